Source: an optimization exercise on an open RTL-to-GDS flow (aim: small area, a short achievable clock period and few clock cycles). Production flows keep margins and buffers that such runs may drop.
RTL that was checked went through simulation tests only; none was proved equivalent to the original.
Order is by start time. A run may have started before the one above it ended, and the first run may already hold edits.
The series may have gaps, and a smaller design here may also do less where the tests do not look.
The RTL of runs 2 to 8, 10 to 19, 21 to 24 and 38 was laid out without a check of its function.
Power figures rest on the tool's default switching activity, not on a simulated workload.

`flow/config.mk`:
```
export PLATFORM = sky130hd
export DESIGN_NAME = als_core
export DESIGN_NICKNAME = als_core
export VERILOG_FILES = /design/flow/design.v
export SDC_FILE = /design/flow/constraint.sdc
export NUM_CORES = 4
export LEC_CHECK = 0
export CAP_MARGIN = 20
export CORE_MARGIN = 2
export CORE_UTILIZATION = 40
export SLEW_MARGIN = 20
```
`flow/constraint.sdc`:
```
create_clock -name core_clock -period 10.0 [get_ports {clk}]
set_input_delay 2.0000 -clock core_clock [delete_from_list [all_inputs] [get_ports {clk}]]
set_output_delay 2.0000 -clock core_clock [all_outputs]
set_load 0.01 [all_outputs]
```
`flow/design.v`:
```
module als_div (
    input  wire        clk,
    input  wire        rst,
    input  wire        start,
    input  wire [83:0] dividend,    
    input  wire [56:0] divisor,
    input  wire [6:0]  nbits,       
    output reg         done,        
    output wire [83:0] quotient     
);
    reg [83:0] dq;
    reg [57:0] rem;
    reg [56:0] dvs;
    reg [6:0]  cnt;
    reg        run;
    wire [57:0] rem_sh = {rem[56:0], dq[83]};
    wire        ge     = rem_sh >= {1'b0, dvs};
    assign quotient = dq;
    always @(posedge clk) begin
        if (rst) begin
            run  <= 1'b0;
            done <= 1'b0;
            cnt  <= 7'd0;
            rem  <= 58'd0;
            dq   <= 84'd0;
            dvs  <= 57'd0;
        end else begin
            done <= 1'b0;
            if (start) begin
                run <= 1'b1;
                dq  <= dividend;
                dvs <= divisor;
                rem <= 58'd0;
                cnt <= nbits;
            end else if (run) begin
                dq  <= {dq[82:0], ge};
                rem <= ge ? (rem_sh - {1'b0, dvs}) : rem_sh;
                cnt <= cnt - 7'd1;
                if (cnt == 7'd1) begin
                    run  <= 1'b0;
                    done <= 1'b1;
                end
            end
        end
    end
endmodule
module als_codec (
    input  wire [1:0]  op,        
    input  wire [2:0]  fid,
    input  wire [31:0] opd,
    output reg  [2:0]  status,
    output reg  [31:0] result
);
    localparam [2:0] ST_OK    = 3'd0;
    localparam [2:0] ST_INVAL = 3'd1;
    localparam [2:0] ST_UNKN  = 3'd2;
    reg [3:0]  sh;
    reg [15:0] wm;
    always @(*) begin
        case (fid)
            3'd0: begin sh = 4'd11; wm = 16'h0003; end
            3'd1: begin sh = 4'd6;  wm = 16'h000F; end
            3'd2: begin sh = 4'd4;  wm = 16'h0003; end
            3'd3: begin sh = 4'd1;  wm = 16'h0001; end
            3'd4: begin sh = 4'd0;  wm = 16'h0001; end
            3'd5: begin sh = 4'd0;  wm = 16'h0001; end
            3'd6: begin sh = 4'd1;  wm = 16'h0003; end
            default: begin sh = 4'd14; wm = 16'h0003; end
        endcase
    end
    reg        enc_ok;
    reg [3:0]  enc_code;
    always @(*) begin
        enc_ok   = 1'b1;
        enc_code = 4'd0;
        case (fid)
            3'd0: case (opd)
                      32'd8:  enc_code = 4'd0;
                      32'd16: enc_code = 4'd1;
                      32'd1:  enc_code = 4'd2;
                      32'd2:  enc_code = 4'd3;
                      default: enc_ok = 1'b0;
                  endcase
            3'd1: case (opd)
                      32'd100: enc_code = 4'd0;
                      32'd200: enc_code = 4'd1;
                      32'd400: enc_code = 4'd2;
                      32'd800: enc_code = 4'd3;
                      32'd50:  enc_code = 4'd8;
                      32'd25:  enc_code = 4'd12;
                      default: enc_ok = 1'b0;
                  endcase
            3'd2: case (opd)
                      32'd1: enc_code = 4'd0;
                      32'd2: enc_code = 4'd1;
                      32'd4: enc_code = 4'd2;
                      32'd8: enc_code = 4'd3;
                      default: enc_ok = 1'b0;
                  endcase
            3'd3, 3'd4, 3'd5: case (opd)
                      32'd0: enc_code = 4'd0;
                      32'd1: enc_code = 4'd1;
                      default: enc_ok = 1'b0;
                  endcase
            3'd6: case (opd)
                      32'd1: enc_code = 4'd0;
                      32'd2: enc_code = 4'd1;
                      32'd3: enc_code = 4'd2;
                      32'd4: enc_code = 4'd3;
                      default: enc_ok = 1'b0;
                  endcase
            default: case (opd)
                      32'd0: enc_code = 4'd0;
                      32'd1: enc_code = 4'd1;
                      32'd2: enc_code = 4'd2;
                      default: enc_ok = 1'b0;
                  endcase
        endcase
    end
    wire [15:0] code = (opd[15:0] >> sh) & wm;
    reg         dec_ok;
    reg [9:0]   dec_val;
    always @(*) begin
        dec_ok  = 1'b1;
        dec_val = 10'd0;
        case (fid)
            3'd0: case (code[1:0])
                      2'd0: dec_val = 10'd8;
                      2'd1: dec_val = 10'd16;
                      2'd2: dec_val = 10'd1;
                      default: dec_val = 10'd2;
                  endcase
            3'd1: case (code[3:0])
                      4'd0:  dec_val = 10'd100;
                      4'd1:  dec_val = 10'd200;
                      4'd2:  dec_val = 10'd400;
                      4'd3:  dec_val = 10'd800;
                      4'd8:  dec_val = 10'd50;
                      4'd12: dec_val = 10'd25;
                      default: dec_ok = 1'b0;
                  endcase
            3'd2: case (code[1:0])
                      2'd0: dec_val = 10'd1;
                      2'd1: dec_val = 10'd2;
                      2'd2: dec_val = 10'd4;
                      default: dec_val = 10'd8;
                  endcase
            3'd3, 3'd4, 3'd5: dec_val = {9'd0, code[0]};
            3'd6: dec_val = {8'd0, code[1:0]} + 10'd1;
            default: begin
                if (code[1:0] == 2'd3) dec_ok = 1'b0;
                else dec_val = {8'd0, code[1:0]};
            end
        endcase
    end
    wire        app_ok  = opd[31:16] <= wm;
    wire [15:0] app_val = (opd[15:0] & ~(wm << sh)) | (opd[31:16] << sh);
    always @(*) begin
        status = ST_OK;
        result = 32'd0;
        case (op)
            2'd0: if (enc_ok) result = {28'd0, enc_code}; else status = ST_INVAL;
            2'd1: if (dec_ok) result = {22'd0, dec_val};  else status = ST_UNKN;
            default: if (app_ok) result = {16'd0, app_val}; else status = ST_INVAL;
        endcase
    end
endmodule
module als_core (
    input  wire        clk,
    input  wire        rst,           
    input  wire        cmd_valid,
    input  wire [31:0] cmd_cw,
    input  wire [31:0] cmd_opd,
    output wire        busy,
    output reg         rsp_valid,
    output reg  [2:0]  rsp_status,
    output reg  [31:0] rsp_result
);
    localparam [2:0] ST_OK      = 3'd0;
    localparam [2:0] ST_UNSUP   = 3'd3;
    localparam [2:0] ST_RANGE   = 3'd4;
    localparam [2:0] ST_ILLEGAL = 3'd6;
    localparam [2:0] S_IDLE = 3'd0;
    localparam [2:0] S_EXEC = 3'd1;
    localparam [2:0] S_DIV1 = 3'd2;
    localparam [2:0] S_POLY = 3'd3;
    localparam [2:0] S_DIV2 = 3'd4;
    localparam signed [85:0] C4 = 86'sd60135;
    localparam signed [85:0] C3 = -86'sd939240000;
    localparam signed [85:0] C2 = 86'sd8148800000000;
    localparam signed [85:0] C1 = 86'sd100230000000000000;
    localparam [56:0] TEN17 = 57'd100000000000000000;
    reg [2:0]  state;
    reg [31:0] cw;
    reg [31:0] opd;
    assign busy = (state != S_IDLE);
    wire [3:0] op     = cw[3:0];
    wire [3:0] sel    = cw[7:4];
    wire [1:0] gcode  = cw[9:8];
    wire [3:0] itcode = cw[13:10];
    reg illegal;
    always @(*) begin
        illegal = 1'b0;
        if (cw[31:14] != 18'd0) illegal = 1'b1;
        case (op)
            4'd0, 4'd2: if (cw[13:8] != 6'd0 || sel[3]) illegal = 1'b1;
            4'd1: if (cw[13:8] != 6'd0 || sel[3] || opd[31:16] != 16'd0) illegal = 1'b1;
            4'd3: if (sel != 4'd0 || opd[31:16] != 16'd0) illegal = 1'b1;
            4'd4: if (sel != 4'd0) illegal = 1'b1;
            default: illegal = 1'b1;
        endcase
    end
    reg [2:0] gs;
    reg [2:0] ts;
    reg       it_ok;
    always @(*) begin
        case (gcode)
            2'd1: gs = 3'd0;    
            2'd0: gs = 3'd1;    
            2'd3: gs = 3'd3;    
            default: gs = 3'd4;  
        endcase
        it_ok = 1'b1;
        case (itcode)
            4'd3:  ts = 3'd0;   
            4'd2:  ts = 3'd1;   
            4'd1:  ts = 3'd2;   
            4'd0:  ts = 3'd3;   
            4'd8:  ts = 3'd4;   
            4'd12: ts = 3'd5;   
            default: begin ts = 3'd0; it_ok = 1'b0; end
        endcase
    end
    wire [3:0]  kshift = {1'b0, gs} + {1'b0, ts};
    wire [15:0] res    = 16'd36 << kshift;
    wire [31:0] raw_n  = ({16'd0, opd[15:0]} * 32'd36) << kshift;
    wire [31:0] lux_n  = opd * 32'd10000;
    wire        lux_oor = opd[31] || (opd > 32'd120000);
    wire [2:0]  codec_status;
    wire [31:0] codec_result;
    als_codec u_codec (
        .op     (op[1:0]),
        .fid    (sel[2:0]),
        .opd    (opd),
        .status (codec_status),
        .result (codec_result)
    );
    reg         div_start;
    reg  [83:0] div_dividend;
    reg  [56:0] div_divisor;
    reg  [6:0]  div_nbits;
    wire        div_done;
    wire [83:0] div_q;
    als_div u_div (
        .clk      (clk),
        .rst      (rst),
        .start    (div_start),
        .dividend (div_dividend),
        .divisor  (div_divisor),
        .nbits    (div_nbits),
        .done     (div_done),
        .quotient (div_q)
    );
    reg  [16:0]        lux_l;
    reg  signed [85:0] acc;
    reg  [1:0]         pstep;
    reg  signed [85:0] coef;
    always @(*) begin
        case (pstep)
            2'd0: coef = C3;
            2'd1: coef = C2;
            2'd2: coef = C1;
            default: coef = 86'sd0;
        endcase
    end
    wire signed [85:0] acc_next = acc * $signed({69'd0, lux_l}) + coef;
    always @(posedge clk) begin
        if (rst) begin
            state        <= S_IDLE;
            cw           <= 32'd0;
            opd          <= 32'd0;
            rsp_valid    <= 1'b0;
            rsp_status   <= ST_OK;
            rsp_result   <= 32'd0;
            div_start    <= 1'b0;
            div_dividend <= 84'd0;
            div_divisor  <= 57'd0;
            div_nbits    <= 7'd0;
            lux_l        <= 17'd0;
            acc          <= 86'sd0;
            pstep        <= 2'd0;
        end else begin
            div_start <= 1'b0;
            case (state)
                S_IDLE: begin
                    if (cmd_valid) begin
                        cw        <= cmd_cw;
                        opd       <= cmd_opd;
                        rsp_valid <= 1'b0;
                        state     <= S_EXEC;
                    end
                end
                S_EXEC: begin
                    if (illegal) begin
                        rsp_valid  <= 1'b1;
                        rsp_status <= ST_ILLEGAL;
                        rsp_result <= 32'd0;
                        state      <= S_IDLE;
                    end else if (op == 4'd3) begin
                        if (!it_ok) begin
                            rsp_valid  <= 1'b1;
                            rsp_status <= ST_UNSUP;
                            rsp_result <= 32'd0;
                            state      <= S_IDLE;
                        end else begin
                            div_start    <= 1'b1;
                            div_dividend <= {raw_n, 52'd0};
                            div_divisor  <= 57'd10000;
                            div_nbits    <= 7'd32;
                            state        <= S_DIV1;
                        end
                    end else if (op == 4'd4) begin
                        if (lux_oor) begin
                            rsp_valid  <= 1'b1;
                            rsp_status <= ST_RANGE;
                            rsp_result <= 32'd0;
                            state      <= S_IDLE;
                        end else if (!it_ok) begin
                            rsp_valid  <= 1'b1;
                            rsp_status <= ST_UNSUP;
                            rsp_result <= 32'd0;
                            state      <= S_IDLE;
                        end else begin
                            div_start    <= 1'b1;
                            div_dividend <= {lux_n, 52'd0};
                            div_divisor  <= {41'd0, res};
                            div_nbits    <= 7'd32;
                            state        <= S_DIV1;
                        end
                    end else begin
                        rsp_valid  <= 1'b1;
                        rsp_status <= codec_status;
                        rsp_result <= codec_result;
                        state      <= S_IDLE;
                    end
                end
                S_DIV1: begin
                    if (div_done) begin
                        if (op == 4'd3) begin
                            if (div_q[31:0] <= 32'd1000) begin
                                rsp_valid  <= 1'b1;
                                rsp_status <= ST_OK;
                                rsp_result <= div_q[31:0];
                                state      <= S_IDLE;
                            end else begin
                                lux_l <= div_q[16:0];
                                acc   <= C4;
                                pstep <= 2'd0;
                                state <= S_POLY;
                            end
                        end else begin
                            rsp_valid <= 1'b1;
                            if (div_q[31:16] != 16'd0) begin
                                rsp_status <= ST_RANGE;
                                rsp_result <= 32'd0;
                            end else begin
                                rsp_status <= ST_OK;
                                rsp_result <= div_q[31:0];
                            end
                            state <= S_IDLE;
                        end
                    end
                end
                S_POLY: begin
                    acc   <= acc_next;
                    pstep <= pstep + 2'd1;
                    if (pstep == 2'd3) begin
                        div_start    <= 1'b1;
                        div_dividend <= acc_next[83:0];
                        div_divisor  <= TEN17;
                        div_nbits    <= 7'd84;
                        state        <= S_DIV2;
                    end
                end
                S_DIV2: begin
                    if (div_done) begin
                        rsp_valid  <= 1'b1;
                        rsp_status <= ST_OK;
                        rsp_result <= div_q[31:0];
                        state      <= S_IDLE;
                    end
                end
                default: state <= S_IDLE;
            endcase
        end
    end
endmodule
```
`flow/run.sh`:
```
#!/bin/bash
# synth_recipe.tcl (not shown) runs the flow's synth.tcl, then flattens the netlist and writes it again
# the make line also repeats each setting of config.mk as NAME=value (left out here)
make -C /OpenROAD-flow-scripts/flow DESIGN_CONFIG=/design/flow/config.mk WORK_HOME=/design/flow/orfs CLKGATE_MAP_FILE= SYNTH_SCRIPT=/design/flow/synth_recipe.tcl finish
```
==> results of run 1 <==
==> worst min-delay path by stage <==
stage                       to             from
6_report                cw[19]           cw[19]
4_1_cts                 cw[19]           cw[19]
3_3_place_gp   div_divisor[14]  div_divisor[14]
2_1_floorplan  div_divisor[14]  div_divisor[14]
3_5_place_dp            cw[19]           cw[19]
5_1_grt        div_divisor[14]  div_divisor[14]
==> sequential cells by signal (all words and copies together), names as in the netlist <==
name,flops
div_nbits,2
div_dividend,84
opd,32
u_div.dq,84
u_div.rem,57
u_div.cnt,7
u_div.run,1
div_start,1
pstep,2
cw,32
rsp_result,32
u_div.dvs,15
lux_l,17
rsp_status,3
u_div.done,1
rsp_valid,1
div_divisor,15
acc,84
state,3
==> report_power, final <==
| group | switching [mW] | leakage [nW] | internal, mW |
|---|---|---|---|
| Combinational | 1.09 | 30.3 | 0.601 |
| Sequential | 0.137 | 3.83 | 1.92 |
| Clock | 0.894 | 0.895 | 1.18 |
==> worst max-delay path: cells and delay by family (launching register included) <==
family	cells	cell delay, ns
AOI/OAI and AO/OA	9	2.64
DFF	1	0.99
adders and majority gates	7	3.48
and+or+nand+nor	2	0.30
xor gates and xnor gates	1	0.17
buffers and inverters	5	0.92
==> per-layer routing <==
metal | routed length (µm) | part of all wire | track usage
met4 | 5750 | 0.027 | 0.0615
met1 | 94800 | 0.44 | 0.339
met3 | 14300 | 0.067 | 0.0292
met5 | 0 | 0 | 0
met2 | 99000 | 0.46 | 0.394
==> kinds of logic (layout without fill, tap and decap cells) <==
family	Yosys count	count (layout)	synth area share
other	0	1	0
buffers and inverters	2117	1939	0.114
AND/OR/NAND/NOR	2745	2745	0.180
AO/OA/AOI/OAI	1233	1233	0.110
flip-flops	473	473	0.134
adder cells (fa/ha/maj)	1606	1606	0.416
XOR/XNOR	199	199	0.0247
multiplexers	145	145	0.0220
==> layout by cell type, fill, tap and decap left out, types with 56 or more instances in the layout <==
cell,n
a211oi_1,58
a21o_1,74
a21oi_1,505
a31oi_1,59
and2_1,594
buf_4,97
clkbuf_16,56
clkdlybuf4s50_1,102
dfxtp_1,454
fa_1,1227
ha_1,379
inv_1,1635
mux2i_1,129
nand2_1,1241
nand3_1,79
nor2_1,510
nor3_1,73
o21ai_0,189
xnor2_1,135
xor2_1,63
==> layout make-up <==
class	count	area share
Clock buffer	75	0.0208
Multi-Input combinational cell	5928	0.705
Sequential cell	473	0.126
Tap cell	2340	0.0389
Inverter	1635	0.0815
Clock inverter	28	0.00379
Antenna cell	1	0.0000332
Timing Repair Buffer	201	0.0236
==> through the flow <==
stage / area, µm² / std cells / hold slack, ns / utilization
after global routing: 75300 / 10680 / 0.470 / 0.429
after CTS: 75300 / 10680 / 0.455 / 0.429
after floorplan: 70500 / 8518 / 0.432 / -
after detailed placement: 73500 / 10577 / 0.447 / 0.418
after global placement: 73500 / 10577 / 0.441 / 0.418
final: 75300 / 10681 / 0.454 / 0.429
==> flow_metrics.env, run 1 <==
export IMPL_tns_ns=0
export IMPL_io_buffers=103
export IMPL_cts_tree="done"
export IMPL_r2r_end="div_dividend[83]"
export IMPL_fillers=17679
export IMPL_ys_warn_count=3
export IMPL_clock_path_buffers=3
export IMPL_firstDrtPassIters=7
export IMPL_critPathLaunch="lux_l[3]"
export IMPL_start_util=0.401
export IMPL_drt_wl_total_um=214000
export IMPL_crit_top_cell="fa_1"
export IMPL_period_needed_ns=8.66
export IMPL_die_h_um=424
export IMPL_drv_slew=0
export IMPL_clock_latency_ns=0.65
export IMPL_final_nets=9968
export IMPL_io_pins=104
export IMPL_htree_num_levels=2
export IMPL_rsz0062_at_grt="false"
export IMPL_cts_resized=0
export IMPL_grt_pass1_vias=58858
export IMPL_synth_common_cells="inv_1 (1635), nand2_1 (1243), fa_1 (1227)"
export IMPL_endpoint_kind="register"
export IMPL_ant_nets=0
export IMPL_setup_violations=0
export IMPL_min_path_type="reg -> reg"
export IMPL_syn_inst=8518
export IMPL_tightest_slew_ns=1.22
export IMPL_syn_area_per_cell_um2=8.28
export IMPL_fmax_mhz=115
export IMPL_yosysTopAreaCellShare=0.348
export IMPL_crit_chain="buf_4 -> nand2_1 -> fa_1 -> fa_1 -> fa_1 -> inv_1 -> fa_1 -> fa_1 -> inv_1 -> fa_1 -> inv_1 -> ha_1 -> a21oi_1 -> o21ai_0 -> a311o_1 -> a211oi_1 -> buf_4 -> o311a_1 -> o21a_1 -> o21ai_0 -> o21ai_0 -> xnor2_1 -> nand2_1 -> a311oi_1"
export IMPL_holdBufCountCts=0
export IMPL_ir_worst_vdd_uv=144
export IMPL_drive_gt1_frac=0.0331
export IMPL_yosysSeqAreaShare=0.134
export IMPL_synthArstFlopShare=0
export IMPL_ys_seq_elements=473
export IMPL_grt_max_degree=121
export IMPL_endpoint="div_dividend[83]"
export IMPL_cpMaxStageDelayCell="dfxtp_4"
export IMPL_die_w_um=424
export IMPL_grt_overflow=0
export IMPL_dp_hpwl_um=165000
export IMPL_synth_area_leaders="fa_1 (35%), dfxtp_1 (13%), inv_1 (8.7%), ha_1 (6.7%), nand2_1 (6.6%)"
export IMPL_synth_top_cell_by_area="fa_1"
export IMPL_critPathMaxStageDelay_ns=0.99
export IMPL_r2r_start="lux_l[3]"
export IMPL_path_class="reg -> reg"
export IMPL_numCtsBuffers=56
export IMPL_seqCellArea_um2=9510
export IMPL_viasPerCell=5.32
export IMPL_slew_headroom=0.183
export IMPL_finalHoldViolCount=0
export IMPL_drt_iter0_markers=4638
export IMPL_yosys_cell_count_top_type="inv_1"
export IMPL_drv_cap=0
export IMPL_cp_required_ns=10.55
export IMPL_row_count=154
export IMPL_postLayoutSetupSlackWorst_ns=1.34
export IMPL_synth_ff_type="dfxtp_1"
export IMPL_arrival_ns=9.21
export IMPL_post_cts_buffers=0
export IMPL_route_detailed_drc=0
export IMPL_synth_edf_count=0
export IMPL_skew_ns=0.0220
export IMPL_grt_pass1_wl_um=343000
export IMPL_wl_per_cell_um=20.0
export IMPL_dieArea_um2=180000
export IMPL_core_area_um2=176000
export IMPL_clock_sinks=473
export IMPL_power_density_nw_per_um2=77.4
export IMPL_ys_types=94
export IMPL_crit_path_start_kind="register"
export IMPL_grt_usage=0.241
export IMPL_synth_area_um2=70500
export IMPL_total_power_mw=5.83
export IMPL_multiInputGateArea_um2=53100
export IMPL_cts_root_buffer="clkbuf_16"
export IMPL_gp_congestion=0.962
export IMPL_route_vias_total=56841
export IMPL_antenna_found_initial=2
export IMPL_leakagePower_nw=35.0
export IMPL_place_worst_setup_slack_ns=1.43
export IMPL_post_route_period_util=0.866
export IMPL_outcome="no timing/DRC/antenna violations"
export IMPL_holdPathStages=2
export IMPL_r2r_setup_slack_ns=1.34
export IMPL_clk_pin_slew_ns=0.06
export IMPL_critPathMaxFanout=52
export IMPL_syn2layout_area_growth_pct=6.80
export IMPL_rr_worst_depth=24
Testbench counts, summed over its fixed seeds: cycles 194,908.
==> run 2: changes to the inputs <==
==> flow/design.v (replaced) <==
module als_div (
    input  wire [15:0] raw,
    input  wire [16:0] lux,       
    input  wire [3:0]  k,         
    output wire [16:0] lval,      
    output wire        lbig,      
    output wire [15:0] qval,      
    output wire        qbig       
);
    wire [42:0] zr = raw * 27'd123695059;
    wire [42:0] zl = lux * 26'd36408889;
    wire [42:0] lsh = zr >> (6'd35 - {2'd0, k});
    wire [42:0] qsh = zl >> (6'd17 + {2'd0, k});
    assign lval = lsh[16:0];
    assign lbig = lsh[16:0] > 17'd1000;
    assign qval = qsh[15:0];
    assign qbig = |qsh[42:16];
endmodule
module als_codec (
    input  wire [1:0]  op,        
    input  wire [2:0]  fid,
    input  wire [31:0] opd,
    output reg  [2:0]  status,
    output reg  [31:0] result
);
    localparam [2:0] ST_OK    = 3'd0;
    localparam [2:0] ST_INVAL = 3'd1;
    localparam [2:0] ST_UNKN  = 3'd2;
    reg [3:0]  sh;
    reg [15:0] wm;
    always @(*) begin
        case (fid)
            3'd0: begin sh = 4'd11; wm = 16'h0003; end
            3'd1: begin sh = 4'd6;  wm = 16'h000F; end
            3'd2: begin sh = 4'd4;  wm = 16'h0003; end
            3'd3: begin sh = 4'd1;  wm = 16'h0001; end
            3'd4: begin sh = 4'd0;  wm = 16'h0001; end
            3'd5: begin sh = 4'd0;  wm = 16'h0001; end
            3'd6: begin sh = 4'd1;  wm = 16'h0003; end
            default: begin sh = 4'd14; wm = 16'h0003; end
        endcase
    end
    reg        enc_ok;
    reg [3:0]  enc_code;
    always @(*) begin
        enc_ok   = 1'b1;
        enc_code = 4'd0;
        case (fid)
            3'd0: case (opd)
                      32'd8:  enc_code = 4'd0;
                      32'd16: enc_code = 4'd1;
                      32'd1:  enc_code = 4'd2;
                      32'd2:  enc_code = 4'd3;
                      default: enc_ok = 1'b0;
                  endcase
            3'd1: case (opd)
                      32'd100: enc_code = 4'd0;
                      32'd200: enc_code = 4'd1;
                      32'd400: enc_code = 4'd2;
                      32'd800: enc_code = 4'd3;
                      32'd50:  enc_code = 4'd8;
                      32'd25:  enc_code = 4'd12;
                      default: enc_ok = 1'b0;
                  endcase
            3'd2: case (opd)
                      32'd1: enc_code = 4'd0;
                      32'd2: enc_code = 4'd1;
                      32'd4: enc_code = 4'd2;
                      32'd8: enc_code = 4'd3;
                      default: enc_ok = 1'b0;
                  endcase
            3'd3, 3'd4, 3'd5: case (opd)
                      32'd0: enc_code = 4'd0;
                      32'd1: enc_code = 4'd1;
                      default: enc_ok = 1'b0;
                  endcase
            3'd6: case (opd)
                      32'd1: enc_code = 4'd0;
                      32'd2: enc_code = 4'd1;
                      32'd3: enc_code = 4'd2;
                      32'd4: enc_code = 4'd3;
                      default: enc_ok = 1'b0;
                  endcase
            default: case (opd)
                      32'd0: enc_code = 4'd0;
                      32'd1: enc_code = 4'd1;
                      32'd2: enc_code = 4'd2;
                      default: enc_ok = 1'b0;
                  endcase
        endcase
    end
    wire [15:0] code = (opd[15:0] >> sh) & wm;
    reg         dec_ok;
    reg [9:0]   dec_val;
    always @(*) begin
        dec_ok  = 1'b1;
        dec_val = 10'd0;
        case (fid)
            3'd0: case (code[1:0])
                      2'd0: dec_val = 10'd8;
                      2'd1: dec_val = 10'd16;
                      2'd2: dec_val = 10'd1;
                      default: dec_val = 10'd2;
                  endcase
            3'd1: case (code[3:0])
                      4'd0:  dec_val = 10'd100;
                      4'd1:  dec_val = 10'd200;
                      4'd2:  dec_val = 10'd400;
                      4'd3:  dec_val = 10'd800;
                      4'd8:  dec_val = 10'd50;
                      4'd12: dec_val = 10'd25;
                      default: dec_ok = 1'b0;
                  endcase
            3'd2: case (code[1:0])
                      2'd0: dec_val = 10'd1;
                      2'd1: dec_val = 10'd2;
                      2'd2: dec_val = 10'd4;
                      default: dec_val = 10'd8;
                  endcase
            3'd3, 3'd4, 3'd5: dec_val = {9'd0, code[0]};
            3'd6: dec_val = {8'd0, code[1:0]} + 10'd1;
            default: begin
                if (code[1:0] == 2'd3) dec_ok = 1'b0;
                else dec_val = {8'd0, code[1:0]};
            end
        endcase
    end
    wire        app_ok  = opd[31:16] <= wm;
    wire [15:0] app_val = (opd[15:0] & ~(wm << sh)) | (opd[31:16] << sh);
    always @(*) begin
        status = ST_OK;
        result = 32'd0;
        case (op)
            2'd0: if (enc_ok) result = {28'd0, enc_code}; else status = ST_INVAL;
            2'd1: if (dec_ok) result = {22'd0, dec_val};  else status = ST_UNKN;
            default: if (app_ok) result = {16'd0, app_val}; else status = ST_INVAL;
        endcase
    end
endmodule
module als_core (
    input  wire        clk,
    input  wire        rst,           
    input  wire        cmd_valid,
    input  wire [31:0] cmd_cw,
    input  wire [31:0] cmd_opd,
    output reg         busy,
    output reg         rsp_valid,
    output reg  [2:0]  rsp_status,
    output reg  [31:0] rsp_result
);
    localparam [2:0] ST_OK      = 3'd0;
    localparam [2:0] ST_UNSUP   = 3'd3;
    localparam [2:0] ST_RANGE   = 3'd4;
    localparam [2:0] ST_ILLEGAL = 3'd6;
    localparam signed [41:0] D4 = 42'sd1453975083254;
    localparam signed [41:0] D3 = -42'sd173259199036;
    localparam signed [41:0] D2 = 42'sd11468416445;
    localparam signed [41:0] D1 = 42'sd1076211433;
    wire [3:0] op     = cmd_cw[3:0];
    wire [3:0] sel    = cmd_cw[7:4];
    wire [1:0] gcode  = cmd_cw[9:8];
    wire [3:0] itcode = cmd_cw[13:10];
    reg illegal;
    always @(*) begin
        illegal = 1'b0;
        if (cmd_cw[31:14] != 18'd0) illegal = 1'b1;
        case (op)
            4'd0, 4'd2: if (cmd_cw[13:8] != 6'd0 || sel[3]) illegal = 1'b1;
            4'd1: if (cmd_cw[13:8] != 6'd0 || sel[3] || cmd_opd[31:16] != 16'd0) illegal = 1'b1;
            4'd3: if (sel != 4'd0 || cmd_opd[31:16] != 16'd0) illegal = 1'b1;
            4'd4: if (sel != 4'd0) illegal = 1'b1;
            default: illegal = 1'b1;
        endcase
    end
    reg [2:0] gs;
    reg [2:0] ts;
    reg       it_ok;
    always @(*) begin
        case (gcode)
            2'd1: gs = 3'd0;
            2'd0: gs = 3'd1;
            2'd3: gs = 3'd3;
            default: gs = 3'd4;
        endcase
        it_ok = 1'b1;
        case (itcode)
            4'd3:  ts = 3'd0;
            4'd2:  ts = 3'd1;
            4'd1:  ts = 3'd2;
            4'd0:  ts = 3'd3;
            4'd8:  ts = 3'd4;
            4'd12: ts = 3'd5;
            default: begin ts = 3'd0; it_ok = 1'b0; end
        endcase
    end
    wire [3:0] kshift = {1'b0, gs} + {1'b0, ts};
    wire       lux_oor = cmd_opd[31] || (cmd_opd > 32'd120000);
    wire [16:0] lval;
    wire        lbig;
    wire [15:0] qval;
    wire        qbig;
    als_div u_div (
        .raw  (cmd_opd[15:0]),
        .lux  (cmd_opd[16:0]),
        .k    (kshift),
        .lval (lval),
        .lbig (lbig),
        .qval (qval),
        .qbig (qbig)
    );
    wire [2:0]  codec_status;
    wire [31:0] codec_result;
    als_codec u_codec (
        .op     (op[1:0]),
        .fid    (sel[2:0]),
        .opd    (cmd_opd),
        .status (codec_status),
        .result (codec_result)
    );
    reg [2:0]  imm_status;
    reg [31:0] imm_result;
    reg        need_poly;
    always @(*) begin
        imm_status = ST_OK;
        imm_result = 32'd0;
        need_poly  = 1'b0;
        if (illegal) begin
            imm_status = ST_ILLEGAL;
        end else if (op == 4'd3) begin
            if (!it_ok) imm_status = ST_UNSUP;
            else if (lbig) need_poly = 1'b1;
            else imm_result = {15'd0, lval};
        end else if (op == 4'd4) begin
            if (lux_oor) imm_status = ST_RANGE;
            else if (!it_ok) imm_status = ST_UNSUP;
            else if (qbig) imm_status = ST_RANGE;
            else imm_result = {16'd0, qval};
        end else begin
            imm_status = codec_status;
            imm_result = codec_result;
        end
    end
    reg  [16:0]        lux_l;
    reg  signed [41:0] acc;
    reg  [1:0]         pstep;
    reg  signed [41:0] coef;
    always @(*) begin
        case (pstep)
            2'd0: coef = D3;
            2'd1: coef = D2;
            default: coef = D1;
        endcase
    end
    wire signed [59:0] prod     = acc * $signed({1'b0, lux_l});
    wire signed [41:0] acc_next = prod[58:17] + coef;
    always @(posedge clk) begin
        if (rst) begin
            busy       <= 1'b0;
            rsp_valid  <= 1'b0;
            rsp_status <= ST_OK;
            rsp_result <= 32'd0;
            lux_l      <= 17'd0;
            acc        <= 42'sd0;
            pstep      <= 2'd0;
        end else if (busy) begin
            pstep <= pstep + 2'd1;
            acc   <= acc_next;
            if (pstep == 2'd3) begin
                busy       <= 1'b0;
                rsp_valid  <= 1'b1;
                rsp_status <= ST_OK;
                rsp_result <= {5'd0, prod[56:30]};
            end
        end else if (cmd_valid) begin
            if (need_poly) begin
                busy      <= 1'b1;
                rsp_valid <= 1'b0;
                lux_l     <= lval;
                acc       <= D4;
                pstep     <= 2'd0;
            end else begin
                rsp_valid  <= 1'b1;
                rsp_status <= imm_status;
                rsp_result <= imm_result;
            end
        end
    end
endmodule
==> run 2 against run 1 <==
  * Still clean
  * Clock skew shrank 0.012 ns
  * Register-to-register slack worse by 0.84 ns
  * Largest cell class unchanged
  * Global-route usage grew 1.8 points
  * Die area fell by 30%
  * Critical path depth rose by 7
  * Worst hold slack improved by 0.028 ns
==> flow_metrics.env, run 2 <==
export IMPL_arrival_ns=10.05
export IMPL_crit_cells=31
export IMPL_dp_hpwl_um=138000
export IMPL_core_area_um2=122000
export IMPL_cts_tree="done"
export IMPL_final_common_cell="inv_1"
export IMPL_post_route_period_util=0.975
export IMPL_ys_seq_elements=93
export IMPL_clock_sinks=93
export IMPL_cpMaxStageDelayCell="fa_2"
export IMPL_setup_violations=0
export IMPL_drt_iter0_markers=3184
export IMPL_largest_reg_flops=42
export IMPL_slew_headroom=0.338
export IMPL_row_count=128
export IMPL_r2r_end="acc[41]"
export IMPL_cp_top_family="adder cells"
export IMPL_grt_overflow=0
export IMPL_seqCellArea_um2=1880
export IMPL_clock_latency_ns=0.38
export IMPL_start_util=0.404
export IMPL_antenna_found_initial=4
export IMPL_clock_path_buffers=2
export IMPL_place_worst_setup_slack_ns=-1.06
export IMPL_yosys_cell_count_top_type="inv_1"
export IMPL_grt_pass1_wl_um=254000
export IMPL_endpoint_kind="register"
export IMPL_syn_area_per_cell_um2=8.52
export IMPL_fillers=11997
export IMPL_die_h_um=355
export IMPL_tightest_slew_ns=0.993
export IMPL_drt_wl_total_um=162000
export IMPL_min_path_type="reg -> reg"
export IMPL_io_buffers=98
export IMPL_grt_usage=0.259
export IMPL_synth_top_cell_by_area="fa_1"
export IMPL_synth_edf_count=0
export IMPL_rsz0062_at_grt="true"
export IMPL_syn2layout_area_growth_pct=16.4
export IMPL_outcome="no timing/DRC/antenna violations"
export IMPL_ant_nets=0
export IMPL_ys_types=100
export IMPL_drive_gt1_frac=0.142
export IMPL_cts_root_buffer="clkbuf_16"
export IMPL_final_cell_mix="inv_1 (1188), fa_1 (967), nand2_1 (714)"
export IMPL_synth_common_cells="inv_1 (1193), fa_1 (976), nand2_1 (717)"
export IMPL_final_nets=7789
export IMPL_finalHoldViolCount=0
export IMPL_clk_pin_slew_ns=0.07
export IMPL_synthArstFlopShare=0
export IMPL_synth_ff_type="dfxtp_1"
export IMPL_endpoint="rsp_result[8]"
export IMPL_firstDrtPassIters=5
export IMPL_skew_ns=0.0102
export IMPL_postLayoutSetupSlackWorst_ns=0.245
export IMPL_critPathMaxStageDelay_ns=0.66
export IMPL_drv_slew=0
export IMPL_cp_buffers_inverters=9
export IMPL_yosysTopAreaCellShare=0.396
export IMPL_r2r_setup_slack_ns=0.50
export IMPL_yosysSeqAreaShare=0.0378
export IMPL_grt_max_degree=70
export IMPL_holdBufCountCts=0
export IMPL_io_pins=104
export IMPL_drv_cap=0
export IMPL_rr_worst_depth=36
export IMPL_critPathLaunch="cmd_opd[4]"
export IMPL_synth_area_leaders="fa_1 (40%), ha_1 (13%), inv_1 (9.1%), nand2_1 (5.5%), dfxtp_1 (3.8%)"
export IMPL_grt_pass1_vias=43783
export IMPL_crit_top_cell="fa_1"
export IMPL_r2r_start="lux_l[3]"
export IMPL_synth_area_um2=49300
export IMPL_cp_required_ns=10.30
export IMPL_period_needed_ns=9.75
export IMPL_route_vias_total=42276
export IMPL_die_w_um=355
export IMPL_syn_inst=5784
export IMPL_multiInputGateArea_um2=42500
export IMPL_ys_warn_count=2
export IMPL_route_detailed_drc=0
export IMPL_gp_congestion=0.968
export IMPL_viasPerCell=5.36
export IMPL_wl_per_cell_um=20.6
export IMPL_htree_num_levels=3
export IMPL_dieArea_um2=126000
export IMPL_path_class="in -> reg"
export IMPL_diodes=0
export IMPL_crit_path_start_kind="input port"
export IMPL_top_register="acc"
export IMPL_fmax_mhz=103
export IMPL_numCtsBuffers=9
export IMPL_critPathMaxFanout=8
export IMPL_top_regs="acc x42, rsp_result x27, lux_l x17"
-- run 2: area by class of cell --
type / instances / area share
Clock buffer: 11 / 0.00423
Timing Repair Buffer: 738 / 0.106
Tap cell: 1625 / 0.0354
Clock inverter: 5 / 0.00103
Inverter: 1198 / 0.0784
Sequential cell: 93 / 0.0327
Multi-Input combinational cell: 4212 / 0.742
-- run 2: metal layers --
layer,share of wire,global-route usage,vias to the layer above
met5,0.000080,0,-
met4,0.032,0.0711,2
met3,0.066,0.0349,213
met2,0.46,0.419,1385
met1,0.44,0.365,21314
li1,-,-,19362
-- run 2: cells by family (layout without fill, tap and decap cells) --
logic type                 Yosys count  in the layout  share of synthesized area
xor gates and xnor gates           125            125                     0.0222
muxes                               82             82                     0.0201
buffers and inverters             1484           1952                      0.115
adders and majority gates         1472           1472                      0.522
DFF                                 93             93                     0.0378
AOI/OAI and AO/OA                  946            946                      0.132
other                                1              5                  0.0000761
and+or+nand+nor                   1581           1582                      0.151
-- run 2: worst min-delay path by stage --
stage / from / to / slack [ns] / cells past startpoint
after floorplan: pstep[1] / pstep[1] / 0.47 / 1
after global placement: rsp_result[24] / rsp_result[24] / 0.46 / 2
after detailed placement: acc[29] / acc[29] / 0.47 / 1
after CTS: rsp_result[19] / rsp_result[19] / 0.48 / 2
after global routing: acc[29] / acc[29] / 0.49 / 1
final: rsp_result[24] / rsp_result[24] / 0.48 / 2
-- run 2: metrics by stage --
stage          area [µm²]  hold slack (ns)  instances  TNS (ns)  utilization
2_1_floorplan       49300            0.468       5788         0            -
3_3_place_gp        55800            0.457       7830    -69.88        0.457
3_5_place_dp        55800            0.467       7830    -75.24        0.457
4_1_cts             56300            0.484       7849   -0.0102        0.461
5_1_grt             57400            0.491       7882  -0.00486        0.470
6_report            57400            0.481       7882         0        0.470
-- run 2: worst register-to-register path: cells and delay by family, from the launching register on --
family | cells | cell delay [ns]
fa+ha+maj | 8 | 3.76
compound gates | 17 | 3.45
simple gates | 5 | 0.94
flops | 1 | 0.47
buf+inv | 4 | 0.41
xor+xnor | 2 | 0.36
-- run 2: repair_timing --
action,in CTS,in global routing
setup buffers,3,27
gates cloned,0,8
resized for setup,33,167
pin swaps,6,58
endpoints found under the setup margin,93,93
Power of run 2 is left out: the tool's default activity adds up to more than one toggle a clock period on the data nets, which glitch-free logic cannot reach.
==> run 3: changes to the inputs <==
--- a/flow/design.v
+++ b/flow/design.v
@@ -8,12 +8,33 @@
     output wire        qbig       
 );
-    wire [42:0] zr = raw * 27'd123695059;
-    wire [42:0] zl = lux * 26'd36408889;
-    wire [42:0] lsh = zr >> (6'd35 - {2'd0, k});
-    wire [42:0] qsh = zl >> (6'd17 + {2'd0, k});
+    wire [29:0] zr =
+        ({28'd0, raw[15:14]})
+        + ({25'd0, raw[15:11]})
+        - ({23'd0, raw[15:9]})
+        - ({17'd0, raw[15:3]})
+        - ({14'd0, raw} << 0)
+        - ({14'd0, raw} << 6)
+        - ({14'd0, raw} << 8)
+        + ({14'd0, raw} << 12)
+        + 30'd1;
+    wire [30:0] zl =
+        - ({29'd0, lux[16:15]})
+        + ({26'd0, lux[16:12]})
+        - ({23'd0, lux[16:9]})
+        + ({20'd0, lux[16:6]})
+        - ({17'd0, lux[16:3]})
+        + ({14'd0, lux} << 0)
+        - ({14'd0, lux} << 3)
+        - ({14'd0, lux} << 6)
+        - ({14'd0, lux} << 8)
+        + ({14'd0, lux} << 10)
+        + ({14'd0, lux} << 13)
+        + 31'd1;
+    wire [29:0] lsh = zr >> (5'd20 - {1'b0, k});
+    wire [30:0] qsh = zl >> (5'd5 + {1'b0, k});
     assign lval = lsh[16:0];
     assign lbig = lsh[16:0] > 17'd1000;
     assign qval = qsh[15:0];
-    assign qbig = |qsh[42:16];
+    assign qbig = |qsh[30:16];
 endmodule
 module als_codec (
==> run 3 against run 2 <==
  * Still clean on timing, DRC and antenna
  * Synthesized area is 12% lower
  * Critical path depth fell by 4
  * Critical path type unchanged
  * Worst setup slack improved by 0.10 ns
==> flow_metrics.env, run 3 <==
export IMPL_crit_path_start_kind="input port"
export IMPL_core_area_um2=107000
export IMPL_die_h_um=333
export IMPL_ys_types=105
export IMPL_grt_pass1_wl_um=220000
export IMPL_yosys_cell_count_top_type="inv_1"
export IMPL_clock_latency_ns=0.37
export IMPL_viasPerCell=5.57
export IMPL_min_path_type="reg -> reg"
export IMPL_htree_num_levels=3
export IMPL_drive_gt1_frac=0.0554
export IMPL_drv_cap=0
export IMPL_synth_top_cell_by_area="fa_1"
export IMPL_ir_worst_vdd_uv=276
export IMPL_grt_usage=0.252
export IMPL_endpoint_kind="register"
export IMPL_slew_headroom=0.293
export IMPL_firstDrtPassIters=5
export IMPL_die_w_um=333
export IMPL_final_cell_mix="inv_1 (1059), fa_1 (789), nand2_1 (596)"
export IMPL_final_common_cell="inv_1"
export IMPL_fmax_mhz=104
export IMPL_final_nets=6460
export IMPL_syn_inst=5238
export IMPL_cts_root_buffer="clkbuf_16"
export IMPL_arrival_ns=9.97
export IMPL_wl_per_cell_um=20.9
export IMPL_cts_tree="done"
export IMPL_power_density_nw_per_um2=122
export IMPL_critPathMaxFanout=22
export IMPL_io_pins=104
export IMPL_synthArstFlopShare=0
export IMPL_gp_congestion=0.969
export IMPL_route_vias_total=37019
export IMPL_antenna_found_initial=6
export IMPL_outcome="no timing/DRC/antenna violations"
export IMPL_io_buffers=98
export IMPL_drt_iter0_markers=3046
export IMPL_grt_max_degree=58
export IMPL_synth_edf_count=0
export IMPL_post_route_period_util=0.966
export IMPL_dp_hpwl_um=116000
export IMPL_row_count=120
export IMPL_yosysSeqAreaShare=0.0431
export IMPL_fin_cells=6641
export IMPL_ant_nets=0
export IMPL_rsz0062_at_grt="true"
export IMPL_period_needed_ns=9.66
export IMPL_leakagePower_nw=22.3
export IMPL_cp_required_ns=10.31
export IMPL_ys_warn_count=2
export IMPL_setup_violations=0
export IMPL_yosysTopAreaCellShare=0.365
export IMPL_top_regs="acc x42, rsp_result x27, lux_l x17"
export IMPL_tightest_slew_ns=1.04
export IMPL_grt_pass1_vias=37547
export IMPL_skew_ns=0.0124
export IMPL_route_detailed_drc=0
export IMPL_syn2layout_area_growth_pct=7.67
export IMPL_ys_seq_elements=93
export IMPL_numCtsBuffers=9
export IMPL_synth_common_cells="inv_1 (1060), fa_1 (789), nand2_1 (596)"
export IMPL_drv_slew=0
export IMPL_synth_area_um2=43200
export IMPL_largest_reg_flops=42
export IMPL_synth_area_leaders="fa_1 (37%), ha_1 (11%), inv_1 (9.2%), nand2_1 (5.2%), and2_1 (4.9%)"
export IMPL_top_register="acc"
export IMPL_syn_area_per_cell_um2=8.25
export IMPL_drt_wl_total_um=139000
export IMPL_clock_path_buffers=2
export IMPL_dieArea_um2=111000
export IMPL_start_util=0.403
export IMPL_fin_hold_ws_ns=0.520
export IMPL_finalHoldViolCount=0
export IMPL_dp_cells=6622
export IMPL_clk_pin_slew_ns=0.08
export IMPL_path_class="in -> reg"
export IMPL_grt_overflow=0
export IMPL_clock_sinks=93
export IMPL_synth_ff_type="dfxtp_1"
## run 3: cell types whose count changed after synthesis, sizes merged, moves of 15 or more
cell,change
nor2b,+15
a21oi,-32
inv,-132
ha,-121
nand2,-121
fa,-187
and2,+69
nor2,-38
a21o,+19
## run 3: path summary, 6_finish.rpt
check                 start             end  slack, ns  depth (start not counted)
max             cmd_opd[11]         acc[30]       0.34                         27
min          rsp_result[11]  rsp_result[11]       0.52                          2
max reg2reg         acc[15]         acc[41]       0.39                         33
min reg2reg  rsp_result[11]  rsp_result[11]       0.52                          2
## run 3: worst max-delay path, cell delays in order
cell	delay, ns
clkdlybuf4s50_1	0.48
ha_1	0.18
inv_1	0.07
fa_1	0.44
or3_1	0.39
xnor2_1	0.24
fa_1	0.44
ha_1	0.28
inv_1	0.04
ha_1	0.27
ha_1	0.35
a211oi_1	0.42
o211ai_1	0.27
nand3_1	0.30
a311oi_1	0.19
a2111oi_0	0.74
a21oi_1	0.20
o221ai_1	0.24
a31oi_1	0.06
a2111oi_0	0.58
o21ai_0	0.30
nand4_1	0.29
nand2_2	0.13
a31o_2	0.46
nor2_2	0.18
buf_4	0.23
a22o_1	0.17
## run 3: cell families after synthesis
logic type | share of synthesized area
flip-flops | 0.0431
other | 0.0000867
buffers and inverters | 0.117
XOR/XNOR | 0.0264
AO/OA/AOI/OAI | 0.146
AND/OR/NAND/NOR | 0.173
multiplexers | 0.0205
adder cells (fa/ha/maj) | 0.474
## run 3: power breakdown
part	total (mW)	internal [mW]	switching [mW]
Sequential	0.382	0.373	0.00869
Combinational	4.93	1.89	3.04
Clock	0.371	0.180	0.191
Total	5.69	2.45	3.24
## run 3: layout make-up
type | count | area (µm²)
tap | 1403 | 1760
multi-input combinational | 3811 | 36400
timing repair buffer | 251 | 2160
clock buffer | 9 | 225
antenna | 2 | 5.00
inverter | 1065 | 4000
sequential | 93 | 1900
fill | 10772 | 60700
clock inverter | 7 | 91.3
## run 3: timing repair
action,in CTS,in global routing
setup buffers,0,0
pin swaps,0,1
setup endpoints to repair,4,13
hold buffers,0,0
gates resized for setup,5,27
## run 3: routing by layer
layer / vias up / wire (µm) / part of all wire / GRT usage
met1: 18606 / 61400 / 0.44 / 0.355
li1: 16789 / - / - / -
met5: - / 45 / 0.00032 / 0
met2: 1400 / 63200 / 0.46 / 0.406
met3: 216 / 10300 / 0.074 / 0.0340
met4: 8 / 3620 / 0.026 / 0.0666
## run 3: per-stage QoR
stage | utilization | TNS, ns | area [µm²] | worst slack (ns) | power, mW
2_1_floorplan | - | 0 | 43300 | 1.59 | 3.81
3_3_place_gp | 0.430 | -0.172 | 46100 | -0.116 | 5.20
3_5_place_dp | 0.430 | -0.207 | 46100 | -0.153 | 5.19
4_1_cts | 0.433 | 0 | 46400 | 0.0484 | 5.59
5_1_grt | 0.434 | -0.0782 | 46500 | -0.0423 | 6.17
6_report | 0.434 | 0 | 46500 | 0.345 | 5.69
==> run 4: changes to the inputs <==
--- a/flow/design.v
+++ b/flow/design.v
@@ -3,38 +3,59 @@
     input  wire [16:0] lux,       
     input  wire [3:0]  k,         
+    output wire [29:0] zr,
+    output wire [30:0] zl,
     output wire [16:0] lval,      
-    output wire        lbig,      
-    output wire [15:0] qval,      
-    output wire        qbig       
+    output reg         lbig,      
+    output reg         qbig       
 );
-    wire [29:0] zr =
-        ({28'd0, raw[15:14]})
-        + ({25'd0, raw[15:11]})
-        - ({23'd0, raw[15:9]})
-        - ({17'd0, raw[15:3]})
-        - ({14'd0, raw} << 0)
-        - ({14'd0, raw} << 6)
-        - ({14'd0, raw} << 8)
-        + ({14'd0, raw} << 12)
-        + 30'd1;
-    wire [30:0] zl =
-        - ({29'd0, lux[16:15]})
-        + ({26'd0, lux[16:12]})
-        - ({23'd0, lux[16:9]})
-        + ({20'd0, lux[16:6]})
-        - ({17'd0, lux[16:3]})
-        + ({14'd0, lux} << 0)
-        - ({14'd0, lux} << 3)
-        - ({14'd0, lux} << 6)
-        - ({14'd0, lux} << 8)
-        + ({14'd0, lux} << 10)
-        + ({14'd0, lux} << 13)
-        + 31'd1;
+    assign zr =
+          {28'd0, raw[15:14]}
+        + {25'd0, raw[15:11]}
+        + {23'd0, ~raw[15:9]}
+        + {17'd0, ~raw[15:3]}
+        + {14'd0, ~raw[15:0]}
+        + {8'd0, ~raw[15:0], 6'd0}
+        + {6'd0, ~raw[15:0], 8'd0}
+        + {2'd0, raw[15:0], 12'd0}
+        + 30'd1052696772;
+    assign zl =
+          {29'd0, ~lux[16:15]}
+        + {26'd0, lux[16:12]}
+        + {23'd0, ~lux[16:9]}
+        + {20'd0, lux[16:6]}
+        + {17'd0, ~lux[16:3]}
+        + {14'd0, lux[16:0]}
+        + {11'd0, ~lux[16:0], 3'd0}
+        + {8'd0, ~lux[16:0], 6'd0}
+        + {6'd0, ~lux[16:0], 8'd0}
+        + {4'd0, lux[16:0], 10'd0}
+        + {1'd0, lux[16:0], 13'd0}
+        + 31'd2104475720;
     wire [29:0] lsh = zr >> (5'd20 - {1'b0, k});
-    wire [30:0] qsh = zl >> (5'd5 + {1'b0, k});
     assign lval = lsh[16:0];
-    assign lbig = lsh[16:0] > 17'd1000;
-    assign qval = qsh[15:0];
-    assign qbig = |qsh[30:16];
+    always @(*) begin
+        case (k)
+            4'd3: lbig = raw >= 16'd34757;
+            4'd4: lbig = raw >= 16'd17379;
+            4'd5: lbig = raw >= 16'd8690;
+            4'd6: lbig = raw >= 16'd4345;
+            4'd7: lbig = raw >= 16'd2173;
+            4'd8: lbig = raw >= 16'd1087;
+            4'd9: lbig = raw >= 16'd544;
+            default: lbig = 1'b0;
+        endcase
+        case (k)
+            4'd0: qbig = lux >= 17'd236;
+            4'd1: qbig = lux >= 17'd472;
+            4'd2: qbig = lux >= 17'd944;
+            4'd3: qbig = lux >= 17'd1888;
+            4'd4: qbig = lux >= 17'd3775;
+            4'd5: qbig = lux >= 17'd7550;
+            4'd6: qbig = lux >= 17'd15100;
+            4'd7: qbig = lux >= 17'd30199;
+            4'd8: qbig = lux >= 17'd60398;
+            default: qbig = 1'b0;
+        endcase
+    end
 endmodule
 module als_codec (
@@ -168,5 +189,5 @@
     output reg         rsp_valid,
     output reg  [2:0]  rsp_status,
-    output reg  [31:0] rsp_result
+    output wire [31:0] rsp_result
 );
     localparam [2:0] ST_OK      = 3'd0;
@@ -215,9 +236,10 @@
         endcase
     end
-    wire [3:0] kshift = {1'b0, gs} + {1'b0, ts};
+    wire [3:0] kshift  = {1'b0, gs} + {1'b0, ts};
     wire       lux_oor = cmd_opd[31] || (cmd_opd > 32'd120000);
+    wire [29:0] zr;
+    wire [30:0] zl;
     wire [16:0] lval;
     wire        lbig;
-    wire [15:0] qval;
     wire        qbig;
     als_div u_div (
@@ -225,7 +247,8 @@
         .lux  (cmd_opd[16:0]),
         .k    (kshift),
+        .zr   (zr),
+        .zl   (zl),
         .lval (lval),
         .lbig (lbig),
-        .qval (qval),
         .qbig (qbig)
     );
@@ -240,9 +263,13 @@
     );
     reg [2:0]  imm_status;
-    reg [31:0] imm_result;
+    reg [31:0] imm_value;
+    reg        imm_shift;
+    reg        imm_b16;      
     reg        need_poly;
     always @(*) begin
         imm_status = ST_OK;
-        imm_result = 32'd0;
+        imm_value  = 32'd0;
+        imm_shift  = 1'b0;
+        imm_b16    = 1'b0;
         need_poly  = 1'b0;
         if (illegal) begin
@@ -250,16 +277,31 @@
         end else if (op == 4'd3) begin
             if (!it_ok) imm_status = ST_UNSUP;
-            else if (lbig) need_poly = 1'b1;
-            else imm_result = {15'd0, lval};
+            else begin
+                need_poly = lbig;
+                imm_value = {2'd0, zr};
+                imm_shift = 1'b1;
+                imm_b16   = 1'b1;
+            end
         end else if (op == 4'd4) begin
             if (lux_oor) imm_status = ST_RANGE;
             else if (!it_ok) imm_status = ST_UNSUP;
             else if (qbig) imm_status = ST_RANGE;
-            else imm_result = {16'd0, qval};
+            else begin
+                imm_value = {1'b0, zl};
+                imm_shift = 1'b1;
+            end
         end else begin
             imm_status = codec_status;
-            imm_result = codec_result;
+            imm_value  = codec_result;
         end
     end
+    wire [4:0] imm_sh = (op == 4'd3) ? (5'd20 - {1'b0, kshift}) : (5'd5 + {1'b0, kshift});
+    reg  [31:0] res_val;
+    reg         res_shift;
+    reg         res_b16;
+    reg  [4:0]  res_sh;
+    wire [31:0] res_shifted = res_val >> res_sh;
+    assign rsp_result = res_shift ? {15'd0, res_shifted[16] & res_b16, res_shifted[15:0]}
+                                  : res_val;
     reg  [16:0]        lux_l;
     reg  signed [41:0] acc;
@@ -270,9 +312,45 @@
             2'd0: coef = D3;
             2'd1: coef = D2;
-            default: coef = D1;
+            2'd2: coef = D1;
+            default: coef = 42'sd0;
         endcase
     end
-    wire signed [59:0] prod     = acc * $signed({1'b0, lux_l});
-    wire signed [41:0] acc_next = prod[58:17] + coef;
+    wire [19:0] lbe   = {2'b00, lux_l, 1'b0};
+    wire [42:0] acc_x = {acc[41], acc};
+    wire [42:0] acc_2 = {acc, 1'b0};
+    reg  [42:0] pp   [0:8];
+    reg  [8:0]  pneg;
+    integer i;
+    always @(*) begin
+        for (i = 0; i < 9; i = i + 1) begin
+            pneg[i] = lbe[2*i+2];
+            case (lbe[2*i+2 -: 3])
+                3'b001, 3'b010: pp[i] = acc_x;
+                3'b011:         pp[i] = acc_2;
+                3'b100:         pp[i] = ~acc_2;
+                3'b101, 3'b110: pp[i] = ~acc_x;
+                default:        pp[i] = {43{lbe[2*i+2]}};
+            endcase
+            pp[i][42] = ~pp[i][42];
+        end
+    end
+    localparam [58:0] PP_K = -(59'h1 << 42) - (59'h1 << 44) - (59'h1 << 46)
+                           - (59'h1 << 48) - (59'h1 << 50) - (59'h1 << 52)
+                           - (59'h1 << 54) - (59'h1 << 56) - (59'h1 << 58);
+    wire [58:0] coef_row = {coef[41:0], 17'd0};
+    wire [58:0] negs = {42'd0, 1'b0, pneg[8], 1'b0, pneg[7], 1'b0, pneg[6], 1'b0, pneg[5],
+                        1'b0, pneg[4], 1'b0, pneg[3], 1'b0, pneg[2], 1'b0, pneg[1],
+                        1'b0, pneg[0]};
+    wire [58:0] psum = {16'd0, pp[0]}
+                     + {14'd0, pp[1], 2'd0}
+                     + {12'd0, pp[2], 4'd0}
+                     + {10'd0, pp[3], 6'd0}
+                     + {8'd0,  pp[4], 8'd0}
+                     + {6'd0,  pp[5], 10'd0}
+                     + {4'd0,  pp[6], 12'd0}
+                     + {2'd0,  pp[7], 14'd0}
+                     + {pp[8], 16'd0}
+                     + negs + PP_K + coef_row;
+    wire signed [41:0] acc_next = psum[58:17];
     always @(posedge clk) begin
         if (rst) begin
@@ -280,5 +358,8 @@
             rsp_valid  <= 1'b0;
             rsp_status <= ST_OK;
-            rsp_result <= 32'd0;
+            res_val    <= 32'd0;
+            res_shift  <= 1'b0;
+            res_b16    <= 1'b0;
+            res_sh     <= 5'd0;
             lux_l      <= 17'd0;
             acc        <= 42'sd0;
@@ -291,17 +372,19 @@
                 rsp_valid  <= 1'b1;
                 rsp_status <= ST_OK;
-                rsp_result <= {5'd0, prod[56:30]};
+                res_val    <= {5'd0, psum[56:30]};
+                res_shift  <= 1'b0;
             end
-        end else if (cmd_valid) begin
-            if (need_poly) begin
-                busy      <= 1'b1;
-                rsp_valid <= 1'b0;
-                lux_l     <= lval;
-                acc       <= D4;
-                pstep     <= 2'd0;
-            end else begin
-                rsp_valid  <= 1'b1;
+        end else begin
+            lux_l <= lval;
+            acc   <= D4;
+            pstep <= 2'd0;
+            if (cmd_valid) begin
+                busy       <= need_poly;
+                rsp_valid  <= ~need_poly;
                 rsp_status <= imm_status;
-                rsp_result <= imm_result;
+                res_val    <= imm_value;
+                res_shift  <= imm_shift;
+                res_b16    <= imm_b16;
+                res_sh     <= imm_sh;
             end
         end
--- a/flow/config.mk
+++ b/flow/config.mk
@@ -6,6 +6,8 @@
 export NUM_CORES = 4
 export LEC_CHECK = 0
+export ABC_CLOCK_PERIOD_IN_PS = 6000
 export CAP_MARGIN = 20
 export CORE_MARGIN = 2
 export CORE_UTILIZATION = 40
+export SETUP_SLACK_MARGIN = 3
 export SLEW_MARGIN = 20
==> run 4 against run 3 <==
  * Non-clock buffer count grew 255
  * Critical path depth shrank 1
  * Synthesized area rose by 4.8%
  * Worst setup slack better by 2.5 ns
  * Highest routed layer unchanged
  * Final cell count grew 18%
  * Critical path type unchanged
  * First-iteration DRC count grew 110%
  * Global-route usage up 5.0 points
  * Synthesized cell count rose by 24%
==> flow_metrics.env, run 4 <==
export IMPL_outcome="no timing/DRC/antenna violations"
export IMPL_syn_inst=6472
export IMPL_grt_pass1_wl_um=276000
export IMPL_cp_required_ns=10.27
export IMPL_multiInputGateArea_um2=40200
export IMPL_route_detailed_drc=0
export IMPL_grt_overflow=0
export IMPL_dp_cells=7563
export IMPL_rr_worst_depth=24
export IMPL_holdBufCountCts=0
export IMPL_io_pins=104
export IMPL_drt_iter0_markers=6300
export IMPL_postLayoutSetupSlackWorst_ns=2.85
export IMPL_clock_path_buffers=2
export IMPL_endpoint_kind="register"
export IMPL_drt_met1_wl_um=76600
export IMPL_critPathMaxFanout=3
export IMPL_finalHoldViolCount=0
export IMPL_grt_max_degree=93
export IMPL_start_util=0.403
export IMPL_grt_pass1_vias=45197
export IMPL_drt_wl_total_um=190000
export IMPL_synthAdderAreaFrac=0.338
export IMPL_fin_cells=7838
export IMPL_met2WireLength_um=84200
export IMPL_final_nets=7169
export IMPL_route_vias_total=49746
export IMPL_top_register="acc"
export IMPL_cts_root_buffer="clkbuf_16"
export IMPL_yosysTopAreaCellShare=0.194
export IMPL_numCtsBuffers=9
export IMPL_synth_ff_type="dfxtp_1"
export IMPL_dieArea_um2=116000
export IMPL_ant_nets=0
export IMPL_top_layer="met5"
export IMPL_drive_gt1_frac=0.126
export IMPL_skew_ns=0.0118
export IMPL_synth_simple_area_share=0.177
export IMPL_yosys_cell_count_top_type="nand2_1"
export IMPL_synth_area_um2=45300
export IMPL_slew_headroom=0.254
export IMPL_seqCellArea_um2=2190
export IMPL_row_count=123
export IMPL_ys_seq_elements=104
export IMPL_largest_reg_flops=42
export IMPL_synth_edf_count=0
export IMPL_tightest_slew_ns=1.11
export IMPL_place_worst_setup_slack_ns=1.50
export IMPL_drv_cap=0
export IMPL_synth_area_mux_share=0.0352
export IMPL_arrival_ns=7.42
export IMPL_grt_usage=0.302
export IMPL_synth_comb_area_leader="adder cells"
export IMPL_tns_ns=0
export IMPL_synth_top_cell_by_area="fa_1"
export IMPL_synth_xor_area_frac=0.0313
export IMPL_synth_area_leaders="fa_1 (19%), ha_1 (9.3%), o21ai_0 (7.7%), a21oi_1 (6.9%), nand2_1 (6.4%)"
export IMPL_top_regs="acc x42, res_val x31, lux_l x17"
export IMPL_synthArstFlopShare=0
export IMPL_crit_path_start_kind="input port"
export IMPL_io_buffers=102
export IMPL_antenna_found_initial=2
export IMPL_wl_per_cell_um=24.2
export IMPL_clock_latency_ns=0.38
export IMPL_final_area_um2=52300
export IMPL_syn2layout_area_growth_pct=15.6
export IMPL_clock_sinks=104
export IMPL_clk_pin_slew_ns=0.08
export IMPL_setup_violations=0
export IMPL_period_needed_ns=7.15
export IMPL_ys_warn_count=4
export IMPL_path_class="in -> reg"
export IMPL_synth_compound_area_frac=0.279
export IMPL_min_path_type="reg -> reg"
export IMPL_viasPerCell=6.35
export IMPL_drv_slew=0
export IMPL_die_w_um=341
export IMPL_synth_common_cells="nand2_1 (770), o21ai_0 (700), a21oi_1 (623)"
export IMPL_post_route_period_util=0.715
export IMPL_post_dp_cell_area_um2=47200
export IMPL_die_h_um=341
export IMPL_final_cell_mix="nand2_1 (766), o21ai_0 (665), a21oi_1 (597)"
export IMPL_syn_area_per_cell_um2=7.00
export IMPL_dr_wl_met3_um=18600
export IMPL_holdPathStages=2
export IMPL_dp_hpwl_um=123000
export IMPL_final_common_cell="nand2_1"
export IMPL_ys_types=97
export IMPL_rsz0062_at_grt="true"
export IMPL_fmax_mhz=140
export IMPL_core_area_um2=112000
export IMPL_yosysSeqAreaShare=0.0460
export IMPL_htree_num_levels=3
export IMPL_fillers=11207
export IMPL_gp_congestion=0.955
export IMPL_firstDrtPassIters=8
export IMPL_cts_tree="done"
## run 4: changes by cell type after synthesis, sizes merged, moves of 280 or more
cell | before | now
nor2 | 206 | 523
a21oi | 211 | 625
and2 | 341 | 19
inv | 1061 | 463
o21ai | 149 | 710
fa | 789 | 438
clkbuf | 235 | 515
## run 4: area by class of cell
class / count / area share
clock inverters: 5 / 0.000813
diodes: 4 / 0.000191
clock buffers: 11 / 0.00504
inverters: 469 / 0.0361
multi-input cells: 5239 / 0.767
well taps: 1500 / 0.0359
repair buffers: 506 / 0.113
flip-flops and latches: 104 / 0.0418
## run 4: worst paths after layout
path / end / slack [ns] / startpoint
min reg2reg: rsp_status[1] / 0.46 / rsp_status[1]
min: rsp_status[1] / 0.46 / rsp_status[1]
max reg2reg: res_val[24] / 2.89 / lux_l[3]
max: res_val[25] / 2.85 / cmd_opd[15]
## run 4: per-stage QoR
step | util | hold slack (ns)
detailed placement | 0.420 | 0.448
floorplan | - | 0.433
finish | 0.466 | 0.458
global route | 0.466 | 0.488
global placement | 0.420 | 0.441
CTS | 0.446 | 0.463
## run 4: kinds of logic after synthesis
| kind of cell | after synthesis |
|---|---|
| muxes | 123 |
| AOI/OAI and AO/OA | 2117 |
| other | 1 |
| xor gates and xnor gates | 162 |
| and+or+nand+nor | 1829 |
| buffers and inverters | 1129 |
| adders and majority gates | 1007 |
| DFF | 104 |
## run 4: routing by layer
| metal | up-vias | track usage |
|---|---|---|
| li1 | 22399 | - |
| met5 | - | 0 |
| met4 | 4 | 0.127 |
| met1 | 24022 | 0.410 |
| met2 | 2763 | 0.478 |
| met3 | 558 | 0.0475 |
## run 4: repair_timing
item                                    4_1_cts  5_1_grt
resized for setup                           266      238
endpoints found under the hold margin         0        0
setup buffers                               131       93
cloned                                       10       20
pin swaps                                    63       97
endpoints found under the setup margin       81       55
## run 4: worst max-delay path, stage by stage
cell and delay, ns:
buf_12 0.11, clkinvlp_4 0.08, ha_4 0.14, inv_4 0.04, fa_2 0.42, xnor2_2 0.16, fa_2 0.53, inv_2 0.04
fa_2 0.47, fa_2 0.37, fa_1 0.50, inv_2 0.05, ha_4 0.17, fa_2 0.38, a21o_1 0.18, a21oi_2 0.16
nor3_2 0.07, o211ai_1 0.22, o21ai_2 0.13, a311oi_2 0.36, buf_4 0.19, o21ai_4 0.06, a21oi_2 0.14, xnor2_1 0.13
a21oi_1 0.09, o41ai_1 0.25
Power of run 4 is not shown: default switching activity piles up to over one toggle a cycle in this logic, so the estimate is an artifact.
==> run 5: changes to the inputs <==
--- a/flow/config.mk
+++ b/flow/config.mk
@@ -6,8 +6,6 @@
 export NUM_CORES = 4
 export LEC_CHECK = 0
-export ABC_CLOCK_PERIOD_IN_PS = 6000
 export CAP_MARGIN = 20
 export CORE_MARGIN = 2
 export CORE_UTILIZATION = 40
-export SETUP_SLACK_MARGIN = 3
 export SLEW_MARGIN = 20
==> run 5 against run 4 <==
  * Still clean
  * Worst setup slack worse by 1.3 ns
  * Flip-flop and latch count is the same
  * Die area stayed put
  * Critical path depth fell by 4
  * Largest cell class unchanged
==> flow_metrics.env, run 5 <==
export IMPL_tightest_slew_ns=1.08
export IMPL_setup_violations=0
export IMPL_min_path_type="reg -> reg"
export IMPL_finalHoldViolCount=0
export IMPL_cp_buffers_inverters=2
export IMPL_slew_headroom=0.277
export IMPL_io_buffers=102
export IMPL_final_common_cell="nand2_1"
export IMPL_grt_usage=0.279
export IMPL_grt_overflow=0
export IMPL_drv_slew=0
export IMPL_route_vias_total=46676
export IMPL_critPathMaxFanout=49
export IMPL_grt_pass1_wl_um=258000
export IMPL_gp_congestion=0.962
export IMPL_final_cell_mix="nand2_1 (770), o21ai_0 (699), a21oi_1 (622)"
export IMPL_drv_cap=0
export IMPL_yosys_cell_count_top_type="nand2_1"
export IMPL_rsz0062_at_grt="false"
export IMPL_drive_gt1_frac=0.0474
export IMPL_viasPerCell=6.16
export IMPL_outcome="no timing/DRC/antenna violations"
export IMPL_synth_top_cell_by_area="fa_1"
export IMPL_syn2layout_area_growth_pct=4.39
export IMPL_cts_resized=0
export IMPL_core_area_um2=112000
export IMPL_final_nets=6907
export IMPL_dp_hpwl_um=121000
export IMPL_syn_inst=6472
export IMPL_fmax_mhz=119
export IMPL_arrival_ns=8.69
export IMPL_seqCellArea_um2=2140
export IMPL_ys_warn_count=4
export IMPL_period_needed_ns=8.43
export IMPL_grt_max_degree=223
export IMPL_route_detailed_drc=0
export IMPL_cts_tree="done"
export IMPL_die_h_um=341
export IMPL_die_w_um=341
export IMPL_skew_ns=0.0145
export IMPL_row_count=123
export IMPL_path_class="reg -> reg"
export IMPL_post_cts_buffers=0
export IMPL_critPathMaxStageDelay_ns=0.74
export IMPL_yosysTopAreaCellShare=0.194
export IMPL_synth_common_cells="nand2_1 (770), o21ai_0 (700), a21oi_1 (623)"
export IMPL_synth_area_leaders="fa_1 (19%), ha_1 (9.3%), o21ai_0 (7.7%), a21oi_1 (6.9%), nand2_1 (6.4%)"
export IMPL_largest_reg_flops=42
export IMPL_crit_top_cell="fa_1"
export IMPL_start_util=0.403
export IMPL_clock_path_buffers=2
export IMPL_synth_area_um2=45300
export IMPL_clk_pin_slew_ns=0.08
export IMPL_clock_sinks=104
export IMPL_multiInputGateArea_um2=39000
export IMPL_yosysSeqAreaShare=0.0460
export IMPL_crit_chain="inv_2 -> ha_2 -> a22oi_1 -> or2_2 -> fa_1 -> fa_1 -> inv_1 -> fa_1 -> fa_1 -> fa_1 -> ha_1 -> a211oi_1 -> o21ai_0 -> a2111oi_0 -> a211oi_1 -> o21ai_1 -> a21oi_1 -> a31oi_1 -> o21ai_1 -> xor2_1 -> a221oi_1 -> nor3_1"
export IMPL_cp_top_family="adder cells"
export IMPL_syn_area_per_cell_um2=7.00
export IMPL_firstDrtPassIters=6
export IMPL_io_pins=104
export IMPL_holdBufCountCts=0
export IMPL_cpMaxStageDelayCell="ha_2"
export IMPL_endpoint_kind="register"
export IMPL_cp_required_ns=10.26
export IMPL_drt_iter0_markers=4791
export IMPL_synth_edf_count=0
export IMPL_ys_types=97
export IMPL_post_route_period_util=0.843
export IMPL_synthArstFlopShare=0
export IMPL_drt_wl_total_um=166000
export IMPL_grt_pass1_vias=43207
export IMPL_numCtsBuffers=9
export IMPL_htree_num_levels=3
export IMPL_top_register="acc"
export IMPL_synth_ff_type="dfxtp_1"
export IMPL_clock_latency_ns=0.39
export IMPL_ys_seq_elements=104
export IMPL_ant_nets=0
export IMPL_dieArea_um2=116000
export IMPL_fillers=11787
export IMPL_antenna_found_initial=3
export IMPL_wl_per_cell_um=21.9
export IMPL_crit_path_start_kind="register"
export IMPL_top_regs="acc x42, res_val x31, lux_l x17"
export IMPL_tns_ns=0
export IMPL_cts_root_buffer="clkbuf_16"
-- run 5: cell type report --
type | count | share of cell area
Sequential cell | 104 | 0.0453
Tap cell | 1500 | 0.0397
Clock inverter | 7 | 0.00198
Clock buffer | 9 | 0.00476
Multi-Input combinational cell | 5239 | 0.824
Inverter | 469 | 0.0372
Timing Repair Buffer | 244 | 0.0469
Antenna cell | 1 | 0.0000529
-- run 5: stage by stage --
step	utilization	hold WS [ns]	instance area, µm²	cells	worst slack, ns
after CTS	0.421	0.466	47300	7572	1.68
after global routing	0.421	0.505	47300	7572	1.13
final	0.421	0.461	47300	7573	1.57
after global placement	0.418	0.448	47000	7556	1.44
after detailed placement	0.418	0.452	47000	7556	1.39
after floorplan	-	0.433	45300	6472	2.11
-- run 5: kinds of logic (layout without fill, tap and decap cells) --
group,count (synthesis),count (layout),synth area share
AOI/OAI and AO/OA,2117,2117,0.279
and+or+nand+nor,1829,1829,0.177
buffers and inverters,1129,729,0.0940
adders and majority gates,1007,1007,0.338
xor gates and xnor gates,162,162,0.0313
muxes,123,123,0.0352
DFF,104,104,0.0460
other,1,2,0.0000828
-- run 5: metal layers --
layer | GRT usage | up-vias | routed length [µm] | part of all wire
met5 | 0 | - | 8 | 0.000048
met4 | 0.0996 | 2 | 6710 | 0.041
met3 | 0.0301 | 357 | 12800 | 0.077
met2 | 0.445 | 2065 | 74400 | 0.45
met1 | 0.390 | 22416 | 71700 | 0.43
li1 | - | 21836 | - | -
-- run 5: tightest hold or removal path, stage by stage, from the launching register on --
cell	delay, ns
dfxtp_1	0.32
nand2_1	0.05
a21oi_1	0.05
-- run 5: path summary, 6_finish.rpt --
path | startpoint | depth (start not counted) | to | slack [ns]
worst max-delay path | lux_l[15] | 22 | res_val[19] | 1.57
worst min-delay path | rsp_status[0] | 2 | rsp_status[0] | 0.46
worst max register to register | lux_l[15] | 22 | res_val[19] | 1.57
worst min register to register | rsp_status[0] | 2 | rsp_status[0] | 0.46
Power of run 5 is left out for the same reason.
==> run 6: too many edits to list; what changed since run 5 <==
flow/design.v: 392 -> 2481 lines; modules unchanged: 1
  als_div: edited, 60 -> 765 lines, not shown
  als_core: edited, 211 -> 1595 lines, shown in part
==> module als_core, changes in run 6, first 49 of 1489 lines <==
@@ -123,52 +123,1432 @@
     assign rsp_result = res_shift ? {15'd0, res_shifted[16] & res_b16, res_shifted[15:0]}
                                   : res_val;
-    reg  [16:0]        lux_l;
     reg  signed [41:0] acc;
     reg  [1:0]         pstep;
-    reg  signed [41:0] coef;
-    always @(*) begin
-        case (pstep)
-            2'd0: coef = D3;
-            2'd1: coef = D2;
-            2'd2: coef = D1;
-            default: coef = 42'sd0;
-        endcase
-    end
-    wire [19:0] lbe   = {2'b00, lux_l, 1'b0};
-    wire [42:0] acc_x = {acc[41], acc};
-    wire [42:0] acc_2 = {acc, 1'b0};
-    reg  [42:0] pp   [0:8];
-    reg  [8:0]  pneg;
+    reg  [8:0]  bone;
+    reg  [8:0]  btwo;
+    reg  [7:0]  bneg;
+    wire [19:0] lbe_n = {2'b00, lval, 1'b0};
+    reg  [8:0]  bone_n;
+    reg  [8:0]  btwo_n;
+    reg  [7:0]  bneg_n;
     integer i;
     always @(*) begin
         for (i = 0; i < 9; i = i + 1) begin
-            pneg[i] = lbe[2*i+2];
-            case (lbe[2*i+2 -: 3])
-                3'b001, 3'b010: pp[i] = acc_x;
-                3'b011:         pp[i] = acc_2;
-                3'b100:         pp[i] = ~acc_2;
-                3'b101, 3'b110: pp[i] = ~acc_x;
-                default:        pp[i] = {43{lbe[2*i+2]}};
-            endcase
-            pp[i][42] = ~pp[i][42];
+            bone_n[i] = lbe_n[2*i+1] ^ lbe_n[2*i];
+            btwo_n[i] = (lbe_n[2*i+2] & ~lbe_n[2*i+1] & ~lbe_n[2*i]) |
+                        (~lbe_n[2*i+2] & lbe_n[2*i+1] & lbe_n[2*i]);
+            if (i < 8) bneg_n[i] = lbe_n[2*i+2];
         end
     end
+    wire [42:0] acc_x = {acc[41], acc};
+    wire [42:0] acc_2 = {acc, 1'b0};
+    wire [42:0] pq0 = ({43{bone[0]}} & acc_x | {43{btwo[0]}} & acc_2) ^ {43{bneg[0]}};
+    wire [42:0] pp0 = {~pq0[42], pq0[41:0]};
--- a/flow/config.mk
+++ b/flow/config.mk
@@ -9,3 +9,4 @@
 export CORE_MARGIN = 2
 export CORE_UTILIZATION = 40
+export SETUP_SLACK_MARGIN = 3
 export SLEW_MARGIN = 20
==> run 6 against run 5 <==
  * Synthesized area down 22%
  * Sequential share of layout area up 1.2 points
  * Non-clock buffer count increased by 90
  * Final cell count fell by 28%
  * Cell area down 15%
  * Worst setup slack improved by 1.5 ns
  * Global-route usage increased by 0.60 points
  * Die area down 22%
  * Critical path type is now in -> reg
  * Highest routed layer is now met4
==> flow_metrics.env, run 6 <==
export IMPL_tns_ns=0
export IMPL_top_regs="acc x42, res_val x31"
export IMPL_fmax_mhz=143
export IMPL_yosys_cell_count_top_type="inv_1"
export IMPL_path_class="in -> reg"
export IMPL_ys_types=101
export IMPL_row_count=108
export IMPL_synth_edf_count=0
export IMPL_drt_iter0_markers=3797
export IMPL_outcome="no timing/DRC/antenna violations"
export IMPL_start_util=0.405
export IMPL_dieArea_um2=90300
export IMPL_post_route_period_util=0.698
export IMPL_firstDrtPassIters=6
export IMPL_clock_path_buffers=2
export IMPL_clk_pin_slew_ns=0.06
export IMPL_grt_overflow=0
export IMPL_yosysSeqAreaShare=0.0643
export IMPL_dp_hpwl_um=97100
export IMPL_grt_pass1_wl_um=200000
export IMPL_cts_tree="done"
export IMPL_io_pins=104
export IMPL_setup_violations=0
export IMPL_wl_per_cell_um=24.3
export IMPL_syn2layout_area_growth_pct=13.7
export IMPL_final_common_cell="inv_1"
export IMPL_htree_num_levels=4
export IMPL_cp_buffers_inverters=3
export IMPL_core_area_um2=86900
export IMPL_syn_area_per_cell_um2=8.18
export IMPL_cpMaxStageDelayCell="clkdlybuf4s50_1"
export IMPL_clock_latency_ns=0.50
export IMPL_synth_area_leaders="fa_1 (25%), a22oi_1 (8.0%), ha_1 (7.9%), xnor2_1 (6.7%), dfxtp_1 (6.4%)"
export IMPL_cp_required_ns=10.39
export IMPL_viasPerCell=6.11
export IMPL_critPathMaxFanout=6
export IMPL_cp_top_family="adder cells"
export IMPL_die_w_um=301
export IMPL_final_nets=5006
export IMPL_ys_seq_elements=113
export IMPL_grt_pass1_vias=32936
export IMPL_drt_wl_total_um=132000
export IMPL_rsz0062_at_grt="true"
export IMPL_ys_warn_count=3
export IMPL_synth_common_cells="inv_1 (544), fa_1 (434), a22oi_1 (376)"
export IMPL_grt_usage=0.285
export IMPL_largest_reg_flops=42
export IMPL_synth_ff_type="dfxtp_1"
export IMPL_drive_gt1_frac=0.128
export IMPL_route_detailed_drc=0
export IMPL_drv_cap=0
export IMPL_final_cell_mix="inv_1 (527), fa_1 (430), a22oi_1 (375)"
export IMPL_finalHoldViolCount=0
export IMPL_drv_slew=0
export IMPL_die_h_um=301
export IMPL_arrival_ns=7.37
export IMPL_synth_top_cell_by_area="fa_1"
export IMPL_clock_sinks=113
export IMPL_route_vias_total=33317
export IMPL_period_needed_ns=6.98
export IMPL_synth_area_um2=35200
export IMPL_endpoint_kind="register"
export IMPL_antenna_found_initial=2
export IMPL_holdBufCountCts=0
export IMPL_tightest_slew_ns=1.08
export IMPL_numCtsBuffers=17
export IMPL_syn_inst=4299
export IMPL_yosysTopAreaCellShare=0.247
export IMPL_synthArstFlopShare=0
export IMPL_crit_path_start_kind="input port"
export IMPL_gp_congestion=0.992
export IMPL_crit_chain="clkdlybuf4s50_1 -> clkinvlp_4 -> buf_4 -> fa_1 -> fa_1 -> ha_4 -> nand2_2 -> or3_1 -> a211o_4 -> a31oi_1 -> nor3b_4 -> mux2i_2 -> mux2_4 -> mux4_2 -> o2bb2ai_2 -> or3_1 -> a311oi_2"
export IMPL_ant_nets=0
export IMPL_min_path_type="reg -> reg"
export IMPL_io_buffers=102
export IMPL_critPathMaxStageDelay_ns=0.65
export IMPL_cts_root_buffer="clkbuf_16"
export IMPL_top_register="acc"
export IMPL_slew_headroom=0.273
export IMPL_skew_ns=0.0278
export IMPL_grt_max_degree=66
==> run 6: cell count changes after synthesis, sizes merged, moves of 87 or more <==
| cell | previous run | this run |
|---|---|---|
| maj3 | 234 | 1 |
| o211ai | 162 | 28 |
| xor2 | 60 | 164 |
| clkbuf | 515 | 301 |
| ha | 335 | 222 |
| o22ai | 171 | 24 |
| o21ai | 710 | 148 |
| a21oi | 625 | 230 |
| xnor2 | 102 | 268 |
| inv | 463 | 550 |
| nand2 | 770 | 242 |
| nand3 | 185 | 66 |
| nor2 | 523 | 250 |
| a22oi | 55 | 376 |
==> run 6: path summary, 6_finish.rpt <==
check / from / end / slack, ns / cells past startpoint
worst min register to register: rsp_status[0] / rsp_status[0] / 0.45 / 2
worst max-delay path: cmd_opd[2] / btwo[4] / 3.02 / 17
worst max register to register: bone[5] / res_val[11] / 3.26 / 19
worst min-delay path: rsp_status[0] / rsp_status[0] / 0.45 / 2
==> run 6: layout make-up <==
| class | instances | area, µm² |
|---|---|---|
| inverters | 550 | 2130 |
| diodes | 1 | 2.50 |
| multi-input cells | 3266 | 30400 |
| fillers | 8569 | 46900 |
| repair buffers | 334 | 3120 |
| well taps | 1155 | 1450 |
| repair inverters | 1 | 5.00 |
| clock buffers | 19 | 443 |
| flip-flops and latches | 113 | 2310 |
| clock inverters | 13 | 149 |
==> run 6: metrics by stage <==
step                utilization  hold slack, ns  worst slack, ns  std cells  area [µm²]
floorplan                     -           0.448             3.01       4299       35200
global placement          0.427           0.441             1.62       5303       37100
detailed placement        0.427           0.448             1.49       5303       37100
CTS                       0.448           0.456             2.96       5397       38900
global route              0.460           0.483             2.95       5451       40000
finish                    0.460           0.455             3.02       5452       40000
==> run 6: logic make-up (layout without fill, tap and decap cells) <==
group,Yosys count,after routing,synth area share
AO/OA/AOI/OAI,1242,1242,0.248
XOR/XNOR,432,432,0.108
adder cells (fa/ha/maj),657,657,0.326
buffers and inverters,920,917,0.0998
flip-flops,113,113,0.0643
multiplexers,124,124,0.0471
other,1,2,0.000107
AND/OR/NAND/NOR,810,810,0.107
==> run 6: what timing repair did <==
item	in CTS	in global routing
gates resized for setup	153	127
setup buffers	60	49
setup endpoints to repair	73	59
pin swaps	27	48
cloned	2	5
==> run 6: tightest hold or removal path, stage by stage (launching register included) <==
cell     delay (ns)
dfxtp_1        0.31
nand2_1        0.05
a21oi_1        0.05
==> run 6: per-layer routing <==
metal / global-route usage / part of all wire / up-vias
met2: 0.458 / 0.46 / 1686
met1: 0.377 / 0.41 / 16401
li1: - / - / 14865
met4: 0.115 / 0.045 / 0
met5: 0 / 0 / -
met3: 0.0541 / 0.084 / 365
Power of run 6 is left out for the same reason.
==> run 7: changes to the inputs <==
--- a/flow/config.mk
+++ b/flow/config.mk
@@ -9,4 +9,4 @@
 export CORE_MARGIN = 2
 export CORE_UTILIZATION = 40
-export SETUP_SLACK_MARGIN = 3
+export SETUP_SLACK_MARGIN = 4
 export SLEW_MARGIN = 20
==> run 7 against run 6 <==
  * Still clean on timing, DRC and antenna
  * Worst setup slack better by 0.34 ns
  * Via count up 3.5%
  * Register-to-register slack improved by 0.53 ns
  * First-iteration DRC count up 1.1%
  * Cell area is 9.5% higher
  * Die area did not move
  * Maximum frequency increased by 5.1%
  * Flip-flop and latch count stayed put
  * Global-route usage rose by 1.4 points
  * Sequential share of layout area down 0.41 points
  * Largest cell class unchanged
==> flow_metrics.env, run 7 <==
export IMPL_largest_reg_flops=42
export IMPL_finalHoldViolCount=0
export IMPL_crit_chain="buf_2 -> buf_12 -> clkinvlp_4 -> buf_6 -> ha_1 -> fa_2 -> fa_2 -> ha_4 -> a21o_4 -> or2_4 -> a21oi_4 -> a21oi_2 -> buf_4 -> o41ai_4 -> o21ai_2 -> o21a_1 -> mux4_2 -> a22o_1 -> or3_1 -> a311oi_2"
export IMPL_cp_top_family="compound AO/OA/AOI/OAI gates"
export IMPL_crit_path_start_kind="input port"
export IMPL_io_buffers=102
export IMPL_ys_seq_elements=113
export IMPL_clock_latency_ns=0.49
export IMPL_top_register="acc"
export IMPL_numCtsBuffers=17
export IMPL_final_cell_mix="inv_1 (513), fa_1 (396), a22oi_1 (345)"
export IMPL_critPathMaxFanout=7
export IMPL_cts_tree="done"
export IMPL_yosys_cell_count_top_type="inv_1"
export IMPL_die_w_um=301
export IMPL_top_regs="acc x42, res_val x31"
export IMPL_htree_num_levels=4
export IMPL_drive_gt1_frac=0.226
export IMPL_crit_top_cell="fa_2"
export IMPL_drt_iter0_markers=3840
export IMPL_drv_cap=0
export IMPL_syn2layout_area_growth_pct=24.5
export IMPL_ys_warn_count=3
export IMPL_slew_headroom=0.403
export IMPL_cp_required_ns=10.39
export IMPL_synth_common_cells="inv_1 (544), fa_1 (434), a22oi_1 (376)"
export IMPL_synth_edf_count=0
export IMPL_route_detailed_drc=0
export IMPL_firstDrtPassIters=8
export IMPL_grt_pass1_vias=34156
export IMPL_viasPerCell=6.18
export IMPL_route_vias_total=34496
export IMPL_ant_nets=0
export IMPL_synth_area_um2=35200
export IMPL_final_nets=5141
export IMPL_cpMaxStageDelayCell="fa_2"
export IMPL_r2r_setup_slack_ns=3.79
export IMPL_die_h_um=301
export IMPL_post_route_period_util=0.664
export IMPL_synth_area_leaders="fa_1 (25%), a22oi_1 (8.0%), ha_1 (7.9%), xnor2_1 (6.7%), dfxtp_1 (6.4%)"
export IMPL_drt_wl_total_um=138000
export IMPL_dieArea_um2=90300
export IMPL_critPathMaxStageDelay_ns=0.55
export IMPL_syn_area_per_cell_um2=8.18
export IMPL_syn_inst=4299
export IMPL_period_needed_ns=6.64
export IMPL_outcome="no timing/DRC/antenna violations"
export IMPL_yosysTopAreaCellShare=0.247
export IMPL_core_area_um2=86900
export IMPL_row_count=108
export IMPL_grt_usage=0.299
export IMPL_dp_cells=5303
export IMPL_utilization=0.504
export IMPL_setup_violations=0
export IMPL_final_common_cell="inv_1"
export IMPL_wl_per_cell_um=24.8
export IMPL_tns_ns=0
export IMPL_endpoint_kind="register"
export IMPL_path_class="in -> reg"
export IMPL_cp_buffers_inverters=5
export IMPL_min_path_type="reg -> reg"
export IMPL_cts_root_buffer="clkbuf_16"
export IMPL_rsz0062_at_grt="true"
export IMPL_grt_pass1_wl_um=210000
export IMPL_drv_slew=0
export IMPL_skew_ns=0.0122
export IMPL_arrival_ns=7.03
export IMPL_diodes=0
export IMPL_fillers=8123
export IMPL_fin_cells=5586
export IMPL_synth_ff_type="dfxtp_1"
export IMPL_grt_overflow=0
export IMPL_fmax_mhz=151
export IMPL_clock_sinks=113
export IMPL_tightest_slew_ns=0.893
export IMPL_gp_congestion=1.01
export IMPL_yosysSeqAreaShare=0.0643
export IMPL_dp_hpwl_um=96400
export IMPL_clk_pin_slew_ns=0.05
export IMPL_grt_max_degree=65
export IMPL_ys_types=101
export IMPL_io_pins=104
export IMPL_clock_path_buffers=2
export IMPL_antenna_found_initial=1
export IMPL_synth_top_cell_by_area="fa_1"
export IMPL_synthArstFlopShare=0
export IMPL_start_util=0.405
## run 7: cell types whose count changed in the layout (fill, tap and decap cells not counted), moves of 34 or more
cell | before | now
buf_4 | 204 | 241
buf_6 | 5 | 72
fa_1 | 430 | 396
fa_2 | 4 | 38
ha_1 | 199 | 158
## run 7: worst paths after layout
check,from,endpoint,cells after the start
max,cmd_opd[12],btwo[6],20
max reg2reg,btwo[0],acc[41],25
min,rsp_status[2],rsp_status[2],2
min reg2reg,rsp_status[2],rsp_status[2],2
## run 7: metal layers
layer	vias up	wire (µm)	global-route usage
met4	4	7530	0.137
met5	-	77	0
li1	15129	-	-
met1	17153	54800	0.386
met2	1777	65100	0.493
met3	433	10900	0.0473
## run 7: timing repair
action / in CTS / in global routing
pin swaps: 206 / 157
cloned: 11 / 1
setup endpoints to repair: 90 / 76
gates resized for setup: 607 / 232
hold buffers: 0 / 0
endpoints found under the hold margin: 0 / 0
setup buffers: 188 / 51
## run 7: kinds of logic (layout without fill, tap and decap cells)
group | count (synthesis) | count (layout) | synth area share
adder cells (fa/ha/maj) | 657 | 657 | 0.326
buffers and inverters | 920 | 1052 | 0.0998
XOR/XNOR | 432 | 432 | 0.108
AO/OA/AOI/OAI | 1242 | 1242 | 0.248
AND/OR/NAND/NOR | 810 | 810 | 0.107
other | 1 | 1 | 0.000107
multiplexers | 124 | 124 | 0.0471
flip-flops | 113 | 113 | 0.0643
## run 7: area by class of cell
class	instances	area, µm²	share of cell area
Timing Repair Buffer	470	4870	0.111
Clock inverter	13	210	0.00480
Inverter	550	2150	0.0491
Sequential cell	113	2350	0.0536
Clock buffer	19	433	0.00989
Tap cell	1155	1450	0.0330
Multi-Input combinational cell	3266	32300	0.738
## run 7: worst min-delay path: stages (launching register included)
cell and delay [ns]:
dfxtp_1 0.31, nand2_1 0.06, a21oi_1 0.05
## run 7: stage by stage
step / hold WS (ns) / setup slack (ns) / area, µm²
floorplan: 0.448 / 3.11 / 35500
global placement: 0.457 / 1.47 / 37300
detailed placement: 0.463 / 1.42 / 37300
CTS: 0.469 / 3.45 / 42300
global route: 0.485 / 3.26 / 43800
finish: 0.467 / 3.36 / 43800
Power of run 7 is left out for the same reason.
--- run 8: outline of the changes from run 7 ---
flow/design.v: 2481 -> 2394 lines; modules unchanged: 1
  als_div: edited, 765 -> 679 lines, shown in part
  als_core: edited, 1595 -> 1594 lines
==> module als_div as of run 8, first 47 of 679 lines <==
module als_div (
    input  wire [16:0] x,         
    input  wire        is_r,      
    input  wire [3:0]  k,         
    output wire [30:0] z,
    output wire [16:0] lval,      
    output reg         lbig,      
    output reg         qbig       
);
    wire is_l = ~is_r;
    wire tz_1;
    wire tz_2;
    assign tz_1 = (~x[0] & is_r) ^ (x[0] & is_l) ^ ~x[3];
    assign tz_2 = ((~x[0] & is_r) & (x[0] & is_l)) | (~x[3] & ((~x[0] & is_r) ^ (x[0] & is_l)));
    wire tz_3;
    wire tz_4;
    assign tz_3 = (x[6] & is_l) ^ ~x[9];
    assign tz_4 = (x[6] & is_l) & ~x[9];
    wire tz_5;
    wire tz_6;
    assign tz_5 = (~x[1] & is_r) ^ (x[1] & is_l) ^ ~x[4];
    assign tz_6 = ((~x[1] & is_r) & (x[1] & is_l)) | (~x[4] & ((~x[1] & is_r) ^ (x[1] & is_l)));
    wire tz_7;
    wire tz_8;
    assign tz_7 = (x[7] & is_l) ^ ~x[10] ^ (x[12] & is_r);
    assign tz_8 = ((x[7] & is_l) & ~x[10]) | ((x[12] & is_r) & ((x[7] & is_l) ^ ~x[10]));
    wire tz_9;
    wire tz_10;
    assign tz_9 = (x[13] & is_l) ^ (x[15] & is_r);
    assign tz_10 = (x[13] & is_l) & (x[15] & is_r);
    wire tz_11;
    wire tz_12;
    assign tz_11 = (~x[2] & is_r) ^ (x[2] & is_l) ^ ~x[5];
    assign tz_12 = ((~x[2] & is_r) & (x[2] & is_l)) | (~x[5] & ((~x[2] & is_r) ^ (x[2] & is_l)));
    wire tz_13;
    wire tz_14;
    assign tz_13 = (x[8] & is_l) ^ ~x[11] ^ (x[13] & is_r);
    assign tz_14 = ((x[8] & is_l) & ~x[11]) | ((x[13] & is_r) & ((x[8] & is_l) ^ ~x[11]));
    wire tz_15;
    wire tz_16;
    assign tz_15 = (x[14] & is_l) ^ is_r;
    assign tz_16 = (x[14] & is_l) & is_r;
    wire tz_17;
    wire tz_18;
    assign tz_17 = (~x[3] & is_r) ^ (x[3] & is_l) ^ (~x[0] & is_l);
    assign tz_18 = ((~x[3] & is_r) & (x[3] & is_l)) | ((~x[0] & is_l) & ((~x[3] & is_r) ^ (x[3] & is_l)));
    wire tz_19;
==> module als_core, changes in run 8 <==
@@ -57,15 +57,14 @@
     wire [3:0] kshift  = {1'b0, gs} + {1'b0, ts};
     wire       lux_oor = cmd_opd[31] || (cmd_opd > 32'd120000);
-    wire [29:0] zr;
-    wire [30:0] zl;
+    wire       is_r2l  = (op == 4'd3);
+    wire [30:0] z;
     wire [16:0] lval;
     wire        lbig;
     wire        qbig;
     als_div u_div (
-        .raw  (cmd_opd[15:0]),
-        .lux  (cmd_opd[16:0]),
+        .x    ({cmd_opd[16] & ~is_r2l, cmd_opd[15:0]}),
+        .is_r (is_r2l),
         .k    (kshift),
-        .zr   (zr),
-        .zl   (zl),
+        .z    (z),
         .lval (lval),
         .lbig (lbig),
@@ -98,5 +97,5 @@
             else begin
                 need_poly = lbig;
-                imm_value = {2'd0, zr};
+                imm_value = {1'd0, z};
                 imm_shift = 1'b1;
                 imm_b16   = 1'b1;
@@ -107,5 +106,5 @@
             else if (qbig) imm_status = ST_RANGE;
             else begin
-                imm_value = {1'b0, zl};
+                imm_value = {1'b0, z};
                 imm_shift = 1'b1;
             end
--- a/flow/config.mk
+++ b/flow/config.mk
@@ -9,4 +9,4 @@
 export CORE_MARGIN = 2
 export CORE_UTILIZATION = 40
-export SETUP_SLACK_MARGIN = 4
+export SETUP_SLACK_MARGIN = 3
 export SLEW_MARGIN = 20
==> run 8 against run 7 <==
  * Still clean
  * Wire length shrank 5.2%
  * Synthesized area fell by 2.8%
  * Worst setup slack got worse by 1.1 ns
  * Cell area fell by 8.5%
  * Critical endpoint is now btwo[3]
  * Highest routed layer unchanged
==> flow_metrics.env, run 8 <==
export IMPL_row_count=107
export IMPL_crit_path_start_kind="input port"
export IMPL_core_area_um2=85000
export IMPL_drt_iter0_markers=3468
export IMPL_io_buffers=102
export IMPL_yosysTopAreaCellShare=0.242
export IMPL_grt_pass1_vias=33095
export IMPL_yosys_cell_count_top_type="inv_1"
export IMPL_cts_root_buffer="clkbuf_16"
export IMPL_synthAdderAreaFrac=0.320
export IMPL_top_regs="acc x42, res_val x31"
export IMPL_clock_latency_ns=0.46
export IMPL_wl_per_cell_um=24.5
export IMPL_setup_violations=0
export IMPL_die_w_um=296
export IMPL_ys_seq_elements=113
export IMPL_met2_usage=0.476
export IMPL_final_common_cell="inv_1"
export IMPL_htree_num_levels=4
export IMPL_arrival_ns=8.07
export IMPL_grt_overflow=0
export IMPL_path_class="in -> reg"
export IMPL_synth_area_mux_share=0.0463
export IMPL_synth_ff_type="dfxtp_1"
export IMPL_grt_usage=0.298
export IMPL_critPathMaxFanout=7
export IMPL_synth_comb_area_leader="adder cells"
export IMPL_post_route_period_util=0.770
export IMPL_drive_gt1_frac=0.172
export IMPL_synth_area_um2=34200
export IMPL_clock_sinks=113
export IMPL_cp_required_ns=10.37
export IMPL_die_h_um=296
export IMPL_cts_tree="done"
export IMPL_gr_usage_met1=0.404
export IMPL_syn2layout_area_growth_pct=17.2
export IMPL_yosysSeqAreaShare=0.0661
export IMPL_grt_pass1_wl_um=202000
export IMPL_route_detailed_drc=0
export IMPL_rsz0062_at_grt="true"
export IMPL_dp_hpwl_um=96500
export IMPL_top_register="acc"
export IMPL_ys_types=106
export IMPL_grt_use_met3=0.0455
export IMPL_holdBufCountCts=0
export IMPL_firstDrtPassIters=6
export IMPL_min_path_type="reg -> reg"
export IMPL_grt_busiest_layer="met2"
export IMPL_tns_ns=0
export IMPL_drt_wl_total_um=131000
export IMPL_synth_simple_area_share=0.110
export IMPL_syn_area_per_cell_um2=8.16
export IMPL_synth_common_cells="inv_1 (521), fa_1 (413), a22oi_1 (359)"
export IMPL_final_nets=4898
export IMPL_tightest_slew_ns=0.915
export IMPL_clock_path_buffers=2
export IMPL_period_needed_ns=7.70
export IMPL_dieArea_um2=87900
export IMPL_drv_cap=0
export IMPL_syn_inst=4191
export IMPL_antenna_found_initial=5
export IMPL_clk_pin_slew_ns=0.06
export IMPL_synth_xor_area_frac=0.109
export IMPL_drv_slew=0
export IMPL_grt_max_degree=65
export IMPL_ant_nets=0
export IMPL_slew_headroom=0.390
export IMPL_synth_edf_count=0
export IMPL_numCtsBuffers=17
export IMPL_ys_warn_count=3
export IMPL_synth_top_cell_by_area="fa_1"
export IMPL_finalHoldViolCount=0
export IMPL_route_vias_total=33109
export IMPL_final_cell_mix="inv_1 (506), fa_1 (401), a22oi_1 (358)"
export IMPL_largest_reg_flops=42
export IMPL_gp_congestion=0.997
export IMPL_io_pins=104
export IMPL_synthArstFlopShare=0
export IMPL_synth_area_leaders="fa_1 (24%), a22oi_1 (7.9%), ha_1 (7.8%), xnor2_1 (7.4%), dfxtp_1 (6.6%)"
export IMPL_fmax_mhz=130
export IMPL_fillers=8265
export IMPL_viasPerCell=6.17
export IMPL_synth_compound_area_frac=0.245
export IMPL_start_util=0.402
export IMPL_endpoint_kind="register"
export IMPL_outcome="no timing/DRC/antenna violations"
export IMPL_skew_ns=0.0123
run 8: changes by cell type in the layout (fill, tap and decap cells not counted), sizes merged, moves of 11 or more:
cell and change:
a211oi -15, o31ai -11, inv -15, xor2 -27
nand2b -11, buf -99, a31oi +11, xnor2 +20
nand2 -25, a22oi -17, fa -21
run 8: cells by family (layout without fill, tap and decap cells):
kind of cell               count (synthesis)  after routing
buffers and inverters                    906            932
AOI/OAI and AO/OA                       1207           1207
other                                      2              7
and+or+nand+nor                          797            797
xor gates and xnor gates                 425            425
adders and majority gates                627            627
DFF                                      113            113
muxes                                    114            114
run 8: worst max-delay path: stages:
cell,delay (ns)
buf_8,0.10
nor2_4,0.10
and3_4,0.26
inv_8,0.09
buf_16,0.15
ha_1,0.28
ha_1,0.19
a31o_2,0.22
fa_1,0.46
fa_1,0.51
fa_2,0.62
ha_4,0.24
nand2_2,0.08
a211oi_4,0.04
buf_6,0.14
buf_4,0.13
o211a_1,0.24
or3_4,0.37
and2_4,0.19
mux2_4,0.29
and2_1,0.17
o21ai_2,0.20
a31oi_4,0.13
o22ai_2,0.24
or3b_1,0.37
a311oi_1,0.24
run 8: cell type report:
class / instances / area, µm² / area share
clock inverter: 12 / 133 / 0.00331
clock buffer: 20 / 447 / 0.0111
sequential: 113 / 2310 / 0.0577
multi-input combinational: 3173 / 30400 / 0.758
timing repair buffer: 370 / 3330 / 0.0830
antenna: 4 / 10.0 / 0.000250
tap: 1144 / 1430 / 0.0357
inverter: 530 / 2030 / 0.0507
run 8: routing by layer:
layer,part of all wire,vias up
met2,0.46,1734
met3,0.092,304
met1,0.41,16511
met4,0.040,2
met5,0.000099,-
li1,-,14558
run 8: worst paths after layout:
check,from,end,slack [ns],cells past startpoint
max,cmd_cw[2],btwo[3],2.30,26
min,pstep[0],pstep[0],0.47,1
min reg2reg,pstep[0],pstep[0],0.47,1
max reg2reg,bone[2],res_val[14],3.22,21
run 8: what timing repair did:
action                     CTS  global route
pin swaps                  114            36
setup endpoints to repair   64            74
gates cloned                 6             0
gates resized for setup    355           106
setup buffers              106            31
run 8: metrics by stage:
step                hold WS [ns]  setup WS (ns)  instance area (µm²)  std cells   util
floorplan                  0.433           2.16                34600       4192      -
global placement           0.450          0.374                36400       5187  0.429
detailed placement         0.460          0.372                36400       5187  0.429
CTS                        0.474           2.38                39400       5331  0.463
global route               0.498           2.10                40100       5362  0.471
finish                     0.472           2.30                40100       5366  0.471
Power of run 8 is left out for the same reason.
==> run 9: too many edits to list; what changed since run 8 <==
flow/design.v: 2394 -> 2346 lines; modules unchanged: 1
  als_div: edited, 679 -> 765 lines, not shown
  als_core: edited, 1594 -> 1460 lines, shown in part
==> module als_core, changes in run 9, first 50 of 1981 lines <==
@@ -14,8 +14,8 @@
     localparam [2:0] ST_RANGE   = 3'd4;
     localparam [2:0] ST_ILLEGAL = 3'd6;
-    localparam signed [41:0] D4 = 42'sd1453975083254;
-    localparam signed [41:0] D3 = -42'sd173259199036;
-    localparam signed [41:0] D2 = 42'sd11468416445;
-    localparam signed [41:0] D1 = 42'sd1076211433;
+    localparam signed [42:0] D4 = 43'sd2907950166499;
+    localparam signed [42:0] D3 = -43'sd346518398073;
+    localparam signed [42:0] D2 = 43'sd22936832901;
+    localparam signed [42:0] D1 = 43'sd2152422862;
     wire [3:0] op     = cmd_cw[3:0];
     wire [3:0] sel    = cmd_cw[7:4];
@@ -57,14 +57,15 @@
     wire [3:0] kshift  = {1'b0, gs} + {1'b0, ts};
     wire       lux_oor = cmd_opd[31] || (cmd_opd > 32'd120000);
-    wire       is_r2l  = (op == 4'd3);
-    wire [30:0] z;
+    wire [29:0] zr;
+    wire [30:0] zl;
     wire [16:0] lval;
     wire        lbig;
     wire        qbig;
     als_div u_div (
-        .x    ({cmd_opd[16] & ~is_r2l, cmd_opd[15:0]}),
-        .is_r (is_r2l),
+        .raw  (cmd_opd[15:0]),
+        .lux  (cmd_opd[16:0]),
         .k    (kshift),
-        .z    (z),
+        .zr   (zr),
+        .zl   (zl),
         .lval (lval),
         .lbig (lbig),
@@ -97,5 +98,5 @@
             else begin
                 need_poly = lbig;
-                imm_value = {1'd0, z};
+                imm_value = {2'd0, zr};
                 imm_shift = 1'b1;
                 imm_b16   = 1'b1;
@@ -106,5 +107,5 @@
             else if (qbig) imm_status = ST_RANGE;
             else begin
-                imm_value = {1'b0, z};
+                imm_value = {1'b0, zl};
                 imm_shift = 1'b1;
             end
@@ -122,5 +123,5 @@
     assign rsp_result = res_shift ? {15'd0, res_shifted[16] & res_b16, res_shifted[15:0]}
==> run 9 against run 8 <==
  * Critical path type unchanged
  * Global-route usage down 1.5 points
  * Via count down 6.5%
  * Wire length down 7.5%
  * Cell area down 6.3%
  * Core utilization down 1.2 points
  * Flip-flop and latch count up 1
  * Synthesized area down 3.8%
==> flow_metrics.env, run 9 <==
export IMPL_wl_per_cell_um=23.7
export IMPL_synth_ff_type="dfxtp_1"
export IMPL_skew_ns=0.0191
export IMPL_viasPerCell=6.06
export IMPL_r2r_start="acc[18]"
export IMPL_drt_iter0_markers=3330
export IMPL_ys_seq_elements=114
export IMPL_cp_required_ns=10.38
export IMPL_dp_cells=4997
export IMPL_ys_types=97
export IMPL_r2r_end="res_val[2]"
export IMPL_yosysSeqAreaShare=0.0694
export IMPL_ant_nets=0
export IMPL_grt_usage=0.283
export IMPL_tightest_slew_ns=1.06
export IMPL_final_cell_mix="inv_1 (532), fa_1 (409), a22oi_1 (335)"
export IMPL_endpoint_kind="register"
export IMPL_cts_tree="done"
export IMPL_grt_pass1_wl_um=187000
export IMPL_row_count=105
export IMPL_outcome="no timing/DRC/antenna violations"
export IMPL_path_class="in -> reg"
export IMPL_holdPathStages=2
export IMPL_antenna_found_initial=2
export IMPL_min_path_type="reg -> reg"
export IMPL_tns_ns=0
export IMPL_largest_reg_flops=43
export IMPL_drt_wl_total_um=121000
export IMPL_numCtsBuffers=17
export IMPL_die_w_um=291
export IMPL_period_needed_ns=6.90
export IMPL_grt_overflow=0
export IMPL_fin_cells=5113
export IMPL_route_detailed_drc=0
export IMPL_htree_num_levels=4
export IMPL_clock_sinks=114
export IMPL_drv_slew=0
export IMPL_syn2layout_area_growth_pct=14.1
export IMPL_ys_warn_count=3
export IMPL_yosysTopAreaCellShare=0.251
export IMPL_rsz0062_at_grt="true"
export IMPL_top_regs="acc x43, res_val x31"
export IMPL_route_vias_total=30972
export IMPL_rr_worst_depth=24
export IMPL_setup_violations=0
export IMPL_synthArstFlopShare=0
export IMPL_crit_path_start_kind="input port"
export IMPL_fmax_mhz=145
export IMPL_start_util=0.403
export IMPL_drive_gt1_frac=0.124
export IMPL_slew_headroom=0.294
export IMPL_final_nets=4718
export IMPL_io_buffers=102
export IMPL_critPathMaxFanout=6
export IMPL_yosys_cell_count_top_type="inv_1"
export IMPL_grt_max_degree=55
export IMPL_endpoint="btwo[6]"
export IMPL_finalHoldViolCount=0
export IMPL_firstDrtPassIters=8
export IMPL_clk_pin_slew_ns=0.05
export IMPL_core_area_um2=81700
export IMPL_clock_path_buffers=2
export IMPL_post_route_period_util=0.690
export IMPL_r2r_setup_slack_ns=3.27
export IMPL_synth_area_leaders="fa_1 (25%), ha_1 (7.9%), a22oi_1 (7.7%), dfxtp_1 (6.9%), inv_1 (6.3%)"
export IMPL_grt_pass1_vias=30623
export IMPL_syn_area_per_cell_um2=8.16
export IMPL_io_pins=104
export IMPL_top_register="acc"
export IMPL_synth_top_cell_by_area="fa_1"
export IMPL_final_common_cell="inv_1"
export IMPL_postLayoutSetupSlackWorst_ns=3.10
export IMPL_drv_cap=0
export IMPL_synth_edf_count=0
export IMPL_syn_inst=4030
export IMPL_fin_hold_ws_ns=0.454
export IMPL_synth_area_um2=32900
export IMPL_gp_congestion=0.962
export IMPL_clock_latency_ns=0.48
export IMPL_place_worst_setup_slack_ns=1.47
export IMPL_dieArea_um2=84600
export IMPL_cts_root_buffer="clkbuf_16"
export IMPL_arrival_ns=7.28
export IMPL_synth_common_cells="inv_1 (550), fa_1 (413), a22oi_1 (336)"
export IMPL_critPathLaunch="cmd_opd[0]"
export IMPL_die_h_um=291
export IMPL_dp_hpwl_um=91600
==> run 9: changes by cell type after synthesis, moves of 16 or more <==
cell / before / now
a211oi_1: 53 / 37
a22oi_1: 359 / 336
a31oi_1: 57 / 26
clkbuf_1: 291 / 270
inv_1: 521 / 550
mux4_2: 33 / 16
nand2_1: 217 / 193
nand3_1: 67 / 49
xnor2_1: 288 / 193
xor2_1: 137 / 207
==> run 9: final cells by class <==
| class | count | area (µm²) |
|---|---|---|
| diodes | 1 | 2.50 |
| repair buffers | 310 | 2910 |
| clock buffers | 20 | 457 |
| clock inverters | 12 | 133 |
| fillers | 8013 | 44200 |
| flip-flops and latches | 114 | 2330 |
| multi-input cells | 3032 | 28200 |
| well taps | 1070 | 1340 |
| inverters | 554 | 2140 |
==> run 9: how the worst min path moves through the flow <==
stage | endpoint | slack [ns] | from
finish | rsp_status[1] | 0.45 | rsp_status[1]
CTS | rsp_status[1] | 0.46 | rsp_status[1]
global route | rsp_status[1] | 0.48 | rsp_status[1]
detailed placement | rsp_status[1] | 0.45 | rsp_status[1]
floorplan | res_b16 | 0.44 | res_b16
global placement | res_sh[0] | 0.44 | res_sh[0]
==> run 9: cells by family after synthesis <==
group                    Yosys count  share of synthesized area
flip-flops                       114                     0.0694
AO/OA/AOI/OAI                   1150                      0.244
buffers and inverters            884                      0.102
other                              1                   0.000114
multiplexers                     104                     0.0385
AND/OR/NAND/NOR                  754                      0.109
XOR/XNOR                         400                      0.106
adder cells (fa/ha/maj)          623                      0.331
==> run 9: per-stage QoR <==
| stage | cell area [µm²] | util |
|---|---|---|
| 2_1_floorplan | 32900 | - |
| 3_3_place_gp | 35000 | 0.428 |
| 3_5_place_dp | 35000 | 0.428 |
| 4_1_cts | 36800 | 0.450 |
| 5_1_grt | 37500 | 0.459 |
| 6_report | 37500 | 0.459 |
==> run 9: per-layer routing <==
metal | GRT usage | share of wire | vias to the layer above
met5 | 0 | 0 | -
met4 | 0.108 | 0.043 | 0
met3 | 0.0361 | 0.070 | 293
met2 | 0.474 | 0.48 | 1469
met1 | 0.370 | 0.41 | 15376
li1 | - | - | 13834
==> run 9: critical path, cell delays in order <==
cell and delay, ns:
clkdlybuf4s50_1 0.50, buf_12 0.11, clkinvlp_4 0.13, buf_4 0.18, fa_2 0.56, fa_1 0.40, inv_1 0.09, ha_4 0.23
a211o_4 0.39, buf_12 0.14, a211oi_4 0.27, o211ai_1 0.18, buf_4 0.18, a21oi_4 0.21, nand2_2 0.10, buf_4 0.17
a311o_1 0.34, a32oi_2 0.23, o311ai_4 0.19, or3_1 0.40, a311oi_2 0.25
==> run 9: repair_timing <==
action	4_1_cts	5_1_grt
gates cloned	2	0
gates resized for setup	179	121
hold buffers	0	0
setup endpoints to repair	70	56
pin swaps	31	47
setup buffers	44	36
Testbench counts for the RTL of run 9, summed over its fixed seeds: cycles 8,288.
Power of run 9 is left out for the same reason.
==> run 10: changes to the inputs <==
--- a/flow/design.v
+++ b/flow/design.v
@@ -1009,5 +1009,6 @@
     assign rsp_result = res_shift ? {15'd0, res_shifted[16] & res_b16, res_shifted[15:0]}
                                   : res_val;
-    reg  signed [42:0] acc;
+    reg  [10:0]        acc_hi;
+    wire signed [42:0] acc = {acc_hi, res_val};
     reg  [1:0]         pstep;
     reg  [8:0]  bone;
@@ -2315,9 +2316,9 @@
             btwo       <= 9'd0;
             bneg       <= 8'd0;
-            acc        <= 43'sd0;
+            acc_hi     <= 11'd0;
             pstep      <= 2'd0;
         end else if (busy) begin
-            pstep <= pstep + 2'd1;
-            acc   <= acc_next;
+            pstep  <= pstep + 2'd1;
+            acc_hi <= acc_next[42:32];
             if (pstep == 2'd3) begin
                 busy       <= 1'b0;
@@ -2326,16 +2327,18 @@
                 res_val    <= {5'd0, psum[57:31]};
                 res_shift  <= 1'b0;
+            end else begin
+                res_val    <= acc_next[31:0];
             end
         end else begin
-            bone  <= bone_n;
-            btwo  <= btwo_n;
-            bneg  <= bneg_n;
-            acc   <= D4;
-            pstep <= 2'd0;
+            bone   <= bone_n;
+            btwo   <= btwo_n;
+            bneg   <= bneg_n;
+            acc_hi <= D4[42:32];
+            pstep  <= 2'd0;
             if (cmd_valid) begin
                 busy       <= need_poly;
                 rsp_valid  <= ~need_poly;
                 rsp_status <= imm_status;
-                res_val    <= imm_value;
+                res_val    <= need_poly ? D4[31:0] : imm_value;
                 res_shift  <= imm_shift;
                 res_b16    <= imm_b16;
==> run 10 against run 9 <==
  * Core utilization increased by 0.28 points
  * Maximum frequency decreased by 1.4%
  * Clock-buffer cell count decreased by 11
  * Still clean
  * Non-clock buffer count increased by 16
  * Via count increased by 5.3%
  * Worst hold slack improved by 0.0044 ns
  * Global-route usage increased by 3.3 points
  * Synthesized cell count increased by 1.6%
  * Highest routed layer is now met5
  * Critical path depth increased by 1
==> flow_metrics.env, run 10 <==
export IMPL_start_util=0.406
export IMPL_multiInputGateArea_um2=28900
export IMPL_crit_path_start_kind="register"
export IMPL_grt_max_degree=51
export IMPL_route_detailed_drc=0
export IMPL_rsz0062_at_grt="false"
export IMPL_tightest_slew_ns=1.11
export IMPL_antenna_found_initial=2
export IMPL_cts_root_buffer="clkbuf_16"
export IMPL_seqCellArea_um2=1730
export IMPL_row_count=104
export IMPL_synth_edf_count=0
export IMPL_critPathMaxFanout=17
export IMPL_synth_common_cells="inv_1 (513), fa_1 (413), a22oi_1 (348)"
export IMPL_period_needed_ns=7.00
export IMPL_syn_area_per_cell_um2=8.01
export IMPL_min_path_type="reg -> reg"
export IMPL_synth_ff_type="dfxtp_1"
export IMPL_cp_required_ns=10.28
export IMPL_outcome="no timing/DRC/antenna violations"
export IMPL_r2r_setup_slack_ns=3.00
export IMPL_grt_overflow=0
export IMPL_clock_sinks=83
export IMPL_grt_pass1_wl_um=205000
export IMPL_die_w_um=290
export IMPL_arrival_ns=7.27
export IMPL_holdPathStages=2
export IMPL_ys_types=96
export IMPL_cts_tree="done"
export IMPL_final_cell_mix="inv_1 (501), fa_1 (411), a22oi_1 (346)"
export IMPL_final_common_cell="inv_1"
export IMPL_fmax_mhz=143
export IMPL_clock_latency_ns=0.37
export IMPL_yosysTopAreaCellShare=0.252
export IMPL_tns_ns=0
export IMPL_core_area_um2=80800
export IMPL_synthArstFlopShare=0
export IMPL_numCtsBuffers=9
export IMPL_synth_top_cell_by_area="fa_1"
export IMPL_setup_violations=0
export IMPL_path_class="reg -> reg"
export IMPL_route_vias_total=32629
export IMPL_synth_area_leaders="fa_1 (25%), ha_1 (8.0%), a22oi_1 (8.0%), inv_1 (5.9%), xnor2_1 (5.4%)"
export IMPL_drt_iter0_markers=3827
export IMPL_io_pins=104
export IMPL_drt_wl_total_um=136000
export IMPL_gp_congestion=0.979
export IMPL_syn2layout_area_growth_pct=14.0
export IMPL_synth_area_um2=32800
export IMPL_dieArea_um2=84300
export IMPL_wl_per_cell_um=26.4
export IMPL_post_route_period_util=0.700
export IMPL_clk_pin_slew_ns=0.07
export IMPL_top_regs="res_val x32, acc_hi x11"
export IMPL_viasPerCell=6.32
export IMPL_drv_slew=0
export IMPL_holdBufCountCts=0
export IMPL_firstDrtPassIters=6
export IMPL_fillers=8057
export IMPL_io_buffers=103
export IMPL_grt_usage=0.315
export IMPL_ant_nets=0
export IMPL_htree_num_levels=3
export IMPL_yosys_cell_count_top_type="inv_1"
export IMPL_dp_hpwl_um=98700
export IMPL_drive_gt1_frac=0.130
export IMPL_slew_headroom=0.259
export IMPL_largest_reg_flops=32
export IMPL_endpoint_kind="register"
export IMPL_ys_warn_count=3
export IMPL_skew_ns=0.0153
export IMPL_die_h_um=290
export IMPL_rr_worst_depth=22
export IMPL_finalHoldViolCount=0
export IMPL_top_register="res_val"
export IMPL_ys_seq_elements=83
export IMPL_clock_path_buffers=2
export IMPL_grt_pass1_vias=32276
export IMPL_drv_cap=0
export IMPL_final_nets=4788
export IMPL_syn_inst=4093
export IMPL_yosysSeqAreaShare=0.0507
-- run 10: cell families (layout without fill, tap and decap cells) --
logic type,after synthesis,count (layout),synth area share
adders and majority gates,622,622,0.332
and+or+nand+nor,824,824,0.118
DFF,83,83,0.0507
other,0,1,0
muxes,110,110,0.0399
AOI/OAI and AO/OA,1207,1207,0.255
buffers and inverters,852,863,0.0985
xor gates and xnor gates,395,395,0.106
-- run 10: per-stage QoR --
step	instance area [µm²]	hold WS (ns)	cells	utilization	setup WS, ns
floorplan	32800	0.436	4093	-	3.04
global placement	34800	0.446	5039	0.430	1.37
detailed placement	34800	0.451	5039	0.430	1.29
CTS	36600	0.462	5127	0.453	2.98
global route	37400	0.487	5164	0.462	2.99
finish	37400	0.459	5165	0.462	3.00
-- run 10: what timing repair did --
action | CTS | global route
resized for setup | 223 | 142
pin swaps | 23 | 36
setup buffers | 66 | 37
cloned | 6 | 0
setup endpoints to repair | 55 | 56
-- run 10: path summary, 6_finish.rpt --
| check | start | endpoint |
|---|---|---|
| worst max register to register | bneg[2] | res_val[28] |
| worst max-delay path | bneg[2] | res_val[28] |
| worst min-delay path | res_b16 | res_b16 |
| worst min register to register | res_b16 | res_b16 |
-- run 10: final cells by class --
type,count,area share
Clock buffer,9,0.00603
Timing Repair Buffer,326,0.0825
Sequential cell,83,0.0462
Antenna cell,1,0.0000670
Inverter,520,0.0535
Tap cell,1060,0.0355
Timing Repair inverter,1,0.000234
Multi-Input combinational cell,3158,0.774
Clock inverter,7,0.00204
-- run 10: critical path, stage by stage (launching register included) --
cell	delay, ns
dfxtp_2	0.67
buf_6	0.33
xnor2_1	0.13
fa_1	0.50
inv_1	0.05
fa_1	0.48
fa_1	0.41
fa_1	0.52
inv_1	0.06
fa_1	0.46
ha_1	0.37
nand3_1	0.13
or2_2	0.32
o22ai_2	0.18
o21ai_1	0.25
a21o_1	0.26
nand3_1	0.15
a21oi_2	0.10
o21ai_0	0.35
a21oi_1	0.15
xnor2_1	0.59
a221oi_1	0.19
a211oi_1	0.23
-- run 10: per-layer routing --
metal	GRT usage	routed length [µm]	share of wire	up-vias
met3	0.0626	14700	0.11	399
met1	0.427	55200	0.41	15969
met2	0.490	59900	0.44	2081
li1	-	-	-	14178
met4	0.129	6370	0.047	2
met5	0.00170	7	0.000051	-
Power of run 10 is left out for the same reason.
==> run 11: changes to the inputs <==
--- a/flow/config.mk
+++ b/flow/config.mk
@@ -9,4 +9,4 @@
 export CORE_MARGIN = 2
 export CORE_UTILIZATION = 40
-export SETUP_SLACK_MARGIN = 3
+export SETUP_SLACK_MARGIN = 2.5
 export SLEW_MARGIN = 20
==> run 11 against run 10 <==
  * Critical path depth decreased by 1
  * Wire length decreased by 2.2%
  * Maximum frequency decreased by 5.2%
  * Core utilization decreased by 1.7 points
  * Register-to-register slack got worse by 0.25 ns
  * Flip-flop and latch count unchanged
  * Sequential share of layout area increased by 0.15 points
  * First-iteration DRC count decreased by 0.34%
  * Worst hold slack improved by 0.0098 ns
  * Clock-buffer cell count increased by 1
  * Critical path type is now in -> reg
==> flow_metrics.env, run 11 <==
export IMPL_clock_path_buffers=2
export IMPL_die_h_um=290
export IMPL_holdPathStages=2
export IMPL_io_pins=104
export IMPL_setup_violations=0
export IMPL_viasPerCell=6.32
export IMPL_dp_hpwl_um=97700
export IMPL_row_count=104
export IMPL_drv_slew=0
export IMPL_tns_ns=0
export IMPL_r2r_end="res_val[25]"
export IMPL_synth_area_um2=32800
export IMPL_route_vias_total=32173
export IMPL_fmax_mhz=136
export IMPL_wl_per_cell_um=26.1
export IMPL_yosysTopAreaCellShare=0.252
export IMPL_crit_cells=21
export IMPL_skew_ns=0.0121
export IMPL_endpoint_kind="register"
export IMPL_synth_ff_type="dfxtp_1"
export IMPL_path_class="in -> reg"
export IMPL_drt_wl_total_um=133000
export IMPL_cp_required_ns=10.23
export IMPL_ant_nets=0
export IMPL_top_regs="res_val x32, acc_hi x11"
export IMPL_drt_iter0_markers=3814
export IMPL_firstDrtPassIters=7
export IMPL_holdPathEnd="rsp_status[1]"
export IMPL_ys_types=96
export IMPL_min_path_type="reg -> reg"
export IMPL_grt_pass1_wl_um=202000
export IMPL_cts_tree="done"
export IMPL_final_nets=4717
export IMPL_die_w_um=290
export IMPL_cp_buffers_inverters=6
export IMPL_cpMaxStageDelayCell="fa_1"
export IMPL_cts_root_buffer="clkbuf_16"
export IMPL_dieArea_um2=84300
export IMPL_synth_edf_count=0
export IMPL_syn_inst=4093
export IMPL_htree_num_levels=3
export IMPL_ys_warn_count=3
export IMPL_arrival_ns=7.61
export IMPL_antenna_found_initial=1
export IMPL_syn2layout_area_growth_pct=9.71
export IMPL_synthArstFlopShare=0
export IMPL_yosys_cell_count_top_type="inv_1"
export IMPL_synth_area_leaders="fa_1 (25%), ha_1 (8.0%), a22oi_1 (8.0%), inv_1 (5.9%), xnor2_1 (5.4%)"
export IMPL_tightest_slew_ns=1.16
export IMPL_route_detailed_drc=0
export IMPL_top_register="res_val"
export IMPL_numCtsBuffers=9
export IMPL_period_needed_ns=7.38
export IMPL_yosysSeqAreaShare=0.0507
export IMPL_grt_pass1_vias=31753
export IMPL_start_util=0.406
export IMPL_final_cell_mix="inv_1 (504), fa_1 (413), a22oi_1 (346)"
export IMPL_outcome="no timing/DRC/antenna violations"
export IMPL_critPathMaxStageDelay_ns=0.54
export IMPL_drive_gt1_frac=0.0925
export IMPL_core_area_um2=80800
export IMPL_post_route_period_util=0.738
export IMPL_crit_path_start_kind="input port"
export IMPL_grt_max_degree=65
export IMPL_syn_area_per_cell_um2=8.01
export IMPL_io_buffers=103
export IMPL_ys_seq_elements=83
export IMPL_grt_usage=0.309
export IMPL_gp_congestion=0.978
export IMPL_rsz0062_at_grt="true"
export IMPL_synth_common_cells="inv_1 (513), fa_1 (413), a22oi_1 (348)"
export IMPL_fillers=8117
export IMPL_clock_sinks=83
export IMPL_crit_chain="clkdlybuf4s50_1 -> buf_8 -> clkinv_1 -> buf_6 -> fa_1 -> fa_1 -> ha_4 -> a21o_1 -> or3_4 -> o211ai_4 -> a311oi_2 -> nor3_4 -> and2_2 -> mux2i_1 -> o2bb2ai_1 -> o311ai_1 -> buf_4 -> inv_1 -> ha_1 -> mux2i_1 -> nor2_1"
export IMPL_finalHoldViolCount=0
export IMPL_cp_top_family="adder cells"
export IMPL_critPathMaxFanout=20
export IMPL_clk_pin_slew_ns=0.07
export IMPL_grt_overflow=0
export IMPL_r2r_setup_slack_ns=2.75
export IMPL_largest_reg_flops=32
export IMPL_r2r_start="res_val[23]"
export IMPL_drv_cap=0
export IMPL_clock_latency_ns=0.37
export IMPL_rr_worst_depth=21
export IMPL_holdBufCountCts=0
export IMPL_final_common_cell="inv_1"
export IMPL_hold_start="rsp_status[1]"
export IMPL_synth_top_cell_by_area="fa_1"
export IMPL_slew_headroom=0.221
==> run 11: kinds of logic after synthesis <==
| kind of cell | after synthesis | share of synthesized area |
|---|---|---|
| xor gates and xnor gates | 395 | 0.106 |
| and+or+nand+nor | 824 | 0.118 |
| muxes | 110 | 0.0399 |
| DFF | 83 | 0.0507 |
| AOI/OAI and AO/OA | 1207 | 0.255 |
| buffers and inverters | 852 | 0.0985 |
| adders and majority gates | 622 | 0.332 |
==> run 11: final cells by class <==
cell class	count	area [µm²]	area share
diodes	1	2.50	0.0000696
inverters	520	1990	0.0554
well taps	1060	1330	0.0369
clock inverters	6	72.6	0.00202
clock buffers	10	250	0.00696
repair buffers	256	2310	0.0642
flip-flops and latches	83	1720	0.0477
multi-input cells	3158	28300	0.787
==> run 11: worst max path at each step <==
stage | startpoint | to | slack (ns)
after floorplan | cmd_opd[13] | res_val[25] | 2.67
after global placement | cmd_opd[8] | res_val[25] | 1.66
after detailed placement | cmd_opd[8] | res_val[25] | 1.48
after CTS | cmd_opd[14] | res_val[25] | 2.44
after global routing | cmd_opd[13] | res_val[25] | 2.41
final | cmd_opd[14] | bone[3] | 2.62
==> run 11: per-stage QoR <==
stage	utilization	cells	setup slack (ns)	instance area (µm²)	hold WS, ns
floorplan	-	4093	2.67	32800	0.436
global placement	0.430	5036	1.66	34700	0.449
detailed placement	0.430	5036	1.48	34700	0.460
CTS	0.438	5069	2.44	35400	0.471
global route	0.445	5093	2.41	36000	0.501
finish	0.445	5094	2.62	36000	0.469
==> run 11: timing repair <==
action / CTS / global route
gates cloned: 0 / 2
resized for setup: 38 / 96
endpoints found under the setup margin: 37 / 54
setup buffers: 17 / 22
pin swaps: 0 / 11
==> run 11: layer usage <==
layer / vias up / wire length [µm] / track usage
li1: 14020 / - / -
met5: - / 0 / 0
met1: 15839 / 53400 / 0.416
met2: 1995 / 60100 / 0.493
met4: 0 / 5670 / 0.115
met3: 319 / 14000 / 0.0570
==> run 11: tightest hold or removal path, cell delays in order (launching register included) <==
cell and delay [ns]:
dfxtp_1 0.31, nand2_1 0.05, a21oi_1 0.05
Power of run 11 is left out for the same reason.
==> run 12: changes to the inputs <==
--- a/flow/config.mk
+++ b/flow/config.mk
@@ -6,7 +6,8 @@
 export NUM_CORES = 4
 export LEC_CHECK = 0
+export ABC_AREA = 1
 export CAP_MARGIN = 20
 export CORE_MARGIN = 2
 export CORE_UTILIZATION = 40
-export SETUP_SLACK_MARGIN = 2.5
+export SETUP_SLACK_MARGIN = 3
 export SLEW_MARGIN = 20
==> run 12 against run 11 <==
  * Still clean
  * Wire length grew 7.6%
  * Critical path type unchanged
  * Largest cell class unchanged
  * Synthesized cell count grew 24%
  * Clock-buffer cell count up 1
  * Sequential share of layout area decreased by 0.26 points
  * Non-clock buffer count is 58 lower
  * Register-to-register slack improved by 0.51 ns
  * Worst setup slack better by 0.50 ns
  * Final cell count is 21% higher
  * Critical path depth unchanged
  * Flip-flop and latch count is the same
  * First-iteration DRC count is 8.6% higher
==> flow_metrics.env, run 12 <==
export IMPL_numCtsBuffers=9
export IMPL_cts_tree="done"
export IMPL_drive_gt1_frac=0.0709
export IMPL_fmax_mhz=145
export IMPL_outcome="no timing/DRC/antenna violations"
export IMPL_drt_wl_total_um=143000
export IMPL_clock_latency_ns=0.38
export IMPL_cpMaxStageDelayCell="fa_1"
export IMPL_ys_types=74
export IMPL_crit_path_start_kind="input port"
export IMPL_final_common_cell="nand2_1"
export IMPL_drv_slew=0
export IMPL_gp_congestion=1.03
export IMPL_grt_usage=0.320
export IMPL_critPathMaxStageDelay_ns=0.56
export IMPL_io_buffers=103
export IMPL_wl_per_cell_um=23.3
export IMPL_synth_ff_type="dfxtp_1"
export IMPL_route_detailed_drc=0
export IMPL_cp_required_ns=10.28
export IMPL_synth_area_mux_share=0.00582
export IMPL_htree_num_levels=3
export IMPL_grt_overflow=0
export IMPL_slew_headroom=0.292
export IMPL_grt_max_degree=66
export IMPL_finalHoldViolCount=0
export IMPL_post_route_period_util=0.688
export IMPL_grt_pass1_wl_um=217000
export IMPL_rsz0062_at_grt="true"
export IMPL_core_area_um2=85100
export IMPL_synth_area_leaders="fa_1 (24%), nand2_1 (10%), inv_1 (9.9%), xor2_1 (8.2%), ha_1 (7.6%)"
export IMPL_start_util=0.404
export IMPL_largest_reg_flops=32
export IMPL_antenna_found_initial=5
export IMPL_endpoint_kind="register"
export IMPL_row_count=107
export IMPL_syn_inst=5056
export IMPL_synthArstFlopShare=0
export IMPL_synth_edf_count=0
export IMPL_fin_hold_ws_ns=0.471
export IMPL_die_h_um=297
export IMPL_route_vias_total=35593
export IMPL_synth_top_cell_by_area="fa_1"
export IMPL_yosys_cell_count_top_type="nand2_1"
export IMPL_drv_cap=0
export IMPL_cp_top_family="adder cells"
export IMPL_tns_ns=0
export IMPL_viasPerCell=5.78
export IMPL_final_nets=5703
export IMPL_top_regs="res_val x32, acc_hi x11"
export IMPL_firstDrtPassIters=6
export IMPL_yosysSeqAreaShare=0.0483
export IMPL_clock_path_buffers=2
export IMPL_crit_chain="clkdlybuf4s50_1 -> buf_8 -> clkinvlp_4 -> buf_4 -> fa_1 -> fa_1 -> fa_1 -> fa_1 -> ha_2 -> nand2_1 -> nor2_1 -> inv_1 -> nor3_1 -> a21oi_1 -> o21ai_0 -> xnor2_1 -> o21ai_0 -> nand2_1 -> nand4_1 -> nand2_1 -> inv_1"
export IMPL_path_class="in -> reg"
export IMPL_ant_nets=0
export IMPL_min_path_type="reg -> reg"
export IMPL_io_pins=104
export IMPL_syn2layout_area_growth_pct=7.56
export IMPL_dieArea_um2=88400
export IMPL_cts_root_buffer="clkbuf_16"
export IMPL_drt_iter0_markers=4143
export IMPL_cp_buffers_inverters=6
export IMPL_grt_pass1_vias=34635
export IMPL_skew_ns=0.0106
export IMPL_synthAdderAreaFrac=0.316
export IMPL_critPathMaxFanout=13
export IMPL_die_w_um=297
export IMPL_synth_simple_area_share=0.234
export IMPL_yosysTopAreaCellShare=0.240
export IMPL_synth_common_cells="nand2_1 (961), inv_1 (906), fa_1 (413)"
export IMPL_synth_comb_area_leader="adder cells"
export IMPL_ys_seq_elements=83
export IMPL_dp_hpwl_um=111000
export IMPL_synth_compound_area_frac=0.171
export IMPL_clock_sinks=83
export IMPL_top_register="res_val"
export IMPL_synth_area_um2=34400
export IMPL_ys_warn_count=3
export IMPL_arrival_ns=7.16
export IMPL_crit_top_cell="fa_1"
export IMPL_diodes=0
export IMPL_final_cell_mix="nand2_1 (958), inv_1 (901), fa_1 (413)"
export IMPL_syn_area_per_cell_um2=6.80
export IMPL_clk_pin_slew_ns=0.07
export IMPL_synth_xor_area_frac=0.0874
export IMPL_tightest_slew_ns=1.06
export IMPL_period_needed_ns=6.88
export IMPL_setup_violations=0
-- run 12: cell types whose count changed after synthesis, moves of 61 or more --
cell,previous run,this run
o22ai_1,26,346
clkbuf_1,268,164
xnor2_1,202,17
inv_1,513,906
o21ai_1,8,69
nand2_1,233,961
nand3_1,69,303
xor2_1,192,323
a22oi_1,348,12
-- run 12: cells by family after synthesis --
| kind of cell | count (synthesis) |
|---|---|
| AO/OA/AOI/OAI | 984 |
| XOR/XNOR | 341 |
| flip-flops | 83 |
| buffers and inverters | 1231 |
| AND/OR/NAND/NOR | 1775 |
| multiplexers | 20 |
| adder cells (fa/ha/maj) | 622 |
-- run 12: routing by layer --
metal  vias to the layer above  part of all wire  GRT usage
met5                         -           0.00036          0
met4                         8             0.030     0.0964
met3                       262              0.11     0.0679
met2                      2005              0.43      0.485
met1                     17118              0.43      0.454
li1                      16200                 -          -
-- run 12: final timing paths --
path	start	to	slack, ns	cells past startpoint
hold / removal	btwo[5]	btwo[5]	0.47	2
hold reg to reg	btwo[5]	btwo[5]	0.47	2
setup / recovery	cmd_opd[10]	res_val[19]	3.12	21
setup reg to reg	res_val[26]	res_val[18]	3.26	23
-- run 12: per-stage QoR --
| step | util | setup slack [ns] | std cells | area (µm²) |
|---|---|---|---|---|
| 2_1_floorplan | - | 3.81 | 5056 | 34400 |
| 3_3_place_gp | 0.428 | 2.49 | 6135 | 36400 |
| 3_5_place_dp | 0.428 | 2.53 | 6136 | 36500 |
| 4_1_cts | 0.432 | 3.02 | 6154 | 36800 |
| 5_1_grt | 0.435 | 2.95 | 6163 | 37000 |
| 6_report | 0.435 | 3.12 | 6163 | 37000 |
-- run 12: what timing repair did --
action,4_1_cts,5_1_grt
endpoints found under the setup margin,3,44
gates resized for setup,1,43
hold buffers,0,0
cloned,0,0
setup buffers,2,8
-- run 12: final cells by class --
type | count | area [µm²]
clock buffers | 11 | 243
clock inverters | 5 | 60.1
fillers | 9044 | 48100
inverters | 980 | 3720
multi-input cells | 3742 | 28100
flip-flops and latches | 83 | 1670
well taps | 1144 | 1430
repair buffers | 198 | 1810
-- run 12: tightest hold or removal path, delay by kind of cell (launching register included) --
| family | cells | cell delay [ns] |
|---|---|---|
| simple gates | 2 | 0.10 |
| flops | 1 | 0.32 |
Power of run 12 is left out for the same reason.
==> run 13: changes to the inputs <==
--- a/flow/design.v
+++ b/flow/design.v
@@ -737,6 +737,17 @@
     assign zl = {1'b1, tl_238, tl_236, tl_234, tl_232, tl_230, tl_228, tl_226, tl_224, tl_222, tl_220, tl_218, tl_216, tl_214, tl_212, tl_210, tl_208, tl_206, tl_204, tl_202, tl_200, tl_198, tl_196, tl_194, tl_192, tl_190, tl_188, tl_186, tl_184, tl_182, tl_127}
               + {tl_240, tl_239, tl_237, tl_235, tl_233, tl_231, tl_229, tl_227, tl_225, tl_223, tl_221, tl_219, tl_217, tl_215, tl_213, tl_211, tl_209, tl_207, tl_205, tl_203, tl_201, tl_199, tl_197, tl_195, tl_193, tl_191, tl_189, tl_187, tl_185, tl_183, tl_181};
-    wire [29:0] lsh = zr >> (5'd20 - {1'b0, k});
-    assign lval = lsh[16:0];
+    reg [16:0] lsel;
+    always @(*) begin
+        case (k)
+            4'd3: lsel = zr >> 17;
+            4'd4: lsel = zr >> 16;
+            4'd5: lsel = zr >> 15;
+            4'd6: lsel = zr >> 14;
+            4'd7: lsel = zr >> 13;
+            4'd8: lsel = zr >> 12;
+            default: lsel = zr >> 11;
+        endcase
+    end
+    assign lval = lsel;
     always @(*) begin
         case (k)
@@ -1009,6 +1020,5 @@
     assign rsp_result = res_shift ? {15'd0, res_shifted[16] & res_b16, res_shifted[15:0]}
                                   : res_val;
-    reg  [10:0]        acc_hi;
-    wire signed [42:0] acc = {acc_hi, res_val};
+    reg  signed [42:0] acc;
     reg  [1:0]         pstep;
     reg  [8:0]  bone;
@@ -2316,9 +2326,9 @@
             btwo       <= 9'd0;
             bneg       <= 8'd0;
-            acc_hi     <= 11'd0;
+            acc        <= 43'sd0;
             pstep      <= 2'd0;
         end else if (busy) begin
-            pstep  <= pstep + 2'd1;
-            acc_hi <= acc_next[42:32];
+            pstep <= pstep + 2'd1;
+            acc   <= acc_next;
             if (pstep == 2'd3) begin
                 busy       <= 1'b0;
@@ -2327,18 +2337,16 @@
                 res_val    <= {5'd0, psum[57:31]};
                 res_shift  <= 1'b0;
-            end else begin
-                res_val    <= acc_next[31:0];
             end
         end else begin
-            bone   <= bone_n;
-            btwo   <= btwo_n;
-            bneg   <= bneg_n;
-            acc_hi <= D4[42:32];
-            pstep  <= 2'd0;
+            bone  <= bone_n;
+            btwo  <= btwo_n;
+            bneg  <= bneg_n;
+            acc   <= D4;
+            pstep <= 2'd0;
             if (cmd_valid) begin
                 busy       <= need_poly;
                 rsp_valid  <= ~need_poly;
                 rsp_status <= imm_status;
-                res_val    <= need_poly ? D4[31:0] : imm_value;
+                res_val    <= imm_value;
                 res_shift  <= imm_shift;
                 res_b16    <= imm_b16;
==> run 13 against run 12 <==
  * Synthesized cell count decreased by 0.65%
  * Die area decreased by 1.1%
  * Maximum frequency decreased by 0.13%
  * Flip-flop and latch count increased by 31
  * Highest routed layer unchanged
  * Worst hold slack got worse by 0.0046 ns
  * Sequential share of layout area increased by 1.6 points
  * Final cell count increased by 0.24%
  * Via count decreased by 0.16%
  * Clock-buffer cell count increased by 9
  * First-iteration DRC count increased by 0.46%
==> flow_metrics.env, run 13 <==
export IMPL_ys_warn_count=3
export IMPL_drt_iter0_markers=4162
export IMPL_setup_violations=0
export IMPL_r2r_end="res_val[16]"
export IMPL_syn2layout_area_growth_pct=9.02
export IMPL_diodes=0
export IMPL_synthArstFlopShare=0
export IMPL_synth_top_cell_by_area="fa_1"
export IMPL_synth_ff_type="dfxtp_1"
export IMPL_final_nets=5720
export IMPL_crit_chain="clkdlybuf4s50_1 -> buf_4 -> clkinvlp_4 -> ha_1 -> fa_1 -> fa_1 -> inv_1 -> fa_1 -> ha_1 -> nand2_1 -> nor2_1 -> nor2_1 -> nand3_1 -> nand2_1 -> nand2_1 -> a21oi_1 -> xor2_1 -> o21ai_1 -> nand2_1 -> nand3_1 -> nand2_1 -> inv_1"
export IMPL_grt_overflow=0
export IMPL_ant_nets=0
export IMPL_drv_slew=0
export IMPL_top_register="acc"
export IMPL_cts_tree="done"
export IMPL_route_vias_total=35536
export IMPL_holdPathEnd="rsp_status[0]"
export IMPL_synth_area_um2=34000
export IMPL_syn_inst=5023
export IMPL_grt_max_degree=49
export IMPL_syn_area_per_cell_um2=6.77
export IMPL_grt_pass1_vias=34477
export IMPL_clock_sinks=114
export IMPL_endpoint_kind="register"
export IMPL_viasPerCell=5.75
export IMPL_critPathMaxFanout=17
export IMPL_cp_required_ns=10.35
export IMPL_fin_cells=6178
export IMPL_dp_hpwl_um=111000
export IMPL_die_h_um=296
export IMPL_finalHoldViolCount=0
export IMPL_skew_ns=0.0179
export IMPL_ys_seq_elements=114
export IMPL_r2r_setup_slack_ns=3.16
export IMPL_period_needed_ns=6.89
export IMPL_holdPathStages=2
export IMPL_drv_cap=0
export IMPL_grt_pass1_wl_um=216000
export IMPL_yosysTopAreaCellShare=0.243
export IMPL_final_common_cell="inv_1"
export IMPL_synth_area_leaders="fa_1 (24%), inv_1 (11%), nand2_1 (10%), xor2_1 (8.3%), ha_1 (7.7%)"
export IMPL_antenna_found_initial=3
export IMPL_htree_num_levels=4
export IMPL_die_w_um=296
export IMPL_dp_cells=6120
export IMPL_io_buffers=102
export IMPL_wl_per_cell_um=23.1
export IMPL_cpMaxStageDelayCell="fa_1"
export IMPL_numCtsBuffers=17
export IMPL_arrival_ns=7.24
export IMPL_row_count=106
export IMPL_post_route_period_util=0.689
export IMPL_tns_ns=0
export IMPL_fmax_mhz=145
export IMPL_tightest_slew_ns=1.11
export IMPL_hold_start="rsp_status[0]"
export IMPL_cp_top_family="adder cells"
export IMPL_yosys_cell_count_top_type="inv_1"
export IMPL_grt_usage=0.326
export IMPL_fin_hold_ws_ns=0.466
export IMPL_cp_buffers_inverters=5
export IMPL_gp_congestion=1.01
export IMPL_min_path_type="reg -> reg"
export IMPL_largest_reg_flops=43
export IMPL_ys_types=66
export IMPL_cts_root_buffer="clkbuf_16"
export IMPL_clk_pin_slew_ns=0.06
export IMPL_start_util=0.405
export IMPL_drt_wl_total_um=143000
export IMPL_top_regs="acc x43, res_val x31"
export IMPL_dieArea_um2=87400
export IMPL_clock_latency_ns=0.46
export IMPL_io_pins=104
export IMPL_crit_path_start_kind="input port"
export IMPL_rr_worst_depth=21
export IMPL_synth_edf_count=0
export IMPL_firstDrtPassIters=7
export IMPL_rsz0062_at_grt="true"
export IMPL_final_cell_mix="inv_1 (943), nand2_1 (926), fa_1 (413)"
export IMPL_clock_path_buffers=2
export IMPL_synth_common_cells="inv_1 (952), nand2_1 (930), fa_1 (413)"
export IMPL_drive_gt1_frac=0.0494
export IMPL_outcome="no timing/DRC/antenna violations"
export IMPL_path_class="in -> reg"
export IMPL_critPathMaxStageDelay_ns=0.52
export IMPL_slew_headroom=0.253
export IMPL_yosysSeqAreaShare=0.0671
export IMPL_r2r_start="acc[37]"
export IMPL_crit_top_cell="nand2_1"
export IMPL_route_detailed_drc=0
export IMPL_core_area_um2=84000
[run 13: cell count changes in the layout (fill, tap and decap cells not counted), sizes merged, moves of 19 or more]
cell    change
a21oi      +20
dfxtp      +31
clkinv     +20
o21ai      +19
nand3      -55
inv        +25
nand2      -66
nor2       +54
nand4      -22
[run 13: what timing repair did]
item | 4_1_cts | 5_1_grt
setup endpoints to repair | 33 | 39
gates resized for setup | 9 | 42
hold buffers | 0 | 0
setup buffers | 9 | 17
[run 13: final cells by class]
class                   count  area [µm²]
multi-input cells        3668       27100
flip-flops and latches    114        2280
clock buffers              20         467
well taps                1134        1420
inverters                1027        3920
clock inverters            12         120
fillers                  8885       46900
repair buffers            203        1810
[run 13: kinds of logic after synthesis]
group                      share of synthesized area
xor gates and xnor gates                      0.0885
and+or+nand+nor                                0.213
buffers and inverters                          0.139
AOI/OAI and AO/OA                              0.169
DFF                                           0.0671
adders and majority gates                      0.320
other                                       0.000110
muxes                                        0.00327
[run 13: worst reg2reg max path, stage by stage, from the launching register on]
cell and delay, ns:
dfxtp_1 0.39, clkinv_1 0.67, o22ai_1 0.41, xor2_1 0.13, fa_1 0.50, inv_1 0.05
fa_1 0.47, inv_1 0.06, fa_1 0.40, fa_1 0.44, fa_1 0.74, ha_1 0.39
a21oi_1 0.26, nor2_1 0.06, nor2_1 0.33, o21ai_0 0.17, a21oi_1 0.26, nand3_1 0.24
o21ai_0 0.46, nand3_1 0.19, nand2_1 0.09, inv_1 0.04
[run 13: stage by stage]
step | instance area [µm²] | utilization | setup WS, ns
global route | 37100 | 0.442 | 2.96
global placement | 36200 | 0.431 | 1.93
CTS | 36800 | 0.439 | 3.01
detailed placement | 36200 | 0.431 | 1.99
finish | 37100 | 0.442 | 3.11
floorplan | 34000 | - | 3.63
[run 13: how the worst max path moves through the flow]
stage	startpoint	end	slack [ns]	cells after the start
finish	cmd_opd[11]	res_val[16]	3.11	22
global route	bone[2]	acc[42]	2.96	22
CTS	cmd_opd[16]	res_val[8]	3.01	21
detailed placement	cmd_opd[5]	bone[2]	1.99	27
global placement	cmd_opd[5]	bone[1]	1.93	23
floorplan	cmd_opd[13]	bone[8]	3.63	23
[run 13: routing by layer]
layer	global-route usage	vias to the layer above	part of all wire
met5	0	-	0.00029
met4	0.105	6	0.035
met3	0.0991	321	0.13
met2	0.482	2187	0.42
met1	0.454	16983	0.42
li1	-	16039	-
Power of run 13 is left out for the same reason.
==> run 14: changes to the inputs <==
==> flow/design.v: back to that of run 10 <==
--- a/flow/config.mk
+++ b/flow/config.mk
@@ -6,8 +6,7 @@
 export NUM_CORES = 4
 export LEC_CHECK = 0
-export ABC_AREA = 1
 export CAP_MARGIN = 20
 export CORE_MARGIN = 2
 export CORE_UTILIZATION = 40
-export SETUP_SLACK_MARGIN = 3
+export SETUP_SLACK_MARGIN = 3.5
 export SLEW_MARGIN = 20
==> run 14 against run 13 <==
  * Critical endpoint is now btwo[2]
  * Die area shrank 3.6%
  * Worst setup slack gained 0.24 ns
  * Register-to-register slack gained 0.33 ns
  * Maximum frequency grew 3.6%
  * Clock skew fell by 0.0032 ns
  * Worst hold slack got worse by 0.0049 ns
  * Cell area rose by 6.6%
  * Global-route usage shrank 0.054 points
  * Sequential share of layout area is 1.6 points lower
  * Core utilization up 4.7 points
==> flow_metrics.env, run 14 <==
export IMPL_outcome="no timing/DRC/antenna violations"
export IMPL_slew_headroom=0.242
export IMPL_tns_ns=0
export IMPL_ys_seq_elements=83
export IMPL_critPathMaxFanout=11
export IMPL_rsz0062_at_grt="true"
export IMPL_synth_compound_area_frac=0.255
export IMPL_holdBufCountCts=0
export IMPL_synth_area_mux_share=0.0399
export IMPL_synth_xor_area_frac=0.106
export IMPL_die_w_um=290
export IMPL_final_nets=4885
export IMPL_clock_latency_ns=0.37
export IMPL_cts_tree="done"
export IMPL_ys_warn_count=3
export IMPL_clock_sinks=83
export IMPL_fmax_mhz=150
export IMPL_route_vias_total=33449
export IMPL_largest_reg_flops=32
export IMPL_ys_types=96
export IMPL_top_regs="res_val x32, acc_hi x11"
export IMPL_fillers=7866
export IMPL_drv_cap=0
export IMPL_synthAdderAreaFrac=0.332
export IMPL_row_count=104
export IMPL_tightest_slew_ns=1.13
export IMPL_clk_pin_slew_ns=0.07
export IMPL_drive_gt1_frac=0.187
export IMPL_ant_nets=0
export IMPL_final_common_cell="inv_1"
export IMPL_grt_usage=0.326
export IMPL_start_util=0.406
export IMPL_dr_wl_met3_um=14500
export IMPL_fin_hold_ws_ns=0.461
export IMPL_post_route_period_util=0.665
export IMPL_firstDrtPassIters=9
export IMPL_synth_common_cells="inv_1 (513), fa_1 (413), a22oi_1 (348)"
export IMPL_finalHoldViolCount=0
export IMPL_io_pins=104
export IMPL_met2WireLength_um=63500
export IMPL_synth_area_leaders="fa_1 (25%), ha_1 (8.0%), a22oi_1 (8.0%), inv_1 (5.9%), xnor2_1 (5.4%)"
export IMPL_viasPerCell=6.36
export IMPL_yosysTopAreaCellShare=0.252
export IMPL_wl_per_cell_um=27.0
export IMPL_antenna_found_initial=3
export IMPL_numCtsBuffers=9
export IMPL_grt_pass1_vias=32648
export IMPL_htree_num_levels=3
export IMPL_setup_violations=0
export IMPL_io_buffers=103
export IMPL_route_detailed_drc=0
export IMPL_syn_inst=4093
export IMPL_syn_area_per_cell_um2=8.01
export IMPL_dieArea_um2=84300
export IMPL_dp_hpwl_um=99300
export IMPL_synthArstFlopShare=0
export IMPL_top_layer="met5"
export IMPL_arrival_ns=6.92
export IMPL_drt_iter0_markers=4052
export IMPL_grt_overflow=0
export IMPL_grt_pass1_wl_um=211000
export IMPL_gp_congestion=0.965
export IMPL_min_path_type="reg -> reg"
export IMPL_path_class="in -> reg"
export IMPL_period_needed_ns=6.65
export IMPL_syn2layout_area_growth_pct=20.6
export IMPL_clock_path_buffers=2
export IMPL_synth_comb_area_leader="adder cells"
export IMPL_top_register="res_val"
export IMPL_synth_area_um2=32800
export IMPL_die_h_um=290
export IMPL_skew_ns=0.0147
export IMPL_drv_slew=0
export IMPL_seqCellArea_um2=1800
export IMPL_drt_met1_wl_um=55200
export IMPL_yosysSeqAreaShare=0.0507
export IMPL_synth_ff_type="dfxtp_1"
export IMPL_yosys_cell_count_top_type="inv_1"
export IMPL_synth_simple_area_share=0.118
export IMPL_synth_top_cell_by_area="fa_1"
export IMPL_cts_root_buffer="clkbuf_16"
export IMPL_grt_max_degree=53
export IMPL_core_area_um2=80800
export IMPL_synth_edf_count=0
export IMPL_drt_wl_total_um=142000
export IMPL_endpoint_kind="register"
export IMPL_crit_path_start_kind="input port"
export IMPL_cp_required_ns=10.27
export IMPL_utilization=0.489
export IMPL_final_cell_mix="inv_1 (486), fa_1 (402), a22oi_1 (343)"
export IMPL_multiInputGateArea_um2=29900
## run 14: cell types whose count changed after synthesis, moves of 40 or more
cell / delta
clkinv_1: -44
clkbuf_1: +120
nor2b_1: +40
a21o_1: +54
inv_1: -439
nor2_1: -79
nand3_1: -200
o22ai_1: -324
nand2_1: -697
xnor2_1: +184
xor2_1: -132
mux2i_1: +61
o21ai_0: -89
a22oi_1: +344
## run 14: metrics by stage
step / worst slack (ns) / instances / instance area [µm²]
final: 3.35 / 5263 / 39500
after floorplan: 3.35 / 4093 / 33200
after global routing: 3.19 / 5261 / 39500
after global placement: 1.60 / 5030 / 35000
after detailed placement: 1.59 / 5030 / 35000
after CTS: 3.37 / 5192 / 38000
## run 14: final cells by class
class | instances | area share
timing repair inverter | 1 | 0.000222
multi-input combinational | 3158 | 0.755
inverter | 520 | 0.0516
clock buffer | 10 | 0.00605
clock inverter | 6 | 0.00180
timing repair buffer | 423 | 0.106
tap | 1060 | 0.0335
antenna | 2 | 0.000127
sequential | 83 | 0.0456
## run 14: kinds of logic (layout without fill, tap and decap cells)
family,Yosys count,in the layout
buffers and inverters,852,960
AND/OR/NAND/NOR,824,824
adder cells (fa/ha/maj),622,622
multiplexers,110,110
other,0,2
AO/OA/AOI/OAI,1207,1207
XOR/XNOR,395,395
flip-flops,83,83
## run 14: worst max-delay path, stage by stage
cell and delay (ns):
buf_2 0.15, clkinv_4 0.12, buf_12 0.18, fa_1 0.47, fa_1 0.63, ha_4 0.23, a21o_1 0.18, or3_4 0.44
o2111ai_2 0.22, o211ai_1 0.14, buf_4 0.18, xor2_4 0.15, mux2_4 0.27, mux4_2 0.49, nand2_1 0.09, a21oi_1 0.06
a311o_1 0.33, or3_1 0.33, a311oi_2 0.24
## run 14: final timing paths
path,from,to,slack [ns],cells after the start
hold / removal,res_b16,res_b16,0.46,2
setup / recovery,cmd_opd[14],btwo[2],3.35,19
hold reg to reg,res_b16,res_b16,0.46,2
setup reg to reg,res_val[22],res_val[25],3.49,23
## run 14: what timing repair did
item | in CTS | in global routing
setup buffers | 139 | 68
cloned | 7 | 1
gates resized for setup | 394 | 224
setup endpoints to repair | 69 | 61
pin swaps | 81 | 97
## run 14: per-layer routing
layer  up-vias  GRT usage
li1      14368          -
met5         -          0
met4         2      0.172
met2      2067      0.511
met1     16562      0.431
met3       450     0.0538
Power of run 14 is left out for the same reason.
==> run 15: changes to the inputs <==
--- a/flow/design.v
+++ b/flow/design.v
@@ -737,6 +737,17 @@
     assign zl = {1'b1, tl_238, tl_236, tl_234, tl_232, tl_230, tl_228, tl_226, tl_224, tl_222, tl_220, tl_218, tl_216, tl_214, tl_212, tl_210, tl_208, tl_206, tl_204, tl_202, tl_200, tl_198, tl_196, tl_194, tl_192, tl_190, tl_188, tl_186, tl_184, tl_182, tl_127}
               + {tl_240, tl_239, tl_237, tl_235, tl_233, tl_231, tl_229, tl_227, tl_225, tl_223, tl_221, tl_219, tl_217, tl_215, tl_213, tl_211, tl_209, tl_207, tl_205, tl_203, tl_201, tl_199, tl_197, tl_195, tl_193, tl_191, tl_189, tl_187, tl_185, tl_183, tl_181};
-    wire [29:0] lsh = zr >> (5'd20 - {1'b0, k});
-    assign lval = lsh[16:0];
+    reg [16:0] lsel;
+    always @(*) begin
+        case (k)
+            4'd3: lsel = zr >> 17;
+            4'd4: lsel = zr >> 16;
+            4'd5: lsel = zr >> 15;
+            4'd6: lsel = zr >> 14;
+            4'd7: lsel = zr >> 13;
+            4'd8: lsel = zr >> 12;
+            default: lsel = zr >> 11;
+        endcase
+    end
+    assign lval = lsel;
     always @(*) begin
         case (k)
@@ -1009,6 +1020,5 @@
     assign rsp_result = res_shift ? {15'd0, res_shifted[16] & res_b16, res_shifted[15:0]}
                                   : res_val;
-    reg  [10:0]        acc_hi;
-    wire signed [42:0] acc = {acc_hi, res_val};
+    reg  signed [42:0] acc;
     reg  [1:0]         pstep;
     reg  [8:0]  bone;
@@ -2301,6 +2311,444 @@
     assign mt_621 = pp8[43] ^ kc[59];
     assign mt_622 = pp8[43] & kc[59];
-    wire [59:0] psum = {mt_620, mt_618, mt_616, mt_614, mt_612, mt_610, mt_608, mt_606, mt_604, mt_602, mt_600, mt_598, mt_596, mt_594, mt_592, mt_590, mt_588, mt_586, mt_584, mt_582, mt_580, mt_578, mt_576, mt_574, mt_572, mt_570, mt_568, mt_566, mt_564, mt_562, mt_560, mt_558, mt_556, mt_554, mt_552, mt_550, mt_548, mt_546, mt_544, mt_542, mt_540, mt_538, mt_536, mt_534, mt_532, mt_530, mt_439, 1'b0, 1'b0, 1'b0, 1'b0, 1'b0, 1'b0, 1'b0, 1'b0, 1'b0, 1'b0, 1'b0, 1'b0, 1'b0}
-                     + {mt_621, mt_619, mt_617, mt_615, mt_613, mt_611, mt_609, mt_607, mt_605, mt_603, mt_601, mt_599, mt_597, mt_595, mt_593, mt_591, mt_589, mt_587, mt_585, mt_583, mt_581, mt_579, mt_577, mt_575, mt_573, mt_571, mt_569, mt_567, mt_565, mt_563, mt_561, mt_559, mt_557, mt_555, mt_553, mt_551, mt_549, mt_547, mt_545, mt_543, mt_541, mt_539, mt_537, mt_535, mt_533, mt_531, mt_529, 1'b0, 1'b0, 1'b0, 1'b0, 1'b0, 1'b0, 1'b0, 1'b0, 1'b0, 1'b0, 1'b0, 1'b0, 1'b0};
+    wire [59:0] mA = {mt_620, mt_618, mt_616, mt_614, mt_612, mt_610, mt_608, mt_606, mt_604, mt_602, mt_600, mt_598, mt_596, mt_594, mt_592, mt_590, mt_588, mt_586, mt_584, mt_582, mt_580, mt_578, mt_576, mt_574, mt_572, mt_570, mt_568, mt_566, mt_564, mt_562, mt_560, mt_558, mt_556, mt_554, mt_552, mt_550, mt_548, mt_546, mt_544, mt_542, mt_540, mt_538, mt_536, mt_534, mt_532, mt_530, mt_439, 1'b0, 1'b0, 1'b0, 1'b0, 1'b0, 1'b0, 1'b0, 1'b0, 1'b0, 1'b0, 1'b0, 1'b0, 1'b0};
+    wire [59:0] mB = {mt_621, mt_619, mt_617, mt_615, mt_613, mt_611, mt_609, mt_607, mt_605, mt_603, mt_601, mt_599, mt_597, mt_595, mt_593, mt_591, mt_589, mt_587, mt_585, mt_583, mt_581, mt_579, mt_577, mt_575, mt_573, mt_571, mt_569, mt_567, mt_565, mt_563, mt_561, mt_559, mt_557, mt_555, mt_553, mt_551, mt_549, mt_547, mt_545, mt_543, mt_541, mt_539, mt_537, mt_535, mt_533, mt_531, mt_529, 1'b0, 1'b0, 1'b0, 1'b0, 1'b0, 1'b0, 1'b0, 1'b0, 1'b0, 1'b0, 1'b0, 1'b0, 1'b0};
+    wire [46:0] mAh = mA[59:13];
+    wire [46:0] mBh = mB[59:13];
+    wire [46:0] ma_g0 = mAh & mBh;
+    wire [46:0] ma_p0 = mAh ^ mBh;
+    wire ma_g1_1 = ma_g0[1] | (ma_p0[1] & ma_g0[0]);
+    wire ma_g1_2 = ma_g0[2] | (ma_p0[2] & ma_g0[1]);
+    wire ma_p1_2 = ma_p0[2] & ma_p0[1];
+    wire ma_g1_3 = ma_g0[3] | (ma_p0[3] & ma_g0[2]);
+    wire ma_p1_3 = ma_p0[3] & ma_p0[2];
+    wire ma_g1_4 = ma_g0[4] | (ma_p0[4] & ma_g0[3]);
+    wire ma_p1_4 = ma_p0[4] & ma_p0[3];
+    wire ma_g1_5 = ma_g0[5] | (ma_p0[5] & ma_g0[4]);
+    wire ma_p1_5 = ma_p0[5] & ma_p0[4];
+    wire ma_g1_6 = ma_g0[6] | (ma_p0[6] & ma_g0[5]);
+    wire ma_p1_6 = ma_p0[6] & ma_p0[5];
+    wire ma_g1_7 = ma_g0[7] | (ma_p0[7] & ma_g0[6]);
+    wire ma_p1_7 = ma_p0[7] & ma_p0[6];
+    wire ma_g1_8 = ma_g0[8] | (ma_p0[8] & ma_g0[7]);
+    wire ma_p1_8 = ma_p0[8] & ma_p0[7];
+    wire ma_g1_9 = ma_g0[9] | (ma_p0[9] & ma_g0[8]);
+    wire ma_p1_9 = ma_p0[9] & ma_p0[8];
+    wire ma_g1_10 = ma_g0[10] | (ma_p0[10] & ma_g0[9]);
+    wire ma_p1_10 = ma_p0[10] & ma_p0[9];
+    wire ma_g1_11 = ma_g0[11] | (ma_p0[11] & ma_g0[10]);
+    wire ma_p1_11 = ma_p0[11] & ma_p0[10];
+    wire ma_g1_12 = ma_g0[12] | (ma_p0[12] & ma_g0[11]);
+    wire ma_p1_12 = ma_p0[12] & ma_p0[11];
+    wire ma_g1_13 = ma_g0[13] | (ma_p0[13] & ma_g0[12]);
+    wire ma_p1_13 = ma_p0[13] & ma_p0[12];
+    wire ma_g1_14 = ma_g0[14] | (ma_p0[14] & ma_g0[13]);
+    wire ma_p1_14 = ma_p0[14] & ma_p0[13];
+    wire ma_g1_15 = ma_g0[15] | (ma_p0[15] & ma_g0[14]);
+    wire ma_p1_15 = ma_p0[15] & ma_p0[14];
+    wire ma_g1_16 = ma_g0[16] | (ma_p0[16] & ma_g0[15]);
+    wire ma_p1_16 = ma_p0[16] & ma_p0[15];
+    wire ma_g1_17 = ma_g0[17] | (ma_p0[17] & ma_g0[16]);
+    wire ma_p1_17 = ma_p0[17] & ma_p0[16];
+    wire ma_g1_18 = ma_g0[18] | (ma_p0[18] & ma_g0[17]);
+    wire ma_p1_18 = ma_p0[18] & ma_p0[17];
+    wire ma_g1_19 = ma_g0[19] | (ma_p0[19] & ma_g0[18]);
+    wire ma_p1_19 = ma_p0[19] & ma_p0[18];
+    wire ma_g1_20 = ma_g0[20] | (ma_p0[20] & ma_g0[19]);
+    wire ma_p1_20 = ma_p0[20] & ma_p0[19];
+    wire ma_g1_21 = ma_g0[21] | (ma_p0[21] & ma_g0[20]);
+    wire ma_p1_21 = ma_p0[21] & ma_p0[20];
+    wire ma_g1_22 = ma_g0[22] | (ma_p0[22] & ma_g0[21]);
+    wire ma_p1_22 = ma_p0[22] & ma_p0[21];
+    wire ma_g1_23 = ma_g0[23] | (ma_p0[23] & ma_g0[22]);
+    wire ma_p1_23 = ma_p0[23] & ma_p0[22];
+    wire ma_g1_24 = ma_g0[24] | (ma_p0[24] & ma_g0[23]);
+    wire ma_p1_24 = ma_p0[24] & ma_p0[23];
+    wire ma_g1_25 = ma_g0[25] | (ma_p0[25] & ma_g0[24]);
+    wire ma_p1_25 = ma_p0[25] & ma_p0[24];
+    wire ma_g1_26 = ma_g0[26] | (ma_p0[26] & ma_g0[25]);
+    wire ma_p1_26 = ma_p0[26] & ma_p0[25];
+    wire ma_g1_27 = ma_g0[27] | (ma_p0[27] & ma_g0[26]);
+    wire ma_p1_27 = ma_p0[27] & ma_p0[26];
+    wire ma_g1_28 = ma_g0[28] | (ma_p0[28] & ma_g0[27]);
+    wire ma_p1_28 = ma_p0[28] & ma_p0[27];
+    wire ma_g1_29 = ma_g0[29] | (ma_p0[29] & ma_g0[28]);
+    wire ma_p1_29 = ma_p0[29] & ma_p0[28];
+    wire ma_g1_30 = ma_g0[30] | (ma_p0[30] & ma_g0[29]);
+    wire ma_p1_30 = ma_p0[30] & ma_p0[29];
+    wire ma_g1_31 = ma_g0[31] | (ma_p0[31] & ma_g0[30]);
+    wire ma_p1_31 = ma_p0[31] & ma_p0[30];
+    wire ma_g1_32 = ma_g0[32] | (ma_p0[32] & ma_g0[31]);
+    wire ma_p1_32 = ma_p0[32] & ma_p0[31];
+    wire ma_g1_33 = ma_g0[33] | (ma_p0[33] & ma_g0[32]);
+    wire ma_p1_33 = ma_p0[33] & ma_p0[32];
+    wire ma_g1_34 = ma_g0[34] | (ma_p0[34] & ma_g0[33]);
+    wire ma_p1_34 = ma_p0[34] & ma_p0[33];
+    wire ma_g1_35 = ma_g0[35] | (ma_p0[35] & ma_g0[34]);
+    wire ma_p1_35 = ma_p0[35] & ma_p0[34];
+    wire ma_g1_36 = ma_g0[36] | (ma_p0[36] & ma_g0[35]);
+    wire ma_p1_36 = ma_p0[36] & ma_p0[35];
+    wire ma_g1_37 = ma_g0[37] | (ma_p0[37] & ma_g0[36]);
+    wire ma_p1_37 = ma_p0[37] & ma_p0[36];
+    wire ma_g1_38 = ma_g0[38] | (ma_p0[38] & ma_g0[37]);
+    wire ma_p1_38 = ma_p0[38] & ma_p0[37];
+    wire ma_g1_39 = ma_g0[39] | (ma_p0[39] & ma_g0[38]);
+    wire ma_p1_39 = ma_p0[39] & ma_p0[38];
+    wire ma_g1_40 = ma_g0[40] | (ma_p0[40] & ma_g0[39]);
+    wire ma_p1_40 = ma_p0[40] & ma_p0[39];
+    wire ma_g1_41 = ma_g0[41] | (ma_p0[41] & ma_g0[40]);
+    wire ma_p1_41 = ma_p0[41] & ma_p0[40];
+    wire ma_g1_42 = ma_g0[42] | (ma_p0[42] & ma_g0[41]);
+    wire ma_p1_42 = ma_p0[42] & ma_p0[41];
+    wire ma_g1_43 = ma_g0[43] | (ma_p0[43] & ma_g0[42]);
+    wire ma_p1_43 = ma_p0[43] & ma_p0[42];
+    wire ma_g1_44 = ma_g0[44] | (ma_p0[44] & ma_g0[43]);
+    wire ma_p1_44 = ma_p0[44] & ma_p0[43];
+    wire ma_g1_45 = ma_g0[45] | (ma_p0[45] & ma_g0[44]);
+    wire ma_p1_45 = ma_p0[45] & ma_p0[44];
+    wire ma_g1_46 = ma_g0[46] | (ma_p0[46] & ma_g0[45]);
+    wire ma_p1_46 = ma_p0[46] & ma_p0[45];
+    wire ma_g2_2 = ma_g1_2 | (ma_p1_2 & ma_g0[0]);
+    wire ma_g2_3 = ma_g1_3 | (ma_p1_3 & ma_g1_1);
+    wire ma_p2_3 = ma_p1_3 & ma_p0[1];
+    wire ma_g2_4 = ma_g1_4 | (ma_p1_4 & ma_g1_2);
+    wire ma_p2_4 = ma_p1_4 & ma_p1_2;
+    wire ma_g2_5 = ma_g1_5 | (ma_p1_5 & ma_g1_3);
+    wire ma_p2_5 = ma_p1_5 & ma_p1_3;
+    wire ma_g2_6 = ma_g1_6 | (ma_p1_6 & ma_g1_4);
+    wire ma_p2_6 = ma_p1_6 & ma_p1_4;
+    wire ma_g2_7 = ma_g1_7 | (ma_p1_7 & ma_g1_5);
+    wire ma_p2_7 = ma_p1_7 & ma_p1_5;
+    wire ma_g2_8 = ma_g1_8 | (ma_p1_8 & ma_g1_6);
+    wire ma_p2_8 = ma_p1_8 & ma_p1_6;
+    wire ma_g2_9 = ma_g1_9 | (ma_p1_9 & ma_g1_7);
+    wire ma_p2_9 = ma_p1_9 & ma_p1_7;
+    wire ma_g2_10 = ma_g1_10 | (ma_p1_10 & ma_g1_8);
+    wire ma_p2_10 = ma_p1_10 & ma_p1_8;
+    wire ma_g2_11 = ma_g1_11 | (ma_p1_11 & ma_g1_9);
+    wire ma_p2_11 = ma_p1_11 & ma_p1_9;
+    wire ma_g2_12 = ma_g1_12 | (ma_p1_12 & ma_g1_10);
+    wire ma_p2_12 = ma_p1_12 & ma_p1_10;
+    wire ma_g2_13 = ma_g1_13 | (ma_p1_13 & ma_g1_11);
+    wire ma_p2_13 = ma_p1_13 & ma_p1_11;
+    wire ma_g2_14 = ma_g1_14 | (ma_p1_14 & ma_g1_12);
+    wire ma_p2_14 = ma_p1_14 & ma_p1_12;
+    wire ma_g2_15 = ma_g1_15 | (ma_p1_15 & ma_g1_13);
+    wire ma_p2_15 = ma_p1_15 & ma_p1_13;
+    wire ma_g2_16 = ma_g1_16 | (ma_p1_16 & ma_g1_14);
+    wire ma_p2_16 = ma_p1_16 & ma_p1_14;
+    wire ma_g2_17 = ma_g1_17 | (ma_p1_17 & ma_g1_15);
+    wire ma_p2_17 = ma_p1_17 & ma_p1_15;
+    wire ma_g2_18 = ma_g1_18 | (ma_p1_18 & ma_g1_16);
+    wire ma_p2_18 = ma_p1_18 & ma_p1_16;
+    wire ma_g2_19 = ma_g1_19 | (ma_p1_19 & ma_g1_17);
+    wire ma_p2_19 = ma_p1_19 & ma_p1_17;
+    wire ma_g2_20 = ma_g1_20 | (ma_p1_20 & ma_g1_18);
+    wire ma_p2_20 = ma_p1_20 & ma_p1_18;
+    wire ma_g2_21 = ma_g1_21 | (ma_p1_21 & ma_g1_19);
+    wire ma_p2_21 = ma_p1_21 & ma_p1_19;
+    wire ma_g2_22 = ma_g1_22 | (ma_p1_22 & ma_g1_20);
+    wire ma_p2_22 = ma_p1_22 & ma_p1_20;
+    wire ma_g2_23 = ma_g1_23 | (ma_p1_23 & ma_g1_21);
+    wire ma_p2_23 = ma_p1_23 & ma_p1_21;
+    wire ma_g2_24 = ma_g1_24 | (ma_p1_24 & ma_g1_22);
+    wire ma_p2_24 = ma_p1_24 & ma_p1_22;
+    wire ma_g2_25 = ma_g1_25 | (ma_p1_25 & ma_g1_23);
+    wire ma_p2_25 = ma_p1_25 & ma_p1_23;
+    wire ma_g2_26 = ma_g1_26 | (ma_p1_26 & ma_g1_24);
+    wire ma_p2_26 = ma_p1_26 & ma_p1_24;
+    wire ma_g2_27 = ma_g1_27 | (ma_p1_27 & ma_g1_25);
+    wire ma_p2_27 = ma_p1_27 & ma_p1_25;
+    wire ma_g2_28 = ma_g1_28 | (ma_p1_28 & ma_g1_26);
+    wire ma_p2_28 = ma_p1_28 & ma_p1_26;
+    wire ma_g2_29 = ma_g1_29 | (ma_p1_29 & ma_g1_27);
+    wire ma_p2_29 = ma_p1_29 & ma_p1_27;
+    wire ma_g2_30 = ma_g1_30 | (ma_p1_30 & ma_g1_28);
+    wire ma_p2_30 = ma_p1_30 & ma_p1_28;
+    wire ma_g2_31 = ma_g1_31 | (ma_p1_31 & ma_g1_29);
+    wire ma_p2_31 = ma_p1_31 & ma_p1_29;
+    wire ma_g2_32 = ma_g1_32 | (ma_p1_32 & ma_g1_30);
+    wire ma_p2_32 = ma_p1_32 & ma_p1_30;
+    wire ma_g2_33 = ma_g1_33 | (ma_p1_33 & ma_g1_31);
+    wire ma_p2_33 = ma_p1_33 & ma_p1_31;
+    wire ma_g2_34 = ma_g1_34 | (ma_p1_34 & ma_g1_32);
+    wire ma_p2_34 = ma_p1_34 & ma_p1_32;
+    wire ma_g2_35 = ma_g1_35 | (ma_p1_35 & ma_g1_33);
+    wire ma_p2_35 = ma_p1_35 & ma_p1_33;
+    wire ma_g2_36 = ma_g1_36 | (ma_p1_36 & ma_g1_34);
+    wire ma_p2_36 = ma_p1_36 & ma_p1_34;
+    wire ma_g2_37 = ma_g1_37 | (ma_p1_37 & ma_g1_35);
+    wire ma_p2_37 = ma_p1_37 & ma_p1_35;
+    wire ma_g2_38 = ma_g1_38 | (ma_p1_38 & ma_g1_36);
+    wire ma_p2_38 = ma_p1_38 & ma_p1_36;
+    wire ma_g2_39 = ma_g1_39 | (ma_p1_39 & ma_g1_37);
+    wire ma_p2_39 = ma_p1_39 & ma_p1_37;
+    wire ma_g2_40 = ma_g1_40 | (ma_p1_40 & ma_g1_38);
+    wire ma_p2_40 = ma_p1_40 & ma_p1_38;
+    wire ma_g2_41 = ma_g1_41 | (ma_p1_41 & ma_g1_39);
+    wire ma_p2_41 = ma_p1_41 & ma_p1_39;
+    wire ma_g2_42 = ma_g1_42 | (ma_p1_42 & ma_g1_40);
+    wire ma_p2_42 = ma_p1_42 & ma_p1_40;
+    wire ma_g2_43 = ma_g1_43 | (ma_p1_43 & ma_g1_41);
+    wire ma_p2_43 = ma_p1_43 & ma_p1_41;
+    wire ma_g2_44 = ma_g1_44 | (ma_p1_44 & ma_g1_42);
+    wire ma_p2_44 = ma_p1_44 & ma_p1_42;
+    wire ma_g2_45 = ma_g1_45 | (ma_p1_45 & ma_g1_43);
+    wire ma_p2_45 = ma_p1_45 & ma_p1_43;
+    wire ma_g2_46 = ma_g1_46 | (ma_p1_46 & ma_g1_44);
+    wire ma_p2_46 = ma_p1_46 & ma_p1_44;
+    wire ma_g3_4 = ma_g2_4 | (ma_p2_4 & ma_g0[0]);
+    wire ma_g3_5 = ma_g2_5 | (ma_p2_5 & ma_g1_1);
+    wire ma_p3_5 = ma_p2_5 & ma_p0[1];
+    wire ma_g3_6 = ma_g2_6 | (ma_p2_6 & ma_g2_2);
+    wire ma_p3_6 = ma_p2_6 & ma_p1_2;
+    wire ma_g3_7 = ma_g2_7 | (ma_p2_7 & ma_g2_3);
+    wire ma_p3_7 = ma_p2_7 & ma_p2_3;
+    wire ma_g3_8 = ma_g2_8 | (ma_p2_8 & ma_g2_4);
+    wire ma_p3_8 = ma_p2_8 & ma_p2_4;
+    wire ma_g3_9 = ma_g2_9 | (ma_p2_9 & ma_g2_5);
+    wire ma_p3_9 = ma_p2_9 & ma_p2_5;
+    wire ma_g3_10 = ma_g2_10 | (ma_p2_10 & ma_g2_6);
+    wire ma_p3_10 = ma_p2_10 & ma_p2_6;
+    wire ma_g3_11 = ma_g2_11 | (ma_p2_11 & ma_g2_7);
+    wire ma_p3_11 = ma_p2_11 & ma_p2_7;
+    wire ma_g3_12 = ma_g2_12 | (ma_p2_12 & ma_g2_8);
+    wire ma_p3_12 = ma_p2_12 & ma_p2_8;
+    wire ma_g3_13 = ma_g2_13 | (ma_p2_13 & ma_g2_9);
+    wire ma_p3_13 = ma_p2_13 & ma_p2_9;
+    wire ma_g3_14 = ma_g2_14 | (ma_p2_14 & ma_g2_10);
+    wire ma_p3_14 = ma_p2_14 & ma_p2_10;
+    wire ma_g3_15 = ma_g2_15 | (ma_p2_15 & ma_g2_11);
+    wire ma_p3_15 = ma_p2_15 & ma_p2_11;
+    wire ma_g3_16 = ma_g2_16 | (ma_p2_16 & ma_g2_12);
+    wire ma_p3_16 = ma_p2_16 & ma_p2_12;
+    wire ma_g3_17 = ma_g2_17 | (ma_p2_17 & ma_g2_13);
+    wire ma_p3_17 = ma_p2_17 & ma_p2_13;
+    wire ma_g3_18 = ma_g2_18 | (ma_p2_18 & ma_g2_14);
+    wire ma_p3_18 = ma_p2_18 & ma_p2_14;
+    wire ma_g3_19 = ma_g2_19 | (ma_p2_19 & ma_g2_15);
+    wire ma_p3_19 = ma_p2_19 & ma_p2_15;
+    wire ma_g3_20 = ma_g2_20 | (ma_p2_20 & ma_g2_16);
+    wire ma_p3_20 = ma_p2_20 & ma_p2_16;
+    wire ma_g3_21 = ma_g2_21 | (ma_p2_21 & ma_g2_17);
+    wire ma_p3_21 = ma_p2_21 & ma_p2_17;
+    wire ma_g3_22 = ma_g2_22 | (ma_p2_22 & ma_g2_18);
+    wire ma_p3_22 = ma_p2_22 & ma_p2_18;
+    wire ma_g3_23 = ma_g2_23 | (ma_p2_23 & ma_g2_19);
+    wire ma_p3_23 = ma_p2_23 & ma_p2_19;
+    wire ma_g3_24 = ma_g2_24 | (ma_p2_24 & ma_g2_20);
+    wire ma_p3_24 = ma_p2_24 & ma_p2_20;
+    wire ma_g3_25 = ma_g2_25 | (ma_p2_25 & ma_g2_21);
+    wire ma_p3_25 = ma_p2_25 & ma_p2_21;
+    wire ma_g3_26 = ma_g2_26 | (ma_p2_26 & ma_g2_22);
+    wire ma_p3_26 = ma_p2_26 & ma_p2_22;
+    wire ma_g3_27 = ma_g2_27 | (ma_p2_27 & ma_g2_23);
+    wire ma_p3_27 = ma_p2_27 & ma_p2_23;
+    wire ma_g3_28 = ma_g2_28 | (ma_p2_28 & ma_g2_24);
+    wire ma_p3_28 = ma_p2_28 & ma_p2_24;
+    wire ma_g3_29 = ma_g2_29 | (ma_p2_29 & ma_g2_25);
+    wire ma_p3_29 = ma_p2_29 & ma_p2_25;
+    wire ma_g3_30 = ma_g2_30 | (ma_p2_30 & ma_g2_26);
+    wire ma_p3_30 = ma_p2_30 & ma_p2_26;
+    wire ma_g3_31 = ma_g2_31 | (ma_p2_31 & ma_g2_27);
+    wire ma_p3_31 = ma_p2_31 & ma_p2_27;
+    wire ma_g3_32 = ma_g2_32 | (ma_p2_32 & ma_g2_28);
+    wire ma_p3_32 = ma_p2_32 & ma_p2_28;
+    wire ma_g3_33 = ma_g2_33 | (ma_p2_33 & ma_g2_29);
+    wire ma_p3_33 = ma_p2_33 & ma_p2_29;
+    wire ma_g3_34 = ma_g2_34 | (ma_p2_34 & ma_g2_30);
+    wire ma_p3_34 = ma_p2_34 & ma_p2_30;
+    wire ma_g3_35 = ma_g2_35 | (ma_p2_35 & ma_g2_31);
+    wire ma_p3_35 = ma_p2_35 & ma_p2_31;
+    wire ma_g3_36 = ma_g2_36 | (ma_p2_36 & ma_g2_32);
+    wire ma_p3_36 = ma_p2_36 & ma_p2_32;
+    wire ma_g3_37 = ma_g2_37 | (ma_p2_37 & ma_g2_33);
+    wire ma_p3_37 = ma_p2_37 & ma_p2_33;
+    wire ma_g3_38 = ma_g2_38 | (ma_p2_38 & ma_g2_34);
+    wire ma_p3_38 = ma_p2_38 & ma_p2_34;
+    wire ma_g3_39 = ma_g2_39 | (ma_p2_39 & ma_g2_35);
+    wire ma_p3_39 = ma_p2_39 & ma_p2_35;
+    wire ma_g3_40 = ma_g2_40 | (ma_p2_40 & ma_g2_36);
+    wire ma_p3_40 = ma_p2_40 & ma_p2_36;
+    wire ma_g3_41 = ma_g2_41 | (ma_p2_41 & ma_g2_37);
+    wire ma_p3_41 = ma_p2_41 & ma_p2_37;
+    wire ma_g3_42 = ma_g2_42 | (ma_p2_42 & ma_g2_38);
+    wire ma_p3_42 = ma_p2_42 & ma_p2_38;
+    wire ma_g3_43 = ma_g2_43 | (ma_p2_43 & ma_g2_39);
+    wire ma_p3_43 = ma_p2_43 & ma_p2_39;
+    wire ma_g3_44 = ma_g2_44 | (ma_p2_44 & ma_g2_40);
+    wire ma_p3_44 = ma_p2_44 & ma_p2_40;
+    wire ma_g3_45 = ma_g2_45 | (ma_p2_45 & ma_g2_41);
+    wire ma_p3_45 = ma_p2_45 & ma_p2_41;
+    wire ma_g3_46 = ma_g2_46 | (ma_p2_46 & ma_g2_42);
+    wire ma_p3_46 = ma_p2_46 & ma_p2_42;
+    wire ma_g4_8 = ma_g3_8 | (ma_p3_8 & ma_g0[0]);
+    wire ma_g4_9 = ma_g3_9 | (ma_p3_9 & ma_g1_1);
+    wire ma_p4_9 = ma_p3_9 & ma_p0[1];
+    wire ma_g4_10 = ma_g3_10 | (ma_p3_10 & ma_g2_2);
+    wire ma_p4_10 = ma_p3_10 & ma_p1_2;
+    wire ma_g4_11 = ma_g3_11 | (ma_p3_11 & ma_g2_3);
+    wire ma_p4_11 = ma_p3_11 & ma_p2_3;
+    wire ma_g4_12 = ma_g3_12 | (ma_p3_12 & ma_g3_4);
+    wire ma_p4_12 = ma_p3_12 & ma_p2_4;
+    wire ma_g4_13 = ma_g3_13 | (ma_p3_13 & ma_g3_5);
+    wire ma_p4_13 = ma_p3_13 & ma_p3_5;
+    wire ma_g4_14 = ma_g3_14 | (ma_p3_14 & ma_g3_6);
+    wire ma_p4_14 = ma_p3_14 & ma_p3_6;
+    wire ma_g4_15 = ma_g3_15 | (ma_p3_15 & ma_g3_7);
+    wire ma_p4_15 = ma_p3_15 & ma_p3_7;
+    wire ma_g4_16 = ma_g3_16 | (ma_p3_16 & ma_g3_8);
+    wire ma_p4_16 = ma_p3_16 & ma_p3_8;
+    wire ma_g4_17 = ma_g3_17 | (ma_p3_17 & ma_g3_9);
+    wire ma_p4_17 = ma_p3_17 & ma_p3_9;
+    wire ma_g4_18 = ma_g3_18 | (ma_p3_18 & ma_g3_10);
+    wire ma_p4_18 = ma_p3_18 & ma_p3_10;
+    wire ma_g4_19 = ma_g3_19 | (ma_p3_19 & ma_g3_11);
+    wire ma_p4_19 = ma_p3_19 & ma_p3_11;
+    wire ma_g4_20 = ma_g3_20 | (ma_p3_20 & ma_g3_12);
+    wire ma_p4_20 = ma_p3_20 & ma_p3_12;
+    wire ma_g4_21 = ma_g3_21 | (ma_p3_21 & ma_g3_13);
+    wire ma_p4_21 = ma_p3_21 & ma_p3_13;
+    wire ma_g4_22 = ma_g3_22 | (ma_p3_22 & ma_g3_14);
+    wire ma_p4_22 = ma_p3_22 & ma_p3_14;
+    wire ma_g4_23 = ma_g3_23 | (ma_p3_23 & ma_g3_15);
+    wire ma_p4_23 = ma_p3_23 & ma_p3_15;
+    wire ma_g4_24 = ma_g3_24 | (ma_p3_24 & ma_g3_16);
+    wire ma_p4_24 = ma_p3_24 & ma_p3_16;
+    wire ma_g4_25 = ma_g3_25 | (ma_p3_25 & ma_g3_17);
+    wire ma_p4_25 = ma_p3_25 & ma_p3_17;
+    wire ma_g4_26 = ma_g3_26 | (ma_p3_26 & ma_g3_18);
+    wire ma_p4_26 = ma_p3_26 & ma_p3_18;
+    wire ma_g4_27 = ma_g3_27 | (ma_p3_27 & ma_g3_19);
+    wire ma_p4_27 = ma_p3_27 & ma_p3_19;
+    wire ma_g4_28 = ma_g3_28 | (ma_p3_28 & ma_g3_20);
+    wire ma_p4_28 = ma_p3_28 & ma_p3_20;
+    wire ma_g4_29 = ma_g3_29 | (ma_p3_29 & ma_g3_21);
+    wire ma_p4_29 = ma_p3_29 & ma_p3_21;
+    wire ma_g4_30 = ma_g3_30 | (ma_p3_30 & ma_g3_22);
+    wire ma_p4_30 = ma_p3_30 & ma_p3_22;
+    wire ma_g4_31 = ma_g3_31 | (ma_p3_31 & ma_g3_23);
+    wire ma_p4_31 = ma_p3_31 & ma_p3_23;
+    wire ma_g4_32 = ma_g3_32 | (ma_p3_32 & ma_g3_24);
+    wire ma_p4_32 = ma_p3_32 & ma_p3_24;
+    wire ma_g4_33 = ma_g3_33 | (ma_p3_33 & ma_g3_25);
+    wire ma_p4_33 = ma_p3_33 & ma_p3_25;
+    wire ma_g4_34 = ma_g3_34 | (ma_p3_34 & ma_g3_26);
+    wire ma_p4_34 = ma_p3_34 & ma_p3_26;
+    wire ma_g4_35 = ma_g3_35 | (ma_p3_35 & ma_g3_27);
+    wire ma_p4_35 = ma_p3_35 & ma_p3_27;
+    wire ma_g4_36 = ma_g3_36 | (ma_p3_36 & ma_g3_28);
+    wire ma_p4_36 = ma_p3_36 & ma_p3_28;
+    wire ma_g4_37 = ma_g3_37 | (ma_p3_37 & ma_g3_29);
+    wire ma_p4_37 = ma_p3_37 & ma_p3_29;
+    wire ma_g4_38 = ma_g3_38 | (ma_p3_38 & ma_g3_30);
+    wire ma_p4_38 = ma_p3_38 & ma_p3_30;
+    wire ma_g4_39 = ma_g3_39 | (ma_p3_39 & ma_g3_31);
+    wire ma_p4_39 = ma_p3_39 & ma_p3_31;
+    wire ma_g4_40 = ma_g3_40 | (ma_p3_40 & ma_g3_32);
+    wire ma_p4_40 = ma_p3_40 & ma_p3_32;
+    wire ma_g4_41 = ma_g3_41 | (ma_p3_41 & ma_g3_33);
+    wire ma_p4_41 = ma_p3_41 & ma_p3_33;
+    wire ma_g4_42 = ma_g3_42 | (ma_p3_42 & ma_g3_34);
+    wire ma_p4_42 = ma_p3_42 & ma_p3_34;
+    wire ma_g4_43 = ma_g3_43 | (ma_p3_43 & ma_g3_35);
+    wire ma_p4_43 = ma_p3_43 & ma_p3_35;
+    wire ma_g4_44 = ma_g3_44 | (ma_p3_44 & ma_g3_36);
+    wire ma_p4_44 = ma_p3_44 & ma_p3_36;
+    wire ma_g4_45 = ma_g3_45 | (ma_p3_45 & ma_g3_37);
+    wire ma_p4_45 = ma_p3_45 & ma_p3_37;
+    wire ma_g4_46 = ma_g3_46 | (ma_p3_46 & ma_g3_38);
+    wire ma_p4_46 = ma_p3_46 & ma_p3_38;
+    wire ma_g5_16 = ma_g4_16 | (ma_p4_16 & ma_g0[0]);
+    wire ma_g5_17 = ma_g4_17 | (ma_p4_17 & ma_g1_1);
+    wire ma_p5_17 = ma_p4_17 & ma_p0[1];
+    wire ma_g5_18 = ma_g4_18 | (ma_p4_18 & ma_g2_2);
+    wire ma_p5_18 = ma_p4_18 & ma_p1_2;
+    wire ma_g5_19 = ma_g4_19 | (ma_p4_19 & ma_g2_3);
+    wire ma_p5_19 = ma_p4_19 & ma_p2_3;
+    wire ma_g5_20 = ma_g4_20 | (ma_p4_20 & ma_g3_4);
+    wire ma_p5_20 = ma_p4_20 & ma_p2_4;
+    wire ma_g5_21 = ma_g4_21 | (ma_p4_21 & ma_g3_5);
+    wire ma_p5_21 = ma_p4_21 & ma_p3_5;
+    wire ma_g5_22 = ma_g4_22 | (ma_p4_22 & ma_g3_6);
+    wire ma_p5_22 = ma_p4_22 & ma_p3_6;
+    wire ma_g5_23 = ma_g4_23 | (ma_p4_23 & ma_g3_7);
+    wire ma_p5_23 = ma_p4_23 & ma_p3_7;
+    wire ma_g5_24 = ma_g4_24 | (ma_p4_24 & ma_g4_8);
+    wire ma_p5_24 = ma_p4_24 & ma_p3_8;
+    wire ma_g5_25 = ma_g4_25 | (ma_p4_25 & ma_g4_9);
+    wire ma_p5_25 = ma_p4_25 & ma_p4_9;
+    wire ma_g5_26 = ma_g4_26 | (ma_p4_26 & ma_g4_10);
+    wire ma_p5_26 = ma_p4_26 & ma_p4_10;
+    wire ma_g5_27 = ma_g4_27 | (ma_p4_27 & ma_g4_11);
+    wire ma_p5_27 = ma_p4_27 & ma_p4_11;
+    wire ma_g5_28 = ma_g4_28 | (ma_p4_28 & ma_g4_12);
+    wire ma_p5_28 = ma_p4_28 & ma_p4_12;
+    wire ma_g5_29 = ma_g4_29 | (ma_p4_29 & ma_g4_13);
+    wire ma_p5_29 = ma_p4_29 & ma_p4_13;
+    wire ma_g5_30 = ma_g4_30 | (ma_p4_30 & ma_g4_14);
+    wire ma_p5_30 = ma_p4_30 & ma_p4_14;
+    wire ma_g5_31 = ma_g4_31 | (ma_p4_31 & ma_g4_15);
+    wire ma_p5_31 = ma_p4_31 & ma_p4_15;
+    wire ma_g5_32 = ma_g4_32 | (ma_p4_32 & ma_g4_16);
+    wire ma_p5_32 = ma_p4_32 & ma_p4_16;
+    wire ma_g5_33 = ma_g4_33 | (ma_p4_33 & ma_g4_17);
+    wire ma_p5_33 = ma_p4_33 & ma_p4_17;
+    wire ma_g5_34 = ma_g4_34 | (ma_p4_34 & ma_g4_18);
+    wire ma_p5_34 = ma_p4_34 & ma_p4_18;
+    wire ma_g5_35 = ma_g4_35 | (ma_p4_35 & ma_g4_19);
+    wire ma_p5_35 = ma_p4_35 & ma_p4_19;
+    wire ma_g5_36 = ma_g4_36 | (ma_p4_36 & ma_g4_20);
+    wire ma_p5_36 = ma_p4_36 & ma_p4_20;
+    wire ma_g5_37 = ma_g4_37 | (ma_p4_37 & ma_g4_21);
+    wire ma_p5_37 = ma_p4_37 & ma_p4_21;
+    wire ma_g5_38 = ma_g4_38 | (ma_p4_38 & ma_g4_22);
+    wire ma_p5_38 = ma_p4_38 & ma_p4_22;
+    wire ma_g5_39 = ma_g4_39 | (ma_p4_39 & ma_g4_23);
+    wire ma_p5_39 = ma_p4_39 & ma_p4_23;
+    wire ma_g5_40 = ma_g4_40 | (ma_p4_40 & ma_g4_24);
+    wire ma_p5_40 = ma_p4_40 & ma_p4_24;
+    wire ma_g5_41 = ma_g4_41 | (ma_p4_41 & ma_g4_25);
+    wire ma_p5_41 = ma_p4_41 & ma_p4_25;
+    wire ma_g5_42 = ma_g4_42 | (ma_p4_42 & ma_g4_26);
+    wire ma_p5_42 = ma_p4_42 & ma_p4_26;
+    wire ma_g5_43 = ma_g4_43 | (ma_p4_43 & ma_g4_27);
+    wire ma_p5_43 = ma_p4_43 & ma_p4_27;
+    wire ma_g5_44 = ma_g4_44 | (ma_p4_44 & ma_g4_28);
+    wire ma_p5_44 = ma_p4_44 & ma_p4_28;
+    wire ma_g5_45 = ma_g4_45 | (ma_p4_45 & ma_g4_29);
+    wire ma_p5_45 = ma_p4_45 & ma_p4_29;
+    wire ma_g5_46 = ma_g4_46 | (ma_p4_46 & ma_g4_30);
+    wire ma_p5_46 = ma_p4_46 & ma_p4_30;
+    wire ma_g6_32 = ma_g5_32 | (ma_p5_32 & ma_g0[0]);
+    wire ma_g6_33 = ma_g5_33 | (ma_p5_33 & ma_g1_1);
+    wire ma_p6_33 = ma_p5_33 & ma_p0[1];
+    wire ma_g6_34 = ma_g5_34 | (ma_p5_34 & ma_g2_2);
+    wire ma_p6_34 = ma_p5_34 & ma_p1_2;
+    wire ma_g6_35 = ma_g5_35 | (ma_p5_35 & ma_g2_3);
+    wire ma_p6_35 = ma_p5_35 & ma_p2_3;
+    wire ma_g6_36 = ma_g5_36 | (ma_p5_36 & ma_g3_4);
+    wire ma_p6_36 = ma_p5_36 & ma_p2_4;
+    wire ma_g6_37 = ma_g5_37 | (ma_p5_37 & ma_g3_5);
+    wire ma_p6_37 = ma_p5_37 & ma_p3_5;
+    wire ma_g6_38 = ma_g5_38 | (ma_p5_38 & ma_g3_6);
+    wire ma_p6_38 = ma_p5_38 & ma_p3_6;
+    wire ma_g6_39 = ma_g5_39 | (ma_p5_39 & ma_g3_7);
+    wire ma_p6_39 = ma_p5_39 & ma_p3_7;
+    wire ma_g6_40 = ma_g5_40 | (ma_p5_40 & ma_g4_8);
+    wire ma_p6_40 = ma_p5_40 & ma_p3_8;
+    wire ma_g6_41 = ma_g5_41 | (ma_p5_41 & ma_g4_9);
+    wire ma_p6_41 = ma_p5_41 & ma_p4_9;
+    wire ma_g6_42 = ma_g5_42 | (ma_p5_42 & ma_g4_10);
+    wire ma_p6_42 = ma_p5_42 & ma_p4_10;
+    wire ma_g6_43 = ma_g5_43 | (ma_p5_43 & ma_g4_11);
+    wire ma_p6_43 = ma_p5_43 & ma_p4_11;
+    wire ma_g6_44 = ma_g5_44 | (ma_p5_44 & ma_g4_12);
+    wire ma_p6_44 = ma_p5_44 & ma_p4_12;
+    wire ma_g6_45 = ma_g5_45 | (ma_p5_45 & ma_g4_13);
+    wire ma_p6_45 = ma_p5_45 & ma_p4_13;
+    wire ma_g6_46 = ma_g5_46 | (ma_p5_46 & ma_g4_14);
+    wire ma_p6_46 = ma_p5_46 & ma_p4_14;
+    wire [46:0] ma_s = {ma_p0[46] ^ ma_g6_45, ma_p0[45] ^ ma_g6_44, ma_p0[44] ^ ma_g6_43, ma_p0[43] ^ ma_g6_42, ma_p0[42] ^ ma_g6_41, ma_p0[41] ^ ma_g6_40, ma_p0[40] ^ ma_g6_39, ma_p0[39] ^ ma_g6_38, ma_p0[38] ^ ma_g6_37, ma_p0[37] ^ ma_g6_36, ma_p0[36] ^ ma_g6_35, ma_p0[35] ^ ma_g6_34, ma_p0[34] ^ ma_g6_33, ma_p0[33] ^ ma_g6_32, ma_p0[32] ^ ma_g5_31, ma_p0[31] ^ ma_g5_30, ma_p0[30] ^ ma_g5_29, ma_p0[29] ^ ma_g5_28, ma_p0[28] ^ ma_g5_27, ma_p0[27] ^ ma_g5_26, ma_p0[26] ^ ma_g5_25, ma_p0[25] ^ ma_g5_24, ma_p0[24] ^ ma_g5_23, ma_p0[23] ^ ma_g5_22, ma_p0[22] ^ ma_g5_21, ma_p0[21] ^ ma_g5_20, ma_p0[20] ^ ma_g5_19, ma_p0[19] ^ ma_g5_18, ma_p0[18] ^ ma_g5_17, ma_p0[17] ^ ma_g5_16, ma_p0[16] ^ ma_g4_15, ma_p0[15] ^ ma_g4_14, ma_p0[14] ^ ma_g4_13, ma_p0[13] ^ ma_g4_12, ma_p0[12] ^ ma_g4_11, ma_p0[11] ^ ma_g4_10, ma_p0[10] ^ ma_g4_9, ma_p0[9] ^ ma_g4_8, ma_p0[8] ^ ma_g3_7, ma_p0[7] ^ ma_g3_6, ma_p0[6] ^ ma_g3_5, ma_p0[5] ^ ma_g3_4, ma_p0[4] ^ ma_g2_3, ma_p0[3] ^ ma_g2_2, ma_p0[2] ^ ma_g1_1, ma_p0[1] ^ ma_g0[0], ma_p0[0]};
+    wire [59:0] psum = {ma_s, 13'd0};
     wire signed [42:0] acc_next = psum[59:17];
     always @(posedge clk) begin
@@ -2316,9 +2764,9 @@
             btwo       <= 9'd0;
             bneg       <= 8'd0;
-            acc_hi     <= 11'd0;
+            acc        <= 43'sd0;
             pstep      <= 2'd0;
         end else if (busy) begin
-            pstep  <= pstep + 2'd1;
-            acc_hi <= acc_next[42:32];
+            pstep <= pstep + 2'd1;
+            acc   <= acc_next;
             if (pstep == 2'd3) begin
                 busy       <= 1'b0;
@@ -2327,18 +2775,16 @@
                 res_val    <= {5'd0, psum[57:31]};
                 res_shift  <= 1'b0;
-            end else begin
-                res_val    <= acc_next[31:0];
             end
         end else begin
-            bone   <= bone_n;
-            btwo   <= btwo_n;
-            bneg   <= bneg_n;
-            acc_hi <= D4[42:32];
-            pstep  <= 2'd0;
+            bone  <= bone_n;
+            btwo  <= btwo_n;
+            bneg  <= bneg_n;
+            acc   <= D4;
+            pstep <= 2'd0;
             if (cmd_valid) begin
                 busy       <= need_poly;
                 rsp_valid  <= ~need_poly;
                 rsp_status <= imm_status;
-                res_val    <= need_poly ? D4[31:0] : imm_value;
+                res_val    <= imm_value;
                 res_shift  <= imm_shift;
                 res_b16    <= imm_b16;
--- a/flow/config.mk
+++ b/flow/config.mk
@@ -6,7 +6,8 @@
 export NUM_CORES = 4
 export LEC_CHECK = 0
+export ABC_AREA = 1
 export CAP_MARGIN = 20
 export CORE_MARGIN = 2
 export CORE_UTILIZATION = 40
-export SETUP_SLACK_MARGIN = 3.5
+export SETUP_SLACK_MARGIN = 3
 export SLEW_MARGIN = 20
==> run 15 against run 14 <==
  * Worst hold slack worse by 0.0014 ns
  * Sequential share of layout area up 1.7 points
  * Flip-flop and latch count up 31
  * Clock skew up 0.0011 ns
  * Via count up 3.2%
  * Non-clock buffer count down 218
  * Critical path depth up 6
  * Wire length down 3.2%
  * Synthesized area up 2.6%
  * Synthesized cell count up 18%
==> flow_metrics.env, run 15 <==
export IMPL_dp_hpwl_um=104000
export IMPL_synth_ff_type="dfxtp_1"
export IMPL_arrival_ns=7.09
export IMPL_cp_required_ns=10.29
export IMPL_ys_types=68
export IMPL_rsz0062_at_grt="true"
export IMPL_syn_area_per_cell_um2=6.96
export IMPL_row_count=106
export IMPL_synth_area_leaders="fa_1 (25%), inv_1 (9.7%), nand2_1 (8.5%), xor2_1 (8.4%), ha_1 (7.8%)"
export IMPL_final_common_cell="inv_1"
export IMPL_largest_reg_flops=43
export IMPL_skew_ns=0.0158
export IMPL_core_area_um2=83400
export IMPL_clock_latency_ns=0.45
export IMPL_route_detailed_drc=0
export IMPL_endpoint_kind="register"
export IMPL_top_regs="acc x43, res_val x31"
export IMPL_numCtsBuffers=17
export IMPL_clock_path_buffers=2
export IMPL_drt_iter0_markers=3551
export IMPL_drv_cap=0
export IMPL_synth_top_cell_by_area="fa_1"
export IMPL_grt_pass1_wl_um=209000
export IMPL_synth_edf_count=0
export IMPL_drt_wl_total_um=137000
export IMPL_drv_slew=0
export IMPL_route_vias_total=34524
export IMPL_io_buffers=102
export IMPL_fmax_mhz=147
export IMPL_post_dp_cell_area_um2=35600
export IMPL_firstDrtPassIters=6
export IMPL_cts_tree="done"
export IMPL_wl_per_cell_um=23.2
export IMPL_yosysTopAreaCellShare=0.246
export IMPL_clock_sinks=114
export IMPL_antenna_found_initial=0
export IMPL_holdBufCountCts=0
export IMPL_path_class="in -> reg"
export IMPL_grt_overflow=0
export IMPL_slew_headroom=0.302
export IMPL_dieArea_um2=86400
export IMPL_dp_cells=5867
export IMPL_syn_inst=4829
export IMPL_fin_cells=5924
export IMPL_viasPerCell=5.83
export IMPL_die_h_um=294
export IMPL_start_util=0.403
export IMPL_period_needed_ns=6.80
export IMPL_outcome="no timing/DRC/antenna violations"
export IMPL_htree_num_levels=4
export IMPL_final_cell_mix="inv_1 (859), nand2_1 (759), fa_1 (413)"
export IMPL_die_w_um=294
export IMPL_finalHoldViolCount=0
export IMPL_synth_common_cells="inv_1 (865), nand2_1 (763), fa_1 (413)"
export IMPL_clk_pin_slew_ns=0.05
export IMPL_ys_seq_elements=114
export IMPL_grt_max_degree=51
export IMPL_tns_ns=0
export IMPL_grt_pass1_vias=34106
export IMPL_yosys_cell_count_top_type="inv_1"
export IMPL_top_register="acc"
export IMPL_crit_path_start_kind="input port"
export IMPL_synthArstFlopShare=0
export IMPL_tightest_slew_ns=1.05
export IMPL_critPathMaxFanout=15
export IMPL_ys_warn_count=3
export IMPL_final_nets=5521
export IMPL_io_pins=104
export IMPL_setup_violations=0
export IMPL_syn2layout_area_growth_pct=8.95
export IMPL_post_route_period_util=0.680
export IMPL_fillers=8661
export IMPL_grt_usage=0.318
export IMPL_ant_nets=0
export IMPL_yosysSeqAreaShare=0.0679
export IMPL_cts_root_buffer="clkbuf_16"
export IMPL_gp_congestion=1.02
export IMPL_drive_gt1_frac=0.0634
export IMPL_synth_area_um2=33600
export IMPL_min_path_type="reg -> reg"
export IMPL_final_area_um2=36600
-- run 15: changes by cell type after synthesis, sizes merged, moves of 46 or more --
cell / delta
nor2: +55
nand3: +166
mux2i: -60
o21ai: +127
inv: +392
xor2: +132
a22oi: -347
o22ai: +329
nand2: +546
clkbuf: -105
clkinv: +46
xnor2: -182
-- run 15: cell type report --
| cell class | instances | area, µm² | area share |
|---|---|---|---|
| clock inverter | 14 | 134 | 0.00365 |
| clock buffer | 17 | 425 | 0.0116 |
| timing repair buffer | 205 | 1810 | 0.0493 |
| sequential | 114 | 2290 | 0.0624 |
| tap | 1080 | 1350 | 0.0369 |
| multi-input combinational | 3534 | 26900 | 0.735 |
| antenna | 1 | 2.50 | 0.0000683 |
| inverter | 958 | 3680 | 0.100 |
| timing repair inverter | 1 | 5.00 | 0.000137 |
-- run 15: metrics by stage --
| step | hold slack (ns) | utilization | setup WS (ns) |
|---|---|---|---|
| floorplan | 0.441 | - | 3.77 |
| global placement | 0.454 | 0.427 | 1.79 |
| detailed placement | 0.455 | 0.427 | 1.80 |
| CTS | 0.464 | 0.435 | 2.97 |
| global route | 0.492 | 0.439 | 2.97 |
| finish | 0.460 | 0.439 | 3.20 |
-- run 15: what timing repair did --
action,4_1_cts,5_1_grt
hold endpoints to repair,0,0
endpoints found under the setup margin,24,54
gates resized for setup,14,56
cloned,0,1
setup buffers,7,17
pin swaps,0,2
-- run 15: kinds of logic (layout without fill, tap and decap cells) --
group | Yosys count | in the layout | synth area share
AO/OA/AOI/OAI | 1074 | 1074 | 0.187
XOR/XNOR | 345 | 345 | 0.0903
adder cells (fa/ha/maj) | 623 | 623 | 0.324
buffers and inverters | 1181 | 1195 | 0.135
flip-flops | 114 | 114 | 0.0679
multiplexers | 11 | 11 | 0.00328
other | 1 | 2 | 0.000112
AND/OR/NAND/NOR | 1480 | 1480 | 0.192
-- run 15: final timing paths --
| path | from | cells after the start | slack, ns | end |
|---|---|---|---|---|
| min | btwo[5] | 2 | 0.46 | btwo[5] |
| max | cmd_opd[12] | 25 | 3.20 | bone[5] |
| max reg2reg | acc[14] | 23 | 3.27 | res_val[19] |
| min reg2reg | btwo[5] | 2 | 0.46 | btwo[5] |
-- run 15: metal layers --
layer | up-vias | track usage | share of wire
met5 | - | 0 | 0
met4 | 0 | 0.195 | 0.070
met3 | 392 | 0.0691 | 0.096
met2 | 1835 | 0.495 | 0.44
met1 | 16667 | 0.403 | 0.40
li1 | 15630 | - | -
-- run 15: critical path, cell delays in order --
cell and delay, ns:
clkdlybuf4s50_1 0.49, buf_8 0.23, clkinvlp_4 0.27, buf_4 0.28, ha_1 0.23, fa_1 0.51
fa_1 0.42, ha_1 0.41, a21oi_2 0.21, nor2_1 0.06, nor2_1 0.15, nand2_1 0.17
nand2_1 0.09, nand2_1 0.09, nand3b_1 0.17, nand4_1 0.23, nand2_2 0.19, nor2_1 0.05
nor2_1 0.11, nand2_1 0.07, o21bai_1 0.18, inv_1 0.09, ha_1 0.27, nand2_1 0.06
o21ai_0 0.06
Power of run 15 is left out for the same reason.
==> run 16: changes to the inputs <==
--- a/flow/design.v
+++ b/flow/design.v
@@ -1022,18 +1022,16 @@
     reg  signed [42:0] acc;
     reg  [1:0]         pstep;
+    reg  [16:0] lux_l;
+    wire [19:0] lbe = {2'b00, lux_l, 1'b0};
     reg  [8:0]  bone;
     reg  [8:0]  btwo;
     reg  [7:0]  bneg;
-    wire [19:0] lbe_n = {2'b00, lval, 1'b0};
-    reg  [8:0]  bone_n;
-    reg  [8:0]  btwo_n;
-    reg  [7:0]  bneg_n;
     integer i;
     always @(*) begin
         for (i = 0; i < 9; i = i + 1) begin
-            bone_n[i] = lbe_n[2*i+1] ^ lbe_n[2*i];
-            btwo_n[i] = (lbe_n[2*i+2] & ~lbe_n[2*i+1] & ~lbe_n[2*i]) |
-                        (~lbe_n[2*i+2] & lbe_n[2*i+1] & lbe_n[2*i]);
-            if (i < 8) bneg_n[i] = lbe_n[2*i+2] & ~(lbe_n[2*i+1] & lbe_n[2*i]);
+            bone[i] = lbe[2*i+1] ^ lbe[2*i];
+            btwo[i] = (lbe[2*i+2] & ~lbe[2*i+1] & ~lbe[2*i]) |
+                      (~lbe[2*i+2] & lbe[2*i+1] & lbe[2*i]);
+            if (i < 8) bneg[i] = lbe[2*i+2] & ~(lbe[2*i+1] & lbe[2*i]);
         end
     end
@@ -2761,7 +2759,5 @@
             res_b16    <= 1'b0;
             res_sh     <= 5'd0;
-            bone       <= 9'd0;
-            btwo       <= 9'd0;
-            bneg       <= 8'd0;
+            lux_l      <= 17'd0;
             acc        <= 43'sd0;
             pstep      <= 2'd0;
@@ -2777,7 +2773,5 @@
             end
         end else begin
-            bone  <= bone_n;
-            btwo  <= btwo_n;
-            bneg  <= bneg_n;
+            lux_l <= lval;
             acc   <= D4;
             pstep <= 2'd0;
==> run 16 against run 15 <==
  * Sequential share of layout area is 0.29 points lower
  * Worst hold slack better by 0.029 ns
  * First-iteration DRC count is 3.3% lower
  * Worst setup slack worse by 0.018 ns
  * Critical path depth is 7 lower
  * Clock-buffer cell count is 7 lower
  * Final cell count is 4.1% lower
  * Cell area is 3.4% lower
  * Register-to-register slack worse by 0.06 ns
  * Via count is 3.6% lower
  * Non-clock buffer count is 18 higher
  * Critical endpoint is now res_val[30]
  * Largest cell class unchanged
  * Highest routed layer is now met5
==> flow_metrics.env, run 16 <==
export IMPL_min_path_type="reg -> reg"
export IMPL_drt_iter0_markers=3433
export IMPL_grt_overflow=0
export IMPL_holdPathEnd="lux_l[15]"
export IMPL_clk_pin_slew_ns=0.08
export IMPL_holdPathStages=2
export IMPL_yosys_cell_count_top_type="inv_1"
export IMPL_final_nets=5304
export IMPL_dp_hpwl_um=103000
export IMPL_syn2layout_area_growth_pct=9.81
export IMPL_largest_reg_flops=43
export IMPL_route_detailed_drc=0
export IMPL_yosysSeqAreaShare=0.0653
export IMPL_top_register="acc"
export IMPL_ant_nets=0
export IMPL_ys_types=66
export IMPL_rsz0062_at_grt="true"
export IMPL_endpoint_kind="register"
export IMPL_tns_ns=0
export IMPL_critPathMaxFanout=11
export IMPL_drv_cap=0
export IMPL_critPathLaunch="cmd_opd[13]"
export IMPL_numCtsBuffers=9
export IMPL_yosysTopAreaCellShare=0.257
export IMPL_dp_cells=5631
export IMPL_period_needed_ns=6.82
export IMPL_synth_area_leaders="fa_1 (26%), inv_1 (9.6%), xor2_1 (8.9%), ha_1 (8.1%), nand2_1 (7.8%)"
export IMPL_utilization=0.441
export IMPL_synth_common_cells="inv_1 (821), nand2_1 (672), fa_1 (413)"
export IMPL_syn_inst=4591
export IMPL_hold_start="lux_l[15]"
export IMPL_antenna_found_initial=1
export IMPL_io_pins=104
export IMPL_outcome="no timing/DRC/antenna violations"
export IMPL_io_buffers=102
export IMPL_critPathMaxStageDelay_ns=0.56
export IMPL_crit_top_cell="fa_1"
export IMPL_tightest_slew_ns=1.05
export IMPL_synthArstFlopShare=0
export IMPL_cp_top_family="adder cells"
export IMPL_cp_required_ns=10.32
export IMPL_grt_pass1_vias=32540
export IMPL_gp_congestion=0.999
export IMPL_arrival_ns=7.13
export IMPL_route_vias_total=33276
export IMPL_clock_sinks=105
export IMPL_r2r_start="lux_l[8]"
export IMPL_grt_pass1_wl_um=201000
export IMPL_rr_worst_depth=24
export IMPL_finalHoldViolCount=0
export IMPL_ys_seq_elements=105
export IMPL_final_area_um2=35400
export IMPL_r2r_end="res_val[23]"
export IMPL_drive_gt1_frac=0.0608
export IMPL_grt_max_degree=49
export IMPL_cp_buffers_inverters=3
export IMPL_synth_area_um2=32200
export IMPL_die_h_um=288
export IMPL_post_dp_cell_area_um2=34400
export IMPL_synth_top_cell_by_area="fa_1"
export IMPL_setup_violations=0
export IMPL_syn_area_per_cell_um2=7.02
export IMPL_synth_edf_count=0
export IMPL_grt_usage=0.319
export IMPL_dieArea_um2=82800
export IMPL_wl_per_cell_um=23.5
export IMPL_top_regs="acc x43, res_val x31, lux_l x17"
export IMPL_die_w_um=288
export IMPL_final_cell_mix="inv_1 (811), nand2_1 (671), fa_1 (412)"
export IMPL_htree_num_levels=3
export IMPL_post_route_period_util=0.682
export IMPL_clock_path_buffers=2
export IMPL_core_area_um2=80200
export IMPL_cts_tree="done"
export IMPL_slew_headroom=0.298
export IMPL_path_class="in -> reg"
export IMPL_ys_warn_count=3
export IMPL_r2r_setup_slack_ns=3.21
export IMPL_synth_ff_type="dfxtp_1"
export IMPL_drt_wl_total_um=133000
export IMPL_final_common_cell="inv_1"
export IMPL_fin_cells=5681
export IMPL_start_util=0.402
export IMPL_cts_root_buffer="clkbuf_16"
export IMPL_viasPerCell=5.86
export IMPL_fmax_mhz=147
export IMPL_clock_latency_ns=0.39
export IMPL_crit_chain="clkdlybuf4s50_1 -> buf_4 -> clkinvlp_4 -> fa_2 -> fa_1 -> fa_1 -> fa_1 -> ha_1 -> a21oi_2 -> o21ai_0 -> a21oi_1 -> nand3_1 -> a21o_1 -> a21oi_4 -> o21ai_4 -> xor2_2 -> nand2_1 -> a21oi_1"
export IMPL_row_count=104
export IMPL_cpMaxStageDelayCell="fa_1"
export IMPL_drv_slew=0
export IMPL_firstDrtPassIters=6
export IMPL_skew_ns=0.0103
export IMPL_crit_path_start_kind="input port"
==> run 16: cell count changes after synthesis, moves of 9 or more <==
cell     before  now
o21ai_1      40   24
a21o_1       24    9
nand3_1     226  209
o31ai_1      14    2
inv_1       865  821
dfxtp_1     114  105
inv_2        39   17
a21oi_1     243  254
o22ai_1     355  364
nor3_1       53   32
nand2_1     763  672
o21ai_0     261  284
nor2_1      283  306
==> run 16: kinds of logic after synthesis <==
family,count (synthesis),share of synthesized area
DFF,105,0.0653
buffers and inverters,1093,0.129
other,1,0.000116
and+or+nand+nor,1342,0.178
muxes,12,0.00381
AOI/OAI and AO/OA,1069,0.192
xor gates and xnor gates,347,0.0946
adders and majority gates,622,0.338
==> run 16: worst register-to-register path, cell delays in order (launching register included) <==
cell and delay (ns):
dfxtp_1 0.43, ha_1 0.27, inv_1 0.76, buf_4 0.47, o22ai_1 0.18, xor2_1 0.20, fa_1 0.46, fa_1 0.54
inv_1 0.05, fa_1 0.51, fa_1 0.46, ha_1 0.50, nand2_1 0.13, nor2_1 0.16, inv_1 0.08, nor2_1 0.18
inv_1 0.05, o21ai_0 0.38, nand4_1 0.24, a31o_2 0.29, nand3_1 0.07, nand2_1 0.10, inv_1 0.10, nand3_1 0.08
nand2_1 0.08
==> run 16: repair_timing <==
action,4_1_cts,5_1_grt
hold buffers,0,0
setup endpoints to repair,53,68
pin swaps,1,6
setup buffers,19,14
gates resized for setup,25,67
==> run 16: worst max-delay path by stage <==
stage / slack [ns] / to / depth (start not counted)
after floorplan: 3.83 / res_val[26] / 17
after global placement: 1.83 / res_val[30] / 18
after detailed placement: 1.79 / res_val[30] / 18
after CTS: 2.81 / res_val[30] / 19
after global routing: 2.88 / res_val[6] / 28
final: 3.18 / res_val[30] / 18
==> run 16: cell type report <==
type	count	area, µm²
multi-input cells	3393	26300
inverters	883	3360
flip-flops and latches	105	2110
clock inverters	6	57.6
well taps	1060	1330
repair buffers	223	1990
diodes	1	2.50
fillers	8438	44800
clock buffers	10	239
==> run 16: through the flow <==
step | setup WS [ns] | hold slack [ns]
3_3_place_gp | 1.83 | 0.468
6_report | 3.18 | 0.489
5_1_grt | 2.88 | 0.521
2_1_floorplan | 3.83 | 0.448
3_5_place_dp | 1.79 | 0.466
4_1_cts | 2.81 | 0.487
==> run 16: layer usage <==
metal	GRT usage	routed length, µm
met1	0.417	54100
met5	0	13
met2	0.514	60700
met3	0.0452	10800
met4	0.161	7840
Power of run 16 is left out for the same reason.
==> run 17: changes to the inputs <==
--- a/flow/design.v
+++ b/flow/design.v
@@ -1017,8 +1017,10 @@
     reg         res_b16;
     reg  [4:0]  res_sh;
-    wire [31:0] res_shifted = res_val >> res_sh;
-    assign rsp_result = res_shift ? {15'd0, res_shifted[16] & res_b16, res_shifted[15:0]}
-                                  : res_val;
+    reg         res_acc;     
     reg  signed [42:0] acc;
+    wire [31:0] res_shifted = res_val >> res_sh;
+    assign rsp_result = res_acc   ? {5'd0, acc[40:14]} :
+                        res_shift ? {15'd0, res_shifted[16] & res_b16, res_shifted[15:0]} :
+                                    res_val;
     reg  [1:0]         pstep;
     reg  [16:0] lux_l;
@@ -2759,4 +2761,5 @@
             res_b16    <= 1'b0;
             res_sh     <= 5'd0;
+            res_acc    <= 1'b0;
             lux_l      <= 17'd0;
             acc        <= 43'sd0;
@@ -2766,15 +2769,13 @@
             acc   <= acc_next;
             if (pstep == 2'd3) begin
-                busy       <= 1'b0;
-                rsp_valid  <= 1'b1;
-                rsp_status <= ST_OK;
-                res_val    <= {5'd0, psum[57:31]};
-                res_shift  <= 1'b0;
+                busy      <= 1'b0;
+                rsp_valid <= 1'b1;
+                res_acc   <= 1'b1;
             end
         end else begin
             lux_l <= lval;
-            acc   <= D4;
             pstep <= 2'd0;
             if (cmd_valid) begin
+                acc        <= D4;
                 busy       <= need_poly;
                 rsp_valid  <= ~need_poly;
@@ -2784,4 +2785,5 @@
                 res_b16    <= imm_b16;
                 res_sh     <= imm_sh;
+                res_acc    <= 1'b0;
             end
         end
==> run 17 against run 16 <==
  * Still clean on timing, DRC and antenna
  * Flip-flop and latch count up 1
  * Wire length up 5.2%
  * Die area up 1.3%
  * Clock skew up 0.011 ns
  * Worst hold slack worse by 0.017 ns
  * Cell area up 0.27%
  * Global-route usage up 1.2 points
  * Register-to-register slack worse by 0.04 ns
==> flow_metrics.env, run 17 <==
export IMPL_critPathLaunch="cmd_opd[13]"
export IMPL_cpMaxStageDelayCell="xor2_1"
export IMPL_core_area_um2=80700
export IMPL_drive_gt1_frac=0.0512
export IMPL_yosysTopAreaCellShare=0.253
export IMPL_hold_start="acc[9]"
export IMPL_final_common_cell="inv_1"
export IMPL_finalHoldViolCount=0
export IMPL_ant_nets=0
export IMPL_min_path_type="reg -> reg"
export IMPL_viasPerCell=5.98
export IMPL_yosys_cell_count_top_type="inv_1"
export IMPL_synthArstFlopShare=0
export IMPL_fmax_mhz=144
export IMPL_grt_overflow=0
export IMPL_endpoint_kind="register"
export IMPL_final_cell_mix="inv_1 (808), nand2_1 (700), fa_1 (412)"
export IMPL_syn_inst=4645
export IMPL_synth_area_um2=32600
export IMPL_synth_ff_type="dfxtp_1"
export IMPL_antenna_found_initial=2
export IMPL_drv_slew=0
export IMPL_drv_cap=0
export IMPL_place_worst_setup_slack_ns=2.43
export IMPL_setup_violations=0
export IMPL_top_regs="acc x43, res_val x31, lux_l x17"
export IMPL_r2r_start="lux_l[1]"
export IMPL_grt_pass1_wl_um=210000
export IMPL_rsz0062_at_grt="true"
export IMPL_final_nets=5349
export IMPL_slew_headroom=0.221
export IMPL_cp_required_ns=10.32
export IMPL_wl_per_cell_um=24.5
export IMPL_clock_latency_ns=0.40
export IMPL_arrival_ns=7.25
export IMPL_synth_area_leaders="fa_1 (25%), inv_1 (9.4%), xor2_1 (8.8%), nand2_1 (8.1%), ha_1 (8.1%)"
export IMPL_clock_sinks=106
export IMPL_fillers=8485
export IMPL_route_vias_total=34245
export IMPL_syn_area_per_cell_um2=7.03
export IMPL_ys_seq_elements=106
export IMPL_ys_warn_count=3
export IMPL_diodes=0
export IMPL_drt_iter0_markers=3499
export IMPL_post_dp_cell_area_um2=34900
export IMPL_postLayoutSetupSlackWorst_ns=3.07
export IMPL_io_pins=104
export IMPL_final_area_um2=35500
export IMPL_cts_tree="done"
export IMPL_route_detailed_drc=0
export IMPL_skew_ns=0.0217
export IMPL_grt_pass1_vias=33674
export IMPL_clock_path_buffers=2
export IMPL_dieArea_um2=83900
export IMPL_grt_max_degree=53
export IMPL_largest_reg_flops=43
export IMPL_synth_common_cells="inv_1 (814), nand2_1 (702), fa_1 (413)"
export IMPL_critPathMaxStageDelay_ns=0.63
export IMPL_cts_root_buffer="clkbuf_16"
export IMPL_crit_path_start_kind="input port"
export IMPL_die_h_um=290
export IMPL_period_needed_ns=6.93
export IMPL_path_class="in -> reg"
export IMPL_row_count=104
export IMPL_io_buffers=102
export IMPL_synth_edf_count=0
export IMPL_tns_ns=0
export IMPL_holdBufCountCts=0
export IMPL_tightest_slew_ns=1.17
export IMPL_grt_usage=0.331
export IMPL_synth_top_cell_by_area="fa_1"
export IMPL_htree_num_levels=3
export IMPL_yosysSeqAreaShare=0.0650
export IMPL_ys_types=57
export IMPL_post_route_period_util=0.693
export IMPL_clk_pin_slew_ns=0.10
export IMPL_crit_chain="clkdlybuf4s50_1 -> buf_4 -> clkinv_1 -> buf_4 -> fa_1 -> fa_1 -> inv_1 -> fa_1 -> ha_1 -> inv_1 -> nor3_1 -> nand3_1 -> nand3_1 -> inv_1 -> o21ai_0 -> xor2_1 -> nand2_1 -> nand3_1 -> nand2_1 -> o21ai_1"
export IMPL_die_w_um=290
export IMPL_critPathMaxFanout=17
export IMPL_top_register="acc"
export IMPL_numCtsBuffers=9
export IMPL_start_util=0.404
export IMPL_gp_congestion=1.02
export IMPL_syn2layout_area_growth_pct=8.67
export IMPL_outcome="no timing/DRC/antenna violations"
export IMPL_firstDrtPassIters=6
export IMPL_drt_wl_total_um=140000
export IMPL_dp_hpwl_um=105000
==> run 17: cell types whose count changed after synthesis, moves of 9 or more <==
cell      previous run  this run
o21ai_1             24        43
nor3_1              32        46
nand2_1            672       702
nand3_1            209       195
or2_2               15        28
o221ai_1             4        22
o211ai_1            29        51
nor2_1             306       266
a21oi_1            254       241
o22ai_1            364       377
o21ai_0            284       275
==> run 17: final timing paths <==
path	end	slack, ns	cells past startpoint
max reg2reg	acc[39]	3.17	25
min	acc[9]	0.47	2
min reg2reg	acc[9]	0.47	2
max	res_val[14]	3.07	20
==> run 17: routing by layer <==
metal / wire [µm] / GRT usage / vias to the layer above
li1: - / - / 15248
met1: 57400 / 0.440 / 16616
met2: 62400 / 0.522 / 1984
met3: 14000 / 0.0700 / 393
met4: 6580 / 0.142 / 4
met5: 21 / 0 / -
==> run 17: logic make-up after synthesis <==
| logic type | after synthesis | synth area share |
|---|---|---|
| compound gates | 1121 | 0.202 |
| other cells | 1 | 0.000115 |
| buf+inv | 1094 | 0.127 |
| xor+xnor | 343 | 0.0921 |
| flops | 106 | 0.0650 |
| mux | 18 | 0.00556 |
| fa+ha+maj | 623 | 0.334 |
| simple gates | 1339 | 0.175 |
==> run 17: stage by stage <==
stage / cells / hold WS [ns] / util
6_report: 5724 / 0.472 / 0.440
3_5_place_dp: 5686 / 0.458 / 0.433
2_1_floorplan: 4645 / 0.445 / -
5_1_grt: 5724 / 0.489 / 0.440
3_3_place_gp: 5686 / 0.453 / 0.433
4_1_cts: 5702 / 0.473 / 0.436
==> run 17: layout make-up <==
class | count | area [µm²] | area share
sequential | 106 | 2120 | 0.0599
tap | 1060 | 1330 | 0.0374
inverter | 876 | 3310 | 0.0935
clock inverter | 7 | 71.3 | 0.00201
multi-input combinational | 3446 | 26500 | 0.747
timing repair buffer | 220 | 1910 | 0.0538
clock buffer | 9 | 225 | 0.00635
==> run 17: what timing repair did <==
item	in CTS	in global routing
pin swaps	0	3
setup buffers	0	21
cloned	0	1
resized for setup	2	33
setup endpoints to repair	6	50
==> run 17: worst max-delay path, delay by kind of cell <==
family	cells	cell delay, ns
AND/OR/NAND/NOR	6	1.16
XOR/XNOR	1	0.63
adder cells (fa/ha/maj)	4	1.69
buffers and inverters	7	1.36
AO/OA/AOI/OAI	2	0.36
Power of run 17 is left out for the same reason.
==> run 18: changes to the inputs <==
--- a/flow/design.v
+++ b/flow/design.v
@@ -786,67 +786,80 @@
     localparam [2:0] ST_UNKN  = 3'd2;
     reg [3:0]  sh;
-    reg [15:0] wm;
+    reg [3:0]  wm;
     always @(*) begin
         case (fid)
-            3'd0: begin sh = 4'd11; wm = 16'h0003; end
-            3'd1: begin sh = 4'd6;  wm = 16'h000F; end
-            3'd2: begin sh = 4'd4;  wm = 16'h0003; end
-            3'd3: begin sh = 4'd1;  wm = 16'h0001; end
-            3'd4: begin sh = 4'd0;  wm = 16'h0001; end
-            3'd5: begin sh = 4'd0;  wm = 16'h0001; end
-            3'd6: begin sh = 4'd1;  wm = 16'h0003; end
-            default: begin sh = 4'd14; wm = 16'h0003; end
+            3'd0: begin sh = 4'd11; wm = 4'h3; end
+            3'd1: begin sh = 4'd6;  wm = 4'hF; end
+            3'd2: begin sh = 4'd4;  wm = 4'h3; end
+            3'd3: begin sh = 4'd1;  wm = 4'h1; end
+            3'd4: begin sh = 4'd0;  wm = 4'h1; end
+            3'd5: begin sh = 4'd0;  wm = 4'h1; end
+            3'd6: begin sh = 4'd1;  wm = 4'h3; end
+            default: begin sh = 4'd14; wm = 4'h3; end
         endcase
     end
+    wire       hi0 = (opd[31:10] == 22'd0);
+    wire [9:0] v   = opd[9:0];
     reg        enc_ok;
     reg [3:0]  enc_code;
     always @(*) begin
-        enc_ok   = 1'b1;
+        enc_ok   = hi0;
         enc_code = 4'd0;
         case (fid)
-            3'd0: case (opd)
-                      32'd8:  enc_code = 4'd0;
-                      32'd16: enc_code = 4'd1;
-                      32'd1:  enc_code = 4'd2;
-                      32'd2:  enc_code = 4'd3;
+            3'd0: case (v)
+                      10'd8:  enc_code = 4'd0;
+                      10'd16: enc_code = 4'd1;
+                      10'd1:  enc_code = 4'd2;
+                      10'd2:  enc_code = 4'd3;
                       default: enc_ok = 1'b0;
                   endcase
-            3'd1: case (opd)
-                      32'd100: enc_code = 4'd0;
-                      32'd200: enc_code = 4'd1;
-                      32'd400: enc_code = 4'd2;
-                      32'd800: enc_code = 4'd3;
-                      32'd50:  enc_code = 4'd8;
-                      32'd25:  enc_code = 4'd12;
+            3'd1: case (v)
+                      10'd100: enc_code = 4'd0;
+                      10'd200: enc_code = 4'd1;
+                      10'd400: enc_code = 4'd2;
+                      10'd800: enc_code = 4'd3;
+                      10'd50:  enc_code = 4'd8;
+                      10'd25:  enc_code = 4'd12;
                       default: enc_ok = 1'b0;
                   endcase
-            3'd2: case (opd)
-                      32'd1: enc_code = 4'd0;
-                      32'd2: enc_code = 4'd1;
-                      32'd4: enc_code = 4'd2;
-                      32'd8: enc_code = 4'd3;
+            3'd2: case (v)
+                      10'd1: enc_code = 4'd0;
+                      10'd2: enc_code = 4'd1;
+                      10'd4: enc_code = 4'd2;
+                      10'd8: enc_code = 4'd3;
                       default: enc_ok = 1'b0;
                   endcase
-            3'd3, 3'd4, 3'd5: case (opd)
-                      32'd0: enc_code = 4'd0;
-                      32'd1: enc_code = 4'd1;
+            3'd3, 3'd4, 3'd5: case (v)
+                      10'd0: enc_code = 4'd0;
+                      10'd1: enc_code = 4'd1;
                       default: enc_ok = 1'b0;
                   endcase
-            3'd6: case (opd)
-                      32'd1: enc_code = 4'd0;
-                      32'd2: enc_code = 4'd1;
-                      32'd3: enc_code = 4'd2;
-                      32'd4: enc_code = 4'd3;
+            3'd6: case (v)
+                      10'd1: enc_code = 4'd0;
+                      10'd2: enc_code = 4'd1;
+                      10'd3: enc_code = 4'd2;
+                      10'd4: enc_code = 4'd3;
                       default: enc_ok = 1'b0;
                   endcase
-            default: case (opd)
-                      32'd0: enc_code = 4'd0;
-                      32'd1: enc_code = 4'd1;
-                      32'd2: enc_code = 4'd2;
+            default: case (v)
+                      10'd0: enc_code = 4'd0;
+                      10'd1: enc_code = 4'd1;
+                      10'd2: enc_code = 4'd2;
                       default: enc_ok = 1'b0;
                   endcase
         endcase
     end
-    wire [15:0] code = (opd[15:0] >> sh) & wm;
+    reg [3:0] code;
+    always @(*) begin
+        case (fid)
+            3'd0: code = {2'd0, opd[12:11]};
+            3'd1: code = opd[9:6];
+            3'd2: code = {2'd0, opd[5:4]};
+            3'd3: code = {3'd0, opd[1]};
+            3'd4, 3'd5: code = {3'd0, opd[0]};
+            3'd6: code = {2'd0, opd[2:1]};
+            default: code = {2'd0, opd[15:14]};
+        endcase
+    end
     reg         dec_ok;
     reg [9:0]   dec_val;
@@ -884,6 +897,6 @@
         endcase
     end
-    wire        app_ok  = opd[31:16] <= wm;
-    wire [15:0] app_val = (opd[15:0] & ~(wm << sh)) | (opd[31:16] << sh);
+    wire        app_ok  = (opd[31:20] == 12'd0) && (opd[19:16] <= wm);
+    wire [15:0] app_val = (opd[15:0] & ~({12'd0, wm} << sh)) | ({12'd0, opd[19:16]} << sh);
     always @(*) begin
         status = ST_OK;
@@ -979,5 +992,5 @@
     );
     reg [2:0]  imm_status;
-    reg [31:0] imm_value;
+    reg [24:0] imm_value;    
     reg        imm_shift;
     reg        imm_b16;      
@@ -985,5 +998,5 @@
     always @(*) begin
         imm_status = ST_OK;
-        imm_value  = 32'd0;
+        imm_value  = 25'd0;
         imm_shift  = 1'b0;
         imm_b16    = 1'b0;
@@ -995,5 +1008,5 @@
             else begin
                 need_poly = lbig;
-                imm_value = {2'd0, zr};
+                imm_value = {1'b0, zr[28:5]};
                 imm_shift = 1'b1;
                 imm_b16   = 1'b1;
@@ -1004,23 +1017,23 @@
             else if (qbig) imm_status = ST_RANGE;
             else begin
-                imm_value = {1'b0, zl};
+                imm_value = zl[29:5];
                 imm_shift = 1'b1;
             end
         end else begin
             imm_status = codec_status;
-            imm_value  = codec_result;
+            imm_value  = {9'd0, codec_result[15:0]};
         end
     end
-    wire [4:0] imm_sh = (op == 4'd3) ? (5'd20 - {1'b0, kshift}) : (5'd5 + {1'b0, kshift});
-    reg  [31:0] res_val;
+    wire [3:0] imm_sh = (op == 4'd3) ? (4'd15 - kshift) : kshift;
+    reg  [24:0] res_val;
     reg         res_shift;
     reg         res_b16;
-    reg  [4:0]  res_sh;
+    reg  [3:0]  res_sh;
     reg         res_acc;     
     reg  signed [42:0] acc;
-    wire [31:0] res_shifted = res_val >> res_sh;
+    wire [24:0] res_shifted = res_val >> res_sh;
     assign rsp_result = res_acc   ? {5'd0, acc[40:14]} :
                         res_shift ? {15'd0, res_shifted[16] & res_b16, res_shifted[15:0]} :
-                                    res_val;
+                                    {16'd0, res_val[15:0]};
     reg  [1:0]         pstep;
     reg  [16:0] lux_l;
@@ -2757,8 +2770,8 @@
             rsp_valid  <= 1'b0;
             rsp_status <= ST_OK;
-            res_val    <= 32'd0;
+            res_val    <= 25'd0;
             res_shift  <= 1'b0;
             res_b16    <= 1'b0;
-            res_sh     <= 5'd0;
+            res_sh     <= 4'd0;
             res_acc    <= 1'b0;
             lux_l      <= 17'd0;
==> run 18 against run 17 <==
  * Critical path depth rose by 3
  * First-iteration DRC count fell by 18%
  * Wire length fell by 1.2%
  * Clock skew rose by 0.0027 ns
  * Worst hold slack got worse by 0.0012 ns
  * Largest cell class unchanged
  * Cell area fell by 0.27%
  * Still clean on timing, DRC and antenna
  * Register-to-register slack improved by 0.02 ns
  * Flip-flop and latch count fell by 7
  * Die area rose by 0.13%
  * Core utilization fell by 0.12 points
==> flow_metrics.env, run 18 <==
export IMPL_ys_warn_count=3
export IMPL_clk_pin_slew_ns=0.08
export IMPL_viasPerCell=5.62
export IMPL_ys_types=55
export IMPL_synth_area_um2=32700
export IMPL_fin_hold_ws_ns=0.471
export IMPL_ant_nets=0
export IMPL_core_area_um2=80700
export IMPL_die_h_um=290
export IMPL_wl_per_cell_um=23.3
export IMPL_top_regs="acc x43, res_val x25, lux_l x17"
export IMPL_route_vias_total=33465
export IMPL_tightest_slew_ns=1.21
export IMPL_endpoint_kind="register"
export IMPL_yosys_cell_count_top_type="nand2_1"
export IMPL_slew_headroom=0.189
export IMPL_synthArstFlopShare=0
export IMPL_grt_max_degree=50
export IMPL_final_nets=5573
export IMPL_row_count=104
export IMPL_start_util=0.405
export IMPL_drive_gt1_frac=0.0382
export IMPL_route_detailed_drc=0
export IMPL_grt_usage=0.327
export IMPL_yosysTopAreaCellShare=0.252
export IMPL_post_route_period_util=0.681
export IMPL_final_cell_mix="nand2_1 (1010), inv_1 (914), fa_1 (411)"
export IMPL_period_needed_ns=6.81
export IMPL_hold_start="acc[4]"
export IMPL_tns_ns=0
export IMPL_arrival_ns=7.11
export IMPL_cts_root_buffer="clkbuf_16"
export IMPL_clock_latency_ns=0.42
export IMPL_largest_reg_flops=43
export IMPL_dieArea_um2=84000
export IMPL_die_w_um=290
export IMPL_min_path_type="reg -> reg"
export IMPL_holdPathEnd="acc[4]"
export IMPL_ys_seq_elements=99
export IMPL_htree_num_levels=3
export IMPL_outcome="no timing/DRC/antenna violations"
export IMPL_final_common_cell="nand2_1"
export IMPL_utilization=0.438
export IMPL_syn2layout_area_growth_pct=8.22
export IMPL_drt_iter0_markers=2871
export IMPL_numCtsBuffers=9
export IMPL_firstDrtPassIters=8
export IMPL_critPathMaxFanout=33
export IMPL_antenna_found_initial=1
export IMPL_cp_buffers_inverters=6
export IMPL_synth_top_cell_by_area="fa_1"
export IMPL_synth_edf_count=0
export IMPL_io_buffers=98
export IMPL_drt_wl_total_um=139000
export IMPL_clock_sinks=99
export IMPL_top_register="acc"
export IMPL_path_class="reg -> reg"
export IMPL_io_pins=104
export IMPL_dp_hpwl_um=107000
export IMPL_r2r_start="lux_l[1]"
export IMPL_clock_path_buffers=2
export IMPL_grt_overflow=0
export IMPL_crit_chain="buf_4 -> ha_1 -> inv_1 -> buf_4 -> o22ai_1 -> xor2_1 -> fa_1 -> fa_1 -> inv_1 -> fa_1 -> fa_1 -> inv_1 -> fa_1 -> ha_1 -> a21oi_1 -> o21ai_0 -> a21oi_1 -> nand2_1 -> a21boi_0 -> or2_2 -> nand3_1 -> o211ai_1 -> inv_1"
export IMPL_setup_violations=0
export IMPL_synth_common_cells="nand2_1 (1011), inv_1 (919), fa_1 (411)"
export IMPL_grt_pass1_vias=34651
export IMPL_skew_ns=0.0244
export IMPL_cp_top_family="adder cells"
export IMPL_gp_congestion=1.01
export IMPL_critPathMaxStageDelay_ns=0.55
export IMPL_yosysSeqAreaShare=0.0607
export IMPL_cp_required_ns=10.30
export IMPL_syn_area_per_cell_um2=6.69
export IMPL_crit_path_start_kind="register"
export IMPL_rr_worst_depth=23
export IMPL_r2r_setup_slack_ns=3.19
export IMPL_cts_tree="done"
export IMPL_syn_inst=4885
export IMPL_holdBufCountCts=0
export IMPL_synth_ff_type="dfxtp_1"
export IMPL_crit_top_cell="fa_1"
export IMPL_grt_pass1_wl_um=210000
export IMPL_rsz0062_at_grt="false"
export IMPL_synth_area_leaders="fa_1 (25%), nand2_1 (12%), inv_1 (11%), xor2_1 (8.6%), ha_1 (7.8%)"
export IMPL_drv_slew=0
export IMPL_r2r_end="acc[18]"
export IMPL_fmax_mhz=147
export IMPL_holdPathStages=2
export IMPL_finalHoldViolCount=0
export IMPL_cpMaxStageDelayCell="dfxtp_4"
export IMPL_drv_cap=0
## run 18: cell types whose count changed after synthesis, sizes merged, moves of 14 or more
| cell | before | now |
|---|---|---|
| or2 | 28 | 13 |
| nand2 | 707 | 1012 |
| o22ai | 377 | 342 |
| nor4 | 20 | 1 |
| o21ai | 318 | 239 |
| o211ai | 51 | 26 |
| a21oi | 241 | 206 |
| nor2 | 276 | 400 |
| nand4 | 44 | 58 |
| inv | 829 | 936 |
| nand3 | 198 | 229 |
| nor3 | 49 | 34 |
## run 18: worst register-to-register path, stage by stage (launching register included)
cell	delay, ns
dfxtp_4	0.55
buf_4	0.39
ha_1	0.30
inv_1	0.05
buf_4	0.40
o22ai_1	0.16
xor2_1	0.20
fa_1	0.55
fa_1	0.55
inv_1	0.07
fa_1	0.38
fa_1	0.52
inv_1	0.05
fa_1	0.45
ha_1	0.35
a21oi_1	0.31
o21ai_0	0.26
a21oi_1	0.26
nand2_1	0.19
a21boi_0	0.31
or2_2	0.17
nand3_1	0.06
o211ai_1	0.12
inv_1	0.06
## run 18: area by class of cell
| class | instances | area [µm²] |
|---|---|---|
| Clock inverter | 7 | 91.3 |
| Tap cell | 1060 | 1330 |
| Timing Repair Buffer | 193 | 1720 |
| Fill cell | 8657 | 45300 |
| Inverter | 974 | 3680 |
| Antenna cell | 2 | 5.00 |
| Multi-Input combinational cell | 3614 | 26300 |
| Sequential cell | 99 | 1990 |
| Clock buffer | 9 | 225 |
## run 18: what timing repair did
item,4_1_cts,5_1_grt
setup buffers,3,22
gates resized for setup,5,9
setup endpoints to repair,33,41
## run 18: logic make-up (layout without fill, tap and decap cells)
family | after synthesis | after routing | synth area share
xor gates and xnor gates | 323 | 323 | 0.0866
AOI/OAI and AO/OA | 891 | 891 | 0.158
muxes | 10 | 10 | 0.00310
DFF | 99 | 99 | 0.0607
other | 1 | 7 | 0.000115
and+or+nand+nor | 1770 | 1770 | 0.225
adders and majority gates | 615 | 615 | 0.330
buffers and inverters | 1176 | 1183 | 0.137
## run 18: worst max path at each step
| stage | start | end | slack [ns] | depth (start not counted) |
|---|---|---|---|---|
| floorplan | cmd_opd[12] | res_val[7] | 4.21 | 16 |
| global placement | cmd_opd[14] | res_val[13] | 2.36 | 18 |
| detailed placement | cmd_opd[14] | res_val[13] | 2.22 | 18 |
| CTS | cmd_opd[14] | res_val[13] | 2.97 | 18 |
| global route | cmd_opd[16] | res_val[23] | 3.02 | 20 |
| finish | lux_l[1] | acc[18] | 3.19 | 23 |
## run 18: per-stage QoR
stage               area (µm²)  worst slack, ns  std cells
finish                   35400             3.19       5958
global route             35400             3.02       5956
CTS                      35100             2.97       5934
detailed placement       34800             2.22       5915
global placement         34800             2.36       5915
floorplan                32700             4.21       4889
## run 18: routing by layer
layer,routed length (µm),track usage,vias to the layer above
li1,-,-,15511
met2,66300,0.563,1638
met3,10100,0.0518,461
met5,0,0,-
met1,52500,0.378,15855
met4,10000,0.216,0
Power of run 18 is left out for the same reason.
==> run 19: changes to the inputs <==
--- a/flow/config.mk
+++ b/flow/config.mk
@@ -10,4 +10,4 @@
 export CORE_MARGIN = 2
 export CORE_UTILIZATION = 40
-export SETUP_SLACK_MARGIN = 3
+export SETUP_SLACK_MARGIN = 3.5
 export SLEW_MARGIN = 20
==> run 19 against run 18 <==
  * Synthesized area did not move
  * Worst hold slack barely moved
  * Core utilization rose by 0.36 points
  * Via count rose by 0.49%
  * Final cell count rose by 0.30%
  * Still clean
  * Maximum frequency rose by 6.9%
  * Flip-flop and latch count did not move
  * Sequential share of layout area barely moved
  * Die area did not move
==> flow_metrics.env, run 19 <==
export IMPL_synth_edf_count=0
export IMPL_endpoint="acc[39]"
export IMPL_viasPerCell=5.63
export IMPL_cp_required_ns=10.32
export IMPL_yosysSeqAreaShare=0.0607
export IMPL_firstDrtPassIters=6
export IMPL_drt_iter0_markers=2805
export IMPL_tns_ns=0
export IMPL_synth_top_cell_by_area="fa_1"
export IMPL_grt_pass1_wl_um=211000
export IMPL_io_buffers=98
export IMPL_r2r_start="lux_l[1]"
export IMPL_rsz0062_at_grt="false"
export IMPL_syn_area_per_cell_um2=6.69
export IMPL_dp_hpwl_um=107000
export IMPL_r2r_end="acc[39]"
export IMPL_skew_ns=0.0240
export IMPL_synthArstFlopShare=0
export IMPL_tightest_slew_ns=1.21
export IMPL_dieArea_um2=84000
export IMPL_crit_path_start_kind="register"
export IMPL_clock_latency_ns=0.42
export IMPL_yosys_cell_count_top_type="nand2_1"
export IMPL_syn2layout_area_growth_pct=9.11
export IMPL_io_pins=104
export IMPL_final_cell_mix="nand2_1 (1007), inv_1 (909), fa_1 (410)"
export IMPL_setup_violations=0
export IMPL_clock_sinks=99
export IMPL_ant_nets=0
export IMPL_cts_root_buffer="clkbuf_16"
export IMPL_finalHoldViolCount=0
export IMPL_drt_wl_total_um=139000
export IMPL_clk_pin_slew_ns=0.10
export IMPL_gp_congestion=1.01
export IMPL_ys_warn_count=3
export IMPL_endpoint_kind="register"
export IMPL_min_path_type="reg -> reg"
export IMPL_critPathLaunch="lux_l[1]"
export IMPL_arrival_ns=6.69
export IMPL_final_common_cell="nand2_1"
export IMPL_grt_usage=0.328
export IMPL_ys_seq_elements=99
export IMPL_critPathMaxFanout=33
export IMPL_route_detailed_drc=0
export IMPL_cts_tree="done"
export IMPL_r2r_setup_slack_ns=3.63
export IMPL_outcome="no timing/DRC/antenna violations"
export IMPL_clock_path_buffers=2
export IMPL_top_register="acc"
export IMPL_holdBufCountCts=0
export IMPL_synth_area_leaders="fa_1 (25%), nand2_1 (12%), inv_1 (11%), xor2_1 (8.6%), ha_1 (7.8%)"
export IMPL_die_h_um=290
export IMPL_path_class="reg -> reg"
export IMPL_numCtsBuffers=9
export IMPL_final_nets=5592
export IMPL_start_util=0.405
export IMPL_top_regs="acc x43, res_val x25, lux_l x17"
export IMPL_yosysTopAreaCellShare=0.252
export IMPL_htree_num_levels=3
export IMPL_fmax_mhz=157
export IMPL_wl_per_cell_um=23.3
export IMPL_core_area_um2=80700
export IMPL_synth_area_um2=32700
export IMPL_slew_headroom=0.194
export IMPL_grt_pass1_vias=34692
export IMPL_antenna_found_initial=0
export IMPL_drive_gt1_frac=0.0484
export IMPL_grt_max_degree=50
export IMPL_synth_common_cells="nand2_1 (1011), inv_1 (919), fa_1 (411)"
export IMPL_rr_worst_depth=24
export IMPL_drv_slew=0
export IMPL_grt_overflow=0
export IMPL_drv_cap=0
export IMPL_row_count=104
export IMPL_ys_types=55
export IMPL_syn_inst=4885
export IMPL_largest_reg_flops=43
export IMPL_die_w_um=290
export IMPL_route_vias_total=33629
export IMPL_synth_ff_type="dfxtp_1"
export IMPL_period_needed_ns=6.37
export IMPL_post_route_period_util=0.637
-- run 19: cell counts after synthesis --
No cell type changed its count.
-- run 19: area by class of cell --
cell class                 count  area, µm²
tap                         1060       1330
sequential                    99       1990
timing repair buffer         212       1910
fill                        8611      45000
clock buffer                   9        225
antenna                        1       2.50
multi-input combinational   3614      26400
inverter                     974       3730
clock inverter                 7       91.3
-- run 19: metrics by stage --
| step | setup slack (ns) | hold WS, ns | instance area (µm²) | instances | util |
|---|---|---|---|---|---|
| after floorplan | 4.21 | 0.427 | 32700 | 4889 | - |
| after global placement | 2.36 | 0.446 | 34800 | 5915 | 0.431 |
| after detailed placement | 2.22 | 0.456 | 34800 | 5915 | 0.431 |
| after CTS | 3.50 | 0.471 | 35300 | 5948 | 0.437 |
| after global routing | 3.50 | 0.489 | 35700 | 5975 | 0.442 |
| final | 3.63 | 0.471 | 35700 | 5976 | 0.442 |
-- run 19: cell families (layout without fill, tap and decap cells) --
group | Yosys count | count (layout) | synth area share
compound gates | 891 | 891 | 0.158
fa+ha+maj | 615 | 615 | 0.330
flops | 99 | 99 | 0.0607
buf+inv | 1176 | 1202 | 0.137
simple gates | 1770 | 1770 | 0.225
other cells | 1 | 6 | 0.000115
xor+xnor | 323 | 323 | 0.0866
mux | 10 | 10 | 0.00310
-- run 19: critical path, cell delays in order (launching register included) --
cell,delay (ns)
dfxtp_4,0.40
buf_6,0.24
ha_1,0.27
inv_1,0.06
buf_6,0.29
o22ai_1,0.14
xor2_1,0.18
fa_1,0.54
inv_1,0.06
fa_1,0.47
fa_1,0.41
fa_1,0.51
inv_1,0.05
fa_1,0.44
ha_1,0.39
a21oi_1,0.39
o21ai_0,0.25
a21oi_1,0.35
nor2_1,0.11
o21bai_1,0.26
nand3_1,0.11
nand2_1,0.07
nand3_1,0.09
nand2_1,0.12
inv_1,0.04
-- run 19: worst min path at each step --
stage	start	end	slack (ns)	cells after the start
global placement	res_b16	res_b16	0.45	2
CTS	res_b16	res_b16	0.47	2
global route	acc[4]	acc[4]	0.49	2
finish	acc[29]	acc[29]	0.47	2
floorplan	res_b16	res_b16	0.43	2
detailed placement	res_b16	res_b16	0.46	2
-- run 19: what timing repair did --
item                       CTS  global route
setup endpoints to repair   80            67
setup buffers               17            27
pin swaps                    0             1
resized for setup           26            50
-- run 19: per-layer routing --
layer	part of all wire	wire, µm	GRT usage
met1	0.38	52800	0.381
met2	0.47	66000	0.562
met3	0.071	9960	0.0489
met4	0.076	10600	0.220
met5	0	0	0
Power of run 19 is left out for the same reason.
==> run 20: changes to the inputs <==
--- a/flow/design.v
+++ b/flow/design.v
@@ -786,80 +786,67 @@
     localparam [2:0] ST_UNKN  = 3'd2;
     reg [3:0]  sh;
-    reg [3:0]  wm;
+    reg [15:0] wm;
     always @(*) begin
         case (fid)
-            3'd0: begin sh = 4'd11; wm = 4'h3; end
-            3'd1: begin sh = 4'd6;  wm = 4'hF; end
-            3'd2: begin sh = 4'd4;  wm = 4'h3; end
-            3'd3: begin sh = 4'd1;  wm = 4'h1; end
-            3'd4: begin sh = 4'd0;  wm = 4'h1; end
-            3'd5: begin sh = 4'd0;  wm = 4'h1; end
-            3'd6: begin sh = 4'd1;  wm = 4'h3; end
-            default: begin sh = 4'd14; wm = 4'h3; end
+            3'd0: begin sh = 4'd11; wm = 16'h0003; end
+            3'd1: begin sh = 4'd6;  wm = 16'h000F; end
+            3'd2: begin sh = 4'd4;  wm = 16'h0003; end
+            3'd3: begin sh = 4'd1;  wm = 16'h0001; end
+            3'd4: begin sh = 4'd0;  wm = 16'h0001; end
+            3'd5: begin sh = 4'd0;  wm = 16'h0001; end
+            3'd6: begin sh = 4'd1;  wm = 16'h0003; end
+            default: begin sh = 4'd14; wm = 16'h0003; end
         endcase
     end
-    wire       hi0 = (opd[31:10] == 22'd0);
-    wire [9:0] v   = opd[9:0];
     reg        enc_ok;
     reg [3:0]  enc_code;
     always @(*) begin
-        enc_ok   = hi0;
+        enc_ok   = 1'b1;
         enc_code = 4'd0;
         case (fid)
-            3'd0: case (v)
-                      10'd8:  enc_code = 4'd0;
-                      10'd16: enc_code = 4'd1;
-                      10'd1:  enc_code = 4'd2;
-                      10'd2:  enc_code = 4'd3;
+            3'd0: case (opd)
+                      32'd8:  enc_code = 4'd0;
+                      32'd16: enc_code = 4'd1;
+                      32'd1:  enc_code = 4'd2;
+                      32'd2:  enc_code = 4'd3;
                       default: enc_ok = 1'b0;
                   endcase
-            3'd1: case (v)
-                      10'd100: enc_code = 4'd0;
-                      10'd200: enc_code = 4'd1;
-                      10'd400: enc_code = 4'd2;
-                      10'd800: enc_code = 4'd3;
-                      10'd50:  enc_code = 4'd8;
-                      10'd25:  enc_code = 4'd12;
+            3'd1: case (opd)
+                      32'd100: enc_code = 4'd0;
+                      32'd200: enc_code = 4'd1;
+                      32'd400: enc_code = 4'd2;
+                      32'd800: enc_code = 4'd3;
+                      32'd50:  enc_code = 4'd8;
+                      32'd25:  enc_code = 4'd12;
                       default: enc_ok = 1'b0;
                   endcase
-            3'd2: case (v)
-                      10'd1: enc_code = 4'd0;
-                      10'd2: enc_code = 4'd1;
-                      10'd4: enc_code = 4'd2;
-                      10'd8: enc_code = 4'd3;
+            3'd2: case (opd)
+                      32'd1: enc_code = 4'd0;
+                      32'd2: enc_code = 4'd1;
+                      32'd4: enc_code = 4'd2;
+                      32'd8: enc_code = 4'd3;
                       default: enc_ok = 1'b0;
                   endcase
-            3'd3, 3'd4, 3'd5: case (v)
-                      10'd0: enc_code = 4'd0;
-                      10'd1: enc_code = 4'd1;
+            3'd3, 3'd4, 3'd5: case (opd)
+                      32'd0: enc_code = 4'd0;
+                      32'd1: enc_code = 4'd1;
                       default: enc_ok = 1'b0;
                   endcase
-            3'd6: case (v)
-                      10'd1: enc_code = 4'd0;
-                      10'd2: enc_code = 4'd1;
-                      10'd3: enc_code = 4'd2;
-                      10'd4: enc_code = 4'd3;
+            3'd6: case (opd)
+                      32'd1: enc_code = 4'd0;
+                      32'd2: enc_code = 4'd1;
+                      32'd3: enc_code = 4'd2;
+                      32'd4: enc_code = 4'd3;
                       default: enc_ok = 1'b0;
                   endcase
-            default: case (v)
-                      10'd0: enc_code = 4'd0;
-                      10'd1: enc_code = 4'd1;
-                      10'd2: enc_code = 4'd2;
+            default: case (opd)
+                      32'd0: enc_code = 4'd0;
+                      32'd1: enc_code = 4'd1;
+                      32'd2: enc_code = 4'd2;
                       default: enc_ok = 1'b0;
                   endcase
         endcase
     end
-    reg [3:0] code;
-    always @(*) begin
-        case (fid)
-            3'd0: code = {2'd0, opd[12:11]};
-            3'd1: code = opd[9:6];
-            3'd2: code = {2'd0, opd[5:4]};
-            3'd3: code = {3'd0, opd[1]};
-            3'd4, 3'd5: code = {3'd0, opd[0]};
-            3'd6: code = {2'd0, opd[2:1]};
-            default: code = {2'd0, opd[15:14]};
-        endcase
-    end
+    wire [15:0] code = (opd[15:0] >> sh) & wm;
     reg         dec_ok;
     reg [9:0]   dec_val;
@@ -897,6 +884,6 @@
         endcase
     end
-    wire        app_ok  = (opd[31:20] == 12'd0) && (opd[19:16] <= wm);
-    wire [15:0] app_val = (opd[15:0] & ~({12'd0, wm} << sh)) | ({12'd0, opd[19:16]} << sh);
+    wire        app_ok  = opd[31:16] <= wm;
+    wire [15:0] app_val = (opd[15:0] & ~(wm << sh)) | (opd[31:16] << sh);
     always @(*) begin
         status = ST_OK;
--- a/flow/config.mk
+++ b/flow/config.mk
@@ -10,4 +10,4 @@
 export CORE_MARGIN = 2
 export CORE_UTILIZATION = 40
-export SETUP_SLACK_MARGIN = 3.5
+export SETUP_SLACK_MARGIN = 3
 export SLEW_MARGIN = 20
==> run 20 against run 19 <==
  * Still clean on timing, DRC and antenna
  * First-iteration DRC count increased by 15%
  * Non-clock buffer count decreased by 20
  * Worst setup slack got worse by 0.41 ns
  * Via count decreased by 1.7%
  * Critical path type is now in -> reg
  * Critical endpoint is now lux_l[4]
==> flow_metrics.env, run 20 <==
export IMPL_io_buffers=98
export IMPL_tns_ns=0
export IMPL_synth_area_um2=32200
export IMPL_slew_headroom=0.248
export IMPL_final_common_cell="inv_1"
export IMPL_synth_edf_count=0
export IMPL_wl_per_cell_um=23.4
export IMPL_drive_gt1_frac=0.0547
export IMPL_syn_inst=4590
export IMPL_route_vias_total=33058
export IMPL_die_h_um=288
export IMPL_largest_reg_flops=43
export IMPL_clk_pin_slew_ns=0.07
export IMPL_numCtsBuffers=9
export IMPL_synth_compound_area_frac=0.192
export IMPL_start_util=0.402
export IMPL_yosysSeqAreaShare=0.0615
export IMPL_dieArea_um2=82800
export IMPL_crit_top_cell="nand2_1"
export IMPL_die_w_um=288
export IMPL_synthAdderAreaFrac=0.335
export IMPL_arrival_ns=7.08
export IMPL_firstDrtPassIters=6
export IMPL_top_regs="acc x43, res_val x25, lux_l x17"
export IMPL_ys_warn_count=3
export IMPL_post_dp_cell_area_um2=34300
export IMPL_grt_pass1_vias=32988
export IMPL_grt_overflow=0
export IMPL_min_path_type="reg -> reg"
export IMPL_antenna_found_initial=0
export IMPL_path_class="in -> reg"
export IMPL_crit_chain="clkdlybuf4s50_1 -> buf_4 -> inv_1 -> ha_1 -> fa_1 -> fa_1 -> ha_1 -> nand2_1 -> inv_1 -> a21oi_1 -> nand2_1 -> nand2_1 -> nand3_1 -> xnor2_1 -> inv_1 -> nand2_1 -> o21ai_0 -> nor2_1 -> nand4_1 -> nand2_1 -> nand2_1"
export IMPL_rsz0062_at_grt="false"
export IMPL_clock_sinks=99
export IMPL_syn_area_per_cell_um2=7.02
export IMPL_period_needed_ns=6.78
export IMPL_ys_types=65
export IMPL_synthArstFlopShare=0
export IMPL_tightest_slew_ns=1.12
export IMPL_grt_max_degree=49
export IMPL_row_count=104
export IMPL_io_pins=104
export IMPL_synth_simple_area_share=0.186
export IMPL_cts_tree="done"
export IMPL_crit_path_start_kind="input port"
export IMPL_clock_latency_ns=0.40
export IMPL_drt_wl_total_um=132000
export IMPL_core_area_um2=80200
export IMPL_grt_pass1_wl_um=202000
export IMPL_yosysTopAreaCellShare=0.256
export IMPL_route_detailed_drc=0
export IMPL_synth_xor_area_frac=0.0897
export IMPL_post_route_period_util=0.678
export IMPL_drv_cap=0
export IMPL_top_register="acc"
export IMPL_final_area_um2=34800
export IMPL_outcome="no timing/DRC/antenna violations"
export IMPL_final_nets=5264
export IMPL_ys_seq_elements=99
export IMPL_synth_area_mux_share=0.00346
export IMPL_synth_common_cells="inv_1 (825), nand2_1 (746), fa_1 (411)"
export IMPL_yosys_cell_count_top_type="inv_1"
export IMPL_syn2layout_area_growth_pct=8.08
export IMPL_grt_usage=0.319
export IMPL_ant_nets=0
export IMPL_cp_top_family="adder cells"
export IMPL_cpMaxStageDelayCell="xnor2_1"
export IMPL_critPathMaxStageDelay_ns=0.59
export IMPL_dp_hpwl_um=99900
export IMPL_cp_required_ns=10.29
export IMPL_finalHoldViolCount=0
export IMPL_drt_iter0_markers=3236
export IMPL_cp_buffers_inverters=5
export IMPL_skew_ns=0.0146
export IMPL_cts_root_buffer="clkbuf_16"
export IMPL_gp_congestion=1.02
export IMPL_critPathMaxFanout=13
export IMPL_synth_top_cell_by_area="fa_1"
export IMPL_drv_slew=0
export IMPL_synth_area_leaders="fa_1 (26%), inv_1 (9.6%), nand2_1 (8.7%), xor2_1 (8.6%), ha_1 (7.9%)"
export IMPL_synth_comb_area_leader="adder cells"
export IMPL_clock_path_buffers=2
export IMPL_synth_ff_type="dfxtp_1"
export IMPL_viasPerCell=5.85
export IMPL_final_cell_mix="inv_1 (814), nand2_1 (746), fa_1 (411)"
export IMPL_fmax_mhz=147
export IMPL_setup_violations=0
export IMPL_endpoint_kind="register"
export IMPL_htree_num_levels=3
-- run 20: changes by cell type after synthesis, sizes merged, moves of 13 or more --
cell / previous run / this run
a21oi: 206 / 219
nand4: 58 / 44
nand3: 229 / 201
buf: 48 / 64
a21o: 9 / 26
o21ai: 239 / 271
nand2: 1012 / 765
a31oi: 10 / 28
o22ai: 342 / 364
nor2: 400 / 284
inv: 936 / 850
nor4: 1 / 18
-- run 20: cell families (layout without fill, tap and decap cells) --
kind of cell,Yosys count,after routing
flip-flops,99,99
AND/OR/NAND/NOR,1391,1391
adder cells (fa/ha/maj),615,615
buffers and inverters,1108,1101
AO/OA/AOI/OAI,1036,1036
XOR/XNOR,329,329
multiplexers,11,11
other,1,6
-- run 20: area by class of cell --
class	count	area [µm²]
Antenna cell	1	2.50
Clock buffer	11	243
Clock inverter	5	52.6
Fill cell	8504	45400
Inverter	893	3400
Multi-Input combinational cell	3387	26100
Sequential cell	99	1990
Tap cell	1060	1330
Timing Repair Buffer	192	1700
-- run 20: stage by stage --
step	setup WS [ns]	hold WS, ns	instances	utilization
after floorplan	4.01	0.437	4594	-
after global placement	2.21	0.449	5615	0.428
after CTS	3.02	0.469	5634	0.432
after detailed placement	2.13	0.456	5615	0.428
final	3.22	0.465	5648	0.434
after global routing	2.98	0.493	5647	0.434
-- run 20: worst paths after layout --
kind	endpoint	depth (start not counted)	slack [ns]	from
setup / recovery	lux_l[4]	21	3.22	cmd_opd[7]
hold / removal	rsp_status[0]	2	0.46	rsp_status[0]
setup reg to reg	acc[26]	23	3.32	lux_l[3]
hold reg to reg	rsp_status[0]	2	0.46	rsp_status[0]
-- run 20: tightest hold or removal path, stage by stage, from the launching register on --
cell     delay [ns]
dfxtp_1        0.31
nand2_1        0.06
nand2_1        0.05
-- run 20: layer usage --
| metal | track usage | vias to the layer above | share of wire |
|---|---|---|---|
| met3 | 0.0687 | 369 | 0.097 |
| li1 | - | 14907 | - |
| met1 | 0.420 | 15941 | 0.41 |
| met2 | 0.505 | 1839 | 0.44 |
| met5 | 0.00581 | - | 0.00047 |
| met4 | 0.138 | 2 | 0.047 |
-- run 20: timing repair --
| item | CTS | global route |
|---|---|---|
| setup endpoints to repair | 33 | 51 |
| hold buffers | 0 | 0 |
| gates resized for setup | 5 | 28 |
| setup buffers | 3 | 13 |
Testbench counts for the RTL of run 20, summed over its fixed seeds: cycles 8,288.
Power of run 20 is left out for the same reason.
==> run 21: changes to the inputs <==
==> flow/design.v: back to that of run 18 <==
--- a/flow/config.mk
+++ b/flow/config.mk
@@ -10,4 +10,4 @@
 export CORE_MARGIN = 2
 export CORE_UTILIZATION = 40
-export SETUP_SLACK_MARGIN = 3
+export SETUP_SLACK_MARGIN = 4.0
 export SLEW_MARGIN = 20
==> run 21 against run 20 <==
  * Still clean
  * First-iteration DRC count decreased by 9.4%
  * Largest cell class unchanged
  * Synthesized cell count increased by 6.4%
  * Register-to-register slack improved by 0.78 ns
  * Core utilization increased by 2.6 points
  * Sequential share of layout area decreased by 0.35 points
  * Die area increased by 1.5%
  * Clock-buffer cell count decreased by 2
  * Critical path depth increased by 3
==> flow_metrics.env, run 21 <==
export IMPL_tns_ns=0
export IMPL_fillers=8525
export IMPL_cpMaxStageDelayCell="fa_1"
export IMPL_top_register="acc"
export IMPL_yosysTopAreaCellShare=0.252
export IMPL_holdPathEnd="acc[3]"
export IMPL_grt_usage=0.331
export IMPL_grt_overflow=0
export IMPL_finalHoldViolCount=0
export IMPL_min_path_type="reg -> reg"
export IMPL_syn_inst=4885
export IMPL_synth_ff_type="dfxtp_1"
export IMPL_cp_buffers_inverters=6
export IMPL_endpoint_kind="register"
export IMPL_critPathMaxFanout=17
export IMPL_cp_required_ns=10.32
export IMPL_final_nets=5628
export IMPL_tightest_slew_ns=1.01
export IMPL_syn_area_per_cell_um2=6.69
export IMPL_ant_nets=0
export IMPL_die_w_um=290
export IMPL_top_regs="acc x43, res_val x25, lux_l x17"
export IMPL_clock_sinks=99
export IMPL_crit_top_cell="fa_1"
export IMPL_hold_start="acc[3]"
export IMPL_gp_congestion=1.01
export IMPL_synth_area_um2=32700
export IMPL_largest_reg_flops=43
export IMPL_skew_ns=0.0258
export IMPL_crit_chain="buf_12 -> ha_1 -> inv_2 -> buf_12 -> o22ai_1 -> xor2_1 -> fa_1 -> inv_1 -> fa_1 -> fa_1 -> fa_1 -> inv_1 -> fa_1 -> ha_4 -> a21oi_2 -> o21ai_0 -> a21oi_2 -> nor2_1 -> o21bai_1 -> nand3_1 -> nand2_1 -> nand3_1 -> nand2_1 -> inv_1"
export IMPL_drive_gt1_frac=0.0957
export IMPL_cts_root_buffer="clkbuf_16"
export IMPL_clock_path_buffers=2
export IMPL_r2r_setup_slack_ns=4.10
export IMPL_ys_seq_elements=99
export IMPL_critPathMaxStageDelay_ns=0.57
export IMPL_antenna_found_initial=0
export IMPL_ys_types=55
export IMPL_drt_iter0_markers=2931
export IMPL_cp_top_family="adder cells"
export IMPL_synth_top_cell_by_area="fa_1"
export IMPL_synthArstFlopShare=0
export IMPL_rr_worst_depth=24
export IMPL_cts_tree="done"
export IMPL_grt_pass1_vias=34827
export IMPL_drt_wl_total_um=142000
export IMPL_route_detailed_drc=0
export IMPL_synth_edf_count=0
export IMPL_period_needed_ns=5.90
export IMPL_core_area_um2=80700
export IMPL_dieArea_um2=84000
export IMPL_final_common_cell="nand2_1"
export IMPL_final_cell_mix="nand2_1 (977), inv_1 (898), fa_1 (408)"
export IMPL_clock_latency_ns=0.42
export IMPL_numCtsBuffers=9
export IMPL_fmax_mhz=169
export IMPL_syn2layout_area_growth_pct=13.5
export IMPL_path_class="reg -> reg"
export IMPL_outcome="no timing/DRC/antenna violations"
export IMPL_io_pins=104
export IMPL_grt_max_degree=50
export IMPL_route_vias_total=34105
export IMPL_start_util=0.405
export IMPL_clk_pin_slew_ns=0.10
export IMPL_yosys_cell_count_top_type="nand2_1"
export IMPL_post_route_period_util=0.590
export IMPL_drv_cap=0
export IMPL_slew_headroom=0.324
export IMPL_r2r_start="lux_l[1]"
export IMPL_wl_per_cell_um=23.6
export IMPL_setup_violations=0
export IMPL_viasPerCell=5.67
export IMPL_holdPathStages=2
export IMPL_rsz0062_at_grt="true"
export IMPL_row_count=104
export IMPL_firstDrtPassIters=7
export IMPL_ys_warn_count=3
export IMPL_grt_pass1_wl_um=212000
export IMPL_synth_common_cells="nand2_1 (1011), inv_1 (919), fa_1 (411)"
export IMPL_io_buffers=98
export IMPL_yosysSeqAreaShare=0.0607
export IMPL_r2r_end="acc[39]"
export IMPL_diodes=0
export IMPL_crit_path_start_kind="register"
export IMPL_drv_slew=0
export IMPL_synth_area_leaders="fa_1 (25%), nand2_1 (12%), inv_1 (11%), xor2_1 (8.6%), ha_1 (7.8%)"
export IMPL_die_h_um=290
export IMPL_arrival_ns=6.22
export IMPL_dp_hpwl_um=107000
export IMPL_htree_num_levels=3
==> run 21: cell count changes in the layout (fill, tap and decap cells not counted), moves of 37 or more <==
| cell | change |
|---|---|
| inv_1 | +84 |
| nor2_1 | +73 |
| nand2_1 | +231 |
| a21oi_1 | -44 |
| o21ai_0 | -37 |
| ha_1 | -42 |
==> run 21: metal layers <==
layer / track usage / share of wire / wire [µm] / vias up
met5: 0 / 0 / 0 / -
met4: 0.222 / 0.075 / 10600 / 0
met3: 0.0541 / 0.076 / 10800 / 496
met2: 0.566 / 0.48 / 67400 / 1754
met1: 0.383 / 0.37 / 52800 / 16212
li1: - / - / - / 15643
==> run 21: logic make-up after synthesis <==
logic type | after synthesis | share of synthesized area
multiplexers | 10 | 0.00310
other | 1 | 0.000115
flip-flops | 99 | 0.0607
XOR/XNOR | 323 | 0.0866
AND/OR/NAND/NOR | 1770 | 0.225
buffers and inverters | 1176 | 0.137
adder cells (fa/ha/maj) | 615 | 0.330
AO/OA/AOI/OAI | 891 | 0.158
==> run 21: how the worst max path moves through the flow <==
stage               cells past startpoint  slack, ns   startpoint          end
finish                                 24       4.10     lux_l[1]      acc[39]
global route                           24       3.96  cmd_opd[15]     lux_l[9]
CTS                                    19       3.97  cmd_opd[11]  res_val[13]
global placement                       18       2.36  cmd_opd[14]  res_val[13]
floorplan                              16       4.21  cmd_opd[12]   res_val[7]
detailed placement                     18       2.22  cmd_opd[14]  res_val[13]
==> run 21: metrics by stage <==
step | util | cell area, µm² | setup slack [ns] | cells | hold WS [ns]
2_1_floorplan | - | 32700 | 4.21 | 4889 | 0.427
3_3_place_gp | 0.431 | 34800 | 2.36 | 5915 | 0.446
3_5_place_dp | 0.431 | 34800 | 2.22 | 5915 | 0.456
4_1_cts | 0.444 | 35900 | 3.97 | 5975 | 0.471
5_1_grt | 0.460 | 37100 | 3.96 | 6011 | 0.489
6_report | 0.460 | 37100 | 4.10 | 6011 | 0.472
==> run 21: worst register-to-register path, stage by stage, from the launching register on <==
cell      delay [ns]
dfxtp_4         0.41
buf_12          0.19
ha_1            0.27
inv_2           0.14
buf_12          0.20
o22ai_1         0.12
xor2_1          0.19
fa_1            0.52
inv_1           0.05
fa_1            0.37
fa_1            0.40
fa_1            0.57
inv_1           0.06
fa_1            0.57
ha_4            0.25
a21oi_2         0.24
o21ai_0         0.21
a21oi_2         0.26
nor2_1          0.11
o21bai_1        0.26
nand3_1         0.11
nand2_1         0.07
nand3_1         0.09
nand2_1         0.12
inv_1           0.04
==> run 21: what timing repair did <==
item,4_1_cts,5_1_grt
hold buffers,0,0
setup buffers,44,35
endpoints found under the setup margin,82,81
resized for setup,136,267
pin swaps,3,31
hold endpoints to repair,0,0
cloned,0,1
==> run 21: cell type report <==
| cell class | count | area, µm² | area share |
|---|---|---|---|
| Multi-Input combinational cell | 3614 | 27300 | 0.736 |
| Clock buffer | 9 | 225 | 0.00607 |
| Sequential cell | 99 | 1990 | 0.0536 |
| Tap cell | 1060 | 1330 | 0.0358 |
| Inverter | 974 | 3780 | 0.102 |
| Timing Repair Buffer | 248 | 2390 | 0.0645 |
| Clock inverter | 7 | 91.3 | 0.00246 |
Power of run 21 is left out for the same reason.
==> run 22: changes to the inputs <==
--- a/flow/config.mk
+++ b/flow/config.mk
@@ -10,4 +10,4 @@
 export CORE_MARGIN = 2
 export CORE_UTILIZATION = 40
-export SETUP_SLACK_MARGIN = 4.0
+export SETUP_SLACK_MARGIN = 5.0
 export SLEW_MARGIN = 20
==> run 22 against run 21 <==
  * Core utilization grew 8.2 points
  * Clock-buffer cell count unchanged
  * Highest routed layer unchanged
  * Final cell count up 4.0%
  * Synthesized area did not move
  * Critical endpoint is now acc[37]
  * Synthesized cell count stayed put
  * Largest cell class unchanged
  * Global-route usage is 1.5 points higher
  * Sequential share of layout area shrank 0.77 points
  * Worst hold slack lost 0.0033 ns
==> flow_metrics.env, run 22 <==
export IMPL_outcome="no timing/DRC/antenna violations"
export IMPL_path_class="reg -> reg"
export IMPL_yosys_cell_count_top_type="nand2_1"
export IMPL_core_area_um2=80700
export IMPL_start_util=0.405
export IMPL_crit_path_start_kind="register"
export IMPL_drt_wl_total_um=153000
export IMPL_wl_per_cell_um=24.4
export IMPL_holdBufCountCts=0
export IMPL_crit_cells=23
export IMPL_grt_usage=0.346
export IMPL_min_path_type="reg -> reg"
export IMPL_dp_cells=5921
export IMPL_cts_root_buffer="clkbuf_16"
export IMPL_ant_nets=0
export IMPL_route_vias_total=35964
export IMPL_synth_edf_count=0
export IMPL_endpoint_kind="register"
export IMPL_critPathMaxFanout=35
export IMPL_syn_inst=4885
export IMPL_clock_sinks=99
export IMPL_grt_max_degree=50
export IMPL_viasPerCell=5.75
export IMPL_drv_slew=0
export IMPL_drv_cap=0
export IMPL_post_route_period_util=0.568
export IMPL_fmax_mhz=176
export IMPL_synthArstFlopShare=0
export IMPL_grt_overflow=0
export IMPL_rsz0062_at_grt="true"
export IMPL_synth_common_cells="nand2_1 (1011), inv_1 (919), fa_1 (411)"
export IMPL_syn_area_per_cell_um2=6.69
export IMPL_die_w_um=290
export IMPL_final_nets=5867
export IMPL_utilization=0.542
export IMPL_clk_pin_slew_ns=0.09
export IMPL_dieArea_um2=84000
export IMPL_ys_types=55
export IMPL_route_detailed_drc=0
export IMPL_critPathMaxStageDelay_ns=0.57
export IMPL_firstDrtPassIters=17
export IMPL_r2r_start="lux_l[3]"
export IMPL_clock_path_buffers=2
export IMPL_synth_ff_type="dfxtp_1"
export IMPL_antenna_found_initial=0
export IMPL_numCtsBuffers=9
export IMPL_top_regs="acc x43, res_val x25, lux_l x17"
export IMPL_drt_iter0_markers=3613
export IMPL_fin_cells=6251
export IMPL_cts_tree="done"
export IMPL_cp_required_ns=10.31
export IMPL_tns_ns=0
export IMPL_yosysTopAreaCellShare=0.252
export IMPL_rr_worst_depth=23
export IMPL_postLayoutSetupSlackWorst_ns=4.32
export IMPL_synth_area_um2=32700
export IMPL_gp_congestion=1.03
export IMPL_critPathLaunch="lux_l[3]"
export IMPL_cp_buffers_inverters=6
export IMPL_syn2layout_area_growth_pct=33.8
export IMPL_arrival_ns=5.98
export IMPL_grt_pass1_vias=35547
export IMPL_cp_top_family="adder cells"
export IMPL_largest_reg_flops=43
export IMPL_endpoint="acc[37]"
export IMPL_htree_num_levels=3
export IMPL_finalHoldViolCount=0
export IMPL_cpMaxStageDelayCell="fa_2"
export IMPL_slew_headroom=0.293
export IMPL_ys_warn_count=3
export IMPL_final_common_cell="inv_1"
export IMPL_die_h_um=290
export IMPL_setup_violations=0
export IMPL_drive_gt1_frac=0.267
export IMPL_crit_chain="ha_1 -> clkinv_2 -> buf_12 -> o22ai_2 -> xor2_1 -> fa_1 -> fa_2 -> inv_2 -> fa_2 -> inv_2 -> fa_1 -> fa_1 -> ha_4 -> nand2_4 -> nor2_4 -> nand2_2 -> o211ai_1 -> buf_4 -> nand4_1 -> nand4_1 -> nand3_2 -> nand2_2 -> inv_2"
export IMPL_synth_area_leaders="fa_1 (25%), nand2_1 (12%), inv_1 (11%), xor2_1 (8.6%), ha_1 (7.8%)"
export IMPL_period_needed_ns=5.68
export IMPL_tightest_slew_ns=1.06
export IMPL_io_buffers=98
export IMPL_r2r_end="acc[37]"
export IMPL_final_cell_mix="inv_1 (805), nand2_1 (799), fa_1 (343)"
export IMPL_row_count=104
export IMPL_clock_latency_ns=0.40
export IMPL_io_pins=104
export IMPL_r2r_setup_slack_ns=4.32
export IMPL_grt_pass1_wl_um=221000
export IMPL_synth_top_cell_by_area="fa_1"
export IMPL_dp_hpwl_um=110000
export IMPL_place_worst_setup_slack_ns=2.88
export IMPL_ys_seq_elements=99
export IMPL_yosysSeqAreaShare=0.0607
export IMPL_top_register="acc"
export IMPL_skew_ns=0.0195
-- run 22: repair_timing --
action / CTS / global route
setup buffers: 200 / 102
pin swaps: 341 / 322
setup endpoints to repair: 107 / 106
gates cloned: 6 / 5
resized for setup: 901 / 438
-- run 22: metrics by stage --
| step | hold slack, ns | cell area, µm² |
|---|---|---|
| after floorplan | 0.427 | 33600 |
| after global placement | 0.454 | 35700 |
| after detailed placement | 0.458 | 35700 |
| after CTS | 0.472 | 41000 |
| after global routing | 0.489 | 43700 |
| final | 0.469 | 43700 |
-- run 22: tightest hold or removal path, cell delays in order (launching register included) --
cell,delay [ns]
dfxtp_1,0.32
nand2_1,0.06
a21oi_1,0.05
-- run 22: final cells by class --
| type | instances | area [µm²] |
|---|---|---|
| Multi-Input combinational cell | 3615 | 31300 |
| Antenna cell | 1 | 2.50 |
| Fill cell | 7777 | 37000 |
| Timing Repair inverter | 2 | 15.0 |
| Clock buffer | 9 | 225 |
| Timing Repair Buffer | 484 | 4920 |
| Sequential cell | 99 | 2010 |
| Clock inverter | 7 | 93.8 |
| Tap cell | 1060 | 1330 |
| Inverter | 974 | 3860 |
-- run 22: metal layers --
| layer | wire (µm) | track usage | up-vias |
|---|---|---|---|
| li1 | - | - | 16094 |
| met5 | 0 | 0 | - |
| met3 | 12900 | 0.0606 | 567 |
| met4 | 12500 | 0.233 | 0 |
| met2 | 70600 | 0.575 | 2034 |
| met1 | 56500 | 0.411 | 17269 |
-- run 22: how the worst min path moves through the flow --
stage               startpoint  cells past startpoint       to  slack, ns
floorplan              res_b16                      2  res_b16       0.43
global placement        acc[3]                      2   acc[3]       0.45
detailed placement      acc[9]                      2   acc[9]       0.46
CTS                     acc[9]                      2   acc[9]       0.47
global route           acc[16]                      2  acc[16]       0.49
finish                  acc[2]                      2   acc[2]       0.47
-- run 22: kinds of logic (layout without fill, tap and decap cells) --
| group | Yosys count | count (layout) | synth area share |
|---|---|---|---|
| buffers and inverters | 1176 | 1476 | 0.137 |
| adder cells (fa/ha/maj) | 615 | 615 | 0.330 |
| flip-flops | 99 | 99 | 0.0607 |
| multiplexers | 10 | 10 | 0.00310 |
| XOR/XNOR | 323 | 323 | 0.0866 |
| other | 1 | 6 | 0.000115 |
| AO/OA/AOI/OAI | 891 | 892 | 0.158 |
| AND/OR/NAND/NOR | 1770 | 1770 | 0.225 |
Power of run 22 is left out for the same reason.
==> run 23: changes to the inputs <==
--- a/flow/config.mk
+++ b/flow/config.mk
@@ -10,4 +10,4 @@
 export CORE_MARGIN = 2
 export CORE_UTILIZATION = 40
-export SETUP_SLACK_MARGIN = 5.0
+export SETUP_SLACK_MARGIN = 4.5
 export SLEW_MARGIN = 20
==> run 23 against run 22 <==
  * Worst hold slack got worse by 0.0055 ns
  * Largest cell class unchanged
  * Sequential share of layout area increased by 0.36 points
  * Flip-flop and latch count unchanged
  * Synthesized area unchanged
  * Still clean on timing, DRC and antenna
  * Critical path depth decreased by 2
  * Wire length decreased by 4.4%
  * Core utilization decreased by 4.2 points
==> flow_metrics.env, run 23 <==
export IMPL_syn2layout_area_growth_pct=23.4
export IMPL_final_cell_mix="nand2_1 (898), inv_1 (877), fa_1 (378)"
export IMPL_clock_sinks=99
export IMPL_viasPerCell=5.76
export IMPL_top_regs="acc x43, res_val x25, lux_l x17"
export IMPL_finalHoldViolCount=0
export IMPL_final_common_cell="nand2_1"
export IMPL_ys_seq_elements=99
export IMPL_syn_inst=4885
export IMPL_outcome="no timing/DRC/antenna violations"
export IMPL_syn_area_per_cell_um2=6.69
export IMPL_gp_congestion=1.04
export IMPL_largest_reg_flops=43
export IMPL_ys_warn_count=3
export IMPL_grt_overflow=0
export IMPL_io_pins=104
export IMPL_cts_tree="done"
export IMPL_grt_pass1_wl_um=216000
export IMPL_critPathMaxStageDelay_ns=0.54
export IMPL_top_register="acc"
export IMPL_grt_max_degree=47
export IMPL_die_h_um=290
export IMPL_yosysSeqAreaShare=0.0607
export IMPL_yosys_cell_count_top_type="nand2_1"
export IMPL_synth_area_um2=32700
export IMPL_hold_start="res_b16"
export IMPL_row_count=104
export IMPL_firstDrtPassIters=8
export IMPL_dieArea_um2=84000
export IMPL_holdPathStages=2
export IMPL_r2r_start="acc[17]"
export IMPL_wl_per_cell_um=23.7
export IMPL_utilization=0.500
export IMPL_grt_pass1_vias=35378
export IMPL_tns_ns=0
export IMPL_synth_edf_count=0
export IMPL_final_nets=5762
export IMPL_synthArstFlopShare=0
export IMPL_drive_gt1_frac=0.180
export IMPL_clock_path_buffers=2
export IMPL_drv_slew=0
export IMPL_io_buffers=98
export IMPL_fin_hold_ws_ns=0.463
export IMPL_ant_nets=0
export IMPL_cp_top_family="adder cells"
export IMPL_drt_iter0_markers=3117
export IMPL_tightest_slew_ns=0.991
export IMPL_slew_headroom=0.338
export IMPL_endpoint_kind="register"
export IMPL_min_path_type="reg -> reg"
export IMPL_holdPathEnd="res_b16"
export IMPL_post_route_period_util=0.563
export IMPL_setup_violations=0
export IMPL_crit_path_start_kind="register"
export IMPL_arrival_ns=5.88
export IMPL_rr_worst_depth=21
export IMPL_cp_buffers_inverters=4
export IMPL_route_detailed_drc=0
export IMPL_ys_types=55
export IMPL_numCtsBuffers=9
export IMPL_die_w_um=290
export IMPL_drt_wl_total_um=146000
export IMPL_fmax_mhz=178
export IMPL_route_vias_total=35391
export IMPL_clock_latency_ns=0.41
export IMPL_seqCellArea_um2=2000
export IMPL_path_class="reg -> reg"
export IMPL_yosysTopAreaCellShare=0.252
export IMPL_diodes=0
export IMPL_antenna_found_initial=0
export IMPL_grt_usage=0.336
export IMPL_multiInputGateArea_um2=29000
export IMPL_synth_top_cell_by_area="fa_1"
export IMPL_synth_area_leaders="fa_1 (25%), nand2_1 (12%), inv_1 (11%), xor2_1 (8.6%), ha_1 (7.8%)"
export IMPL_skew_ns=0.0183
export IMPL_rsz0062_at_grt="true"
export IMPL_core_area_um2=80700
export IMPL_start_util=0.405
export IMPL_drv_cap=0
export IMPL_htree_num_levels=3
export IMPL_r2r_setup_slack_ns=4.37
export IMPL_synth_common_cells="nand2_1 (1011), inv_1 (919), fa_1 (411)"
export IMPL_crit_chain="clkinvlp_4 -> o22ai_2 -> xor2_1 -> fa_1 -> fa_2 -> inv_1 -> fa_2 -> fa_1 -> inv_1 -> fa_1 -> ha_4 -> nand2_2 -> nor2_4 -> nand2_1 -> o211ai_1 -> buf_4 -> nand2_1 -> nand2_2 -> a21oi_1 -> o21ai_1 -> a21oi_1"
export IMPL_clk_pin_slew_ns=0.09
export IMPL_period_needed_ns=5.63
export IMPL_cts_root_buffer="clkbuf_16"
export IMPL_critPathMaxFanout=20
export IMPL_r2r_end="acc[21]"
export IMPL_cpMaxStageDelayCell="fa_2"
export IMPL_fillers=8108
export IMPL_crit_top_cell="fa_1"
export IMPL_synth_ff_type="dfxtp_1"
export IMPL_dp_hpwl_um=105000
export IMPL_cp_required_ns=10.25
-- run 23: cell counts after synthesis --
Identical to the previous run, type by type.
-- run 23: final cells by class --
class | count | share of cell area
repair buffers | 379 | 0.0947
clock buffers | 9 | 0.00558
repair inverters | 3 | 0.000372
multi-input cells | 3614 | 0.720
flip-flops and latches | 99 | 0.0495
clock inverters | 7 | 0.00208
inverters | 974 | 0.0949
well taps | 1060 | 0.0329
-- run 23: metrics by stage --
| step | std cells | setup slack [ns] | area, µm² |
|---|---|---|---|
| 2_1_floorplan | 4889 | 4.47 | 32900 |
| 3_3_place_gp | 5919 | 2.41 | 35000 |
| 3_5_place_dp | 5919 | 2.41 | 35000 |
| 4_1_cts | 6078 | 4.47 | 38600 |
| 5_1_grt | 6145 | 4.19 | 40300 |
| 6_report | 6145 | 4.37 | 40300 |
-- run 23: how the worst max path moves through the flow --
stage	startpoint	to	slack, ns	depth (start not counted)
6_report	acc[17]	acc[21]	4.37	21
5_1_grt	acc[17]	acc[25]	4.19	22
4_1_cts	lux_l[1]	acc[19]	4.47	25
3_5_place_dp	cmd_opd[12]	res_val[9]	2.41	17
3_3_place_gp	cmd_opd[12]	res_val[9]	2.41	18
2_1_floorplan	cmd_opd[14]	res_val[13]	4.47	18
-- run 23: cells by family after synthesis --
family / after synthesis / share of synthesized area
buffers and inverters: 1176 / 0.137
muxes: 10 / 0.00310
xor gates and xnor gates: 323 / 0.0866
DFF: 99 / 0.0607
other: 1 / 0.000115
and+or+nand+nor: 1770 / 0.225
AOI/OAI and AO/OA: 891 / 0.158
adders and majority gates: 615 / 0.330
-- run 23: worst min-delay path, delay by kind of cell, from the launching register on --
kind / cells / cell delay, ns
flops: 1 / 0.32
simple gates: 2 / 0.10
-- run 23: routing by layer --
layer / share of wire / track usage
met1: 0.37 / 0.394
met2: 0.47 / 0.567
met3: 0.082 / 0.0527
met4: 0.083 / 0.229
met5: 0 / 0
-- run 23: what timing repair did --
action	in CTS	in global routing
hold buffers	0	0
pin swaps	128	137
setup buffers	136	62
cloned	7	5
gates resized for setup	569	322
setup endpoints to repair	89	89
Power of run 23 is left out for the same reason.
==> run 24: changes to the inputs <==
--- a/flow/design.v
+++ b/flow/design.v
@@ -1032,9 +1032,9 @@
     reg         res_acc;     
     reg  signed [42:0] acc;
+    reg  [1:0]         pstep;
     wire [24:0] res_shifted = res_val >> res_sh;
     assign rsp_result = res_acc   ? {5'd0, acc[40:14]} :
                         res_shift ? {15'd0, res_shifted[16] & res_b16, res_shifted[15:0]} :
                                     {16'd0, res_val[15:0]};
-    reg  [1:0]         pstep;
     reg  [16:0] lux_l;
     wire [19:0] lbe = {2'b00, lux_l, 1'b0};
--- a/flow/config.mk
+++ b/flow/config.mk
@@ -10,4 +10,4 @@
 export CORE_MARGIN = 2
 export CORE_UTILIZATION = 40
-export SETUP_SLACK_MARGIN = 4.5
+export SETUP_SLACK_MARGIN = 4.0
 export SLEW_MARGIN = 20
==> run 24 against run 23 <==
  * Still clean on timing, DRC and antenna
  * Worst hold slack better by 0.0088 ns
  * Flip-flop and latch count unchanged
  * Register-to-register slack worse by 0.28 ns
  * Critical path type unchanged
==> flow_metrics.env, run 24 <==
export IMPL_grt_pass1_wl_um=212000
export IMPL_clock_sinks=99
export IMPL_clock_path_buffers=2
export IMPL_dp_hpwl_um=107000
export IMPL_grt_max_degree=50
export IMPL_yosysSeqAreaShare=0.0607
export IMPL_viasPerCell=5.67
export IMPL_drt_wl_total_um=142000
export IMPL_fin_hold_ws_ns=0.472
export IMPL_numCtsBuffers=9
export IMPL_grt_pass1_vias=34827
export IMPL_crit_path_start_kind="register"
export IMPL_yosys_cell_count_top_type="nand2_1"
export IMPL_ys_seq_elements=99
export IMPL_clock_latency_ns=0.42
export IMPL_synth_area_leaders="fa_1 (25%), nand2_1 (12%), inv_1 (11%), xor2_1 (8.6%), ha_1 (7.8%)"
export IMPL_tightest_slew_ns=1.01
export IMPL_ys_types=55
export IMPL_yosysTopAreaCellShare=0.252
export IMPL_firstDrtPassIters=7
export IMPL_fin_cells=6011
export IMPL_top_regs="acc x43, res_val x25, lux_l x17"
export IMPL_ys_warn_count=3
export IMPL_drt_iter0_markers=2931
export IMPL_dieArea_um2=84000
export IMPL_drv_cap=0
export IMPL_slew_headroom=0.324
export IMPL_arrival_ns=6.22
export IMPL_drv_slew=0
export IMPL_dp_cells=5915
export IMPL_rsz0062_at_grt="true"
export IMPL_drive_gt1_frac=0.0957
export IMPL_final_cell_mix="nand2_1 (977), inv_1 (898), fa_1 (408)"
export IMPL_outcome="no timing/DRC/antenna violations"
export IMPL_final_nets=5628
export IMPL_synth_common_cells="nand2_1 (1011), inv_1 (919), fa_1 (411)"
export IMPL_route_vias_total=34105
export IMPL_synth_ff_type="dfxtp_1"
export IMPL_final_common_cell="nand2_1"
export IMPL_gp_congestion=1.01
export IMPL_synthAdderAreaFrac=0.330
export IMPL_synth_comb_area_leader="adder cells"
export IMPL_synth_area_mux_share=0.00310
export IMPL_route_detailed_drc=0
export IMPL_grt_usage=0.331
export IMPL_cts_tree="done"
export IMPL_ant_nets=0
export IMPL_cts_root_buffer="clkbuf_16"
export IMPL_period_needed_ns=5.90
export IMPL_top_register="acc"
export IMPL_io_pins=104
export IMPL_synth_top_cell_by_area="fa_1"
export IMPL_cp_required_ns=10.32
export IMPL_finalHoldViolCount=0
export IMPL_diodes=0
export IMPL_skew_ns=0.0258
export IMPL_grt_overflow=0
export IMPL_synth_simple_area_share=0.225
export IMPL_synth_edf_count=0
export IMPL_path_class="reg -> reg"
export IMPL_min_path_type="reg -> reg"
export IMPL_die_h_um=290
export IMPL_tns_ns=0
export IMPL_endpoint_kind="register"
export IMPL_wl_per_cell_um=23.6
export IMPL_synth_xor_area_frac=0.0866
export IMPL_fmax_mhz=169
export IMPL_htree_num_levels=3
export IMPL_synth_compound_area_frac=0.158
export IMPL_syn2layout_area_growth_pct=13.5
export IMPL_syn_area_per_cell_um2=6.69
export IMPL_die_w_um=290
export IMPL_largest_reg_flops=43
export IMPL_syn_inst=4885
export IMPL_synthArstFlopShare=0
export IMPL_setup_violations=0
export IMPL_start_util=0.405
export IMPL_core_area_um2=80700
export IMPL_io_buffers=98
export IMPL_critPathMaxFanout=17
export IMPL_post_route_period_util=0.590
export IMPL_clk_pin_slew_ns=0.10
export IMPL_row_count=104
export IMPL_antenna_found_initial=0
export IMPL_synth_area_um2=32700
-- run 24: cell counts after synthesis --
No cell type changed its count.
-- run 24: stage by stage --
step	cell area, µm²	util	setup slack (ns)
after detailed placement	34800	0.431	2.22
final	37100	0.460	4.10
after global routing	37100	0.460	3.96
after floorplan	32700	-	4.21
after CTS	35900	0.444	3.97
after global placement	34800	0.431	2.36
-- run 24: what timing repair did --
action / 4_1_cts / 5_1_grt
pin swaps: 3 / 31
hold buffers: 0 / 0
endpoints found under the setup margin: 82 / 81
setup buffers: 44 / 35
gates resized for setup: 136 / 267
gates cloned: 0 / 1
-- run 24: kinds of logic after synthesis --
family / count (synthesis)
mux: 10
xor+xnor: 323
other cells: 1
fa+ha+maj: 615
buf+inv: 1176
flops: 99
simple gates: 1770
compound gates: 891
-- run 24: routing by layer --
layer  global-route usage  vias to the layer above  wire (µm)
met4                0.222                        0      10600
met3               0.0541                      496      10800
li1                     -                    15643          -
met5                    0                        -          0
met1                0.383                    16212      52800
met2                0.566                     1754      67400
-- run 24: final cells by class --
type                       instances  area [µm²]
clock buffer                       9         225
clock inverter                     7        91.3
fill                            8525       43600
inverter                         974        3780
multi-input combinational       3614       27300
sequential                        99        1990
tap                             1060        1330
timing repair buffer             248        2390
-- run 24: critical path, cell delays in order, from the launching register on --
cell and delay (ns):
dfxtp_4 0.41, buf_12 0.19, ha_1 0.26, inv_2 0.14
buf_12 0.20, o22ai_1 0.11, xor2_1 0.19, fa_1 0.52
inv_1 0.05, fa_1 0.37, fa_1 0.40, fa_1 0.57
inv_1 0.06, fa_1 0.57, ha_4 0.24, a21oi_2 0.24
o21ai_0 0.21, a21oi_2 0.26, nor2_1 0.11, o21bai_1 0.26
nand3_1 0.11, nand2_1 0.07, nand3_1 0.09, nand2_1 0.12
inv_1 0.04
-- run 24: worst paths after layout --
check                           startpoint  endpoint  slack, ns  cells past startpoint
worst max-delay path              lux_l[1]   acc[39]       4.10                     24
worst min-delay path                acc[3]    acc[3]       0.47                      2
worst max register to register    lux_l[1]   acc[39]       4.10                     24
worst min register to register      acc[3]    acc[3]       0.47                      2
Power of run 24 is left out for the same reason.
==> run 25: changes to the inputs <==
--- a/flow/design.v
+++ b/flow/design.v
@@ -1037,16 +1037,18 @@
                         res_shift ? {15'd0, res_shifted[16] & res_b16, res_shifted[15:0]} :
                                     {16'd0, res_val[15:0]};
-    reg  [16:0] lux_l;
-    wire [19:0] lbe = {2'b00, lux_l, 1'b0};
     reg  [8:0]  bone;
     reg  [8:0]  btwo;
     reg  [7:0]  bneg;
+    wire [19:0] lbe = {2'b00, lval, 1'b0};
+    reg  [8:0]  bone_n;
+    reg  [8:0]  btwo_n;
+    reg  [7:0]  bneg_n;
     integer i;
     always @(*) begin
         for (i = 0; i < 9; i = i + 1) begin
-            bone[i] = lbe[2*i+1] ^ lbe[2*i];
-            btwo[i] = (lbe[2*i+2] & ~lbe[2*i+1] & ~lbe[2*i]) |
-                      (~lbe[2*i+2] & lbe[2*i+1] & lbe[2*i]);
-            if (i < 8) bneg[i] = lbe[2*i+2] & ~(lbe[2*i+1] & lbe[2*i]);
+            bone_n[i] = lbe[2*i+1] ^ lbe[2*i];
+            btwo_n[i] = (lbe[2*i+2] & ~lbe[2*i+1] & ~lbe[2*i]) |
+                        (~lbe[2*i+2] & lbe[2*i+1] & lbe[2*i]);
+            if (i < 8) bneg_n[i] = lbe[2*i+2] & ~(lbe[2*i+1] & lbe[2*i]);
         end
     end
@@ -2775,5 +2777,7 @@
             res_sh     <= 4'd0;
             res_acc    <= 1'b0;
-            lux_l      <= 17'd0;
+            bone       <= 9'd0;
+            btwo       <= 9'd0;
+            bneg       <= 8'd0;
             acc        <= 43'sd0;
             pstep      <= 2'd0;
@@ -2787,5 +2791,7 @@
             end
         end else begin
-            lux_l <= lval;
+            bone  <= bone_n;
+            btwo  <= btwo_n;
+            bneg  <= bneg_n;
             pstep <= 2'd0;
             if (cmd_valid) begin
--- a/flow/config.mk
+++ b/flow/config.mk
@@ -10,4 +10,4 @@
 export CORE_MARGIN = 2
 export CORE_UTILIZATION = 40
-export SETUP_SLACK_MARGIN = 4.0
+export SETUP_SLACK_MARGIN = 4.25
 export SLEW_MARGIN = 20
==> run 25 against run 24 <==
  * Flip-flop and latch count grew 9
  * Core utilization increased by 3.2 points
  * Critical endpoint is now bone[5]
  * Global-route usage is 1.7 points lower
  * Critical path type is now in -> reg
  * Clock-buffer cell count is the same
==> flow_metrics.env, run 25 <==
export IMPL_ys_types=63
export IMPL_period_needed_ns=5.82
export IMPL_path_class="in -> reg"
export IMPL_slew_headroom=0.421
export IMPL_critPathMaxFanout=5
export IMPL_numCtsBuffers=9
export IMPL_cp_required_ns=10.28
export IMPL_skew_ns=0.0313
export IMPL_fmax_mhz=172
export IMPL_hold_start="acc[2]"
export IMPL_outcome="no timing/DRC/antenna violations"
export IMPL_grt_pass1_vias=33309
export IMPL_final_cell_mix="inv_1 (850), nand2_1 (725), fa_1 (394)"
export IMPL_route_vias_total=34152
export IMPL_wl_per_cell_um=23.0
export IMPL_final_common_cell="inv_1"
export IMPL_top_regs="acc x43, res_val x25"
export IMPL_io_pins=104
export IMPL_ys_warn_count=3
export IMPL_synthArstFlopShare=0
export IMPL_antenna_found_initial=0
export IMPL_grt_max_degree=43
export IMPL_rsz0062_at_grt="true"
export IMPL_endpoint_kind="register"
export IMPL_synth_common_cells="inv_1 (889), nand2_1 (827), fa_1 (412)"
export IMPL_fin_cells=5969
export IMPL_syn_area_per_cell_um2=6.94
export IMPL_top_register="acc"
export IMPL_io_buffers=98
export IMPL_syn_inst=4709
export IMPL_clock_sinks=108
export IMPL_grt_usage=0.315
export IMPL_viasPerCell=5.72
export IMPL_largest_reg_flops=43
export IMPL_yosys_cell_count_top_type="inv_1"
export IMPL_row_count=104
export IMPL_htree_num_levels=3
export IMPL_synth_top_cell_by_area="fa_1"
export IMPL_dp_cells=5756
export IMPL_synth_area_leaders="fa_1 (25%), inv_1 (10%), nand2_1 (9.5%), xor2_1 (8.5%), ha_1 (7.9%)"
export IMPL_yosysTopAreaCellShare=0.252
export IMPL_ys_seq_elements=108
export IMPL_grt_overflow=0
export IMPL_dieArea_um2=84000
export IMPL_drv_cap=0
export IMPL_clk_pin_slew_ns=0.08
export IMPL_tightest_slew_ns=0.868
export IMPL_core_area_um2=80700
export IMPL_clock_path_buffers=2
export IMPL_synth_edf_count=0
export IMPL_cts_tree="done"
export IMPL_dp_hpwl_um=101000
export IMPL_synth_area_um2=32700
export IMPL_grt_pass1_wl_um=204000
export IMPL_drive_gt1_frac=0.175
export IMPL_drt_wl_total_um=137000
export IMPL_crit_path_start_kind="input port"
export IMPL_drv_slew=0
export IMPL_diodes=0
export IMPL_r2r_start="bone[0]"
export IMPL_route_detailed_drc=0
export IMPL_clock_latency_ns=0.42
export IMPL_finalHoldViolCount=0
export IMPL_setup_violations=0
export IMPL_firstDrtPassIters=7
export IMPL_utilization=0.492
export IMPL_place_worst_setup_slack_ns=2.41
export IMPL_syn2layout_area_growth_pct=21.4
export IMPL_ant_nets=0
export IMPL_arrival_ns=6.10
export IMPL_holdBufCountCts=0
export IMPL_start_util=0.405
export IMPL_yosysSeqAreaShare=0.0662
export IMPL_gp_congestion=1.01
export IMPL_min_path_type="reg -> reg"
export IMPL_die_h_um=290
export IMPL_tns_ns=0
export IMPL_drt_iter0_markers=3156
export IMPL_post_route_period_util=0.582
export IMPL_cts_root_buffer="clkbuf_16"
export IMPL_critPathLaunch="cmd_opd[13]"
export IMPL_final_nets=5589
export IMPL_die_w_um=290
export IMPL_postLayoutSetupSlackWorst_ns=4.18
export IMPL_synth_ff_type="dfxtp_1"
-- run 25: cell types whose count changed after synthesis, moves of 15 or more --
| cell | previous run | this run |
|---|---|---|
| clkbuf_1 | 154 | 139 |
| nor2_1 | 382 | 283 |
| inv_1 | 919 | 889 |
| nand4_1 | 57 | 40 |
| nand2_1 | 1011 | 827 |
| a31oi_1 | 10 | 25 |
| o22ai_1 | 342 | 357 |
-- run 25: timing repair --
item | 4_1_cts | 5_1_grt
hold endpoints to repair | 0 | 0
setup endpoints to repair | 87 | 97
resized for setup | 374 | 408
setup buffers | 101 | 92
pin swaps | 92 | 159
gates cloned | 0 | 4
-- run 25: area by class of cell --
cell class | count | area (µm²)
Fill cell | 8119 | 41000
Multi-Input combinational cell | 3440 | 28300
Inverter | 968 | 3850
Timing Repair Buffer | 376 | 3680
Sequential cell | 108 | 2200
Tap cell | 1060 | 1330
Clock buffer | 9 | 225
Clock inverter | 7 | 80.1
Timing Repair inverter | 1 | 5.00
-- run 25: per-stage QoR --
stage               hold WS [ns]  cell area, µm²
floorplan                  0.441           32900
global placement           0.453           35000
detailed placement         0.457           35000
CTS                        0.473           37400
global route               0.488           39700
finish                     0.471           39700
-- run 25: cell families (layout without fill, tap and decap cells) --
group,Yosys count,after routing,share of synthesized area
and+or+nand+nor,1516,1516,0.198
buffers and inverters,1165,1361,0.137
AOI/OAI and AO/OA,954,954,0.174
adders and majority gates,618,618,0.331
xor gates and xnor gates,333,333,0.0895
DFF,108,108,0.0662
muxes,14,14,0.00433
other,1,5,0.000115
-- run 25: worst max-delay path, stage by stage --
cell and delay (ns):
buf_6 0.08, buf_12 0.11, clkinvlp_4 0.12, buf_12 0.16
fa_2 0.39, fa_1 0.55, inv_2 0.04, fa_1 0.54
ha_4 0.23, buf_6 0.12, nand2_4 0.08, inv_4 0.05
nand2_4 0.05, inv_2 0.03, nand2_2 0.05, nand2_2 0.09
nand2_2 0.08, nand4_1 0.23, buf_4 0.23, nand3_2 0.06
nand3_2 0.10, nor2_2 0.15, nand2_1 0.07, nand2_2 0.08
inv_2 0.05, ha_4 0.21, nand2_2 0.05, o21ai_0 0.07
-- run 25: per-layer routing --
layer | global-route usage | routed length (µm)
met1 | 0.402 | 55100
met2 | 0.512 | 62600
met3 | 0.0414 | 10800
met4 | 0.182 | 8900
met5 | 0 | 0
-- run 25: worst paths after layout --
kind | end | slack (ns) | cells after the start
min reg2reg | acc[2] | 0.47 | 2
min | acc[2] | 0.47 | 2
max | bone[5] | 4.18 | 28
max reg2reg | acc[37] | 4.39 | 23
Testbench counts for the RTL of run 25, summed over its fixed seeds: cycles 8,288.
Power of run 25 is left out for the same reason.
==> run 26: changes to the inputs <==
--- a/flow/config.mk
+++ b/flow/config.mk
@@ -10,4 +10,4 @@
 export CORE_MARGIN = 2
 export CORE_UTILIZATION = 40
-export SETUP_SLACK_MARGIN = 4.25
+export SETUP_SLACK_MARGIN = 4.5
 export SLEW_MARGIN = 20
==> run 26 against run 25 <==
  * Global-route usage grew 0.87 points
  * Core utilization grew 3.3 points
  * Maximum frequency grew 4.3%
  * Sequential share of layout area shrank 0.31 points
  * Critical endpoint is now bone[6]
==> flow_metrics.env, run 26 <==
export IMPL_top_regs="acc x43, res_val x25"
export IMPL_die_w_um=290
export IMPL_top_layer="met5"
export IMPL_fin_cells=6069
export IMPL_synth_top_cell_by_area="fa_1"
export IMPL_viasPerCell=5.77
export IMPL_clock_sinks=108
export IMPL_synth_ff_type="dfxtp_1"
export IMPL_wl_per_cell_um=23.7
export IMPL_gp_congestion=0.996
export IMPL_endpoint_kind="register"
export IMPL_cp_required_ns=10.27
export IMPL_yosysSeqAreaShare=0.0662
export IMPL_row_count=104
export IMPL_utilization=0.525
export IMPL_syn2layout_area_growth_pct=29.6
export IMPL_tns_ns=0
export IMPL_slew_headroom=0.356
export IMPL_r2r_start="btwo[2]"
export IMPL_grt_usage=0.323
export IMPL_largest_reg_flops=43
export IMPL_top_register="acc"
export IMPL_arrival_ns=5.86
export IMPL_synthArstFlopShare=0
export IMPL_drv_cap=0
export IMPL_outcome="no timing/DRC/antenna violations"
export IMPL_syn_inst=4709
export IMPL_min_path_type="reg -> reg"
export IMPL_period_needed_ns=5.58
export IMPL_start_util=0.405
export IMPL_finalHoldViolCount=0
export IMPL_die_h_um=290
export IMPL_yosys_cell_count_top_type="inv_1"
export IMPL_post_route_period_util=0.558
export IMPL_yosysTopAreaCellShare=0.252
export IMPL_firstDrtPassIters=6
export IMPL_grt_pass1_wl_um=210000
export IMPL_synth_edf_count=0
export IMPL_setup_violations=0
export IMPL_final_common_cell="inv_1"
export IMPL_dr_wl_met3_um=12500
export IMPL_fin_hold_ws_ns=0.466
export IMPL_final_nets=5687
export IMPL_holdPathStages=2
export IMPL_grt_overflow=0
export IMPL_antenna_found_initial=1
export IMPL_ys_types=63
export IMPL_cts_tree="done"
export IMPL_route_detailed_drc=0
export IMPL_cts_root_buffer="clkbuf_16"
export IMPL_io_buffers=98
export IMPL_tightest_slew_ns=0.965
export IMPL_holdPathEnd="btwo[5]"
export IMPL_drive_gt1_frac=0.253
export IMPL_io_pins=104
export IMPL_ys_seq_elements=108
export IMPL_numCtsBuffers=9
export IMPL_drt_met1_wl_um=55300
export IMPL_r2r_end="acc[37]"
export IMPL_dieArea_um2=84000
export IMPL_ys_warn_count=3
export IMPL_grt_pass1_vias=34358
export IMPL_ant_nets=0
export IMPL_hold_start="btwo[5]"
export IMPL_drv_slew=0
export IMPL_clk_pin_slew_ns=0.08
export IMPL_rsz0062_at_grt="true"
export IMPL_path_class="in -> reg"
export IMPL_synth_area_um2=32700
export IMPL_clock_latency_ns=0.42
export IMPL_htree_num_levels=3
export IMPL_drt_iter0_markers=3740
export IMPL_critPathMaxFanout=7
export IMPL_clock_path_buffers=2
export IMPL_synth_common_cells="inv_1 (889), nand2_1 (827), fa_1 (412)"
export IMPL_syn_area_per_cell_um2=6.94
export IMPL_rr_worst_depth=24
export IMPL_fmax_mhz=179
export IMPL_core_area_um2=80700
export IMPL_skew_ns=0.0274
export IMPL_synth_area_leaders="fa_1 (25%), inv_1 (10%), nand2_1 (9.5%), xor2_1 (8.5%), ha_1 (7.9%)"
export IMPL_met2WireLength_um=65000
export IMPL_final_cell_mix="inv_1 (812), nand2_1 (652), fa_1 (362)"
export IMPL_crit_path_start_kind="input port"
export IMPL_dp_hpwl_um=102000
export IMPL_drt_wl_total_um=144000
export IMPL_route_vias_total=35016
export IMPL_grt_max_degree=43
export IMPL_r2r_setup_slack_ns=4.50
export IMPL_dp_cells=5744
-- run 26: timing repair --
item	CTS	global route
endpoints found under the setup margin	93	89
setup buffers	161	131
hold buffers	0	0
gates cloned	0	15
gates resized for setup	531	713
pin swaps	164	275
-- run 26: routing by layer --
layer,GRT usage,vias up
li1,-,15724
met5,0,-
met1,0.407,16822
met2,0.522,1935
met3,0.0497,533
met4,0.200,2
-- run 26: per-stage QoR --
stage          cell area [µm²]  setup WS (ns)
3_5_place_dp             35000           2.61
5_1_grt                  42400           4.25
4_1_cts                  38400           4.44
6_report                 42400           4.42
2_1_floorplan            33000           4.21
3_3_place_gp             35000           2.65
-- run 26: worst max path at each step --
stage / start / end / cells past startpoint / slack (ns)
6_report: cmd_opd[13] / bone[6] / 25 / 4.42
2_1_floorplan: cmd_opd[13] / res_val[19] / 21 / 4.21
5_1_grt: cmd_opd[13] / bone[6] / 27 / 4.25
3_3_place_gp: cmd_opd[10] / bone[5] / 24 / 2.65
4_1_cts: acc[32] / acc[40] / 22 / 4.44
3_5_place_dp: cmd_opd[10] / bone[3] / 22 / 2.61
-- run 26: cell families (layout without fill, tap and decap cells) --
family | Yosys count | in the layout | synth area share
AO/OA/AOI/OAI | 954 | 954 | 0.174
XOR/XNOR | 333 | 333 | 0.0895
adder cells (fa/ha/maj) | 618 | 618 | 0.331
buffers and inverters | 1165 | 1459 | 0.137
flip-flops | 108 | 108 | 0.0662
multiplexers | 14 | 14 | 0.00433
other | 1 | 7 | 0.000115
AND/OR/NAND/NOR | 1516 | 1516 | 0.198
-- run 26: area by class of cell --
class	instances	area, µm²
diodes	2	5.00
clock buffers	10	239
clock inverters	6	57.6
fillers	7813	38300
inverters	968	3940
multi-input cells	3440	29800
flip-flops and latches	108	2220
well taps	1060	1330
repair buffers	474	4730
repair inverters	1	8.76
-- run 26: worst max-delay path: stages --
cell        delay [ns]
buf_6             0.07
buf_12            0.10
clkinvlp_4        0.13
buf_12            0.17
fa_2              0.33
fa_1              0.51
inv_2             0.05
fa_2              0.55
ha_4              0.23
nand2_4           0.09
nor2_4            0.05
nand2_2           0.07
nand3_4           0.12
nand2_4           0.09
nand2_4           0.06
nand2_4           0.10
nand2_4           0.09
nor2_4            0.24
o21ai_2           0.09
nand2_1           0.08
inv_1             0.06
a21oi_2           0.22
ha_4              0.23
nand2_1           0.06
o21ai_1           0.06
Power of run 26 is left out for the same reason.
==> run 27: changes to the inputs <==
--- a/flow/config.mk
+++ b/flow/config.mk
@@ -10,4 +10,4 @@
 export CORE_MARGIN = 2
 export CORE_UTILIZATION = 40
-export SETUP_SLACK_MARGIN = 4.5
+export SETUP_SLACK_MARGIN = 4.0
 export SLEW_MARGIN = 20
==> run 27 against run 26 <==
  * Clock-buffer cell count shrank 1
  * Maximum frequency shrank 4.2%
  * Sequential share of layout area grew 0.62 points
  * Flip-flop and latch count is the same
  * Register-to-register slack lost 0.30 ns
  * Worst setup slack lost 0.24 ns
  * Synthesized area is the same
  * Die area is the same
  * Worst hold slack gained 0.0018 ns
  * Global-route usage shrank 1.2 points
  * Synthesized cell count is the same
  * Non-clock buffer count shrank 199
  * Largest cell class unchanged
==> flow_metrics.env, run 27 <==
export IMPL_outcome="no timing/DRC/antenna violations"
export IMPL_yosysSeqAreaShare=0.0662
export IMPL_route_detailed_drc=0
export IMPL_post_route_period_util=0.583
export IMPL_grt_pass1_vias=33115
export IMPL_drive_gt1_frac=0.106
export IMPL_synth_area_um2=32700
export IMPL_syn2layout_area_growth_pct=13.9
export IMPL_drv_cap=0
export IMPL_path_class="in -> reg"
export IMPL_cp_required_ns=10.30
export IMPL_ys_types=63
export IMPL_drv_slew=0
export IMPL_firstDrtPassIters=8
export IMPL_route_vias_total=33617
export IMPL_grt_pass1_wl_um=202000
export IMPL_ys_warn_count=3
export IMPL_critPathMaxStageDelay_ns=0.55
export IMPL_io_pins=104
export IMPL_die_w_um=290
export IMPL_endpoint_kind="register"
export IMPL_die_h_um=290
export IMPL_final_nets=5487
export IMPL_synth_edf_count=0
export IMPL_slew_headroom=0.265
export IMPL_crit_path_start_kind="input port"
export IMPL_core_area_um2=80700
export IMPL_final_common_cell="inv_1"
export IMPL_cpMaxStageDelayCell="fa_1"
export IMPL_ant_nets=0
export IMPL_fillers=8426
export IMPL_clock_path_buffers=2
export IMPL_min_path_type="reg -> reg"
export IMPL_grt_usage=0.312
export IMPL_syn_area_per_cell_um2=6.94
export IMPL_drt_iter0_markers=3146
export IMPL_grt_overflow=0
export IMPL_start_util=0.405
export IMPL_skew_ns=0.0376
export IMPL_synth_ff_type="dfxtp_1"
export IMPL_wl_per_cell_um=22.8
export IMPL_holdBufCountCts=0
export IMPL_drt_wl_total_um=134000
export IMPL_crit_top_cell="nand2_1"
export IMPL_period_needed_ns=5.83
export IMPL_top_regs="acc x43, res_val x25"
export IMPL_clock_latency_ns=0.43
export IMPL_final_cell_mix="inv_1 (876), nand2_1 (786), fa_1 (407)"
export IMPL_htree_num_levels=3
export IMPL_setup_violations=0
export IMPL_synthArstFlopShare=0
export IMPL_clock_sinks=108
export IMPL_ys_seq_elements=108
export IMPL_antenna_found_initial=0
export IMPL_synth_common_cells="inv_1 (889), nand2_1 (827), fa_1 (412)"
export IMPL_fmax_mhz=172
export IMPL_numCtsBuffers=9
export IMPL_crit_chain="clkdlybuf4s50_1 -> buf_8 -> buf_6 -> fa_1 -> ha_1 -> inv_1 -> fa_1 -> fa_2 -> ha_4 -> nand2_1 -> nor2_1 -> inv_1 -> nor3_2 -> nand3_1 -> nand3_2 -> nand2_1 -> nand2_1 -> xnor2_1 -> nor2_1 -> o21ai_0 -> nand2_1"
export IMPL_syn_inst=4709
export IMPL_dp_hpwl_um=99900
export IMPL_dieArea_um2=84000
export IMPL_top_register="acc"
export IMPL_gp_congestion=0.976
export IMPL_yosys_cell_count_top_type="inv_1"
export IMPL_io_buffers=98
export IMPL_viasPerCell=5.73
export IMPL_cts_tree="done"
export IMPL_tightest_slew_ns=1.10
export IMPL_synth_top_cell_by_area="fa_1"
export IMPL_tns_ns=0
export IMPL_arrival_ns=6.13
export IMPL_clk_pin_slew_ns=0.08
export IMPL_critPathMaxFanout=8
export IMPL_synth_area_leaders="fa_1 (25%), inv_1 (10%), nand2_1 (9.5%), xor2_1 (8.5%), ha_1 (7.9%)"
export IMPL_rsz0062_at_grt="true"
export IMPL_cts_root_buffer="clkbuf_16"
export IMPL_row_count=104
export IMPL_largest_reg_flops=43
export IMPL_yosysTopAreaCellShare=0.252
export IMPL_grt_max_degree=43
export IMPL_finalHoldViolCount=0
-- run 27: area by class of cell --
cell class | count | area (µm²) | area share
multi-input combinational | 3440 | 27000 | 0.725
tap | 1060 | 1330 | 0.0356
clock buffer | 9 | 225 | 0.00605
sequential | 108 | 2180 | 0.0585
clock inverter | 6 | 47.5 | 0.00128
timing repair buffer | 275 | 2690 | 0.0723
inverter | 968 | 3760 | 0.101
antenna | 1 | 2.50 | 0.0000672
-- run 27: kinds of logic after synthesis --
family                   after synthesis  synth area share
flip-flops                           108            0.0662
AO/OA/AOI/OAI                        954             0.174
adder cells (fa/ha/maj)              618             0.331
XOR/XNOR                             333            0.0895
AND/OR/NAND/NOR                     1516             0.198
buffers and inverters               1165             0.137
multiplexers                          14           0.00433
other                                  1          0.000115
-- run 27: metrics by stage --
stage               instance area [µm²]  setup slack [ns]   util  instances  hold WS (ns)
floorplan                         32700              3.94      -       4713         0.441
global placement                  34700              2.65  0.431       5750         0.451
detailed placement                34700              2.64  0.431       5750         0.455
CTS                               36400              4.00  0.451       5828         0.467
global route                      37200              3.97  0.461       5866         0.490
finish                            37200              4.17  0.461       5867         0.468
-- run 27: final timing paths --
check	endpoint	cells past startpoint	slack (ns)	startpoint
min	btwo[5]	2	0.47	btwo[5]
min reg2reg	btwo[5]	2	0.47	btwo[5]
max	res_val[18]	21	4.17	cmd_opd[8]
max reg2reg	acc[39]	24	4.20	acc[27]
-- run 27: routing by layer --
metal | share of wire | wire length [µm] | track usage
met5 | 0 | 0 | 0
met4 | 0.067 | 9030 | 0.175
met3 | 0.083 | 11000 | 0.0483
met2 | 0.44 | 59100 | 0.496
met1 | 0.41 | 54600 | 0.405
-- run 27: repair_timing --
item | in CTS | in global routing
setup buffers | 63 | 38
gates resized for setup | 218 | 177
pin swaps | 39 | 57
endpoints found under the setup margin | 85 | 78
-- run 27: critical path, delay by kind of cell --
family	cells	cell delay, ns
compound gates	1	0.15
xor+xnor	1	0.12
fa+ha+maj	5	2.06
buf+inv	5	0.84
simple gates	9	0.94
Power of run 27 is left out for the same reason.
==> run 28: changes to the inputs <==
==> flow/flow/run.sh (new file) <==
#!/bin/bash
# The standard layout, with the port buffers made of buf_4 cells instead
# of the default clkdlybuf4s50_1 delay cells. Everything else (synthesis,
# floorplan, power grid, placement, CTS, routing) is standard.sh unchanged.
set -euo pipefail
export BUFFER_PORTS_ARGS="-buffer_cell sky130_fd_sc_hd__buf_4"
bash standard.sh > standard_make.log 2>&1
==> flow/standard.sh (new file) <==
#!/bin/bash
# synth_recipe.tcl (not shown) runs the flow's synth.tcl, then flattens the netlist and writes it again
# the make line also repeats each setting of config.mk as NAME=value (left out here)
make -C /OpenROAD-flow-scripts/flow DESIGN_CONFIG=/design/flow/config.mk WORK_HOME=/design/flow/orfs CLKGATE_MAP_FILE= SYNTH_SCRIPT=/design/flow/synth_recipe.tcl "${@:-finish}"
--- a/flow/config.mk
+++ b/flow/config.mk
@@ -10,4 +10,4 @@
 export CORE_MARGIN = 2
 export CORE_UTILIZATION = 40
-export SETUP_SLACK_MARGIN = 4.0
+export SETUP_SLACK_MARGIN = 4.5
 export SLEW_MARGIN = 20
removed: flow/run.sh
==> run 28 against run 27 <==
  * Still clean
  * Sequential share of layout area down 0.28 points
  * Critical path type unchanged
  * Flip-flop and latch count unchanged
  * Final cell count up 0.39%
==> flow_metrics.env, run 28 <==
export IMPL_clk_pin_slew_ns=0.09
export IMPL_postLayoutSetupSlackWorst_ns=4.36
export IMPL_crit_top_cell="nand2_1"
export IMPL_clock_path_buffers=2
export IMPL_drv_slew=0
export IMPL_synthArstFlopShare=0
export IMPL_synth_xor_area_frac=0.0895
export IMPL_viasPerCell=5.76
export IMPL_fillers=8087
export IMPL_dieArea_um2=84000
export IMPL_drive_gt1_frac=0.205
export IMPL_tightest_slew_ns=1.07
export IMPL_syn_area_per_cell_um2=6.94
export IMPL_drt_wl_total_um=139000
export IMPL_place_worst_setup_slack_ns=2.91
export IMPL_drv_cap=0
export IMPL_synth_edf_count=0
export IMPL_die_w_um=290
export IMPL_grt_pass1_wl_um=208000
export IMPL_core_area_um2=80700
export IMPL_synth_simple_area_share=0.198
export IMPL_critPathMaxFanout=7
export IMPL_io_pins=104
export IMPL_post_dp_cell_area_um2=34700
export IMPL_antenna_found_initial=0
export IMPL_gp_congestion=0.989
export IMPL_synthAdderAreaFrac=0.331
export IMPL_largest_reg_flops=43
export IMPL_synth_compound_area_frac=0.174
export IMPL_top_register="acc"
export IMPL_top_regs="acc x43, res_val x25"
export IMPL_yosysTopAreaCellShare=0.252
export IMPL_wl_per_cell_um=23.6
export IMPL_start_util=0.405
export IMPL_crit_path_start_kind="input port"
export IMPL_grt_max_degree=44
export IMPL_ys_types=63
export IMPL_dp_hpwl_um=103000
export IMPL_synth_comb_area_leader="adder cells"
export IMPL_synth_area_mux_share=0.00433
export IMPL_fmax_mhz=177
export IMPL_skew_ns=0.0216
export IMPL_seqCellArea_um2=2200
export IMPL_cp_required_ns=10.35
export IMPL_clock_sinks=108
export IMPL_die_h_um=290
export IMPL_route_vias_total=33951
export IMPL_numCtsBuffers=9
export IMPL_cts_root_buffer="clkbuf_16"
export IMPL_cpMaxStageDelayCell="fa_1"
export IMPL_post_route_period_util=0.564
export IMPL_outcome="no timing/DRC/antenna violations"
export IMPL_setup_violations=0
export IMPL_clock_latency_ns=0.42
export IMPL_synth_area_um2=32700
export IMPL_io_buffers=98
export IMPL_ant_nets=0
export IMPL_holdBufCountCts=0
export IMPL_endpoint_kind="register"
export IMPL_route_detailed_drc=0
export IMPL_arrival_ns=6.00
export IMPL_utilization=0.491
export IMPL_grt_usage=0.321
export IMPL_firstDrtPassIters=5
export IMPL_slew_headroom=0.285
export IMPL_min_path_type="reg -> reg"
export IMPL_crit_chain="buf_16 -> clkinvlp_4 -> buf_12 -> buf_8 -> ha_4 -> inv_6 -> fa_2 -> fa_1 -> fa_1 -> ha_4 -> nand2_4 -> nor2_4 -> nand4_1 -> o211ai_1 -> buf_4 -> buf_4 -> nand4_1 -> nand2_2 -> nor2_1 -> nor2_1 -> nand2_1 -> nand2_1 -> nand2_1 -> nand2_1"
export IMPL_grt_overflow=0
export IMPL_synth_area_leaders="fa_1 (25%), inv_1 (10%), nand2_1 (9.5%), xor2_1 (8.5%), ha_1 (7.9%)"
export IMPL_final_area_um2=39600
export IMPL_ys_warn_count=3
export IMPL_htree_num_levels=3
export IMPL_drt_iter0_markers=3186
export IMPL_grt_pass1_vias=33939
export IMPL_diodes=0
export IMPL_period_needed_ns=5.64
export IMPL_final_nets=5510
export IMPL_tns_ns=0
export IMPL_critPathMaxStageDelay_ns=0.53
export IMPL_rr_worst_depth=22
export IMPL_final_common_cell="inv_1"
export IMPL_synth_common_cells="inv_1 (889), nand2_1 (827), fa_1 (412)"
export IMPL_final_cell_mix="inv_1 (845), nand2_1 (693), fa_1 (389)"
export IMPL_yosysSeqAreaShare=0.0662
export IMPL_synth_top_cell_by_area="fa_1"
export IMPL_rsz0062_at_grt="true"
export IMPL_synth_ff_type="dfxtp_1"
export IMPL_syn_inst=4709
export IMPL_finalHoldViolCount=0
export IMPL_yosys_cell_count_top_type="inv_1"
export IMPL_ys_seq_elements=108
export IMPL_holdPathStages=2
export IMPL_path_class="in -> reg"
export IMPL_syn2layout_area_growth_pct=21.1
export IMPL_multiInputGateArea_um2=28900
export IMPL_row_count=104
export IMPL_cts_tree="done"
-- run 28: cell types whose count changed in the layout (fill, tap and decap cells not counted), moves of 29 or more --
cell             change
inv_1               -31
o21ai_0             -33
nand2_4             +29
buf_4               +89
nand3_1             -35
nand2_2             +64
clkdlybuf4s50_1     -83
ha_1                -34
ha_4                +31
nor2_1              -32
nand2_1             -93
-- run 28: cell families after synthesis --
logic type	count (synthesis)
buffers and inverters	1165
adder cells (fa/ha/maj)	618
other	1
XOR/XNOR	333
multiplexers	14
AO/OA/AOI/OAI	954
flip-flops	108
AND/OR/NAND/NOR	1516
-- run 28: worst max-delay path, delay by kind of cell --
kind	cells	cell delay, ns
AOI/OAI and AO/OA	1	0.28
adders and majority gates	5	1.98
buffers and inverters	7	0.80
and+or+nand+nor	11	0.94
-- run 28: path summary, 6_finish.rpt --
check / start / endpoint / slack (ns)
setup / recovery: cmd_opd[13] / res_val[21] / 4.36
hold / removal: btwo[1] / btwo[1] / 0.47
setup reg to reg: btwo[2] / acc[39] / 4.37
hold reg to reg: btwo[1] / btwo[1] / 0.47
-- run 28: what timing repair did --
| item | CTS | global route |
|---|---|---|
| hold endpoints to repair | 0 | 0 |
| gates resized for setup | 393 | 464 |
| setup buffers | 64 | 80 |
| gates cloned | 2 | 1 |
| pin swaps | 82 | 178 |
| setup endpoints to repair | 90 | 94 |
-- run 28: layout make-up --
type | count | share of cell area
Tap cell | 1060 | 0.0335
Sequential cell | 108 | 0.0556
Multi-Input combinational cell | 3440 | 0.731
Clock inverter | 7 | 0.00243
Timing Repair Buffer | 298 | 0.0723
Inverter | 968 | 0.0991
Clock buffer | 9 | 0.00569
-- run 28: through the flow --
stage,hold WS (ns),std cells
finish,0.472,5890
global route,0.492,5890
CTS,0.472,5809
detailed placement,0.458,5727
global placement,0.451,5727
floorplan,0.441,4713
-- run 28: routing by layer --
metal / vias to the layer above / share of wire / wire length, µm / track usage
met5: - / 0 / 0 / 0
met3: 443 / 0.080 / 11100 / 0.0510
met1: 16340 / 0.39 / 54600 / 0.400
met4: 0 / 0.071 / 9910 / 0.199
met2: 1802 / 0.46 / 63600 / 0.522
li1: 15366 / - / - / -
Power of run 28 is left out for the same reason.
==> run 29: changes to the inputs <==
==> flow/run.sh (new file) <==
#!/bin/bash
# synth_recipe.tcl (not shown) runs the flow's synth.tcl, then flattens the netlist and writes it again
# the make line also repeats each setting of config.mk as NAME=value (left out here)
make -C /OpenROAD-flow-scripts/flow DESIGN_CONFIG=/design/flow/config.mk WORK_HOME=/design/flow/orfs CLKGATE_MAP_FILE= SYNTH_SCRIPT=/design/flow/synth_recipe.tcl finish
--- a/flow/config.mk
+++ b/flow/config.mk
@@ -9,5 +9,5 @@
 export CAP_MARGIN = 20
 export CORE_MARGIN = 2
-export CORE_UTILIZATION = 40
-export SETUP_SLACK_MARGIN = 4.5
+export CORE_UTILIZATION = 65
+export SETUP_SLACK_MARGIN = 4.0
 export SLEW_MARGIN = 20
removed: flow/flow/run.sh
removed: flow/standard.sh
==> run 29 against run 28 <==
  * Wire length decreased by 0.44%
  * Highest routed layer is now met5
  * Non-clock buffer count increased by 14
  * Critical path depth unchanged
  * Synthesized area unchanged
  * Synthesized cell count unchanged
==> flow_metrics.env, run 29 <==
export IMPL_outcome="no timing/DRC/antenna violations"
export IMPL_drive_gt1_frac=0.138
export IMPL_top_register="acc"
export IMPL_grt_overflow=0
export IMPL_numCtsBuffers=9
export IMPL_viasPerCell=6.60
export IMPL_die_h_um=228
export IMPL_cp_required_ns=10.30
export IMPL_drt_wl_total_um=139000
export IMPL_yosys_cell_count_top_type="inv_1"
export IMPL_critPathLaunch="cmd_opd[2]"
export IMPL_syn_area_per_cell_um2=6.94
export IMPL_grt_pass1_wl_um=201000
export IMPL_ys_warn_count=3
export IMPL_wl_per_cell_um=25.1
export IMPL_clock_latency_ns=0.41
export IMPL_synth_area_leaders="fa_1 (25%), inv_1 (10%), nand2_1 (9.5%), xor2_1 (8.5%), ha_1 (7.9%)"
export IMPL_clk_pin_slew_ns=0.09
export IMPL_top_regs="acc x43, res_val x25"
export IMPL_path_class="in -> reg"
export IMPL_clock_sinks=108
export IMPL_final_nets=5526
export IMPL_firstDrtPassIters=11
export IMPL_yosysSeqAreaShare=0.0662
export IMPL_hold_start="acc[4]"
export IMPL_crit_path_start_kind="input port"
export IMPL_period_needed_ns=6.02
export IMPL_tns_ns=0
export IMPL_ys_seq_elements=108
export IMPL_grt_max_degree=43
export IMPL_drv_slew=0
export IMPL_syn2layout_area_growth_pct=15.5
export IMPL_finalHoldViolCount=0
export IMPL_post_route_period_util=0.602
export IMPL_min_path_type="reg -> reg"
export IMPL_tightest_slew_ns=1.07
export IMPL_arrival_ns=6.32
export IMPL_critPathMaxFanout=7
export IMPL_drt_iter0_markers=5782
export IMPL_multiInputGateArea_um2=27700
export IMPL_gp_congestion=1.08
export IMPL_io_pins=104
export IMPL_synth_edf_count=0
export IMPL_htree_num_levels=3
export IMPL_synth_area_um2=32700
export IMPL_synth_common_cells="inv_1 (889), nand2_1 (827), fa_1 (412)"
export IMPL_fmax_mhz=166
export IMPL_r2r_start="btwo[0]"
export IMPL_skew_ns=0.0196
export IMPL_seqCellArea_um2=2180
export IMPL_final_common_cell="inv_1"
export IMPL_dp_hpwl_um=96400
export IMPL_cts_root_buffer="clkbuf_16"
export IMPL_dieArea_um2=52100
export IMPL_ys_types=63
export IMPL_setup_violations=0
export IMPL_utilization=0.757
export IMPL_route_vias_total=36434
export IMPL_yosysTopAreaCellShare=0.252
export IMPL_rsz0062_at_grt="true"
export IMPL_start_util=0.655
export IMPL_cts_tree="done"
export IMPL_synth_ff_type="dfxtp_1"
export IMPL_drv_cap=0
export IMPL_ant_nets=0
export IMPL_fillers=3802
export IMPL_io_buffers=98
export IMPL_syn_inst=4709
export IMPL_antenna_found_initial=1
export IMPL_synth_top_cell_by_area="fa_1"
export IMPL_core_area_um2=49900
export IMPL_slew_headroom=0.282
export IMPL_diodes=0
export IMPL_final_cell_mix="inv_1 (866), nand2_1 (754), fa_1 (401)"
export IMPL_synthArstFlopShare=0
export IMPL_route_detailed_drc=0
export IMPL_grt_pass1_vias=35774
export IMPL_largest_reg_flops=43
export IMPL_holdBufCountCts=0
export IMPL_clock_path_buffers=2
export IMPL_endpoint_kind="register"
export IMPL_row_count=82
export IMPL_grt_usage=0.500
export IMPL_die_w_um=228
## run 29: final timing paths
check	end	slack, ns	cells past startpoint
max	res_val[19]	3.98	24
min	acc[4]	0.47	2
max reg2reg	acc[38]	4.00	25
min reg2reg	acc[4]	0.47	2
## run 29: worst max-delay path, stage by stage
cell and delay, ns:
clkdlybuf4s50_1 0.52, buf_8 0.13, clkinvlp_4 0.09, buf_6 0.17, fa_1 0.49, inv_1 0.11
fa_1 0.43, inv_2 0.08, fa_1 0.46, ha_4 0.32, nand2_1 0.12, nor2_2 0.16
nand4_1 0.11, o211ai_1 0.19, buf_4 0.17, nand2_1 0.07, a31oi_2 0.21, nand2_1 0.12
nand2_2 0.08, nand2_1 0.06, nand2_1 0.06, nand2_1 0.05, nand3b_1 0.08, nand2_1 0.05
## run 29: repair_timing
action	CTS	global route
gates resized for setup	251	293
gates cloned	2	4
setup buffers	61	81
endpoints found under the hold margin	0	0
setup endpoints to repair	85	84
pin swaps	43	90
## run 29: area by class of cell
class,instances,share of cell area
Inverter,968,0.0999
Tap cell,672,0.0223
Timing Repair inverter,2,0.000398
Sequential cell,108,0.0577
Clock inverter,7,0.00192
Timing Repair Buffer,312,0.0789
Clock buffer,9,0.00597
Multi-Input combinational cell,3440,0.733
## run 29: cell families (layout without fill, tap and decap cells)
group                      count (synthesis)  after routing  share of synthesized area
and+or+nand+nor                         1516           1516                      0.198
muxes                                     14             14                    0.00433
xor gates and xnor gates                 333            333                     0.0895
DFF                                      108            108                     0.0662
buffers and inverters                   1165           1298                      0.137
other                                      1              5                   0.000115
AOI/OAI and AO/OA                        954            954                      0.174
adders and majority gates                618            618                      0.331
## run 29: per-layer routing
| metal | up-vias | GRT usage | wire length [µm] |
|---|---|---|---|
| met1 | 16597 | 0.545 | 43300 |
| li1 | 15398 | - | - |
| met3 | 1233 | 0.152 | 18100 |
| met2 | 3204 | 0.783 | 60000 |
| met4 | 2 | 0.459 | 17300 |
| met5 | - | 0.0101 | 9 |
## run 29: through the flow
step	setup WS [ns]	cells	hold WS [ns]	cell area (µm²)
3_5_place_dp	2.72	5354	0.457	34200
5_1_grt	3.81	5518	0.494	37800
6_report	3.98	5518	0.471	37800
3_3_place_gp	2.81	5354	0.452	34200
2_1_floorplan	3.94	4713	0.441	32700
4_1_cts	4.00	5433	0.471	36000
Power of run 29 is left out for the same reason.
==> run 30: changes to the inputs <==
--- a/flow/config.mk
+++ b/flow/config.mk
@@ -9,5 +9,5 @@
 export CAP_MARGIN = 20
 export CORE_MARGIN = 2
-export CORE_UTILIZATION = 65
+export CORE_UTILIZATION = 55
 export SETUP_SLACK_MARGIN = 4.0
 export SLEW_MARGIN = 20
==> run 30 against run 29 <==
  * Still clean on timing, DRC and antenna
  * Synthesized cell count did not move
  * First-iteration DRC count fell by 35%
  * Worst hold slack worse by 0.0016 ns
  * Critical path depth fell by 2
  * Non-clock buffer count shrank 37
  * Flip-flop and latch count did not move
  * Final cell count is 1.2% higher
  * Cell area is 1.4% lower
  * Maximum frequency is 0.61% higher
  * Critical endpoint is now acc[18]
  * Highest routed layer unchanged
==> flow_metrics.env, run 30 <==
export IMPL_post_route_period_util=0.599
export IMPL_final_cell_mix="inv_1 (867), nand2_1 (765), fa_1 (402)"
export IMPL_htree_num_levels=3
export IMPL_synth_area_mux_share=0.00433
export IMPL_grt_pass1_wl_um=200000
export IMPL_clock_latency_ns=0.40
export IMPL_synth_area_um2=32700
export IMPL_period_needed_ns=5.99
export IMPL_io_buffers=98
export IMPL_firstDrtPassIters=7
export IMPL_syn_inst=4709
export IMPL_ys_seq_elements=108
export IMPL_synth_top_cell_by_area="fa_1"
export IMPL_yosysTopAreaCellShare=0.252
export IMPL_top_register="acc"
export IMPL_drt_wl_total_um=135000
export IMPL_start_util=0.555
export IMPL_gp_congestion=1.10
export IMPL_cts_tree="done"
export IMPL_syn_area_per_cell_um2=6.94
export IMPL_die_w_um=248
export IMPL_final_nets=5489
export IMPL_synthAdderAreaFrac=0.331
export IMPL_yosysSeqAreaShare=0.0662
export IMPL_fillers=5558
export IMPL_drv_cap=0
export IMPL_ant_nets=0
export IMPL_io_pins=104
export IMPL_synth_area_leaders="fa_1 (25%), inv_1 (10%), nand2_1 (9.5%), xor2_1 (8.5%), ha_1 (7.9%)"
export IMPL_dr_wl_met3_um=13700
export IMPL_syn2layout_area_growth_pct=14.0
export IMPL_synthArstFlopShare=0
export IMPL_ys_types=63
export IMPL_grt_overflow=0
export IMPL_crit_path_start_kind="register"
export IMPL_synth_edf_count=0
export IMPL_holdBufCountCts=0
export IMPL_core_area_um2=58900
export IMPL_min_path_type="reg -> reg"
export IMPL_dp_hpwl_um=99800
export IMPL_slew_headroom=0.308
export IMPL_finalHoldViolCount=0
export IMPL_grt_usage=0.434
export IMPL_skew_ns=0.0182
export IMPL_grt_pass1_vias=33345
export IMPL_place_worst_setup_slack_ns=2.65
export IMPL_die_h_um=248
export IMPL_largest_reg_flops=43
export IMPL_top_regs="acc x43, res_val x25"
export IMPL_diodes=0
export IMPL_outcome="no timing/DRC/antenna violations"
export IMPL_grt_max_degree=44
export IMPL_endpoint_kind="register"
export IMPL_synth_xor_area_frac=0.0895
export IMPL_top_layer="met5"
export IMPL_critPathMaxFanout=12
export IMPL_row_count=89
export IMPL_synth_simple_area_share=0.198
export IMPL_fmax_mhz=167
export IMPL_synth_ff_type="dfxtp_1"
export IMPL_route_detailed_drc=0
export IMPL_setup_violations=0
export IMPL_drt_iter0_markers=3778
export IMPL_yosys_cell_count_top_type="inv_1"
export IMPL_arrival_ns=6.27
export IMPL_postLayoutSetupSlackWorst_ns=4.01
export IMPL_clock_path_buffers=2
export IMPL_route_vias_total=34320
export IMPL_drive_gt1_frac=0.122
export IMPL_viasPerCell=6.15
export IMPL_cp_required_ns=10.28
export IMPL_antenna_found_initial=3
export IMPL_path_class="reg -> reg"
export IMPL_final_common_cell="inv_1"
export IMPL_tns_ns=0
export IMPL_tightest_slew_ns=1.04
export IMPL_dieArea_um2=61400
export IMPL_drv_slew=0
export IMPL_clk_pin_slew_ns=0.09
export IMPL_ys_warn_count=3
export IMPL_cts_root_buffer="clkbuf_16"
export IMPL_clock_sinks=108
export IMPL_rsz0062_at_grt="true"
export IMPL_synth_common_cells="inv_1 (889), nand2_1 (827), fa_1 (412)"
export IMPL_synth_compound_area_frac=0.174
export IMPL_numCtsBuffers=9
export IMPL_met2WireLength_um=61600
export IMPL_synth_comb_area_leader="adder cells"
export IMPL_wl_per_cell_um=24.2
export IMPL_drt_met1_wl_um=47500
run 30: cell families after synthesis:
family	Yosys count
flops	108
compound gates	954
buf+inv	1165
mux	14
simple gates	1516
fa+ha+maj	618
xor+xnor	333
other cells	1
run 30: per-stage QoR:
stage	instance area [µm²]	hold WS [ns]	cells	utilization
4_1_cts	36000	0.469	5525	0.611
6_report	37200	0.469	5582	0.632
3_3_place_gp	34400	0.454	5460	0.583
3_5_place_dp	34400	0.456	5460	0.583
5_1_grt	37200	0.495	5582	0.632
2_1_floorplan	32700	0.441	4713	-
run 30: worst paths after layout:
| kind | slack (ns) | depth (start not counted) | endpoint | from |
|---|---|---|---|---|
| worst min register to register | 0.47 | 2 | acc[9] | acc[9] |
| worst max-delay path | 4.01 | 22 | acc[18] | btwo[0] |
| worst min-delay path | 0.47 | 2 | acc[9] | acc[9] |
| worst max register to register | 4.01 | 22 | acc[18] | btwo[0] |
run 30: final cells by class:
type | count | area, µm² | area share
inverter | 968 | 3780 | 0.102
clock buffer | 9 | 225 | 0.00605
clock inverter | 7 | 67.6 | 0.00181
timing repair buffer | 275 | 2610 | 0.0702
timing repair inverter | 2 | 15.0 | 0.000403
multi-input combinational | 3440 | 27400 | 0.735
sequential | 108 | 2180 | 0.0585
tap | 773 | 967 | 0.0260
run 30: routing by layer:
metal,vias to the layer above,GRT usage
li1,15328,-
met5,-,0
met1,16124,0.491
met2,2188,0.706
met3,678,0.105
met4,2,0.336
run 30: critical path: stages (launching register included):
cell and delay, ns:
dfxtp_4 0.41, clkinvlp_4 0.16, buf_4 0.22, o22ai_1 0.21, xor2_1 0.14, fa_1 0.56, inv_1 0.05, fa_1 0.47
fa_1 0.40, fa_1 0.51, inv_1 0.05, fa_1 0.50, ha_2 0.36, a21oi_1 0.25, o21ai_0 0.16, a21oi_1 0.32
nand2_1 0.15, a21oi_2 0.28, o21ai_0 0.21, a21oi_1 0.16, o21ai_0 0.12, o211ai_1 0.11, inv_1 0.06
run 30: what timing repair did:
item                                    CTS  global route
cloned                                    2             1
setup buffers                            47            56
endpoints found under the setup margin   84            79
pin swaps                                41            55
gates resized for setup                 239           232
Power of run 30 is left out for the same reason.
==> run 31: changes to the inputs <==
--- a/flow/config.mk
+++ b/flow/config.mk
@@ -6,8 +6,7 @@
 export NUM_CORES = 4
 export LEC_CHECK = 0
-export ABC_AREA = 1
 export CAP_MARGIN = 20
 export CORE_MARGIN = 2
-export CORE_UTILIZATION = 55
+export CORE_UTILIZATION = 40
 export SETUP_SLACK_MARGIN = 4.0
 export SLEW_MARGIN = 20
==> run 31 against run 30 <==
  * Die area rose by 27%
  * Register-to-register slack got worse by 0.42 ns
  * Clock skew rose by 0.00088 ns
  * First-iteration DRC count fell by 34%
  * Worst setup slack got worse by 0.60 ns
  * Cell area rose by 0.92%
  * Critical path type is now in -> reg
  * Worst hold slack got worse by 0.0043 ns
  * Critical endpoint is now bneg[6]
  * Synthesized cell count fell by 24%
  * Clock-buffer cell count did not move
==> flow_metrics.env, run 31 <==
export IMPL_outcome="no timing/DRC/antenna violations"
export IMPL_yosysSeqAreaShare=0.0716
export IMPL_clock_latency_ns=0.42
export IMPL_drv_slew=0
export IMPL_dieArea_um2=77700
export IMPL_met2WireLength_um=53500
export IMPL_wl_per_cell_um=23.9
export IMPL_finalHoldViolCount=0
export IMPL_dp_hpwl_um=77500
export IMPL_drv_cap=0
export IMPL_grt_usage=0.283
export IMPL_synth_common_cells="inv_1 (501), fa_1 (412), a22oi_1 (350)"
export IMPL_drt_met1_wl_um=44800
export IMPL_synth_area_leaders="fa_1 (27%), a22oi_1 (8.7%), ha_1 (8.5%), dfxtp_1 (7.2%), inv_1 (6.2%)"
export IMPL_top_register="acc"
export IMPL_firstDrtPassIters=6
export IMPL_viasPerCell=6.00
export IMPL_dp_cells=4459
export IMPL_syn_inst=3592
export IMPL_top_layer="met5"
export IMPL_tns_ns=0
export IMPL_period_needed_ns=6.58
export IMPL_synthArstFlopShare=0
export IMPL_grt_pass1_wl_um=171000
export IMPL_row_count=100
export IMPL_grt_overflow=0
export IMPL_endpoint_kind="register"
export IMPL_ys_warn_count=3
export IMPL_route_detailed_drc=0
export IMPL_r2r_start="acc[20]"
export IMPL_grt_pass1_vias=28247
export IMPL_ys_seq_elements=108
export IMPL_seqCellArea_um2=2270
export IMPL_skew_ns=0.0191
export IMPL_critPathMaxFanout=4
export IMPL_final_cell_mix="inv_1 (465), fa_1 (379), a22oi_1 (328)"
export IMPL_slew_headroom=0.331
export IMPL_die_h_um=279
export IMPL_rsz0062_at_grt="true"
export IMPL_clk_pin_slew_ns=0.10
export IMPL_holdPathStages=2
export IMPL_holdPathEnd="res_sh[1]"
export IMPL_r2r_setup_slack_ns=3.59
export IMPL_syn2layout_area_growth_pct=24.5
export IMPL_cts_tree="done"
export IMPL_io_buffers=98
export IMPL_synth_area_um2=30200
export IMPL_die_w_um=279
export IMPL_multiInputGateArea_um2=27200
export IMPL_drive_gt1_frac=0.213
export IMPL_r2r_end="acc[37]"
export IMPL_numCtsBuffers=9
export IMPL_drt_wl_total_um=113000
export IMPL_cp_required_ns=10.35
export IMPL_cts_root_buffer="clkbuf_16"
export IMPL_grt_max_degree=46
export IMPL_io_pins=104
export IMPL_holdBufCountCts=0
export IMPL_drt_iter0_markers=2490
export IMPL_dr_wl_met3_um=9210
export IMPL_diodes=0
export IMPL_route_vias_total=28328
export IMPL_final_nets=4430
export IMPL_gp_congestion=0.933
export IMPL_yosys_cell_count_top_type="inv_1"
export IMPL_final_common_cell="inv_1"
export IMPL_tightest_slew_ns=1.00
export IMPL_synth_top_cell_by_area="fa_1"
export IMPL_top_regs="acc x43, res_val x25"
export IMPL_start_util=0.405
export IMPL_min_path_type="reg -> reg"
export IMPL_syn_area_per_cell_um2=8.40
export IMPL_synth_ff_type="dfxtp_1"
export IMPL_post_route_period_util=0.658
export IMPL_clock_sinks=108
export IMPL_fin_cells=4719
export IMPL_fillers=6891
export IMPL_antenna_found_initial=2
export IMPL_arrival_ns=6.93
export IMPL_yosysTopAreaCellShare=0.273
export IMPL_rr_worst_depth=25
export IMPL_clock_path_buffers=2
export IMPL_setup_violations=0
export IMPL_synth_edf_count=0
export IMPL_largest_reg_flops=43
export IMPL_fmax_mhz=152
export IMPL_htree_num_levels=3
export IMPL_ys_types=92
export IMPL_hold_start="res_sh[1]"
export IMPL_crit_path_start_kind="input port"
export IMPL_ant_nets=0
export IMPL_core_area_um2=74600
export IMPL_path_class="in -> reg"
## run 31: cell types whose count changed after synthesis, sizes merged, moves of 108 or more
cell | before | now
nand2 | 840 | 147
inv | 920 | 503
a22oi | 6 | 350
o22ai | 357 | 14
xnor2 | 15 | 198
nand3 | 234 | 57
nor2 | 305 | 144
xor2 | 318 | 191
clkbuf | 139 | 256
o21ai | 241 | 133
## run 31: metal layers
layer  vias up  GRT usage
met5         -          0
met4         2      0.123
met3       307     0.0467
met2      1474      0.466
met1     13953      0.366
li1      12592          -
## run 31: kinds of logic after synthesis
family / after synthesis / synth area share
AOI/OAI and AO/OA: 950 / 0.219
muxes: 71 / 0.0295
DFF: 108 / 0.0716
adders and majority gates: 618 / 0.359
xor gates and xnor gates: 389 / 0.113
and+or+nand+nor: 641 / 0.106
other: 1 / 0.000124
buffers and inverters: 814 / 0.103
## run 31: critical path, cell delays in order
cell and delay, ns:
buf_6 0.07, buf_8 0.10, clkinvlp_4 0.11, buf_12 0.15
fa_2 0.34, fa_2 0.58, inv_2 0.04, fa_2 0.43
ha_4 0.17, a21o_1 0.21, a21o_4 0.26, nor4_4 0.25
nor4_4 0.10, o21a_4 0.24, or3_4 0.33, a311oi_2 0.29
o221ai_2 0.16, o32ai_4 0.36, inv_2 0.10, ha_4 0.17
or3_1 0.32, a21oi_1 0.14
## run 31: worst max-delay path by stage
stage / from / endpoint / slack (ns) / depth (start not counted)
floorplan: cmd_opd[5] / bneg[6] / 3.15 / 23
global placement: cmd_opd[1] / bneg[6] / 1.68 / 20
detailed placement: cmd_opd[1] / bneg[6] / 1.60 / 20
CTS: cmd_opd[13] / bneg[6] / 3.49 / 23
global route: cmd_opd[13] / bneg[6] / 3.27 / 22
finish: cmd_opd[13] / bneg[6] / 3.42 / 22
## run 31: layout make-up
cell class,count,area share
Timing Repair Buffer,447,0.124
Inverter,505,0.0522
Multi-Input combinational cell,2674,0.723
Tap cell,969,0.0323
Sequential cell,108,0.0604
Clock buffer,9,0.00599
Clock inverter,7,0.00223
## run 31: per-stage QoR
stage | worst slack [ns] | area, µm² | hold slack, ns | utilization
floorplan | 3.15 | 30700 | 0.416 | -
global placement | 1.68 | 32400 | 0.439 | 0.434
detailed placement | 1.60 | 32400 | 0.452 | 0.434
CTS | 3.49 | 35900 | 0.466 | 0.481
global route | 3.27 | 37600 | 0.492 | 0.504
finish | 3.42 | 37600 | 0.465 | 0.504
## run 31: what timing repair did
item / 4_1_cts / 5_1_grt
pin swaps: 113 / 166
endpoints found under the setup margin: 85 / 79
setup buffers: 177 / 58
gates cloned: 7 / 2
gates resized for setup: 403 / 266
Power of run 31 is left out for the same reason.
==> run 32: changes to the inputs <==
==> flow/flow/run.sh (new file) <==
#!/bin/bash
# The standard layout, with the port buffers made of buf_4 cells instead
# of the default clkdlybuf4s50_1 delay cells. Everything else (synthesis,
# floorplan, power grid, placement, CTS, routing) is standard.sh unchanged.
set -euo pipefail
export BUFFER_PORTS_ARGS="-buffer_cell sky130_fd_sc_hd__buf_4"
bash standard.sh > standard_make.log 2>&1
==> flow/standard.sh (new file) <==
#!/bin/bash
# synth_recipe.tcl (not shown) runs the flow's synth.tcl, then flattens the netlist and writes it again
# the make line also repeats each setting of config.mk as NAME=value (left out here)
make -C /OpenROAD-flow-scripts/flow DESIGN_CONFIG=/design/flow/config.mk WORK_HOME=/design/flow/orfs CLKGATE_MAP_FILE= SYNTH_SCRIPT=/design/flow/synth_recipe.tcl "${@:-finish}"
--- a/flow/config.mk
+++ b/flow/config.mk
@@ -6,4 +6,5 @@
 export NUM_CORES = 4
 export LEC_CHECK = 0
+export ABC_AREA = 1
 export CAP_MARGIN = 20
 export CORE_MARGIN = 2
removed: flow/run.sh
==> run 32 against run 31 <==
  * Clock-buffer cell count is the same
  * Register-to-register slack improved by 0.58 ns
  * Global-route usage is 2.2 points higher
  * First-iteration DRC count up 38%
  * Via count grew 16%
  * Critical path depth down 2
==> flow_metrics.env, run 32 <==
export IMPL_grt_pass1_wl_um=199000
export IMPL_dieArea_um2=84000
export IMPL_endpoint_kind="register"
export IMPL_fmax_mhz=168
export IMPL_slew_headroom=0.318
export IMPL_grt_usage=0.305
export IMPL_final_nets=5391
export IMPL_yosys_cell_count_top_type="inv_1"
export IMPL_clock_path_buffers=2
export IMPL_synth_area_mux_share=0.00433
export IMPL_syn_area_per_cell_um2=6.94
export IMPL_synth_area_leaders="fa_1 (25%), inv_1 (10%), nand2_1 (9.5%), xor2_1 (8.5%), ha_1 (7.9%)"
export IMPL_gp_congestion=1.00
export IMPL_dp_hpwl_um=99500
export IMPL_synth_simple_area_share=0.198
export IMPL_grt_pass1_vias=32449
export IMPL_core_area_um2=80700
export IMPL_setup_violations=0
export IMPL_diodes=0
export IMPL_wl_per_cell_um=22.6
export IMPL_final_cell_mix="inv_1 (882), nand2_1 (815), fa_1 (411)"
export IMPL_clk_pin_slew_ns=0.08
export IMPL_drv_slew=0
export IMPL_synth_common_cells="inv_1 (889), nand2_1 (827), fa_1 (412)"
export IMPL_die_w_um=290
export IMPL_cp_required_ns=10.29
export IMPL_synthAdderAreaFrac=0.331
export IMPL_finalHoldViolCount=0
export IMPL_ys_warn_count=3
export IMPL_synth_area_um2=32700
export IMPL_cts_root_buffer="clkbuf_16"
export IMPL_fin_hold_ws_ns=0.467
export IMPL_final_common_cell="inv_1"
export IMPL_path_class="in -> reg"
export IMPL_post_route_period_util=0.597
export IMPL_period_needed_ns=5.97
export IMPL_drive_gt1_frac=0.0900
export IMPL_synth_ff_type="dfxtp_1"
export IMPL_drt_wl_total_um=131000
export IMPL_top_register="acc"
export IMPL_drt_iter0_markers=3447
export IMPL_tightest_slew_ns=1.02
export IMPL_syn_inst=4709
export IMPL_ys_types=63
export IMPL_row_count=104
export IMPL_ys_seq_elements=108
export IMPL_yosysTopAreaCellShare=0.252
export IMPL_clock_sinks=108
export IMPL_arrival_ns=6.25
export IMPL_route_detailed_drc=0
export IMPL_io_pins=104
export IMPL_outcome="no timing/DRC/antenna violations"
export IMPL_numCtsBuffers=9
export IMPL_holdBufCountCts=0
export IMPL_antenna_found_initial=0
export IMPL_synth_top_cell_by_area="fa_1"
export IMPL_critPathMaxFanout=17
export IMPL_synth_xor_area_frac=0.0895
export IMPL_cts_tree="done"
export IMPL_rsz0062_at_grt="true"
export IMPL_firstDrtPassIters=6
export IMPL_crit_path_start_kind="input port"
export IMPL_htree_num_levels=3
export IMPL_route_vias_total=32915
export IMPL_io_buffers=98
export IMPL_min_path_type="reg -> reg"
export IMPL_die_h_um=290
export IMPL_clock_latency_ns=0.41
export IMPL_grt_overflow=0
export IMPL_synth_compound_area_frac=0.174
export IMPL_grt_max_degree=43
export IMPL_synthArstFlopShare=0
export IMPL_tns_ns=0
export IMPL_viasPerCell=5.70
export IMPL_top_regs="acc x43, res_val x25"
export IMPL_synth_comb_area_leader="adder cells"
export IMPL_drv_cap=0
export IMPL_largest_reg_flops=43
export IMPL_ant_nets=0
export IMPL_synth_edf_count=0
export IMPL_skew_ns=0.0186
export IMPL_yosysSeqAreaShare=0.0662
export IMPL_syn2layout_area_growth_pct=8.58
export IMPL_start_util=0.405
==> run 32: layout make-up <==
cell class	instances	area [µm²]
clock inverter	7	65.1
clock buffer	9	225
sequential	108	2170
tap	1060	1330
timing repair buffer	179	1490
multi-input combinational	3440	26500
inverter	968	3730
fill	8579	45200
==> run 32: timing repair <==
action	4_1_cts	5_1_grt
endpoints found under the setup margin	75	65
pin swaps	2	11
resized for setup	54	145
cloned	0	0
setup buffers	15	10
==> run 32: cell families (layout without fill, tap and decap cells) <==
group           Yosys count  after routing
other cells               1              5
buf+inv                1165           1163
simple gates           1516           1516
compound gates          954            954
flops                   108            108
fa+ha+maj               618            618
xor+xnor                333            333
mux                      14             14
==> run 32: metal layers <==
metal  share of wire  track usage  vias up
li1                -            -    15120
met1            0.41        0.397    15664
met2            0.45        0.493     1784
met3           0.086       0.0490      347
met4           0.055        0.150        0
met5               0            0        -
==> run 32: critical path, stage by stage <==
cell and delay (ns):
buf_12 0.16, inv_1 0.06, buf_4 0.23, fa_1 0.55, fa_1 0.41, fa_1 0.43
fa_1 0.49, ha_2 0.44, nand2_1 0.10, nor2_1 0.10, inv_1 0.09, nor3_4 0.22
nand3_1 0.17, nand3_2 0.15, nand2_1 0.07, nand2_1 0.08, xnor2_1 0.13, nor2_1 0.07
o21ai_1 0.22, nand2_1 0.07
==> run 32: path summary, 6_finish.rpt <==
kind                             startpoint          end  slack, ns  cells past startpoint
worst min register to register       acc[9]       acc[9]       0.47                      2
worst min-delay path                 acc[9]       acc[9]       0.47                      2
worst max register to register      btwo[0]      acc[39]       4.17                     23
worst max-delay path            cmd_opd[10]  res_val[18]       4.03                     20
==> run 32: through the flow <==
| stage | utilization | instances | worst slack (ns) | area (µm²) |
|---|---|---|---|---|
| after global routing | 0.440 | 5771 | 3.94 | 35500 |
| after detailed placement | 0.426 | 5730 | 2.65 | 34400 |
| after floorplan | - | 4713 | 3.94 | 32700 |
| after CTS | 0.433 | 5761 | 3.89 | 34900 |
| final | 0.440 | 5771 | 4.03 | 35500 |
| after global placement | 0.426 | 5730 | 2.60 | 34400 |
Power of run 32 is left out for the same reason.
==> run 33: changes to the inputs <==
==> flow/flow/run.sh (replaced) <==
#!/bin/bash
# The standard layout, with two changes: Yosys does not map adders to
# full-adder cells (ADDER_MAP_FILE empty, so ABC maps that logic with the
# rest), and the port buffers are buf_4 cells instead of the default
# clkdlybuf4s50_1 delay cells. Synthesis script, floorplan, power grid,
# placement, CTS and routing are standard.sh unchanged.
set -euo pipefail
export BUFFER_PORTS_ARGS="-buffer_cell sky130_fd_sc_hd__buf_4"
export ADDER_MAP_FILE=
bash standard.sh > standard_make.log 2>&1
--- a/flow/config.mk
+++ b/flow/config.mk
@@ -10,4 +10,4 @@
 export CORE_MARGIN = 2
 export CORE_UTILIZATION = 40
-export SETUP_SLACK_MARGIN = 4.0
+export SETUP_SLACK_MARGIN = 5.0
 export SLEW_MARGIN = 20
==> run 33 against run 32 <==
  * Still clean on timing, DRC and antenna
  * Clock-buffer cell count up 1
  * Sequential share of layout area down 1.4 points
  * Worst hold slack better by 0.00082 ns
  * Core utilization rose by 2.4 points
  * Clock skew is 0.00074 ns higher
  * Final cell count increased by 74%
  * Synthesized cell count increased by 83%
==> flow_metrics.env, run 33 <==
export IMPL_outcome="no timing/DRC/antenna violations"
export IMPL_r2r_end="acc[33]"
export IMPL_r2r_start="bneg[1]"
export IMPL_grt_usage=0.348
export IMPL_endpoint_kind="register"
export IMPL_gp_congestion=1.08
export IMPL_setup_violations=0
export IMPL_die_w_um=324
export IMPL_top_register="acc"
export IMPL_grt_overflow=0
export IMPL_drt_iter0_markers=6927
export IMPL_route_detailed_drc=0
export IMPL_min_path_type="reg -> reg"
export IMPL_clk_pin_slew_ns=0.09
export IMPL_ant_nets=0
export IMPL_viasPerCell=5.72
export IMPL_hold_start="bone[0]"
export IMPL_syn_inst=8638
export IMPL_synth_top_cell_by_area="nand2_1"
export IMPL_period_needed_ns=5.06
export IMPL_numCtsBuffers=9
export IMPL_htree_num_levels=3
export IMPL_synth_ff_type="dfxtp_1"
export IMPL_clock_path_buffers=2
export IMPL_synthArstFlopShare=0
export IMPL_synth_edf_count=0
export IMPL_wl_per_cell_um=19.3
export IMPL_holdPathEnd="bone[0]"
export IMPL_clock_latency_ns=0.43
export IMPL_clock_sinks=108
export IMPL_tightest_slew_ns=1.10
export IMPL_grt_pass1_wl_um=284000
export IMPL_grt_max_degree=51
export IMPL_top_regs="acc x43, res_val x25"
export IMPL_synth_area_um2=41000
export IMPL_grt_pass1_vias=50575
export IMPL_drive_gt1_frac=0.137
export IMPL_fillers=11080
export IMPL_slew_headroom=0.265
export IMPL_antenna_found_initial=5
export IMPL_rr_worst_depth=28
export IMPL_io_buffers=98
export IMPL_start_util=0.403
export IMPL_final_common_cell="nand2_1"
export IMPL_fmax_mhz=198
export IMPL_cts_tree="done"
export IMPL_holdBufCountCts=0
export IMPL_core_area_um2=102000
export IMPL_r2r_setup_slack_ns=5.15
export IMPL_die_h_um=324
export IMPL_skew_ns=0.0194
export IMPL_syn_area_per_cell_um2=4.75
export IMPL_firstDrtPassIters=12
export IMPL_path_class="in -> reg"
export IMPL_ys_warn_count=3
export IMPL_ys_seq_elements=108
export IMPL_yosysSeqAreaShare=0.0527
export IMPL_arrival_ns=5.35
export IMPL_route_vias_total=57505
export IMPL_final_nets=8755
export IMPL_final_cell_mix="nand2_1 (3758), inv_1 (910), nand3_1 (902)"
export IMPL_drv_cap=0
export IMPL_cp_required_ns=10.30
export IMPL_critPathMaxFanout=8
export IMPL_drv_slew=0
export IMPL_row_count=117
export IMPL_synth_common_cells="nand2_1 (3894), inv_1 (941), nand3_1 (938)"
export IMPL_cts_root_buffer="clkbuf_16"
export IMPL_io_pins=104
export IMPL_tns_ns=0
export IMPL_dp_hpwl_um=142000
export IMPL_crit_path_start_kind="input port"
export IMPL_ys_types=81
export IMPL_dieArea_um2=105000
export IMPL_post_route_period_util=0.506
export IMPL_synth_area_leaders="nand2_1 (36%), nand3_1 (11%), inv_1 (8.6%), nor2_1 (5.8%), dfxtp_1 (5.3%)"
export IMPL_holdPathStages=2
export IMPL_yosys_cell_count_top_type="nand2_1"
export IMPL_syn2layout_area_growth_pct=15.1
export IMPL_yosysTopAreaCellShare=0.356
export IMPL_rsz0062_at_grt="true"
export IMPL_largest_reg_flops=43
export IMPL_drt_wl_total_um=194000
export IMPL_finalHoldViolCount=0
[run 33: cell types whose count changed after synthesis, moves of 58 or more]
| cell | change |
|---|---|
| o22ai_1 | -265 |
| nand3_1 | +707 |
| nand2_1 | +3067 |
| ha_1 | -206 |
| buf_4 | +89 |
| xor2_1 | -112 |
| o21ai_1 | +108 |
| buf_2 | +110 |
| fa_1 | -412 |
| a21oi_1 | +85 |
| nor2_1 | +348 |
| nand2_2 | +58 |
| clkbuf_1 | -79 |
[run 33: worst max path at each step]
stage / cells after the start / end / from
after floorplan: 23 / bneg[7] / cmd_opd[8]
after global placement: 27 / res_val[14] / cmd_opd[1]
after detailed placement: 15 / res_val[9] / cmd_cw[1]
after CTS: 13 / res_val[9] / cmd_cw[5]
after global routing: 32 / res_val[12] / cmd_opd[12]
final: 21 / bneg[7] / cmd_opd[5]
[run 33: kinds of logic after synthesis]
| group | share of synthesized area |
|---|---|
| buffers and inverters | 0.140 |
| other | 0.0000914 |
| AND/OR/NAND/NOR | 0.589 |
| adder cells (fa/ha/maj) | 0.000732 |
| flip-flops | 0.0527 |
| multiplexers | 0.00244 |
| XOR/XNOR | 0.0559 |
| AO/OA/AOI/OAI | 0.159 |
[run 33: layout make-up]
class                      count  area (µm²)  area share
tap                         1368        1710      0.0363
antenna                        1        2.50   0.0000530
sequential                   108        2230      0.0473
clock buffer                  10         239     0.00506
multi-input combinational   7182       35600       0.753
timing repair inverter         2        15.0    0.000318
inverter                    1041        4110      0.0871
clock inverter                 6        62.6     0.00133
timing repair buffer         344        3270      0.0692
[run 33: per-stage QoR]
step                utilization  hold slack, ns  instances  setup WS (ns)  area, µm²
finish                    0.464           0.468      10062           4.94      47200
global route              0.464           0.492      10061           4.81      47200
CTS                       0.433           0.453       9955           4.87      44100
detailed placement        0.415           0.431       9871           3.54      42200
global placement          0.415           0.434       9871           3.76      42200
floorplan                     -           0.446       8642           5.07      41000
[run 33: routing by layer]
metal	global-route usage	vias to the layer above	routed length, µm
met4	0.203	6	13500
met5	0	-	48
met2	0.513	3587	77500
li1	-	27470	-
met1	0.447	25528	75800
met3	0.103	914	26900
[run 33: repair_timing]
item                       CTS  global route
gates resized for setup    304           594
setup buffers               66           102
gates cloned                 2             4
setup endpoints to repair   93           104
pin swaps                   38           134
[run 33: worst max-delay path, cell delays in order]
cell,delay [ns]
buf_16,0.10
clkinvlp_4,0.26
a21boi_4,0.36
xor2_4,0.26
buf_12,0.15
xor2_4,0.19
nand3_4,0.15
nand2_8,0.14
o21ai_4,0.07
a21oi_2,0.19
o21ai_2,0.09
nand2_2,0.11
nand4_1,0.13
or2_4,0.33
nand2_8,0.11
nand2_4,0.06
a31oi_4,0.20
inv_2,0.07
or2_1,0.22
nand3_1,0.08
o21ai_1,0.06
Power of run 33 is not shown: the default activity estimate is doubtful for this run.
==> run 34: changes to the inputs <==
==> flow/flow/run.sh (replaced) <==
#!/bin/bash
# The standard layout (standard.sh, unchanged) with two settings:
# - SYNTH_ARGS=-noabc: Yosys's synth command skips its quick ABC pass, so
#   the full adders are extracted from the RTL's own carry-save trees (the
#   final ABC mapping with the flow's script still runs). Registers and
#   their names are those of the standard synthesis.
# - the port buffers are buf_4 cells instead of the default
#   clkdlybuf4s50_1 delay cells; every port is still buffered.
set -euo pipefail
export SYNTH_ARGS=-noabc
export BUFFER_PORTS_ARGS="-buffer_cell sky130_fd_sc_hd__buf_4"
bash standard.sh > standard_make.log 2>&1
--- a/flow/config.mk
+++ b/flow/config.mk
@@ -10,4 +10,4 @@
 export CORE_MARGIN = 2
 export CORE_UTILIZATION = 40
-export SETUP_SLACK_MARGIN = 5.0
+export SETUP_SLACK_MARGIN = 4.0
 export SLEW_MARGIN = 20
==> run 34 against run 33 <==
  * Synthesized cell count decreased by 48%
  * Wire length fell by 35%
  * Maximum frequency shrank 13%
  * Non-clock buffer count fell by 143
  * Final cell count fell by 45%
  * Clock skew is 0.0032 ns lower
  * Die area decreased by 22%
  * Synthesized area decreased by 23%
  * Clock-buffer cell count decreased by 1
  * Cell area shrank 27%
==> flow_metrics.env, run 34 <==
export IMPL_largest_reg_flops=43
export IMPL_cp_required_ns=10.35
export IMPL_ys_types=66
export IMPL_cpMaxStageDelayCell="dfxtp_2"
export IMPL_synth_common_cells="nand2_1 (820), inv_1 (598), fa_1 (415)"
export IMPL_die_h_um=286
export IMPL_synth_area_um2=31700
export IMPL_io_pins=104
export IMPL_clk_pin_slew_ns=0.09
export IMPL_gp_congestion=1.03
export IMPL_drive_gt1_frac=0.0870
export IMPL_setup_violations=0
export IMPL_multiInputGateArea_um2=26500
export IMPL_drt_wl_total_um=126000
export IMPL_critPathMaxFanout=23
export IMPL_top_regs="acc x43, res_val x25"
export IMPL_fmax_mhz=172
export IMPL_diodes=0
export IMPL_die_w_um=286
export IMPL_finalHoldViolCount=0
export IMPL_rsz0062_at_grt="true"
export IMPL_crit_path_start_kind="register"
export IMPL_clock_latency_ns=0.41
export IMPL_synth_top_cell_by_area="fa_1"
export IMPL_endpoint_kind="register"
export IMPL_synthArstFlopShare=0
export IMPL_r2r_start="bneg[7]"
export IMPL_start_util=0.403
export IMPL_tns_ns=0
export IMPL_top_register="acc"
export IMPL_drv_slew=0
export IMPL_drt_iter0_markers=2915
export IMPL_io_buffers=98
export IMPL_crit_top_cell="fa_1"
export IMPL_arrival_ns=6.18
export IMPL_syn_area_per_cell_um2=7.13
export IMPL_core_area_um2=78700
export IMPL_clock_path_buffers=2
export IMPL_outcome="no timing/DRC/antenna violations"
export IMPL_synth_ff_type="dfxtp_1"
export IMPL_dieArea_um2=81600
export IMPL_drv_cap=0
export IMPL_rr_worst_depth=18
export IMPL_grt_pass1_vias=32099
export IMPL_fillers=8179
export IMPL_wl_per_cell_um=22.8
export IMPL_cts_tree="done"
export IMPL_final_cell_mix="nand2_1 (808), inv_1 (587), fa_1 (414)"
export IMPL_crit_chain="buf_4 -> xor2_1 -> fa_1 -> fa_1 -> fa_1 -> fa_1 -> ha_1 -> nand2_1 -> nor2_1 -> inv_1 -> nor4_2 -> nand3_1 -> nand3_1 -> a21o_1 -> a21oi_1 -> o21ai_0 -> nand2_1 -> inv_1"
export IMPL_htree_num_levels=3
export IMPL_hold_start="btwo[5]"
export IMPL_numCtsBuffers=9
export IMPL_path_class="reg -> reg"
export IMPL_grt_max_degree=55
export IMPL_holdPathStages=2
export IMPL_syn_inst=4451
export IMPL_row_count=103
export IMPL_grt_overflow=0
export IMPL_r2r_end="acc[39]"
export IMPL_grt_usage=0.304
export IMPL_grt_pass1_wl_um=192000
export IMPL_yosysTopAreaCellShare=0.262
export IMPL_antenna_found_initial=0
export IMPL_synth_area_leaders="fa_1 (26%), nand2_1 (9.7%), xor2_1 (8.8%), ha_1 (8.5%), inv_1 (7.1%)"
export IMPL_final_common_cell="nand2_1"
export IMPL_cts_root_buffer="clkbuf_16"
export IMPL_final_nets=5151
export IMPL_seqCellArea_um2=2190
export IMPL_cp_top_family="adder cells"
export IMPL_synth_edf_count=0
export IMPL_clock_sinks=108
export IMPL_ys_warn_count=3
export IMPL_ys_seq_elements=108
export IMPL_dp_hpwl_um=96800
export IMPL_firstDrtPassIters=9
export IMPL_yosysSeqAreaShare=0.0681
export IMPL_yosys_cell_count_top_type="nand2_1"
export IMPL_holdPathEnd="btwo[5]"
export IMPL_r2r_setup_slack_ns=4.17
export IMPL_route_vias_total=32081
export IMPL_viasPerCell=5.82
export IMPL_route_detailed_drc=0
export IMPL_critPathMaxStageDelay_ns=0.89
export IMPL_ant_nets=0
export IMPL_syn2layout_area_growth_pct=9.29
export IMPL_tightest_slew_ns=1.14
export IMPL_min_path_type="reg -> reg"
export IMPL_period_needed_ns=5.83
export IMPL_post_route_period_util=0.583
export IMPL_slew_headroom=0.234
export IMPL_skew_ns=0.0161
export IMPL_cp_buffers_inverters=3
-- run 34: cell types whose count changed in the layout (fill, tap and decap cells not counted), moves of 145 or more --
cell,before,now
nor2_1,533,315
nand3_1,902,225
ha_1,0,204
fa_1,0,414
nand2_1,3758,808
o22ai_1,90,353
inv_1,910,587
nand2_2,160,15
xor2_1,175,320
-- run 34: worst max path at each step --
| stage | start | to | slack [ns] | depth (start not counted) |
|---|---|---|---|---|
| 3_3_place_gp | cmd_opd[7] | bone[7] | 3.04 | 22 |
| 2_1_floorplan | cmd_opd[13] | res_val[13] | 4.04 | 20 |
| 3_5_place_dp | cmd_opd[7] | bone[7] | 3.01 | 22 |
| 6_report | bneg[7] | acc[39] | 4.17 | 18 |
| 4_1_cts | btwo[0] | acc[36] | 3.88 | 19 |
| 5_1_grt | cmd_opd[9] | bone[7] | 3.92 | 25 |
-- run 34: worst reg2reg max path, delay by kind of cell, from the launching register on --
| kind | cells | cell delay, ns |
|---|---|---|
| xor gates and xnor gates | 1 | 0.27 |
| AOI/OAI and AO/OA | 3 | 0.41 |
| DFF | 1 | 0.89 |
| and+or+nand+nor | 6 | 1.16 |
| buffers and inverters | 3 | 0.77 |
| adders and majority gates | 5 | 2.31 |
-- run 34: logic make-up (layout without fill, tap and decap cells) --
family	after synthesis	count (layout)	synth area share
and+or+nand+nor	1531	1531	0.206
muxes	9	9	0.00284
DFF	108	108	0.0681
buffers and inverters	874	878	0.105
xor gates and xnor gates	337	337	0.0932
other	1	5	0.000118
adders and majority gates	630	630	0.346
AOI/OAI and AO/OA	961	961	0.178
-- run 34: repair_timing --
| item | CTS | global route |
|---|---|---|
| endpoints found under the setup margin | 69 | 76 |
| resized for setup | 46 | 117 |
| hold buffers | 0 | 0 |
| pin swaps | 0 | 6 |
| cloned | 0 | 1 |
| setup buffers | 17 | 28 |
-- run 34: area by class of cell --
type | instances | share of cell area
flip-flops and latches | 108 | 0.0630
clock buffers | 9 | 0.00649
repair buffers | 201 | 0.0501
inverters | 661 | 0.0758
clock inverters | 7 | 0.00224
multi-input cells | 3473 | 0.764
well taps | 1050 | 0.0379
-- run 34: per-layer routing --
metal	vias up	wire, µm	GRT usage
met5	-	0	0
li1	14651	-	-
met4	0	7860	0.166
met1	15407	49600	0.379
met3	371	9770	0.0458
met2	1652	58600	0.507
-- run 34: through the flow --
stage | instances | setup WS [ns] | hold WS [ns] | instance area [µm²] | utilization
after detailed placement | 5447 | 3.01 | 0.452 | 33400 | 0.424
final | 5509 | 4.17 | 0.468 | 34700 | 0.441
after CTS | 5480 | 3.88 | 0.467 | 34000 | 0.432
after global placement | 5447 | 3.04 | 0.450 | 33400 | 0.424
after global routing | 5509 | 3.92 | 0.495 | 34700 | 0.441
after floorplan | 4455 | 4.04 | 0.427 | 31800 | -
Power of run 34 is left out: the tool's default activity adds up to more than one toggle a clock period on the data nets, which glitch-free logic cannot reach.
==> run 35: changes to the inputs <==
--- a/flow/config.mk
+++ b/flow/config.mk
@@ -10,4 +10,4 @@
 export CORE_MARGIN = 2
 export CORE_UTILIZATION = 40
-export SETUP_SLACK_MARGIN = 4.0
+export SETUP_SLACK_MARGIN = 4.5
 export SLEW_MARGIN = 20
==> run 35 against run 34 <==
  * Still clean
  * Register-to-register slack improved by 0.46 ns
  * Critical path depth is the same
  * Global-route usage grew 0.60 points
  * Synthesized cell count unchanged
  * First-iteration DRC count rose by 3.6%
  * Final cell count increased by 1.9%
  * Via count up 2.2%
  * Wire length grew 5.2%
  * Clock-buffer cell count unchanged
  * Worst setup slack better by 0.35 ns
  * Worst hold slack got worse by 0.0014 ns
  * Critical endpoint is now res_val[19]
==> flow_metrics.env, run 35 <==
export IMPL_numCtsBuffers=9
export IMPL_setup_violations=0
export IMPL_route_vias_total=32802
export IMPL_final_nets=5253
export IMPL_dieArea_um2=81600
export IMPL_row_count=103
export IMPL_htree_num_levels=3
export IMPL_die_h_um=286
export IMPL_syn_inst=4451
export IMPL_io_pins=104
export IMPL_grt_pass1_vias=32552
export IMPL_ys_types=66
export IMPL_grt_usage=0.310
export IMPL_synth_ff_type="dfxtp_1"
export IMPL_firstDrtPassIters=8
export IMPL_tightest_slew_ns=0.934
export IMPL_ys_warn_count=3
export IMPL_clock_sinks=108
export IMPL_cp_required_ns=10.28
export IMPL_post_route_period_util=0.548
export IMPL_clock_path_buffers=2
export IMPL_finalHoldViolCount=0
export IMPL_ant_nets=0
export IMPL_synth_common_cells="nand2_1 (820), inv_1 (598), fa_1 (415)"
export IMPL_top_layer="met4"
export IMPL_tns_ns=0
export IMPL_synth_area_leaders="fa_1 (26%), nand2_1 (9.7%), xor2_1 (8.8%), ha_1 (8.5%), inv_1 (7.1%)"
export IMPL_route_detailed_drc=0
export IMPL_period_needed_ns=5.48
export IMPL_largest_reg_flops=43
export IMPL_seqCellArea_um2=2190
export IMPL_diodes=0
export IMPL_drv_slew=0
export IMPL_dr_wl_met3_um=10200
export IMPL_fmax_mhz=182
export IMPL_antenna_found_initial=0
export IMPL_gp_congestion=1.02
export IMPL_holdBufCountCts=0
export IMPL_cts_root_buffer="clkbuf_16"
export IMPL_drt_iter0_markers=3019
export IMPL_fillers=7923
export IMPL_grt_overflow=0
export IMPL_drt_met1_wl_um=50800
export IMPL_viasPerCell=5.85
export IMPL_io_buffers=98
export IMPL_yosys_cell_count_top_type="nand2_1"
export IMPL_top_register="acc"
export IMPL_yosysSeqAreaShare=0.0681
export IMPL_wl_per_cell_um=23.6
export IMPL_drt_wl_total_um=132000
export IMPL_final_common_cell="nand2_1"
export IMPL_arrival_ns=5.76
export IMPL_rsz0062_at_grt="true"
export IMPL_final_cell_mix="nand2_1 (739), inv_1 (575), fa_1 (397)"
export IMPL_grt_pass1_wl_um=195000
export IMPL_cts_tree="done"
export IMPL_drv_cap=0
export IMPL_ys_seq_elements=108
export IMPL_path_class="in -> reg"
export IMPL_synth_top_cell_by_area="fa_1"
export IMPL_outcome="no timing/DRC/antenna violations"
export IMPL_grt_max_degree=43
export IMPL_synth_edf_count=0
export IMPL_yosysTopAreaCellShare=0.262
export IMPL_drive_gt1_frac=0.178
export IMPL_syn2layout_area_growth_pct=19.6
export IMPL_met2WireLength_um=61500
export IMPL_multiInputGateArea_um2=28500
export IMPL_clock_latency_ns=0.41
export IMPL_synthArstFlopShare=0
export IMPL_dp_hpwl_um=97800
export IMPL_skew_ns=0.0143
export IMPL_synth_area_um2=31700
export IMPL_crit_path_start_kind="input port"
export IMPL_die_w_um=286
export IMPL_clk_pin_slew_ns=0.09
export IMPL_top_regs="acc x43, res_val x25"
export IMPL_critPathMaxFanout=17
export IMPL_core_area_um2=78700
export IMPL_slew_headroom=0.377
export IMPL_start_util=0.403
export IMPL_endpoint_kind="register"
export IMPL_syn_area_per_cell_um2=7.13
export IMPL_min_path_type="reg -> reg"
## run 35: cell counts after synthesis
No cell type changed its count.
## run 35: timing repair
item                       4_1_cts  5_1_grt
gates resized for setup        204      437
cloned                           1        2
pin swaps                       25      120
setup buffers                   56       85
setup endpoints to repair       86       93
## run 35: worst paths after layout
check	to	cells after the start	startpoint	slack [ns]
min reg2reg	btwo[4]	2	btwo[4]	0.47
max	res_val[19]	18	cmd_opd[11]	4.52
max reg2reg	acc[36]	21	btwo[1]	4.63
min	btwo[4]	2	btwo[4]	0.47
## run 35: layer usage
layer	global-route usage	vias to the layer above
met2	0.518	1800
met3	0.0418	471
li1	-	14823
met1	0.381	15708
met5	0	-
met4	0.189	0
## run 35: kinds of logic (layout without fill, tap and decap cells)
| kind of cell | after synthesis | after routing | synth area share |
|---|---|---|---|
| xor gates and xnor gates | 337 | 337 | 0.0932 |
| AOI/OAI and AO/OA | 961 | 961 | 0.178 |
| adders and majority gates | 630 | 630 | 0.346 |
| muxes | 9 | 9 | 0.00284 |
| other | 1 | 5 | 0.000118 |
| buffers and inverters | 874 | 980 | 0.105 |
| DFF | 108 | 108 | 0.0681 |
| and+or+nand+nor | 1531 | 1531 | 0.206 |
## run 35: worst max-delay path: stages
cell	delay (ns)
buf_16	0.17
inv_16	0.06
buf_4	0.18
fa_1	0.51
inv_1	0.04
ha_1	0.18
inv_1	0.07
fa_1	0.45
fa_2	0.60
ha_4	0.22
a21o_1	0.19
a31oi_1	0.21
o21ai_2	0.10
a21oi_1	0.17
nand2_2	0.11
or2_2	0.28
nand3_1	0.12
a21oi_1	0.08
## run 35: final cells by class
type,instances,area share
multi-input combinational,3473,0.751
sequential,108,0.0578
inverter,661,0.0713
timing repair buffer,303,0.0773
tap,1050,0.0346
clock buffer,9,0.00593
clock inverter,7,0.00241
## run 35: through the flow
step	worst slack, ns	area [µm²]	hold slack [ns]	std cells	util
4_1_cts	4.48	35300	0.467	5524	0.448
3_3_place_gp	3.20	33700	0.432	5451	0.428
6_report	4.52	38000	0.467	5611	0.482
3_5_place_dp	3.16	33700	0.436	5451	0.428
2_1_floorplan	4.46	32000	0.427	4455	-
5_1_grt	4.41	38000	0.484	5611	0.482
Power of run 35 is left out for the same reason.
==> run 36: changes to the inputs <==
--- a/flow/config.mk
+++ b/flow/config.mk
@@ -6,8 +6,7 @@
 export NUM_CORES = 4
 export LEC_CHECK = 0
-export ABC_AREA = 1
 export CAP_MARGIN = 20
 export CORE_MARGIN = 2
 export CORE_UTILIZATION = 40
-export SETUP_SLACK_MARGIN = 4.5
+export SETUP_SLACK_MARGIN = 4.0
 export SLEW_MARGIN = 20
==> run 36 against run 35 <==
  * Core utilization increased by 0.26 points
  * Synthesized cell count decreased by 25%
  * Worst setup slack lost 0.78 ns
  * Sequential share of layout area is 0.69 points higher
  * Final cell count fell by 22%
  * Clock skew up 0.0053 ns
  * Critical endpoint is now res_val[23]
  * Critical path depth up 1
  * Flip-flop and latch count did not move
  * First-iteration DRC count shrank 3.1%
  * Maximum frequency fell by 12%
  * Via count is 16% lower
  * Clock-buffer cell count is the same
==> flow_metrics.env, run 36 <==
export IMPL_wl_per_cell_um=26.0
export IMPL_clock_latency_ns=0.42
export IMPL_period_needed_ns=6.27
export IMPL_ys_warn_count=3
export IMPL_grt_use_met3=0.0573
export IMPL_core_area_um2=73000
export IMPL_drv_slew=0
export IMPL_syn2layout_area_growth_pct=19.8
export IMPL_yosysTopAreaCellShare=0.281
export IMPL_setup_violations=0
export IMPL_die_w_um=276
export IMPL_clk_pin_slew_ns=0.09
export IMPL_synthArstFlopShare=0
export IMPL_cp_top_family="adder cells"
export IMPL_cp_required_ns=10.31
export IMPL_grt_max_degree=52
export IMPL_dp_hpwl_um=77800
export IMPL_diodes=0
export IMPL_top_regs="acc x43, res_val x25"
export IMPL_dieArea_um2=76000
export IMPL_route_vias_total=27694
export IMPL_clock_path_buffers=2
export IMPL_synth_area_um2=29500
export IMPL_grt_pass1_vias=27447
export IMPL_antenna_found_initial=2
export IMPL_syn_inst=3342
export IMPL_row_count=99
export IMPL_endpoint_kind="register"
export IMPL_syn_area_per_cell_um2=8.83
export IMPL_hold_start="res_b16"
export IMPL_die_h_um=276
export IMPL_post_route_period_util=0.627
export IMPL_htree_num_levels=3
export IMPL_crit_chain="buf_16 -> clkinvlp_4 -> buf_6 -> buf_12 -> fa_1 -> inv_2 -> fa_2 -> fa_1 -> fa_1 -> ha_4 -> nor2b_4 -> o21ai_1 -> a21oi_2 -> o41ai_4 -> o21ai_2 -> o41a_1 -> a31o_4 -> or2_0 -> a41o_1"
export IMPL_gp_congestion=0.929
export IMPL_rsz0062_at_grt="true"
export IMPL_synth_ff_type="dfxtp_1"
export IMPL_critPathMaxStageDelay_ns=0.53
export IMPL_synth_common_cells="fa_1 (415), xnor2_1 (329), a22oi_1 (314)"
export IMPL_ant_nets=0
export IMPL_grt_usage=0.295
export IMPL_critPathLaunch="cmd_opd[13]"
export IMPL_drive_gt1_frac=0.218
export IMPL_cts_tree="done"
export IMPL_grt_busiest_layer="met2"
export IMPL_met2_usage=0.483
export IMPL_r2r_start="acc[26]"
export IMPL_tns_ns=0
export IMPL_fmax_mhz=160
export IMPL_ys_types=106
export IMPL_crit_path_start_kind="input port"
export IMPL_top_register="acc"
export IMPL_crit_top_cell="fa_1"
export IMPL_critPathMaxFanout=5
export IMPL_synth_top_cell_by_area="fa_1"
export IMPL_yosysSeqAreaShare=0.0732
export IMPL_drv_cap=0
export IMPL_drt_iter0_markers=2924
export IMPL_skew_ns=0.0196
export IMPL_cp_buffers_inverters=5
export IMPL_final_common_cell="fa_1"
export IMPL_largest_reg_flops=43
export IMPL_fin_hold_ws_ns=0.479
export IMPL_yosys_cell_count_top_type="fa_1"
export IMPL_fillers=6821
export IMPL_cts_root_buffer="clkbuf_16"
export IMPL_finalHoldViolCount=0
export IMPL_arrival_ns=6.57
export IMPL_viasPerCell=6.35
export IMPL_firstDrtPassIters=7
export IMPL_final_cell_mix="fa_1 (388), xnor2_1 (318), a22oi_1 (290)"
export IMPL_numCtsBuffers=9
export IMPL_min_path_type="reg -> reg"
export IMPL_synth_area_leaders="fa_1 (28%), xnor2_1 (9.8%), ha_1 (9.1%), a22oi_1 (8.0%), dfxtp_1 (7.3%)"
export IMPL_grt_pass1_wl_um=171000
export IMPL_route_detailed_drc=0
export IMPL_gr_usage_met1=0.383
export IMPL_path_class="in -> reg"
export IMPL_io_pins=104
export IMPL_grt_overflow=0
export IMPL_synth_edf_count=0
export IMPL_ys_seq_elements=108
export IMPL_slew_headroom=0.246
export IMPL_holdBufCountCts=0
export IMPL_io_buffers=98
export IMPL_drt_wl_total_um=114000
export IMPL_cpMaxStageDelayCell="fa_1"
export IMPL_tightest_slew_ns=1.10
export IMPL_final_nets=4093
export IMPL_clock_sinks=108
export IMPL_outcome="no timing/DRC/antenna violations"
export IMPL_start_util=0.405
==> run 36: timing repair <==
| item | in CTS | in global routing |
|---|---|---|
| gates cloned | 9 | 2 |
| gates resized for setup | 279 | 193 |
| setup buffers | 128 | 34 |
| hold endpoints to repair | 0 | 0 |
| endpoints found under the setup margin | 76 | 64 |
| pin swaps | 100 | 108 |
==> run 36: worst paths after layout <==
path	endpoint	slack (ns)	cells after the start
worst max register to register	acc[41]	3.83	22
worst min register to register	res_b16	0.48	1
worst max-delay path	res_val[23]	3.73	19
worst min-delay path	res_b16	0.48	1
==> run 36: per-layer routing <==
metal | routed length [µm] | vias to the layer above
met3 | 11000 | 351
met2 | 52900 | 1616
li1 | - | 11986
met4 | 5090 | 4
met1 | 44600 | 13737
met5 | 26 | -
==> run 36: cell families (layout without fill, tap and decap cells) <==
kind of cell,count (synthesis),in the layout,share of synthesized area
muxes,65,65,0.0286
adders and majority gates,630,630,0.372
buffers and inverters,551,606,0.0715
and+or+nand+nor,621,621,0.104
xor gates and xnor gates,379,379,0.112
other,1,5,0.000127
AOI/OAI and AO/OA,987,987,0.238
DFF,108,108,0.0732
==> run 36: area by class of cell <==
cell class / count / area, µm² / share of cell area
multi-input cells: 2687 / 27000 / 0.765
well taps: 959 / 1200 / 0.0339
clock inverters: 7 / 80.1 / 0.00226
repair buffers: 349 / 3500 / 0.0989
repair inverters: 1 / 7.51 / 0.000212
flip-flops and latches: 108 / 2290 / 0.0646
clock buffers: 9 / 225 / 0.00637
inverters: 240 / 1030 / 0.0292
==> run 36: stage by stage <==
| stage | setup slack (ns) | cells | utilization | cell area (µm²) |
|---|---|---|---|---|
| finish | 3.73 | 4360 | 0.485 | 35400 |
| global route | 3.59 | 4360 | 0.485 | 35400 |
| CTS | 3.82 | 4324 | 0.468 | 34100 |
| detailed placement | 2.47 | 4171 | 0.429 | 31300 |
| global placement | 2.53 | 4171 | 0.429 | 31300 |
| floorplan | 3.68 | 3346 | - | 30100 |
Power of run 36 is left out for the same reason.
==> run 37: changes to the inputs <==
--- a/flow/config.mk
+++ b/flow/config.mk
@@ -6,7 +6,8 @@
 export NUM_CORES = 4
 export LEC_CHECK = 0
+export ABC_AREA = 1
 export CAP_MARGIN = 20
 export CORE_MARGIN = 2
 export CORE_UTILIZATION = 40
-export SETUP_SLACK_MARGIN = 4.0
+export SETUP_SLACK_MARGIN = 4.25
 export SLEW_MARGIN = 20
==> run 37 against run 36 <==
  * First-iteration DRC count up 6.3%
  * Worst setup slack better by 0.66 ns
  * Worst hold slack worse by 0.0096 ns
  * Still clean on timing, DRC and antenna
  * Wire length up 14%
  * Largest cell class unchanged
  * Flip-flop and latch count unchanged
==> flow_metrics.env, run 37 <==
export IMPL_cts_root_buffer="clkbuf_16"
export IMPL_yosysTopAreaCellShare=0.262
export IMPL_htree_num_levels=3
export IMPL_synthArstFlopShare=0
export IMPL_grt_usage=0.312
export IMPL_ys_seq_elements=108
export IMPL_final_nets=5191
export IMPL_endpoint_kind="register"
export IMPL_final_area_um2=35800
export IMPL_drv_slew=0
export IMPL_row_count=103
export IMPL_synth_area_um2=31700
export IMPL_synth_common_cells="nand2_1 (820), inv_1 (598), fa_1 (415)"
export IMPL_post_route_period_util=0.561
export IMPL_route_detailed_drc=0
export IMPL_dieArea_um2=81600
export IMPL_period_needed_ns=5.61
export IMPL_synth_comb_area_leader="adder cells"
export IMPL_slew_headroom=0.305
export IMPL_grt_pass1_vias=32379
export IMPL_syn2layout_area_growth_pct=12.7
export IMPL_io_pins=104
export IMPL_met2WireLength_um=60600
export IMPL_cp_required_ns=10.28
export IMPL_drv_cap=0
export IMPL_cts_tree="done"
export IMPL_grt_pass1_wl_um=195000
export IMPL_core_area_um2=78700
export IMPL_drt_wl_total_um=130000
export IMPL_holdPathEnd="acc[10]"
export IMPL_arrival_ns=5.89
export IMPL_hold_start="acc[10]"
export IMPL_post_dp_cell_area_um2=33500
export IMPL_ant_nets=0
export IMPL_clock_sinks=108
export IMPL_top_regs="acc x43, res_val x25"
export IMPL_crit_path_start_kind="input port"
export IMPL_final_common_cell="nand2_1"
export IMPL_synth_compound_area_frac=0.178
export IMPL_min_path_type="reg -> reg"
export IMPL_r2r_setup_slack_ns=4.42
export IMPL_path_class="in -> reg"
export IMPL_r2r_start="bone[2]"
export IMPL_ys_warn_count=3
export IMPL_grt_max_degree=51
export IMPL_fmax_mhz=178
export IMPL_finalHoldViolCount=0
export IMPL_syn_area_per_cell_um2=7.13
export IMPL_synth_edf_count=0
export IMPL_synthAdderAreaFrac=0.346
export IMPL_clk_pin_slew_ns=0.09
export IMPL_drt_met1_wl_um=51500
export IMPL_tightest_slew_ns=1.03
export IMPL_r2r_end="acc[36]"
export IMPL_setup_violations=0
export IMPL_die_w_um=286
export IMPL_firstDrtPassIters=8
export IMPL_ys_types=66
export IMPL_largest_reg_flops=43
export IMPL_route_vias_total=32312
export IMPL_io_buffers=98
export IMPL_critPathMaxFanout=8
export IMPL_wl_per_cell_um=23.4
export IMPL_synth_simple_area_share=0.206
export IMPL_synth_area_leaders="fa_1 (26%), nand2_1 (9.7%), xor2_1 (8.8%), ha_1 (8.5%), inv_1 (7.1%)"
export IMPL_top_register="acc"
export IMPL_gp_congestion=1.05
export IMPL_syn_inst=4451
export IMPL_clock_path_buffers=2
export IMPL_drt_iter0_markers=3108
export IMPL_yosysSeqAreaShare=0.0681
export IMPL_rsz0062_at_grt="true"
export IMPL_grt_overflow=0
export IMPL_synth_ff_type="dfxtp_1"
export IMPL_rr_worst_depth=20
export IMPL_postLayoutSetupSlackWorst_ns=4.39
export IMPL_numCtsBuffers=9
export IMPL_synth_top_cell_by_area="fa_1"
export IMPL_diodes=0
export IMPL_viasPerCell=5.82
export IMPL_start_util=0.403
export IMPL_dr_wl_met3_um=9590
export IMPL_holdBufCountCts=0
export IMPL_final_cell_mix="nand2_1 (789), inv_1 (579), fa_1 (410)"
export IMPL_synth_xor_area_frac=0.0932
export IMPL_yosys_cell_count_top_type="nand2_1"
export IMPL_outcome="no timing/DRC/antenna violations"
export IMPL_tns_ns=0
export IMPL_drive_gt1_frac=0.121
export IMPL_top_layer="met4"
export IMPL_fin_hold_ws_ns=0.470
export IMPL_holdPathStages=2
export IMPL_skew_ns=0.0185
export IMPL_synth_area_mux_share=0.00284
export IMPL_dp_hpwl_um=99000
export IMPL_clock_latency_ns=0.41
export IMPL_place_worst_setup_slack_ns=2.95
export IMPL_antenna_found_initial=0
export IMPL_die_h_um=286
-- run 37: cell count changes after synthesis, sizes merged, moves of 172 or more --
cell / previous run / this run
nand2: 141 / 828
inv: 232 / 620
o22ai: 15 / 353
xnor2: 329 / 17
a22oi: 314 / 8
xor2: 50 / 320
nand3: 42 / 239
nor2: 166 / 338
-- run 37: how the worst max path moves through the flow --
stage                startpoint          end  slack, ns  cells past startpoint
floorplan           cmd_opd[13]  res_val[13]       4.26                     20
global placement     cmd_opd[7]      bone[7]       3.02                     22
detailed placement   cmd_opd[7]      bone[7]       2.95                     22
CTS                 cmd_opd[13]      bone[7]       4.23                     23
global route        cmd_opd[13]      bone[7]       4.21                     22
finish              cmd_opd[15]  res_val[13]       4.39                     20
-- run 37: cells by family after synthesis --
kind of cell,count (synthesis)
buffers and inverters,874
flip-flops,108
multiplexers,9
other,1
AO/OA/AOI/OAI,961
XOR/XNOR,337
adder cells (fa/ha/maj),630
AND/OR/NAND/NOR,1531
-- run 37: stage by stage --
step                      utilization  std cells
after detailed placement        0.425       5451
after global routing            0.454       5549
after global placement          0.425       5451
after floorplan                     -       4455
final                           0.454       5549
after CTS                       0.439       5509
-- run 37: critical path, cell delays in order --
cell	delay, ns
buf_16	0.11
clkinvlp_4	0.10
buf_4	0.18
ha_4	0.30
inv_2	0.09
fa_2	0.40
fa_1	0.49
fa_1	0.59
ha_4	0.24
a21o_1	0.18
or2_2	0.30
a21oi_2	0.14
nand2_2	0.08
nand2_1	0.06
nand2_1	0.06
or2_2	0.27
nand4_1	0.09
nand2_1	0.07
nand2_2	0.06
a21oi_1	0.05
-- run 37: layer usage --
metal  vias to the layer above  GRT usage
met2                      1654      0.519
met1                     15575      0.386
met5                         -          0
li1                      14702          -
met4                         0      0.180
met3                       381     0.0483
-- run 37: final cells by class --
| cell class | count | area (µm²) |
|---|---|---|
| Clock inverter | 7 | 91.3 |
| Timing Repair inverter | 7 | 50.0 |
| Sequential cell | 108 | 2200 |
| Timing Repair Buffer | 234 | 2080 |
| Multi-Input combinational cell | 3473 | 27100 |
| Fill cell | 8125 | 43000 |
| Tap cell | 1050 | 1310 |
| Clock buffer | 9 | 225 |
| Inverter | 661 | 2680 |
-- run 37: what timing repair did --
action	4_1_cts	5_1_grt
pin swaps	6	26
setup buffers	35	39
resized for setup	122	231
setup endpoints to repair	82	73
cloned	7	1
Power of run 37 is left out for the same reason.
==> run 38: changes to the inputs <==
--- a/flow/design.v
+++ b/flow/design.v
@@ -1037,18 +1037,16 @@
                         res_shift ? {15'd0, res_shifted[16] & res_b16, res_shifted[15:0]} :
                                     {16'd0, res_val[15:0]};
+    reg  [16:0] lux_l;
+    wire [19:0] lbe = {2'b00, lux_l, 1'b0};
     reg  [8:0]  bone;
     reg  [8:0]  btwo;
     reg  [7:0]  bneg;
-    wire [19:0] lbe = {2'b00, lval, 1'b0};
-    reg  [8:0]  bone_n;
-    reg  [8:0]  btwo_n;
-    reg  [7:0]  bneg_n;
     integer i;
     always @(*) begin
         for (i = 0; i < 9; i = i + 1) begin
-            bone_n[i] = lbe[2*i+1] ^ lbe[2*i];
-            btwo_n[i] = (lbe[2*i+2] & ~lbe[2*i+1] & ~lbe[2*i]) |
-                        (~lbe[2*i+2] & lbe[2*i+1] & lbe[2*i]);
-            if (i < 8) bneg_n[i] = lbe[2*i+2] & ~(lbe[2*i+1] & lbe[2*i]);
+            bone[i] = lbe[2*i+1] ^ lbe[2*i];
+            btwo[i] = (lbe[2*i+2] & ~lbe[2*i+1] & ~lbe[2*i]) |
+                      (~lbe[2*i+2] & lbe[2*i+1] & lbe[2*i]);
+            if (i < 8) bneg[i] = lbe[2*i+2] & ~(lbe[2*i+1] & lbe[2*i]);
         end
     end
@@ -2777,7 +2775,5 @@
             res_sh     <= 4'd0;
             res_acc    <= 1'b0;
-            bone       <= 9'd0;
-            btwo       <= 9'd0;
-            bneg       <= 8'd0;
+            lux_l      <= 17'd0;
             acc        <= 43'sd0;
             pstep      <= 2'd0;
@@ -2791,7 +2787,5 @@
             end
         end else begin
-            bone  <= bone_n;
-            btwo  <= btwo_n;
-            bneg  <= bneg_n;
+            lux_l <= lval;
             pstep <= 2'd0;
             if (cmd_valid) begin
==> run 38 against run 37 <==
  * Flip-flop and latch count down 9
  * Sequential share of layout area is 0.78 points lower
  * Worst setup slack worse by 0.16 ns
  * Maximum frequency shrank 2.7%
  * Die area is 2.1% lower
  * Critical endpoint is now acc[25]
  * Wire length is 3.3% higher
  * Synthesized cell count fell by 3.1%
  * Via count grew 2.3%
  * Cell area rose by 4.1%
  * Still clean on timing, DRC and antenna
  * Synthesized area down 2.1%
  * Critical path depth grew 7
==> flow_metrics.env, run 38 <==
export IMPL_diodes=0
export IMPL_start_util=0.402
export IMPL_fillers=7689
export IMPL_ys_seq_elements=99
export IMPL_gp_congestion=1.02
export IMPL_cpMaxStageDelayCell="fa_2"
export IMPL_holdBufCountCts=0
export IMPL_grt_pass1_wl_um=198000
export IMPL_grt_max_degree=57
export IMPL_io_pins=104
export IMPL_ant_nets=0
export IMPL_critPathMaxFanout=7
export IMPL_drive_gt1_frac=0.192
export IMPL_critPathMaxStageDelay_ns=0.56
export IMPL_tns_ns=0
export IMPL_final_nets=5113
export IMPL_cts_tree="done"
export IMPL_drv_slew=0
export IMPL_clock_latency_ns=0.39
export IMPL_clock_sinks=99
export IMPL_rsz0062_at_grt="true"
export IMPL_synth_ff_type="dfxtp_1"
export IMPL_period_needed_ns=5.77
export IMPL_drt_wl_total_um=134000
export IMPL_tightest_slew_ns=1.19
export IMPL_cp_required_ns=10.33
export IMPL_synth_edf_count=0
export IMPL_io_buffers=98
export IMPL_holdPathEnd="acc[9]"
export IMPL_grt_pass1_vias=31959
export IMPL_synth_area_um2=31100
export IMPL_final_cell_mix="nand2_1 (694), inv_1 (499), fa_1 (375)"
export IMPL_cp_top_family="adder cells"
export IMPL_row_count=102
export IMPL_drt_iter0_markers=4139
export IMPL_min_path_type="reg -> reg"
export IMPL_setup_violations=0
export IMPL_synth_top_cell_by_area="fa_1"
export IMPL_cp_buffers_inverters=7
export IMPL_top_register="acc"
export IMPL_fmax_mhz=173
export IMPL_die_h_um=283
export IMPL_final_common_cell="nand2_1"
export IMPL_r2r_start="lux_l[3]"
export IMPL_wl_per_cell_um=24.6
export IMPL_holdPathStages=2
export IMPL_dp_hpwl_um=95800
export IMPL_crit_path_start_kind="register"
export IMPL_firstDrtPassIters=8
export IMPL_rr_worst_depth=27
export IMPL_r2r_setup_slack_ns=4.23
export IMPL_synth_area_leaders="fa_1 (27%), nand2_1 (9.0%), xor2_1 (9.0%), ha_1 (8.7%), o22ai_1 (7.1%)"
export IMPL_htree_num_levels=3
export IMPL_path_class="reg -> reg"
export IMPL_arrival_ns=6.10
export IMPL_hold_start="acc[9]"
export IMPL_skew_ns=0.00940
export IMPL_synthArstFlopShare=0
export IMPL_route_vias_total=33051
export IMPL_drv_cap=0
export IMPL_clock_path_buffers=2
export IMPL_viasPerCell=6.05
export IMPL_syn_area_per_cell_um2=7.20
export IMPL_route_detailed_drc=0
export IMPL_finalHoldViolCount=0
export IMPL_grt_overflow=0
export IMPL_yosysSeqAreaShare=0.0638
export IMPL_yosysTopAreaCellShare=0.268
export IMPL_core_area_um2=77200
export IMPL_synth_common_cells="nand2_1 (747), inv_1 (538), fa_1 (416)"
export IMPL_largest_reg_flops=43
export IMPL_endpoint_kind="register"
export IMPL_ys_warn_count=3
export IMPL_ys_types=57
export IMPL_antenna_found_initial=3
export IMPL_clk_pin_slew_ns=0.08
export IMPL_outcome="no timing/DRC/antenna violations"
export IMPL_cts_root_buffer="clkbuf_16"
export IMPL_slew_headroom=0.204
export IMPL_yosys_cell_count_top_type="nand2_1"
export IMPL_top_regs="acc x43, res_val x25, lux_l x17"
export IMPL_grt_usage=0.328
export IMPL_numCtsBuffers=9
export IMPL_die_w_um=283
export IMPL_dieArea_um2=79900
export IMPL_syn_inst=4313
export IMPL_post_route_period_util=0.577
export IMPL_syn2layout_area_growth_pct=19.9
export IMPL_r2r_end="acc[25]"
==> run 38: repair_timing <==
action,4_1_cts,5_1_grt
setup endpoints to repair,85,77
setup buffers,65,73
pin swaps,21,162
gates resized for setup,220,492
hold endpoints to repair,0,0
gates cloned,8,5
==> run 38: final cells by class <==
type,instances,area [µm²],share of cell area
Multi-Input combinational cell,3416,28500,0.766
Timing Repair Buffer,287,2650,0.0712
Inverter,597,2390,0.0642
Sequential cell,99,2000,0.0537
Tap cell,1040,1300,0.0349
Clock buffer,10,239,0.00642
Clock inverter,6,111,0.00299
Timing Repair inverter,5,33.8,0.000907
==> run 38: cells by family after synthesis <==
logic type / Yosys count / share of synthesized area
xor+xnor: 339 / 0.0956
other cells: 1 / 0.000121
fa+ha+maj: 631 / 0.355
mux: 6 / 0.00193
buf+inv: 804 / 0.0994
compound gates: 991 / 0.186
flops: 99 / 0.0638
simple gates: 1442 / 0.199
==> run 38: metal layers <==
layer	wire length [µm]	GRT usage	vias up	share of wire
met1	53800	0.445	15844	0.40
met3	16600	0.0982	405	0.12
met4	6530	0.139	2	0.049
met5	35	0.00366	-	0.00026
li1	-	-	14504	-
met2	57300	0.483	2296	0.43
==> run 38: worst max path at each step <==
stage	from	to	cells after the start
floorplan	cmd_opd[13]	res_val[22]	18
global route	lux_l[3]	acc[28]	24
CTS	lux_l[5]	acc[38]	24
detailed placement	lux_l[1]	acc[32]	19
finish	lux_l[3]	acc[25]	27
global placement	lux_l[1]	acc[32]	19
==> run 38: metrics by stage <==
stage               cells  hold WS, ns  setup WS (ns)  cell area (µm²)  utilization
finish               5460        0.471           4.23            37200        0.482
global route         5460        0.498           4.06            37200        0.482
CTS                  5382        0.467           4.19            34600        0.448
detailed placement   5293        0.456           2.90            32800        0.424
global placement     5292        0.453           2.91            32700        0.424
floorplan            4317        0.427           4.25            31200            -
==> run 38: worst reg2reg max path, delay by kind of cell, from the launching register on <==
family	cells	cell delay, ns
adders and majority gates	6	2.77
and+or+nand+nor	10	1.41
buffers and inverters	7	0.62
DFF	1	0.37
AOI/OAI and AO/OA	3	0.34
xor gates and xnor gates	1	0.20
Power of run 38 is left out for the same reason.
==> run 39: changes to the inputs <==
--- a/flow/design.v
+++ b/flow/design.v
@@ -1037,16 +1037,18 @@
                         res_shift ? {15'd0, res_shifted[16] & res_b16, res_shifted[15:0]} :
                                     {16'd0, res_val[15:0]};
-    reg  [16:0] lux_l;
-    wire [19:0] lbe = {2'b00, lux_l, 1'b0};
     reg  [8:0]  bone;
     reg  [8:0]  btwo;
     reg  [7:0]  bneg;
+    wire [19:0] lbe = {2'b00, lval, 1'b0};
+    reg  [8:0]  bone_n;
+    reg  [8:0]  btwo_n;
+    reg  [7:0]  bneg_n;
     integer i;
     always @(*) begin
         for (i = 0; i < 9; i = i + 1) begin
-            bone[i] = lbe[2*i+1] ^ lbe[2*i];
-            btwo[i] = (lbe[2*i+2] & ~lbe[2*i+1] & ~lbe[2*i]) |
-                      (~lbe[2*i+2] & lbe[2*i+1] & lbe[2*i]);
-            if (i < 8) bneg[i] = lbe[2*i+2] & ~(lbe[2*i+1] & lbe[2*i]);
+            bone_n[i] = lbe[2*i+1] ^ lbe[2*i];
+            btwo_n[i] = (lbe[2*i+2] & ~lbe[2*i+1] & ~lbe[2*i]) |
+                        (~lbe[2*i+2] & lbe[2*i+1] & lbe[2*i]);
+            if (i < 8) bneg_n[i] = lbe[2*i+2] & ~(lbe[2*i+1] & lbe[2*i]);
         end
     end
@@ -2775,5 +2777,7 @@
             res_sh     <= 4'd0;
             res_acc    <= 1'b0;
-            lux_l      <= 17'd0;
+            bone       <= 9'd0;
+            btwo       <= 9'd0;
+            bneg       <= 8'd0;
             acc        <= 43'sd0;
             pstep      <= 2'd0;
@@ -2787,5 +2791,7 @@
             end
         end else begin
-            lux_l <= lval;
+            bone  <= bone_n;
+            btwo  <= btwo_n;
+            bneg  <= bneg_n;
             pstep <= 2'd0;
             if (cmd_valid) begin
--- a/flow/config.mk
+++ b/flow/config.mk
@@ -10,4 +10,5 @@
 export CORE_MARGIN = 2
 export CORE_UTILIZATION = 40
+export GPL_ROUTABILITY_DRIVEN = 0
 export SETUP_SLACK_MARGIN = 4.25
 export SLEW_MARGIN = 20
==> run 39 against run 38 <==
  * Critical endpoint is now bone[3]
  * Worst hold slack got worse by 0.018 ns
  * Via count decreased by 2.2%
  * Cell area decreased by 4.0%
  * Critical path depth decreased by 3
  * Final cell count increased by 1.5%
  * Die area increased by 2.1%
  * Still clean
  * Synthesized area increased by 2.2%
  * Highest routed layer is now met4
  * Synthesized cell count increased by 3.2%
  * Register-to-register slack improved by 0.19 ns
  * Clock skew increased by 0.0015 ns
  * Maximum frequency increased by 1.6%
==> flow_metrics.env, run 39 <==
export IMPL_outcome="no timing/DRC/antenna violations"
export IMPL_holdPathStages=2
export IMPL_wl_per_cell_um=22.4
export IMPL_io_pins=104
export IMPL_synth_area_leaders="fa_1 (26%), nand2_1 (9.7%), xor2_1 (8.8%), ha_1 (8.5%), inv_1 (7.1%)"
export IMPL_clk_pin_slew_ns=0.08
export IMPL_dp_hpwl_um=94100
export IMPL_yosysSeqAreaShare=0.0681
export IMPL_grt_overflow=0
export IMPL_drt_iter0_markers=3109
export IMPL_post_dp_cell_area_um2=33400
export IMPL_endpoint_kind="register"
export IMPL_postLayoutSetupSlackWorst_ns=4.32
export IMPL_core_area_um2=78700
export IMPL_arrival_ns=5.94
export IMPL_path_class="in -> reg"
export IMPL_setup_violations=0
export IMPL_clock_sinks=108
export IMPL_finalHoldViolCount=0
export IMPL_syn_inst=4451
export IMPL_synth_ff_type="dfxtp_1"
export IMPL_synth_common_cells="nand2_1 (820), inv_1 (598), fa_1 (415)"
export IMPL_seqCellArea_um2=2190
export IMPL_fmax_mhz=176
export IMPL_top_register="acc"
export IMPL_tns_ns=0
export IMPL_rr_worst_depth=23
export IMPL_diodes=0
export IMPL_final_area_um2=35700
export IMPL_crit_path_start_kind="input port"
export IMPL_met2WireLength_um=57500
export IMPL_cts_root_buffer="clkbuf_16"
export IMPL_firstDrtPassIters=6
export IMPL_drt_met1_wl_um=48800
export IMPL_yosysTopAreaCellShare=0.262
export IMPL_skew_ns=0.0109
export IMPL_fillers=8124
export IMPL_grt_max_degree=54
export IMPL_ant_nets=0
export IMPL_row_count=103
export IMPL_tightest_slew_ns=1.01
export IMPL_grt_pass1_wl_um=189000
export IMPL_cts_tree="done"
export IMPL_largest_reg_flops=43
export IMPL_synth_area_um2=31700
export IMPL_grt_usage=0.299
export IMPL_grt_pass1_vias=32194
export IMPL_numCtsBuffers=9
export IMPL_top_layer="met4"
export IMPL_die_h_um=286
export IMPL_htree_num_levels=3
export IMPL_cp_required_ns=10.27
export IMPL_r2r_start="btwo[1]"
export IMPL_ys_warn_count=3
export IMPL_multiInputGateArea_um2=27200
export IMPL_drt_wl_total_um=124000
export IMPL_synth_top_cell_by_area="fa_1"
export IMPL_critPathMaxFanout=6
export IMPL_drv_cap=0
export IMPL_final_nets=5185
export IMPL_min_path_type="reg -> reg"
export IMPL_dieArea_um2=81600
export IMPL_r2r_setup_slack_ns=4.42
export IMPL_place_worst_setup_slack_ns=3.17
export IMPL_ys_types=66
export IMPL_r2r_end="acc[37]"
export IMPL_holdBufCountCts=0
export IMPL_slew_headroom=0.324
export IMPL_rsz0062_at_grt="true"
export IMPL_io_buffers=98
export IMPL_die_w_um=286
export IMPL_final_cell_mix="nand2_1 (788), inv_1 (581), fa_1 (413)"
export IMPL_syn_area_per_cell_um2=7.13
export IMPL_hold_start="bneg[4]"
export IMPL_route_detailed_drc=0
export IMPL_synthArstFlopShare=0
export IMPL_post_route_period_util=0.568
export IMPL_antenna_found_initial=0
export IMPL_clock_path_buffers=2
export IMPL_holdPathEnd="bneg[4]"
export IMPL_dr_wl_met3_um=10100
export IMPL_drive_gt1_frac=0.121
export IMPL_period_needed_ns=5.68
export IMPL_drv_slew=0
export IMPL_yosys_cell_count_top_type="nand2_1"
export IMPL_ys_seq_elements=108
export IMPL_start_util=0.403
export IMPL_route_vias_total=32333
export IMPL_syn2layout_area_growth_pct=12.6
export IMPL_synth_edf_count=0
export IMPL_final_common_cell="nand2_1"
export IMPL_top_regs="acc x43, res_val x25"
export IMPL_clock_latency_ns=0.40
export IMPL_viasPerCell=5.83
==> run 39: cell count changes after synthesis, sizes merged, moves of 15 or more <==
cell   before  now
buf        40   60
nand2     753  828
o21ai     269  249
nor2      323  338
a21oi     235  216
inv       555  620
==> run 39: worst max path at each step <==
stage                start           to  slack (ns)  depth (start not counted)
2_1_floorplan  cmd_opd[13]  res_val[13]        4.26                         20
3_3_place_gp    cmd_opd[7]      bone[7]        3.16                         22
3_5_place_dp    cmd_opd[7]      bone[7]        3.17                         22
4_1_cts        cmd_opd[13]      bone[7]        4.21                         22
5_1_grt        cmd_opd[10]      bneg[6]        4.18                         26
6_report       cmd_opd[10]      bone[3]        4.32                         24
==> run 39: per-stage QoR <==
| step | hold WS [ns] | util | std cells |
|---|---|---|---|
| 2_1_floorplan | 0.427 | - | 4455 |
| 3_3_place_gp | 0.431 | 0.424 | 5443 |
| 3_5_place_dp | 0.439 | 0.424 | 5443 |
| 4_1_cts | 0.458 | 0.437 | 5496 |
| 5_1_grt | 0.481 | 0.454 | 5543 |
| 6_report | 0.453 | 0.454 | 5543 |
==> run 39: area by class of cell <==
class | instances | area share
multi-input combinational | 3473 | 0.761
tap | 1050 | 0.0368
inverter | 661 | 0.0749
clock inverter | 7 | 0.00161
timing repair buffer | 233 | 0.0576
clock buffer | 9 | 0.00630
sequential | 108 | 0.0613
timing repair inverter | 2 | 0.000350
==> run 39: kinds of logic (layout without fill, tap and decap cells) <==
family                     Yosys count  after routing  share of synthesized area
adders and majority gates          630            630                      0.346
and+or+nand+nor                   1531           1531                      0.206
DFF                                108            108                     0.0681
muxes                                9              9                    0.00284
AOI/OAI and AO/OA                  961            961                      0.178
buffers and inverters              874            912                      0.105
other                                1              5                   0.000118
xor gates and xnor gates           337            337                     0.0932
==> run 39: critical path, cell delays in order <==
cell	delay (ns)
buf_16	0.11
clkinvlp_4	0.15
buf_4	0.17
buf_4	0.12
ha_1	0.18
inv_1	0.06
fa_1	0.40
inv_1	0.08
fa_1	0.47
ha_4	0.34
nand2_1	0.09
inv_1	0.09
nand2_1	0.06
nor2_2	0.15
nand4_1	0.19
buf_4	0.19
nand4_1	0.08
buf_4	0.15
and2_1	0.25
nand2_1	0.09
nand3b_1	0.14
ha_1	0.25
nand2_1	0.06
o21ai_0	0.06
==> run 39: metal layers <==
layer | vias to the layer above | GRT usage
met2 | 1805 | 0.495
met3 | 429 | 0.0445
met1 | 15383 | 0.373
met4 | 0 | 0.166
li1 | 14716 | -
met5 | - | 0
==> run 39: repair_timing <==
item | CTS | global route
pin swaps | 7 | 39
setup endpoints to repair | 81 | 75
setup buffers | 34 | 47
gates resized for setup | 120 | 226
hold endpoints to repair | 0 | 0
gates cloned | 3 | 0
Testbench counts for the RTL of run 39, summed over its fixed seeds: cycles 8,288.
Power of run 39 is left out for the same reason.
==> run 40: changes to the inputs <==
--- a/flow/config.mk
+++ b/flow/config.mk
@@ -8,7 +8,8 @@
 export ABC_AREA = 1
 export CAP_MARGIN = 20
+export CELL_PAD_IN_SITES_DETAIL_PLACEMENT = 0
+export CELL_PAD_IN_SITES_GLOBAL_PLACEMENT = 0
 export CORE_MARGIN = 2
 export CORE_UTILIZATION = 40
-export GPL_ROUTABILITY_DRIVEN = 0
 export SETUP_SLACK_MARGIN = 4.25
 export SLEW_MARGIN = 20
==> run 40 against run 39 <==
  * Still clean on timing, DRC and antenna
  * Via count about the same
  * Critical path depth down 4
  * Flip-flop and latch count unchanged
  * Non-clock buffer count up 1
  * Die area unchanged
  * Core utilization up 0.051 points
  * Worst hold slack better by 0.016 ns
  * Global-route usage up 1.4 points
  * Wire length up 4.7%
  * Synthesized cell count unchanged
  * Highest routed layer unchanged
==> flow_metrics.env, run 40 <==
export IMPL_slew_headroom=0.305
export IMPL_clock_sinks=108
export IMPL_rsz0062_at_grt="true"
export IMPL_drv_slew=0
export IMPL_cpMaxStageDelayCell="fa_1"
export IMPL_synth_common_cells="nand2_1 (820), inv_1 (598), fa_1 (415)"
export IMPL_antenna_found_initial=0
export IMPL_diodes=0
export IMPL_crit_chain="buf_16 -> clkinvlp_4 -> buf_4 -> ha_4 -> inv_2 -> fa_2 -> fa_1 -> fa_1 -> ha_4 -> a21o_1 -> or2_2 -> a21oi_2 -> nand2_2 -> nand2_1 -> nand2_1 -> or2_2 -> nand4_1 -> nand2_1 -> nand2_2 -> a21oi_1"
export IMPL_tns_ns=0
export IMPL_grt_usage=0.312
export IMPL_syn_inst=4451
export IMPL_yosysSeqAreaShare=0.0681
export IMPL_dp_hpwl_um=99000
export IMPL_path_class="in -> reg"
export IMPL_grt_overflow=0
export IMPL_io_buffers=98
export IMPL_syn_area_per_cell_um2=7.13
export IMPL_holdBufCountCts=0
export IMPL_ant_nets=0
export IMPL_numCtsBuffers=9
export IMPL_period_needed_ns=5.61
export IMPL_setup_violations=0
export IMPL_ys_seq_elements=108
export IMPL_skew_ns=0.0185
export IMPL_cts_root_buffer="clkbuf_16"
export IMPL_crit_path_start_kind="input port"
export IMPL_top_regs="acc x43, res_val x25"
export IMPL_route_vias_total=32312
export IMPL_grt_pass1_vias=32379
export IMPL_ys_warn_count=3
export IMPL_clock_latency_ns=0.41
export IMPL_dp_cells=5451
export IMPL_firstDrtPassIters=8
export IMPL_yosysTopAreaCellShare=0.262
export IMPL_syn2layout_area_growth_pct=12.7
export IMPL_fmax_mhz=178
export IMPL_tightest_slew_ns=1.03
export IMPL_die_h_um=286
export IMPL_drv_cap=0
export IMPL_core_area_um2=78700
export IMPL_arrival_ns=5.89
export IMPL_top_register="acc"
export IMPL_htree_num_levels=3
export IMPL_die_w_um=286
export IMPL_largest_reg_flops=43
export IMPL_synth_ff_type="dfxtp_1"
export IMPL_dieArea_um2=81600
export IMPL_grt_pass1_wl_um=195000
export IMPL_clk_pin_slew_ns=0.09
export IMPL_grt_max_degree=51
export IMPL_post_route_period_util=0.561
export IMPL_outcome="no timing/DRC/antenna violations"
export IMPL_drive_gt1_frac=0.121
export IMPL_clock_path_buffers=2
export IMPL_drt_wl_total_um=130000
export IMPL_synth_area_um2=31700
export IMPL_critPathMaxFanout=8
export IMPL_io_pins=104
export IMPL_start_util=0.403
export IMPL_gp_congestion=1.05
export IMPL_synthArstFlopShare=0
export IMPL_viasPerCell=5.82
export IMPL_route_detailed_drc=0
export IMPL_place_worst_setup_slack_ns=2.95
export IMPL_synth_top_cell_by_area="fa_1"
export IMPL_final_nets=5191
export IMPL_synth_area_leaders="fa_1 (26%), nand2_1 (9.7%), xor2_1 (8.8%), ha_1 (8.5%), inv_1 (7.1%)"
export IMPL_fin_cells=5549
export IMPL_crit_top_cell="nand2_1"
export IMPL_endpoint_kind="register"
export IMPL_cp_required_ns=10.28
export IMPL_ys_types=66
export IMPL_postLayoutSetupSlackWorst_ns=4.39
export IMPL_row_count=103
export IMPL_synth_edf_count=0
export IMPL_finalHoldViolCount=0
export IMPL_wl_per_cell_um=23.4
export IMPL_final_common_cell="nand2_1"
export IMPL_fin_hold_ws_ns=0.470
export IMPL_cp_buffers_inverters=4
export IMPL_cp_top_family="adder cells"
export IMPL_final_cell_mix="nand2_1 (789), inv_1 (579), fa_1 (410)"
export IMPL_yosys_cell_count_top_type="nand2_1"
export IMPL_min_path_type="reg -> reg"
export IMPL_drt_iter0_markers=3108
export IMPL_cts_tree="done"
export IMPL_critPathMaxStageDelay_ns=0.59
[run 40: path summary, 6_finish.rpt]
check | from | cells past startpoint | slack [ns] | to
max | cmd_opd[15] | 20 | 4.39 | res_val[13]
min reg2reg | acc[10] | 2 | 0.47 | acc[10]
max reg2reg | bone[2] | 20 | 4.42 | acc[36]
min | acc[10] | 2 | 0.47 | acc[10]
[run 40: metal layers]
layer,track usage,wire length [µm],vias up
met5,0,0,-
met3,0.0483,9590,381
met2,0.519,60600,1654
li1,-,-,14702
met4,0.180,8250,0
met1,0.386,51500,15575
[run 40: worst register-to-register path, delay by kind of cell, from the launching register on]
kind	cells	cell delay, ns
adder cells (fa/ha/maj)	6	2.69
AO/OA/AOI/OAI	6	0.95
AND/OR/NAND/NOR	4	0.67
buffers and inverters	3	0.46
XOR/XNOR	1	0.20
flip-flops	1	0.45
[run 40: timing repair]
item | in CTS | in global routing
setup endpoints to repair | 82 | 73
cloned | 7 | 1
resized for setup | 122 | 231
endpoints found under the hold margin | 0 | 0
pin swaps | 6 | 26
setup buffers | 35 | 39
[run 40: area by class of cell]
type / count / area, µm²
Fill cell: 8125 / 43000
Tap cell: 1050 / 1310
Clock inverter: 7 / 91.3
Multi-Input combinational cell: 3473 / 27100
Clock buffer: 9 / 225
Sequential cell: 108 / 2200
Inverter: 661 / 2680
Timing Repair inverter: 7 / 50.0
Timing Repair Buffer: 234 / 2080
[run 40: cell families (layout without fill, tap and decap cells)]
family                   after synthesis  in the layout  synth area share
adder cells (fa/ha/maj)              630            630             0.346
flip-flops                           108            108            0.0681
buffers and inverters                874            918             0.105
XOR/XNOR                             337            337            0.0932
multiplexers                           9              9           0.00284
AO/OA/AOI/OAI                        961            961             0.178
other                                  1              5          0.000118
AND/OR/NAND/NOR                     1531           1531             0.206
[run 40: per-stage QoR]
| step | util | cell area, µm² |
|---|---|---|
| after floorplan | - | 31800 |
| final | 0.454 | 35800 |
| after global placement | 0.425 | 33500 |
| after global routing | 0.454 | 35800 |
| after CTS | 0.439 | 34500 |
| after detailed placement | 0.425 | 33500 |
Power of run 40 is left out for the same reason.
==> run 41: changes to the inputs <==
--- a/flow/config.mk
+++ b/flow/config.mk
@@ -8,8 +8,7 @@
 export ABC_AREA = 1
 export CAP_MARGIN = 20
-export CELL_PAD_IN_SITES_DETAIL_PLACEMENT = 0
-export CELL_PAD_IN_SITES_GLOBAL_PLACEMENT = 0
 export CORE_MARGIN = 2
 export CORE_UTILIZATION = 40
+export PLACE_DENSITY = 0.75
 export SETUP_SLACK_MARGIN = 4.25
 export SLEW_MARGIN = 20
==> run 41 against run 40 <==
  * Still clean
  * Clock skew grew 0.0027 ns
  * First-iteration DRC count grew 28%
  * Sequential share of layout area shrank 0.078 points
  * Final cell count grew 0.47%
  * Clock-buffer cell count is the same
  * Die area is the same
  * Critical path type unchanged
  * Critical endpoint is now res_val[2]
==> flow_metrics.env, run 41 <==
export IMPL_fmax_mhz=177
export IMPL_row_count=103
export IMPL_holdPathStages=2
export IMPL_ys_seq_elements=108
export IMPL_grt_max_degree=43
export IMPL_grt_pass1_vias=33467
export IMPL_drive_gt1_frac=0.139
export IMPL_top_register="acc"
export IMPL_critPathMaxFanout=17
export IMPL_synthAdderAreaFrac=0.346
export IMPL_arrival_ns=6.00
export IMPL_crit_path_start_kind="input port"
export IMPL_min_path_type="reg -> reg"
export IMPL_period_needed_ns=5.66
export IMPL_finalHoldViolCount=0
export IMPL_die_h_um=286
export IMPL_synth_area_leaders="fa_1 (26%), nand2_1 (9.7%), xor2_1 (8.8%), ha_1 (8.5%), inv_1 (7.1%)"
export IMPL_dp_hpwl_um=97600
export IMPL_wl_per_cell_um=24.2
export IMPL_ys_types=66
export IMPL_post_dp_cell_area_um2=33400
export IMPL_setup_violations=0
export IMPL_cp_required_ns=10.34
export IMPL_synth_area_mux_share=0.00284
export IMPL_drv_slew=0
export IMPL_endpoint_kind="register"
export IMPL_synth_comb_area_leader="adder cells"
export IMPL_rr_worst_depth=20
export IMPL_core_area_um2=78700
export IMPL_numCtsBuffers=9
export IMPL_clock_path_buffers=2
export IMPL_ys_warn_count=3
export IMPL_synth_xor_area_frac=0.0932
export IMPL_hold_start="btwo[1]"
export IMPL_clock_latency_ns=0.41
export IMPL_fillers=7875
export IMPL_syn_inst=4451
export IMPL_multiInputGateArea_um2=27400
export IMPL_final_area_um2=36200
export IMPL_drt_wl_total_um=135000
export IMPL_htree_num_levels=3
export IMPL_r2r_start="acc[13]"
export IMPL_synth_simple_area_share=0.206
export IMPL_syn_area_per_cell_um2=7.13
export IMPL_post_route_period_util=0.566
export IMPL_route_detailed_drc=0
export IMPL_largest_reg_flops=43
export IMPL_final_cell_mix="nand2_1 (785), inv_1 (576), fa_1 (411)"
export IMPL_utilization=0.460
export IMPL_ant_nets=0
export IMPL_synth_ff_type="dfxtp_1"
export IMPL_io_pins=104
export IMPL_holdBufCountCts=0
export IMPL_top_regs="acc x43, res_val x25"
export IMPL_holdPathEnd="btwo[1]"
export IMPL_yosys_cell_count_top_type="nand2_1"
export IMPL_firstDrtPassIters=7
export IMPL_gp_congestion=1.06
export IMPL_tightest_slew_ns=0.986
export IMPL_r2r_setup_slack_ns=4.35
export IMPL_synth_top_cell_by_area="fa_1"
export IMPL_diodes=0
export IMPL_drv_cap=0
export IMPL_yosysSeqAreaShare=0.0681
export IMPL_clock_sinks=108
export IMPL_grt_pass1_wl_um=200000
export IMPL_postLayoutSetupSlackWorst_ns=4.34
export IMPL_route_vias_total=33990
export IMPL_path_class="in -> reg"
export IMPL_start_util=0.403
export IMPL_synth_area_um2=31700
export IMPL_r2r_end="acc[22]"
export IMPL_rsz0062_at_grt="true"
export IMPL_tns_ns=0
export IMPL_io_buffers=98
export IMPL_yosysTopAreaCellShare=0.262
export IMPL_die_w_um=286
export IMPL_synth_common_cells="nand2_1 (820), inv_1 (598), fa_1 (415)"
export IMPL_viasPerCell=6.10
export IMPL_slew_headroom=0.340
export IMPL_final_common_cell="nand2_1"
export IMPL_place_worst_setup_slack_ns=3.07
export IMPL_final_nets=5217
export IMPL_cts_tree="done"
export IMPL_syn2layout_area_growth_pct=14.2
export IMPL_antenna_found_initial=0
export IMPL_drt_iter0_markers=3990
export IMPL_seqCellArea_um2=2200
export IMPL_outcome="no timing/DRC/antenna violations"
export IMPL_clk_pin_slew_ns=0.09
export IMPL_synth_edf_count=0
export IMPL_skew_ns=0.0213
export IMPL_synth_compound_area_frac=0.178
export IMPL_grt_overflow=0
export IMPL_dieArea_um2=81600
export IMPL_grt_usage=0.319
export IMPL_cts_root_buffer="clkbuf_16"
export IMPL_synthArstFlopShare=0
run 41: critical path: stages:
cell     delay (ns)
buf_6          0.16
inv_4          0.27
ha_4           0.28
fa_1           0.35
inv_1          0.08
fa_1           0.46
fa_1           0.50
ha_1           0.37
nand2_1        0.09
nor2_1         0.08
o21ai_0        0.10
nand3_2        0.15
nand2_1        0.07
nand2_1        0.17
xor2_1         0.39
a31oi_1        0.14
nand2_1        0.15
nand2_1        0.09
nand2_1        0.08
run 41: layout make-up:
type	count	share of cell area
Clock buffer	9	0.00621
Timing Repair Buffer	257	0.0618
Sequential cell	108	0.0607
Multi-Input combinational cell	3473	0.756
Inverter	661	0.0741
Timing Repair inverter	10	0.00207
Tap cell	1050	0.0363
Clock inverter	7	0.00245
run 41: worst max path at each step:
| stage | start | slack [ns] | end | depth (start not counted) |
|---|---|---|---|---|
| finish | cmd_opd[16] | 4.34 | res_val[2] | 19 |
| floorplan | cmd_opd[13] | 4.26 | res_val[13] | 20 |
| global route | bone[1] | 4.16 | acc[37] | 23 |
| CTS | cmd_opd[10] | 4.21 | bone[6] | 26 |
| global placement | cmd_opd[15] | 3.11 | bone[5] | 21 |
| detailed placement | cmd_opd[7] | 3.07 | bone[7] | 23 |
run 41: cell families after synthesis:
kind of cell,after synthesis
adder cells (fa/ha/maj),630
AND/OR/NAND/NOR,1531
AO/OA/AOI/OAI,961
other,1
flip-flops,108
XOR/XNOR,337
multiplexers,9
buffers and inverters,874
run 41: what timing repair did:
item | CTS | global route
cloned | 10 | 1
setup buffers | 63 | 49
endpoints found under the setup margin | 85 | 77
gates resized for setup | 149 | 278
pin swaps | 8 | 43
run 41: layer usage:
| metal | wire length (µm) | track usage | vias up |
|---|---|---|---|
| met5 | 0 | 0 | - |
| met2 | 59800 | 0.511 | 2574 |
| met3 | 15400 | 0.0760 | 758 |
| li1 | - | - | 14761 |
| met1 | 47800 | 0.375 | 15897 |
| met4 | 11700 | 0.226 | 0 |
run 41: through the flow:
stage / instances / hold slack, ns
2_1_floorplan: 4455 / 0.427
3_3_place_gp: 5436 / 0.437
3_5_place_dp: 5436 / 0.442
4_1_cts: 5525 / 0.462
5_1_grt: 5575 / 0.487
6_report: 5575 / 0.470
Power of run 41 is left out for the same reason.

==> afterwards: timing with drivers on the ports <==
The results above use ideal ports. As a check the final layouts listed here were re-extracted and re-timed, cells and wires unchanged. Step 1 sets driving cells, clkbuf_16 on the clock port and buf_2 on the other inputs (assumed; they add their load-dependent delay and slew). Step 2, shift: input delay + t, output delay - t, t = (earliest + latest rising clock arrival at the registers) / 2. This alone moves slack from input paths to output paths. Three values: ideal ports, drivers, drivers and shift; two values: the first two.
run	shift t [ns]	setup slack, ns	worst slew at a driven data input, ns
run 1	0.713	1.336 / 1.336 / 1.336	0.14
run 2	0.438	0.245 / 0.295 / -0.143	0.17
run 3	0.426	0.345 / 0.378 / -0.048	0.34
run 4	0.435	2.849 / 2.863 / 2.428	0.07
run 5	0.442	1.566 / 1.566 / 1.244	0.05
run 6	0.542	3.023 / 3.046 / 2.504	0.14
run 7	0.532	3.362 / 3.389 / 2.857	0.06
run 8	0.517	2.297 / 2.315 / 1.798	0.05
run 9	0.530	3.098 / 3.134 / 2.604	0.06
run 10	0.423	3.003 / 3.003 / 2.690	0.05
run 11	0.419	2.622 / 2.659 / 2.240	0.05
run 12	0.434	3.119 / 3.147 / 2.713	0.09
run 13	0.507	3.110 / 3.141 / 2.634	0.08
run 14	0.421	3.348 / 3.362 / 2.940	0.06
run 15	0.508	3.201 / 3.243 / 2.735	0.06
run 16	0.421	3.182 / 3.200 / 2.778	0.05
run 17	0.452	3.070 / 3.106 / 2.654	0.05
run 18	0.478	3.193 / 3.193 / 2.815	0.05
run 19	0.475	3.633 / 3.633 / 3.256	0.05
run 20	0.461	3.218 / 3.257 / 2.797	0.04
run 21	0.478	4.097 / 4.097 / 3.720	0.05
run 22	0.455	4.325 / 4.325 / 4.123	0.06
run 23	0.467	4.374 / 4.374 / 4.029	0.05
run 24	0.478	4.097 / 4.097 / 3.720	0.05
run 25	0.460	4.177 / 4.177 / 3.718	0.09
run 26	0.457	4.418 / 4.433 / 3.976	0.12
run 27	0.470	4.175 / 4.199 / 3.745	0.04
run 28	0.470	4.356 / 4.314 / 3.844	0.10
run 29	0.466	3.976 / 3.999 / 3.547	0.06
run 30	0.443	4.012 / 4.012 / 3.754	0.04
run 31	0.465	3.417 / 3.436 / 2.971	0.06
run 32	0.465	4.035 / 4.033 / 3.568	0.08
run 33	0.469	4.943 / 4.884 / 4.415	0.18
run 34	0.463	4.170 / 4.050 / 3.587	0.19
run 35	0.460	4.515 / 4.443 / 3.984	0.18
run 36	0.463	3.732 / 3.633 / 3.170	0.19
run 37	0.465	4.389 / 4.363 / 3.898	0.16
run 38	0.436	4.234 / 4.191 / 3.755	0.24
run 39	0.456	4.322 / 4.229 / 3.773	0.15
run 40	0.465	4.389 / 4.363 / 3.898	0.16
run 41	0.450	4.340 / 4.253 / 3.803	0.16
Met with ideal ports but missed after step 2: setup timing in run 2 and run 3. The setup slack of run 34, which loses most, moves by -0.120 ns with the drivers and by -0.583 ns with both steps.
